Background: an optimization exercise with open tools, aiming at small area. Do not read the settings as production practice.
Where RTL was checked, it was by simulation tests only, not by an equivalence proof against the original.
The runs stand in the order in which they began. Some may have run side by side, so a run need not build on the results above it, and the first need not be the original design.
The series may have gaps, and a smaller design here may also do less where the tests do not look.
Function not checked in run 4: the RTL went through the layout flow alone.

==> design/flow/design.v <==
module psc_cal_rom (
  input  wire [7:0] fac_off,    
  input  wire [5:0] usr_off,    
  output reg  [7:0] fac_byte,
  output reg  [7:0] usr_byte
);
  always @(*) begin
    case (fac_off)
      8'h12: fac_byte = 8'h03;
      8'h13: fac_byte = 8'ha0;
      8'h1b: fac_byte = 8'h01;
      8'h20: fac_byte = 8'ha5;
      8'h21: fac_byte = 8'h4d;
      8'h22: fac_byte = 8'hca;
      8'h23: fac_byte = 8'h18;
      8'h24: fac_byte = 8'h25;
      8'h25: fac_byte = 8'h30;
      8'h26: fac_byte = 8'hbb;
      8'h27: fac_byte = 8'h1d;
      8'h28: fac_byte = 8'h6d;
      8'h29: fac_byte = 8'h13;
      8'h2a: fac_byte = 8'h2c;
      8'h2b: fac_byte = 8'hde;
      8'h2c: fac_byte = 8'hd6;
      8'h2d: fac_byte = 8'h23;
      8'h2e: fac_byte = 8'h7b;
      8'h2f: fac_byte = 8'h2e;
      8'h30: fac_byte = 8'hd9;
      8'h31: fac_byte = 8'h1e;
      8'h32: fac_byte = 8'h3f;
      8'h33: fac_byte = 8'h72;
      8'h34: fac_byte = 8'h1f;
      8'h35: fac_byte = 8'hcb;
      8'h36: fac_byte = 8'h19;
      8'h37: fac_byte = 8'h71;
      8'h3d: fac_byte = 8'h17;
      8'h3e: fac_byte = 8'h44;
      8'h3f: fac_byte = 8'h94;
      8'h40: fac_byte = 8'hd6;
      8'h41: fac_byte = 8'h49;
      8'h42: fac_byte = 8'h3c;
      8'h43: fac_byte = 8'h9d;
      8'h44: fac_byte = 8'h5c;
      8'h45: fac_byte = 8'h34;
      8'h46: fac_byte = 8'h60;
      8'h47: fac_byte = 8'hbe;
      8'h48: fac_byte = 8'h31;
      8'h49: fac_byte = 8'h20;
      8'h4a: fac_byte = 8'h1e;
      8'h4b: fac_byte = 8'h69;
      8'h4c: fac_byte = 8'hfe;
      8'h4d: fac_byte = 8'hda;
      8'h4e: fac_byte = 8'ha0;
      8'h50: fac_byte = 8'hd5;
      8'h51: fac_byte = 8'hd6;
      8'h52: fac_byte = 8'hb9;
      8'h53: fac_byte = 8'h32;
      8'h54: fac_byte = 8'h32;
      8'h55: fac_byte = 8'h32;
      8'h56: fac_byte = 8'h0a;
      8'h57: fac_byte = 8'h0b;
      8'h58: fac_byte = 8'h0c;
      8'h59: fac_byte = 8'h0d;
      8'h5a: fac_byte = 8'h0e;
      8'h5b: fac_byte = 8'h0f;
      8'h80: fac_byte = 8'h50;
      8'h81: fac_byte = 8'hfd;
      8'h82: fac_byte = 8'h00;
      8'h83: fac_byte = 8'h00;
      8'h84: fac_byte = 8'hc6;
      8'h85: fac_byte = 8'h0f;
      8'h86: fac_byte = 8'hee;
      8'h87: fac_byte = 8'he8;
      8'h88: fac_byte = 8'hb9;
      8'h89: fac_byte = 8'h99;
      8'h8a: fac_byte = 8'h7f;
      8'h8b: fac_byte = 8'h5c;
      8'h8c: fac_byte = 8'h7c;
      8'h8d: fac_byte = 8'h29;
      8'h8e: fac_byte = 8'h99;
      8'h8f: fac_byte = 8'hfd;
      8'h90: fac_byte = 8'haf;
      8'h91: fac_byte = 8'he5;
      8'h92: fac_byte = 8'h93;
      8'h93: fac_byte = 8'h25;
      8'h94: fac_byte = 8'h3c;
      8'h95: fac_byte = 8'hd6;
      8'h96: fac_byte = 8'h54;
      8'h97: fac_byte = 8'haf;
      8'h98: fac_byte = 8'h4d;
      8'h99: fac_byte = 8'hfa;
      8'h9a: fac_byte = 8'hd7;
      8'h9b: fac_byte = 8'h14;
      8'h9c: fac_byte = 8'h27;
      8'h9d: fac_byte = 8'ha0;
      8'h9e: fac_byte = 8'hae;
      8'h9f: fac_byte = 8'hb3;
      default: fac_byte = 8'hff;
    endcase
  end
  always @(*) begin
    case (usr_off)
      6'h10: usr_byte = 8'hb2;
      6'h11: usr_byte = 8'ha1;
      6'h12: usr_byte = 8'hfe;
      6'h13: usr_byte = 8'he9;
      6'h14: usr_byte = 8'h23;
      6'h15: usr_byte = 8'h2f;
      6'h16: usr_byte = 8'h8a;
      6'h17: usr_byte = 8'hf2;
      6'h18: usr_byte = 8'h21;
      6'h19: usr_byte = 8'h1f;
      6'h1a: usr_byte = 8'h9e;
      6'h1b: usr_byte = 8'hb2;
      6'h1c: usr_byte = 8'ha1;
      6'h1d: usr_byte = 8'he4;
      6'h1e: usr_byte = 8'h91;
      6'h1f: usr_byte = 8'hc5;
      6'h20: usr_byte = 8'hb1;
      6'h21: usr_byte = 8'h0b;
      6'h22: usr_byte = 8'hec;
      6'h23: usr_byte = 8'hb5;
      6'h24: usr_byte = 8'h56;
      6'h25: usr_byte = 8'h3b;
      6'h26: usr_byte = 8'hb2;
      6'h27: usr_byte = 8'ha1;
      6'h28: usr_byte = 8'hfc;
      6'h29: usr_byte = 8'h1e;
      6'h2a: usr_byte = 8'h6f;
      6'h2b: usr_byte = 8'h93;
      6'h2c: usr_byte = 8'h42;
      6'h2d: usr_byte = 8'h7e;
      6'h2e: usr_byte = 8'hcb;
      6'h2f: usr_byte = 8'hc8;
      6'h30: usr_byte = 8'hfe;
      6'h31: usr_byte = 8'h29;
      6'h32: usr_byte = 8'h55;
      6'h33: usr_byte = 8'he5;
      6'h34: usr_byte = 8'hcd;
      6'h35: usr_byte = 8'h8e;
      6'h36: usr_byte = 8'h46;
      6'h37: usr_byte = 8'hdc;
      6'h38: usr_byte = 8'h8e;
      6'h39: usr_byte = 8'hd4;
      6'h3a: usr_byte = 8'hb7;
      6'h3b: usr_byte = 8'hc2;
      6'h3c: usr_byte = 8'h76;
      6'h3d: usr_byte = 8'h4d;
      6'h3e: usr_byte = 8'h2a;
      6'h3f: usr_byte = 8'h5a;
      default: usr_byte = 8'hff;
    endcase
  end
endmodule
module psc_mapper (
  input  wire [1:0]  raw_type,
  input  wire [7:0]  r0,
  input  wire [7:0]  r1,
  input  wire [7:0]  r2,
  input  wire [7:0]  r3,
  input  wire [7:0]  r4,
  input  wire        mode,
  output reg  [7:0]  btn0,
  output reg  [7:0]  btn1,
  output reg  [7:0]  btn2,
  output wire [47:0] stick    
);
  localparam [1:0] T_DUALANALOG = 2'd2;
  always @(*) begin
    btn0 = 8'h00;
    btn1 = 8'h00;
    btn2 = 8'h00;
    if (!mode) begin
      btn1[0] = r0[0];    
      btn1[3] = r0[1];    
      btn1[2] = r0[2];    
      btn1[1] = r0[3];    
      btn2[1] = r0[4];    
      btn2[2] = r0[5];    
      btn2[0] = r0[6];    
      btn2[3] = r0[7];    
    end else begin
      btn1[5] = r0[0];    
      btn2[6] = r0[1];    
      btn0[6] = r0[2];    
      btn1[4] = r0[3];    
      btn0[1] = r0[4];    
      btn0[3] = r0[5];    
      btn0[2] = r0[6];    
      btn0[0] = r0[7];    
    end
  end
  function [23:0] pack;
    input [7:0] x;
    input [7:0] y;
    begin
      pack = {~y, 4'h0, x[7:4], x[3:0], 4'h0};
    end
  endfunction
  wire [23:0] left_stick  = pack(r3, r4);
  wire [23:0] right_stick = pack(r1, r2);
  assign stick = (raw_type == T_DUALANALOG) ? {right_stick, left_stick} : 48'h0;
endmodule
module psc_bridge (
  input  wire        clk,
  input  wire        rst,           
  output wire        idle,          
  input  wire        cmd_valid,
  input  wire [7:0]  cmd_data,
  input  wire        cmd_last,
  output wire        cmd_ready,
  input  wire        tick,
  output wire        out_valid,
  output wire [7:0]  out_data,
  output wire        out_last,
  input  wire        out_ready,
  output wire        led,
  input  wire        mode,
  input  wire [31:0] millis,
  input  wire [7:0]  rand_data,
  output wire        rand_req,
  output wire        bus_sel_n,
  output wire        bus_req,
  output wire [7:0]  bus_tx,        
  input  wire        bus_done,
  input  wire [7:0]  bus_rx,        
  input  wire        bus_ack
);
  localparam [2:0] ST_IDLE  = 3'd0,
                   ST_RECV  = 3'd1,
                   ST_EXEC  = 3'd2,
                   ST_RAND  = 3'd3,
                   ST_BUILD = 3'd4,
                   ST_SEND  = 3'd5,
                   ST_BUS   = 3'd6;
  localparam [1:0] T_INVALID    = 2'd0,
                   T_DIGITAL    = 2'd1,
                   T_DUALANALOG = 2'd2;
  localparam [1:0] F_GENERIC  = 2'd0,
                   F_EXTENDED = 2'd1,
                   F_PERIODIC = 2'd2;
  localparam [15:0] FACTORY_BASE = 16'h6000;
  localparam [16:0] FACTORY_LEN  = 17'h000A0;
  localparam [15:0] USER_BASE    = 16'h8000;
  localparam [16:0] USER_LEN     = 17'h00040;
  function [7:0] snapshot;
    input [3:0] i;
    begin
      case (i)
        4'd0:  snapshot = 8'h00;
        4'd1:  snapshot = 8'h91;
        4'd2:  snapshot = 8'h00;
        4'd3:  snapshot = 8'h00;
        4'd4:  snapshot = 8'h00;
        4'd5:  snapshot = 8'h00;
        4'd6:  snapshot = 8'h08;
        4'd7:  snapshot = 8'h80;
        4'd8:  snapshot = 8'h00;
        4'd9:  snapshot = 8'h08;
        4'd10: snapshot = 8'h80;
        default: snapshot = 8'h00;
      endcase
    end
  endfunction
  function [7:0] rev8;
    input [7:0] b;
    integer k;
    begin
      for (k = 0; k < 8; k = k + 1)
        rev8[k] = b[7-k];
    end
  endfunction
  reg [2:0]  state;
  reg        enable;
  reg        id_valid;
  reg [7:0]  id [0:5];
  reg        led_r;
  reg [7:0]  buf_mem [0:63];
  reg [6:0]  runlen;
  reg [1:0]  raw_type;
  reg [7:0]  raw [0:4];
  reg        raw_ok;
  reg        sel;
  reg [4:0]  c_len;        
  reg [7:0]  c_b0, c_b1, c_b10, c_b11, c_b12, c_b15;
  reg [1:0]  fkind;
  reg [6:0]  wr_idx;
  reg [6:0]  rd_idx;
  reg [2:0]  rand_cnt;
  reg [2:0]  xidx;         
  reg [1:0]  poll_type;
  wire is_hs  = (c_b0 == 8'h80) && (c_len >= 5'd2);
  wire is_sub = (c_b0 == 8'h01) && (c_len >= 5'd17);
  wire [15:0] fl_addr = {c_b12, c_b11};
  wire [7:0]  fl_n    = c_b15;
  reg [7:0] sub_ack;
  always @(*) begin
    case (c_b10)
      8'h01: sub_ack = 8'h81;
      8'h02: sub_ack = 8'h82;
      8'h04: sub_ack = 8'h83;
      8'h10: sub_ack = 8'h90;
      8'h21: sub_ack = 8'hA0;
      default: sub_ack = 8'h80;
    endcase
  end
  reg [8:0] sub_dlen;
  always @(*) begin
    case (c_b10)
      8'h01: sub_dlen = 9'd1;
      8'h02: sub_dlen = 9'd12;
      8'h10: sub_dlen = 9'd5 + {1'b0, fl_n};
      8'h11: sub_dlen = 9'd1;
      8'h12: sub_dlen = 9'd1;
      8'h21: sub_dlen = 9'd8;
      default: sub_dlen = 9'd0;
    endcase
  end
  wire [9:0] ext_len = 10'd15 + {1'b0, sub_dlen};
  reg  [6:0] build_len;
  always @(*) begin
    case (fkind)
      F_GENERIC:  build_len = (c_b1 == 8'h01) ? 7'd10 : 7'd2;
      F_EXTENDED: build_len = (ext_len > 10'd64) ? 7'd64 : ext_len[6:0];
      default:    build_len = 7'd13;
    endcase
  end
  wire [6:0] cal_k = wr_idx - 7'd20;
  wire in_fac = ({1'b0, fl_addr} >= {1'b0, FACTORY_BASE}) &&
                ({1'b0, fl_addr} <  {1'b0, FACTORY_BASE} + FACTORY_LEN);
  wire in_usr = ({1'b0, fl_addr} >= {1'b0, USER_BASE}) &&
                ({1'b0, fl_addr} <  {1'b0, USER_BASE} + USER_LEN);
  wire [16:0] fac_pos = {1'b0, fl_addr - FACTORY_BASE} + {10'd0, cal_k};
  wire [16:0] usr_pos = {1'b0, fl_addr - USER_BASE} + {10'd0, cal_k};
  wire [7:0] fac_byte, usr_byte;
  psc_cal_rom u_rom (
    .fac_off  (fac_pos[7:0]),
    .usr_off  (usr_pos[5:0]),
    .fac_byte (fac_byte),
    .usr_byte (usr_byte)
  );
  reg [7:0] cal_byte;
  always @(*) begin
    if (in_fac && fac_pos < FACTORY_LEN)
      cal_byte = fac_byte;
    else if (in_usr && usr_pos < USER_LEN)
      cal_byte = usr_byte;
    else
      cal_byte = 8'hFF;
  end
  wire [7:0]  btn0, btn1, btn2;
  wire [47:0] stick;
  psc_mapper u_map (
    .raw_type (raw_type),
    .r0 (raw[0]), .r1 (raw[1]), .r2 (raw[2]), .r3 (raw[3]), .r4 (raw[4]),
    .mode  (mode),
    .btn0  (btn0),
    .btn1  (btn1),
    .btn2  (btn2),
    .stick (stick)
  );
  reg [7:0] sub_data;      
  reg [6:0] dj;
  always @(*) begin
    dj = wr_idx - 7'd15;
    sub_data = 8'h00;
    case (c_b10)
      8'h01: sub_data = 8'h03;
      8'h02: begin
        case (dj)
          7'd0: sub_data = 8'h03;
          7'd1: sub_data = 8'h48;
          7'd2: sub_data = 8'h03;
          7'd3: sub_data = 8'h02;
          7'd4: sub_data = id[0];
          7'd5: sub_data = id[1];
          7'd6: sub_data = id[2];
          7'd7: sub_data = id[3];
          7'd8: sub_data = id[4];
          7'd9: sub_data = id[5];
          default: sub_data = 8'h01;
        endcase
      end
      8'h10: begin
        case (dj)
          7'd0: sub_data = fl_addr[7:0];
          7'd1: sub_data = fl_addr[15:8];
          7'd2: sub_data = 8'h00;
          7'd3: sub_data = 8'h00;
          7'd4: sub_data = fl_n;
          default: sub_data = cal_byte;
        endcase
      end
      8'h21: begin
        case (dj)
          7'd0: sub_data = 8'h01;
          7'd1: sub_data = 8'h00;
          7'd2: sub_data = 8'hFF;
          7'd3: sub_data = 8'h00;
          7'd4: sub_data = 8'h03;
          7'd5: sub_data = 8'h00;
          7'd6: sub_data = 8'h05;
          default: sub_data = 8'h01;
        endcase
      end
      default: sub_data = 8'h00;
    endcase
  end
  reg [7:0] build_byte;
  always @(*) begin
    build_byte = 8'h00;
    case (fkind)
      F_GENERIC: begin
        case (wr_idx)
          7'd0: build_byte = 8'h81;
          7'd1: build_byte = c_b1;
          7'd2: build_byte = 8'h00;
          7'd3: build_byte = 8'h03;
          7'd4: build_byte = id[0];
          7'd5: build_byte = id[1];
          7'd6: build_byte = id[2];
          7'd7: build_byte = id[3];
          7'd8: build_byte = id[4];
          default: build_byte = id[5];
        endcase
      end
      F_EXTENDED: begin
        if (wr_idx == 7'd0)
          build_byte = 8'h21;
        else if (wr_idx <= 7'd12)
          build_byte = snapshot(wr_idx[3:0] - 4'd1);
        else if (wr_idx == 7'd13)
          build_byte = sub_ack;
        else if (wr_idx == 7'd14)
          build_byte = c_b10;
        else
          build_byte = sub_data;
      end
      default: begin
        case (wr_idx)
          7'd0:  build_byte = 8'h30;
          7'd1:  build_byte = millis[7:0];
          7'd3:  build_byte = btn0;
          7'd4:  build_byte = btn1;
          7'd5:  build_byte = btn2;
          7'd6:  build_byte = stick[7:0];
          7'd7:  build_byte = stick[15:8];
          7'd8:  build_byte = stick[23:16];
          7'd9:  build_byte = stick[31:24];
          7'd10: build_byte = stick[39:32];
          7'd11: build_byte = stick[47:40];
          default: build_byte = snapshot(wr_idx[3:0] - 4'd1);
        endcase
      end
    endcase
  end
  wire [7:0] rx_byte = rev8(bus_rx);
  reg [7:0] tx_logical;
  always @(*) begin
    case (xidx)
      3'd0:    tx_logical = 8'h01;
      3'd1:    tx_logical = 8'h42;
      default: tx_logical = 8'h00;
    endcase
  end
  reg [1:0] rx_class;
  always @(*) begin
    case (rx_byte)
      8'h41:   rx_class = T_DIGITAL;
      8'h73:   rx_class = T_DUALANALOG;
      default: rx_class = T_INVALID;
    endcase
  end
  wire [2:0] data_len  = (poll_type == T_DUALANALOG) ? 3'd5 : 3'd1;
  wire [2:0] data_j    = xidx - 3'd2;
  integer i;
  always @(posedge clk) begin
    if (rst) begin
      state     <= ST_IDLE;
      enable    <= 1'b0;
      id_valid  <= 1'b0;
      led_r     <= 1'b0;
      runlen    <= 7'd0;
      raw_type  <= T_INVALID;
      raw_ok    <= 1'b0;
      sel       <= 1'b0;
      c_len     <= 5'd0;
      fkind     <= F_GENERIC;
      wr_idx    <= 7'd0;
      rd_idx    <= 7'd0;
      rand_cnt  <= 3'd0;
      xidx      <= 3'd0;
      poll_type <= T_INVALID;
    end else begin
      case (state)
        ST_IDLE: begin
          if (cmd_valid) begin
            c_b0  <= cmd_data;
            c_len <= 5'd1;
            state <= cmd_last ? ST_EXEC : ST_RECV;
          end else if (tick && enable) begin
            raw_ok    <= 1'b0;
            raw_type  <= T_INVALID;
            sel       <= 1'b1;
            xidx      <= 3'd0;
            state     <= ST_BUS;
          end
        end
        ST_RECV: begin
          if (cmd_valid) begin
            case (c_len)
              5'd1:  c_b1  <= cmd_data;
              5'd10: c_b10 <= cmd_data;
              5'd11: c_b11 <= cmd_data;
              5'd12: c_b12 <= cmd_data;
              5'd15: c_b15 <= cmd_data;
              default: ;
            endcase
            if (c_len != 5'd17)
              c_len <= c_len + 5'd1;
            if (cmd_last)
              state <= ST_EXEC;
          end
        end
        ST_EXEC: begin
          wr_idx   <= 7'd0;
          rand_cnt <= 3'd0;
          if (is_hs) begin
            fkind <= F_GENERIC;
            case (c_b1)
              8'h01:   state <= id_valid ? ST_BUILD : ST_RAND;
              8'h02,
              8'h03:   state <= ST_BUILD;
              8'h04: begin
                enable <= 1'b1;
                state  <= ST_IDLE;
              end
              default: state <= ST_IDLE;
            endcase
          end else if (is_sub) begin
            fkind <= F_EXTENDED;
            if (c_b10 == 8'h30)
              led_r <= ~led_r;
            if (c_b10 == 8'h02 && !id_valid)
              state <= ST_RAND;
            else
              state <= ST_BUILD;
          end else begin
            state <= ST_IDLE;
          end
        end
        ST_RAND: begin
          id[rand_cnt] <= rand_data;
          rand_cnt     <= rand_cnt + 3'd1;
          if (rand_cnt == 3'd5) begin
            id_valid <= 1'b1;
            state    <= ST_BUILD;
          end
        end
        ST_BUILD: begin
          buf_mem[wr_idx[5:0]] <= build_byte;
          wr_idx <= wr_idx + 7'd1;
          if (wr_idx == build_len - 7'd1) begin
            runlen <= (fkind == F_PERIODIC) ? 7'd64 : build_len;
            rd_idx <= 7'd0;
            state  <= ST_SEND;
          end
        end
        ST_SEND: begin
          if (out_ready) begin
            rd_idx <= rd_idx + 7'd1;
            if (rd_idx == runlen - 7'd1)
              state <= ST_IDLE;
          end
        end
        ST_BUS: begin
          if (bus_done) begin
            if (!bus_ack) begin
              sel   <= 1'b0;
              state <= ST_IDLE;
            end else if (xidx == 3'd0) begin
              xidx <= 3'd1;
            end else if (xidx == 3'd1) begin
              if (rx_class == T_INVALID) begin
                sel   <= 1'b0;
                state <= ST_IDLE;
              end else begin
                poll_type <= rx_class;
                xidx      <= 3'd2;
              end
            end else begin
              raw[data_j] <= (data_j == 3'd0) ? ~rx_byte : rx_byte;
              if (data_j == data_len - 3'd1) begin
                sel      <= 1'b0;
                raw_type <= poll_type;
                raw_ok   <= 1'b1;
                fkind    <= F_PERIODIC;
                wr_idx   <= 7'd0;
                state    <= ST_BUILD;
              end else begin
                xidx <= xidx + 3'd1;
              end
            end
          end
        end
        default: state <= ST_IDLE;
      endcase
    end
  end
  assign idle      = (state == ST_IDLE);
  assign cmd_ready = (state == ST_IDLE) || (state == ST_RECV);
  assign out_valid = (state == ST_SEND);
  assign out_data  = buf_mem[rd_idx[5:0]];
  assign out_last  = (rd_idx == runlen - 7'd1);
  assign led       = led_r;
  assign rand_req  = (state == ST_RAND);
  assign bus_sel_n = ~sel;
  assign bus_req   = (state == ST_BUS);
  assign bus_tx    = rev8(tx_logical);
endmodule
==> design/flow/run.sh <==
#!/bin/bash
# synth_recipe.tcl (not shown) runs the flow's synth.tcl, then flattens the netlist and writes it again
# the make line also repeats each setting of config.mk as NAME=value (left out here)
make -C /OpenROAD-flow-scripts/flow DESIGN_CONFIG=/design/flow/config.mk WORK_HOME=/design/flow/orfs CLKGATE_MAP_FILE= SYNTH_SCRIPT=/design/flow/synth_recipe.tcl finish
==> design/flow/config.mk <==
export PLATFORM = sky130hd
export DESIGN_NAME = psc_bridge
export DESIGN_NICKNAME = psc_bridge
export VERILOG_FILES = /design/flow/design.v
export SDC_FILE = /design/flow/constraint.sdc
export NUM_CORES = 4
export LEC_CHECK = 0
export CAP_MARGIN = 20
export CORE_MARGIN = 2
export CORE_UTILIZATION = 40
export SLEW_MARGIN = 20
==> design/flow/constraint.sdc <==
create_clock -name core_clock -period 10.0 [get_ports {clk}]
set_input_delay 2.0000 -clock core_clock [delete_from_list [all_inputs] [get_ports {clk}]]
set_output_delay 2.0000 -clock core_clock [all_outputs]
set_load 0.01 [all_outputs]
==> summary.md, run 1 <==
| Metric | Value |
|---|---|
| Buffers and inverters on the worst path | 2 |
| Die span in x | 290.5 um |
| RSZ-0062 raised after global routing | false |
| Half-perimeter wire length after placement | 56,270 um |
| Setup Crit Path Kind | reg2out |
| Max-slew headroom at the worst pin | 0.2516 |
| Clock sink count | 699 |
| Iter 0 DRT Violations | 2,381 |
| Total via count in the routed design | 20.62k |
| Final #Nets | 2,456 |
| Area growth, synth to finish | 12.27% |
| Run status | timing/DRC/antenna clean |
| Vias in the first global route | 20.35k |
| Delay contributed by the slowest stage of the critical path | 1.03 ns |
| Commonest non-fill, non-tap cells in the layout | 648 x sky130_fd_sc_hd__edfxtp_1, 200 x sky130_fd_sc_hd__nor2_1, 168 x sky130_fd_sc_hd__mux4_2, 153 x sky130_fd_sc_hd__nand2_1, 107 x sky130_fd_sc_hd__a21oi_1 |
| Post CTS Setup Buffer Count | 0 |
| Number of nets with antenna violations after routing | 0 |
| Maximum net fanout on the critical path | 73 |
| Critical Path Most Common Cell | sky130_fd_sc_hd__mux4_2 |
| Final slew viol count | 0 |
| Number of H-tree levels | 3 |
| Slowest-stage cell, CP | sky130_fd_sc_hd__dfxtp_4 |
| Average cell area after synthesis | 14.16 um^2 |
| Initial antenna violation count | 0 |
| # setup viols final | 0 |
| Cells traversed along the worst timing path | buf_4 -> mux4_2 -> mux4_2 -> mux4_2 -> clkdlybuf4s50_1 |
| Height of the die | 290.5 um |
| Grt ovf | 0 |
| Pin count of the biggest net entering global routing | 116 |
| Setup total negative slack | 0 ns |
| Die Outline Area | 84,360 um^2 |
| Port buffer count | 59 |
| Post-synth EDFFs | 648 |
| Starting utilization of the core area | 0.4017 |
| Peak clock frequency supported by timing | 150.7 MHz |
| TritonCTS clock tree | built |
| Yosys warning total | 3 |
| Deepest clock path buffer count | 3 |
| Final hold viol count | 0 |
| Final clock skew | 0.03061 ns |
| Clock Latency Late Sink | 0.62 ns |
| Number of max-cap violations | 0 |
| Number of remaining DRC errors | 0 |
| Transition at the pin with the smallest max-transition slack | 1.123 ns |
| Antenna diodes | 0 |
| Prevailing post-synth register cell | sky130_fd_sc_hd__edfxtp_1 |
| WP data arrival | 4.64 ns |
| Clock transition at path regs | 0.06 ns |
| WL/cell | 24.60 um |
| Count of cell types in the netlist | 89 |
| Most common library cell in the layout ignoring fill and taps | sky130_fd_sc_hd__edfxtp_1 |
| Global-route wire length before repair | 127,900 um |
| Post-cts sizing count | 0 |
| Crit end category | primary output |
| Hold-fix buffers at CTS | 0 |
| Total standard cell area after synthesis | 32,820 um^2 |
| Number of filler cells placed in the layout | 7,177 |
| Number of vias per cell | 5.964 |
| Overall Global Routing Usage | 0.1987 |
| Number of storage elements in the synthesis netlist | 699 |
| Required arrival time at the worst endpoint | 8.00 ns |
| Number of top-level pins | 89 |
| Std cell rows | 105 |
| Share of flip-flops with an asynchronous set or reset after synthesis | 0 |
| Clock tree root buffer cell | sky130_fd_sc_hd__clkbuf_16 |
| Time the worst path needs with I/O delays and setup | 6.635 ns |
| Ratio of cells with drive above 1 in the final layout | 0.1436 |
| CTS Buf Count | 70 |
| Part of the Yosys area used for sequential elements | 0.6240 |
| Core footprint | 81,720 um^2 |
| Worst hold-check path type | reg2reg |
| Tcrit/Tclk final | 0.6635 |
| Family of cells with the greatest summed delay on the critical path | multiplexers |
| Total length of routed wires | 85,080 um |
| Routability congestion estimate from global placement | 0.9250 |
| Startpoint type of the worst setup path | flop |
| Cells after Synth | 2,318 |
| Length of the first detailed-routing pass in iterations | 8 |
[final timing paths]
kind	startpoint	end	slack, ns	depth (start not counted)
max reg2reg	wr_idx[1]$_SDFFE_PP0P_	buf_mem[44][7]$_DFFE_PP_	3.76	15
min reg2reg	poll_type[1]$_SDFFE_PP0P_	poll_type[1]$_SDFFE_PP0P_	0.51	2
min	poll_type[1]$_SDFFE_PP0P_	poll_type[1]$_SDFFE_PP0P_	0.51	2
max	flop	out_data[5]	3.36	5
[layer usage]
| layer | track usage | share of wire | vias to the layer above |
|---|---|---|---|
| li1 | - | - | 9206 |
| met1 | 0.2649 | 0.41 | 10500 |
| met2 | 0.3374 | 0.50 | 804 |
| met3 | 0.02898 | 0.065 | 114 |
| met4 | 0.06104 | 0.026 | 0 |
| met5 | 0 | 0 | - |
[flip-flops by register name, indices dropped and copies added (netlist names), 2 cells and up, named ones only]
| register | count |
|---|---|
| poll_type | 2 |
| wr_idx | 7 |
| c_b12 | 8 |
| raw | 40 |
| xidx | 3 |
| buf_mem | 512 |
| id | 48 |
| raw_type | 2 |
| c_b10 | 8 |
| c_b1 | 8 |
| state | 3 |
| fkind | 2 |
| runlen | 7 |
| c_len | 5 |
| c_b15 | 8 |
| c_b0 | 8 |
| rand_cnt | 3 |
| rd_idx | 7 |
| c_b11 | 8 |
[area by class of cell]
cell class | count | area, um^2 | area share
flip-flops and latches | 699 | 20490 | 0.5560
multi-input cells | 1419 | 11650 | 0.3161
clock buffers | 87 | 1847 | 0.05012
well taps | 1070 | 1339 | 0.03633
repair buffers | 94 | 860.8 | 0.02336
clock inverters | 41 | 486.7 | 0.01321
inverters | 48 | 180.2 | 0.004889
[logic make-up after synthesis]
logic type	synth area share
AND/OR/NAND/NOR	0.09382
flip-flops	0.6240
adder cells (fa/ha/maj)	0.02272
AO/OA/AOI/OAI	0.09725
other	0.0001143
XOR/XNOR	0.01784
buffers and inverters	0.02531
multiplexers	0.1190
[cells in the mapped netlist (all sizes together) (30+ instances only)]
cell | number | share of area
o21ai | 106 | 0.016
a21oi | 109 | 0.017
a22oi | 40 | 0.0091
clkbuf | 119 | 0.014
dfxtp | 51 | 0.031
buf | 37 | 0.0062
mux4 | 168 | 0.12
nor3 | 54 | 0.0084
nand2 | 155 | 0.018
xnor2 | 44 | 0.012
nand3 | 57 | 0.0088
and3 | 30 | 0.0057
nor2 | 200 | 0.023
inv | 47 | 0.0054
edfxtp | 648 | 0.59
ha | 58 | 0.022
[through the flow]
step	cell area [um^2]	cells	hold slack [ns]	setup WS, ns	utilization
finish	36850	3458	0.5057	3.365	0.4509
global route	36850	3458	0.5375	3.212	0.4509
CTS	36840	3458	0.5065	3.285	0.4509
detailed placement	34510	3330	0.4960	3.933	0.4223
global placement	34510	3330	0.4885	3.943	0.4223
floorplan	32840	2322	0.4367	1.913	-
[worst register-to-register path: cells and delay by family, from the launching register on]
kind | cells | cell delay, ns
flip-flops | 1 | 0.69
AO/OA/AOI/OAI | 7 | 1.81
buffers and inverters | 4 | 1.49
AND/OR/NAND/NOR | 2 | 0.43
adder cells (fa/ha/maj) | 2 | 1.36
Power of run 1 is not shown: the default activity estimate is doubtful for this run.
==> run 2: changes to the inputs <==
==> design/flow/design.v (replaced) <==
module psc_cal_rom (
  input  wire [8:0] addr,
  output reg  [7:0] data
);
  always @(*) begin
    case (addr)
      9'h012: data = 8'h03;
      9'h013: data = 8'ha0;
      9'h01b: data = 8'h01;
      9'h020: data = 8'ha5;
      9'h021: data = 8'h4d;
      9'h022: data = 8'hca;
      9'h023: data = 8'h18;
      9'h024: data = 8'h25;
      9'h025: data = 8'h30;
      9'h026: data = 8'hbb;
      9'h027: data = 8'h1d;
      9'h028: data = 8'h6d;
      9'h029: data = 8'h13;
      9'h02a: data = 8'h2c;
      9'h02b: data = 8'hde;
      9'h02c: data = 8'hd6;
      9'h02d: data = 8'h23;
      9'h02e: data = 8'h7b;
      9'h02f: data = 8'h2e;
      9'h030: data = 8'hd9;
      9'h031: data = 8'h1e;
      9'h032: data = 8'h3f;
      9'h033: data = 8'h72;
      9'h034: data = 8'h1f;
      9'h035: data = 8'hcb;
      9'h036: data = 8'h19;
      9'h037: data = 8'h71;
      9'h03d: data = 8'h17;
      9'h03e: data = 8'h44;
      9'h03f: data = 8'h94;
      9'h040: data = 8'hd6;
      9'h041: data = 8'h49;
      9'h042: data = 8'h3c;
      9'h043: data = 8'h9d;
      9'h044: data = 8'h5c;
      9'h045: data = 8'h34;
      9'h046: data = 8'h60;
      9'h047: data = 8'hbe;
      9'h048: data = 8'h31;
      9'h049: data = 8'h20;
      9'h04a: data = 8'h1e;
      9'h04b: data = 8'h69;
      9'h04c: data = 8'hfe;
      9'h04d: data = 8'hda;
      9'h04e: data = 8'ha0;
      9'h050: data = 8'hd5;
      9'h051: data = 8'hd6;
      9'h052: data = 8'hb9;
      9'h053: data = 8'h32;
      9'h054: data = 8'h32;
      9'h055: data = 8'h32;
      9'h056: data = 8'h0a;
      9'h057: data = 8'h0b;
      9'h058: data = 8'h0c;
      9'h059: data = 8'h0d;
      9'h05a: data = 8'h0e;
      9'h05b: data = 8'h0f;
      9'h080: data = 8'h50;
      9'h081: data = 8'hfd;
      9'h082: data = 8'h00;
      9'h083: data = 8'h00;
      9'h084: data = 8'hc6;
      9'h085: data = 8'h0f;
      9'h086: data = 8'hee;
      9'h087: data = 8'he8;
      9'h088: data = 8'hb9;
      9'h089: data = 8'h99;
      9'h08a: data = 8'h7f;
      9'h08b: data = 8'h5c;
      9'h08c: data = 8'h7c;
      9'h08d: data = 8'h29;
      9'h08e: data = 8'h99;
      9'h08f: data = 8'hfd;
      9'h090: data = 8'haf;
      9'h091: data = 8'he5;
      9'h092: data = 8'h93;
      9'h093: data = 8'h25;
      9'h094: data = 8'h3c;
      9'h095: data = 8'hd6;
      9'h096: data = 8'h54;
      9'h097: data = 8'haf;
      9'h098: data = 8'h4d;
      9'h099: data = 8'hfa;
      9'h09a: data = 8'hd7;
      9'h09b: data = 8'h14;
      9'h09c: data = 8'h27;
      9'h09d: data = 8'ha0;
      9'h09e: data = 8'hae;
      9'h09f: data = 8'hb3;
      9'h110: data = 8'hb2;
      9'h111: data = 8'ha1;
      9'h112: data = 8'hfe;
      9'h113: data = 8'he9;
      9'h114: data = 8'h23;
      9'h115: data = 8'h2f;
      9'h116: data = 8'h8a;
      9'h117: data = 8'hf2;
      9'h118: data = 8'h21;
      9'h119: data = 8'h1f;
      9'h11a: data = 8'h9e;
      9'h11b: data = 8'hb2;
      9'h11c: data = 8'ha1;
      9'h11d: data = 8'he4;
      9'h11e: data = 8'h91;
      9'h11f: data = 8'hc5;
      9'h120: data = 8'hb1;
      9'h121: data = 8'h0b;
      9'h122: data = 8'hec;
      9'h123: data = 8'hb5;
      9'h124: data = 8'h56;
      9'h125: data = 8'h3b;
      9'h126: data = 8'hb2;
      9'h127: data = 8'ha1;
      9'h128: data = 8'hfc;
      9'h129: data = 8'h1e;
      9'h12a: data = 8'h6f;
      9'h12b: data = 8'h93;
      9'h12c: data = 8'h42;
      9'h12d: data = 8'h7e;
      9'h12e: data = 8'hcb;
      9'h12f: data = 8'hc8;
      9'h130: data = 8'hfe;
      9'h131: data = 8'h29;
      9'h132: data = 8'h55;
      9'h133: data = 8'he5;
      9'h134: data = 8'hcd;
      9'h135: data = 8'h8e;
      9'h136: data = 8'h46;
      9'h137: data = 8'hdc;
      9'h138: data = 8'h8e;
      9'h139: data = 8'hd4;
      9'h13a: data = 8'hb7;
      9'h13b: data = 8'hc2;
      9'h13c: data = 8'h76;
      9'h13d: data = 8'h4d;
      9'h13e: data = 8'h2a;
      9'h13f: data = 8'h5a;
      default: data = 8'hff;
    endcase
  end
endmodule
module psc_mapper (
  input  wire [7:0]  d0,
  input  wire        mode,
  output reg  [7:0]  btn0,
  output reg  [7:0]  btn1,
  output reg  [7:0]  btn2
);
  wire [7:0] b = ~d0;     
  always @(*) begin
    btn0 = 8'h00;
    btn1 = 8'h00;
    btn2 = 8'h00;
    if (!mode) begin
      btn1[0] = b[0];
      btn1[3] = b[1];
      btn1[2] = b[2];
      btn1[1] = b[3];
      btn2[1] = b[4];
      btn2[2] = b[5];
      btn2[0] = b[6];
      btn2[3] = b[7];
    end else begin
      btn1[5] = b[0];
      btn2[6] = b[1];
      btn0[6] = b[2];
      btn1[4] = b[3];
      btn0[1] = b[4];
      btn0[3] = b[5];
      btn0[2] = b[6];
      btn0[0] = b[7];
    end
  end
endmodule
module psc_bridge (
  input  wire        clk,
  input  wire        rst,           
  output wire        idle,          
  input  wire        cmd_valid,
  input  wire [7:0]  cmd_data,
  input  wire        cmd_last,
  output wire        cmd_ready,
  input  wire        tick,
  output wire        out_valid,
  output wire [7:0]  out_data,
  output wire        out_last,
  input  wire        out_ready,
  output wire        led,
  input  wire        mode,
  input  wire [31:0] millis,
  input  wire [7:0]  rand_data,
  output wire        rand_req,
  output wire        bus_sel_n,
  output wire        bus_req,
  output wire [7:0]  bus_tx,        
  input  wire        bus_done,
  input  wire [7:0]  bus_rx,        
  input  wire        bus_ack
);
  localparam [2:0] S_IDLE = 3'd0,
                   S_RECV = 3'd1,
                   S_EXEC = 3'd2,
                   S_RAND = 3'd3,
                   S_SEND = 3'd4,
                   S_BUS  = 3'd5;
  localparam [1:0] K_IGN  = 2'd0,    
                   K_HS   = 2'd1,    
                   K_SUB  = 2'd2,    
                   K_POLL = 2'd3;    
  function [7:0] rev8;
    input [7:0] b;
    integer k;
    begin
      for (k = 0; k < 8; k = k + 1)
        rev8[k] = b[7-k];
    end
  endfunction
  reg [2:0]  state;
  reg [1:0]  kind;
  reg [5:0]  cnt;         
  reg        enable;
  reg        id_valid;
  reg        led_r;
  reg [47:0] id;          
  reg        dual;        
  reg [7:0]  s0;          
  reg [7:0]  s1;          
  reg [7:0]  s2;          
  reg [7:0]  s3;          
  reg [7:0]  s4;          
  wire st_idle = (state == S_IDLE);
  wire st_recv = (state == S_RECV);
  wire st_rand = (state == S_RAND);
  wire st_send = (state == S_SEND);
  wire st_bus  = (state == S_BUS);
  wire is_hs  = (kind == K_HS);
  wire is_sub = (kind == K_SUB);
  wire sel01 = (s0 == 8'h01);
  wire sel02 = (s0 == 8'h02);
  wire sel10 = (s0 == 8'h10);
  wire [7:0] rx  = rev8(bus_rx);
  wire [7:0] src = st_bus ? rx : cmd_data;
  wire       cal_ok = (s2 == 8'h60) || (s2 == 8'h80);
  wire [7:0] rom_byte;
  psc_cal_rom u_rom (
    .addr ({s2[7], s1}),
    .data (rom_byte)
  );
  wire [7:0] cal_byte = cal_ok ? rom_byte : 8'hFF;
  wire [7:0] btn0, btn1, btn2;
  psc_mapper u_map (
    .d0   (s0),
    .mode (mode),
    .btn0 (btn0),
    .btn1 (btn1),
    .btn2 (btn2)
  );
  reg [7:0] obyte;
  reg       olast;
  always @(*) begin
    obyte = 8'h00;
    olast = 1'b0;
    case (kind)
      K_HS: begin
        case (cnt)
          6'd0: obyte = 8'h81;
          6'd1: obyte = s0;
          6'd2: obyte = 8'h00;
          6'd3: obyte = 8'h03;
          default: obyte = id[47:40];
        endcase
        olast = (cnt == (sel01 ? 6'd9 : 6'd1));
      end
      K_SUB: begin
        case (cnt)
          6'd0:  obyte = 8'h21;
          6'd2:  obyte = 8'h91;
          6'd7:  obyte = 8'h08;
          6'd8:  obyte = 8'h80;
          6'd10: obyte = 8'h08;
          6'd11: obyte = 8'h80;
          6'd13: begin
            case (s0)
              8'h01: obyte = 8'h81;
              8'h02: obyte = 8'h82;
              8'h04: obyte = 8'h83;
              8'h10: obyte = 8'h90;
              8'h21: obyte = 8'hA0;
              default: obyte = 8'h80;
            endcase
          end
          6'd14: obyte = s0;
          6'd1, 6'd3, 6'd4, 6'd5, 6'd6, 6'd9, 6'd12: obyte = 8'h00;
          default: begin
            case (s0)
              8'h01: obyte = 8'h03;
              8'h02: begin
                case (cnt)
                  6'd15: obyte = 8'h03;
                  6'd16: obyte = 8'h48;
                  6'd17: obyte = 8'h03;
                  6'd18: obyte = 8'h02;
                  6'd25: obyte = 8'h01;
                  6'd26: obyte = 8'h01;
                  default: obyte = id[47:40];
                endcase
              end
              8'h10: begin
                case (cnt)
                  6'd15: obyte = s1;
                  6'd16: obyte = s2;
                  6'd17: obyte = 8'h00;
                  6'd18: obyte = 8'h00;
                  6'd19: obyte = s3;
                  default: obyte = cal_byte;
                endcase
              end
              8'h21: begin
                case (cnt)
                  6'd15: obyte = 8'h01;
                  6'd17: obyte = 8'hFF;
                  6'd19: obyte = 8'h03;
                  6'd21: obyte = 8'h05;
                  6'd22: obyte = 8'h01;
                  default: obyte = 8'h00;
                endcase
              end
              default: obyte = 8'h00;
            endcase
          end
        endcase
        case (s0)
          8'h01, 8'h11, 8'h12: olast = (cnt == 6'd15);
          8'h02: olast = (cnt == 6'd26);
          8'h10: olast = (cnt == 6'd63) ||
                         ((cnt >= 6'd19) && (s3 == {2'b00, cnt - 6'd19}));
          8'h21: olast = (cnt == 6'd22);
          default: olast = (cnt == 6'd14);
        endcase
      end
      default: begin
        case (cnt[3:0])
          4'd0:  obyte = 8'h30;
          4'd1:  obyte = millis[7:0];
          4'd2:  obyte = 8'h91;
          4'd3:  obyte = btn0;
          4'd4:  obyte = btn1;
          4'd5:  obyte = btn2;
          4'd6:  obyte = dual ? {s3[3:0], 4'h0} : 8'h00;
          4'd7:  obyte = dual ? {4'h0, s3[7:4]} : 8'h00;
          4'd8:  obyte = dual ? ~s4 : 8'h00;
          4'd9:  obyte = dual ? {s1[3:0], 4'h0} : 8'h00;
          4'd10: obyte = dual ? {4'h0, s1[7:4]} : 8'h00;
          4'd11: obyte = dual ? ~s2 : 8'h00;
          default: obyte = 8'h00;
        endcase
        olast = (cnt == 6'd63);
      end
    endcase
  end
  wire id_byte = is_hs ? (cnt >= 6'd4)
                       : (sel02 && cnt >= 6'd19 && cnt <= 6'd24);
  wire cal_step = is_sub && sel10 && (cnt >= 6'd20) && (s1 != 8'hFF);
  always @(posedge clk) begin
    if (rst) begin
      state    <= S_IDLE;
      enable   <= 1'b0;
      id_valid <= 1'b0;
      led_r    <= 1'b0;
    end else begin
      case (state)
        S_IDLE: begin
          if (cmd_valid) begin
            kind  <= (cmd_data == 8'h80) ? K_HS :
                     (cmd_data == 8'h01) ? K_SUB : K_IGN;
            cnt   <= 6'd1;
            state <= cmd_last ? S_EXEC : S_RECV;
          end else if (tick && enable) begin
            kind  <= K_POLL;
            cnt   <= 6'd0;
            state <= S_BUS;
          end
        end
        S_RECV: begin
          if (cmd_valid) begin
            if (cnt != 6'd17)
              cnt <= cnt + 6'd1;
            if (cmd_last)
              state <= S_EXEC;
          end
        end
        S_EXEC: begin
          cnt   <= 6'd0;
          state <= S_IDLE;
          if (is_hs && cnt != 6'd1) begin
            if (sel01)
              state <= id_valid ? S_SEND : S_RAND;
            else if (sel02 || s0 == 8'h03)
              state <= S_SEND;
            else if (s0 == 8'h04)
              enable <= 1'b1;
          end else if (is_sub && cnt == 6'd17) begin
            if (s0 == 8'h30)
              led_r <= ~led_r;
            state <= (sel02 && !id_valid) ? S_RAND : S_SEND;
          end
        end
        S_RAND: begin
          cnt <= cnt + 6'd1;
          if (cnt == 6'd5) begin
            id_valid <= 1'b1;
            cnt      <= 6'd0;
            state    <= S_SEND;
          end
        end
        S_SEND: begin
          if (out_ready) begin
            if (olast)
              state <= S_IDLE;
            else
              cnt <= cnt + 6'd1;
          end
        end
        S_BUS: begin
          if (bus_done) begin
            if (!bus_ack) begin
              state <= S_IDLE;
            end else if (cnt == 6'd1) begin
              dual <= (rx == 8'h73);
              if (rx == 8'h41 || rx == 8'h73)
                cnt <= 6'd2;
              else
                state <= S_IDLE;
            end else if (cnt == 6'd6 || (cnt == 6'd2 && !dual)) begin
              cnt   <= 6'd0;
              state <= S_SEND;
            end else begin
              cnt <= cnt + 6'd1;
            end
          end
        end
        default: state <= S_IDLE;
      endcase
    end
  end
  always @(posedge clk) begin
    if (st_rand || (st_send && out_ready && id_byte))
      id <= {id[39:0], st_rand ? rand_data : id[47:40]};
  end
  wire cap  = st_recv && cmd_valid;
  wire xchg = st_bus && bus_done && bus_ack;
  wire ld0 = (cap && ((is_hs && cnt == 6'd1) || (is_sub && cnt == 6'd10))) ||
             (xchg && cnt == 6'd2);
  wire ld1 = (cap && is_sub && cnt == 6'd11) || (xchg && cnt == 6'd3);
  wire ld2 = (cap && is_sub && cnt == 6'd12) || (xchg && cnt == 6'd4);
  wire ld3 = (cap && is_sub && cnt == 6'd15) || (xchg && cnt == 6'd5);
  wire ld4 = xchg && cnt == 6'd6;
  always @(posedge clk) begin
    if (ld0) s0 <= src;
    if (ld1) s1 <= src;
    else if (st_send && out_ready && cal_step) s1 <= s1 + 8'd1;
    if (ld2) s2 <= src;
    if (ld3) s3 <= src;
    if (ld4) s4 <= src;
  end
  assign idle      = st_idle;
  assign cmd_ready = st_idle || st_recv;
  assign out_valid = st_send;
  assign out_data  = obyte;
  assign out_last  = olast;
  assign led       = led_r;
  assign rand_req  = st_rand;
  assign bus_sel_n = ~st_bus;
  assign bus_req   = st_bus;
  assign bus_tx    = (cnt == 6'd0) ? 8'h80 : (cnt == 6'd1) ? 8'h42 : 8'h00;
endmodule
--- a/design/flow/config.mk
+++ b/design/flow/config.mk
@@ -6,4 +6,5 @@
 export NUM_CORES = 4
 export LEC_CHECK = 0
+export ABC_AREA = 1
 export CAP_MARGIN = 20
 export CORE_MARGIN = 2
==> run 2 against run 1 <==
Compared with the run above: highest routed layer unchanged; synthesized area decreased by 75%; setup slack got worse by 0.0030 ns; still clean on timing, DRC and antenna; critical endpoint is now out_data[6]; cell count decreased by 57%.
==> summary.md, run 2 <==
| Metric | Value |
|---|---|
| Run status | timing/DRC/antenna clean (unchanged) |
| Total standard cell area after synthesis | 8258 um^2 (was 32,820 um^2) |
| Required arrival time at the worst endpoint | 8.00 ns (about the same) |
| # setup viols final | 0 (unchanged) |
| Final slew viol count | 0 (unchanged) |
| Global-route wire length before repair | 47,390 um (was 127,900 um) |
| Clock sink count | 103 (was 699) |
| Cell taking the most area after synthesis | sky130_fd_sc_hd__edfxtp_1 (unchanged) |
| Register Area | 3033 um^2 (was 20,490 um^2) |
| Start of the worst register-to-register path | state[0]$_SDFFE_PP0P_ (was wr_idx[1]$_SDFFE_PP0P_) |
| Total via count in the routed design | 8,700 (was 20.62k) |
| Count of cell types in the netlist | 48 (was 89) |
| Core footprint | 20,230 um^2 (was 81,720 um^2) |
| Buffers and inverters on the worst path | 2 (unchanged) |
| Port buffer count | 59 (unchanged) |
| Starting utilization of the core area | 0.4081 (was 0.4017) |
| WL/cell | 21.19 um (was 24.60 um) |
| Cells traversed along the worst timing path | clkinv_1 -> ha_1 -> nand2_1 -> nand2_1 -> nor2_1 -> o21ai_0 -> a31oi_1 -> nand2_1 -> nand2_1 -> nand2_1 -> nand3_1 -> nand2_1 -> nand2_1 -> nand2_1 -> nand2_1 -> clkdlybuf4s50_1 (was buf_4 -> mux4_2 -> mux4_2 -> mux4_2 -> clkdlybuf4s50_1) |
| CTS Buf Count | 9 (was 70) |
| Final hold viol count | 0 (unchanged) |
| Clock transition at path regs | 0.08 ns (was 0.06 ns) |
| Setup total negative slack | 0 ns (unchanged) |
| Routability congestion estimate from global placement | 1.031 (was 0.9250) |
| Area growth, synth to finish | 13.74% (was 12.27%) |
| TritonCTS clock tree | built (unchanged) |
| Die Outline Area | 21,810 um^2 (was 84,360 um^2) |
| Share of flip-flops with an asynchronous set or reset after synthesis | 0 (unchanged) |
| Worst Hold Endpoint | id[29]$_DFFE_PP_ (was poll_type[1]$_SDFFE_PP0P_) |
| Number of filler cells placed in the layout | 2,097 (was 7,177) |
| Deepest clock path buffer count | 2 (was 3) |
| Startpoint type of the worst setup path | flop (unchanged) |
| Post-synth EDFFs | 97 (was 648) |
| Commonest non-fill, non-tap cells in the layout | 332 x sky130_fd_sc_hd__nand2_1, 129 x sky130_fd_sc_hd__inv_1, 104 x sky130_fd_sc_hd__nor2_1, 97 x sky130_fd_sc_hd__edfxtp_1, 89 x sky130_fd_sc_hd__nand3_1 (was 648 x sky130_fd_sc_hd__edfxtp_1, 200 x sky130_fd_sc_hd__nor2_1, 168 x sky130_fd_sc_hd__mux4_2, 153 x sky130_fd_sc_hd__nand2_1, 107 x sky130_fd_sc_hd__a21oi_1) |
| Tcrit/Tclk final | 0.6638 (was 0.6635) |
| Reg-to-reg slack, setup | 6.94 ns (was 3.76 ns) |
| Post CTS Setup Buffer Count | 0 (unchanged) |
| Initial antenna violation count | 0 (unchanged) |
| Yosys warning total | 3 (unchanged) |
| Prevailing post-synth register cell | sky130_fd_sc_hd__edfxtp_1 (unchanged) |
| Height of the die | 147.7 um (was 290.5 um) |
| Instance count along the most critical hold path | 0 (was 2) |
| Number of cells traversed by the worst register-to-register path | 10 (was 15) |
| Slowest-stage cell, CP | sky130_fd_sc_hd__edfxtp_1 (was sky130_fd_sc_hd__dfxtp_4) |
| Number of H-tree levels | 3 (unchanged) |
| Area contributors post-synth | sky130_fd_sc_hd__edfxtp_1 35%, sky130_fd_sc_hd__nand2_1 15%, sky130_fd_sc_hd__inv_1 5.9%, sky130_fd_sc_hd__nand3_1 5.4%, sky130_fd_sc_hd__a21oi_1 5.1% (was sky130_fd_sc_hd__edfxtp_1 59%, sky130_fd_sc_hd__mux4_2 12%, sky130_fd_sc_hd__dfxtp_1 3.1%, sky130_fd_sc_hd__nor2_1 2.3%, sky130_fd_sc_hd__ha_1 2.2%) |
| Flip-flop count of the largest register after layout | 48 (was 512) |
| RR Endpoint | s1[5]$_DFFE_PP_ (was buf_mem[44][7]$_DFFE_PP_) |
| Number of remaining DRC errors | 0 (unchanged) |
| Final #Nets | 1,312 (was 2,456) |
| Max-slew headroom at the worst pin | 0.3107 (was 0.2516) |
| Total length of routed wires | 31,680 um (was 85,080 um) |
| Antenna diodes | 0 (unchanged) |
| RSZ-0062 raised after global routing | false (unchanged) |
| Half-perimeter wire length after placement | 24,130 um (was 56,270 um) |
| Std cell rows | 52 (was 105) |
| Number of top-level pins | 89 (unchanged) |
| Number of max-cap violations | 0 (unchanged) |
| Most common library cell in the layout ignoring fill and taps | sky130_fd_sc_hd__nand2_1 (was sky130_fd_sc_hd__edfxtp_1) |
| Transition at the pin with the smallest max-transition slack | 1.023 ns (was 1.123 ns) |
| Critical Path Most Common Cell | sky130_fd_sc_hd__nand2_1 (was sky130_fd_sc_hd__mux4_2) |
| Worst hold-check path type | reg2reg (unchanged) |
| Number of vias per cell | 5.819 (was 5.964) |
| Commonest cells in the synthesized netlist | 332 x sky130_fd_sc_hd__nand2_1, 129 x sky130_fd_sc_hd__inv_1, 104 x sky130_fd_sc_hd__nor2_1 (was 648 x sky130_fd_sc_hd__edfxtp_1, 200 x sky130_fd_sc_hd__nor2_1, 168 x sky130_fd_sc_hd__mux4_2) |
| Iter 0 DRT Violations | 972 (was 2,381) |
| Total number of cells along the worst setup path | 16 (was 5) |
| Pin count of the biggest net entering global routing | 49 (was 116) |
| Post-synth top area share | 0.3527 (was 0.5929) |
| Vias in the first global route | 7,989 (was 20.35k) |
| Number of storage elements in the synthesis netlist | 103 (was 699) |
| Peak clock frequency supported by timing | 150.6 MHz (was 150.7 MHz) |
| Average cell area after synthesis | 7.022 um^2 (was 14.16 um^2) |
| Source of the worst hold timing path | id[21]$_DFFE_PP_ (was poll_type[1]$_SDFFE_PP0P_) |
| Crit end category | primary output (unchanged) |
| Ratio of cells with drive above 1 in the final layout | 0.05714 (was 0.1436) |
| Delay contributed by the slowest stage of the critical path | 0.75 ns (was 1.03 ns) |
| Hold-fix buffers at CTS | 0 (unchanged) |
| Post-cts sizing count | 0 (unchanged) |
| Length of the first detailed-routing pass in iterations | 6 (was 8) |
| Overall Global Routing Usage | 0.2875 (was 0.1987) |
| Clock tree root buffer cell | sky130_fd_sc_hd__clkbuf_16 (unchanged) |
| Family of cells with the greatest summed delay on the critical path | simple AND/OR/NAND/NOR gates (was multiplexers) |
| WP data arrival | 4.64 ns (about the same) |
| Grt ovf | 0 (unchanged) |
| Final clock skew | 0.01399 ns (was 0.03061 ns) |
| Clock Latency Late Sink | 0.36 ns (was 0.62 ns) |
| Setup Crit Path Kind | reg2out (unchanged) |
| Area of combinational cells with multiple inputs | 4497 um^2 (was 11,650 um^2) |
| Number of nets with antenna violations after routing | 0 (unchanged) |
| Maximum net fanout on the critical path | 14 (was 73) |
| Time the worst path needs with I/O delays and setup | 6.638 ns (was 6.635 ns) |
| Cells after Synth | 1,176 (was 2,318) |
| Part of the Yosys area used for sequential elements | 0.3673 (was 0.6240) |
| Most instantiated library cell after synthesis | sky130_fd_sc_hd__nand2_1 (was sky130_fd_sc_hd__edfxtp_1) |
| Die span in x | 147.7 um (was 290.5 um) |
[run 2: worst max path at each step]
stage / from / to / slack [ns]
final: s1[1]$_DFFE_PP_ / out_data[6] / 3.36
after global routing: s1[1]$_DFFE_PP_ / out_data[5] / 3.19
after CTS: s1[1]$_DFFE_PP_ / out_data[5] / 3.62
after detailed placement: s1[1]$_DFFE_PP_ / out_data[5] / 4.02
after global placement: s1[1]$_DFFE_PP_ / out_data[6] / 3.96
after floorplan: out_ready / id[0]$_DFFE_PP_ / 3.79
[run 2: worst reg2reg max path, stage by stage, from the launching register on]
cell                      delay (ns)
sky130_fd_sc_hd__dfxtp_1        0.38
sky130_fd_sc_hd__inv_1          0.07
sky130_fd_sc_hd__nor2_1         0.10
sky130_fd_sc_hd__inv_1          0.08
sky130_fd_sc_hd__nor2_1         0.59
sky130_fd_sc_hd__nand2_1        0.19
sky130_fd_sc_hd__inv_1          0.12
sky130_fd_sc_hd__nand2_1        0.17
sky130_fd_sc_hd__o21ai_2        0.56
sky130_fd_sc_hd__inv_1          0.16
sky130_fd_sc_hd__nand2_1        0.34
[run 2: cell families (layout without fill, tap and decap cells)]
group | Yosys count | count (layout) | synth area share
AND/OR/NAND/NOR | 588 | 588 | 0.3077
AO/OA/AOI/OAI | 265 | 265 | 0.1841
buffers and inverters | 185 | 230 | 0.09212
flip-flops | 103 | 103 | 0.3673
adder cells (fa/ha/maj) | 27 | 27 | 0.04091
XOR/XNOR | 7 | 7 | 0.007424
other | 1 | 5 | 0.0004541
[run 2: layer usage]
layer / GRT usage / part of all wire
met5: 0 / 0
met4: 0.09567 / 0.029
met3: 0.06389 / 0.098
met2: 0.4223 / 0.42
met1: 0.4185 / 0.45
[run 2: layout make-up]
class,instances,share of cell area
clock inverters,7,0.01039
flip-flops and latches,103,0.3229
clock buffers,9,0.02398
multi-input cells,892,0.4788
repair buffers,66,0.06847
well taps,270,0.03597
inverters,148,0.05954
[run 2: stage by stage]
| step | setup WS (ns) | area (um^2) | instances | hold WS [ns] | util |
|---|---|---|---|---|---|
| global placement | 3.956 | 9066 | 1479 | 0.4011 | 0.4481 |
| global route | 3.188 | 9393 | 1495 | 0.4282 | 0.4642 |
| floorplan | 3.790 | 8273 | 1180 | 0.4003 | - |
| detailed placement | 4.022 | 9066 | 1479 | 0.4045 | 0.4481 |
| CTS | 3.624 | 9389 | 1495 | 0.4198 | 0.4640 |
| finish | 3.362 | 9393 | 1495 | 0.4168 | 0.4642 |
Power of run 2 is not shown: the default activity estimate is doubtful for this run.
==> run 3: changes to the inputs <==
--- a/design/flow/config.mk
+++ b/design/flow/config.mk
@@ -9,4 +9,5 @@
 export CAP_MARGIN = 20
 export CORE_MARGIN = 2
-export CORE_UTILIZATION = 40
+export CORE_UTILIZATION = 85
+export PLACE_DENSITY = 0.92
 export SLEW_MARGIN = 20
==> run 3 against run 2 <==
Compared with the run above: the run now fails in 3_1_place_gp_skip_io; synthesized area unchanged; synthesized cell count unchanged.
==> summary.md, run 3 <==
| Metric | Value |
|---|---|
| Run status | stopped before the end (was timing/DRC/antenna clean) |
| Last stage the flow got to | 3_1_place_gp_skip_io |
| First Error | [ERROR GPL-0301] Utilization 104.150 % exceeds 100%. |
| Part of the Yosys area used for sequential elements | 0.3673 (unchanged) |
| Starting utilization of the core area | 0.8853 (was 0.4081) |
| Share of flip-flops with an asynchronous set or reset after synthesis | 0 (unchanged) |
| Die span in x | 102.6 um (was 147.7 um) |
| Average cell area after synthesis | 7.022 um^2 (unchanged) |
| Prevailing post-synth register cell | sky130_fd_sc_hd__edfxtp_1 (unchanged) |
| Post-synth top area share | 0.3527 (unchanged) |
| Count of cell types in the netlist | 48 (unchanged) |
| Most instantiated library cell after synthesis | sky130_fd_sc_hd__nand2_1 (unchanged) |
| Height of the die | 102.6 um (was 147.7 um) |
| Cells after Synth | 1,176 (unchanged) |
| Std cell rows | 35 (was 52) |
| Cell taking the most area after synthesis | sky130_fd_sc_hd__edfxtp_1 (unchanged) |
| Yosys warning total | 3 (unchanged) |
| Total standard cell area after synthesis | 8258 um^2 (unchanged) |
| Post-synth EDFFs | 97 (unchanged) |
| Area contributors post-synth | sky130_fd_sc_hd__edfxtp_1 35%, sky130_fd_sc_hd__nand2_1 15%, sky130_fd_sc_hd__inv_1 5.9%, sky130_fd_sc_hd__nand3_1 5.4%, sky130_fd_sc_hd__a21oi_1 5.1% (unchanged) |
| Number of storage elements in the synthesis netlist | 103 (unchanged) |
| Commonest cells in the synthesized netlist | 332 x sky130_fd_sc_hd__nand2_1, 129 x sky130_fd_sc_hd__inv_1, 104 x sky130_fd_sc_hd__nor2_1 (unchanged) |
==> run 3: cell counts after synthesis <==
Identical to the previous run, type by type.
==> run 3: cells by family after synthesis <==
| kind of cell | synth area share |
|---|---|
| and+or+nand+nor | 0.3077 |
| adders and majority gates | 0.04091 |
| DFF | 0.3673 |
| xor gates and xnor gates | 0.007424 |
| AOI/OAI and AO/OA | 0.1841 |
| buffers and inverters | 0.09212 |
| other | 0.0004541 |
==> run 4: changes to the inputs <==
--- a/design/flow/design.v
+++ b/design/flow/design.v
@@ -390,6 +390,5 @@
         S_RECV: begin
           if (cmd_valid) begin
-            if (cnt != 6'd17)
-              cnt <= cnt + 6'd1;
+            cnt <= cnt + 6'd1;
             if (cmd_last)
               state <= S_EXEC;
@@ -406,5 +405,5 @@
             else if (s0 == 8'h04)
               enable <= 1'b1;
-          end else if (is_sub && cnt == 6'd17) begin
+          end else if (is_sub && (cnt >= 6'd17 || cnt == 6'd0)) begin
             if (s0 == 8'h30)
               led_r <= ~led_r;
==> design/flow/flow/run.sh (new file) <==
#!/bin/bash
cp standard.sh standard.sh.txt 2>/dev/null
export BUFFER_PORTS_ARGS="-buffer_cell sky130_fd_sc_hd__buf_1"
bash standard.sh > standard.log 2>&1
==> design/flow/standard.sh (new file) <==
#!/bin/bash
# synth_recipe.tcl (not shown) runs the flow's synth.tcl, then flattens the netlist and writes it again
# the make line also repeats each setting of config.mk as NAME=value (left out here)
make -C /OpenROAD-flow-scripts/flow DESIGN_CONFIG=/design/flow/config.mk WORK_HOME=/design/flow/orfs CLKGATE_MAP_FILE= SYNTH_SCRIPT=/design/flow/synth_recipe.tcl "${@:-finish}"
--- a/design/flow/config.mk
+++ b/design/flow/config.mk
@@ -9,5 +9,4 @@
 export CAP_MARGIN = 20
 export CORE_MARGIN = 2
-export CORE_UTILIZATION = 85
-export PLACE_DENSITY = 0.92
+export CORE_UTILIZATION = 40
 export SLEW_MARGIN = 20
removed: design/flow/run.sh
==> run 4 against run 3 <==
Compared with the run above: synthesized cell count fell by 1.0%; synthesized area fell by 0.61%; now clean on timing, DRC and antenna.
==> summary.md, run 4 <==
| Metric | Value |
|---|---|
| Clock transition at path regs | 0.07 ns |
| Half-perimeter wire length after placement | 23,170 um |
| Commonest non-fill, non-tap cells in the layout | 350 x sky130_fd_sc_hd__nand2_1, 112 x sky130_fd_sc_hd__inv_1, 106 x sky130_fd_sc_hd__nor2_1, 97 x sky130_fd_sc_hd__edfxtp_1, 84 x sky130_fd_sc_hd__nand3_1 |
| Cell area after layout | 8932 um^2 |
| Number of H-tree levels | 3 |
| WP data arrival | 4.06 ns |
| Height of the die | 147.2 um (was 102.6 um) |
| Core footprint | 20,170 um^2 |
| Family of cells with the greatest summed delay on the critical path | simple AND/OR/NAND/NOR gates |
| Crit. Startpoint | s1[1]$_DFFE_PP_ |
| Arithmetic-cell share of the synthesized area counting full adders, half adders and majority gates | 0.03659 (was 0.04091) |
| Transition at the pin with the smallest max-transition slack | 0.9475 ns |
| Grt ovf | 0 |
| Area growth, synth to finish | 8.826% |
| Max-slew headroom at the worst pin | 0.3660 |
| Instance count along the most critical hold path | 0 |
| Delay contributed by the slowest stage of the critical path | 0.73 ns |
| Initial antenna violation count | 0 |
| Cells after Synth | 1,164 (was 1,176) |
| Number of cells traversed by the worst register-to-register path | 11 |
| CTS Buf Count | 9 |
| Buffers and inverters on the worst path | 2 |
| Std cell rows | 52 (was 35) |
| Required arrival time at the worst endpoint | 8.00 ns |
| Count of cell types in the netlist | 56 (was 48) |
| Final hold viol count | 0 |
| Clock sink count | 103 |
| Most common library cell in the layout ignoring fill and taps | sky130_fd_sc_hd__nand2_1 |
| Cell taking the most area after synthesis | sky130_fd_sc_hd__edfxtp_1 (unchanged) |
| Final slew viol count | 0 |
| Post-synthesis share of cell area spent on and, or, nand and nor gates | 0.3108 (was 0.3077) |
| Total via count in the routed design | 8,618 |
| Start of the worst register-to-register path | cnt[1]$_DFFE_PP_ |
| Hold-fix buffers at CTS | 0 |
| Post-synth EDFFs | 97 (unchanged) |
| Clock Latency Late Sink | 0.36 ns |
| Share of flip-flops with an asynchronous set or reset after synthesis | 0 (unchanged) |
| Total number of cells along the worst setup path | 18 |
| Number of nets with antenna violations after routing | 0 |
| Number of top-level pins | 89 |
| Average cell area after synthesis | 7.051 um^2 (was 7.022 um^2) |
| Global-route wire length before repair | 46,550 um |
| Deepest clock path buffer count | 2 |
| Post CTS Setup Buffer Count | 0 |
| TritonCTS clock tree | built |
| Worst hold-check path type | reg2reg |
| Final clock skew | 0.01071 ns |
| Setup total negative slack | 0 ns |
| Ratio of cells with drive above 1 in the final layout | 0.06028 |
| Slowest-stage cell, CP | sky130_fd_sc_hd__edfxtp_1 |
| Post-cts sizing count | 0 |
| RR Endpoint | s0[7]$_DFFE_PP_ |
| Die Outline Area | 21,680 um^2 |
| Routability congestion estimate from global placement | 1.001 |
| Peak clock frequency supported by timing | 165.0 MHz |
| Number of vias per cell | 5.819 |
| Tcrit/Tclk final | 0.6062 |
| Pin count of the biggest net entering global routing | 49 |
| Number of max-cap violations | 0 |
| Maximum net fanout on the critical path | 12 |
| Post-synth top area share | 0.3549 (was 0.3527) |
| Iter 0 DRT Violations | 1,146 |
| Number of storage elements in the synthesis netlist | 103 (unchanged) |
| Critical Path Most Common Cell | sky130_fd_sc_hd__nand2_1 |
| RSZ-0062 raised after global routing | false |
| Portion of netlist area occupied by mux cells | 0.001372 (was 0) |
| Startpoint type of the worst setup path | flop |
| Area fraction in compound gates after synthesis | 0.1838 (was 0.1841) |
| Commonest cells in the synthesized netlist | 350 x sky130_fd_sc_hd__nand2_1, 112 x sky130_fd_sc_hd__inv_1, 106 x sky130_fd_sc_hd__nor2_1 (was 332 x sky130_fd_sc_hd__nand2_1, 129 x sky130_fd_sc_hd__inv_1, 104 x sky130_fd_sc_hd__nor2_1) |
| Run status | timing/DRC/antenna clean (was stopped before the end) |
| Reg-to-reg slack, setup | 6.51 ns |
| Number of remaining DRC errors | 0 |
| Total length of routed wires | 30,550 um |
| Xor/xnor cell area share of the yosys netlist | 0.007470 (was 0.007424) |
| Flip-flop count of the largest register after layout | 48 |
| WL/cell | 20.63 um |
| Total standard cell area after synthesis | 8208 um^2 (was 8258 um^2) |
| Area after detailed placement | 8642 um^2 |
| Crit end category | primary output |
| # setup viols final | 0 |
| Prevailing post-synth register cell | sky130_fd_sc_hd__edfxtp_1 (unchanged) |
| Port buffer count | 59 |
| Combinational family with the most area after synthesis | simple AND/OR/NAND/NOR gates (unchanged) |
| End point of the critical path | out_data[0] |
| Antenna diodes | 0 |
| Most instantiated library cell after synthesis | sky130_fd_sc_hd__nand2_1 (unchanged) |
| Clock tree root buffer cell | sky130_fd_sc_hd__clkbuf_16 |
| Part of the Yosys area used for sequential elements | 0.3695 (was 0.3673) |
| Area contributors post-synth | sky130_fd_sc_hd__edfxtp_1 35%, sky130_fd_sc_hd__nand2_1 16%, sky130_fd_sc_hd__inv_1 5.1%, sky130_fd_sc_hd__nand3_1 5.1%, sky130_fd_sc_hd__o21ai_0 5.0% (was sky130_fd_sc_hd__edfxtp_1 35%, sky130_fd_sc_hd__nand2_1 15%, sky130_fd_sc_hd__inv_1 5.9%, sky130_fd_sc_hd__nand3_1 5.4%, sky130_fd_sc_hd__a21oi_1 5.1%) |
| Length of the first detailed-routing pass in iterations | 6 |
| Yosys warning total | 3 (unchanged) |
| Final #Nets | 1,295 |
| Overall Global Routing Usage | 0.2816 |
| Starting utilization of the core area | 0.4069 (was 0.8853) |
| Die span in x | 147.2 um (was 102.6 um) |
| Vias in the first global route | 7,888 |
| Cells traversed along the worst timing path | inv_1 -> ha_1 -> nor2_1 -> o21ai_0 -> nand3_1 -> nand2_1 -> nand2_1 -> a21oi_1 -> nand2_1 -> nand2_1 -> nand2_1 -> nand2_1 -> nand3_1 -> nand2_1 -> nand2_1 -> nand2_1 -> nand2_1 -> buf_1 |
| Time the worst path needs with I/O delays and setup | 6.062 ns |
| Setup Crit Path Kind | reg2out |
run 4: metrics by stage:
| stage | hold WS [ns] | worst slack (ns) | instances | util |
|---|---|---|---|---|
| after detailed placement | 0.4045 | 4.541 | 1465 | 0.4285 |
| after floorplan | 0.4003 | 3.807 | 1168 | - |
| after CTS | 0.4186 | 4.124 | 1481 | 0.4429 |
| after global placement | 0.4011 | 4.443 | 1465 | 0.4285 |
| final | 0.4168 | 3.938 | 1481 | 0.4429 |
| after global routing | 0.4214 | 3.820 | 1481 | 0.4429 |
run 4: how the worst min path moves through the flow:
stage	from	end	slack [ns]
final	id[31]$_DFFE_PP_	id[39]$_DFFE_PP_	0.42
after global routing	id[8]$_DFFE_PP_	id[16]$_DFFE_PP_	0.42
after CTS	id[8]$_DFFE_PP_	id[16]$_DFFE_PP_	0.42
after detailed placement	id[3]$_DFFE_PP_	id[11]$_DFFE_PP_	0.40
after global placement	id[0]$_DFFE_PP_	id[8]$_DFFE_PP_	0.40
after floorplan	id[2]$_DFFE_PP_	id[10]$_DFFE_PP_	0.40
run 4: cell families after synthesis:
family          count (synthesis)
simple gates                  596
xor+xnor                        7
mux                             1
flops                         103
buf+inv                       177
other cells                     1
compound gates                255
fa+ha+maj                      24
run 4: metal layers:
metal  track usage  wire, um
met5             0         0
met4       0.09038       908
met3       0.05621      3008
met2        0.4119     12940
met1        0.4168     13690
run 4: area by class of cell:
class                      instances  area (um^2)
sequential                       103         3033
clock inverter                     7        65.06
tap                              270        337.8
multi-input combinational        888         4466
timing repair buffer              69        296.5
clock buffer                       9        225.2
inverter                         135        509.2
fill                            2165        11240
run 4: worst reg2reg max path, stage by stage, from the launching register on:
cell and delay (ns):
sky130_fd_sc_hd__edfxtp_1 0.44, sky130_fd_sc_hd__inv_1 0.11, sky130_fd_sc_hd__ha_1 0.21, sky130_fd_sc_hd__inv_1 0.11, sky130_fd_sc_hd__nor2_1 0.74, sky130_fd_sc_hd__inv_1 0.16
sky130_fd_sc_hd__nor2_2 0.31, sky130_fd_sc_hd__inv_2 0.19, sky130_fd_sc_hd__nor2_1 0.49, sky130_fd_sc_hd__nand2_1 0.10, sky130_fd_sc_hd__o311ai_1 0.10, sky130_fd_sc_hd__buf_4 0.23
Power of run 4 is not shown: the default activity estimate is doubtful for this run.
==> run 5: changes to the inputs <==
==> design/flow/design.v (replaced) <==
module psc_cal_rom(addr, data);
  input [8:0] addr;
  wire [8:0] addr;
  output [7:0] data;
  wire [7:0] data;
  wire _000_;
  wire _001_;
  wire _002_;
  wire _003_;
  wire _004_;
  wire _005_;
  wire _006_;
  wire _007_;
  wire _008_;
  wire _009_;
  wire _010_;
  wire _011_;
  wire _012_;
  wire _013_;
  wire _014_;
  wire _015_;
  wire _016_;
  wire _017_;
  wire _018_;
  wire _019_;
  wire _020_;
  wire _021_;
  wire _022_;
  wire _023_;
  wire _024_;
  wire _025_;
  wire _026_;
  wire _027_;
  wire _028_;
  wire _029_;
  wire _030_;
  wire _031_;
  wire _032_;
  wire _033_;
  wire _034_;
  wire _035_;
  wire _036_;
  wire _037_;
  wire _038_;
  wire _039_;
  wire _040_;
  wire _041_;
  wire _042_;
  wire _043_;
  wire _044_;
  wire _045_;
  wire _046_;
  wire _047_;
  wire _048_;
  wire _049_;
  wire _050_;
  wire _051_;
  wire _052_;
  wire _053_;
  wire _054_;
  wire _055_;
  wire _056_;
  wire _057_;
  wire _058_;
  wire _059_;
  wire _060_;
  wire _061_;
  wire _062_;
  wire _063_;
  wire _064_;
  wire _065_;
  wire _066_;
  wire _067_;
  wire _068_;
  wire _069_;
  wire _070_;
  wire _071_;
  wire _072_;
  wire _073_;
  wire _074_;
  wire _075_;
  wire _076_;
  wire _077_;
  wire _078_;
  wire _079_;
  wire _080_;
  wire _081_;
  wire _082_;
  wire _083_;
  wire _084_;
  wire _085_;
  wire _086_;
  wire _087_;
  wire _088_;
  wire _089_;
  wire _090_;
  wire _091_;
  wire _092_;
  wire _093_;
  wire _094_;
  wire _095_;
  wire _096_;
  wire _097_;
  wire _098_;
  wire _099_;
  wire _100_;
  wire _101_;
  wire _102_;
  wire _103_;
  wire _104_;
  wire _105_;
  wire _106_;
  wire _107_;
  wire _108_;
  wire _109_;
  wire _110_;
  wire _111_;
  wire _112_;
  wire _113_;
  wire _114_;
  wire _115_;
  wire _116_;
  wire _117_;
  wire _118_;
  wire _119_;
  wire _120_;
  wire _121_;
  wire _122_;
  wire _123_;
  wire _124_;
  wire _125_;
  wire _126_;
  wire _127_;
  wire _128_;
  wire _129_;
  wire _130_;
  wire _131_;
  wire _132_;
  wire _133_;
  wire _134_;
  wire _135_;
  wire _136_;
  wire _137_;
  wire _138_;
  wire _139_;
  wire _140_;
  wire _141_;
  wire _142_;
  wire _143_;
  wire _144_;
  wire _145_;
  wire _146_;
  wire _147_;
  wire _148_;
  wire _149_;
  wire _150_;
  wire _151_;
  wire _152_;
  wire _153_;
  wire _154_;
  wire _155_;
  wire _156_;
  wire _157_;
  wire _158_;
  wire _159_;
  wire _160_;
  wire _161_;
  wire _162_;
  wire _163_;
  wire _164_;
  wire _165_;
  wire _166_;
  wire _167_;
  wire _168_;
  wire _169_;
  wire _170_;
  wire _171_;
  wire _172_;
  wire _173_;
  wire _174_;
  wire _175_;
  wire _176_;
  wire _177_;
  wire _178_;
  wire _179_;
  wire _180_;
  wire _181_;
  wire _182_;
  wire _183_;
  wire _184_;
  wire _185_;
  wire _186_;
  wire _187_;
  wire _188_;
  wire _189_;
  wire _190_;
  wire _191_;
  wire _192_;
  wire _193_;
  wire _194_;
  wire _195_;
  wire _196_;
  wire _197_;
  wire _198_;
  wire _199_;
  wire _200_;
  wire _201_;
  wire _202_;
  wire _203_;
  wire _204_;
  wire _205_;
  wire _206_;
  wire _207_;
  wire _208_;
  wire _209_;
  wire _210_;
  wire _211_;
  wire _212_;
  wire _213_;
  wire _214_;
  wire _215_;
  wire _216_;
  wire _217_;
  wire _218_;
  wire _219_;
  wire _220_;
  wire _221_;
  wire _222_;
  wire _223_;
  wire _224_;
  wire _225_;
  wire _226_;
  wire _227_;
  wire _228_;
  wire _229_;
  wire _230_;
  wire _231_;
  wire _232_;
  wire _233_;
  wire _234_;
  wire _235_;
  wire _236_;
  wire _237_;
  wire _238_;
  wire _239_;
  wire _240_;
  wire _241_;
  wire _242_;
  wire _243_;
  wire _244_;
  wire _245_;
  wire _246_;
  wire _247_;
  wire _248_;
  wire _249_;
  wire _250_;
  wire _251_;
  wire _252_;
  wire _253_;
  wire _254_;
  wire _255_;
  wire _256_;
  wire _257_;
  wire _258_;
  wire _259_;
  wire _260_;
  wire _261_;
  wire _262_;
  wire _263_;
  wire _264_;
  wire _265_;
  wire _266_;
  wire _267_;
  wire _268_;
  wire _269_;
  wire _270_;
  wire _271_;
  wire _272_;
  wire _273_;
  wire _274_;
  wire _275_;
  wire _276_;
  wire _277_;
  wire _278_;
  wire _279_;
  wire _280_;
  wire _281_;
  wire _282_;
  wire _283_;
  wire _284_;
  wire _285_;
  wire _286_;
  wire _287_;
  wire _288_;
  wire _289_;
  wire _290_;
  wire _291_;
  wire _292_;
  wire _293_;
  wire _294_;
  wire _295_;
  wire _296_;
  wire _297_;
  wire _298_;
  wire _299_;
  wire _300_;
  wire _301_;
  wire _302_;
  wire _303_;
  wire _304_;
  wire _305_;
  wire _306_;
  wire _307_;
  wire _308_;
  wire _309_;
  wire _310_;
  wire _311_;
  wire _312_;
  wire _313_;
  wire _314_;
  wire _315_;
  wire _316_;
  wire _317_;
  wire _318_;
  wire _319_;
  wire _320_;
  wire _321_;
  wire _322_;
  wire _323_;
  wire _324_;
  wire _325_;
  wire _326_;
  wire _327_;
  wire _328_;
  wire _329_;
  wire _330_;
  wire _331_;
  wire _332_;
  wire _333_;
  wire _334_;
  wire _335_;
  wire _336_;
  wire _337_;
  wire _338_;
  wire _339_;
  wire _340_;
  wire _341_;
  wire _342_;
  wire _343_;
  wire _344_;
  wire _345_;
  wire _346_;
  wire _347_;
  wire _348_;
  wire _349_;
  wire _350_;
  wire _351_;
  wire _352_;
  wire _353_;
  wire _354_;
  wire _355_;
  wire _356_;
  wire _357_;
  wire _358_;
  wire _359_;
  wire _360_;
  wire _361_;
  wire _362_;
  wire _363_;
  wire _364_;
  wire _365_;
  wire _366_;
  wire _367_;
  assign _079_ = 4'h1 >> addr[7:6];
  assign _090_ = 4'h8 >> { _079_, addr[8] };
  assign _100_ = 4'h2 >> addr[5:4];
  assign _111_ = 4'h8 >> { _100_, _090_ };
  assign _122_ = 4'h8 >> { _090_, addr[5] };
  assign _133_ = 4'h8 >> addr[4:3];
  assign _143_ = 4'h1 >> addr[4:3];
  assign _154_ = 4'h1 >> { _143_, _133_ };
  assign _165_ = 4'h1 >> { addr[2], addr[0] };
  assign _176_ = 4'h1 >> { _165_, addr[1] };
  assign _186_ = 4'h1 >> { _176_, _154_ };
  assign _197_ = 4'h1 >> { _186_, addr[0] };
  assign _208_ = 4'h2 >> { _197_, _122_ };
  assign _219_ = 4'h1 >> { _208_, _111_ };
  assign _229_ = 4'h8 >> { _133_, addr[5] };
  assign _240_ = 4'h8 >> { _229_, addr[0] };
  assign _250_ = 4'h8 >> addr[3:2];
  assign _261_ = 4'h8 >> { _250_, addr[0] };
  assign _272_ = 4'h8 >> { addr[0], addr[1] };
  assign _282_ = 4'h4 >> addr[4:3];
  assign _293_ = 4'h8 >> { _282_, _272_ };
  assign _304_ = 4'h1 >> { _293_, _261_ };
  assign _308_ = 4'h1 >> addr[3:2];
  assign _309_ = 4'h2 >> { addr[0], addr[1] };
  assign _310_ = 4'h8 >> { _309_, _308_ };
  assign _311_ = 4'h2 >> { _310_, _304_ };
  assign _312_ = 4'h4 >> { _311_, _240_ };
  assign _313_ = 4'h4 >> { _312_, _219_ };
  assign _314_ = 4'h1 >> { _308_, _250_ };
  assign _315_ = 4'h1 >> { _314_, addr[1] };
  assign _316_ = 4'h8 >> { _133_, addr[2] };
  assign _317_ = 4'h1 >> addr[8:7];
  assign _318_ = 4'h4 >> addr[6:5];
  assign _319_ = 4'h8 >> { _318_, _317_ };
  assign _320_ = 4'h4 >> { _319_, _316_ };
  assign _321_ = 4'h4 >> { _320_, _315_ };
  assign _322_ = 4'h2 >> { addr[4], addr[2] };
  assign _323_ = 4'h1 >> { addr[3], addr[0] };
  assign _324_ = 4'h8 >> { _323_, _322_ };
  assign _325_ = 4'h2 >> addr[4:3];
  assign _326_ = 4'h8 >> { _325_, _272_ };
  assign _327_ = 4'h1 >> { _326_, _324_ };
  assign _328_ = 4'h8 >> { _327_, _321_ };
  assign _329_ = 4'h1 >> { _328_, _313_ };
  assign _330_ = 4'h1 >> addr[6:5];
  assign _331_ = 4'h4 >> { _330_, addr[8] };
  assign _332_ = 4'h8 >> { _331_, addr[7] };
  assign _333_ = 4'h8 >> { addr[4], addr[0] };
  assign _334_ = 4'h8 >> { _309_, addr[2] };
  assign _335_ = 4'h1 >> addr[2:1];
  assign _336_ = 4'h1 >> { _335_, _334_ };
  assign _337_ = 4'h2 >> { _336_, addr[3] };
  assign _338_ = 4'h1 >> { _337_, _333_ };
  assign _339_ = 4'h2 >> { _338_, addr[1] };
  assign _340_ = 4'h2 >> { addr[3], addr[1] };
  assign _341_ = 4'h4 >> { _325_, addr[1] };
  assign _342_ = 4'h1 >> { _341_, _340_ };
  assign _343_ = 4'h1 >> { _342_, addr[2] };
  assign _344_ = 4'h4 >> { _282_, addr[0] };
  assign _345_ = 4'h1 >> { _344_, _250_ };
  assign _346_ = 4'h8 >> { _345_, addr[4] };
  assign _347_ = 4'h8 >> { addr[2], addr[0] };
  assign _348_ = 4'h1 >> { _347_, addr[4] };
  assign _349_ = 4'h1 >> { _348_, addr[1] };
  assign _350_ = 4'h4 >> { _349_, _346_ };
  assign _351_ = 4'h1 >> { _350_, _343_ };
  assign _352_ = 4'h4 >> { _351_, _339_ };
  assign _353_ = 4'h2 >> { _352_, _332_ };
  assign _354_ = 4'h2 >> { _353_, _329_ };
  assign _355_ = 4'h2 >> { _272_, addr[4] };
  assign _356_ = 4'h4 >> { _272_, addr[4] };
  assign _357_ = 4'h1 >> { _356_, _355_ };
  assign _358_ = 4'h4 >> addr[3:2];
  assign _359_ = 4'h1 >> { addr[3], addr[1] };
  assign _360_ = 4'h8 >> { _359_, _347_ };
  assign _361_ = 4'h1 >> { _360_, _358_ };
  assign _362_ = 4'h1 >> { _361_, _357_ };
  assign _363_ = 4'h8 >> { _358_, _309_ };
  assign _364_ = 4'h8 >> addr[2:1];
  assign _365_ = 4'h1 >> { _364_, _358_ };
  assign _366_ = 4'h2 >> { _365_, _333_ };
  assign _367_ = 4'h2 >> { _366_, addr[7] };
  assign _000_ = 4'h4 >> { addr[4], addr[2] };
  assign _001_ = 4'h8 >> { _000_, addr[1] };
  assign _002_ = 4'h1 >> { _001_, _367_ };
  assign _003_ = 4'h1 >> { _000_, _322_ };
  assign _004_ = 4'h4 >> { _003_, _250_ };
  assign _005_ = 4'h1 >> { _325_, addr[0] };
  assign _006_ = 4'h4 >> { _005_, _358_ };
  assign _007_ = 4'h4 >> { _006_, _004_ };
  assign _008_ = 4'h2 >> { _360_, _331_ };
  assign _009_ = 4'h4 >> { _008_, _007_ };
  assign _010_ = 4'h4 >> { _009_, _002_ };
  assign _011_ = 4'h4 >> { _314_, addr[1] };
  assign _012_ = 4'h4 >> { addr[0], addr[1] };
  assign _013_ = 4'h1 >> { _012_, _309_ };
  assign _014_ = 4'h8 >> { _013_, _357_ };
  assign _015_ = 4'h1 >> { _347_, _333_ };
  assign _016_ = 4'h4 >> { _015_, _014_ };
  assign _017_ = 4'h1 >> { _016_, _011_ };
  assign _018_ = 4'h8 >> { addr[4], addr[2] };
  assign _019_ = 4'h2 >> { _018_, _319_ };
  assign _020_ = 4'h4 >> { _019_, _017_ };
  assign _021_ = 4'h1 >> { _020_, _010_ };
  assign _022_ = 4'h1 >> { _021_, _363_ };
  assign _023_ = 4'h8 >> { _000_, _340_ };
  assign _024_ = 4'h1 >> { _023_, addr[5] };
  assign _025_ = 4'h4 >> { _024_, _022_ };
  assign _026_ = 4'h4 >> { _317_, addr[6] };
  assign _027_ = 4'h4 >> { _026_, _025_ };
  assign _028_ = 4'h4 >> { _027_, _362_ };
  assign _029_ = 4'h8 >> { _339_, addr[5] };
  assign _030_ = 4'h1 >> { addr[0], addr[1] };
  assign _031_ = 4'h4 >> { _030_, _143_ };
  assign _032_ = 4'h2 >> { _013_, _143_ };
  assign _033_ = 4'h1 >> { _032_, _031_ };
  assign _034_ = 4'h1 >> { _033_, addr[2] };
  assign _035_ = 4'h1 >> { _034_, _250_ };
  assign _036_ = 4'h4 >> { _035_, _029_ };
  assign _037_ = 4'h1 >> { _036_, _261_ };
  assign _038_ = 4'h2 >> { _037_, _028_ };
  assign data[6] = 4'h2 >> { _038_, _354_ };
  assign _039_ = 4'h1 >> { addr[4], addr[0] };
  assign _040_ = 4'h8 >> { _039_, _358_ };
  assign _041_ = 4'h1 >> { addr[4], addr[1] };
  assign _042_ = 4'h1 >> { _347_, _165_ };
  assign _043_ = 4'h2 >> { _042_, _041_ };
  assign _044_ = 4'h8 >> { _003_, addr[3] };
  assign _045_ = 4'h8 >> { _044_, _030_ };
  assign _046_ = 4'h1 >> { _045_, _043_ };
  assign _047_ = 4'h8 >> { _143_, addr[1] };
  assign _048_ = 4'h1 >> { _047_, _315_ };
  assign _049_ = 4'h4 >> { _322_, addr[1] };
  assign _050_ = 4'h1 >> { _049_, _100_ };
  assign _051_ = 4'h4 >> { _050_, _003_ };
  assign _052_ = 4'h8 >> { _051_, _048_ };
  assign _053_ = 4'h1 >> { _324_, _293_ };
  assign _054_ = 4'h4 >> { _053_, _052_ };
  assign _055_ = 4'h8 >> { _054_, _027_ };
  assign _056_ = 4'h1 >> { _309_, addr[3] };
  assign _057_ = 4'h8 >> { _056_, _000_ };
  assign _058_ = 4'h8 >> { _309_, _133_ };
  assign _059_ = 4'h1 >> { _058_, _047_ };
  assign _060_ = 4'h8 >> { _059_, _122_ };
  assign _061_ = 4'h4 >> { _060_, _057_ };
  assign _062_ = 4'h1 >> { _061_, _055_ };
  assign _063_ = 4'h2 >> { _062_, _046_ };
  assign _064_ = 4'h2 >> { _325_, addr[0] };
  assign _065_ = 4'h4 >> { _064_, addr[2] };
  assign _066_ = 4'h2 >> { _065_, _345_ };
  assign _067_ = 4'h1 >> { _066_, addr[1] };
  assign _068_ = 4'h1 >> { _047_, _316_ };
  assign _069_ = 4'h2 >> { _068_, addr[2] };
  assign _070_ = 4'h8 >> { _332_, _304_ };
  assign _071_ = 4'h4 >> { _070_, _069_ };
  assign _072_ = 4'h4 >> { _071_, _067_ };
  assign _073_ = 4'h1 >> { _072_, _063_ };
  assign _074_ = 4'h4 >> { _340_, addr[2] };
  assign _075_ = 4'h2 >> { _013_, _314_ };
  assign _076_ = 4'h1 >> { _075_, _074_ };
  assign _077_ = 4'h4 >> { _076_, _250_ };
  assign _078_ = 4'h2 >> { _365_, _111_ };
  assign _080_ = 4'h4 >> { _078_, _077_ };
  assign _081_ = 4'h2 >> { _080_, _073_ };
  assign _082_ = 4'h1 >> { _081_, _040_ };
  assign _083_ = 4'h4 >> { _325_, _309_ };
  assign _084_ = 4'h1 >> { _340_, addr[2] };
  assign _085_ = 4'h4 >> { _084_, _083_ };
  assign _086_ = 4'h8 >> { addr[3], addr[0] };
  assign _087_ = 4'h1 >> { _086_, _323_ };
  assign _088_ = 4'h4 >> { _087_, _308_ };
  assign _089_ = 4'h1 >> { _309_, addr[4] };
  assign _091_ = 4'h8 >> { _089_, _365_ };
  assign _092_ = 4'h4 >> { _091_, _088_ };
  assign _093_ = 4'h1 >> { _092_, _085_ };
  assign _094_ = 4'h2 >> { _093_, _319_ };
  assign _095_ = 4'h8 >> { _321_, _282_ };
  assign _096_ = 4'h8 >> { _095_, _364_ };
  assign _097_ = 4'h1 >> { _096_, _094_ };
  assign data[5] = 4'h4 >> { _097_, _082_ };
  assign _098_ = 4'h2 >> { _340_, addr[0] };
  assign _099_ = 4'h8 >> { _098_, _154_ };
  assign _101_ = 4'h1 >> { _099_, _058_ };
  assign _102_ = 4'h2 >> { _101_, addr[2] };
  assign _103_ = 4'h1 >> { _359_, _165_ };
  assign _104_ = 4'h2 >> { _103_, _348_ };
  assign _105_ = 4'h2 >> { _104_, addr[5] };
  assign _106_ = 4'h4 >> { _105_, _102_ };
  assign _107_ = 4'h2 >> { _106_, _027_ };
  assign _108_ = 4'h1 >> { _336_, addr[4] };
  assign _109_ = 4'h4 >> { _108_, _165_ };
  assign _110_ = 4'h2 >> { _039_, _358_ };
  assign _112_ = 4'h1 >> { _110_, _109_ };
  assign _113_ = 4'h2 >> { _112_, _319_ };
  assign _114_ = 4'h2 >> { _308_, addr[1] };
  assign _115_ = 4'h8 >> { _114_, _087_ };
  assign _116_ = 4'h1 >> { _087_, addr[2] };
  assign _117_ = 4'h2 >> { _116_, _111_ };
  assign _118_ = 4'h4 >> { _117_, _115_ };
  assign _119_ = 4'h1 >> { _118_, _096_ };
  assign _120_ = 4'h4 >> { _004_, addr[1] };
  assign _121_ = 4'h2 >> { _030_, _358_ };
  assign _123_ = 4'h2 >> { _121_, _332_ };
  assign _124_ = 4'h2 >> { _012_, _250_ };
  assign _125_ = 4'h4 >> { _124_, _005_ };
  assign _126_ = 4'h2 >> { _322_, _309_ };
  assign _127_ = 4'h8 >> { _126_, _154_ };
  assign _128_ = 4'h1 >> { _127_, _125_ };
  assign _129_ = 4'h8 >> { _128_, _123_ };
  assign _130_ = 4'h4 >> { _129_, _120_ };
  assign _131_ = 4'h8 >> { _000_, _309_ };
  assign _132_ = 4'h1 >> { _131_, _324_ };
  assign _134_ = 4'h8 >> { _132_, _122_ };
  assign _135_ = 4'h8 >> { _003_, _272_ };
  assign _136_ = 4'h2 >> { _087_, _335_ };
  assign _137_ = 4'h1 >> { _136_, _135_ };
  assign _138_ = 4'h8 >> { _137_, _134_ };
  assign _139_ = 4'h8 >> { _138_, _046_ };
  assign _140_ = 4'h1 >> { _139_, _130_ };
  assign _141_ = 4'h8 >> { _140_, _119_ };
  assign _142_ = 4'h4 >> { _141_, _113_ };
  assign data[4] = 4'h4 >> { _142_, _107_ };
  assign _144_ = 4'h4 >> { _332_, addr[3] };
  assign _145_ = 4'h8 >> { _144_, _354_ };
  assign _146_ = 4'h1 >> { _145_, _027_ };
  assign _147_ = 4'h4 >> { _014_, addr[3] };
  assign _148_ = 4'h1 >> { _364_, _340_ };
  assign _149_ = 4'h4 >> { _148_, _012_ };
  assign _150_ = 4'h2 >> { _149_, _044_ };
  assign _151_ = 4'h2 >> { _150_, _050_ };
  assign _152_ = 4'h4 >> { _151_, _147_ };
  assign _153_ = 4'h1 >> { _152_, _146_ };
  assign _155_ = 4'h4 >> { _108_, _064_ };
  assign _156_ = 4'h4 >> { _359_, _348_ };
  assign _157_ = 4'h1 >> { _156_, _057_ };
  assign _158_ = 4'h4 >> { _157_, _155_ };
  assign _159_ = 4'h2 >> { _158_, _319_ };
  assign _160_ = 4'h8 >> { _076_, _111_ };
  assign _161_ = 4'h2 >> { _039_, _359_ };
  assign _162_ = 4'h1 >> { _161_, _337_ };
  assign _163_ = 4'h1 >> { _162_, _240_ };
  assign _164_ = 4'h1 >> { _308_, _133_ };
  assign _166_ = 4'h2 >> { _164_, _332_ };
  assign _167_ = 4'h4 >> { _039_, addr[2] };
  assign _168_ = 4'h8 >> { _167_, addr[1] };
  assign _169_ = 4'h4 >> { _347_, _143_ };
  assign _170_ = 4'h2 >> { _169_, _122_ };
  assign _171_ = 4'h4 >> { _170_, _168_ };
  assign _172_ = 4'h1 >> { _171_, _166_ };
  assign _173_ = 4'h1 >> { _172_, _163_ };
  assign _174_ = 4'h1 >> { _173_, _160_ };
  assign _175_ = 4'h4 >> { _174_, _159_ };
  assign data[3] = 4'h4 >> { _175_, _153_ };
  assign _177_ = 4'h4 >> { _073_, addr[3] };
  assign _178_ = 4'h2 >> { _073_, addr[3] };
  assign _179_ = 4'h2 >> { _178_, _329_ };
  assign _180_ = 4'h4 >> { _179_, _177_ };
  assign _181_ = 4'h4 >> { _000_, addr[0] };
  assign _182_ = 4'h1 >> { _181_, _074_ };
  assign _183_ = 4'h8 >> { _182_, _122_ };
  assign _184_ = 4'h1 >> { _183_, _111_ };
  assign _185_ = 4'h2 >> { _308_, addr[4] };
  assign _187_ = 4'h1 >> { _064_, _362_ };
  assign _188_ = 4'h1 >> { _187_, _185_ };
  assign _189_ = 4'h1 >> { _013_, _334_ };
  assign _190_ = 4'h4 >> { _189_, _188_ };
  assign _191_ = 4'h1 >> { _190_, _184_ };
  assign _192_ = 4'h4 >> { _191_, _180_ };
  assign _193_ = 4'h1 >> { _131_, _133_ };
  assign _194_ = 4'h2 >> { _193_, addr[5] };
  assign _195_ = 4'h8 >> { _322_, _272_ };
  assign _196_ = 4'h1 >> { _195_, _194_ };
  assign _198_ = 4'h4 >> { _149_, _000_ };
  assign _199_ = 4'h2 >> { _005_, _335_ };
  assign _200_ = 4'h4 >> { _199_, addr[3] };
  assign _201_ = 4'h1 >> { _200_, _198_ };
  assign _202_ = 4'h8 >> { _201_, _196_ };
  assign _203_ = 4'h8 >> { _202_, _027_ };
  assign _204_ = 4'h1 >> { _155_, _086_ };
  assign _205_ = 4'h1 >> { _204_, addr[1] };
  assign _206_ = 4'h2 >> { _068_, addr[0] };
  assign _207_ = 4'h2 >> { _018_, _309_ };
  assign _209_ = 4'h4 >> { _207_, _314_ };
  assign _210_ = 4'h1 >> { _209_, _206_ };
  assign _211_ = 4'h4 >> { _210_, _205_ };
  assign _212_ = 4'h2 >> { _211_, _332_ };
  assign _213_ = 4'h8 >> { _041_, addr[0] };
  assign _214_ = 4'h1 >> { _181_, addr[2] };
  assign _215_ = 4'h1 >> { _214_, _213_ };
  assign _216_ = 4'h2 >> { _215_, _083_ };
  assign _217_ = 4'h1 >> { _216_, _109_ };
  assign _218_ = 4'h2 >> { _217_, _319_ };
  assign _220_ = 4'h1 >> { _218_, _095_ };
  assign _221_ = 4'h4 >> { _220_, _212_ };
  assign _222_ = 4'h4 >> { _221_, _203_ };
  assign data[2] = 4'h4 >> { _222_, _192_ };
  assign _223_ = 4'h2 >> { _165_, addr[4] };
  assign _224_ = 4'h4 >> { _223_, _088_ };
  assign _225_ = 4'h1 >> { _167_, addr[1] };
  assign _226_ = 4'h4 >> { _225_, _224_ };
  assign _227_ = 4'h1 >> { _226_, _114_ };
  assign _228_ = 4'h1 >> { _227_, _195_ };
  assign _230_ = 4'h2 >> { _228_, _122_ };
  assign _231_ = 4'h2 >> { _223_, _056_ };
  assign _232_ = 4'h8 >> { _018_, addr[1] };
  assign _233_ = 4'h1 >> { _232_, _040_ };
  assign _234_ = 4'h4 >> { _233_, _231_ };
  assign _235_ = 4'h2 >> { _234_, _027_ };
  assign _236_ = 4'h1 >> { _235_, _230_ };
  assign _237_ = 4'h4 >> { _118_, addr[2] };
  assign _238_ = 4'h8 >> { _250_, _111_ };
  assign _239_ = 4'h8 >> { _340_, addr[0] };
  assign _241_ = 4'h8 >> { _239_, _122_ };
  assign _242_ = 4'h1 >> { _241_, _238_ };
  assign _243_ = 4'h4 >> { _242_, _237_ };
  assign _244_ = 4'h4 >> { _243_, _022_ };
  assign data[1] = 4'h8 >> { _244_, _236_ };
  assign _245_ = 4'h1 >> { _088_, addr[1] };
  assign _246_ = 4'h1 >> { _364_, addr[4] };
  assign _247_ = 4'h4 >> { _246_, _245_ };
  assign _248_ = 4'h8 >> { _333_, _308_ };
  assign _249_ = 4'h8 >> { _250_, addr[1] };
  assign _251_ = 4'h4 >> { _249_, _039_ };
  assign _252_ = 4'h1 >> { _251_, _248_ };
  assign _253_ = 4'h4 >> { _252_, _247_ };
  assign _254_ = 4'h2 >> { _253_, _027_ };
  assign _255_ = 4'h8 >> { _355_, _308_ };
  assign _256_ = 4'h1 >> { _255_, _169_ };
  assign _257_ = 4'h1 >> { _256_, _012_ };
  assign _258_ = 4'h1 >> { _323_, _282_ };
  assign _259_ = 4'h4 >> { _258_, _341_ };
  assign _260_ = 4'h4 >> { _259_, _088_ };
  assign _262_ = 4'h2 >> { _260_, _320_ };
  assign _263_ = 4'h1 >> { _018_, _143_ };
  assign _264_ = 4'h4 >> { _263_, _041_ };
  assign _265_ = 4'h4 >> { _264_, _086_ };
  assign _266_ = 4'h2 >> { _213_, _332_ };
  assign _267_ = 4'h4 >> { _266_, _265_ };
  assign _268_ = 4'h1 >> { _267_, _262_ };
  assign _269_ = 4'h1 >> { _268_, _257_ };
  assign _270_ = 4'h1 >> { _269_, _254_ };
  assign _271_ = 4'h1 >> { _270_, _045_ };
  assign _273_ = 4'h1 >> { _358_, addr[1] };
  assign _274_ = 4'h4 >> { _273_, _236_ };
  assign _275_ = 4'h8 >> { _264_, _309_ };
  assign _276_ = 4'h2 >> { _275_, _122_ };
  assign _277_ = 4'h2 >> { _124_, _111_ };
  assign _278_ = 4'h4 >> { _277_, _011_ };
  assign _279_ = 4'h1 >> { _278_, _276_ };
  assign _280_ = 4'h1 >> { _279_, _188_ };
  assign _281_ = 4'h4 >> { _280_, _274_ };
  assign data[0] = 4'h1 >> { _281_, _271_ };
  assign _283_ = 4'h1 >> { _048_, addr[0] };
  assign _284_ = 4'h1 >> { _133_, addr[5] };
  assign _285_ = 4'h1 >> { _284_, _229_ };
  assign _286_ = 4'h2 >> { _285_, addr[0] };
  assign _287_ = 4'h8 >> { _286_, _048_ };
  assign _288_ = 4'h1 >> { _287_, _283_ };
  assign _289_ = 4'h8 >> { _288_, _028_ };
  assign _290_ = 4'h4 >> { _111_, addr[1] };
  assign _291_ = 4'h1 >> { _290_, _319_ };
  assign _292_ = 4'h4 >> { _231_, _176_ };
  assign _294_ = 4'h1 >> { _292_, _250_ };
  assign _295_ = 4'h4 >> { _294_, _291_ };
  assign _296_ = 4'h1 >> { _031_, _344_ };
  assign _297_ = 4'h8 >> { _296_, _215_ };
  assign _298_ = 4'h2 >> { _199_, _332_ };
  assign _299_ = 4'h4 >> { _298_, _297_ };
  assign _300_ = 4'h1 >> { _299_, _295_ };
  assign _301_ = 4'h1 >> { _300_, _255_ };
  assign _302_ = 4'h2 >> { _185_, _176_ };
  assign _303_ = 4'h1 >> { _127_, _316_ };
  assign _305_ = 4'h4 >> { _303_, _302_ };
  assign _306_ = 4'h2 >> { _305_, _122_ };
  assign _307_ = 4'h1 >> { _306_, _301_ };
  assign data[7] = 4'h4 >> { _307_, _289_ };
endmodule
module psc_mapper (
  input  wire [7:0]  b,
  input  wire        mode,
  output reg  [7:0]  btn0,
  output reg  [7:0]  btn1,
  output reg  [7:0]  btn2
);
  always @(*) begin
    btn0 = 8'h00;
    btn1 = 8'h00;
    btn2 = 8'h00;
    if (!mode) begin
      btn1[0] = b[0];
      btn1[3] = b[1];
      btn1[2] = b[2];
      btn1[1] = b[3];
      btn2[1] = b[4];
      btn2[2] = b[5];
      btn2[0] = b[6];
      btn2[3] = b[7];
    end else begin
      btn1[5] = b[0];
      btn2[6] = b[1];
      btn0[6] = b[2];
      btn1[4] = b[3];
      btn0[1] = b[4];
      btn0[3] = b[5];
      btn0[2] = b[6];
      btn0[0] = b[7];
    end
  end
endmodule
module psc_bridge (
  input  wire        clk,
  input  wire        rst,           
  output wire        idle,          
  input  wire        cmd_valid,
  input  wire [7:0]  cmd_data,
  input  wire        cmd_last,
  output wire        cmd_ready,
  input  wire        tick,
  output wire        out_valid,
  output wire [7:0]  out_data,
  output wire        out_last,
  input  wire        out_ready,
  output wire        led,
  input  wire        mode,
  input  wire [31:0] millis,
  input  wire [7:0]  rand_data,
  output wire        rand_req,
  output wire        bus_sel_n,
  output wire        bus_req,
  output wire [7:0]  bus_tx,        
  input  wire        bus_done,
  input  wire [7:0]  bus_rx,        
  input  wire        bus_ack
);
  localparam [2:0] S_IDLE = 3'd0,
                   S_RECV = 3'd1,
                   S_EXEC = 3'd2,
                   S_RAND = 3'd3,
                   S_SEND = 3'd4,
                   S_BUS  = 3'd5;
  localparam [1:0] K_IGN  = 2'd0,    
                   K_HS   = 2'd1,    
                   K_SUB  = 2'd2,    
                   K_POLL = 2'd3;    
  localparam [5:0] HS_BASE  = 6'd60,
                   SUB_BASE = 6'd45;
  function [7:0] rev8;
    input [7:0] b;
    integer k;
    begin
      for (k = 0; k < 8; k = k + 1)
        rev8[k] = b[7-k];
    end
  endfunction
  reg [2:0]  state;
  reg [1:0]  kind;
  reg [5:0]  cnt;         
  reg        enable;
  reg        id_valid;
  reg        led_r;
  reg        dual;        
  reg [47:0] id;          
  reg [2:0]  ph;          
  reg        have;        
  reg [7:0]  s0;          
  reg [7:0]  s1;          
  reg [7:0]  s2;          
  reg [7:0]  s3;          
  reg [7:0]  s4;          
  wire st_idle = (state == S_IDLE);
  wire st_recv = (state == S_RECV);
  wire st_exec = (state == S_EXEC);
  wire st_rand = (state == S_RAND);
  wire st_send = (state == S_SEND);
  wire st_bus  = (state == S_BUS);
  wire is_hs   = (kind == K_HS);
  wire is_sub  = (kind == K_SUB);
  wire is_poll = (kind == K_POLL);
  wire sel01 = (s0 == 8'h01);
  wire sel02 = (s0 == 8'h02);
  wire sel03 = (s0 == 8'h03);
  wire sel04 = (s0 == 8'h04);
  wire sel10 = (s0 == 8'h10);
  wire sel11 = (s0 == 8'h11);
  wire sel12 = (s0 == 8'h12);
  wire sel21 = (s0 == 8'h21);
  wire sel30 = (s0 == 8'h30);
  wire [7:0] rx  = rev8(bus_rx);
  wire [7:0] src = st_bus ? ~rx : cmd_data;
  wire       cal_ok = (s2 == 8'h60) || (s2 == 8'h80);
  wire [7:0] rom_byte;
  psc_cal_rom u_rom (
    .addr ({s2[7], s1}),
    .data (rom_byte)
  );
  wire [7:0] cal_byte = cal_ok ? rom_byte : 8'hFF;
  wire [7:0] btn0, btn1, btn2;
  psc_mapper u_map (
    .b    (s4),
    .mode (mode),
    .btn0 (btn0),
    .btn1 (btn1),
    .btn2 (btn2)
  );
  wire [3:0] pc  = cnt[3:0];           
  wire       c0  = (cnt == 6'd0);
  wire       lo6 = (cnt <= 6'd5);      
  wire       hdr = (cnt >= 6'd45);     
  reg [7:0] kbyte;                     
  always @(*) begin
    kbyte = 8'h00;
    case (kind)
      K_HS: begin
        if (cnt == 6'd60) kbyte = 8'h81;
        if (cnt == 6'd63) kbyte = 8'h03;
      end
      K_SUB: begin
        case (cnt)
          6'd45: kbyte = 8'h21;
          6'd47: kbyte = 8'h91;
          6'd52: kbyte = 8'h08;
          6'd53: kbyte = 8'h80;
          6'd55: kbyte = 8'h08;
          6'd56: kbyte = 8'h80;
          6'd58: kbyte = sel01 ? 8'h81 : sel02 ? 8'h82 : sel04 ? 8'h83 :
                         sel10 ? 8'h90 : sel21 ? 8'hA0 : 8'h80;
          6'd60: kbyte = (sel01 || sel02) ? 8'h03 : sel21 ? 8'h01 : 8'h00;
          6'd61: kbyte = sel02 ? 8'h48 : 8'h00;
          6'd62: kbyte = sel02 ? 8'h03 : sel21 ? 8'hFF : 8'h00;
          6'd63: kbyte = sel02 ? 8'h02 : 8'h00;
          6'd0:  kbyte = sel21 ? 8'h03 : 8'h00;
          6'd2:  kbyte = sel21 ? 8'h05 : 8'h00;
          6'd3:  kbyte = sel21 ? 8'h01 : 8'h00;
          6'd6:  kbyte = sel02 ? 8'h01 : 8'h00;
          6'd7:  kbyte = sel02 ? 8'h01 : 8'h00;
          default: kbyte = 8'h00;
        endcase
      end
      K_POLL: begin
        if (pc == 4'd0) kbyte = 8'h30;
        if (pc == 4'd2) kbyte = 8'h91;
      end
      default: ;
    endcase
  end
  wire f_id  = lo6 && (is_hs || (is_sub && sel02));
  wire f_s0  = (is_hs && cnt == 6'd61) || (is_sub && cnt == 6'd59);
  wire f_s1  = is_sub && sel10 && cnt == 6'd60;
  wire f_s2  = (is_sub && sel10 && cnt == 6'd61) ||
               (is_poll && dual && pc == 4'd11);
  wire f_s3  = f_id || (is_sub && sel10 && c0) ||
               (is_poll && dual && pc == 4'd8);
  wire f_cal = is_sub && sel10 && !c0 && !hdr;
  wire f_ms  = is_poll && pc == 4'd1;
  wire f_b0  = is_poll && pc == 4'd3;
  wire f_b1  = is_poll && pc == 4'd4;
  wire f_b2  = is_poll && pc == 4'd5;
  wire f_n1h = is_poll && dual && pc == 4'd6;     
  wire f_n1l = is_poll && dual && pc == 4'd7;     
  wire f_n0h = is_poll && dual && pc == 4'd9;
  wire f_n0l = is_poll && dual && pc == 4'd10;
  wire [7:0] obyte = kbyte
                   | ({8{f_s0}}  & s0)
                   | ({8{f_s1}}  & s1)
                   | ({8{f_s2}}  & s2)
                   | ({8{f_s3}}  & s3)
                   | ({8{f_cal}} & cal_byte)
                   | ({8{f_ms}}  & millis[7:0])
                   | ({8{f_b0}}  & btn0)
                   | ({8{f_b1}}  & btn1)
                   | ({8{f_b2}}  & btn2)
                   | {{4{f_n1h}} & ~s1[3:0], {4{f_n1l}} & ~s1[7:4]}
                   | {{4{f_n0h}} & ~s0[3:0], {4{f_n0l}} & ~s0[7:4]};
  wire flash_last = (cnt == 6'd44) || (!hdr && s3 == {2'b00, cnt});
  wire olast = is_hs  ? (sel01 ? (cnt == 6'd5) : (cnt == 6'd61)) :
               is_sub ? ((sel01 || sel11 || sel12) ? (cnt == 6'd60) :
                         sel02 ? (cnt == 6'd7) :
                         sel10 ? flash_last :
                         sel21 ? (cnt == 6'd3) : (cnt == 6'd59)) :
               (cnt == 6'd63);
  wire id_grab = st_send && f_id && !have && (ph == cnt[2:0]);
  wire out_v   = st_send && (!f_id || have);
  wire take    = out_v && out_ready;
  always @(posedge clk) begin
    if (rst) begin
      state    <= S_IDLE;
      enable   <= 1'b0;
      id_valid <= 1'b0;
      led_r    <= 1'b0;
    end else begin
      case (state)
        S_IDLE: begin
          cnt <= 6'd0;
          if (cmd_valid) begin
            kind  <= (cmd_data == 8'h80) ? K_HS :
                     (cmd_data == 8'h01) ? K_SUB : K_IGN;
            state <= cmd_last ? S_EXEC : S_RECV;
          end else if (tick && enable) begin
            kind  <= K_POLL;
            state <= S_BUS;
          end
        end
        S_RECV: begin
          if (cmd_valid) begin
            cnt <= cnt + 6'd1;
            if (cmd_last)
              state <= S_EXEC;
          end
        end
        S_EXEC: begin
          cnt   <= is_sub ? SUB_BASE : HS_BASE;
          state <= S_IDLE;
          if (is_hs && !c0) begin                   
            if (sel01)
              state <= id_valid ? S_SEND : S_RAND;
            else if (sel02 || sel03)
              state <= S_SEND;
            else if (sel04)
              enable <= 1'b1;
          end else if (is_sub && cnt >= 6'd16) begin   
            if (sel30)
              led_r <= ~led_r;
            state <= (sel02 && !id_valid) ? S_RAND : S_SEND;
          end
        end
        S_RAND: begin
          if (ph == 3'd5) begin
            id_valid <= 1'b1;
            state    <= S_SEND;
          end
        end
        S_SEND: begin
          if (take) begin
            if (olast)
              state <= S_IDLE;
            else
              cnt <= cnt + 6'd1;
          end
        end
        S_BUS: begin
          if (bus_done) begin
            cnt <= cnt + 6'd1;
            if (!bus_ack) begin
              state <= S_IDLE;
            end else if (cnt == 6'd1) begin
              dual <= (rx == 8'h73);
              if (rx != 8'h41 && rx != 8'h73)
                state <= S_IDLE;
            end else if (cnt == 6'd6 || (cnt == 6'd2 && !dual)) begin
              cnt   <= 6'd0;
              state <= S_SEND;
            end
          end
        end
        default: state <= S_IDLE;
      endcase
    end
  end
  always @(posedge clk) begin
    id <= {id[39:0], st_rand ? rand_data : id[47:40]};
    ph <= ((st_exec && !id_valid) || ph == 3'd5) ? 3'd0 : ph + 3'd1;
    have <= !rst && !take && (have || id_grab);
  end
  wire cap  = st_recv && cmd_valid;
  wire xchg = st_bus && bus_done && bus_ack;
  wire ld0 = (cap && ((is_hs && c0) || (is_sub && cnt == 6'd9))) ||
             (xchg && cnt == 6'd3);
  wire ld1 = (cap && is_sub && cnt == 6'd10) || (xchg && cnt == 6'd5);
  wire ld2 = (cap && is_sub && cnt == 6'd11) || (xchg && cnt == 6'd4);
  wire ld3 = (cap && is_sub && cnt == 6'd14) || (xchg && cnt == 6'd6);
  wire ld4 = xchg && cnt == 6'd2;
  always @(posedge clk) begin
    if (ld0) s0 <= src;
    if (ld1) s1 <= src;
    else if (take && f_cal && s1 != 8'hFF) s1 <= s1 + 8'd1;
    if (ld2) s2 <= src;
    if (ld3) s3 <= src;
    else if (id_grab) s3 <= id[47:40];
    if (ld4) s4 <= src;
  end
  assign idle      = st_idle;
  assign cmd_ready = st_idle || st_recv;
  assign out_valid = out_v;
  assign out_data  = obyte;
  assign out_last  = olast;
  assign led       = led_r;
  assign rand_req  = st_rand;
  assign bus_sel_n = ~st_bus;
  assign bus_req   = st_bus;
  assign bus_tx    = {c0, cnt == 6'd1, 4'h0, cnt == 6'd1, 1'b0};
endmodule
==> design/flow/run.sh (new file) <==
#!/bin/bash
# synth_recipe.tcl (not shown) runs the flow's synth.tcl, then flattens the netlist and writes it again
# the make line also repeats each setting of config.mk as NAME=value (left out here)
make -C /OpenROAD-flow-scripts/flow DESIGN_CONFIG=/design/flow/config.mk WORK_HOME=/design/flow/orfs CLKGATE_MAP_FILE= SYNTH_SCRIPT=/design/flow/synth_recipe.tcl finish
removed: design/flow/flow/run.sh
removed: design/flow/standard.sh
==> run 5 against run 4 <==
Compared with the run above: synthesized area decreased by 14%; sequential cell count increased by 4; sequential share of layout area decreased by 1.7 points; die area decreased by 13%; first-iteration DRC count decreased by 28%; routed wire length decreased by 13%; synthesized cell count decreased by 15%; clock skew increased by 0.00055 ns; count of clock-buffer cells in the layout unchanged; critical endpoint is now out_data[2].
==> summary.md, run 5 <==
| Metric | Value |
|---|---|
| Top routing layer in use | met4 (unchanged) |
| Hold-fix buffers at CTS | 0 (unchanged) |
| Setup Crit Path Kind | reg2out (unchanged) |
| Core footprint | 17,300 um^2 (was 20,170 um^2) |
| Grt ovf | 0 (unchanged) |
| Post-synth EDFFs | 49 (was 97) |
| Number of filler cells placed in the layout | 1,809 (was 2,165) |
| Port buffer count | 59 (unchanged) |
| Share of flip-flops with an asynchronous set or reset after synthesis | 0 (unchanged) |
| Number of vias per cell | 5.646 (was 5.819) |
| Clock tree root buffer cell | sky130_fd_sc_hd__clkbuf_16 (unchanged) |
| Tcrit/Tclk final | 0.6210 (was 0.6062) |
| Total via count in the routed design | 7,187 (was 8,618) |
| Height of the die | 137.0 um (was 147.2 um) |
| Crit end category | primary output (unchanged) |
| Met2 WL | 10,820 um (was 12,940 um) |
| CTS Buf Count | 9 (unchanged) |
| Pin count of the biggest net entering global routing | 23 (was 49) |
| Number of H-tree levels | 3 (unchanged) |
| # setup viols final | 0 (unchanged) |
| RSZ-0062 raised after global routing | false (unchanged) |
| Std cell rows | 48 (was 52) |
| Flip-flop count of the largest register after layout | 48 (unchanged) |
| Number of storage elements in the synthesis netlist | 107 (was 103) |
| Final hold viol count | 0 (unchanged) |
| Max-slew headroom at the worst pin | 0.3576 (was 0.3660) |
| Number of nets with antenna violations after routing | 0 (unchanged) |
| Initial antenna violation count | 0 (unchanged) |
| Prevailing post-synth register cell | sky130_fd_sc_hd__dfxtp_1 (was sky130_fd_sc_hd__edfxtp_1) |
| Commonest cells in the synthesized netlist | 237 x sky130_fd_sc_hd__nand2_1, 138 x sky130_fd_sc_hd__inv_1, 93 x sky130_fd_sc_hd__nor2_1 (was 350 x sky130_fd_sc_hd__nand2_1, 112 x sky130_fd_sc_hd__inv_1, 106 x sky130_fd_sc_hd__nor2_1) |
| Count of cell types in the netlist | 58 (was 56) |
| Final #Nets | 1,135 (was 1,295) |
| Ratio of cells with drive above 1 in the final layout | 0.06870 (was 0.06028) |
| Required arrival time at the worst endpoint | 8.00 ns (about the same) |
| Startpoint type of the worst setup path | flop (unchanged) |
| Final slew viol count | 0 (unchanged) |
| Number of top-level pins | 89 (unchanged) |
| Cell taking the most area after synthesis | sky130_fd_sc_hd__edfxtp_1 (unchanged) |
| Reg-to-reg slack, setup | 6.67 ns (was 6.51 ns) |
| Starting utilization of the core area | 0.4091 (was 0.4069) |
| Total length of routed wires | 26,450 um (was 30,550 um) |
| Global-route wire length before repair | 39,990 um (was 46,550 um) |
| TritonCTS clock tree | built (unchanged) |
| Post-synth top area share | 0.2079 (was 0.3549) |
| Routed wl met3 | 2452 um (was 3008 um) |
| Most instantiated library cell after synthesis | sky130_fd_sc_hd__nand2_1 (unchanged) |
| Vias in the first global route | 6,636 (was 7,888) |
| Total standard cell area after synthesis | 7077 um^2 (was 8208 um^2) |
| Iter 0 DRT Violations | 826 (was 1,146) |
| Length of the first detailed-routing pass in iterations | 6 (unchanged) |
| Area growth, synth to finish | 15.35% (was 8.826%) |
| Most common library cell in the layout ignoring fill and taps | sky130_fd_sc_hd__nand2_1 (unchanged) |
| Peak clock frequency supported by timing | 161.0 MHz (was 165.0 MHz) |
| Setup total negative slack | 0 ns (unchanged) |
| Worst hold-check path type | reg2reg (unchanged) |
| Post CTS Setup Buffer Count | 0 (unchanged) |
| Area contributors post-synth | sky130_fd_sc_hd__edfxtp_1 21%, sky130_fd_sc_hd__dfxtp_1 16%, sky130_fd_sc_hd__nand2_1 13%, sky130_fd_sc_hd__inv_1 7.3%, sky130_fd_sc_hd__o21ai_0 5.7% (was sky130_fd_sc_hd__edfxtp_1 35%, sky130_fd_sc_hd__nand2_1 16%, sky130_fd_sc_hd__inv_1 5.1%, sky130_fd_sc_hd__nand3_1 5.1%, sky130_fd_sc_hd__o21ai_0 5.0%) |
| Post-cts sizing count | 0 (unchanged) |
| Number of remaining DRC errors | 0 (unchanged) |
| Post-Route M1 WL | 12,570 um (was 13,690 um) |
| Maximum net fanout on the critical path | 16 (was 12) |
| Clock transition at path regs | 0.08 ns (was 0.07 ns) |
| Average cell area after synthesis | 7.148 um^2 (was 7.051 um^2) |
| Clock Latency Late Sink | 0.35 ns (was 0.36 ns) |
| Transition at the pin with the smallest max-transition slack | 0.9532 ns (was 0.9475 ns) |
| Number of max-cap violations | 0 (unchanged) |
| Clock sink count | 107 (was 103) |
| Die span in x | 137.0 um (was 147.2 um) |
| Overall Global Routing Usage | 0.2867 (was 0.2816) |
| Time the worst path needs with I/O delays and setup | 6.210 ns (was 6.062 ns) |
| Final clock skew | 0.01126 ns (was 0.01071 ns) |
| Deepest clock path buffer count | 2 (unchanged) |
| Antenna diodes | 0 (unchanged) |
| Part of the Yosys area used for sequential elements | 0.3720 (was 0.3695) |
| Cells after Synth | 990 (was 1,164) |
| Half-perimeter wire length after placement | 21,070 um (was 23,170 um) |
| Commonest non-fill, non-tap cells in the layout | 237 x sky130_fd_sc_hd__nand2_1, 138 x sky130_fd_sc_hd__inv_1, 93 x sky130_fd_sc_hd__nor2_1, 80 x sky130_fd_sc_hd__o21ai_0, 59 x sky130_fd_sc_hd__clkdlybuf4s50_1 (was 350 x sky130_fd_sc_hd__nand2_1, 112 x sky130_fd_sc_hd__inv_1, 106 x sky130_fd_sc_hd__nor2_1, 97 x sky130_fd_sc_hd__edfxtp_1, 84 x sky130_fd_sc_hd__nand3_1) |
| WL/cell | 20.78 um (was 20.63 um) |
| WP data arrival | 4.21 ns (was 4.06 ns) |
| Yosys warning total | 2 (was 3) |
| Run status | timing/DRC/antenna clean (unchanged) |
| Die Outline Area | 18,770 um^2 (was 21,680 um^2) |
| Routability congestion estimate from global placement | 0.9955 (was 1.001) |
-- run 5: layout make-up --
class | instances | area [um^2] | share of cell area
sequential | 107 | 2633 | 0.3225
multi-input combinational | 708 | 3737 | 0.4578
tap | 225 | 281.5 | 0.03449
timing repair buffer | 64 | 628.1 | 0.07695
clock inverter | 7 | 83.83 | 0.01027
clock buffer | 9 | 225.2 | 0.02759
inverter | 153 | 574.3 | 0.07036
-- run 5: layer usage --
metal  track usage  vias up
met4       0.08247        0
met1        0.4330     3350
met3       0.06333       45
met2        0.4052      369
li1              -     3423
met5             0        -
-- run 5: kinds of logic after synthesis --
group,count (synthesis),synth area share
multiplexers,1,0.001591
flip-flops,107,0.3720
other,1,0.0005299
adder cells (fa/ha/maj),27,0.04774
XOR/XNOR,14,0.01733
AND/OR/NAND/NOR,456,0.2818
AO/OA/AOI/OAI,205,0.1770
buffers and inverters,179,0.1020
-- run 5: worst paths after layout --
path	start	to	cells past startpoint
setup / recovery	s1[0]$_DFFE_PP_	out_data[2]	23
hold / removal	id[34]$_DFF_P_	id[42]$_DFF_P_	0
setup reg to reg	cnt[1]$_DFFE_PP_	cnt[4]$_DFFE_PP_	12
hold reg to reg	id[34]$_DFF_P_	id[42]$_DFF_P_	0
-- run 5: critical path, cell delays in order, from the launching register on --
cell	delay (ns)
sky130_fd_sc_hd__edfxtp_1	0.33
sky130_fd_sc_hd__buf_4	0.27
sky130_fd_sc_hd__clkinv_1	0.52
sky130_fd_sc_hd__ha_1	0.59
sky130_fd_sc_hd__inv_1	0.09
sky130_fd_sc_hd__nand2_1	0.10
sky130_fd_sc_hd__nand3b_1	0.09
sky130_fd_sc_hd__nand2_1	0.06
sky130_fd_sc_hd__nand3_1	0.07
sky130_fd_sc_hd__nand2_1	0.08
sky130_fd_sc_hd__nand2_1	0.09
sky130_fd_sc_hd__nand2_1	0.11
sky130_fd_sc_hd__nand3_1	0.12
sky130_fd_sc_hd__nand2_1	0.12
sky130_fd_sc_hd__nand2_1	0.07
sky130_fd_sc_hd__nand2_1	0.12
sky130_fd_sc_hd__nand2_1	0.06
sky130_fd_sc_hd__nand3_1	0.10
sky130_fd_sc_hd__nand2_1	0.06
sky130_fd_sc_hd__nand2_1	0.10
sky130_fd_sc_hd__nand2_1	0.06
sky130_fd_sc_hd__nand2_1	0.10
sky130_fd_sc_hd__nand2_1	0.06
sky130_fd_sc_hd__clkdlybuf4s50_1	0.48
-- run 5: through the flow --
step	util	cells	hold slack, ns	area (um^2)	setup WS, ns
2_1_floorplan	-	994	0.3096	7092	4.988
3_3_place_gp	0.4536	1256	0.3101	7846	3.813
3_5_place_dp	0.4536	1256	0.3121	7846	3.836
4_1_cts	0.4715	1272	0.3302	8155	3.822
5_1_grt	0.4719	1273	0.3331	8163	3.566
6_report	0.4719	1273	0.3294	8163	3.790
Power of run 5 is not shown: the default activity estimate is doubtful for this run.
==> run 6: changes to the inputs <==
==> design/flow/flow/run.sh (new file) <==
#!/bin/bash
export BUFFER_PORTS_ARGS="-buffer_cell sky130_fd_sc_hd__buf_1"
export RECOVER_POWER=100
bash standard.sh > standard.log 2>&1
==> design/flow/standard.sh (new file) <==
#!/bin/bash
# synth_recipe.tcl (not shown) runs the flow's synth.tcl, then flattens the netlist and writes it again
# the make line also repeats each setting of config.mk as NAME=value (left out here)
make -C /OpenROAD-flow-scripts/flow DESIGN_CONFIG=/design/flow/config.mk WORK_HOME=/design/flow/orfs CLKGATE_MAP_FILE= SYNTH_SCRIPT=/design/flow/synth_recipe.tcl "${@:-finish}"
--- a/design/flow/config.mk
+++ b/design/flow/config.mk
@@ -10,3 +10,4 @@
 export CORE_MARGIN = 2
 export CORE_UTILIZATION = 40
+export CTS_BUF_LIST = sky130_fd_sc_hd__clkbuf_4 sky130_fd_sc_hd__clkbuf_8
 export SLEW_MARGIN = 20
removed: design/flow/run.sh
==> run 6 against run 5 <==
Compared with the run above: now fails the layout checks on max-capacitance violations, max-slew violations; fmax grew 1.7%; largest cell class unchanged; global-route usage is 0.69 points lower; first-iteration DRC count shrank 2.8%; clock skew grew 0.0081 ns; count of clock-buffer cells in the layout grew 1; sequential share of layout area increased by 2.3 points.
==> summary.md, run 6 <==
| Metric | Value |
|---|---|
| Run status | finished with violations (was timing/DRC/antenna clean) |
| Layout violations | max-capacitance violations, max-slew violations |
| Height of the die | 137.0 um (unchanged) |
| Clock sink count | 107 (unchanged) |
| Prevailing post-synth register cell | sky130_fd_sc_hd__dfxtp_1 (unchanged) |
| Deepest clock path buffer count | 2 (unchanged) |
| Yosys warning total | 2 (unchanged) |
| Iter 0 DRT Violations | 803 (was 826) |
| Number of remaining DRC errors | 0 (unchanged) |
| Most instantiated library cell after synthesis | sky130_fd_sc_hd__nand2_1 (unchanged) |
| Source of the worst hold timing path | id[34]$_DFF_P_ (unchanged) |
| Register Area | 2633 um^2 (unchanged) |
| Flip-flop count of the largest register after layout | 48 (unchanged) |
| WP data arrival | 4.11 ns (was 4.21 ns) |
| Number of H-tree levels | 3 (unchanged) |
| Antenna diodes | 0 (unchanged) |
| Post-synth EDFFs | 49 (unchanged) |
| Average cell area after synthesis | 7.148 um^2 (unchanged) |
| WL/cell | 20.17 um (was 20.78 um) |
| Total via count in the routed design | 7,244 (was 7,187) |
| # setup viols final | 0 (unchanged) |
| Post-cts sizing count | 0 (unchanged) |
| Initial antenna violation count | 0 (unchanged) |
| Final #Nets | 1,132 (was 1,135) |
| Transition at the pin with the smallest max-transition slack | 1.602 ns (was 0.9532 ns) |
| Pin count of the biggest net entering global routing | 21 (was 23) |
| Commonest non-fill, non-tap cells in the layout | 240 x sky130_fd_sc_hd__nand2_1, 140 x sky130_fd_sc_hd__inv_1, 96 x sky130_fd_sc_hd__nor2_1, 85 x sky130_fd_sc_hd__o21ai_0, 58 x sky130_fd_sc_hd__dfxtp_1 (was 237 x sky130_fd_sc_hd__nand2_1, 138 x sky130_fd_sc_hd__inv_1, 93 x sky130_fd_sc_hd__nor2_1, 80 x sky130_fd_sc_hd__o21ai_0, 59 x sky130_fd_sc_hd__clkdlybuf4s50_1) |
| Final slew viol count | 9 (was 0) |
| Number of storage elements in the synthesis netlist | 107 (unchanged) |
| Length of the first detailed-routing pass in iterations | 6 (unchanged) |
| Worst Hold Endpoint | id[42]$_DFF_P_ (unchanged) |
| Hold-fix buffers at CTS | 0 (unchanged) |
| Most common library cell in the layout ignoring fill and taps | sky130_fd_sc_hd__nand2_1 (unchanged) |
| Setup total negative slack | 0 ns (unchanged) |
| Peak clock frequency supported by timing | 163.7 MHz (was 161.0 MHz) |
| Die span in x | 137.0 um (unchanged) |
| Start of the worst register-to-register path | cnt[0]$_DFFE_PP_ (was cnt[1]$_DFFE_PP_) |
| Cells after Synth | 990 (unchanged) |
| Global-route wire length before repair | 39,190 um (was 39,990 um) |
| Port buffer count | 59 (unchanged) |
| Vias in the first global route | 6,681 (was 6,636) |
| Clock transition at path regs | 0.11 ns (was 0.08 ns) |
| Number of top-level pins | 89 (unchanged) |
| Number of cells traversed by the worst register-to-register path | 9 (was 12) |
| Std cell rows | 48 (unchanged) |
| Maximum net fanout on the critical path | 16 (unchanged) |
| Starting utilization of the core area | 0.4091 (unchanged) |
| Tcrit/Tclk final | 0.6109 (was 0.6210) |
| Area of combinational cells with multiple inputs | 3686 um^2 (was 3737 um^2) |
| Overall Global Routing Usage | 0.2798 (was 0.2867) |
| Routability congestion estimate from global placement | 1.004 (was 0.9955) |
| Clock Latency Late Sink | 0.38 ns (was 0.35 ns) |
| Area contributors post-synth | sky130_fd_sc_hd__edfxtp_1 21%, sky130_fd_sc_hd__dfxtp_1 16%, sky130_fd_sc_hd__nand2_1 13%, sky130_fd_sc_hd__inv_1 7.3%, sky130_fd_sc_hd__o21ai_0 5.7% (unchanged) |
| Number of filler cells placed in the layout | 1,849 (was 1,809) |
| Number of max-cap violations | 1 (was 0) |
| Crit end category | primary output (unchanged) |
| RR Endpoint | s1[4]$_DFFE_PP_ (was cnt[4]$_DFFE_PP_) |
| Area growth, synth to finish | 7.709% (was 15.35%) |
| Die Outline Area | 18,770 um^2 (unchanged) |
| Share of flip-flops with an asynchronous set or reset after synthesis | 0 (unchanged) |
| Part of the Yosys area used for sequential elements | 0.3720 (unchanged) |
| Required arrival time at the worst endpoint | 8.00 ns (about the same) |
| Count of cell types in the netlist | 58 (unchanged) |
| TritonCTS clock tree | built (unchanged) |
| Half-perimeter wire length after placement | 20,610 um (was 21,070 um) |
| RSZ-0062 raised after global routing | false (unchanged) |
| Setup Crit Path Kind | reg2out (unchanged) |
| Startpoint type of the worst setup path | flop (unchanged) |
| Clock tree root buffer cell | sky130_fd_sc_hd__clkbuf_8 (was sky130_fd_sc_hd__clkbuf_16) |
| Crit. Startpoint | s1[0]$_DFFE_PP_ (unchanged) |
| CTS Buf Count | 9 (unchanged) |
| Final clock skew | 0.01934 ns (was 0.01126 ns) |
| Worst hold-check path type | reg2reg (unchanged) |
| Core footprint | 17,300 um^2 (unchanged) |
| Time the worst path needs with I/O delays and setup | 6.109 ns (was 6.210 ns) |
| Ratio of cells with drive above 1 in the final layout | 0.05263 (was 0.06870) |
| Final hold viol count | 0 (unchanged) |
| Cell taking the most area after synthesis | sky130_fd_sc_hd__edfxtp_1 (unchanged) |
| Max-slew headroom at the worst pin | -0.08180 (was 0.3576) |
| Number of nets with antenna violations after routing | 0 (unchanged) |
| Number of vias per cell | 5.704 (was 5.646) |
| Total standard cell area after synthesis | 7077 um^2 (unchanged) |
| Grt ovf | 0 (unchanged) |
| Total length of routed wires | 25,610 um (was 26,450 um) |
| Commonest cells in the synthesized netlist | 237 x sky130_fd_sc_hd__nand2_1, 138 x sky130_fd_sc_hd__inv_1, 93 x sky130_fd_sc_hd__nor2_1 (unchanged) |
| Post CTS Setup Buffer Count | 0 (unchanged) |
| Instance count along the most critical hold path | 0 (unchanged) |
| Reg-to-reg slack, setup | 5.77 ns (was 6.67 ns) |
| Post-synth top area share | 0.2079 (unchanged) |
## run 6: changes by cell type in the layout (fill, tap and decap cells not counted), sizes merged
cell	previous run	this run
clkinv	2	4
clkbuf	10	13
clkdlybuf4s50	59	0
buf	4	58
inv	158	154
bufinv	0	1
## run 6: cells by family after synthesis
kind of cell	Yosys count	synth area share
other cells	1	0.0005299
compound gates	205	0.1770
simple gates	456	0.2818
flops	107	0.3720
fa+ha+maj	27	0.04774
buf+inv	179	0.1020
xor+xnor	14	0.01733
mux	1	0.001591
## run 6: per-stage QoR
| stage | instance area [um^2] | utilization | hold slack, ns | instances | setup WS [ns] |
|---|---|---|---|---|---|
| after global routing | 7622 | 0.4407 | 0.3210 | 1270 | 3.621 |
| final | 7622 | 0.4407 | 0.3242 | 1270 | 3.891 |
| after global placement | 7462 | 0.4314 | 0.3100 | 1254 | 4.435 |
| after floorplan | 7092 | - | 0.3096 | 994 | 4.988 |
| after detailed placement | 7462 | 0.4314 | 0.3121 | 1254 | 4.506 |
| after CTS | 7677 | 0.4439 | 0.3253 | 1270 | 4.055 |
## run 6: layout make-up
cell class                 count  share of cell area
sequential                   107              0.3454
clock inverter                 6             0.01100
inverter                     153             0.07534
clock buffer                  10             0.01724
tap                          225             0.03693
timing repair buffer          61             0.03053
multi-input combinational    708              0.4836
## run 6: worst max-delay path: stages, from the launching register on
cell and delay (ns):
sky130_fd_sc_hd__edfxtp_1 0.79, sky130_fd_sc_hd__clkinv_1 0.60, sky130_fd_sc_hd__ha_1 0.55, sky130_fd_sc_hd__inv_1 0.11, sky130_fd_sc_hd__nand2_1 0.13, sky130_fd_sc_hd__nand3b_1 0.09, sky130_fd_sc_hd__nand2_1 0.07, sky130_fd_sc_hd__nand3_1 0.09
sky130_fd_sc_hd__nand2_1 0.11, sky130_fd_sc_hd__nand2_1 0.07, sky130_fd_sc_hd__nand2_1 0.08, sky130_fd_sc_hd__nand2_1 0.16, sky130_fd_sc_hd__inv_1 0.12, sky130_fd_sc_hd__nand2_1 0.06, sky130_fd_sc_hd__nand2_1 0.10, sky130_fd_sc_hd__nand3_1 0.08
sky130_fd_sc_hd__nand3_1 0.11, sky130_fd_sc_hd__a21oi_1 0.07, sky130_fd_sc_hd__o21ai_0 0.17, sky130_fd_sc_hd__buf_1 0.18
## run 6: worst max path at each step
| stage | to | slack (ns) | cells after the start |
|---|---|---|---|
| floorplan | out_data[2] | 4.99 | 7 |
| global placement | out_data[2] | 4.44 | 22 |
| detailed placement | out_data[2] | 4.51 | 8 |
| CTS | out_data[2] | 4.06 | 22 |
| global route | out_data[0] | 3.62 | 19 |
| finish | out_data[0] | 3.89 | 19 |
## run 6: routing by layer
layer	vias up	share of wire	track usage	routed length (um)
li1	3410	-	-	-
met1	3341	0.46	0.4083	11660
met2	451	0.41	0.4082	10560
met3	42	0.11	0.06963	2870
met4	0	0.020	0.07789	522
met5	-	0	0	0
Power of run 6 is not shown: the default activity estimate is doubtful for this run.
==> run 7: changes to the inputs <==
==> design/flow/flow/run.sh (replaced) <==
#!/bin/bash
export BUFFER_PORTS_ARGS="-buffer_cell sky130_fd_sc_hd__buf_1"
bash standard.sh > standard.log 2>&1
--- a/design/flow/config.mk
+++ b/design/flow/config.mk
@@ -10,4 +10,5 @@
 export CORE_MARGIN = 2
 export CORE_UTILIZATION = 40
-export CTS_BUF_LIST = sky130_fd_sc_hd__clkbuf_4 sky130_fd_sc_hd__clkbuf_8
+export CTS_BUF_LIST = sky130_fd_sc_hd__clkbuf_8
+export CTS_CLUSTER_SIZE = 30
 export SLEW_MARGIN = 20
==> run 7 against run 6 <==
Compared with the run above: the run now finishes clean; non-clock buffer count unchanged; routed wire length about the same; core utilization increased by 0.30 points; fmax rose by 0.91%; via count about the same; die area unchanged; count of clock-buffer cells in the layout decreased by 1; cell count unchanged; global-route usage barely moved; clock skew down 0.0020 ns.
==> summary.md, run 7 <==
| Metric | Value |
|---|---|
| Final #Nets | 1,132 (unchanged) |
| Most instantiated library cell after synthesis | sky130_fd_sc_hd__nand2_1 (unchanged) |
| Post-synth EDFFs | 49 (unchanged) |
| Port buffer count | 59 (unchanged) |
| Std cell rows | 48 (unchanged) |
| Tcrit/Tclk final | 0.6054 (was 0.6109) |
| Yosys warning total | 2 (unchanged) |
| Overall Global Routing Usage | 0.2797 (was 0.2798) |
| Antenna diodes | 0 (unchanged) |
| Arithmetic-cell share of the synthesized area counting full adders, half adders and majority gates | 0.04774 (unchanged) |
| Final hold viol count | 0 (unchanged) |
| Most common library cell in the layout ignoring fill and taps | sky130_fd_sc_hd__nand2_1 (unchanged) |
| Part of the Yosys area used for sequential elements | 0.3720 (unchanged) |
| Cells after Synth | 990 (unchanged) |
| Worst Hold Endpoint | id[42]$_DFF_P_ (unchanged) |
| Number of vias per cell | 5.702 (was 5.704) |
| Total via count in the routed design | 7,242 (was 7,244) |
| Commonest non-fill, non-tap cells in the layout | 237 x sky130_fd_sc_hd__nand2_1, 139 x sky130_fd_sc_hd__inv_1, 93 x sky130_fd_sc_hd__nor2_1, 80 x sky130_fd_sc_hd__o21ai_0, 59 x sky130_fd_sc_hd__buf_1 (was 240 x sky130_fd_sc_hd__nand2_1, 140 x sky130_fd_sc_hd__inv_1, 96 x sky130_fd_sc_hd__nor2_1, 85 x sky130_fd_sc_hd__o21ai_0, 58 x sky130_fd_sc_hd__dfxtp_1) |
| Xor/xnor cell area share of the yosys netlist | 0.01733 (unchanged) |
| Start of the worst register-to-register path | cnt[1]$_DFFE_PP_ (was cnt[0]$_DFFE_PP_) |
| Pin count of the biggest net entering global routing | 21 (unchanged) |
| Crit end category | primary output (unchanged) |
| Maximum net fanout on the critical path | 16 (unchanged) |
| Number of top-level pins | 89 (unchanged) |
| Iter 0 DRT Violations | 794 (was 803) |
| Portion of netlist area occupied by mux cells | 0.001591 (unchanged) |
| TritonCTS clock tree | built (unchanged) |
| Length of the first detailed-routing pass in iterations | 5 (was 6) |
| Height of the die | 137.0 um (unchanged) |
| Average cell area after synthesis | 7.148 um^2 (unchanged) |
| Clock transition at path regs | 0.11 ns (about the same) |
| Worst hold-check path type | reg2reg (unchanged) |
| Post-cts sizing count | 0 (unchanged) |
| Startpoint type of the worst setup path | flop (unchanged) |
| Time the worst path needs with I/O delays and setup | 6.054 ns (was 6.109 ns) |
| Post CTS Setup Buffer Count | 0 (unchanged) |
| Vias in the first global route | 6,679 (was 6,681) |
| Die Outline Area | 18,770 um^2 (unchanged) |
| Critical Path Most Common Cell | sky130_fd_sc_hd__nand2_1 (unchanged) |
| Clock tree root buffer cell | sky130_fd_sc_hd__clkbuf_8 (unchanged) |
| Family of cells with the greatest summed delay on the critical path | simple AND/OR/NAND/NOR gates (unchanged) |
| Area of combinational cells with multiple inputs | 3737 um^2 (was 3686 um^2) |
| Core footprint | 17,300 um^2 (unchanged) |
| Instance count along the most critical hold path | 0 (unchanged) |
| Die span in x | 137.0 um (unchanged) |
| Clock Latency Late Sink | 0.38 ns (about the same) |
| Final clock skew | 0.01730 ns (was 0.01934 ns) |
| Slowest-stage cell, CP | sky130_fd_sc_hd__edfxtp_1 (unchanged) |
| Commonest cells in the synthesized netlist | 237 x sky130_fd_sc_hd__nand2_1, 138 x sky130_fd_sc_hd__inv_1, 93 x sky130_fd_sc_hd__nor2_1 (unchanged) |
| Reg-to-reg slack, setup | 6.71 ns (was 5.77 ns) |
| Max-slew headroom at the worst pin | 0.2641 (was -0.08180) |
| Global-route wire length before repair | 39,180 um (was 39,190 um) |
| Number of H-tree levels | 3 (unchanged) |
| Post-synthesis share of cell area spent on and, or, nand and nor gates | 0.2818 (unchanged) |
| Final slew viol count | 0 (was 9) |
| Flip-flop count of the largest register after layout | 48 (unchanged) |
| WP data arrival | 4.05 ns (was 4.11 ns) |
| Number of cells traversed by the worst register-to-register path | 12 (was 9) |
| Buffers and inverters on the worst path | 3 (was 4) |
| Transition at the pin with the smallest max-transition slack | 1.104 ns (was 1.602 ns) |
| Routability congestion estimate from global placement | 1.004 (unchanged) |
| Ratio of cells with drive above 1 in the final layout | 0.06507 (was 0.05263) |
| Source of the worst hold timing path | id[34]$_DFF_P_ (unchanged) |
| Number of remaining DRC errors | 0 (unchanged) |
| Setup Crit Path Kind | reg2out (unchanged) |
| Grt ovf | 0 (unchanged) |
| Half-perimeter wire length after placement | 20,610 um (unchanged) |
| Deepest clock path buffer count | 2 (unchanged) |
| Area fraction in compound gates after synthesis | 0.1770 (unchanged) |
| Total number of cells along the worst setup path | 22 (was 19) |
| Starting utilization of the core area | 0.4091 (unchanged) |
| Clock sink count | 107 (unchanged) |
| # setup viols final | 0 (unchanged) |
| Area growth, synth to finish | 8.434% (was 7.709%) |
| RSZ-0062 raised after global routing | false (unchanged) |
| Total standard cell area after synthesis | 7077 um^2 (unchanged) |
| Peak clock frequency supported by timing | 165.2 MHz (was 163.7 MHz) |
| Post-synth top area share | 0.2079 (unchanged) |
| Hold-fix buffers at CTS | 0 (unchanged) |
| Register Area | 2633 um^2 (unchanged) |
| Total length of routed wires | 25,600 um (was 25,610 um) |
| Count of cell types in the netlist | 58 (unchanged) |
| Cells traversed along the worst timing path | clkinv_1 -> ha_1 -> inv_1 -> nand2_1 -> nand3b_1 -> nand2_1 -> nand3_1 -> nand2_1 -> nand2_1 -> nand2_1 -> nand3_1 -> nand2_1 -> nand2_1 -> nand2_1 -> nand2_1 -> nand3_1 -> nand2_1 -> nand2_1 -> nand2_1 -> nand2_1 -> nand2_1 -> buf_1 (was clkinv_1 -> ha_1 -> inv_1 -> nand2_1 -> nand3b_1 -> nand2_1 -> nand3_1 -> nand2_1 -> nand2_1 -> nand2_1 -> nand2_1 -> inv_1 -> nand2_1 -> nand2_1 -> nand3_1 -> nand3_1 -> a21oi_1 -> o21ai_0 -> buf_1) |
| Number of filler cells placed in the layout | 1,839 (was 1,849) |
| Number of nets with antenna violations after routing | 0 (unchanged) |
| Prevailing post-synth register cell | sky130_fd_sc_hd__dfxtp_1 (unchanged) |
| Delay contributed by the slowest stage of the critical path | 0.82 ns (was 0.79 ns) |
| Share of flip-flops with an asynchronous set or reset after synthesis | 0 (unchanged) |
| Number of storage elements in the synthesis netlist | 107 (unchanged) |
| Run status | timing/DRC/antenna clean (was finished with violations) |
| Area contributors post-synth | sky130_fd_sc_hd__edfxtp_1 21%, sky130_fd_sc_hd__dfxtp_1 16%, sky130_fd_sc_hd__nand2_1 13%, sky130_fd_sc_hd__inv_1 7.3%, sky130_fd_sc_hd__o21ai_0 5.7% (unchanged) |
| Setup total negative slack | 0 ns (unchanged) |
| Combinational family with the most area after synthesis | simple AND/OR/NAND/NOR gates (unchanged) |
| RR Endpoint | cnt[1]$_DFFE_PP_ (was s1[4]$_DFFE_PP_) |
| Initial antenna violation count | 0 (unchanged) |
| WL/cell | 20.16 um (was 20.17 um) |
| Number of max-cap violations | 0 (was 1) |
| CTS Buf Count | 9 (unchanged) |
| Cell taking the most area after synthesis | sky130_fd_sc_hd__edfxtp_1 (unchanged) |
| Required arrival time at the worst endpoint | 8.00 ns (about the same) |
==> run 7: stage by stage <==
stage / worst slack [ns] / cell area (um^2) / util / cells / hold slack (ns)
after global placement: 4.435 / 7462 / 0.4314 / 1254 / 0.3100
after global routing: 3.652 / 7674 / 0.4436 / 1270 / 0.3230
after CTS: 4.055 / 7674 / 0.4436 / 1270 / 0.3261
after floorplan: 4.988 / 7092 / - / 994 / 0.3096
final: 3.946 / 7674 / 0.4436 / 1270 / 0.3242
after detailed placement: 4.506 / 7462 / 0.4314 / 1254 / 0.3121
==> run 7: metal layers <==
| layer | vias up | wire [um] | GRT usage |
|---|---|---|---|
| met5 | - | 0 | 0 |
| met1 | 3366 | 11720 | 0.4083 |
| met3 | 42 | 2756 | 0.06963 |
| met4 | 0 | 510 | 0.07789 |
| met2 | 421 | 10620 | 0.4080 |
| li1 | 3413 | - | - |
==> run 7: final cells by class <==
class	count	share of cell area
clock buffer	9	0.01614
inverter	153	0.07484
tap	225	0.03669
sequential	107	0.3431
clock inverter	7	0.01141
timing repair buffer	61	0.03082
multi-input combinational	708	0.4870
==> run 7: logic make-up after synthesis <==
| kind of cell | Yosys count |
|---|---|
| AOI/OAI and AO/OA | 205 |
| xor gates and xnor gates | 14 |
| adders and majority gates | 27 |
| buffers and inverters | 179 |
| DFF | 107 |
| muxes | 1 |
| other | 1 |
| and+or+nand+nor | 456 |
==> run 7: how the worst max path moves through the flow <==
stage	start	to	slack, ns
after floorplan	mode	out_data[2]	4.99
after global placement	s1[0]$_DFFE_PP_	out_data[2]	4.44
after detailed placement	mode	out_data[2]	4.51
after CTS	s1[0]$_DFFE_PP_	out_data[2]	4.06
after global routing	s1[0]$_DFFE_PP_	out_data[2]	3.65
final	s1[0]$_DFFE_PP_	out_data[2]	3.95
Power of run 7 is not shown: the default activity estimate is doubtful for this run.
==> run 8: changes to the inputs <==
--- a/design/flow/config.mk
+++ b/design/flow/config.mk
@@ -11,4 +11,3 @@
 export CORE_UTILIZATION = 40
 export CTS_BUF_LIST = sky130_fd_sc_hd__clkbuf_8
-export CTS_CLUSTER_SIZE = 30
 export SLEW_MARGIN = 20
==> run 8 against run 7 <==
Compared with the run above: synthesized area stayed put; die area unchanged; worst hold slack stayed put; largest cell class unchanged; critical path type unchanged; first-iteration DRC count is the same; clock skew unchanged; cell area did not move; cell count did not move.
==> summary.md, run 8 <==
| Metric | Value |
|---|---|
| Time the worst path needs with I/O delays and setup | 6.054 ns (unchanged) |
| Prevailing post-synth register cell | sky130_fd_sc_hd__dfxtp_1 (unchanged) |
| Die span in x | 137.0 um (unchanged) |
| Antenna diodes | 0 (unchanged) |
| Area fraction in compound gates after synthesis | 0.1770 (unchanged) |
| Grt ovf | 0 (unchanged) |
| Xor/xnor cell area share of the yosys netlist | 0.01733 (unchanged) |
| Iter 0 DRT Violations | 794 (unchanged) |
| Overall Global Routing Usage | 0.2797 (unchanged) |
| Average cell area after synthesis | 7.148 um^2 (unchanged) |
| Final hold viol count | 0 (unchanged) |
| Max-slew headroom at the worst pin | 0.2641 (unchanged) |
| Length of the first detailed-routing pass in iterations | 5 (unchanged) |
| Half-perimeter wire length after placement | 20,610 um (unchanged) |
| Most instantiated library cell after synthesis | sky130_fd_sc_hd__nand2_1 (unchanged) |
| Ratio of cells with drive above 1 in the final layout | 0.06507 (unchanged) |
| TritonCTS clock tree | built (unchanged) |
| Global-route wire length before repair | 39,180 um (unchanged) |
| Cells after Synth | 990 (unchanged) |
| Number of cells traversed by the worst register-to-register path | 12 (unchanged) |
| Number of max-cap violations | 0 (unchanged) |
| Number of top-level pins | 89 (unchanged) |
| WP data arrival | 4.05 ns (about the same) |
| # setup viols final | 0 (unchanged) |
| Crit end category | primary output (unchanged) |
| Number of storage elements in the synthesis netlist | 107 (unchanged) |
| Port buffer count | 59 (unchanged) |
| Total length of routed wires | 25,600 um (unchanged) |
| Source of the worst hold timing path | id[34]$_DFF_P_ (unchanged) |
| Flip-flop count of the largest register after layout | 48 (unchanged) |
| Peak clock frequency supported by timing | 165.2 MHz (unchanged) |
| Starting utilization of the core area | 0.4091 (unchanged) |
| WL/cell | 20.16 um (unchanged) |
| Portion of netlist area occupied by mux cells | 0.001591 (unchanged) |
| Commonest non-fill, non-tap cells in the layout | 237 x sky130_fd_sc_hd__nand2_1, 139 x sky130_fd_sc_hd__inv_1, 93 x sky130_fd_sc_hd__nor2_1, 80 x sky130_fd_sc_hd__o21ai_0, 59 x sky130_fd_sc_hd__buf_1 (unchanged) |
| Final clock skew | 0.01730 ns (unchanged) |
| Setup total negative slack | 0 ns (unchanged) |
| Vias in the first global route | 6,679 (unchanged) |
| Total via count in the routed design | 7,242 (unchanged) |
| Run status | timing/DRC/antenna clean (unchanged) |
| Clock transition at path regs | 0.11 ns (about the same) |
| Routed wl met3 | 2756 um (unchanged) |
| Die Outline Area | 18,770 um^2 (unchanged) |
| Number of vias per cell | 5.702 (unchanged) |
| Final #Nets | 1,132 (unchanged) |
| Reg-to-reg slack, setup | 6.71 ns (about the same) |
| Number of H-tree levels | 3 (unchanged) |
| Post-cts sizing count | 0 (unchanged) |
| Maximum net fanout on the critical path | 16 (unchanged) |
| Worst Hold Endpoint | id[42]$_DFF_P_ (unchanged) |
| Setup Crit Path Kind | reg2out (unchanged) |
| Total standard cell area after synthesis | 7077 um^2 (unchanged) |
| Hold-fix buffers at CTS | 0 (unchanged) |
| Tcrit/Tclk final | 0.6054 (unchanged) |
| Instance count along the most critical hold path | 0 (unchanged) |
| Part of the Yosys area used for sequential elements | 0.3720 (unchanged) |
| Startpoint type of the worst setup path | flop (unchanged) |
| Clock sink count | 107 (unchanged) |
| Count of cell types in the netlist | 58 (unchanged) |
| Share of flip-flops with an asynchronous set or reset after synthesis | 0 (unchanged) |
| RSZ-0062 raised after global routing | false (unchanged) |
| Area growth, synth to finish | 8.434% (unchanged) |
| Top routing layer in use | met4 (unchanged) |
| Combinational family with the most area after synthesis | simple AND/OR/NAND/NOR gates (unchanged) |
| Yosys warning total | 2 (unchanged) |
| Number of remaining DRC errors | 0 (unchanged) |
| Met2 WL | 10,620 um (unchanged) |
| Clock Latency Late Sink | 0.38 ns (about the same) |
| Post CTS Setup Buffer Count | 0 (unchanged) |
| Pin count of the biggest net entering global routing | 21 (unchanged) |
| Routability congestion estimate from global placement | 1.004 (unchanged) |
| Commonest cells in the synthesized netlist | 237 x sky130_fd_sc_hd__nand2_1, 138 x sky130_fd_sc_hd__inv_1, 93 x sky130_fd_sc_hd__nor2_1 (unchanged) |
| Post-Route M1 WL | 11,720 um (unchanged) |
| Worst hold-check path type | reg2reg (unchanged) |
| Initial antenna violation count | 0 (unchanged) |
| Area contributors post-synth | sky130_fd_sc_hd__edfxtp_1 21%, sky130_fd_sc_hd__dfxtp_1 16%, sky130_fd_sc_hd__nand2_1 13%, sky130_fd_sc_hd__inv_1 7.3%, sky130_fd_sc_hd__o21ai_0 5.7% (unchanged) |
| Post-synthesis share of cell area spent on and, or, nand and nor gates | 0.2818 (unchanged) |
| Transition at the pin with the smallest max-transition slack | 1.104 ns (unchanged) |
| Deepest clock path buffer count | 2 (unchanged) |
| Most common library cell in the layout ignoring fill and taps | sky130_fd_sc_hd__nand2_1 (unchanged) |
| Clock tree root buffer cell | sky130_fd_sc_hd__clkbuf_8 (unchanged) |
| RR Endpoint | cnt[1]$_DFFE_PP_ (unchanged) |
| CTS Buf Count | 9 (unchanged) |
| Start of the worst register-to-register path | cnt[1]$_DFFE_PP_ (unchanged) |
| Height of the die | 137.0 um (unchanged) |
| Number of nets with antenna violations after routing | 0 (unchanged) |
| Std cell rows | 48 (unchanged) |
| Post-synth top area share | 0.2079 (unchanged) |
| Post-synth EDFFs | 49 (unchanged) |
| Arithmetic-cell share of the synthesized area counting full adders, half adders and majority gates | 0.04774 (unchanged) |
| Required arrival time at the worst endpoint | 8.00 ns (about the same) |
| Final slew viol count | 0 (unchanged) |
| Cell taking the most area after synthesis | sky130_fd_sc_hd__edfxtp_1 (unchanged) |
| Core footprint | 17,300 um^2 (unchanged) |
==> run 8: cell counts after synthesis <==
Identical to the previous run, type by type.
==> run 8: cell type report <==
type | instances | area (um^2)
flip-flops and latches | 107 | 2633
fillers | 1839 | 9623
clock inverters | 7 | 87.58
clock buffers | 9 | 123.9
repair buffers | 61 | 236.5
well taps | 225 | 281.5
multi-input cells | 708 | 3737
inverters | 153 | 574.3
==> run 8: cells by family (layout without fill, tap and decap cells) <==
| group | Yosys count | after routing |
|---|---|---|
| buffers and inverters | 179 | 230 |
| flip-flops | 107 | 107 |
| adder cells (fa/ha/maj) | 27 | 27 |
| AO/OA/AOI/OAI | 205 | 205 |
| AND/OR/NAND/NOR | 456 | 456 |
| other | 1 | 5 |
| multiplexers | 1 | 1 |
| XOR/XNOR | 14 | 14 |
==> run 8: metal layers <==
layer | GRT usage | vias to the layer above
li1 | - | 3413
met2 | 0.4080 | 421
met4 | 0.07789 | 0
met1 | 0.4083 | 3366
met3 | 0.06963 | 42
met5 | 0 | -
==> run 8: critical path, cell delays in order, from the launching register on <==
cell,delay (ns)
sky130_fd_sc_hd__edfxtp_1,0.82
sky130_fd_sc_hd__clkinv_1,0.61
sky130_fd_sc_hd__ha_1,0.54
sky130_fd_sc_hd__inv_1,0.10
sky130_fd_sc_hd__nand2_1,0.13
sky130_fd_sc_hd__nand3b_1,0.09
sky130_fd_sc_hd__nand2_1,0.08
sky130_fd_sc_hd__nand3_1,0.09
sky130_fd_sc_hd__nand2_1,0.10
sky130_fd_sc_hd__nand2_1,0.07
sky130_fd_sc_hd__nand2_1,0.09
sky130_fd_sc_hd__nand3_1,0.09
sky130_fd_sc_hd__nand2_1,0.07
sky130_fd_sc_hd__nand2_1,0.07
sky130_fd_sc_hd__nand2_1,0.11
sky130_fd_sc_hd__nand2_1,0.06
sky130_fd_sc_hd__nand3_1,0.11
sky130_fd_sc_hd__nand2_1,0.08
sky130_fd_sc_hd__nand2_1,0.06
sky130_fd_sc_hd__nand2_1,0.05
sky130_fd_sc_hd__nand2_1,0.09
sky130_fd_sc_hd__nand2_1,0.05
sky130_fd_sc_hd__buf_1,0.12
==> run 8: worst max-delay path by stage <==
| stage | startpoint | end | slack (ns) | depth (start not counted) |
|---|---|---|---|---|
| finish | s1[0]$_DFFE_PP_ | out_data[2] | 3.95 | 22 |
| global route | s1[0]$_DFFE_PP_ | out_data[2] | 3.65 | 22 |
| CTS | s1[0]$_DFFE_PP_ | out_data[2] | 4.06 | 22 |
| detailed placement | mode | out_data[2] | 4.51 | 8 |
| global placement | s1[0]$_DFFE_PP_ | out_data[2] | 4.44 | 22 |
| floorplan | mode | out_data[2] | 4.99 | 7 |
==> run 8: metrics by stage <==
step                      instance area [um^2]  hold slack [ns]  utilization  setup slack, ns  cells
after global placement                    7462           0.3100       0.4314            4.435   1254
after CTS                                 7674           0.3261       0.4436            4.055   1270
after floorplan                           7092           0.3096            -            4.988    994
after detailed placement                  7462           0.3121       0.4314            4.506   1254
after global routing                      7674           0.3230       0.4436            3.652   1270
final                                     7674           0.3242       0.4436            3.946   1270
Power of run 8 is not shown: the default activity estimate is doubtful for this run.
==> run 9: changes to the inputs <==
--- a/design/flow/config.mk
+++ b/design/flow/config.mk
@@ -11,3 +11,4 @@
 export CORE_UTILIZATION = 40
 export CTS_BUF_LIST = sky130_fd_sc_hd__clkbuf_8
+export CTS_CLUSTER_SIZE = 60
 export SLEW_MARGIN = 20
==> run 9 against run 8 <==
Compared with the run above: still clean; cell area stayed put; first-iteration DRC count stayed put; clock skew stayed put; setup slack stayed put; non-clock buffer count stayed put; die area stayed put; largest cell class unchanged.
==> summary.md, run 9 <==
| Metric | Value |
|---|---|
| Run status | timing/DRC/antenna clean (unchanged) |
| Post-synth top area share | 0.2079 (unchanged) |
| Area after detailed placement | 7462 um^2 (unchanged) |
| Iter 0 DRT Violations | 794 (unchanged) |
| Family of cells with the greatest summed delay on the critical path | simple AND/OR/NAND/NOR gates (unchanged) |
| Die span in x | 137.0 um (unchanged) |
| TritonCTS clock tree | built (unchanged) |
| Critical Path Most Common Cell | sky130_fd_sc_hd__nand2_1 (unchanged) |
| Cell area after layout | 7674 um^2 (unchanged) |
| Delay contributed by the slowest stage of the critical path | 0.82 ns (about the same) |
| Total standard cell area after synthesis | 7077 um^2 (unchanged) |
| Prevailing post-synth register cell | sky130_fd_sc_hd__dfxtp_1 (unchanged) |
| Post CTS Setup Buffer Count | 0 (unchanged) |
| Final #Nets | 1,132 (unchanged) |
| Total via count in the routed design | 7,242 (unchanged) |
| Clock transition at path regs | 0.11 ns (about the same) |
| Part of the Yosys area used for sequential elements | 0.3720 (unchanged) |
| Buffers and inverters on the worst path | 3 (unchanged) |
| Register Area | 2633 um^2 (unchanged) |
| Number of remaining DRC errors | 0 (unchanged) |
| Hold-fix buffers at CTS | 0 (unchanged) |
| Final slew viol count | 0 (unchanged) |
| Clock sink count | 107 (unchanged) |
| Ratio of cells with drive above 1 in the final layout | 0.06507 (unchanged) |
| Deepest clock path buffer count | 2 (unchanged) |
| Start of the worst register-to-register path | cnt[1]$_DFFE_PP_ (unchanged) |
| # setup viols final | 0 (unchanged) |
| Port buffer count | 59 (unchanged) |
| Worst Hold Endpoint | id[42]$_DFF_P_ (unchanged) |
| RR Endpoint | cnt[1]$_DFFE_PP_ (unchanged) |
| Area of combinational cells with multiple inputs | 3737 um^2 (unchanged) |
| Required arrival time at the worst endpoint | 8.00 ns (about the same) |
| Peak clock frequency supported by timing | 165.2 MHz (unchanged) |
| Number of vias per cell | 5.702 (unchanged) |
| CTS Buf Count | 9 (unchanged) |
| Height of the die | 137.0 um (unchanged) |
| Core footprint | 17,300 um^2 (unchanged) |
| Global-route wire length before repair | 39,180 um (unchanged) |
| Number of nets with antenna violations after routing | 0 (unchanged) |
| Cells traversed along the worst timing path | clkinv_1 -> ha_1 -> inv_1 -> nand2_1 -> nand3b_1 -> nand2_1 -> nand3_1 -> nand2_1 -> nand2_1 -> nand2_1 -> nand3_1 -> nand2_1 -> nand2_1 -> nand2_1 -> nand2_1 -> nand3_1 -> nand2_1 -> nand2_1 -> nand2_1 -> nand2_1 -> nand2_1 -> buf_1 (unchanged) |
| Tcrit/Tclk final | 0.6054 (unchanged) |
| Routability congestion estimate from global placement | 1.004 (unchanged) |
| Time the worst path needs with I/O delays and setup | 6.054 ns (unchanged) |
| Number of storage elements in the synthesis netlist | 107 (unchanged) |
| Startpoint type of the worst setup path | flop (unchanged) |
| Slowest-stage cell, CP | sky130_fd_sc_hd__edfxtp_1 (unchanged) |
| Initial antenna violation count | 0 (unchanged) |
| Clock Latency Late Sink | 0.38 ns (about the same) |
| Half-perimeter wire length after placement | 20,610 um (unchanged) |
| Crit end category | primary output (unchanged) |
| Max-slew headroom at the worst pin | 0.2641 (unchanged) |
| Total number of cells along the worst setup path | 22 (unchanged) |
| Number of cells traversed by the worst register-to-register path | 12 (unchanged) |
| Overall Global Routing Usage | 0.2797 (unchanged) |
| Commonest cells in the synthesized netlist | 237 x sky130_fd_sc_hd__nand2_1, 138 x sky130_fd_sc_hd__inv_1, 93 x sky130_fd_sc_hd__nor2_1 (unchanged) |
| Most instantiated library cell after synthesis | sky130_fd_sc_hd__nand2_1 (unchanged) |
| Grt ovf | 0 (unchanged) |
| WL/cell | 20.16 um (unchanged) |
| Number of max-cap violations | 0 (unchanged) |
| Cell taking the most area after synthesis | sky130_fd_sc_hd__edfxtp_1 (unchanged) |
| Setup Crit Path Kind | reg2out (unchanged) |
| Reg-to-reg slack, setup | 6.71 ns (about the same) |
| Final hold viol count | 0 (unchanged) |
| Area growth, synth to finish | 8.434% (unchanged) |
| Number of H-tree levels | 3 (unchanged) |
| Transition at the pin with the smallest max-transition slack | 1.104 ns (unchanged) |
| Source of the worst hold timing path | id[34]$_DFF_P_ (unchanged) |
| Length of the first detailed-routing pass in iterations | 5 (unchanged) |
| Number of filler cells placed in the layout | 1,839 (unchanged) |
| Antenna diodes | 0 (unchanged) |
| Worst hold-check path type | reg2reg (unchanged) |
| Flip-flop count of the largest register after layout | 48 (unchanged) |
| Commonest non-fill, non-tap cells in the layout | 237 x sky130_fd_sc_hd__nand2_1, 139 x sky130_fd_sc_hd__inv_1, 93 x sky130_fd_sc_hd__nor2_1, 80 x sky130_fd_sc_hd__o21ai_0, 59 x sky130_fd_sc_hd__buf_1 (unchanged) |
| Number of top-level pins | 89 (unchanged) |
| Count of cell types in the netlist | 58 (unchanged) |
| Die Outline Area | 18,770 um^2 (unchanged) |
| Vias in the first global route | 6,679 (unchanged) |
| Std cell rows | 48 (unchanged) |
| Pin count of the biggest net entering global routing | 21 (unchanged) |
| Clock tree root buffer cell | sky130_fd_sc_hd__clkbuf_8 (unchanged) |
| Cells after Synth | 990 (unchanged) |
| WP data arrival | 4.05 ns (about the same) |
| Instance count along the most critical hold path | 0 (unchanged) |
| Average cell area after synthesis | 7.148 um^2 (unchanged) |
| Maximum net fanout on the critical path | 16 (unchanged) |
| Total length of routed wires | 25,600 um (unchanged) |
| Area contributors post-synth | sky130_fd_sc_hd__edfxtp_1 21%, sky130_fd_sc_hd__dfxtp_1 16%, sky130_fd_sc_hd__nand2_1 13%, sky130_fd_sc_hd__inv_1 7.3%, sky130_fd_sc_hd__o21ai_0 5.7% (unchanged) |
| Post-synth EDFFs | 49 (unchanged) |
| RSZ-0062 raised after global routing | false (unchanged) |
| Share of flip-flops with an asynchronous set or reset after synthesis | 0 (unchanged) |
| Setup total negative slack | 0 ns (unchanged) |
| Final clock skew | 0.01730 ns (unchanged) |
| Yosys warning total | 2 (unchanged) |
| Starting utilization of the core area | 0.4091 (unchanged) |
| Post-cts sizing count | 0 (unchanged) |
| Most common library cell in the layout ignoring fill and taps | sky130_fd_sc_hd__nand2_1 (unchanged) |
## run 9: logic make-up after synthesis
logic type               share of synthesized area
flip-flops                                  0.3720
XOR/XNOR                                   0.01733
other                                    0.0005299
AO/OA/AOI/OAI                               0.1770
AND/OR/NAND/NOR                             0.2818
buffers and inverters                       0.1020
adder cells (fa/ha/maj)                    0.04774
multiplexers                              0.001591
## run 9: cell type report
class / count / area share
Inverter: 153 / 0.07484
Clock inverter: 7 / 0.01141
Clock buffer: 9 / 0.01614
Timing Repair Buffer: 61 / 0.03082
Tap cell: 225 / 0.03669
Multi-Input combinational cell: 708 / 0.4870
Sequential cell: 107 / 0.3431
## run 9: worst register-to-register path, stage by stage, from the launching register on
cell                       delay, ns
sky130_fd_sc_hd__edfxtp_1       0.55
sky130_fd_sc_hd__inv_1          0.19
sky130_fd_sc_hd__ha_1           0.29
sky130_fd_sc_hd__inv_1          0.18
sky130_fd_sc_hd__a311oi_1       0.12
sky130_fd_sc_hd__nand2_1        0.22
sky130_fd_sc_hd__nor2_2         0.08
sky130_fd_sc_hd__inv_2          0.05
sky130_fd_sc_hd__nand2_2        0.09
sky130_fd_sc_hd__nor2_2         0.16
sky130_fd_sc_hd__nor2_2         0.06
sky130_fd_sc_hd__nor4_1         0.30
sky130_fd_sc_hd__a21boi_1       0.64
## run 9: worst max-delay path by stage
| stage | start | end | slack, ns |
|---|---|---|---|
| 6_report | s1[0]$_DFFE_PP_ | out_data[2] | 3.95 |
| 5_1_grt | s1[0]$_DFFE_PP_ | out_data[2] | 3.65 |
| 4_1_cts | s1[0]$_DFFE_PP_ | out_data[2] | 4.06 |
| 3_5_place_dp | mode | out_data[2] | 4.51 |
| 3_3_place_gp | s1[0]$_DFFE_PP_ | out_data[2] | 4.44 |
| 2_1_floorplan | mode | out_data[2] | 4.99 |
## run 9: per-stage QoR
stage | instances | hold slack (ns) | setup slack, ns | util
3_3_place_gp | 1254 | 0.3100 | 4.435 | 0.4314
6_report | 1270 | 0.3242 | 3.946 | 0.4436
5_1_grt | 1270 | 0.3230 | 3.652 | 0.4436
3_5_place_dp | 1254 | 0.3121 | 4.506 | 0.4314
4_1_cts | 1270 | 0.3261 | 4.055 | 0.4436
2_1_floorplan | 994 | 0.3096 | 4.988 | -
## run 9: per-layer routing
metal | track usage | routed length, um | up-vias
met1 | 0.4083 | 11720 | 3366
met5 | 0 | 0 | -
li1 | - | - | 3413
met4 | 0.07789 | 510 | 0
met3 | 0.06963 | 2756 | 42
met2 | 0.4080 | 10620 | 421
Power of run 9 is not shown: the default activity estimate is doubtful for this run.
==> run 10: changes to the inputs <==
--- a/design/flow/config.mk
+++ b/design/flow/config.mk
@@ -10,5 +10,5 @@
 export CORE_MARGIN = 2
 export CORE_UTILIZATION = 40
-export CTS_BUF_LIST = sky130_fd_sc_hd__clkbuf_8
-export CTS_CLUSTER_SIZE = 60
+export CTS_BUF_LIST = sky130_fd_sc_hd__clkbuf_16
+export CTS_CLUSTER_SIZE = 100
 export SLEW_MARGIN = 20
==> run 10 against run 9 <==
Compared with the run above: first-iteration DRC count increased by 4.4%; synthesized cell count did not move; clock skew shrank 0.0052 ns; non-clock buffer count did not move; register-to-register slack gained 0.06 ns; sequential share of layout area fell by 0.43 points; critical endpoint unchanged.
==> summary.md, run 10 <==
| Metric | Value |
|---|---|
| Most instantiated library cell after synthesis | sky130_fd_sc_hd__nand2_1 (unchanged) |
| Yosys warning total | 2 (unchanged) |
| Setup total negative slack | 0 ns (unchanged) |
| Global-route wire length before repair | 39,250 um (was 39,180 um) |
| Clock transition at path regs | 0.08 ns (was 0.11 ns) |
| RSZ-0062 raised after global routing | false (unchanged) |
| Vias in the first global route | 6,684 (was 6,679) |
| Ratio of cells with drive above 1 in the final layout | 0.06507 (unchanged) |
| Clock tree root buffer cell | sky130_fd_sc_hd__clkbuf_16 (was sky130_fd_sc_hd__clkbuf_8) |
| Number of top-level pins | 89 (unchanged) |
| Antenna diodes | 0 (unchanged) |
| Length of the first detailed-routing pass in iterations | 5 (unchanged) |
| Std cell rows | 48 (unchanged) |
| Global routing usage on met1 | 0.4108 (was 0.4083) |
| Area growth, synth to finish | 9.795% (was 8.434%) |
| Final clock skew | 0.01208 ns (was 0.01730 ns) |
| Die span in x | 137.0 um (unchanged) |
| Max-slew headroom at the worst pin | 0.2738 (was 0.2641) |
| Instance count along the most critical hold path | 0 (unchanged) |
| Port buffer count | 59 (unchanged) |
| Flip-flop count of the largest register after layout | 48 (unchanged) |
| Commonest cells in the synthesized netlist | 237 x sky130_fd_sc_hd__nand2_1, 138 x sky130_fd_sc_hd__inv_1, 93 x sky130_fd_sc_hd__nor2_1 (unchanged) |
| Starting utilization of the core area | 0.4091 (unchanged) |
| Post-synth top area share | 0.2079 (unchanged) |
| Post CTS Setup Buffer Count | 0 (unchanged) |
| Critical Path Most Common Cell | sky130_fd_sc_hd__nand2_1 (unchanged) |
| Grt ovf | 0 (unchanged) |
| Area of combinational cells with multiple inputs | 3737 um^2 (unchanged) |
| Start of the worst register-to-register path | cnt[1]$_DFFE_PP_ (unchanged) |
| Prevailing post-synth register cell | sky130_fd_sc_hd__dfxtp_1 (unchanged) |
| Final #Nets | 1,132 (unchanged) |
| Part of the Yosys area used for sequential elements | 0.3720 (unchanged) |
| Maximum net fanout on the critical path | 16 (unchanged) |
| Final slew viol count | 0 (unchanged) |
| Number of filler cells placed in the layout | 1,828 (was 1,839) |
| Number of H-tree levels | 3 (unchanged) |
| Worst Hold Endpoint | id[42]$_DFF_P_ (unchanged) |
| TritonCTS clock tree | built (unchanged) |
| Peak clock frequency supported by timing | 167.7 MHz (was 165.2 MHz) |
| Initial antenna violation count | 0 (unchanged) |
| Family of cells with the greatest summed delay on the critical path | simple AND/OR/NAND/NOR gates (unchanged) |
| Met3 Use GR | 0.06630 (was 0.06963) |
| Run status | timing/DRC/antenna clean (unchanged) |
| Commonest non-fill, non-tap cells in the layout | 237 x sky130_fd_sc_hd__nand2_1, 139 x sky130_fd_sc_hd__inv_1, 93 x sky130_fd_sc_hd__nor2_1, 80 x sky130_fd_sc_hd__o21ai_0, 59 x sky130_fd_sc_hd__buf_1 (unchanged) |
| Crit end category | primary output (unchanged) |
| Routability congestion estimate from global placement | 1.004 (unchanged) |
| # setup viols final | 0 (unchanged) |
| Deepest clock path buffer count | 2 (unchanged) |
| Time the worst path needs with I/O delays and setup | 5.962 ns (was 6.054 ns) |
| Tcrit/Tclk final | 0.5962 (was 0.6054) |
| Iter 0 DRT Violations | 829 (was 794) |
| RR Endpoint | cnt[1]$_DFFE_PP_ (unchanged) |
| Most common library cell in the layout ignoring fill and taps | sky130_fd_sc_hd__nand2_1 (unchanged) |
| Number of storage elements in the synthesis netlist | 107 (unchanged) |
| Worst hold-check path type | reg2reg (unchanged) |
| Hold-fix buffers at CTS | 0 (unchanged) |
| Startpoint type of the worst setup path | flop (unchanged) |
| Total standard cell area after synthesis | 7077 um^2 (unchanged) |
| Number of cells traversed by the worst register-to-register path | 12 (unchanged) |
| Buffers and inverters on the worst path | 3 (unchanged) |
| Slowest-stage cell, CP | sky130_fd_sc_hd__edfxtp_1 (unchanged) |
| Setup Crit Path Kind | reg2out (unchanged) |
| Pin count of the biggest net entering global routing | 21 (unchanged) |
| CTS Buf Count | 9 (unchanged) |
| Transition at the pin with the smallest max-transition slack | 1.089 ns (was 1.104 ns) |
| Height of the die | 137.0 um (unchanged) |
| WL/cell | 20.26 um (was 20.16 um) |
| Number of nets with antenna violations after routing | 0 (unchanged) |
| Required arrival time at the worst endpoint | 8.00 ns (about the same) |
| Cell taking the most area after synthesis | sky130_fd_sc_hd__edfxtp_1 (unchanged) |
| Reg-to-reg slack, setup | 6.77 ns (was 6.71 ns) |
| Count of cell types in the netlist | 58 (unchanged) |
| Post-cts sizing count | 0 (unchanged) |
| Number of vias per cell | 5.717 (was 5.702) |
| Register Area | 2633 um^2 (unchanged) |
| Share of flip-flops with an asynchronous set or reset after synthesis | 0 (unchanged) |
| Average cell area after synthesis | 7.148 um^2 (unchanged) |
| Delay contributed by the slowest stage of the critical path | 0.83 ns (was 0.82 ns) |
| Area contributors post-synth | sky130_fd_sc_hd__edfxtp_1 21%, sky130_fd_sc_hd__dfxtp_1 16%, sky130_fd_sc_hd__nand2_1 13%, sky130_fd_sc_hd__inv_1 7.3%, sky130_fd_sc_hd__o21ai_0 5.7% (unchanged) |
| Clock sink count | 107 (unchanged) |
| Core footprint | 17,300 um^2 (unchanged) |
| Clock Latency Late Sink | 0.35 ns (was 0.38 ns) |
| Post-synth EDFFs | 49 (unchanged) |
| End-of-flow core utilization | 0.4492 (was 0.4436) |
| WP data arrival | 3.96 ns (was 4.05 ns) |
| Routing usage on met2 | 0.4093 (was 0.4080) |
| Total length of routed wires | 25,730 um (was 25,600 um) |
| Number of max-cap violations | 0 (unchanged) |
| Final hold viol count | 0 (unchanged) |
| Die Outline Area | 18,770 um^2 (unchanged) |
| Total via count in the routed design | 7,260 (was 7,242) |
| Highest-utilization routing layer at the global route stage | met1 (unchanged) |
| Cells traversed along the worst timing path | inv_1 -> ha_1 -> inv_1 -> nor2_1 -> nor2_1 -> nor2_1 -> nand2_1 -> nand2_1 -> nand2_1 -> nand2_1 -> nand3_1 -> nand2_1 -> nand2_1 -> nand2_1 -> nand2_1 -> nand3_1 -> nand2_1 -> nand2_1 -> nand2_1 -> nand2_1 -> nand2_1 -> buf_1 (was clkinv_1 -> ha_1 -> inv_1 -> nand2_1 -> nand3b_1 -> nand2_1 -> nand3_1 -> nand2_1 -> nand2_1 -> nand2_1 -> nand3_1 -> nand2_1 -> nand2_1 -> nand2_1 -> nand2_1 -> nand3_1 -> nand2_1 -> nand2_1 -> nand2_1 -> nand2_1 -> nand2_1 -> buf_1) |
| Source of the worst hold timing path | id[34]$_DFF_P_ (unchanged) |
| Number of remaining DRC errors | 0 (unchanged) |
| Overall Global Routing Usage | 0.2806 (was 0.2797) |
| Half-perimeter wire length after placement | 20,610 um (unchanged) |
| Cells after Synth | 990 (unchanged) |
## run 10: worst register-to-register path, cell delays in order, from the launching register on
cell	delay [ns]
sky130_fd_sc_hd__edfxtp_1	0.54
sky130_fd_sc_hd__inv_1	0.19
sky130_fd_sc_hd__ha_1	0.29
sky130_fd_sc_hd__inv_1	0.18
sky130_fd_sc_hd__a311oi_1	0.12
sky130_fd_sc_hd__nand2_1	0.21
sky130_fd_sc_hd__nor2_2	0.08
sky130_fd_sc_hd__inv_2	0.05
sky130_fd_sc_hd__nand2_2	0.09
sky130_fd_sc_hd__nor2_2	0.17
sky130_fd_sc_hd__nor2_2	0.06
sky130_fd_sc_hd__nor4_1	0.26
sky130_fd_sc_hd__a21boi_1	0.63
## run 10: area by class of cell
class                      instances  share of cell area
clock buffer                      10             0.03221
clock inverter                     6            0.007407
inverter                         153             0.07391
multi-input combinational        708              0.4810
sequential                       107              0.3388
tap                              225             0.03623
timing repair buffer              61             0.03043
## run 10: worst max-delay path by stage
| stage | slack [ns] | start | to | depth (start not counted) |
|---|---|---|---|---|
| floorplan | 4.99 | mode | out_data[2] | 7 |
| global placement | 4.44 | s1[0]$_DFFE_PP_ | out_data[2] | 22 |
| detailed placement | 4.51 | mode | out_data[2] | 8 |
| CTS | 4.11 | s1[0]$_DFFE_PP_ | out_data[2] | 22 |
| global route | 3.70 | s1[0]$_DFFE_PP_ | out_data[2] | 22 |
| finish | 4.04 | s1[2]$_DFFE_PP_ | out_data[2] | 22 |
## run 10: layer usage
layer,vias to the layer above,part of all wire
met5,-,0
met4,0,0.023
met3,59,0.098
met2,424,0.41
met1,3356,0.47
li1,3421,-
## run 10: logic make-up (layout without fill, tap and decap cells)
logic type / Yosys count / count (layout) / synth area share
flip-flops: 107 / 107 / 0.3720
other: 1 / 5 / 0.0005299
XOR/XNOR: 14 / 14 / 0.01733
multiplexers: 1 / 1 / 0.001591
AO/OA/AOI/OAI: 205 / 205 / 0.1770
adder cells (fa/ha/maj): 27 / 27 / 0.04774
buffers and inverters: 179 / 230 / 0.1020
AND/OR/NAND/NOR: 456 / 456 / 0.2818
## run 10: through the flow
stage	worst slack, ns	hold WS (ns)	instances	instance area, um^2
after floorplan	4.988	0.3096	994	7092
after global placement	4.435	0.3100	1254	7462
after detailed placement	4.506	0.3121	1254	7462
after CTS	4.111	0.3249	1270	7770
after global routing	3.702	0.3246	1270	7770
final	4.038	0.3205	1270	7770
Power of run 10 is not shown: the default activity estimate is doubtful for this run.
==> run 11: changes to the inputs <==
==> design/flow/config.mk (replaced) <==
export PLATFORM = sky130hd
export DESIGN_NAME = psc_bridge
export DESIGN_NICKNAME = psc_bridge
export VERILOG_FILES = /design/flow/design.v
export SDC_FILE = /design/flow/constraint.sdc
export NUM_CORES = 4
export LEC_CHECK = 0
export ABC_AREA = 1
export CAP_MARGIN = 0
export CORE_MARGIN = 2
export CORE_UTILIZATION = 40
export CTS_BUF_LIST = sky130_fd_sc_hd__clkbuf_8
export SLEW_MARGIN = 0
==> run 11 against run 10 <==
Compared with the run above: register-to-register slack is essentially flat; setup slack got worse by 0.036 ns; critical path depth stayed put; synthesized area is the same; largest cell class unchanged; critical path type unchanged; critical endpoint unchanged; fmax fell by 0.59%.
==> summary.md, run 11 <==
| Metric | Value |
|---|---|
| Count of cell types in the netlist | 58 (unchanged) |
| Total length of routed wires | 25,580 um (was 25,730 um) |
| Number of remaining DRC errors | 0 (unchanged) |
| Overall Global Routing Usage | 0.2797 (was 0.2806) |
| Initial antenna violation count | 0 (unchanged) |
| Peak clock frequency supported by timing | 166.7 MHz (was 167.7 MHz) |
| Number of vias per cell | 5.652 (was 5.717) |
| Area growth, synth to finish | 8.434% (was 9.795%) |
| Flip-flop count of the largest register after layout | 48 (unchanged) |
| Average cell area after synthesis | 7.148 um^2 (unchanged) |
| Area of combinational cells with multiple inputs | 3737 um^2 (unchanged) |
| # setup viols final | 0 (unchanged) |
| Final hold viol count | 0 (unchanged) |
| Setup total negative slack | 0 ns (unchanged) |
| Starting utilization of the core area | 0.4091 (unchanged) |
| Most common library cell in the layout ignoring fill and taps | sky130_fd_sc_hd__nand2_1 (unchanged) |
| Final slew viol count | 0 (unchanged) |
| Cell taking the most area after synthesis | sky130_fd_sc_hd__edfxtp_1 (unchanged) |
| Worst hold margin | 0.3251 ns (was 0.3205 ns) |
| Port buffer count | 59 (unchanged) |
| Highest-utilization routing layer at the global route stage | met1 (unchanged) |
| Die Outline Area | 18,770 um^2 (unchanged) |
| Area contributors post-synth | sky130_fd_sc_hd__edfxtp_1 21%, sky130_fd_sc_hd__dfxtp_1 16%, sky130_fd_sc_hd__nand2_1 13%, sky130_fd_sc_hd__inv_1 7.3%, sky130_fd_sc_hd__o21ai_0 5.7% (unchanged) |
| RSZ-0062 raised after global routing | false (unchanged) |
| Routability congestion estimate from global placement | 1.004 (unchanged) |
| Critical Path Most Common Cell | sky130_fd_sc_hd__nand2_1 (unchanged) |
| WL/cell | 20.14 um (was 20.26 um) |
| Clock tree root buffer cell | sky130_fd_sc_hd__clkbuf_8 (was sky130_fd_sc_hd__clkbuf_16) |
| Commonest cells in the synthesized netlist | 237 x sky130_fd_sc_hd__nand2_1, 138 x sky130_fd_sc_hd__inv_1, 93 x sky130_fd_sc_hd__nor2_1 (unchanged) |
| Setup Crit Path Kind | reg2out (unchanged) |
| Post-synth EDFFs | 49 (unchanged) |
| Routing usage on met2 | 0.4080 (was 0.4093) |
| Hold-fix buffers at CTS | 0 (unchanged) |
| Vias in the first global route | 6,679 (was 6,684) |
| Crit. Startpoint | s1[0]$_DFFE_PP_ (was s1[2]$_DFFE_PP_) |
| Worst hold-check path type | reg2reg (unchanged) |
| Pin count of the biggest net entering global routing | 21 (unchanged) |
| Crit end category | primary output (unchanged) |
| Final clock skew | 0.01796 ns (was 0.01208 ns) |
| Height of the die | 137.0 um (unchanged) |
| Deepest clock path buffer count | 2 (unchanged) |
| Post-synth top area share | 0.2079 (unchanged) |
| Std cell rows | 48 (unchanged) |
| Part of the Yosys area used for sequential elements | 0.3720 (unchanged) |
| Share of flip-flops with an asynchronous set or reset after synthesis | 0 (unchanged) |
| Number of top-level pins | 89 (unchanged) |
| Yosys warning total | 2 (unchanged) |
| Prevailing post-synth register cell | sky130_fd_sc_hd__dfxtp_1 (unchanged) |
| Cells traversed along the worst timing path | clkinv_1 -> ha_1 -> inv_1 -> nand2_1 -> nand3b_1 -> nand2_1 -> nand3_1 -> nand2_1 -> nand2_1 -> nand2_1 -> nand3_1 -> nand2_1 -> nand2_1 -> nand2_1 -> nand2_1 -> nand3_1 -> nand2_1 -> nand2_1 -> nand2_1 -> nand2_1 -> nand2_1 -> buf_1 (was inv_1 -> ha_1 -> inv_1 -> nor2_1 -> nor2_1 -> nor2_1 -> nand2_1 -> nand2_1 -> nand2_1 -> nand2_1 -> nand3_1 -> nand2_1 -> nand2_1 -> nand2_1 -> nand2_1 -> nand3_1 -> nand2_1 -> nand2_1 -> nand2_1 -> nand2_1 -> nand2_1 -> buf_1) |
| Total via count in the routed design | 7,178 (was 7,260) |
| Number of filler cells placed in the layout | 1,839 (was 1,828) |
| Delay contributed by the slowest stage of the critical path | 0.80 ns (was 0.83 ns) |
| Iter 0 DRT Violations | 801 (was 829) |
| Maximum net fanout on the critical path | 16 (unchanged) |
| Tcrit/Tclk final | 0.5998 (was 0.5962) |
| Grt ovf | 0 (unchanged) |
| Number of nets with antenna violations after routing | 0 (unchanged) |
| Cells after Synth | 990 (unchanged) |
| Number of H-tree levels | 3 (unchanged) |
| Most instantiated library cell after synthesis | sky130_fd_sc_hd__nand2_1 (unchanged) |
| Ratio of cells with drive above 1 in the final layout | 0.06507 (unchanged) |
| Half-perimeter wire length after placement | 20,610 um (unchanged) |
| Core footprint | 17,300 um^2 (unchanged) |
| Max-slew headroom at the worst pin | 0.2317 (was 0.2738) |
| Global routing usage on met1 | 0.4083 (was 0.4108) |
| WP data arrival | 4.00 ns (was 3.96 ns) |
| Commonest non-fill, non-tap cells in the layout | 237 x sky130_fd_sc_hd__nand2_1, 139 x sky130_fd_sc_hd__inv_1, 93 x sky130_fd_sc_hd__nor2_1, 81 x sky130_fd_sc_hd__o21ai_0, 59 x sky130_fd_sc_hd__buf_1 (was 237 x sky130_fd_sc_hd__nand2_1, 139 x sky130_fd_sc_hd__inv_1, 93 x sky130_fd_sc_hd__nor2_1, 80 x sky130_fd_sc_hd__o21ai_0, 59 x sky130_fd_sc_hd__buf_1) |
| Register Area | 2633 um^2 (unchanged) |
| Clock sink count | 107 (unchanged) |
| Post CTS Setup Buffer Count | 0 (unchanged) |
| Number of storage elements in the synthesis netlist | 107 (unchanged) |
| Antenna diodes | 0 (unchanged) |
| Required arrival time at the worst endpoint | 8.00 ns (about the same) |
| Startpoint type of the worst setup path | flop (unchanged) |
| Clock transition at path regs | 0.11 ns (was 0.08 ns) |
| Clock Latency Late Sink | 0.38 ns (was 0.35 ns) |
| Start of the worst register-to-register path | cnt[1]$_DFFE_PP_ (unchanged) |
| Final #Nets | 1,132 (unchanged) |
| Global-route wire length before repair | 39,180 um (was 39,250 um) |
| Source of the worst hold timing path | id[34]$_DFF_P_ (unchanged) |
| Transition at the pin with the smallest max-transition slack | 1.152 ns (was 1.089 ns) |
| Number of max-cap violations | 0 (unchanged) |
| Met3 Use GR | 0.06963 (was 0.06630) |
| CTS Buf Count | 9 (unchanged) |
| Run status | timing/DRC/antenna clean (unchanged) |
| TritonCTS clock tree | built (unchanged) |
| Time the worst path needs with I/O delays and setup | 5.998 ns (was 5.962 ns) |
| Die span in x | 137.0 um (unchanged) |
| Length of the first detailed-routing pass in iterations | 6 (was 5) |
| Total standard cell area after synthesis | 7077 um^2 (unchanged) |
| Slowest-stage cell, CP | sky130_fd_sc_hd__edfxtp_1 (unchanged) |
| Post-cts sizing count | 0 (unchanged) |
## run 11: through the flow
step           utilization  instances  worst slack [ns]  instance area, um^2
3_5_place_dp        0.4314       1254             4.506                 7462
3_3_place_gp        0.4314       1254             4.435                 7462
2_1_floorplan            -        994             4.988                 7092
6_report            0.4436       1270             4.002                 7674
4_1_cts             0.4436       1270             4.055                 7674
5_1_grt             0.4436       1270             3.652                 7674
## run 11: metal layers
layer	part of all wire	routed length, um
met1	0.46	11710
met5	0	0
met4	0.021	537
met2	0.41	10580
met3	0.11	2744
## run 11: kinds of logic (layout without fill, tap and decap cells)
| group | Yosys count | in the layout | share of synthesized area |
|---|---|---|---|
| muxes | 1 | 1 | 0.001591 |
| and+or+nand+nor | 456 | 456 | 0.2818 |
| buffers and inverters | 179 | 230 | 0.1020 |
| AOI/OAI and AO/OA | 205 | 205 | 0.1770 |
| adders and majority gates | 27 | 27 | 0.04774 |
| other | 1 | 5 | 0.0005299 |
| xor gates and xnor gates | 14 | 14 | 0.01733 |
| DFF | 107 | 107 | 0.3720 |
## run 11: worst paths after layout
check | end | slack (ns) | cells after the start
setup / recovery | out_data[2] | 4.00 | 22
hold / removal | id[42]$_DFF_P_ | 0.33 | 0
hold reg to reg | id[42]$_DFF_P_ | 0.33 | 0
setup reg to reg | cnt[0]$_DFFE_PP_ | 6.77 | 12
## run 11: critical path, delay by kind of cell, from the launching register on
kind	cells	cell delay, ns
buffers and inverters	3	0.82
flip-flops	1	0.80
AND/OR/NAND/NOR	18	1.45
adder cells (fa/ha/maj)	1	0.54
## run 11: final cells by class
type                            instances  share of cell area
Clock buffer                            9             0.01614
Clock inverter                          7             0.01141
Inverter                              153             0.07484
Multi-Input combinational cell        708              0.4870
Sequential cell                       107              0.3431
Tap cell                              225             0.03669
Timing Repair Buffer                   61             0.03082
Power of run 11 is not shown: the default activity estimate is doubtful for this run.
==> run 12: changes to the inputs <==
==> design/flow/flow/run.sh (replaced) <==
#!/bin/bash
# Layout flow: the standard flow (standard.sh: the standard synthesis
# and ORFS steps, unchanged), with one change: the buffers that ORFS puts on
# every input and output port are the smallest buffer cell (buf_1) instead
# of the cell buffer_ports picks by default. The whole output of the flow
# goes to standard.log in this folder; ORFS's per-step logs stay under
# orfs/logs/.
export BUFFER_PORTS_ARGS="-buffer_cell sky130_fd_sc_hd__buf_1"
bash standard.sh > standard.log 2>&1
--- a/design/flow/config.mk
+++ b/design/flow/config.mk
@@ -7,7 +7,7 @@
 export LEC_CHECK = 0
 export ABC_AREA = 1
-export CAP_MARGIN = 0
+export CAP_MARGIN = 20
 export CORE_MARGIN = 2
 export CORE_UTILIZATION = 40
 export CTS_BUF_LIST = sky130_fd_sc_hd__clkbuf_8
-export SLEW_MARGIN = 0
+export SLEW_MARGIN = 20
==> run 12 against run 11 <==
Compared with the run above: largest cell class unchanged; still clean on timing, DRC and antenna; highest routed layer unchanged; cell area stayed put; critical path depth stayed put; critical path type unchanged; core utilization stayed put; routed wire length hardly changed.
==> summary.md, run 12 <==
| Metric | Value |
|---|---|
| CTS Buf Count | 9 (unchanged) |
| # setup viols final | 0 (unchanged) |
| Cell taking the most area after synthesis | sky130_fd_sc_hd__edfxtp_1 (unchanged) |
| Area growth, synth to finish | 8.434% (unchanged) |
| Required arrival time at the worst endpoint | 8.00 ns (about the same) |
| Reg-to-reg slack, setup | 6.71 ns (was 6.77 ns) |
| Time the worst path needs with I/O delays and setup | 6.054 ns (was 5.998 ns) |
| Part of the Yosys area used for sequential elements | 0.3720 (unchanged) |
| Pre-CTS worst setup slack | 4.506 ns (unchanged) |
| Cells after Synth | 990 (unchanged) |
| Pin count of the biggest net entering global routing | 21 (unchanged) |
| Number of storage elements in the synthesis netlist | 107 (unchanged) |
| Most common library cell in the layout ignoring fill and taps | sky130_fd_sc_hd__nand2_1 (unchanged) |
| Start of the worst register-to-register path | cnt[1]$_DFFE_PP_ (unchanged) |
| Post-synth top area share | 0.2079 (unchanged) |
| Delay contributed by the slowest stage of the critical path | 0.82 ns (was 0.80 ns) |
| Family of cells with the greatest summed delay on the critical path | simple AND/OR/NAND/NOR gates (unchanged) |
| TritonCTS clock tree | built (unchanged) |
| Highest-utilization routing layer at the global route stage | met1 (unchanged) |
| Final slew viol count | 0 (unchanged) |
| Die Outline Area | 18,770 um^2 (unchanged) |
| Crit. Startpoint | s1[0]$_DFFE_PP_ (unchanged) |
| Yosys warning total | 2 (unchanged) |
| Std cell rows | 48 (unchanged) |
| Crit end category | primary output (unchanged) |
| Transition at the pin with the smallest max-transition slack | 1.104 ns (was 1.152 ns) |
| Average cell area after synthesis | 7.148 um^2 (unchanged) |
| Tcrit/Tclk final | 0.6054 (was 0.5998) |
| Global-route wire length before repair | 39,180 um (unchanged) |
| Source of the worst hold timing path | id[34]$_DFF_P_ (unchanged) |
| RSZ-0062 raised after global routing | false (unchanged) |
| Iter 0 DRT Violations | 794 (was 801) |
| Share of flip-flops with an asynchronous set or reset after synthesis | 0 (unchanged) |
| Global routing usage on met1 | 0.4083 (unchanged) |
| Number of remaining DRC errors | 0 (unchanged) |
| Post-synth EDFFs | 49 (unchanged) |
| Number of top-level pins | 89 (unchanged) |
| Commonest non-fill, non-tap cells in the layout | 237 x sky130_fd_sc_hd__nand2_1, 139 x sky130_fd_sc_hd__inv_1, 93 x sky130_fd_sc_hd__nor2_1, 80 x sky130_fd_sc_hd__o21ai_0, 59 x sky130_fd_sc_hd__buf_1 (was 237 x sky130_fd_sc_hd__nand2_1, 139 x sky130_fd_sc_hd__inv_1, 93 x sky130_fd_sc_hd__nor2_1, 81 x sky130_fd_sc_hd__o21ai_0, 59 x sky130_fd_sc_hd__buf_1) |
| Number of vias per cell | 5.702 (was 5.652) |
| Number of max-cap violations | 0 (unchanged) |
| Deepest clock path buffer count | 2 (unchanged) |
| Buffers and inverters on the worst path | 3 (unchanged) |
| Antenna diodes | 0 (unchanged) |
| WP data arrival | 4.05 ns (was 4.00 ns) |
| Post CTS Setup Buffer Count | 0 (unchanged) |
| Length of the first detailed-routing pass in iterations | 5 (was 6) |
| WL/cell | 20.16 um (was 20.14 um) |
| Area after detailed placement | 7462 um^2 (unchanged) |
| Commonest cells in the synthesized netlist | 237 x sky130_fd_sc_hd__nand2_1, 138 x sky130_fd_sc_hd__inv_1, 93 x sky130_fd_sc_hd__nor2_1 (unchanged) |
| Flip-flop count of the largest register after layout | 48 (unchanged) |
| Count of cell types in the netlist | 58 (unchanged) |
| Starting utilization of the core area | 0.4091 (unchanged) |
| Met3 Use GR | 0.06963 (unchanged) |
| Peak clock frequency supported by timing | 165.2 MHz (was 166.7 MHz) |
| Final hold viol count | 0 (unchanged) |
| Height of the die | 137.0 um (unchanged) |
| Final clock skew | 0.01730 ns (was 0.01796 ns) |
| Run status | timing/DRC/antenna clean (unchanged) |
| Die span in x | 137.0 um (unchanged) |
| Cell area after layout | 7674 um^2 (unchanged) |
| Overall Global Routing Usage | 0.2797 (unchanged) |
| Most instantiated library cell after synthesis | sky130_fd_sc_hd__nand2_1 (unchanged) |
| Clock transition at path regs | 0.11 ns (about the same) |
| Final #Nets | 1,132 (unchanged) |
| Routing usage on met2 | 0.4080 (unchanged) |
| Critical Path Most Common Cell | sky130_fd_sc_hd__nand2_1 (unchanged) |
| Total via count in the routed design | 7,242 (was 7,178) |
| Worst hold-check path type | reg2reg (unchanged) |
| Total length of routed wires | 25,600 um (was 25,580 um) |
| Half-perimeter wire length after placement | 20,610 um (unchanged) |
| Cells traversed along the worst timing path | clkinv_1 -> ha_1 -> inv_1 -> nand2_1 -> nand3b_1 -> nand2_1 -> nand3_1 -> nand2_1 -> nand2_1 -> nand2_1 -> nand3_1 -> nand2_1 -> nand2_1 -> nand2_1 -> nand2_1 -> nand3_1 -> nand2_1 -> nand2_1 -> nand2_1 -> nand2_1 -> nand2_1 -> buf_1 (unchanged) |
| Clock Latency Late Sink | 0.38 ns (about the same) |
| Clock sink count | 107 (unchanged) |
| Routability congestion estimate from global placement | 1.004 (unchanged) |
| Initial antenna violation count | 0 (unchanged) |
| Hold-fix buffers at CTS | 0 (unchanged) |
| Grt ovf | 0 (unchanged) |
| Setup Crit Path Kind | reg2out (unchanged) |
| Maximum net fanout on the critical path | 16 (unchanged) |
| Clock tree root buffer cell | sky130_fd_sc_hd__clkbuf_8 (unchanged) |
| Number of H-tree levels | 3 (unchanged) |
| Slowest-stage cell, CP | sky130_fd_sc_hd__edfxtp_1 (unchanged) |
| End-of-flow core utilization | 0.4436 (unchanged) |
| Startpoint type of the worst setup path | flop (unchanged) |
| Prevailing post-synth register cell | sky130_fd_sc_hd__dfxtp_1 (unchanged) |
| Number of nets with antenna violations after routing | 0 (unchanged) |
| Ratio of cells with drive above 1 in the final layout | 0.06507 (unchanged) |
| Area contributors post-synth | sky130_fd_sc_hd__edfxtp_1 21%, sky130_fd_sc_hd__dfxtp_1 16%, sky130_fd_sc_hd__nand2_1 13%, sky130_fd_sc_hd__inv_1 7.3%, sky130_fd_sc_hd__o21ai_0 5.7% (unchanged) |
| Post-cts sizing count | 0 (unchanged) |
| Final worst slack | 3.946 ns (was 4.002 ns) |
| Port buffer count | 59 (unchanged) |
| Total standard cell area after synthesis | 7077 um^2 (unchanged) |
| Core footprint | 17,300 um^2 (unchanged) |
| Vias in the first global route | 6,679 (unchanged) |
| Max-slew headroom at the worst pin | 0.2641 (was 0.2317) |
| Setup total negative slack | 0 ns (unchanged) |
run 12: cell counts after synthesis:
Identical to the previous run, type by type.
run 12: area by class of cell:
cell class / count / area (um^2)
clock buffers: 9 / 123.9
flip-flops and latches: 107 / 2633
fillers: 1839 / 9623
well taps: 225 / 281.5
repair buffers: 61 / 236.5
clock inverters: 7 / 87.58
inverters: 153 / 574.3
multi-input cells: 708 / 3737
run 12: cell families after synthesis:
group,after synthesis,synth area share
flops,107,0.3720
buf+inv,179,0.1020
mux,1,0.001591
simple gates,456,0.2818
compound gates,205,0.1770
fa+ha+maj,27,0.04774
xor+xnor,14,0.01733
other cells,1,0.0005299
run 12: final timing paths:
| path | end | depth (start not counted) |
|---|---|---|
| worst max-delay path | out_data[2] | 22 |
| worst min register to register | id[42]$_DFF_P_ | 0 |
| worst max register to register | cnt[1]$_DFFE_PP_ | 12 |
| worst min-delay path | id[42]$_DFF_P_ | 0 |
run 12: routing by layer:
layer / up-vias / wire length (um)
li1: 3413 / -
met1: 3366 / 11720
met2: 421 / 10620
met3: 42 / 2756
met4: 0 / 510
met5: - / 0
run 12: per-stage QoR:
stage	hold slack, ns	cells
global placement	0.3100	1254
CTS	0.3261	1270
global route	0.3230	1270
finish	0.3242	1270
detailed placement	0.3121	1254
floorplan	0.3096	994
Power of run 12 is not shown: the default activity estimate is doubtful for this run.
==> run 13: changes to the inputs <==
==> design/flow/flow/run.sh (replaced) <==
#!/bin/bash
export BUFFER_PORTS_ARGS="-buffer_cell sky130_fd_sc_hd__buf_1"
export CTS_ARGS="-sink_clustering_enable -repair_clock_nets -buf_list sky130_fd_sc_hd__clkbuf_8 -dont_use_dummy_load"
bash standard.sh > standard.log 2>&1
==> run 13 against run 12 <==
Compared with the run above: global-route usage about the same; cell area down 1.1%; largest cell class unchanged; register-to-register slack better by 0.06 ns; synthesized area unchanged; still clean; clock skew increased by 0.021 ns; cell count down 0.55%; setup slack improved by 0.085 ns.
==> summary.md, run 13 <==
| Metric | Value |
|---|---|
| Maximum net fanout on the critical path | 16 (unchanged) |
| Area after detailed placement | 7462 um^2 (unchanged) |
| CTS Buf Count | 9 (unchanged) |
| Initial antenna violation count | 0 (unchanged) |
| RSZ-0062 raised after global routing | false (unchanged) |
| Family of cells with the greatest summed delay on the critical path | simple AND/OR/NAND/NOR gates (unchanged) |
| Deepest clock path buffer count | 2 (unchanged) |
| Iter 0 DRT Violations | 742 (was 794) |
| Total length of routed wires | 25,630 um (was 25,600 um) |
| Required arrival time at the worst endpoint | 8.00 ns (about the same) |
| Number of H-tree levels | 3 (unchanged) |
| Die span in x | 137.0 um (unchanged) |
| Time the worst path needs with I/O delays and setup | 5.969 ns (was 6.054 ns) |
| Total via count in the routed design | 7,210 (was 7,242) |
| Core footprint | 17,300 um^2 (unchanged) |
| Area contributors post-synth | sky130_fd_sc_hd__edfxtp_1 21%, sky130_fd_sc_hd__dfxtp_1 16%, sky130_fd_sc_hd__nand2_1 13%, sky130_fd_sc_hd__inv_1 7.3%, sky130_fd_sc_hd__o21ai_0 5.7% (unchanged) |
| Pin count of the biggest net entering global routing | 21 (unchanged) |
| Post-synth top area share | 0.2079 (unchanged) |
| Yosys warning total | 2 (unchanged) |
| Setup total negative slack | 0 ns (unchanged) |
| Run status | timing/DRC/antenna clean (unchanged) |
| Length of the first detailed-routing pass in iterations | 6 (was 5) |
| Part of the Yosys area used for sequential elements | 0.3720 (unchanged) |
| Flip-flop count of the largest register after layout | 48 (unchanged) |
| Vias in the first global route | 6,681 (was 6,679) |
| Commonest cells in the synthesized netlist | 237 x sky130_fd_sc_hd__nand2_1, 138 x sky130_fd_sc_hd__inv_1, 93 x sky130_fd_sc_hd__nor2_1 (unchanged) |
| Final clock skew | 0.03862 ns (was 0.01730 ns) |
| Slowest-stage cell, CP | sky130_fd_sc_hd__edfxtp_1 (unchanged) |
| Grt ovf | 0 (unchanged) |
| Post-cts sizing count | 0 (unchanged) |
| Number of nets with antenna violations after routing | 0 (unchanged) |
| Number of max-cap violations | 0 (unchanged) |
| Cells after Synth | 990 (unchanged) |
| Delay contributed by the slowest stage of the critical path | 0.79 ns (was 0.82 ns) |
| Cell taking the most area after synthesis | sky130_fd_sc_hd__edfxtp_1 (unchanged) |
| # setup viols final | 0 (unchanged) |
| Startpoint type of the worst setup path | flop (unchanged) |
| Register Area | 2633 um^2 (unchanged) |
| Max-slew headroom at the worst pin | 0.2659 (was 0.2641) |
| Prevailing post-synth register cell | sky130_fd_sc_hd__dfxtp_1 (unchanged) |
| Final #Nets | 1,132 (unchanged) |
| Global-route wire length before repair | 39,140 um (was 39,180 um) |
| WL/cell | 20.29 um (was 20.16 um) |
| Post CTS Setup Buffer Count | 0 (unchanged) |
| Total standard cell area after synthesis | 7077 um^2 (unchanged) |
| Count of cell types in the netlist | 58 (unchanged) |
| Most instantiated library cell after synthesis | sky130_fd_sc_hd__nand2_1 (unchanged) |
| Height of the die | 137.0 um (unchanged) |
| Ratio of cells with drive above 1 in the final layout | 0.05973 (was 0.06507) |
| Critical Path Most Common Cell | sky130_fd_sc_hd__nand2_1 (unchanged) |
| WP data arrival | 3.97 ns (was 4.05 ns) |
| Number of vias per cell | 5.709 (was 5.702) |
| Area of combinational cells with multiple inputs | 3737 um^2 (unchanged) |
| Die Outline Area | 18,770 um^2 (unchanged) |
| Final slew viol count | 0 (unchanged) |
| Antenna diodes | 0 (unchanged) |
| Tcrit/Tclk final | 0.5969 (was 0.6054) |
| Most common library cell in the layout ignoring fill and taps | sky130_fd_sc_hd__nand2_1 (unchanged) |
| Half-perimeter wire length after placement | 20,610 um (unchanged) |
| TritonCTS clock tree | built (unchanged) |
| Cell area after layout | 7586 um^2 (was 7674 um^2) |
| Number of remaining DRC errors | 0 (unchanged) |
| Commonest non-fill, non-tap cells in the layout | 237 x sky130_fd_sc_hd__nand2_1, 138 x sky130_fd_sc_hd__inv_1, 93 x sky130_fd_sc_hd__nor2_1, 80 x sky130_fd_sc_hd__o21ai_0, 59 x sky130_fd_sc_hd__buf_1 (was 237 x sky130_fd_sc_hd__nand2_1, 139 x sky130_fd_sc_hd__inv_1, 93 x sky130_fd_sc_hd__nor2_1, 80 x sky130_fd_sc_hd__o21ai_0, 59 x sky130_fd_sc_hd__buf_1) |
| Std cell rows | 48 (unchanged) |
| Routability congestion estimate from global placement | 1.004 (unchanged) |
| Number of storage elements in the synthesis netlist | 107 (unchanged) |
| Worst hold-check path type | reg2reg (unchanged) |
| Peak clock frequency supported by timing | 167.5 MHz (was 165.2 MHz) |
| Setup Crit Path Kind | reg2out (unchanged) |
| Clock Latency Late Sink | 0.37 ns (was 0.38 ns) |
| Number of filler cells placed in the layout | 1,846 (was 1,839) |
| Area growth, synth to finish | 7.196% (was 8.434%) |
| Share of flip-flops with an asynchronous set or reset after synthesis | 0 (unchanged) |
| Transition at the pin with the smallest max-transition slack | 1.101 ns (was 1.104 ns) |
| Overall Global Routing Usage | 0.2795 (was 0.2797) |
| Clock transition at path regs | 0.10 ns (was 0.11 ns) |
| Number of top-level pins | 89 (unchanged) |
| Clock sink count | 107 (unchanged) |
| Port buffer count | 59 (unchanged) |
| Post-synth EDFFs | 49 (unchanged) |
| Clock tree root buffer cell | sky130_fd_sc_hd__clkbuf_8 (unchanged) |
| Hold-fix buffers at CTS | 0 (unchanged) |
| Starting utilization of the core area | 0.4091 (unchanged) |
| Final hold viol count | 0 (unchanged) |
| Cells traversed along the worst timing path | clkinv_1 -> ha_1 -> inv_1 -> nand2_1 -> nand3b_1 -> nand2_1 -> nand3_1 -> nand2_1 -> nand2_1 -> nand2_1 -> nand3_1 -> nand2_1 -> nand2_1 -> nand2_1 -> nand2_1 -> nand3_1 -> nand2_1 -> nand2_1 -> nand2_1 -> nand2_1 -> nand2_1 -> buf_1 (unchanged) |
| Buffers and inverters on the worst path | 3 (unchanged) |
| Crit end category | primary output (unchanged) |
| Average cell area after synthesis | 7.148 um^2 (unchanged) |
## run 13: kinds of logic after synthesis
group	after synthesis	share of synthesized area
compound gates	205	0.1770
mux	1	0.001591
flops	107	0.3720
simple gates	456	0.2818
other cells	1	0.0005299
xor+xnor	14	0.01733
buf+inv	179	0.1020
fa+ha+maj	27	0.04774
## run 13: per-layer routing
metal | GRT usage | vias to the layer above | share of wire | routed length [um]
met3 | 0.07074 | 49 | 0.11 | 2734
met2 | 0.4069 | 418 | 0.41 | 10620
met1 | 0.4065 | 3343 | 0.46 | 11690
li1 | - | 3400 | - | -
met4 | 0.08133 | 0 | 0.023 | 583
met5 | 0 | - | 0 | 0
## run 13: layout make-up
type,count,share of cell area
multi-input cells,708,0.4927
flip-flops and latches,107,0.3470
inverters,153,0.07571
well taps,225,0.03711
repair buffers,61,0.03117
clock buffers,9,0.01633
## run 13: path summary, 6_finish.rpt
check,startpoint,endpoint,depth (start not counted),slack (ns)
min,id[34]$_DFF_P_,id[42]$_DFF_P_,0,0.31
max reg2reg,cnt[1]$_DFFE_PP_,cnt[4]$_DFFE_PP_,12,6.77
max,s1[0]$_DFFE_PP_,out_data[2],22,4.03
min reg2reg,id[34]$_DFF_P_,id[42]$_DFF_P_,0,0.31
## run 13: worst reg2reg max path: stages (launching register included)
cell and delay [ns]:
sky130_fd_sc_hd__edfxtp_1 0.55, sky130_fd_sc_hd__inv_1 0.19, sky130_fd_sc_hd__ha_1 0.29, sky130_fd_sc_hd__inv_1 0.18, sky130_fd_sc_hd__a311oi_1 0.12, sky130_fd_sc_hd__nand2_1 0.21, sky130_fd_sc_hd__nor2_2 0.08, sky130_fd_sc_hd__inv_2 0.05
sky130_fd_sc_hd__nand2_2 0.08, sky130_fd_sc_hd__nor2_2 0.16, sky130_fd_sc_hd__nor2_2 0.06, sky130_fd_sc_hd__nor4_1 0.27, sky130_fd_sc_hd__a21boi_1 0.62
## run 13: per-stage QoR
stage               worst slack (ns)  instances  hold WS (ns)  utilization
floorplan                      4.988        994        0.3096            -
global placement               4.435       1254        0.3100       0.4314
detailed placement             4.506       1254        0.3121       0.4314
CTS                            4.069       1263        0.3110       0.4386
global route                   3.667       1263        0.3111       0.4386
finish                         4.031       1263        0.3064       0.4386
Power of run 13 is not shown: the default activity estimate is doubtful for this run.
==> run 14: changes to the inputs <==
==> design/flow/flow/run.sh (replaced) <==
#!/bin/bash
# Layout flow: the standard flow (standard.sh: the standard synthesis
# and the ORFS steps, unchanged) with two settings changed:
#  - the buffers ORFS puts on every input and output port are the smallest
#    buffer cell (buf_1), not the cell buffer_ports picks by default;
#  - clock tree synthesis uses clkbuf_8 and inserts no dummy loads (its
#    other arguments are ORFS's defaults).
# The whole output of the flow goes to standard.log in this folder; ORFS's
# per-step logs stay under orfs/logs/.
export BUFFER_PORTS_ARGS="-buffer_cell sky130_fd_sc_hd__buf_1"
export CTS_ARGS="-sink_clustering_enable -repair_clock_nets -buf_list sky130_fd_sc_hd__clkbuf_8 -dont_use_dummy_load"
bash standard.sh > standard.log 2>&1
==> run 14 against run 13 <==
Compared with the run above: via count unchanged; sequential share of layout area unchanged; worst hold slack unchanged; clock skew unchanged; synthesized cell count unchanged; setup slack unchanged; fmax unchanged; core utilization unchanged; count of clock-buffer cells in the layout unchanged; critical path type unchanged; largest cell class unchanged; highest routed layer unchanged.
==> summary.md, run 14 <==
| Metric | Value |
|---|---|
| Clock tree root buffer cell | sky130_fd_sc_hd__clkbuf_8 (unchanged) |
| Share of flip-flops with an asynchronous set or reset after synthesis | 0 (unchanged) |
| Std cell rows | 48 (unchanged) |
| Half-perimeter wire length after placement | 20,610 um (unchanged) |
| Starting utilization of the core area | 0.4091 (unchanged) |
| Post-synth EDFFs | 49 (unchanged) |
| Number of filler cells placed in the layout | 1,846 (unchanged) |
| Worst hold-check path type | reg2reg (unchanged) |
| Total via count in the routed design | 7,210 (unchanged) |
| Iter 0 DRT Violations | 742 (unchanged) |
| Die Outline Area | 18,770 um^2 (unchanged) |
| Maximum net fanout on the critical path | 16 (unchanged) |
| Post-cts sizing count | 0 (unchanged) |
| Clock sink count | 107 (unchanged) |
| Most common library cell in the layout ignoring fill and taps | sky130_fd_sc_hd__nand2_1 (unchanged) |
| Die span in x | 137.0 um (unchanged) |
| Number of max-cap violations | 0 (unchanged) |
| Commonest non-fill, non-tap cells in the layout | 237 x sky130_fd_sc_hd__nand2_1, 138 x sky130_fd_sc_hd__inv_1, 93 x sky130_fd_sc_hd__nor2_1, 80 x sky130_fd_sc_hd__o21ai_0, 59 x sky130_fd_sc_hd__buf_1 (unchanged) |
| WL/cell | 20.29 um (unchanged) |
| Startpoint type of the worst setup path | flop (unchanged) |
| Transition at the pin with the smallest max-transition slack | 1.101 ns (unchanged) |
| Part of the Yosys area used for sequential elements | 0.3720 (unchanged) |
| # setup viols final | 0 (unchanged) |
| Global-route wire length before repair | 39,140 um (unchanged) |
| Post CTS Setup Buffer Count | 0 (unchanged) |
| TritonCTS clock tree | built (unchanged) |
| Delay contributed by the slowest stage of the critical path | 0.79 ns (about the same) |
| Pre-CTS worst setup slack | 4.506 ns (unchanged) |
| Vias in the first global route | 6,681 (unchanged) |
| Total standard cell area after synthesis | 7077 um^2 (unchanged) |
| Crit end category | primary output (unchanged) |
| Setup Crit Path Kind | reg2out (unchanged) |
| Prevailing post-synth register cell | sky130_fd_sc_hd__dfxtp_1 (unchanged) |
| Total length of routed wires | 25,630 um (unchanged) |
| Routed wl met3 | 2734 um (unchanged) |
| Area growth, synth to finish | 7.196% (unchanged) |
| Setup total negative slack | 0 ns (unchanged) |
| Core footprint | 17,300 um^2 (unchanged) |
| Overall Global Routing Usage | 0.2795 (unchanged) |
| Average cell area after synthesis | 7.148 um^2 (unchanged) |
| Number of vias per cell | 5.709 (unchanged) |
| Count of cell types in the netlist | 58 (unchanged) |
| Final worst slack | 4.031 ns (unchanged) |
| Area contributors post-synth | sky130_fd_sc_hd__edfxtp_1 21%, sky130_fd_sc_hd__dfxtp_1 16%, sky130_fd_sc_hd__nand2_1 13%, sky130_fd_sc_hd__inv_1 7.3%, sky130_fd_sc_hd__o21ai_0 5.7% (unchanged) |
| Post-Route M1 WL | 11,690 um (unchanged) |
| Length of the first detailed-routing pass in iterations | 6 (unchanged) |
| Number of H-tree levels | 3 (unchanged) |
| Yosys warning total | 2 (unchanged) |
| Slowest-stage cell, CP | sky130_fd_sc_hd__edfxtp_1 (unchanged) |
| Cells traversed along the worst timing path | clkinv_1 -> ha_1 -> inv_1 -> nand2_1 -> nand3b_1 -> nand2_1 -> nand3_1 -> nand2_1 -> nand2_1 -> nand2_1 -> nand3_1 -> nand2_1 -> nand2_1 -> nand2_1 -> nand2_1 -> nand3_1 -> nand2_1 -> nand2_1 -> nand2_1 -> nand2_1 -> nand2_1 -> buf_1 (unchanged) |
| Post-synth top area share | 0.2079 (unchanged) |
| Initial antenna violation count | 0 (unchanged) |
| Flip-flop count of the largest register after layout | 48 (unchanged) |
| Cell taking the most area after synthesis | sky130_fd_sc_hd__edfxtp_1 (unchanged) |
| Number of nets with antenna violations after routing | 0 (unchanged) |
| Buffers and inverters on the worst path | 3 (unchanged) |
| Height of the die | 137.0 um (unchanged) |
| Hold-fix buffers at CTS | 0 (unchanged) |
| Cells after Synth | 990 (unchanged) |
| Max-slew headroom at the worst pin | 0.2659 (unchanged) |
| Number of top-level pins | 89 (unchanged) |
| Pin count of the biggest net entering global routing | 21 (unchanged) |
| Time the worst path needs with I/O delays and setup | 5.969 ns (unchanged) |
| Commonest cells in the synthesized netlist | 237 x sky130_fd_sc_hd__nand2_1, 138 x sky130_fd_sc_hd__inv_1, 93 x sky130_fd_sc_hd__nor2_1 (unchanged) |
| Deepest clock path buffer count | 2 (unchanged) |
| Final slew viol count | 0 (unchanged) |
| Tcrit/Tclk final | 0.5969 (unchanged) |
| RSZ-0062 raised after global routing | false (unchanged) |
| Run status | timing/DRC/antenna clean (unchanged) |
| End-of-flow core utilization | 0.4386 (unchanged) |
| Peak clock frequency supported by timing | 167.5 MHz (unchanged) |
| Grt ovf | 0 (unchanged) |
| Top routing layer in use | met4 (unchanged) |
| Final hold viol count | 0 (unchanged) |
| Ratio of cells with drive above 1 in the final layout | 0.05973 (unchanged) |
| Critical Path Most Common Cell | sky130_fd_sc_hd__nand2_1 (unchanged) |
| Port buffer count | 59 (unchanged) |
| Most instantiated library cell after synthesis | sky130_fd_sc_hd__nand2_1 (unchanged) |
| Clock Latency Late Sink | 0.37 ns (about the same) |
| Clock transition at path regs | 0.10 ns (about the same) |
| Routability congestion estimate from global placement | 1.004 (unchanged) |
| Required arrival time at the worst endpoint | 8.00 ns (about the same) |
| Met2 WL | 10,620 um (unchanged) |
| WP data arrival | 3.97 ns (about the same) |
| Number of storage elements in the synthesis netlist | 107 (unchanged) |
| Final clock skew | 0.03862 ns (unchanged) |
| Antenna diodes | 0 (unchanged) |
| CTS Buf Count | 9 (unchanged) |
| Final #Nets | 1,132 (unchanged) |
| Family of cells with the greatest summed delay on the critical path | simple AND/OR/NAND/NOR gates (unchanged) |
| Number of remaining DRC errors | 0 (unchanged) |
==> run 14: metrics by stage <==
stage / cells / cell area, um^2 / hold slack (ns)
floorplan: 994 / 7092 / 0.3096
global placement: 1254 / 7462 / 0.3100
detailed placement: 1254 / 7462 / 0.3121
CTS: 1263 / 7586 / 0.3110
global route: 1263 / 7586 / 0.3111
finish: 1263 / 7586 / 0.3064
==> run 14: path summary, 6_finish.rpt <==
kind | start | slack [ns] | end | depth (start not counted)
worst max-delay path | s1[0]$_DFFE_PP_ | 4.03 | out_data[2] | 22
worst min-delay path | id[34]$_DFF_P_ | 0.31 | id[42]$_DFF_P_ | 0
worst max register to register | cnt[1]$_DFFE_PP_ | 6.77 | cnt[4]$_DFFE_PP_ | 12
worst min register to register | id[34]$_DFF_P_ | 0.31 | id[42]$_DFF_P_ | 0
==> run 14: final cells by class <==
class,instances,area (um^2),share of cell area
Sequential cell,107,2633,0.3470
Clock buffer,9,123.9,0.01633
Inverter,153,574.3,0.07571
Multi-Input combinational cell,708,3737,0.4927
Timing Repair Buffer,61,236.5,0.03117
Tap cell,225,281.5,0.03711
==> run 14: per-layer routing <==
metal  vias to the layer above  GRT usage
li1                       3400          -
met1                      3343     0.4065
met2                       418     0.4069
met3                        49    0.07074
met4                         0    0.08133
met5                         -          0
==> run 14: kinds of logic (layout without fill, tap and decap cells) <==
logic type	after synthesis	count (layout)	synth area share
flip-flops	107	107	0.3720
buffers and inverters	179	223	0.1020
AO/OA/AOI/OAI	205	205	0.1770
other	1	5	0.0005299
XOR/XNOR	14	14	0.01733
multiplexers	1	1	0.001591
adder cells (fa/ha/maj)	27	27	0.04774
AND/OR/NAND/NOR	456	456	0.2818
Power of run 14 is not shown: the default activity estimate is doubtful for this run.
==> run 15: changes to the inputs <==
==> design/flow/design.v (replaced) <==
module psc_bridge(clk, rst, idle, cmd_valid, cmd_data, cmd_last, cmd_ready, tick, out_valid, out_data, out_last, out_ready, led, mode, millis, rand_data, rand_req, bus_sel_n, bus_req, bus_tx, bus_done
, bus_rx, bus_ack);
  input clk;
  wire clk;
  input rst;
  wire rst;
  output idle;
  wire idle;
  input cmd_valid;
  wire cmd_valid;
  input [7:0] cmd_data;
  wire [7:0] cmd_data;
  input cmd_last;
  wire cmd_last;
  output cmd_ready;
  wire cmd_ready;
  input tick;
  wire tick;
  output out_valid;
  wire out_valid;
  output [7:0] out_data;
  wire [7:0] out_data;
  output out_last;
  wire out_last;
  input out_ready;
  wire out_ready;
  output led;
  wire led;
  input mode;
  wire mode;
  input [31:0] millis;
  wire [31:0] millis;
  input [7:0] rand_data;
  wire [7:0] rand_data;
  output rand_req;
  wire rand_req;
  output bus_sel_n;
  wire bus_sel_n;
  output bus_req;
  wire bus_req;
  output [7:0] bus_tx;
  wire [7:0] bus_tx;
  input bus_done;
  wire bus_done;
  input [7:0] bus_rx;
  wire [7:0] bus_rx;
  input bus_ack;
  wire bus_ack;
  wire _0000_;
  wire [47:0] _0001_;
  wire [7:0] _0002_;
  wire [7:0] _0003_;
  wire _0004_;
  wire _0005_;
  wire _0006_;
  wire _0007_;
  wire _0008_;
  wire _0009_;
  wire _0010_;
  wire _0011_;
  wire _0012_;
  wire _0013_;
  wire _0014_;
  wire _0015_;
  wire _0016_;
  wire _0017_;
  wire _0018_;
  wire _0019_;
  wire _0020_;
  wire _0021_;
  wire _0022_;
  wire _0023_;
  wire _0024_;
  wire _0025_;
  wire _0026_;
  wire _0027_;
  wire _0028_;
  wire _0029_;
  wire _0030_;
  wire _0031_;
  wire _0032_;
  wire _0033_;
  wire _0034_;
  wire _0035_;
  wire _0036_;
  wire _0037_;
  wire _0038_;
  wire _0039_;
  wire _0040_;
  wire _0041_;
  wire _0042_;
  wire _0043_;
  wire _0044_;
  wire _0045_;
  wire _0046_;
  wire _0047_;
  wire _0048_;
  wire _0049_;
  wire _0050_;
  wire _0051_;
  wire _0052_;
  wire _0053_;
  wire _0054_;
  wire _0055_;
  wire _0056_;
  wire _0057_;
  wire _0058_;
  wire _0059_;
  wire _0060_;
  wire _0061_;
  wire _0062_;
  wire _0063_;
  wire _0064_;
  wire _0065_;
  wire _0066_;
  wire _0067_;
  wire _0068_;
  wire _0069_;
  wire _0070_;
  wire _0071_;
  wire _0072_;
  wire _0073_;
  wire _0074_;
  wire _0075_;
  wire _0076_;
  wire _0077_;
  wire _0078_;
  wire _0079_;
  wire _0080_;
  wire _0081_;
  wire _0082_;
  wire _0083_;
  wire _0084_;
  wire _0085_;
  wire _0086_;
  wire _0087_;
  wire _0088_;
  wire _0089_;
  wire _0090_;
  wire _0091_;
  wire _0092_;
  wire _0093_;
  wire _0094_;
  wire _0095_;
  wire _0096_;
  wire _0097_;
  wire _0098_;
  wire _0099_;
  wire _0100_;
  wire _0101_;
  wire _0102_;
  wire _0103_;
  wire _0104_;
  wire _0105_;
  wire _0106_;
  wire _0107_;
  wire _0108_;
  wire _0109_;
  wire _0110_;
  wire _0111_;
  wire _0112_;
  wire _0113_;
  wire _0114_;
  wire _0115_;
  wire _0116_;
  wire _0117_;
  wire _0118_;
  wire _0119_;
  wire _0120_;
  wire _0121_;
  wire _0122_;
  wire _0123_;
  wire _0124_;
  wire _0125_;
  wire _0126_;
  wire _0127_;
  wire _0128_;
  wire _0129_;
  wire _0130_;
  wire _0131_;
  wire _0132_;
  wire _0133_;
  wire _0134_;
  wire _0135_;
  wire _0136_;
  wire _0137_;
  wire _0138_;
  wire _0139_;
  wire _0140_;
  wire _0141_;
  wire _0142_;
  wire _0143_;
  wire _0144_;
  wire _0145_;
  wire _0146_;
  wire _0147_;
  wire _0148_;
  wire _0149_;
  wire _0150_;
  wire _0151_;
  wire _0152_;
  wire _0153_;
  wire _0154_;
  wire _0155_;
  wire _0156_;
  wire _0157_;
  wire _0158_;
  wire _0159_;
  wire _0160_;
  wire _0161_;
  wire _0162_;
  wire _0163_;
  wire _0164_;
  wire _0165_;
  wire _0166_;
  wire _0167_;
  wire _0168_;
  wire _0169_;
  wire _0170_;
  wire _0171_;
  wire _0172_;
  wire _0173_;
  wire _0174_;
  wire _0175_;
  wire _0176_;
  wire _0177_;
  wire _0178_;
  wire _0179_;
  wire _0180_;
  wire _0181_;
  wire _0182_;
  wire _0183_;
  wire _0184_;
  wire _0185_;
  wire _0186_;
  wire _0187_;
  wire _0188_;
  wire _0189_;
  wire _0190_;
  wire _0191_;
  wire _0192_;
  wire _0193_;
  wire _0194_;
  wire _0195_;
  wire _0196_;
  wire _0197_;
  wire _0198_;
  wire _0199_;
  wire _0200_;
  wire _0201_;
  wire _0202_;
  wire _0203_;
  wire _0204_;
  wire _0205_;
  wire _0206_;
  wire _0207_;
  wire _0208_;
  wire _0209_;
  wire _0210_;
  wire _0211_;
  wire _0212_;
  wire _0213_;
  wire _0214_;
  wire _0215_;
  wire _0216_;
  wire _0217_;
  wire _0218_;
  wire _0219_;
  wire _0220_;
  wire _0221_;
  wire _0222_;
  wire _0223_;
  wire _0224_;
  wire _0225_;
  wire _0226_;
  wire _0227_;
  wire _0228_;
  wire _0229_;
  wire _0230_;
  wire _0231_;
  wire _0232_;
  wire _0233_;
  wire _0234_;
  wire _0235_;
  wire _0236_;
  wire _0237_;
  wire _0238_;
  wire _0239_;
  wire _0240_;
  wire _0241_;
  wire _0242_;
  wire _0243_;
  wire _0244_;
  wire _0245_;
  wire _0246_;
  wire _0247_;
  wire _0248_;
  wire _0249_;
  wire _0250_;
  wire _0251_;
  wire _0252_;
  wire _0253_;
  wire _0254_;
  wire _0255_;
  wire _0256_;
  wire _0257_;
  wire _0258_;
  wire _0259_;
  wire _0260_;
  wire _0261_;
  wire _0262_;
  wire _0263_;
  wire _0264_;
  wire _0265_;
  wire _0266_;
  wire _0267_;
  wire _0268_;
  wire _0269_;
  wire _0270_;
  wire _0271_;
  wire _0272_;
  wire _0273_;
  wire _0274_;
  wire _0275_;
  wire _0276_;
  wire _0277_;
  wire _0278_;
  wire _0279_;
  wire _0280_;
  wire _0281_;
  wire _0282_;
  wire _0283_;
  wire _0284_;
  wire _0285_;
  wire _0286_;
  wire _0287_;
  wire _0288_;
  wire _0289_;
  wire _0290_;
  wire _0291_;
  wire _0292_;
  wire _0293_;
  wire _0294_;
  wire _0295_;
  wire _0296_;
  wire _0297_;
  wire _0298_;
  wire _0299_;
  wire _0300_;
  wire _0301_;
  wire _0302_;
  wire _0303_;
  wire _0304_;
  wire _0305_;
  wire _0306_;
  wire _0307_;
  wire _0308_;
  wire _0309_;
  wire _0310_;
  wire _0311_;
  wire _0312_;
  wire _0313_;
  wire _0314_;
  wire _0315_;
  wire _0316_;
  wire _0317_;
  wire _0318_;
  wire _0319_;
  wire _0320_;
  wire _0321_;
  wire _0322_;
  wire _0323_;
  wire _0324_;
  wire _0325_;
  wire _0326_;
  wire _0327_;
  wire _0328_;
  wire _0329_;
  wire _0330_;
  wire _0331_;
  wire _0332_;
  wire _0333_;
  wire _0334_;
  wire _0335_;
  wire _0336_;
  wire _0337_;
  wire _0338_;
  wire _0339_;
  wire _0340_;
  wire _0341_;
  wire _0342_;
  wire _0343_;
  wire _0344_;
  wire _0345_;
  wire _0346_;
  wire _0347_;
  wire _0348_;
  wire _0349_;
  wire _0350_;
  wire _0351_;
  wire _0352_;
  wire _0353_;
  wire _0354_;
  wire _0355_;
  wire _0356_;
  wire _0357_;
  wire _0358_;
  wire _0359_;
  wire _0360_;
  wire _0361_;
  wire _0362_;
  wire _0363_;
  wire _0364_;
  wire _0365_;
  wire _0366_;
  wire _0367_;
  wire _0368_;
  wire _0369_;
  wire _0370_;
  wire _0371_;
  wire _0372_;
  wire _0373_;
  wire _0374_;
  wire _0375_;
  wire _0376_;
  wire _0377_;
  wire _0378_;
  wire _0379_;
  wire _0380_;
  wire _0381_;
  wire _0382_;
  wire _0383_;
  wire _0384_;
  wire _0385_;
  wire _0386_;
  wire _0387_;
  wire _0388_;
  wire _0389_;
  wire _0390_;
  wire _0391_;
  wire _0392_;
  wire _0393_;
  wire _0394_;
  wire _0395_;
  wire _0396_;
  wire _0397_;
  wire _0398_;
  wire _0399_;
  wire _0400_;
  wire _0401_;
  wire _0402_;
  wire _0403_;
  wire _0404_;
  wire _0405_;
  wire _0406_;
  wire _0407_;
  wire _0408_;
  wire _0409_;
  wire _0410_;
  wire _0411_;
  wire _0412_;
  wire _0413_;
  wire _0414_;
  wire _0415_;
  wire _0416_;
  wire _0417_;
  wire _0418_;
  wire _0419_;
  wire _0420_;
  wire _0421_;
  wire _0422_;
  wire _0423_;
  wire _0424_;
  wire _0425_;
  wire _0426_;
  wire _0427_;
  wire _0428_;
  wire _0429_;
  wire _0430_;
  wire _0431_;
  wire _0432_;
  wire _0433_;
  wire _0434_;
  wire _0435_;
  wire _0436_;
  wire _0437_;
  wire _0438_;
  wire _0439_;
  wire _0440_;
  wire _0441_;
  wire _0442_;
  wire _0443_;
  wire _0444_;
  wire _0445_;
  wire _0446_;
  wire _0447_;
  wire _0448_;
  wire _0449_;
  wire _0450_;
  wire _0451_;
  wire _0452_;
  wire _0453_;
  wire _0454_;
  wire _0455_;
  wire _0456_;
  wire _0457_;
  wire _0458_;
  wire _0459_;
  wire _0460_;
  wire _0461_;
  wire _0462_;
  wire _0463_;
  wire _0464_;
  wire _0465_;
  wire _0466_;
  wire _0467_;
  wire _0468_;
  wire _0469_;
  wire _0470_;
  wire _0471_;
  wire _0472_;
  wire _0473_;
  wire _0474_;
  wire _0475_;
  wire _0476_;
  wire _0477_;
  wire _0478_;
  wire _0479_;
  wire _0480_;
  wire _0481_;
  wire _0482_;
  wire _0483_;
  wire _0484_;
  wire _0485_;
  wire _0486_;
  wire _0487_;
  wire _0488_;
  wire _0489_;
  wire _0490_;
  wire _0491_;
  wire _0492_;
  wire _0493_;
  wire _0494_;
  wire _0495_;
  wire _0496_;
  wire _0497_;
  wire _0498_;
  wire _0499_;
  wire _0500_;
  wire _0501_;
  wire _0502_;
  wire _0503_;
  wire _0504_;
  wire _0505_;
  wire _0506_;
  wire _0507_;
  wire _0508_;
  wire _0509_;
  wire _0510_;
  wire _0511_;
  wire _0512_;
  wire _0513_;
  wire _0514_;
  wire _0515_;
  wire _0516_;
  wire _0517_;
  wire _0518_;
  wire _0519_;
  wire _0520_;
  wire _0521_;
  wire _0522_;
  wire _0523_;
  wire _0524_;
  wire _0525_;
  wire _0526_;
  wire _0527_;
  wire _0528_;
  wire _0529_;
  wire _0530_;
  wire _0531_;
  wire _0532_;
  wire _0533_;
  wire _0534_;
  wire _0535_;
  wire _0536_;
  wire _0537_;
  wire _0538_;
  wire _0539_;
  wire _0540_;
  wire _0541_;
  wire _0542_;
  wire _0543_;
  wire _0544_;
  wire _0545_;
  wire _0546_;
  wire _0547_;
  wire _0548_;
  wire _0549_;
  wire _0550_;
  wire _0551_;
  wire _0552_;
  wire _0553_;
  wire _0554_;
  wire _0555_;
  wire _0556_;
  wire _0557_;
  wire _0558_;
  wire _0559_;
  wire _0560_;
  wire _0561_;
  wire _0562_;
  wire _0563_;
  wire _0564_;
  wire _0565_;
  wire _0566_;
  wire _0567_;
  wire _0568_;
  wire _0569_;
  wire _0570_;
  wire _0571_;
  wire _0572_;
  wire _0573_;
  wire _0574_;
  wire _0575_;
  wire _0576_;
  wire _0577_;
  wire _0578_;
  wire _0579_;
  wire _0580_;
  wire _0581_;
  wire _0582_;
  wire _0583_;
  wire _0584_;
  wire _0585_;
  wire _0586_;
  wire _0587_;
  wire _0588_;
  wire _0589_;
  wire _0590_;
  wire _0591_;
  wire _0592_;
  wire _0593_;
  wire _0594_;
  wire _0595_;
  wire _0596_;
  wire _0597_;
  wire _0598_;
  wire _0599_;
  wire _0600_;
  wire _0601_;
  wire _0602_;
  wire _0603_;
  wire _0604_;
  wire _0605_;
  wire _0606_;
  wire _0607_;
  wire _0608_;
  wire _0609_;
  wire _0610_;
  wire _0611_;
  wire _0612_;
  wire _0613_;
  wire _0614_;
  wire _0615_;
  wire _0616_;
  wire _0617_;
  wire _0618_;
  wire _0619_;
  wire _0620_;
  wire _0621_;
  wire _0622_;
  wire _0623_;
  wire _0624_;
  wire _0625_;
  wire _0626_;
  wire _0627_;
  wire _0628_;
  wire _0629_;
  wire _0630_;
  wire _0631_;
  wire _0632_;
  wire _0633_;
  wire _0634_;
  wire _0635_;
  wire _0636_;
  wire _0637_;
  wire _0638_;
  wire _0639_;
  wire _0640_;
  wire _0641_;
  wire _0642_;
  wire _0643_;
  wire _0644_;
  wire _0645_;
  wire _0646_;
  wire _0647_;
  wire _0648_;
  wire _0649_;
  wire _0650_;
  wire _0651_;
  wire _0652_;
  wire _0653_;
  wire _0654_;
  wire _0655_;
  wire _0656_;
  wire _0657_;
  wire _0658_;
  wire _0659_;
  wire _0660_;
  wire _0661_;
  wire _0662_;
  wire _0663_;
  wire _0664_;
  wire _0665_;
  wire _0666_;
  wire _0667_;
  wire _0668_;
  wire _0669_;
  wire _0670_;
  wire _0671_;
  wire _0672_;
  wire _0673_;
  wire _0674_;
  wire _0675_;
  wire _0676_;
  wire _0677_;
  wire _0678_;
  wire _0679_;
  wire _0680_;
  wire _0681_;
  wire _0682_;
  wire _0683_;
  wire _0684_;
  wire _0685_;
  wire _0686_;
  wire _0687_;
  wire _0688_;
  wire _0689_;
  wire _0690_;
  wire _0691_;
  wire _0692_;
  wire _0693_;
  wire _0694_;
  wire _0695_;
  wire _0696_;
  wire _0697_;
  wire _0698_;
  wire _0699_;
  wire _0700_;
  wire _0701_;
  wire _0702_;
  wire _0703_;
  wire _0704_;
  wire _0705_;
  wire _0706_;
  wire _0707_;
  wire _0708_;
  wire _0709_;
  wire _0710_;
  wire _0711_;
  wire _0712_;
  wire _0713_;
  wire _0714_;
  wire _0715_;
  wire _0716_;
  wire _0717_;
  wire _0718_;
  wire _0719_;
  wire _0720_;
  wire _0721_;
  wire _0722_;
  wire _0723_;
  wire _0724_;
  wire _0725_;
  wire _0726_;
  wire _0727_;
  wire _0728_;
  wire _0729_;
  wire _0730_;
  wire _0731_;
  wire _0732_;
  wire _0733_;
  wire _0734_;
  wire _0735_;
  wire _0736_;
  wire _0737_;
  wire _0738_;
  wire _0739_;
  wire _0740_;
  wire _0741_;
  wire _0742_;
  wire _0743_;
  wire _0744_;
  wire _0745_;
  wire _0746_;
  wire _0747_;
  wire _0748_;
  wire _0749_;
  wire _0750_;
  wire _0751_;
  wire _0752_;
  wire _0753_;
  wire _0754_;
  wire _0755_;
  wire _0756_;
  wire _0757_;
  wire _0758_;
  wire _0759_;
  wire _0760_;
  wire _0761_;
  wire _0762_;
  wire _0763_;
  wire _0764_;
  wire _0765_;
  wire _0766_;
  wire _0767_;
  wire _0768_;
  wire _0769_;
  wire _0770_;
  wire _0771_;
  wire _0772_;
  wire _0773_;
  wire _0774_;
  wire _0775_;
  wire _0776_;
  wire _0777_;
  wire _0778_;
  wire _0779_;
  wire _0780_;
  wire _0781_;
  wire _0782_;
  wire _0783_;
  wire _0784_;
  wire _0785_;
  wire _0786_;
  wire _0787_;
  wire _0788_;
  wire _0789_;
  wire _0790_;
  wire _0791_;
  wire _0792_;
  wire _0793_;
  wire _0794_;
  wire _0795_;
  wire _0796_;
  wire _0797_;
  wire _0798_;
  wire _0799_;
  wire _0800_;
  wire _0801_;
  wire _0802_;
  wire _0803_;
  wire _0804_;
  wire _0805_;
  wire _0806_;
  wire _0807_;
  wire _0808_;
  wire _0809_;
  wire _0810_;
  wire _0811_;
  wire _0812_;
  wire _0813_;
  wire _0814_;
  wire _0815_;
  wire _0816_;
  wire _0817_;
  wire _0818_;
  wire _0819_;
  wire _0820_;
  wire _0821_;
  wire _0822_;
  wire _0823_;
  wire _0824_;
  wire _0825_;
  wire _0826_;
  wire _0827_;
  wire _0828_;
  wire _0829_;
  wire _0830_;
  wire _0831_;
  wire _0832_;
  wire _0833_;
  wire _0834_;
  wire _0835_;
  wire _0836_;
  wire _0837_;
  wire _0838_;
  wire _0839_;
  wire _0840_;
  wire _0841_;
  wire _0842_;
  wire _0843_;
  wire _0844_;
  wire _0845_;
  wire _0846_;
  wire _0847_;
  wire _0848_;
  wire _0849_;
  wire _0850_;
  wire _0851_;
  wire _0852_;
  wire _0853_;
  wire _0854_;
  wire _0855_;
  wire _0856_;
  wire _0857_;
  wire _0858_;
  wire _0859_;
  wire _0860_;
  wire _0861_;
  wire _0862_;
  wire _0863_;
  wire _0864_;
  wire _0865_;
  wire _0866_;
  wire _0867_;
  wire _0868_;
  wire _0869_;
  wire _0870_;
  wire _0871_;
  wire _0872_;
  wire _0873_;
  wire _0874_;
  wire _0875_;
  wire _0876_;
  wire _0877_;
  wire _0878_;
  wire _0879_;
  wire _0880_;
  wire _0881_;
  wire _0882_;
  wire _0883_;
  wire _0884_;
  wire _0885_;
  wire _0886_;
  wire _0887_;
  wire _0888_;
  wire _0889_;
  wire _0890_;
  wire _0891_;
  wire _0892_;
  wire _0893_;
  wire _0894_;
  wire _0895_;
  wire _0896_;
  wire _0897_;
  wire _0898_;
  wire _0899_;
  wire _0900_;
  wire _0901_;
  wire _0902_;
  wire _0903_;
  wire _0904_;
  wire _0905_;
  wire _0906_;
  wire _0907_;
  wire _0908_;
  wire _0909_;
  wire _0910_;
  wire _0911_;
  wire _0912_;
  wire _0913_;
  wire _0914_;
  wire _0915_;
  wire _0916_;
  wire _0917_;
  wire _0918_;
  wire _0919_;
  wire _0920_;
  wire _0921_;
  wire _0922_;
  wire _0923_;
  wire _0924_;
  wire _0925_;
  wire _0926_;
  wire _0927_;
  wire _0928_;
  wire _0929_;
  wire _0930_;
  wire _0931_;
  wire _0932_;
  wire _0933_;
  wire _0934_;
  wire _0935_;
  wire _0936_;
  wire _0937_;
  wire _0938_;
  wire _0939_;
  wire _0940_;
  wire _0941_;
  wire _0942_;
  wire _0943_;
  wire _0944_;
  wire _0945_;
  wire _0946_;
  wire _0947_;
  wire _0948_;
  wire _0949_;
  wire _0950_;
  wire _0951_;
  wire _0952_;
  wire _0953_;
  wire _0954_;
  wire _0955_;
  wire _0956_;
  wire _0957_;
  wire _0958_;
  wire _0959_;
  wire _0960_;
  wire _0961_;
  wire _0962_;
  wire _0963_;
  wire _0964_;
  wire _0965_;
  wire _0966_;
  wire _0967_;
  wire _0968_;
  wire _0969_;
  wire _0970_;
  wire _0971_;
  wire _0972_;
  wire _0973_;
  wire _0974_;
  wire _0975_;
  wire _0976_;
  wire _0977_;
  wire _0978_;
  wire [2:0] _0979_;
  wire [2:0] _0980_;
  wire [5:0] _0981_;
  wire [6:0] btn0;
  wire [6:0] btn2;
  wire c0;
  reg [5:0] cnt;
  reg dual;
  reg enable;
  reg have;
  reg [47:0] id;
  reg id_valid;
  wire is_hs;
  wire is_poll;
  wire is_sub;
  wire [3:0] kind;
  wire ld0;
  wire ld2;
  wire ld4;
  reg led_r;
  wire [7:0] obyte;
  wire olast;
  wire out_v;
  wire [3:0] pc;
  reg [2:0] ph;
  wire [7:0] rx;
  reg [7:0] s0;
  reg [7:0] s1;
  reg [7:0] s2;
  reg [7:0] s3;
  reg [7:0] s4;
  wire [7:0] src;
  wire st_bus;
  wire st_exec;
  wire st_idle;
  wire st_rand;
  wire st_recv;
  wire st_send;
  reg [5:0] state;
  wire [7:0] \u_map.b ;
  wire [7:0] \u_map.btn0 ;
  wire [7:0] \u_map.btn1 ;
  wire [7:0] \u_map.btn2 ;
  wire \u_map.mode ;
  wire [8:0] \u_rom.addr ;
  assign _0205_ = state[5] & ~rand_data[6];
  assign _0206_ = ~(state[5] | id[46]);
  assign _0001_[6] = ~(_0206_ | _0205_);
  assign _0207_ = ~rand_data[5] & state[5];
  assign _0208_ = ~(id[45] | state[5]);
  assign _0001_[5] = ~(_0208_ | _0207_);
  assign _0209_ = ~rand_data[4] & state[5];
  assign _0210_ = ~(id[44] | state[5]);
  assign _0001_[4] = ~(_0210_ | _0209_);
  assign _0211_ = ~rand_data[3] & state[5];
  assign _0212_ = ~(id[43] | state[5]);
  assign _0001_[3] = ~(_0212_ | _0211_);
  assign _0213_ = ~rand_data[2] & state[5];
  assign _0214_ = ~(id[42] | state[5]);
  assign _0001_[2] = ~(_0214_ | _0213_);
  assign _0215_ = ~rand_data[1] & state[5];
  assign _0216_ = ~(id[41] | state[5]);
  assign _0001_[1] = ~(_0216_ | _0215_);
  assign _0217_ = ~rand_data[0] & state[5];
  assign _0218_ = ~(id[40] | state[5]);
  assign _0001_[0] = ~(_0218_ | _0217_);
  assign _0219_ = ~(cnt[4] | cnt[5]);
  assign _0220_ = _0219_ & ~cnt[3];
  assign _0221_ = _0220_ & ~cnt[2];
  assign _0222_ = ~(cnt[1] | cnt[0]);
  assign c0 = _0222_ & _0221_;
  assign _0223_ = s1[3] & ~s1[2];
  assign _0224_ = ~s1[0] & s1[1];
  assign _0225_ = _0224_ & _0223_;
  assign _0226_ = s1[0] & s1[1];
  assign _0227_ = s1[4] & ~s1[2];
  assign _0228_ = _0227_ & _0226_;
  assign _0229_ = ~(s1[3] | s1[2]);
  assign _0230_ = ~_0229_ & s1[4];
  assign _0231_ = s1[2] & ~s1[1];
  assign _0232_ = ~_0231_ & s1[0];
  assign _0233_ = _0232_ & _0230_;
  assign _0234_ = s1[3] & s1[2];
  assign _0235_ = ~s1[0] & s1[4];
  assign _0236_ = _0235_ & _0234_;
  assign _0237_ = ~_0236_ & s1[7];
  assign _0238_ = _0237_ & ~_0233_;
  assign _0239_ = ~(_0238_ | _0228_);
  assign _0240_ = ~(s1[5] | s2[7]);
  assign _0241_ = _0240_ & ~s1[6];
  assign _0242_ = ~(s1[4] | s1[3]);
  assign _0243_ = _0242_ & s1[2];
  assign _0244_ = _0243_ & ~s1[0];
  assign _0245_ = ~_0244_ & _0241_;
  assign _0246_ = s1[0] & s1[2];
  assign _0247_ = ~(s1[3] | s1[1]);
  assign _0248_ = _0247_ & _0246_;
  assign _0249_ = s1[4] & ~s1[3];
  assign _0250_ = ~(s1[0] | s1[2]);
  assign _0251_ = _0250_ & _0249_;
  assign _0252_ = ~(_0251_ | _0248_);
  assign _0253_ = _0252_ & _0245_;
  assign _0254_ = _0253_ & ~_0239_;
  assign _0255_ = s1[0] & s1[4];
  assign _0256_ = ~(s1[0] | s1[1]);
  assign _0257_ = ~(s1[4] | s1[2]);
  assign _0258_ = _0257_ & _0256_;
  assign _0259_ = ~(_0258_ | _0255_);
  assign _0260_ = ~(_0259_ | s1[3]);
  assign _0261_ = _0226_ & s1[4];
  assign _0262_ = _0231_ & s1[3];
  assign _0263_ = ~(_0262_ | _0261_);
  assign _0264_ = ~s1[7] & s1[6];
  assign _0265_ = _0264_ & _0240_;
  assign _0266_ = _0226_ & s1[2];
  assign _0267_ = ~_0266_ & _0265_;
  assign _0268_ = s1[4] & s1[2];
  assign _0269_ = ~_0268_ & _0267_;
  assign _0270_ = _0269_ & _0263_;
  assign _0271_ = _0270_ & ~_0260_;
  assign _0272_ = ~(_0271_ | _0254_);
  assign _0273_ = ~(_0272_ | _0225_);
  assign _0274_ = ~s1[3] & s1[1];
  assign _0275_ = _0274_ & ~s1[2];
  assign _0276_ = _0275_ & s1[4];
  assign _0277_ = ~(_0276_ | s1[5]);
  assign _0278_ = _0277_ & ~_0273_;
  assign _0279_ = ~(s1[7] | s1[6]);
  assign _0280_ = _0279_ & ~s2[7];
  assign _0281_ = _0280_ & ~_0278_;
  assign _0282_ = s1[4] & s1[3];
  assign _0283_ = ~(_0226_ | s1[2]);
  assign _0284_ = _0283_ & _0282_;
  assign _0285_ = s1[3] & s1[1];
  assign _0286_ = _0257_ & s1[0];
  assign _0287_ = _0286_ & _0285_;
  assign _0288_ = _0248_ & s1[4];
  assign _0289_ = ~(_0288_ | _0287_);
  assign _0290_ = _0289_ & ~_0284_;
  assign _0291_ = _0290_ & _0281_;
  assign _0292_ = ~_0234_ & s1[1];
  assign _0293_ = ~(s1[0] | s1[4]);
  assign _0294_ = _0293_ & ~s1[3];
  assign _0295_ = ~(_0294_ | _0292_);
  assign _0296_ = ~s1[3] & s1[2];
  assign _0297_ = ~(_0296_ | s1[0]);
  assign _0298_ = _0297_ & _0295_;
  assign _0299_ = s1[5] & s1[4];
  assign _0300_ = ~_0234_ & _0226_;
  assign _0301_ = _0300_ & _0299_;
  assign _0302_ = ~(_0256_ | _0226_);
  assign _0303_ = _0229_ & ~s1[4];
  assign _0304_ = _0303_ & _0302_;
  assign _0305_ = ~(_0304_ | _0301_);
  assign _0306_ = _0305_ & ~_0298_;
  assign _0307_ = _0306_ & _0291_;
  assign _0308_ = ~(s0[7] | s0[3]);
  assign _0309_ = _0308_ & ~s0[6];
  assign _0310_ = _0309_ & ~s0[5];
  assign _0311_ = kind[1] & ~s0[2];
  assign _0312_ = ~(s0[1] | s0[0]);
  assign _0313_ = _0312_ & s0[4];
  assign _0314_ = _0313_ & _0311_;
  assign _0315_ = _0314_ & _0310_;
  assign _0316_ = cnt[4] & cnt[5];
  assign _0317_ = cnt[3] & cnt[2];
  assign _0318_ = _0317_ & cnt[5];
  assign _0319_ = _0318_ & ~_0222_;
  assign _0320_ = ~(_0319_ | _0316_);
  assign _0321_ = _0320_ & _0315_;
  assign _0322_ = _0321_ & ~c0;
  assign _0323_ = _0246_ & s1[3];
  assign _0324_ = s1[0] & ~s1[4];
  assign _0325_ = ~(_0234_ | _0229_);
  assign _0326_ = _0325_ & ~_0256_;
  assign _0327_ = _0326_ & ~_0226_;
  assign _0328_ = ~_0327_ & _0274_;
  assign _0329_ = _0328_ & ~_0324_;
  assign _0330_ = _0279_ & s2[7];
  assign _0331_ = ~s1[5] & s1[4];
  assign _0332_ = _0331_ & _0330_;
  assign _0333_ = ~(_0282_ | s1[0]);
  assign _0334_ = _0333_ & ~_0242_;
  assign _0335_ = _0330_ & s1[5];
  assign _0336_ = _0231_ & ~s1[0];
  assign _0337_ = ~_0336_ & _0335_;
  assign _0338_ = _0337_ & ~_0334_;
  assign _0339_ = ~(_0338_ | _0332_);
  assign _0340_ = s1[0] & s1[5];
  assign _0341_ = _0340_ & _0282_;
  assign _0342_ = ~(_0341_ | _0339_);
  assign _0343_ = _0342_ & ~_0329_;
  assign _0344_ = _0293_ & _0285_;
  assign _0345_ = _0296_ & ~_0293_;
  assign _0346_ = ~(_0247_ | s1[2]);
  assign _0347_ = ~(_0346_ | _0345_);
  assign _0348_ = _0347_ & ~_0344_;
  assign _0349_ = ~_0287_ & _0265_;
  assign _0350_ = _0349_ & ~_0348_;
  assign _0351_ = ~(_0350_ | _0343_);
  assign _0352_ = ~(_0351_ | _0323_);
  assign _0353_ = _0241_ & s1[7];
  assign _0354_ = _0285_ & ~s1[0];
  assign _0355_ = _0324_ & ~s1[1];
  assign _0356_ = ~(_0355_ | _0354_);
  assign _0357_ = ~_0356_ & s1[2];
  assign _0358_ = _0234_ & s1[4];
  assign _0359_ = ~(_0358_ | _0275_);
  assign _0360_ = ~(s1[4] | s1[1]);
  assign _0361_ = _0360_ & _0223_;
  assign _0362_ = _0247_ & _0235_;
  assign _0363_ = ~(_0362_ | _0261_);
  assign _0364_ = _0363_ & ~_0361_;
  assign _0365_ = _0364_ & _0359_;
  assign _0366_ = _0365_ & ~_0357_;
  assign _0367_ = ~_0366_ & _0353_;
  assign _0368_ = ~(_0367_ | _0352_);
  assign _0369_ = _0368_ & _0322_;
  assign _0370_ = _0369_ & ~_0307_;
  assign _0371_ = dual & ~cnt[2];
  assign _0372_ = kind[3] & cnt[3];
  assign _0373_ = _0372_ & _0371_;
  assign _0374_ = _0315_ & _0221_;
  assign _0375_ = ~(_0374_ | _0373_);
  assign _0376_ = ~_0375_ & _0222_;
  assign _0377_ = _0310_ & ~s0[4];
  assign _0378_ = s0[1] & ~s0[0];
  assign _0379_ = _0378_ & _0311_;
  assign _0380_ = _0379_ & _0377_;
  assign _0381_ = ~(_0380_ | kind[2]);
  assign _0382_ = cnt[2] & cnt[1];
  assign _0383_ = ~_0382_ & _0220_;
  assign _0384_ = _0383_ & ~_0381_;
  assign _0385_ = ~(_0384_ | _0376_);
  assign _0386_ = ~_0385_ & s3[6];
  assign _0387_ = _0309_ & s0[5];
  assign _0388_ = ~s0[1] & s0[0];
  assign _0389_ = _0311_ & ~s0[4];
  assign _0390_ = _0389_ & _0388_;
  assign _0391_ = _0390_ & _0387_;
  assign _0392_ = _0316_ & cnt[3];
  assign _0393_ = _0392_ & cnt[1];
  assign _0394_ = _0393_ & ~cnt[0];
  assign _0395_ = _0394_ & _0391_;
  assign _0396_ = _0395_ & cnt[2];
  assign _0397_ = ~(s2[1] | s2[0]);
  assign _0398_ = ~(s2[3] | s2[2]);
  assign _0399_ = _0398_ & ~s2[4];
  assign _0400_ = _0399_ & _0397_;
  assign _0401_ = s2[5] & s2[6];
  assign _0402_ = ~(_0401_ | s2[7]);
  assign _0403_ = ~(s2[5] | s2[6]);
  assign _0404_ = ~_0403_ & s2[7];
  assign _0405_ = ~(_0404_ | _0402_);
  assign _0406_ = _0405_ & _0400_;
  assign _0407_ = ~_0406_ & _0322_;
  assign _0408_ = ~(_0407_ | _0396_);
  assign _0409_ = ~cnt[1] & cnt[0];
  assign _0410_ = _0409_ & cnt[2];
  assign _0411_ = _0410_ & _0392_;
  assign _0412_ = _0411_ & _0380_;
  assign _0413_ = ~_0412_ & _0408_;
  assign _0414_ = _0411_ & _0315_;
  assign _0415_ = cnt[1] & cnt[0];
  assign _0416_ = _0415_ & _0373_;
  assign _0417_ = ~(_0416_ | _0414_);
  assign _0418_ = ~_0417_ & s2[6];
  assign _0419_ = _0415_ & ~cnt[2];
  assign _0420_ = kind[3] & ~cnt[3];
  assign _0421_ = _0420_ & mode;
  assign _0422_ = _0421_ & _0419_;
  assign _0423_ = _0422_ & s4[2];
  assign _0424_ = _0409_ & _0373_;
  assign _0425_ = _0424_ & ~s0[2];
  assign _0426_ = ~(_0425_ | _0423_);
  assign _0427_ = _0410_ & s4[1];
  assign _0428_ = _0427_ & _0421_;
  assign _0429_ = _0420_ & ~cnt[2];
  assign _0430_ = _0429_ & _0409_;
  assign _0431_ = _0430_ & millis[6];
  assign _0432_ = cnt[1] & ~cnt[0];
  assign _0433_ = _0432_ & cnt[2];
  assign _0434_ = _0420_ & dual;
  assign _0435_ = _0434_ & _0433_;
  assign _0436_ = _0435_ & ~s1[2];
  assign _0437_ = ~(_0436_ | _0431_);
  assign _0438_ = _0437_ & ~_0428_;
  assign _0439_ = _0438_ & _0426_;
  assign _0440_ = _0410_ & kind[2];
  assign _0441_ = _0419_ & kind[1];
  assign _0442_ = ~(_0441_ | _0440_);
  assign _0443_ = ~_0442_ & _0392_;
  assign _0444_ = _0443_ & s0[6];
  assign _0445_ = _0222_ & cnt[2];
  assign _0446_ = _0445_ & _0392_;
  assign _0447_ = _0446_ & _0315_;
  assign _0448_ = _0447_ & s1[6];
  assign _0449_ = ~(_0448_ | _0444_);
  assign _0450_ = _0449_ & _0439_;
  assign _0451_ = _0450_ & ~_0418_;
  assign _0452_ = _0451_ & _0413_;
  assign _0453_ = _0452_ & ~_0386_;
  assign out_data[6] = ~_0453_ | _0370_;
  assign _0454_ = _0293_ & _0223_;
  assign _0455_ = ~(_0257_ | _0247_);
  assign _0456_ = ~(_0293_ | s1[1]);
  assign _0457_ = ~(_0246_ | s1[3]);
  assign _0458_ = _0457_ & _0456_;
  assign _0459_ = ~(_0458_ | _0455_);
  assign _0460_ = ~(_0247_ | _0234_);
  assign _0461_ = _0274_ & ~_0235_;
  assign _0462_ = s1[3] & ~s1[1];
  assign _0463_ = _0462_ & s1[0];
  assign _0464_ = ~(_0463_ | _0461_);
  assign _0465_ = _0464_ & _0460_;
  assign _0466_ = ~(_0465_ | _0344_);
  assign _0467_ = _0466_ & ~_0459_;
  assign _0468_ = ~_0467_ & _0353_;
  assign _0469_ = _0227_ & ~s1[1];
  assign _0470_ = ~(_0469_ | _0461_);
  assign _0471_ = ~(_0470_ | _0230_);
  assign _0472_ = _0285_ & _0235_;
  assign _0473_ = ~_0472_ & _0335_;
  assign _0474_ = _0473_ & ~_0471_;
  assign _0475_ = ~s1[4] & s1[1];
  assign _0476_ = _0475_ & s1[2];
  assign _0477_ = ~(_0476_ | _0461_);
  assign _0478_ = ~(_0477_ | _0242_);
  assign _0479_ = _0346_ & _0299_;
  assign _0480_ = ~(_0479_ | _0244_);
  assign _0481_ = _0480_ & ~_0478_;
  assign _0482_ = _0481_ & _0281_;
  assign _0483_ = ~(_0482_ | _0474_);
  assign _0484_ = ~(_0250_ | _0246_);
  assign _0485_ = ~_0484_ & _0360_;
  assign _0486_ = _0236_ & ~s1[1];
  assign _0487_ = ~(_0486_ | _0485_);
  assign _0488_ = _0487_ & ~_0483_;
  assign _0489_ = ~(_0488_ | _0468_);
  assign _0490_ = ~(_0327_ | _0234_);
  assign _0491_ = _0332_ & ~_0231_;
  assign _0492_ = _0491_ & ~_0490_;
  assign _0493_ = ~_0492_ & _0489_;
  assign _0494_ = ~(_0493_ | _0454_);
  assign _0495_ = _0293_ & _0247_;
  assign _0496_ = ~(_0469_ | _0225_);
  assign _0497_ = _0496_ & ~_0495_;
  assign _0498_ = _0460_ & _0230_;
  assign _0499_ = _0324_ & ~_0285_;
  assign _0500_ = _0499_ & ~_0325_;
  assign _0501_ = ~(_0500_ | _0498_);
  assign _0502_ = _0501_ & _0497_;
  assign _0503_ = ~_0502_ & _0265_;
  assign _0504_ = ~_0503_ & _0322_;
  assign _0505_ = _0504_ & ~_0494_;
  assign _0506_ = ~_0385_ & s3[5];
  assign _0507_ = cnt[0] & ~s0[1];
  assign _0508_ = _0507_ & _0373_;
  assign _0509_ = ~cnt[4] & cnt[0];
  assign _0510_ = _0509_ & kind[1];
  assign _0511_ = _0510_ & _0318_;
  assign _0512_ = ~millis[5] & cnt[0];
  assign _0513_ = ~_0512_ & _0429_;
  assign _0514_ = ~(_0513_ | _0511_);
  assign _0515_ = _0514_ & ~_0508_;
  assign _0516_ = ~(_0515_ | cnt[1]);
  assign _0517_ = _0421_ & _0222_;
  assign _0518_ = _0517_ & s4[0];
  assign _0519_ = _0435_ & ~s1[1];
  assign _0520_ = ~(_0519_ | _0518_);
  assign _0521_ = _0520_ & ~_0395_;
  assign _0522_ = _0521_ & ~_0516_;
  assign _0523_ = _0443_ & s0[5];
  assign _0524_ = _0447_ & s1[5];
  assign _0525_ = ~(_0524_ | _0523_);
  assign _0526_ = _0525_ & _0522_;
  assign _0527_ = ~_0417_ & s2[5];
  assign _0528_ = ~(_0527_ | _0407_);
  assign _0529_ = _0528_ & _0526_;
  assign _0530_ = _0529_ & ~_0506_;
  assign out_data[5] = ~_0530_ | _0505_;
  assign _0531_ = _0247_ & ~_0246_;
  assign _0532_ = ~(_0323_ | _0250_);
  assign _0533_ = _0532_ & ~_0531_;
  assign _0534_ = ~(_0533_ | s1[4]);
  assign _0535_ = _0285_ & _0268_;
  assign _0536_ = _0535_ & ~s1[0];
  assign _0537_ = ~_0288_ & s1[5];
  assign _0538_ = _0537_ & ~_0536_;
  assign _0539_ = _0538_ & ~_0534_;
  assign _0540_ = ~_0539_ & _0281_;
  assign _0541_ = _0223_ & s1[0];
  assign _0542_ = ~(_0243_ | _0236_);
  assign _0543_ = _0542_ & ~_0469_;
  assign _0544_ = _0543_ & _0464_;
  assign _0545_ = ~_0544_ & _0353_;
  assign _0546_ = _0229_ & ~s1[0];
  assign _0547_ = ~(_0546_ | _0292_);
  assign _0548_ = ~(_0547_ | _0484_);
  assign _0549_ = ~_0354_ & _0332_;
  assign _0550_ = _0549_ & ~_0548_;
  assign _0551_ = ~(_0550_ | _0545_);
  assign _0552_ = ~(_0551_ | _0541_);
  assign _0553_ = _0476_ & _0267_;
  assign _0554_ = ~_0553_ & _0322_;
  assign _0555_ = _0230_ & ~s1[1];
  assign _0556_ = ~(_0555_ | _0475_);
  assign _0557_ = ~(_0556_ | _0484_);
  assign _0558_ = _0293_ & _0234_;
  assign _0559_ = _0484_ & ~_0462_;
  assign _0560_ = ~(_0475_ | _0293_);
  assign _0561_ = _0560_ & _0559_;
  assign _0562_ = ~(_0561_ | _0558_);
  assign _0563_ = _0562_ & ~_0557_;
  assign _0564_ = ~_0563_ & _0335_;
  assign _0565_ = _0286_ & ~_0274_;
  assign _0566_ = ~(_0565_ | _0498_);
  assign _0567_ = ~_0566_ & _0265_;
  assign _0568_ = ~(_0567_ | _0564_);
  assign _0569_ = _0568_ & _0554_;
  assign _0570_ = _0569_ & ~_0552_;
  assign _0571_ = _0570_ & ~_0540_;
  assign _0572_ = ~_0385_ & s3[4];
  assign _0573_ = ~_0417_ & s2[4];
  assign _0574_ = _0517_ & s4[3];
  assign _0575_ = millis[4] & ~cnt[1];
  assign _0576_ = ~_0575_ & cnt[0];
  assign _0577_ = ~_0576_ & _0429_;
  assign _0578_ = ~(_0577_ | _0574_);
  assign _0579_ = _0424_ & ~s0[0];
  assign _0580_ = _0435_ & ~s1[0];
  assign _0581_ = _0511_ & cnt[1];
  assign _0582_ = ~(_0581_ | _0580_);
  assign _0583_ = _0582_ & ~_0579_;
  assign _0584_ = _0583_ & _0578_;
  assign _0585_ = kind[1] & ~cnt[2];
  assign _0586_ = _0585_ & _0393_;
  assign _0587_ = _0446_ & s1[4];
  assign _0588_ = ~(_0587_ | _0586_);
  assign _0589_ = ~_0588_ & _0315_;
  assign _0590_ = _0443_ & s0[4];
  assign _0591_ = ~(_0590_ | _0589_);
  assign _0592_ = _0591_ & _0584_;
  assign _0593_ = _0592_ & ~_0573_;
  assign _0594_ = _0593_ & _0408_;
  assign _0595_ = _0594_ & ~_0572_;
  assign out_data[4] = ~_0595_ | _0571_;
  assign _0596_ = _0353_ & ~s1[3];
  assign _0597_ = _0596_ & _0368_;
  assign _0598_ = ~(_0597_ | _0281_);
  assign _0599_ = ~(_0299_ | _0257_);
  assign _0600_ = _0599_ & ~_0475_;
  assign _0601_ = ~(_0535_ | _0495_);
  assign _0602_ = _0601_ & ~_0600_;
  assign _0603_ = _0274_ & _0255_;
  assign _0604_ = _0463_ & ~_0227_;
  assign _0605_ = ~(_0604_ | _0603_);
  assign _0606_ = _0605_ & _0602_;
  assign _0607_ = ~(_0606_ | _0598_);
  assign _0608_ = ~(_0463_ | _0258_);
  assign _0609_ = _0608_ & _0257_;
  assign _0610_ = ~_0456_ & s1[2];
  assign _0611_ = ~_0257_ & s1[3];
  assign _0612_ = _0265_ & ~_0224_;
  assign _0613_ = _0612_ & ~_0611_;
  assign _0614_ = _0613_ & ~_0610_;
  assign _0615_ = _0614_ & ~_0609_;
  assign _0616_ = ~(_0282_ | _0229_);
  assign _0617_ = ~_0616_ & _0353_;
  assign _0618_ = ~_0475_ & _0246_;
  assign _0619_ = _0475_ & _0250_;
  assign _0620_ = ~(_0619_ | _0618_);
  assign _0621_ = _0620_ & _0335_;
  assign _0622_ = ~(_0621_ | _0617_);
  assign _0623_ = ~_0341_ & _0263_;
  assign _0624_ = _0623_ & _0295_;
  assign _0625_ = ~(_0624_ | _0622_);
  assign _0626_ = _0332_ & ~_0275_;
  assign _0627_ = _0626_ & ~_0327_;
  assign _0628_ = ~(_0627_ | _0625_);
  assign _0629_ = _0628_ & ~_0615_;
  assign _0630_ = _0629_ & _0554_;
  assign _0631_ = _0630_ & ~_0607_;
  assign _0632_ = ~_0385_ & s3[3];
  assign _0633_ = ~_0417_ & s2[3];
  assign _0634_ = ~(_0415_ | _0222_);
  assign _0635_ = ~cnt[3] & cnt[2];
  assign _0636_ = _0635_ & kind[1];
  assign _0637_ = _0636_ & _0316_;
  assign _0638_ = _0637_ & ~_0634_;
  assign _0639_ = _0420_ & ~mode;
  assign _0640_ = _0639_ & _0410_;
  assign _0641_ = _0640_ & s4[7];
  assign _0642_ = _0639_ & _0445_;
  assign _0643_ = _0642_ & s4[1];
  assign _0644_ = ~(_0643_ | _0641_);
  assign _0645_ = _0644_ & ~_0638_;
  assign _0646_ = _0432_ & _0373_;
  assign _0647_ = _0646_ & ~s0[7];
  assign _0648_ = _0415_ & cnt[2];
  assign _0649_ = _0648_ & _0434_;
  assign _0650_ = _0649_ & ~s1[7];
  assign _0651_ = ~(_0650_ | _0647_);
  assign _0652_ = _0422_ & s4[5];
  assign _0653_ = _0430_ & millis[3];
  assign _0654_ = ~(_0653_ | _0652_);
  assign _0655_ = _0654_ & _0651_;
  assign _0656_ = _0655_ & _0645_;
  assign _0657_ = _0443_ & s0[3];
  assign _0658_ = _0447_ & s1[3];
  assign _0659_ = ~(_0658_ | _0657_);
  assign _0660_ = _0659_ & _0656_;
  assign _0661_ = _0660_ & ~_0633_;
  assign _0662_ = _0661_ & _0413_;
  assign _0663_ = _0662_ & ~_0632_;
  assign out_data[3] = ~_0663_ | _0631_;
  assign _0664_ = _0489_ & ~s1[3];
  assign _0665_ = ~_0489_ & s1[3];
  assign _0666_ = ~(_0665_ | _0352_);
  assign _0667_ = _0666_ & ~_0664_;
  assign _0668_ = _0250_ & s1[4];
  assign _0669_ = ~(_0668_ | _0275_);
  assign _0670_ = _0669_ & _0335_;
  assign _0671_ = ~(_0670_ | _0332_);
  assign _0672_ = s1[0] & ~s1[3];
  assign _0673_ = _0672_ & ~_0268_;
  assign _0674_ = ~_0673_ & _0302_;
  assign _0675_ = _0674_ & ~_0559_;
  assign _0676_ = ~(_0675_ | _0671_);
  assign _0677_ = _0676_ & ~_0667_;
  assign _0678_ = _0463_ & ~s1[4];
  assign _0679_ = ~_0296_ & s1[5];
  assign _0680_ = _0679_ & ~_0362_;
  assign _0681_ = _0680_ & _0477_;
  assign _0682_ = _0681_ & ~_0678_;
  assign _0683_ = _0266_ & ~s1[4];
  assign _0684_ = ~(_0683_ | _0336_);
  assign _0685_ = _0684_ & ~_0682_;
  assign _0686_ = _0685_ & _0281_;
  assign _0687_ = ~(_0558_ | _0328_);
  assign _0688_ = ~_0687_ & _0263_;
  assign _0689_ = _0358_ & _0226_;
  assign _0690_ = ~_0689_ & _0608_;
  assign _0691_ = _0690_ & ~_0688_;
  assign _0692_ = ~_0691_ & _0353_;
  assign _0693_ = ~(_0565_ | _0361_);
  assign _0694_ = ~_0469_ & _0249_;
  assign _0695_ = ~(_0694_ | _0678_);
  assign _0696_ = _0695_ & _0693_;
  assign _0697_ = ~_0696_ & _0265_;
  assign _0698_ = ~_0697_ & _0554_;
  assign _0699_ = _0698_ & ~_0692_;
  assign _0700_ = _0699_ & ~_0686_;
  assign _0701_ = _0700_ & ~_0677_;
  assign _0702_ = ~_0385_ & s3[2];
  assign _0703_ = _0432_ & ~cnt[2];
  assign _0704_ = _0391_ & _0220_;
  assign _0705_ = _0704_ & _0703_;
  assign _0706_ = _0447_ & s1[2];
  assign _0707_ = _0443_ & s0[2];
  assign _0708_ = ~(_0707_ | _0706_);
  assign _0709_ = _0708_ & ~_0705_;
  assign _0710_ = ~_0417_ & s2[2];
  assign _0711_ = _0649_ & ~s1[6];
  assign _0712_ = _0422_ & s4[6];
  assign _0713_ = ~(_0712_ | _0711_);
  assign _0714_ = _0430_ & millis[2];
  assign _0715_ = _0642_ & s4[2];
  assign _0716_ = ~(_0715_ | _0714_);
  assign _0717_ = _0646_ & ~s0[6];
  assign _0718_ = _0640_ & s4[5];
  assign _0719_ = ~(_0718_ | _0717_);
  assign _0720_ = _0719_ & _0716_;
  assign _0721_ = _0720_ & _0713_;
  assign _0722_ = _0721_ & ~_0710_;
  assign _0723_ = _0722_ & _0709_;
  assign _0724_ = _0723_ & _0408_;
  assign _0725_ = _0724_ & ~_0702_;
  assign out_data[2] = ~_0725_ | _0701_;
  assign _0726_ = ~(_0546_ | _0242_);
  assign _0727_ = ~(_0726_ | _0224_);
  assign _0728_ = _0268_ & s1[1];
  assign _0729_ = ~(_0728_ | _0454_);
  assign _0730_ = _0729_ & ~_0727_;
  assign _0731_ = ~_0730_ & _0281_;
  assign _0732_ = ~(_0608_ | _0324_);
  assign _0733_ = _0336_ & _0249_;
  assign _0734_ = _0255_ & _0229_;
  assign _0735_ = ~(_0734_ | _0683_);
  assign _0736_ = _0735_ & ~_0733_;
  assign _0737_ = _0736_ & ~_0732_;
  assign _0738_ = _0737_ & ~_0328_;
  assign _0739_ = ~_0738_ & _0335_;
  assign _0740_ = ~(_0739_ | _0731_);
  assign _0741_ = ~_0334_ & _0332_;
  assign _0742_ = _0741_ & ~_0326_;
  assign _0743_ = ~_0742_ & _0322_;
  assign _0744_ = _0743_ & ~_0273_;
  assign _0745_ = _0744_ & _0740_;
  assign _0746_ = ~_0385_ & s3[1];
  assign _0747_ = _0648_ & cnt[3];
  assign _0748_ = _0747_ & cnt[4];
  assign _0749_ = _0748_ & _0319_;
  assign _0750_ = _0749_ & kind[2];
  assign _0751_ = _0312_ & s0[2];
  assign _0752_ = _0751_ & _0586_;
  assign _0753_ = ~(_0388_ | _0378_);
  assign _0754_ = ~_0753_ & _0311_;
  assign _0755_ = cnt[1] & ~s0[1];
  assign _0756_ = ~_0755_ & cnt[4];
  assign _0757_ = _0756_ & _0318_;
  assign _0758_ = _0757_ & _0754_;
  assign _0759_ = ~(_0758_ | _0752_);
  assign _0760_ = _0377_ & ~cnt[0];
  assign _0761_ = _0760_ & ~_0759_;
  assign _0762_ = ~(_0761_ | _0750_);
  assign _0763_ = _0762_ & _0408_;
  assign _0764_ = _0443_ & s0[1];
  assign _0765_ = _0393_ & _0380_;
  assign _0766_ = _0447_ & s1[1];
  assign _0767_ = ~(_0766_ | _0765_);
  assign _0768_ = _0767_ & ~_0764_;
  assign _0769_ = ~_0417_ & s2[1];
  assign _0770_ = _0646_ & ~s0[5];
  assign _0771_ = _0649_ & ~s1[5];
  assign _0772_ = ~(_0771_ | _0770_);
  assign _0773_ = _0642_ & s4[3];
  assign _0774_ = _0430_ & millis[1];
  assign _0775_ = ~(_0774_ | _0773_);
  assign _0776_ = _0775_ & _0772_;
  assign _0777_ = ~(_0640_ | _0422_);
  assign _0778_ = ~_0777_ & s4[4];
  assign _0779_ = _0391_ & c0;
  assign _0780_ = ~(_0779_ | _0778_);
  assign _0781_ = _0780_ & _0776_;
  assign _0782_ = _0781_ & ~_0769_;
  assign _0783_ = _0782_ & _0768_;
  assign _0784_ = _0783_ & _0763_;
  assign _0785_ = _0784_ & ~_0746_;
  assign out_data[1] = ~_0785_ | _0745_;
  assign _0786_ = ~(_0223_ | s1[1]);
  assign _0787_ = _0786_ & ~_0740_;
  assign _0788_ = _0282_ & ~_0250_;
  assign _0789_ = _0356_ & ~_0227_;
  assign _0790_ = ~(_0789_ | _0788_);
  assign _0791_ = _0790_ & s1[1];
  assign _0792_ = ~_0791_ & _0335_;
  assign _0793_ = _0323_ & ~s1[1];
  assign _0794_ = ~_0793_ & _0547_;
  assign _0795_ = ~_0794_ & _0332_;
  assign _0796_ = ~(_0795_ | _0792_);
  assign _0797_ = ~(_0673_ | _0287_);
  assign _0798_ = _0797_ & ~_0796_;
  assign _0799_ = _0798_ & ~_0787_;
  assign _0800_ = ~(_0266_ | _0258_);
  assign _0801_ = ~(_0800_ | _0242_);
  assign _0802_ = ~_0790_ & _0353_;
  assign _0803_ = ~_0462_ & _0286_;
  assign _0804_ = _0265_ & ~_0251_;
  assign _0805_ = _0804_ & ~_0788_;
  assign _0806_ = _0805_ & ~_0803_;
  assign _0807_ = ~(_0806_ | _0802_);
  assign _0808_ = ~(_0807_ | _0801_);
  assign _0809_ = _0257_ & s1[1];
  assign _0810_ = ~(_0734_ | _0236_);
  assign _0811_ = _0810_ & ~_0809_;
  assign _0812_ = ~_0302_ & _0234_;
  assign _0813_ = _0248_ & ~s1[4];
  assign _0814_ = ~(_0813_ | _0812_);
  assign _0815_ = _0814_ & _0811_;
  assign _0816_ = ~_0815_ & _0281_;
  assign _0817_ = ~(_0816_ | _0808_);
  assign _0818_ = ~(_0817_ | _0486_);
  assign _0819_ = ~_0818_ & _0322_;
  assign _0820_ = _0819_ & ~_0799_;
  assign _0821_ = ~_0409_ & _0221_;
  assign _0822_ = ~(_0821_ | _0446_);
  assign _0823_ = ~_0822_ & _0391_;
  assign _0824_ = _0382_ & _0220_;
  assign _0825_ = _0824_ & _0380_;
  assign _0826_ = _0443_ & s0[0];
  assign _0827_ = ~(_0826_ | _0825_);
  assign _0828_ = _0827_ & ~_0823_;
  assign _0829_ = _0446_ & kind[2];
  assign _0830_ = _0432_ & _0429_;
  assign _0831_ = ~(_0830_ | _0829_);
  assign _0832_ = _0430_ & millis[0];
  assign _0833_ = ~(_0832_ | _0511_);
  assign _0834_ = _0640_ & s4[6];
  assign _0835_ = _0422_ & s4[7];
  assign _0836_ = ~(_0835_ | _0834_);
  assign _0837_ = _0836_ & _0833_;
  assign _0838_ = _0837_ & _0831_;
  assign _0839_ = _0447_ & s1[0];
  assign _0840_ = _0649_ & ~s1[4];
  assign _0841_ = _0646_ & ~s0[4];
  assign _0842_ = _0642_ & s4[0];
  assign _0843_ = ~(_0842_ | _0841_);
  assign _0844_ = _0843_ & ~_0840_;
  assign _0845_ = _0844_ & ~_0839_;
  assign _0846_ = _0845_ & _0838_;
  assign _0847_ = _0377_ & ~s0[2];
  assign _0848_ = _0847_ & _0388_;
  assign _0849_ = _0848_ & _0586_;
  assign _0850_ = ~_0417_ & s2[0];
  assign _0851_ = ~(_0850_ | _0849_);
  assign _0852_ = _0851_ & _0846_;
  assign _0853_ = _0852_ & _0828_;
  assign _0854_ = ~_0385_ & s3[0];
  assign _0855_ = ~_0854_ & _0763_;
  assign _0856_ = _0855_ & _0853_;
  assign out_data[0] = ~_0856_ | _0820_;
  assign bus_tx[1] = _0409_ & _0221_;
  assign _0857_ = _0220_ & bus_ack;
  assign _0858_ = _0432_ & ~_0371_;
  assign _0859_ = _0858_ & _0857_;
  assign _0860_ = ~_0859_ & state[4];
  assign _0861_ = ~(state[3] | state[1]);
  assign _0862_ = _0861_ & ~_0860_;
  assign _0863_ = ~(_0415_ | cnt[2]);
  assign _0864_ = ~(_0863_ | _0648_);
  assign _0865_ = _0864_ & ~_0862_;
  assign _0981_[2] = _0865_ | state[2];
  assign _0866_ = state[2] & ~kind[1];
  assign _0867_ = ~(_0747_ | cnt[4]);
  assign _0868_ = ~(_0867_ | _0748_);
  assign _0869_ = _0868_ & ~_0862_;
  assign _0981_[4] = _0869_ | _0866_;
  assign _0870_ = ~(cmd_data[6] | state[4]);
  assign _0871_ = bus_rx[1] & state[4];
  assign src[6] = ~(_0871_ | _0870_);
  assign _0872_ = ~(cmd_data[5] | state[4]);
  assign _0873_ = bus_rx[2] & state[4];
  assign src[5] = ~(_0873_ | _0872_);
  assign _0874_ = ~(cmd_data[4] | state[4]);
  assign _0875_ = bus_rx[3] & state[4];
  assign src[4] = ~(_0875_ | _0874_);
  assign _0876_ = ~(cmd_data[3] | state[4]);
  assign _0877_ = bus_rx[4] & state[4];
  assign src[3] = ~(_0877_ | _0876_);
  assign _0878_ = ~(cmd_data[2] | state[4]);
  assign _0879_ = bus_rx[5] & state[4];
  assign src[2] = ~(_0879_ | _0878_);
  assign _0880_ = ~(cmd_data[1] | state[4]);
  assign _0881_ = bus_rx[6] & state[4];
  assign src[1] = ~(_0881_ | _0880_);
  assign _0882_ = ~(cmd_data[0] | state[4]);
  assign _0883_ = bus_rx[7] & state[4];
  assign src[0] = ~(_0883_ | _0882_);
  assign _0981_[1] = ~_0862_ & _0634_;
  assign _0884_ = ~(_0748_ | cnt[5]);
  assign _0885_ = ~(_0884_ | _0749_);
  assign _0886_ = _0885_ & ~_0862_;
  assign _0981_[5] = _0886_ | state[2];
  assign _0887_ = _0754_ & _0310_;
  assign _0888_ = _0392_ & ~_0391_;
  assign _0889_ = ~(_0888_ | _0704_);
  assign _0890_ = _0648_ & ~kind[1];
  assign _0891_ = ~(_0890_ | _0441_);
  assign _0892_ = ~(_0891_ | _0315_);
  assign _0893_ = _0892_ & ~_0889_;
  assign _0894_ = ~(_0893_ | _0887_);
  assign _0895_ = _0887_ & ~_0446_;
  assign _0896_ = ~(_0895_ | _0380_);
  assign _0897_ = _0896_ & ~_0894_;
  assign _0898_ = _0825_ & cnt[0];
  assign _0899_ = ~s3[3] & cnt[3];
  assign _0900_ = s3[4] & ~cnt[4];
  assign _0901_ = ~s3[5] & cnt[5];
  assign _0902_ = ~(_0901_ | _0900_);
  assign _0903_ = _0902_ & ~_0899_;
  assign _0904_ = ~(s3[1] | cnt[1]);
  assign _0905_ = s3[1] & cnt[1];
  assign _0906_ = ~(_0905_ | _0904_);
  assign _0907_ = ~(s3[0] | cnt[0]);
  assign _0908_ = s3[0] & cnt[0];
  assign _0909_ = ~(_0908_ | _0907_);
  assign _0910_ = ~s3[2] & cnt[2];
  assign _0911_ = ~(s3[7] | s3[6]);
  assign _0912_ = _0911_ & ~_0910_;
  assign _0913_ = _0912_ & ~_0909_;
  assign _0914_ = _0913_ & ~_0906_;
  assign _0915_ = _0914_ & _0903_;
  assign _0916_ = ~(_0915_ | _0318_);
  assign _0917_ = ~s3[4] & cnt[4];
  assign _0918_ = s3[3] & ~cnt[3];
  assign _0919_ = ~(_0918_ | _0917_);
  assign _0920_ = s3[5] & ~cnt[5];
  assign _0921_ = s3[2] & ~cnt[2];
  assign _0922_ = ~(_0921_ | _0920_);
  assign _0923_ = _0922_ & _0919_;
  assign _0924_ = _0923_ & _0321_;
  assign _0925_ = _0924_ & ~_0916_;
  assign _0926_ = ~(_0925_ | _0898_);
  assign _0927_ = _0926_ & ~_0897_;
  assign _0928_ = ~(_0927_ | kind[2]);
  assign _0929_ = ~(_0848_ | _0392_);
  assign _0930_ = _0848_ & ~_0220_;
  assign _0931_ = ~_0930_ & _0440_;
  assign _0932_ = _0931_ & ~_0929_;
  assign out_last = _0932_ | _0928_;
  assign _0933_ = ph[1] & ph[0];
  assign _0934_ = ~(ph[1] | ph[0]);
  assign _0980_[1] = ~(_0934_ | _0933_);
  assign _0935_ = ~_0933_ & ph[2];
  assign _0936_ = _0933_ & ~ph[2];
  assign _0980_[2] = _0936_ | _0935_;
  assign cmd_ready = state[0] | state[3];
  assign _0937_ = ~rst & state[0];
  assign _0938_ = _0937_ & cmd_valid;
  assign _0939_ = ~rst & state[3];
  assign _0940_ = ~(_0939_ | _0938_);
  assign _0941_ = cmd_last & cmd_valid;
  assign _0004_ = _0941_ & ~_0940_;
  assign _0942_ = _0384_ & ~have;
  assign out_valid = ~_0942_ & state[1];
  assign _0943_ = out_valid & out_ready;
  assign _0944_ = _0943_ & out_last;
  assign _0945_ = ~_0944_ & state[1];
  assign _0946_ = ~c0 & kind[2];
  assign _0947_ = _0946_ & _0848_;
  assign _0948_ = ~(_0219_ | kind[2]);
  assign _0949_ = _0948_ & _0380_;
  assign _0950_ = ~(_0949_ | _0947_);
  assign _0951_ = ~id_valid & state[2];
  assign _0952_ = _0951_ & ~_0950_;
  assign _0953_ = _0847_ & ~_0312_;
  assign _0954_ = _0953_ & _0946_;
  assign _0955_ = _0948_ & kind[1];
  assign _0956_ = ~_0955_ & state[2];
  assign _0957_ = _0956_ & ~_0954_;
  assign _0958_ = ~_0957_ & state[2];
  assign _0959_ = _0958_ & ~_0952_;
  assign _0960_ = _0935_ & ph[0];
  assign _0017_ = _0960_ & state[5];
  assign _0961_ = bus_done & state[4];
  assign _0962_ = _0961_ & _0859_;
  assign _0963_ = ~(_0962_ | _0017_);
  assign _0964_ = _0963_ & ~_0959_;
  assign _0965_ = _0964_ & ~_0945_;
  assign _0006_ = ~(_0965_ | rst);
  assign _0966_ = ~bus_rx[4] & bus_rx[1];
  assign _0967_ = bus_rx[7] & ~bus_rx[5];
  assign _0968_ = _0967_ & ~bus_rx[0];
  assign _0969_ = _0968_ & _0966_;
  assign _0970_ = bus_rx[3] & bus_rx[2];
  assign _0971_ = _0970_ & bus_rx[6];
  assign _0020_ = _0971_ & _0969_;
  assign _0972_ = ~(bus_rx[3] | bus_rx[2]);
  assign _0973_ = _0972_ & ~bus_rx[6];
  assign _0974_ = _0973_ & _0969_;
  assign _0975_ = ~_0020_ & bus_tx[1];
  assign _0976_ = _0975_ & ~_0974_;
  assign _0977_ = ~_0976_ & bus_ack;
  assign _0978_ = ~_0977_ & _0961_;
  assign _0023_ = ~(_0978_ | rst);
  assign _0024_ = enable & ~cmd_valid;
  assign _0025_ = _0024_ & tick;
  assign _0026_ = _0025_ & _0937_;
  assign _0027_ = ~(_0026_ | _0938_);
  assign _0028_ = _0027_ & state[0];
  assign _0029_ = ~(_0028_ | _0957_);
  assign _0030_ = _0029_ & _0023_;
  assign _0005_ = ~_0030_ | _0944_;
  assign _0031_ = _0027_ & kind[2];
  assign _0032_ = ~(cmd_data[5] | cmd_data[6]);
  assign _0033_ = ~(cmd_data[3] | cmd_data[4]);
  assign _0034_ = ~(cmd_data[1] | cmd_data[2]);
  assign _0035_ = _0034_ & _0033_;
  assign _0036_ = _0035_ & _0032_;
  assign _0037_ = _0036_ & _0938_;
  assign _0038_ = cmd_data[7] & ~cmd_data[0];
  assign _0039_ = _0038_ & _0037_;
  assign _0011_ = _0039_ | _0031_;
  assign _0040_ = ~bus_done & state[4];
  assign _0041_ = ~(_0040_ | _0860_);
  assign _0042_ = ~_0041_ & _0023_;
  assign _0008_ = _0042_ | _0026_;
  assign _0043_ = _0027_ & kind[1];
  assign _0044_ = ~cmd_data[7] & cmd_data[0];
  assign _0045_ = _0044_ & _0037_;
  assign _0010_ = _0045_ | _0043_;
  assign _0046_ = cmd_valid & state[3];
  assign _0047_ = kind[1] & cnt[3];
  assign _0048_ = _0047_ & _0219_;
  assign _0049_ = _0048_ & _0046_;
  assign _0050_ = _0049_ & _0703_;
  assign _0051_ = _0961_ & _0857_;
  assign _0052_ = _0051_ & _0410_;
  assign _0053_ = ~(_0052_ | _0050_);
  assign _0054_ = _0689_ & s1[5];
  assign _0055_ = ~(_0054_ | s1[6]);
  assign _0056_ = _0054_ & s1[6];
  assign _0057_ = ~(_0056_ | _0055_);
  assign _0058_ = _0057_ & _0053_;
  assign _0059_ = ~_0053_ & src[6];
  assign _0002_[6] = _0059_ | _0058_;
  assign _0060_ = ~(_0689_ | s1[5]);
  assign _0061_ = ~(_0060_ | _0054_);
  assign _0062_ = _0061_ & _0053_;
  assign _0063_ = ~_0053_ & src[5];
  assign _0002_[5] = _0063_ | _0062_;
  assign _0064_ = _0234_ & _0226_;
  assign _0065_ = ~(_0064_ | s1[4]);
  assign _0066_ = ~(_0065_ | _0689_);
  assign _0067_ = ~_0066_ & _0053_;
  assign _0068_ = ~(_0053_ | src[4]);
  assign _0002_[4] = ~(_0068_ | _0067_);
  assign _0069_ = ~(_0266_ | s1[3]);
  assign _0070_ = ~(_0069_ | _0064_);
  assign _0071_ = ~_0070_ & _0053_;
  assign _0072_ = ~(_0053_ | src[3]);
  assign _0002_[3] = ~(_0072_ | _0071_);
  assign _0073_ = ~_0053_ & src[2];
  assign _0074_ = ~(_0283_ | _0266_);
  assign _0075_ = _0074_ & _0053_;
  assign _0002_[2] = _0075_ | _0073_;
  assign _0076_ = ~_0053_ & src[1];
  assign _0077_ = _0053_ & _0302_;
  assign _0002_[1] = _0077_ | _0076_;
  assign _0078_ = ~_0053_ & src[0];
  assign _0079_ = _0053_ & ~s1[0];
  assign _0002_[0] = _0079_ | _0078_;
  assign _0080_ = ~(_0648_ | cnt[3]);
  assign _0081_ = ~(_0080_ | _0747_);
  assign _0082_ = _0081_ & ~_0862_;
  assign _0981_[3] = _0082_ | state[2];
  assign _0083_ = ~(_0051_ | _0049_);
  assign _0084_ = ~_0083_ & _0433_;
  assign _0085_ = ~_0084_ & id[46];
  assign _0086_ = _0084_ & src[6];
  assign _0003_[6] = _0086_ | _0085_;
  assign _0087_ = ~_0084_ & id[45];
  assign _0088_ = _0084_ & src[5];
  assign _0003_[5] = _0088_ | _0087_;
  assign _0089_ = ~_0084_ & id[44];
  assign _0090_ = _0084_ & src[4];
  assign _0003_[4] = _0090_ | _0089_;
  assign _0091_ = state[2] & kind[1];
  assign _0092_ = ~(_0862_ | cnt[0]);
  assign _0981_[0] = _0092_ | _0091_;
  assign _0093_ = ~_0084_ & id[43];
  assign _0094_ = _0084_ & src[3];
  assign _0003_[3] = _0094_ | _0093_;
  assign _0095_ = ~_0084_ & id[42];
  assign _0096_ = _0084_ & src[2];
  assign _0003_[2] = _0096_ | _0095_;
  assign _0097_ = ~_0084_ & id[41];
  assign _0098_ = _0084_ & src[1];
  assign _0003_[1] = _0098_ | _0097_;
  assign _0007_ = ~(_0941_ | _0940_);
  assign _0099_ = _0056_ & s1[7];
  assign _0100_ = ~_0099_ & _0322_;
  assign _0101_ = _0100_ & _0943_;
  assign _0013_ = _0101_ | ~_0053_;
  assign _0102_ = ph[2] & ~cnt[2];
  assign _0103_ = ph[1] & ~cnt[1];
  assign _0104_ = ~ph[0] & cnt[0];
  assign _0105_ = ~(_0104_ | _0103_);
  assign _0106_ = _0105_ & ~_0102_;
  assign _0107_ = ph[0] & ~cnt[0];
  assign _0108_ = ~_0107_ & state[1];
  assign _0109_ = ~ph[2] & cnt[2];
  assign _0110_ = ~ph[1] & cnt[1];
  assign _0111_ = ~(_0110_ | _0109_);
  assign _0112_ = _0111_ & _0108_;
  assign _0113_ = _0112_ & _0106_;
  assign _0114_ = _0113_ & _0942_;
  assign _0014_ = _0114_ | _0084_;
  assign _0115_ = _0943_ & ~out_last;
  assign _0116_ = ~(state[2] | state[4]);
  assign _0117_ = _0116_ & ~cmd_ready;
  assign _0118_ = ~(_0117_ | state[1]);
  assign _0119_ = ~(_0118_ | _0115_);
  assign _0120_ = ~cmd_valid & state[3];
  assign _0121_ = ~(_0040_ | rst);
  assign _0122_ = _0121_ & ~_0120_;
  assign _0015_ = _0122_ & ~_0119_;
  assign _0123_ = _0751_ & state[2];
  assign _0124_ = _0123_ & _0377_;
  assign _0016_ = _0124_ & _0946_;
  assign _0125_ = ~(cmd_data[7] | state[4]);
  assign _0126_ = bus_rx[0] & state[4];
  assign src[7] = ~(_0126_ | _0125_);
  assign _0127_ = ~(_0056_ | s1[7]);
  assign _0128_ = ~_0099_ & _0053_;
  assign _0129_ = _0128_ & ~_0127_;
  assign _0130_ = src[7] & ~_0053_;
  assign _0002_[7] = _0130_ | _0129_;
  assign _0131_ = _0948_ & state[2];
  assign _0132_ = _0131_ & _0314_;
  assign _0018_ = _0132_ & _0387_;
  assign _0133_ = ~_0084_ & id[47];
  assign _0134_ = src[7] & _0084_;
  assign _0003_[7] = _0134_ | _0133_;
  assign _0135_ = ~_0084_ & id[40];
  assign _0136_ = _0084_ & src[0];
  assign _0003_[0] = _0136_ | _0135_;
  assign ld4 = _0051_ & _0703_;
  assign _0137_ = _0051_ & _0445_;
  assign _0138_ = _0049_ & _0419_;
  assign ld2 = _0138_ | _0137_;
  assign _0139_ = _0046_ & kind[2];
  assign _0140_ = _0139_ & c0;
  assign _0141_ = _0051_ & _0419_;
  assign _0142_ = _0409_ & ~cnt[2];
  assign _0143_ = _0142_ & _0049_;
  assign _0144_ = ~(_0143_ | _0141_);
  assign ld0 = ~_0144_ | _0140_;
  assign _0145_ = ~(_0114_ | have);
  assign _0146_ = ~(_0943_ | rst);
  assign _0000_ = _0146_ & ~_0145_;
  assign _0147_ = bus_tx[1] & ~rst;
  assign _0019_ = _0147_ & _0051_;
  assign _0021_ = _0960_ | _0951_;
  assign _0148_ = ~rand_data[7] & state[5];
  assign _0149_ = ~(id[47] | state[5]);
  assign _0001_[7] = ~(_0149_ | _0148_);
  assign _0150_ = ~_0938_ & kind[3];
  assign _0012_ = _0150_ | _0026_;
  assign _0151_ = ~_0960_ & state[5];
  assign _0152_ = ~(_0151_ | _0952_);
  assign _0009_ = ~(_0152_ | rst);
  assign _0153_ = _0461_ & ~_0340_;
  assign _0154_ = ~_0325_ & _0256_;
  assign _0155_ = _0341_ & s1[1];
  assign _0156_ = ~(_0155_ | _0154_);
  assign _0157_ = _0156_ & ~_0153_;
  assign _0158_ = _0157_ & _0291_;
  assign _0159_ = _0283_ & _0249_;
  assign _0160_ = _0332_ & ~s1[1];
  assign _0161_ = ~(_0160_ | _0265_);
  assign _0162_ = ~(_0250_ | s1[1]);
  assign _0163_ = ~_0162_ & _0727_;
  assign _0164_ = ~(_0163_ | _0234_);
  assign _0165_ = _0164_ & ~_0161_;
  assign _0166_ = ~s1[2] & s1[1];
  assign _0167_ = ~(_0602_ | _0255_);
  assign _0168_ = ~(_0167_ | _0166_);
  assign _0169_ = ~_0472_ & s1[7];
  assign _0170_ = _0169_ & _0245_;
  assign _0171_ = _0170_ & ~_0168_;
  assign _0172_ = ~(_0171_ | _0165_);
  assign _0173_ = ~(_0172_ | _0159_);
  assign _0174_ = _0162_ & ~_0230_;
  assign _0175_ = _0344_ & ~s1[2];
  assign _0176_ = _0274_ & _0235_;
  assign _0177_ = ~(_0176_ | _0358_);
  assign _0178_ = _0177_ & ~_0175_;
  assign _0179_ = _0178_ & ~_0174_;
  assign _0180_ = ~_0179_ & _0335_;
  assign _0181_ = ~_0180_ & _0322_;
  assign _0182_ = _0181_ & ~_0173_;
  assign _0183_ = _0182_ & ~_0158_;
  assign _0184_ = ~_0385_ & s3[7];
  assign _0185_ = ~_0417_ & s2[7];
  assign _0186_ = _0585_ & ~cnt[0];
  assign _0187_ = _0186_ & _0392_;
  assign _0188_ = ~(_0187_ | _0581_);
  assign _0189_ = _0430_ & millis[7];
  assign _0190_ = _0435_ & ~s1[3];
  assign _0191_ = ~(_0190_ | _0189_);
  assign _0192_ = _0191_ & _0188_;
  assign _0193_ = _0373_ & ~s0[3];
  assign _0194_ = ~(_0193_ | _0637_);
  assign _0195_ = ~_0194_ & _0409_;
  assign _0196_ = ~_0195_ & _0831_;
  assign _0197_ = _0196_ & _0192_;
  assign _0198_ = _0443_ & s0[7];
  assign _0199_ = _0447_ & s1[7];
  assign _0200_ = ~(_0199_ | _0198_);
  assign _0201_ = _0200_ & _0197_;
  assign _0202_ = _0201_ & ~_0185_;
  assign _0203_ = _0202_ & _0408_;
  assign _0204_ = _0203_ & ~_0184_;
  assign out_data[7] = ~_0204_ | _0183_;
  assign bus_sel_n = ~state[4];
  assign _0979_[0] = ~ph[0];
  assign _0022_ = ~led_r;
  always @(posedge clk)
    if (_0019_) dual <= _0020_;
  always @(posedge clk)
    if (rst) led_r <= 1'h0;
    else if (_0018_) led_r <= _0022_;
  always @(posedge clk)
    if (rst) id_valid <= 1'h0;
    else if (_0017_) id_valid <= 1'h1;
  always @(posedge clk)
    if (rst) enable <= 1'h0;
    else if (_0016_) enable <= 1'h1;
  always @(posedge clk)
    if (_0015_) cnt[0] <= _0981_[0];
  always @(posedge clk)
    if (_0015_) cnt[1] <= _0981_[1];
  always @(posedge clk)
    if (_0015_) cnt[2] <= _0981_[2];
  always @(posedge clk)
    if (_0015_) cnt[3] <= _0981_[3];
  always @(posedge clk)
    if (_0015_) cnt[4] <= _0981_[4];
  always @(posedge clk)
    if (_0015_) cnt[5] <= _0981_[5];
  always @(posedge clk)
    if (_0021_) ph[0] <= 1'h0;
    else ph[0] <= _0979_[0];
  always @(posedge clk)
    if (_0021_) ph[1] <= 1'h0;
    else ph[1] <= _0980_[1];
  always @(posedge clk)
    if (_0021_) ph[2] <= 1'h0;
    else ph[2] <= _0980_[2];
  always @(posedge clk)
    if (ld4) s4[0] <= src[0];
  always @(posedge clk)
    if (ld4) s4[1] <= src[1];
  always @(posedge clk)
    if (ld4) s4[2] <= src[2];
  always @(posedge clk)
    if (ld4) s4[3] <= src[3];
  always @(posedge clk)
    if (ld4) s4[4] <= src[4];
  always @(posedge clk)
    if (ld4) s4[5] <= src[5];
  always @(posedge clk)
    if (ld4) s4[6] <= src[6];
  always @(posedge clk)
    if (ld4) s4[7] <= src[7];
  always @(posedge clk)
    if (_0014_) s3[0] <= _0003_[0];
  always @(posedge clk)
    if (_0014_) s3[1] <= _0003_[1];
  always @(posedge clk)
    if (_0014_) s3[2] <= _0003_[2];
  always @(posedge clk)
    if (_0014_) s3[3] <= _0003_[3];
  always @(posedge clk)
    if (_0014_) s3[4] <= _0003_[4];
  always @(posedge clk)
    if (_0014_) s3[5] <= _0003_[5];
  always @(posedge clk)
    if (_0014_) s3[6] <= _0003_[6];
  always @(posedge clk)
    if (_0014_) s3[7] <= _0003_[7];
  always @(posedge clk)
    if (ld2) s2[0] <= src[0];
  always @(posedge clk)
    if (ld2) s2[1] <= src[1];
  always @(posedge clk)
    if (ld2) s2[2] <= src[2];
  always @(posedge clk)
    if (ld2) s2[3] <= src[3];
  always @(posedge clk)
    if (ld2) s2[4] <= src[4];
  always @(posedge clk)
    if (ld2) s2[5] <= src[5];
  always @(posedge clk)
    if (ld2) s2[6] <= src[6];
  always @(posedge clk)
    if (ld2) s2[7] <= src[7];
  always @(posedge clk)
    if (_0013_) s1[0] <= _0002_[0];
  always @(posedge clk)
    if (_0013_) s1[1] <= _0002_[1];
  always @(posedge clk)
    if (_0013_) s1[2] <= _0002_[2];
  always @(posedge clk)
    if (_0013_) s1[3] <= _0002_[3];
  always @(posedge clk)
    if (_0013_) s1[4] <= _0002_[4];
  always @(posedge clk)
    if (_0013_) s1[5] <= _0002_[5];
  always @(posedge clk)
    if (_0013_) s1[6] <= _0002_[6];
  always @(posedge clk)
    if (_0013_) s1[7] <= _0002_[7];
  always @(posedge clk)
    if (ld0) s0[0] <= src[0];
  always @(posedge clk)
    if (ld0) s0[1] <= src[1];
  always @(posedge clk)
    if (ld0) s0[2] <= src[2];
  always @(posedge clk)
    if (ld0) s0[3] <= src[3];
  always @(posedge clk)
    if (ld0) s0[4] <= src[4];
  always @(posedge clk)
    if (ld0) s0[5] <= src[5];
  always @(posedge clk)
    if (ld0) s0[6] <= src[6];
  always @(posedge clk)
    if (ld0) s0[7] <= src[7];
  always @(posedge clk)
    state[0] <= _0005_;
  always @(posedge clk)
    state[1] <= _0006_;
  always @(posedge clk)
    state[2] <= _0004_;
  always @(posedge clk)
    state[3] <= _0007_;
  always @(posedge clk)
    state[4] <= _0008_;
  always @(posedge clk)
    state[5] <= _0009_;
  reg kind_oh1;
  always @(posedge clk)
    kind_oh1 <= _0010_;
  assign kind[1] = kind_oh1;
  reg kind_oh2;
  always @(posedge clk)
    kind_oh2 <= _0011_;
  assign kind[2] = kind_oh2;
  reg kind_oh3;
  always @(posedge clk)
    kind_oh3 <= _0012_;
  assign kind[3] = kind_oh3;
  always @(posedge clk)
    id[0] <= _0001_[0];
  always @(posedge clk)
    id[1] <= _0001_[1];
  always @(posedge clk)
    id[2] <= _0001_[2];
  always @(posedge clk)
    id[3] <= _0001_[3];
  always @(posedge clk)
    id[4] <= _0001_[4];
  always @(posedge clk)
    id[5] <= _0001_[5];
  always @(posedge clk)
    id[6] <= _0001_[6];
  always @(posedge clk)
    id[7] <= _0001_[7];
  always @(posedge clk)
    id[8] <= id[0];
  always @(posedge clk)
    id[9] <= id[1];
  always @(posedge clk)
    id[10] <= id[2];
  always @(posedge clk)
    id[11] <= id[3];
  always @(posedge clk)
    id[12] <= id[4];
  always @(posedge clk)
    id[13] <= id[5];
  always @(posedge clk)
    id[14] <= id[6];
  always @(posedge clk)
    id[15] <= id[7];
  always @(posedge clk)
    id[16] <= id[8];
  always @(posedge clk)
    id[17] <= id[9];
  always @(posedge clk)
    id[18] <= id[10];
  always @(posedge clk)
    id[19] <= id[11];
  always @(posedge clk)
    id[20] <= id[12];
  always @(posedge clk)
    id[21] <= id[13];
  always @(posedge clk)
    id[22] <= id[14];
  always @(posedge clk)
    id[23] <= id[15];
  always @(posedge clk)
    id[24] <= id[16];
  always @(posedge clk)
    id[25] <= id[17];
  always @(posedge clk)
    id[26] <= id[18];
  always @(posedge clk)
    id[27] <= id[19];
  always @(posedge clk)
    id[28] <= id[20];
  always @(posedge clk)
    id[29] <= id[21];
  always @(posedge clk)
    id[30] <= id[22];
  always @(posedge clk)
    id[31] <= id[23];
  always @(posedge clk)
    id[32] <= id[24];
  always @(posedge clk)
    id[33] <= id[25];
  always @(posedge clk)
    id[34] <= id[26];
  always @(posedge clk)
    id[35] <= id[27];
  always @(posedge clk)
    id[36] <= id[28];
  always @(posedge clk)
    id[37] <= id[29];
  always @(posedge clk)
    id[38] <= id[30];
  always @(posedge clk)
    id[39] <= id[31];
  always @(posedge clk)
    id[40] <= id[32];
  always @(posedge clk)
    id[41] <= id[33];
  always @(posedge clk)
    id[42] <= id[34];
  always @(posedge clk)
    id[43] <= id[35];
  always @(posedge clk)
    id[44] <= id[36];
  always @(posedge clk)
    id[45] <= id[37];
  always @(posedge clk)
    id[46] <= id[38];
  always @(posedge clk)
    id[47] <= id[39];
  always @(posedge clk)
    have <= _0000_;
  assign _0980_[0] = _0979_[0];
  assign _0979_[2:1] = ph[2:1];
  assign _0001_[47:8] = id[39:0];
  assign \u_rom.addr  = { s2[7], s1 };
  assign \u_map.btn2  = { 1'h0, btn2[6], 2'h0, btn2[3:0] };
  assign \u_map.btn1 [7:6] = 2'h0;
  assign \u_map.btn0  = { 1'h0, btn0[6], 2'h0, btn0[3:0] };
  assign \u_map.mode  = mode;
  assign \u_map.b  = s4;
  assign out_v = out_valid;
  assign olast = out_last;
  assign obyte = out_data;
  assign pc = cnt[3:0];
  assign btn0[5:4] = 2'h0;
  assign btn2[5:4] = 2'h0;
  assign rx = { bus_rx[0], bus_rx[1], bus_rx[2], bus_rx[3], bus_rx[4], bus_rx[5], bus_rx[6], bus_rx[7] };
  assign is_poll = kind[3];
  assign is_sub = kind[1];
  assign is_hs = kind[2];
  assign st_bus = state[4];
  assign st_send = state[1];
  assign st_rand = state[5];
  assign st_exec = state[2];
  assign st_recv = state[3];
  assign st_idle = state[0];
  assign { bus_tx[7:2], bus_tx[0] } = { c0, bus_tx[1], 5'h00 };
  assign bus_req = state[4];
  assign rand_req = state[5];
  assign led = led_r;
  assign idle = state[0];
endmodule
==> run 15 against run 14 <==
Compared with the run above: sequential cell count grew 4; routed wire length shrank 1.8%; cell area shrank 4.0%; global-route usage grew 0.31 points.
==> summary.md, run 15 <==
| Metric | Value |
|---|---|
| Run status | timing/DRC/antenna clean (unchanged) |
| Number of top-level pins | 89 (unchanged) |
| Pre-CTS worst setup slack | 4.596 ns (was 4.506 ns) |
| Source of the worst hold timing path | id[24]$_DFF_P_ (was id[34]$_DFF_P_) |
| Worst hold-check path type | reg2reg (unchanged) |
| Startpoint type of the worst setup path | flop (unchanged) |
| Commonest non-fill, non-tap cells in the layout | 209 x sky130_fd_sc_hd__nand2_1, 123 x sky130_fd_sc_hd__inv_1, 96 x sky130_fd_sc_hd__nor2_1, 84 x sky130_fd_sc_hd__o21ai_0, 64 x sky130_fd_sc_hd__dfxtp_1 (was 237 x sky130_fd_sc_hd__nand2_1, 138 x sky130_fd_sc_hd__inv_1, 93 x sky130_fd_sc_hd__nor2_1, 80 x sky130_fd_sc_hd__o21ai_0, 59 x sky130_fd_sc_hd__buf_1) |
| Core footprint | 16,580 um^2 (was 17,300 um^2) |
| Share of flip-flops with an asynchronous set or reset after synthesis | 0 (unchanged) |
| Prevailing post-synth register cell | sky130_fd_sc_hd__dfxtp_1 (unchanged) |
| Number of remaining DRC errors | 0 (unchanged) |
| WP data arrival | 3.81 ns (was 3.97 ns) |
| TritonCTS clock tree | built (unchanged) |
| Clock transition at path regs | 0.10 ns (about the same) |
| Height of the die | 134.1 um (was 137.0 um) |
| Iter 0 DRT Violations | 929 (was 742) |
| Total standard cell area after synthesis | 6769 um^2 (was 7077 um^2) |
| CTS Buf Count | 9 (unchanged) |
| Crit end category | primary output (unchanged) |
| Yosys warning total | 1 (was 2) |
| Hold-fix buffers at CTS | 0 (unchanged) |
| Peak clock frequency supported by timing | 172.2 MHz (was 167.5 MHz) |
| Post-synth top area share | 0.2085 (was 0.2079) |
| Grt ovf | 0 (unchanged) |
| Final clock skew | 0.03521 ns (was 0.03862 ns) |
| Commonest cells in the synthesized netlist | 209 x sky130_fd_sc_hd__nand2_1, 123 x sky130_fd_sc_hd__inv_1, 96 x sky130_fd_sc_hd__nor2_1 (was 237 x sky130_fd_sc_hd__nand2_1, 138 x sky130_fd_sc_hd__inv_1, 93 x sky130_fd_sc_hd__nor2_1) |
| Average cell area after synthesis | 7.271 um^2 (was 7.148 um^2) |
| Cell taking the most area after synthesis | sky130_fd_sc_hd__edfxtp_1 (unchanged) |
| Overall Global Routing Usage | 0.2826 (was 0.2795) |
| Total length of routed wires | 25,180 um (was 25,630 um) |
| Antenna diodes | 0 (unchanged) |
| Pin count of the biggest net entering global routing | 21 (unchanged) |
| Setup Crit Path Kind | reg2out (unchanged) |
| Buffers and inverters on the worst path | 2 (was 3) |
| Die span in x | 134.1 um (was 137.0 um) |
| Post-synth EDFFs | 47 (was 49) |
| Instance count along the most critical hold path | 0 (unchanged) |
| Length of the first detailed-routing pass in iterations | 5 (was 6) |
| Part of the Yosys area used for sequential elements | 0.3978 (was 0.3720) |
| Final worst slack | 4.194 ns (was 4.031 ns) |
| Count of cell types in the netlist | 49 (was 58) |
| End-of-flow core utilization | 0.4390 (was 0.4386) |
| Die Outline Area | 17,980 um^2 (was 18,770 um^2) |
| Family of cells with the greatest summed delay on the critical path | simple AND/OR/NAND/NOR gates (unchanged) |
| Total number of cells along the worst setup path | 16 (was 22) |
| Port buffer count | 59 (unchanged) |
| Area growth, synth to finish | 7.560% (was 7.196%) |
| Final slew viol count | 0 (unchanged) |
| Time the worst path needs with I/O delays and setup | 5.806 ns (was 5.969 ns) |
| Required arrival time at the worst endpoint | 8.00 ns (about the same) |
| Vias in the first global route | 6,400 (was 6,681) |
| Number of nets with antenna violations after routing | 0 (unchanged) |
| Slowest-stage cell, CP | sky130_fd_sc_hd__edfxtp_1 (unchanged) |
| Number of storage elements in the synthesis netlist | 111 (was 107) |
| Tcrit/Tclk final | 0.5806 (was 0.5969) |
| Max-slew headroom at the worst pin | 0.3691 (was 0.2659) |
| Global-route wire length before repair | 38,210 um (was 39,140 um) |
| Worst Hold Endpoint | id[32]$_DFF_P_ (was id[42]$_DFF_P_) |
| Maximum net fanout on the critical path | 19 (was 16) |
| Number of max-cap violations | 0 (unchanged) |
| Flip-flop count of the largest register after layout | 48 (unchanged) |
| Number of H-tree levels | 3 (unchanged) |
| Final #Nets | 1,075 (was 1,132) |
| Std cell rows | 47 (was 48) |
| Cells after Synth | 931 (was 990) |
| Post CTS Setup Buffer Count | 0 (unchanged) |
| Starting utilization of the core area | 0.4082 (was 0.4091) |
| Most instantiated library cell after synthesis | sky130_fd_sc_hd__nand2_1 (unchanged) |
| Initial antenna violation count | 0 (unchanged) |
| WL/cell | 20.95 um (was 20.29 um) |
| Transition at the pin with the smallest max-transition slack | 0.9365 ns (was 1.101 ns) |
| RSZ-0062 raised after global routing | false (unchanged) |
| Clock sink count | 111 (was 107) |
| Half-perimeter wire length after placement | 20,050 um (was 20,610 um) |
| Number of vias per cell | 5.834 (was 5.709) |
| Delay contributed by the slowest stage of the critical path | 0.86 ns (was 0.79 ns) |
| Post-cts sizing count | 0 (unchanged) |
| Area contributors post-synth | sky130_fd_sc_hd__edfxtp_1 21%, sky130_fd_sc_hd__dfxtp_1 19%, sky130_fd_sc_hd__nand2_1 12%, sky130_fd_sc_hd__inv_1 6.8%, sky130_fd_sc_hd__o21ai_0 6.2% (was sky130_fd_sc_hd__edfxtp_1 21%, sky130_fd_sc_hd__dfxtp_1 16%, sky130_fd_sc_hd__nand2_1 13%, sky130_fd_sc_hd__inv_1 7.3%, sky130_fd_sc_hd__o21ai_0 5.7%) |
| Number of cells traversed by the worst register-to-register path | 10 (was 12) |
| Clock tree root buffer cell | sky130_fd_sc_hd__clkbuf_8 (unchanged) |
| Cells traversed along the worst timing path | inv_1 -> ha_1 -> nand2_1 -> nand2_1 -> nor2_1 -> nand2_1 -> nand2_1 -> nand2_1 -> nand2_1 -> nand2_1 -> o21ai_1 -> nand3_1 -> nand2_1 -> nand2_1 -> nand2_1 -> buf_1 (was clkinv_1 -> ha_1 -> inv_1 -> nand2_1 -> nand3b_1 -> nand2_1 -> nand3_1 -> nand2_1 -> nand2_1 -> nand2_1 -> nand3_1 -> nand2_1 -> nand2_1 -> nand2_1 -> nand2_1 -> nand3_1 -> nand2_1 -> nand2_1 -> nand2_1 -> nand2_1 -> nand2_1 -> buf_1) |
| Reg-to-reg slack, setup | 6.35 ns (was 6.77 ns) |
| Start of the worst register-to-register path | cnt[2]$_DFFE_PP_ (was cnt[1]$_DFFE_PP_) |
| # setup viols final | 0 (unchanged) |
| Routability congestion estimate from global placement | 0.9835 (was 1.004) |
| Critical Path Most Common Cell | sky130_fd_sc_hd__nand2_1 (unchanged) |
| Ratio of cells with drive above 1 in the final layout | 0.05397 (was 0.05973) |
| Most common library cell in the layout ignoring fill and taps | sky130_fd_sc_hd__nand2_1 (unchanged) |
| Setup total negative slack | 0 ns (unchanged) |
| Deepest clock path buffer count | 2 (unchanged) |
| Total via count in the routed design | 7,013 (was 7,210) |
| Final hold viol count | 0 (unchanged) |
| Clock Latency Late Sink | 0.38 ns (was 0.37 ns) |
| RR Endpoint | cnt[1]$_DFFE_PP_ (was cnt[4]$_DFFE_PP_) |
==> run 15: changes by cell type in the layout (fill, tap and decap cells not counted), moves of 4 or more <==
| cell | before | now |
|---|---|---|
| sky130_fd_sc_hd__a21oi_1 | 42 | 25 |
| sky130_fd_sc_hd__a31oi_1 | 11 | 4 |
| sky130_fd_sc_hd__dfxtp_1 | 58 | 64 |
| sky130_fd_sc_hd__inv_1 | 138 | 123 |
| sky130_fd_sc_hd__nand2_1 | 237 | 209 |
| sky130_fd_sc_hd__nand3_1 | 47 | 57 |
| sky130_fd_sc_hd__nand4_1 | 12 | 16 |
| sky130_fd_sc_hd__nor2_2 | 9 | 5 |
| sky130_fd_sc_hd__o21ai_0 | 80 | 84 |
| sky130_fd_sc_hd__o21ai_1 | 6 | 10 |
| sky130_fd_sc_hd__xor2_1 | 11 | 1 |
==> run 15: how the worst max path moves through the flow <==
stage | startpoint | to
4_1_cts | s1[2]$_DFFE_PP_ | out_data[0]
3_3_place_gp | s1[2]$_DFFE_PP_ | out_data[0]
3_5_place_dp | mode | out_data[3]
6_report | s1[2]$_DFFE_PP_ | out_data[0]
2_1_floorplan | mode | out_data[1]
5_1_grt | s1[2]$_DFFE_PP_ | out_data[0]
==> run 15: logic make-up (layout without fill, tap and decap cells) <==
| family | Yosys count | after routing | share of synthesized area |
|---|---|---|---|
| AOI/OAI and AO/OA | 189 | 189 | 0.1671 |
| xor gates and xnor gates | 2 | 2 | 0.002588 |
| adders and majority gates | 26 | 26 | 0.04806 |
| buffers and inverters | 162 | 209 | 0.09834 |
| DFF | 111 | 111 | 0.3978 |
| other | 1 | 5 | 0.0005540 |
| and+or+nand+nor | 440 | 440 | 0.2856 |
==> run 15: layout make-up <==
type                       instances  area [um^2]
fill                            1767         9303
inverter                         137        514.2
multi-input combinational        662         3426
tap                              220        275.3
clock buffer                       9        123.9
timing repair buffer              63        249.0
sequential                       111         2693
==> run 15: stage by stage <==
| step | std cells | hold WS, ns | instance area, um^2 |
|---|---|---|---|
| finish | 1202 | 0.3156 | 7281 |
| global route | 1202 | 0.3156 | 7281 |
| CTS | 1201 | 0.3105 | 7276 |
| detailed placement | 1192 | 0.3121 | 7152 |
| global placement | 1192 | 0.3112 | 7152 |
| floorplan | 935 | 0.3096 | 6784 |
==> run 15: routing by layer <==
metal  GRT usage  share of wire  vias to the layer above
li1            -              -                     3245
met1      0.4252           0.45                     3284
met2      0.3906           0.40                      435
met3     0.08239           0.13                       49
met4     0.08012          0.022                        0
met5           0              0                        -
Power of run 15 is not shown: the default activity estimate is doubtful for this run.
==> run 16: changes to the inputs <==
==> design/flow/flow/run.sh (replaced) <==
#!/bin/bash
export BUFFER_PORTS_ARGS="-buffer_cell sky130_fd_sc_hd__buf_1"
export CTS_ARGS="-sink_clustering_enable -repair_clock_nets -buf_list sky130_fd_sc_hd__clkbuf_8 -dont_use_dummy_load"
export PRE_RESIZE_TCL="$PWD/flow/recover.tcl"
bash standard.sh > standard.log 2>&1
==> design/flow/flow/recover.tcl (new file) <==
# Before the placement repair: downsize gates with positive slack (power
# recovery also recovers area); repair_design, which runs next, then fixes
# any slew or capacitance the smaller gates leave.
estimate_parasitics -placement
repair_timing -recover_power 100 -verbose
==> run 16 against run 15 <==
Compared with the run above: synthesized cell count is the same; routed wire length down 1.4%; highest routed layer unchanged; non-clock buffer count down 1; cell count is essentially flat; sequential cell count stayed put; fmax shrank 1.7%; global-route usage is 0.42 points lower; cell area down 0.27%; still clean; via count is 2.1% lower; clock skew rose by 0.0025 ns; first-iteration DRC count rose by 24%.
==> summary.md, run 16 <==
| Metric | Value |
|---|---|
| TritonCTS clock tree | built (unchanged) |
| Number of remaining DRC errors | 0 (unchanged) |
| Delay contributed by the slowest stage of the critical path | 0.88 ns (was 0.86 ns) |
| Starting utilization of the core area | 0.4082 (unchanged) |
| Peak clock frequency supported by timing | 169.2 MHz (was 172.2 MHz) |
| Average cell area after synthesis | 7.271 um^2 (unchanged) |
| Overall Global Routing Usage | 0.2785 (was 0.2826) |
| Number of cells traversed by the worst register-to-register path | 10 (unchanged) |
| Pin count of the biggest net entering global routing | 21 (unchanged) |
| Pre-CTS worst setup slack | 4.591 ns (was 4.596 ns) |
| Max-slew headroom at the worst pin | 0.3816 (was 0.3691) |
| Ratio of cells with drive above 1 in the final layout | 0.04689 (was 0.05397) |
| Commonest cells in the synthesized netlist | 209 x sky130_fd_sc_hd__nand2_1, 123 x sky130_fd_sc_hd__inv_1, 96 x sky130_fd_sc_hd__nor2_1 (unchanged) |
| Number of vias per cell | 5.717 (was 5.834) |
| Total length of routed wires | 24,820 um (was 25,180 um) |
| Crit. Startpoint | s1[2]$_DFFE_PP_ (unchanged) |
| Clock Latency Late Sink | 0.38 ns (about the same) |
| Number of H-tree levels | 3 (unchanged) |
| Register Area | 2693 um^2 (unchanged) |
| Number of nets with antenna violations after routing | 0 (unchanged) |
| Total standard cell area after synthesis | 6769 um^2 (unchanged) |
| Number of filler cells placed in the layout | 1,792 (was 1,767) |
| Iter 0 DRT Violations | 1,154 (was 929) |
| Hold-fix buffers at CTS | 0 (unchanged) |
| Std cell rows | 47 (unchanged) |
| Final hold viol count | 0 (unchanged) |
| Die Outline Area | 17,980 um^2 (unchanged) |
| Die span in x | 134.1 um (unchanged) |
| Slowest-stage cell, CP | sky130_fd_sc_hd__edfxtp_1 (unchanged) |
| RR Endpoint | cnt[1]$_DFFE_PP_ (unchanged) |
| Half-perimeter wire length after placement | 19,760 um (was 20,050 um) |
| Number of max-cap violations | 0 (unchanged) |
| Area growth, synth to finish | 7.264% (was 7.560%) |
| Share of flip-flops with an asynchronous set or reset after synthesis | 0 (unchanged) |
| Number of top-level pins | 89 (unchanged) |
| Cells after Synth | 931 (unchanged) |
| Post-synth top area share | 0.2085 (unchanged) |
| Clock transition at path regs | 0.11 ns (was 0.10 ns) |
| Final clock skew | 0.03772 ns (was 0.03521 ns) |
| Total via count in the routed design | 6,866 (was 7,013) |
| Area contributors post-synth | sky130_fd_sc_hd__edfxtp_1 21%, sky130_fd_sc_hd__dfxtp_1 19%, sky130_fd_sc_hd__nand2_1 12%, sky130_fd_sc_hd__inv_1 6.8%, sky130_fd_sc_hd__o21ai_0 6.2% (unchanged) |
| Required arrival time at the worst endpoint | 8.00 ns (about the same) |
| Tcrit/Tclk final | 0.5909 (was 0.5806) |
| Port buffer count | 59 (unchanged) |
| Global-route wire length before repair | 37,550 um (was 38,210 um) |
| Run status | timing/DRC/antenna clean (unchanged) |
| Startpoint type of the worst setup path | flop (unchanged) |
| Time the worst path needs with I/O delays and setup | 5.909 ns (was 5.806 ns) |
| Commonest non-fill, non-tap cells in the layout | 209 x sky130_fd_sc_hd__nand2_1, 124 x sky130_fd_sc_hd__inv_1, 97 x sky130_fd_sc_hd__nor2_1, 85 x sky130_fd_sc_hd__o21ai_0, 64 x sky130_fd_sc_hd__dfxtp_1 (was 209 x sky130_fd_sc_hd__nand2_1, 123 x sky130_fd_sc_hd__inv_1, 96 x sky130_fd_sc_hd__nor2_1, 84 x sky130_fd_sc_hd__o21ai_0, 64 x sky130_fd_sc_hd__dfxtp_1) |
| Area after detailed placement | 7128 um^2 (was 7152 um^2) |
| Grt ovf | 0 (unchanged) |
| Flip-flop count of the largest register after layout | 48 (unchanged) |
| Prevailing post-synth register cell | sky130_fd_sc_hd__dfxtp_1 (unchanged) |
| Total number of cells along the worst setup path | 16 (unchanged) |
| End point of the critical path | out_data[0] (unchanged) |
| CTS Buf Count | 9 (unchanged) |
| Yosys warning total | 1 (unchanged) |
| WL/cell | 20.66 um (was 20.95 um) |
| Number of storage elements in the synthesis netlist | 111 (unchanged) |
| Transition at the pin with the smallest max-transition slack | 0.9179 ns (was 0.9365 ns) |
| Post-synth EDFFs | 47 (unchanged) |
| Start of the worst register-to-register path | cnt[2]$_DFFE_PP_ (unchanged) |
| Clock sink count | 111 (unchanged) |
| Critical Path Most Common Cell | sky130_fd_sc_hd__nand2_1 (unchanged) |
| Cells traversed along the worst timing path | inv_1 -> ha_1 -> nand2_1 -> nand2_1 -> nor2_1 -> nand2_1 -> nand2_1 -> nand2_1 -> nand2_1 -> nand2_1 -> o21ai_0 -> nand3_1 -> nand2_1 -> nand2_1 -> nand2_1 -> buf_1 (was inv_1 -> ha_1 -> nand2_1 -> nand2_1 -> nor2_1 -> nand2_1 -> nand2_1 -> nand2_1 -> nand2_1 -> nand2_1 -> o21ai_1 -> nand3_1 -> nand2_1 -> nand2_1 -> nand2_1 -> buf_1) |
| Family of cells with the greatest summed delay on the critical path | simple AND/OR/NAND/NOR gates (unchanged) |
| WP data arrival | 3.91 ns (was 3.81 ns) |
| Final worst slack | 4.091 ns (was 4.194 ns) |
| Buffers and inverters on the worst path | 2 (unchanged) |
| Cell taking the most area after synthesis | sky130_fd_sc_hd__edfxtp_1 (unchanged) |
| Length of the first detailed-routing pass in iterations | 6 (was 5) |
| Final slew viol count | 0 (unchanged) |
| Part of the Yosys area used for sequential elements | 0.3978 (unchanged) |
| Vias in the first global route | 6,333 (was 6,400) |
| Cell area after layout | 7261 um^2 (was 7281 um^2) |
| # setup viols final | 0 (unchanged) |
| RSZ-0062 raised after global routing | false (unchanged) |
| Worst hold-check path type | reg2reg (unchanged) |
| Setup Crit Path Kind | reg2out (unchanged) |
| Routability congestion estimate from global placement | 0.9835 (unchanged) |
| Setup total negative slack | 0 ns (unchanged) |
| Most instantiated library cell after synthesis | sky130_fd_sc_hd__nand2_1 (unchanged) |
| Post CTS Setup Buffer Count | 0 (unchanged) |
| Deepest clock path buffer count | 2 (unchanged) |
| Height of the die | 134.1 um (unchanged) |
| Initial antenna violation count | 0 (unchanged) |
| Final #Nets | 1,074 (was 1,075) |
| Count of cell types in the netlist | 49 (unchanged) |
| Post-cts sizing count | 0 (unchanged) |
| Clock tree root buffer cell | sky130_fd_sc_hd__clkbuf_8 (unchanged) |
| Core footprint | 16,580 um^2 (unchanged) |
| Crit end category | primary output (unchanged) |
| Reg-to-reg slack, setup | 6.41 ns (was 6.35 ns) |
| Antenna diodes | 0 (unchanged) |
| Most common library cell in the layout ignoring fill and taps | sky130_fd_sc_hd__nand2_1 (unchanged) |
| Area of combinational cells with multiple inputs | 3418 um^2 (was 3426 um^2) |
| Maximum net fanout on the critical path | 19 (unchanged) |
run 16: layout make-up:
class                           count  share of cell area
Tap cell                          220             0.03791
Sequential cell                   111              0.3708
Multi-Input combinational cell    662              0.4708
Timing Repair Buffer               62             0.03257
Inverter                          137             0.07083
Clock buffer                        9             0.01706
run 16: worst min path at each step:
stage / from / endpoint / slack, ns / depth (start not counted)
after floorplan: id[2]$_DFF_P_ / id[10]$_DFF_P_ / 0.31 / 0
after global placement: id[4]$_DFF_P_ / id[12]$_DFF_P_ / 0.31 / 0
after detailed placement: id[38]$_DFF_P_ / id[46]$_DFF_P_ / 0.31 / 0
after CTS: id[1]$_DFF_P_ / id[9]$_DFF_P_ / 0.31 / 0
after global routing: id[1]$_DFF_P_ / id[9]$_DFF_P_ / 0.31 / 0
final: id[1]$_DFF_P_ / id[9]$_DFF_P_ / 0.31 / 0
run 16: cell families (layout without fill, tap and decap cells):
logic type      Yosys count  in the layout  synth area share
simple gates            440            440            0.2856
compound gates          189            189            0.1671
buf+inv                 162            208           0.09834
flops                   111            111            0.3978
fa+ha+maj                26             26           0.04806
xor+xnor                  2              2          0.002588
other cells               1              5         0.0005540
run 16: routing by layer:
layer / vias to the layer above / wire length [um] / share of wire / track usage
met1: 3157 / 11200 / 0.45 / 0.4164
met4: 0 / 529 / 0.021 / 0.06667
met2: 421 / 10070 / 0.41 / 0.3920
li1: 3240 / - / - / -
met3: 48 / 3016 / 0.12 / 0.08352
met5: - / 0 / 0 / 0
run 16: per-stage QoR:
| step | util | instances | hold slack, ns |
|---|---|---|---|
| floorplan | - | 935 | 0.3096 |
| global placement | 0.4313 | 1192 | 0.3112 |
| detailed placement | 0.4298 | 1192 | 0.3121 |
| CTS | 0.4373 | 1201 | 0.3132 |
| global route | 0.4378 | 1201 | 0.3083 |
| finish | 0.4378 | 1201 | 0.3113 |
Power of run 16 is not shown: the default activity estimate is doubtful for this run.
==> run 17: changes to the inputs <==
==> design/flow/flow/run.sh (replaced) <==
#!/bin/bash
# Layout flow: the standard flow (standard.sh: the standard synthesis
# and the ORFS steps, unchanged) with these settings changed:
#  - the buffers ORFS puts on every input and output port are the smallest
#    buffer cell (buf_1), not the cell buffer_ports picks by default;
#  - clock tree synthesis uses clkbuf_8 and inserts no dummy loads (its
#    other arguments are ORFS's defaults);
#  - before the placement repair, gates with positive slack are downsized
#    (flow/recover.tcl, run through ORFS's PRE_RESIZE_TCL hook).
# The whole output of the flow goes to standard.log in this folder; ORFS's
# per-step logs stay under orfs/logs/.
export BUFFER_PORTS_ARGS="-buffer_cell sky130_fd_sc_hd__buf_1"
export CTS_ARGS="-sink_clustering_enable -repair_clock_nets -buf_list sky130_fd_sc_hd__clkbuf_8 -dont_use_dummy_load"
export PRE_RESIZE_TCL="$PWD/flow/recover.tcl"
bash standard.sh > standard.log 2>&1
==> run 17 against run 16 <==
Compared with the run above: synthesized cell count stayed put; via count unchanged; register-to-register slack is essentially flat; count of clock-buffer cells in the layout unchanged; routed wire length is the same; highest routed layer unchanged; cell count unchanged; fmax did not move; setup slack is the same; sequential share of layout area is the same; still clean on timing, DRC and antenna; worst hold slack unchanged; synthesized area unchanged; sequential cell count unchanged.
==> summary.md, run 17 <==
| Metric | Value |
|---|---|
| Post-cts sizing count | 0 (unchanged) |
| Crit end category | primary output (unchanged) |
| Max-slew headroom at the worst pin | 0.3816 (unchanged) |
| Area contributors post-synth | sky130_fd_sc_hd__edfxtp_1 21%, sky130_fd_sc_hd__dfxtp_1 19%, sky130_fd_sc_hd__nand2_1 12%, sky130_fd_sc_hd__inv_1 6.8%, sky130_fd_sc_hd__o21ai_0 6.2% (unchanged) |
| Post CTS Setup Buffer Count | 0 (unchanged) |
| Maximum net fanout on the critical path | 19 (unchanged) |
| Die Outline Area | 17,980 um^2 (unchanged) |
| Commonest non-fill, non-tap cells in the layout | 209 x sky130_fd_sc_hd__nand2_1, 124 x sky130_fd_sc_hd__inv_1, 97 x sky130_fd_sc_hd__nor2_1, 85 x sky130_fd_sc_hd__o21ai_0, 64 x sky130_fd_sc_hd__dfxtp_1 (unchanged) |
| Global routing usage on met1 | 0.4164 (unchanged) |
| Length of the first detailed-routing pass in iterations | 6 (unchanged) |
| Clock sink count | 111 (unchanged) |
| Ratio of cells with drive above 1 in the final layout | 0.04689 (unchanged) |
| TritonCTS clock tree | built (unchanged) |
| Global-route wire length before repair | 37,550 um (unchanged) |
| Cell area after layout | 7261 um^2 (unchanged) |
| Starting utilization of the core area | 0.4082 (unchanged) |
| Deepest clock path buffer count | 2 (unchanged) |
| Flip-flop count of the largest register after layout | 48 (unchanged) |
| Final clock skew | 0.03772 ns (unchanged) |
| Height of the die | 134.1 um (unchanged) |
| Cell taking the most area after synthesis | sky130_fd_sc_hd__edfxtp_1 (unchanged) |
| Die span in x | 134.1 um (unchanged) |
| Required arrival time at the worst endpoint | 8.00 ns (about the same) |
| Highest-utilization routing layer at the global route stage | met1 (unchanged) |
| Cells after Synth | 931 (unchanged) |
| Vias in the first global route | 6,333 (unchanged) |
| WL/cell | 20.66 um (unchanged) |
| Port buffer count | 59 (unchanged) |
| Area growth, synth to finish | 7.264% (unchanged) |
| Prevailing post-synth register cell | sky130_fd_sc_hd__dfxtp_1 (unchanged) |
| Antenna diodes | 0 (unchanged) |
| Part of the Yosys area used for sequential elements | 0.3978 (unchanged) |
| Area after detailed placement | 7128 um^2 (unchanged) |
| Number of remaining DRC errors | 0 (unchanged) |
| Yosys warning total | 1 (unchanged) |
| Run status | timing/DRC/antenna clean (unchanged) |
| Half-perimeter wire length after placement | 19,760 um (unchanged) |
| Core footprint | 16,580 um^2 (unchanged) |
| Number of storage elements in the synthesis netlist | 111 (unchanged) |
| RSZ-0062 raised after global routing | false (unchanged) |
| Total via count in the routed design | 6,866 (unchanged) |
| Clock Latency Late Sink | 0.38 ns (about the same) |
| WP data arrival | 3.91 ns (about the same) |
| Post-synth top area share | 0.2085 (unchanged) |
| Peak clock frequency supported by timing | 169.2 MHz (unchanged) |
| Time the worst path needs with I/O delays and setup | 5.909 ns (unchanged) |
| Setup total negative slack | 0 ns (unchanged) |
| Iter 0 DRT Violations | 1,154 (unchanged) |
| Most instantiated library cell after synthesis | sky130_fd_sc_hd__nand2_1 (unchanged) |
| Hold-fix buffers at CTS | 0 (unchanged) |
| Met3 Use GR | 0.08352 (unchanged) |
| Commonest cells in the synthesized netlist | 209 x sky130_fd_sc_hd__nand2_1, 123 x sky130_fd_sc_hd__inv_1, 96 x sky130_fd_sc_hd__nor2_1 (unchanged) |
| Average cell area after synthesis | 7.271 um^2 (unchanged) |
| # setup viols final | 0 (unchanged) |
| Number of nets with antenna violations after routing | 0 (unchanged) |
| Tcrit/Tclk final | 0.5909 (unchanged) |
| Number of H-tree levels | 3 (unchanged) |
| Overall Global Routing Usage | 0.2785 (unchanged) |
| Share of flip-flops with an asynchronous set or reset after synthesis | 0 (unchanged) |
| Final #Nets | 1,074 (unchanged) |
| Routing usage on met2 | 0.3920 (unchanged) |
| Most common library cell in the layout ignoring fill and taps | sky130_fd_sc_hd__nand2_1 (unchanged) |
| Std cell rows | 47 (unchanged) |
| Count of cell types in the netlist | 49 (unchanged) |
| Routability congestion estimate from global placement | 0.9835 (unchanged) |
| Setup Crit Path Kind | reg2out (unchanged) |
| Startpoint type of the worst setup path | flop (unchanged) |
| Post-synth EDFFs | 47 (unchanged) |
| Number of vias per cell | 5.717 (unchanged) |
| Initial antenna violation count | 0 (unchanged) |
| Total standard cell area after synthesis | 6769 um^2 (unchanged) |
| Clock tree root buffer cell | sky130_fd_sc_hd__clkbuf_8 (unchanged) |
| CTS Buf Count | 9 (unchanged) |
| Final hold viol count | 0 (unchanged) |
| Pin count of the biggest net entering global routing | 21 (unchanged) |
| Number of max-cap violations | 0 (unchanged) |
| Total length of routed wires | 24,820 um (unchanged) |
| Transition at the pin with the smallest max-transition slack | 0.9179 ns (unchanged) |
| Worst hold-check path type | reg2reg (unchanged) |
| End-of-flow core utilization | 0.4378 (unchanged) |
| Clock transition at path regs | 0.11 ns (about the same) |
| Grt ovf | 0 (unchanged) |
| Number of top-level pins | 89 (unchanged) |
| Final slew viol count | 0 (unchanged) |
## run 17: cell counts in the layout (fill, tap and decap cells not counted)
Identical to the previous run, type by type.
## run 17: critical path, stage by stage (launching register included)
cell and delay, ns:
sky130_fd_sc_hd__edfxtp_1 0.88, sky130_fd_sc_hd__inv_1 0.41, sky130_fd_sc_hd__ha_1 0.40, sky130_fd_sc_hd__nand2_1 0.15
sky130_fd_sc_hd__nand2_1 0.06, sky130_fd_sc_hd__nor2_1 0.13, sky130_fd_sc_hd__nand2_1 0.09, sky130_fd_sc_hd__nand2_1 0.06
sky130_fd_sc_hd__nand2_1 0.13, sky130_fd_sc_hd__nand2_1 0.12, sky130_fd_sc_hd__nand2_1 0.20, sky130_fd_sc_hd__o21ai_0 0.41
sky130_fd_sc_hd__nand3_1 0.11, sky130_fd_sc_hd__nand2_1 0.08, sky130_fd_sc_hd__nand2_1 0.07, sky130_fd_sc_hd__nand2_1 0.07
sky130_fd_sc_hd__buf_1 0.16
## run 17: final timing paths
path                     from                to  slack (ns)  cells past startpoint
max           s1[2]$_DFFE_PP_       out_data[0]        4.09                     16
min             id[1]$_DFF_P_     id[9]$_DFF_P_        0.31                      0
max reg2reg  cnt[2]$_DFFE_PP_  cnt[1]$_DFFE_PP_        6.41                     10
min reg2reg     id[1]$_DFF_P_     id[9]$_DFF_P_        0.31                      0
## run 17: final cells by class
| type | instances | area [um^2] |
|---|---|---|
| Clock buffer | 9 | 123.9 |
| Multi-Input combinational cell | 662 | 3418 |
| Inverter | 137 | 514.2 |
| Sequential cell | 111 | 2693 |
| Tap cell | 220 | 275.3 |
| Fill cell | 1792 | 9323 |
| Timing Repair Buffer | 62 | 236.5 |
## run 17: stage by stage
| stage | std cells | worst slack (ns) | hold WS, ns |
|---|---|---|---|
| 6_report | 1201 | 4.091 | 0.3113 |
| 2_1_floorplan | 935 | 5.177 | 0.3096 |
| 3_5_place_dp | 1192 | 4.591 | 0.3121 |
| 3_3_place_gp | 1192 | 4.525 | 0.3112 |
| 5_1_grt | 1201 | 3.855 | 0.3083 |
| 4_1_cts | 1201 | 4.221 | 0.3132 |
## run 17: kinds of logic (layout without fill, tap and decap cells)
group / after synthesis / count (layout) / share of synthesized area
XOR/XNOR: 2 / 2 / 0.002588
AO/OA/AOI/OAI: 189 / 189 / 0.1671
buffers and inverters: 162 / 208 / 0.09834
other: 1 / 5 / 0.0005540
AND/OR/NAND/NOR: 440 / 440 / 0.2856
flip-flops: 111 / 111 / 0.3978
adder cells (fa/ha/maj): 26 / 26 / 0.04806
## run 17: per-layer routing
metal,share of wire,up-vias
li1,-,3240
met1,0.45,3157
met2,0.41,421
met3,0.12,48
met4,0.021,0
met5,0,-
Power of run 17 is not shown: the default activity estimate is doubtful for this run.
==> run 18: changes to the inputs <==
--- a/design/flow/flow/run.sh
+++ b/design/flow/flow/run.sh
@@ -11,5 +11,5 @@
 # per-step logs stay under orfs/logs/.
 export BUFFER_PORTS_ARGS="-buffer_cell sky130_fd_sc_hd__buf_1"
-export CTS_ARGS="-sink_clustering_enable -repair_clock_nets -buf_list sky130_fd_sc_hd__clkbuf_8 -dont_use_dummy_load"
+export CTS_ARGS="-sink_clustering_enable -repair_clock_nets -buf_list sky130_fd_sc_hd__clkbuf_8 -dont_use_dummy_load -sink_clustering_size 30 -sink_clustering_max_diameter 200"
 export PRE_RESIZE_TCL="$PWD/flow/recover.tcl"
 bash standard.sh > standard.log 2>&1
==> run 18 against run 17 <==
Compared with the run above: worst hold slack stayed put; cell area is the same; register-to-register slack is essentially flat; still clean on timing, DRC and antenna; sequential cell count did not move.
==> summary.md, run 18 <==
| Metric | Value |
|---|---|
| Run status | timing/DRC/antenna clean (unchanged) |
| Average cell area after synthesis | 7.271 um^2 (unchanged) |
| WP data arrival | 3.91 ns (about the same) |
| Most common library cell in the layout ignoring fill and taps | sky130_fd_sc_hd__nand2_1 (unchanged) |
| Number of H-tree levels | 3 (unchanged) |
| Setup Crit Path Kind | reg2out (unchanged) |
| Post-cts sizing count | 0 (unchanged) |
| Slowest-stage cell, CP | sky130_fd_sc_hd__edfxtp_1 (unchanged) |
| Final hold viol count | 0 (unchanged) |
| Met2 WL | 10,070 um (unchanged) |
| Most instantiated library cell after synthesis | sky130_fd_sc_hd__nand2_1 (unchanged) |
| Pin count of the biggest net entering global routing | 21 (unchanged) |
| Cell taking the most area after synthesis | sky130_fd_sc_hd__edfxtp_1 (unchanged) |
| Number of storage elements in the synthesis netlist | 111 (unchanged) |
| Clock sink count | 111 (unchanged) |
| Final clock skew | 0.03772 ns (unchanged) |
| Ratio of cells with drive above 1 in the final layout | 0.04689 (unchanged) |
| Post-synth EDFFs | 47 (unchanged) |
| Initial antenna violation count | 0 (unchanged) |
| Total via count in the routed design | 6,866 (unchanged) |
| # setup viols final | 0 (unchanged) |
| Die span in x | 134.1 um (unchanged) |
| Clock Latency Late Sink | 0.38 ns (about the same) |
| Deepest clock path buffer count | 2 (unchanged) |
| Family of cells with the greatest summed delay on the critical path | simple AND/OR/NAND/NOR gates (unchanged) |
| Commonest cells in the synthesized netlist | 209 x sky130_fd_sc_hd__nand2_1, 123 x sky130_fd_sc_hd__inv_1, 96 x sky130_fd_sc_hd__nor2_1 (unchanged) |
| Core footprint | 16,580 um^2 (unchanged) |
| Setup total negative slack | 0 ns (unchanged) |
| Total standard cell area after synthesis | 6769 um^2 (unchanged) |
| Buffers and inverters on the worst path | 2 (unchanged) |
| Area contributors post-synth | sky130_fd_sc_hd__edfxtp_1 21%, sky130_fd_sc_hd__dfxtp_1 19%, sky130_fd_sc_hd__nand2_1 12%, sky130_fd_sc_hd__inv_1 6.8%, sky130_fd_sc_hd__o21ai_0 6.2% (unchanged) |
| Transition at the pin with the smallest max-transition slack | 0.9179 ns (unchanged) |
| Global-route wire length before repair | 37,550 um (unchanged) |
| Hold-fix buffers at CTS | 0 (unchanged) |
| Overall Global Routing Usage | 0.2785 (unchanged) |
| Vias in the first global route | 6,333 (unchanged) |
| Iter 0 DRT Violations | 1,154 (unchanged) |
| Cells traversed along the worst timing path | inv_1 -> ha_1 -> nand2_1 -> nand2_1 -> nor2_1 -> nand2_1 -> nand2_1 -> nand2_1 -> nand2_1 -> nand2_1 -> o21ai_0 -> nand3_1 -> nand2_1 -> nand2_1 -> nand2_1 -> buf_1 (unchanged) |
| Crit end category | primary output (unchanged) |
| Time the worst path needs with I/O delays and setup | 5.909 ns (unchanged) |
| Final slew viol count | 0 (unchanged) |
| Maximum net fanout on the critical path | 19 (unchanged) |
| Post-synth top area share | 0.2085 (unchanged) |
| Die Outline Area | 17,980 um^2 (unchanged) |
| Clock transition at path regs | 0.11 ns (about the same) |
| Max-slew headroom at the worst pin | 0.3816 (unchanged) |
| Part of the Yosys area used for sequential elements | 0.3978 (unchanged) |
| Final #Nets | 1,074 (unchanged) |
| Top routing layer in use | met4 (unchanged) |
| Number of top-level pins | 89 (unchanged) |
| WL/cell | 20.66 um (unchanged) |
| Starting utilization of the core area | 0.4082 (unchanged) |
| Tcrit/Tclk final | 0.5909 (unchanged) |
| Grt ovf | 0 (unchanged) |
| Cells after Synth | 931 (unchanged) |
| Antenna diodes | 0 (unchanged) |
| Worst hold-check path type | reg2reg (unchanged) |
| Number of vias per cell | 5.717 (unchanged) |
| Required arrival time at the worst endpoint | 8.00 ns (about the same) |
| Total length of routed wires | 24,820 um (unchanged) |
| Count of cell types in the netlist | 49 (unchanged) |
| Delay contributed by the slowest stage of the critical path | 0.88 ns (about the same) |
| Peak clock frequency supported by timing | 169.2 MHz (unchanged) |
| Area growth, synth to finish | 7.264% (unchanged) |
| Half-perimeter wire length after placement | 19,760 um (unchanged) |
| Std cell rows | 47 (unchanged) |
| Commonest non-fill, non-tap cells in the layout | 209 x sky130_fd_sc_hd__nand2_1, 124 x sky130_fd_sc_hd__inv_1, 97 x sky130_fd_sc_hd__nor2_1, 85 x sky130_fd_sc_hd__o21ai_0, 64 x sky130_fd_sc_hd__dfxtp_1 (unchanged) |
| RSZ-0062 raised after global routing | false (unchanged) |
| TritonCTS clock tree | built (unchanged) |
| Number of nets with antenna violations after routing | 0 (unchanged) |
| Yosys warning total | 1 (unchanged) |
| Post CTS Setup Buffer Count | 0 (unchanged) |
| Startpoint type of the worst setup path | flop (unchanged) |
| Routed wl met3 | 3016 um (unchanged) |
| Share of flip-flops with an asynchronous set or reset after synthesis | 0 (unchanged) |
| Number of max-cap violations | 0 (unchanged) |
| Prevailing post-synth register cell | sky130_fd_sc_hd__dfxtp_1 (unchanged) |
| Clock tree root buffer cell | sky130_fd_sc_hd__clkbuf_8 (unchanged) |
| Height of the die | 134.1 um (unchanged) |
| Number of remaining DRC errors | 0 (unchanged) |
| Critical Path Most Common Cell | sky130_fd_sc_hd__nand2_1 (unchanged) |
| Routability congestion estimate from global placement | 0.9835 (unchanged) |
| Post-Route M1 WL | 11,200 um (unchanged) |
| Port buffer count | 59 (unchanged) |
| CTS Buf Count | 9 (unchanged) |
| Length of the first detailed-routing pass in iterations | 6 (unchanged) |
| Flip-flop count of the largest register after layout | 48 (unchanged) |
==> run 18: cell counts in the layout (fill, tap and decap cells not counted) <==
Identical to the previous run, type by type.
==> run 18: routing by layer <==
layer,vias up,global-route usage
met4,0,0.06667
met1,3157,0.4164
met5,-,0
li1,3240,-
met3,48,0.08352
met2,421,0.3920
==> run 18: kinds of logic (layout without fill, tap and decap cells) <==
group,count (synthesis),count (layout),share of synthesized area
simple gates,440,440,0.2856
compound gates,189,189,0.1671
buf+inv,162,208,0.09834
flops,111,111,0.3978
fa+ha+maj,26,26,0.04806
xor+xnor,2,2,0.002588
other cells,1,5,0.0005540
==> run 18: final timing paths <==
kind,from,end,cells past startpoint,slack [ns]
hold reg to reg,id[1]$_DFF_P_,id[9]$_DFF_P_,0,0.31
hold / removal,id[1]$_DFF_P_,id[9]$_DFF_P_,0,0.31
setup / recovery,s1[2]$_DFFE_PP_,out_data[0],16,4.09
setup reg to reg,cnt[2]$_DFFE_PP_,cnt[1]$_DFFE_PP_,10,6.41
==> run 18: stage by stage <==
stage          instances  hold WS, ns  cell area, um^2  setup WS [ns]    util
2_1_floorplan        935       0.3096             6784          5.177       -
3_3_place_gp        1192       0.3112             7152          4.525  0.4313
3_5_place_dp        1192       0.3121             7128          4.591  0.4298
4_1_cts             1201       0.3132             7252          4.221  0.4373
5_1_grt             1201       0.3083             7261          3.855  0.4378
6_report            1201       0.3113             7261          4.091  0.4378
==> run 18: cell type report <==
cell class	count	area, um^2
Timing Repair Buffer	62	236.5
Fill cell	1792	9323
Sequential cell	111	2693
Multi-Input combinational cell	662	3418
Tap cell	220	275.3
Inverter	137	514.2
Clock buffer	9	123.9
Power of run 18 is not shown: the default activity estimate is doubtful for this run.
==> run 19: changes to the inputs <==
--- a/design/flow/flow/run.sh
+++ b/design/flow/flow/run.sh
@@ -11,5 +11,5 @@
 # per-step logs stay under orfs/logs/.
 export BUFFER_PORTS_ARGS="-buffer_cell sky130_fd_sc_hd__buf_1"
-export CTS_ARGS="-sink_clustering_enable -repair_clock_nets -buf_list sky130_fd_sc_hd__clkbuf_8 -dont_use_dummy_load -sink_clustering_size 30 -sink_clustering_max_diameter 200"
+export CTS_ARGS="-repair_clock_nets -buf_list sky130_fd_sc_hd__clkbuf_8 -dont_use_dummy_load"
 export PRE_RESIZE_TCL="$PWD/flow/recover.tcl"
 bash standard.sh > standard.log 2>&1
==> run 19 against run 18 <==
Compared with the run above: sequential cell count did not move; worst hold slack stayed put; global-route usage did not move; non-clock buffer count unchanged; via count unchanged; cell count unchanged; cell area is the same; sequential share of layout area is the same; routed wire length stayed put; critical endpoint unchanged.
==> summary.md, run 19 <==
| Metric | Value |
|---|---|
| Peak clock frequency supported by timing | 169.2 MHz (unchanged) |
| Std cell rows | 47 (unchanged) |
| CTS Buf Count | 9 (unchanged) |
| Most common library cell in the layout ignoring fill and taps | sky130_fd_sc_hd__nand2_1 (unchanged) |
| Cells traversed along the worst timing path | inv_1 -> ha_1 -> nand2_1 -> nand2_1 -> nor2_1 -> nand2_1 -> nand2_1 -> nand2_1 -> nand2_1 -> nand2_1 -> o21ai_0 -> nand3_1 -> nand2_1 -> nand2_1 -> nand2_1 -> buf_1 (unchanged) |
| Initial antenna violation count | 0 (unchanged) |
| Startpoint type of the worst setup path | flop (unchanged) |
| Count of cell types in the netlist | 49 (unchanged) |
| Total standard cell area after synthesis | 6769 um^2 (unchanged) |
| Number of vias per cell | 5.717 (unchanged) |
| Area contributors post-synth | sky130_fd_sc_hd__edfxtp_1 21%, sky130_fd_sc_hd__dfxtp_1 19%, sky130_fd_sc_hd__nand2_1 12%, sky130_fd_sc_hd__inv_1 6.8%, sky130_fd_sc_hd__o21ai_0 6.2% (unchanged) |
| Cells after Synth | 931 (unchanged) |
| Total via count in the routed design | 6,866 (unchanged) |
| TritonCTS clock tree | built (unchanged) |
| Global-route wire length before repair | 37,550 um (unchanged) |
| Most instantiated library cell after synthesis | sky130_fd_sc_hd__nand2_1 (unchanged) |
| Setup Crit Path Kind | reg2out (unchanged) |
| Number of filler cells placed in the layout | 1,792 (unchanged) |
| Final hold viol count | 0 (unchanged) |
| # setup viols final | 0 (unchanged) |
| Cell taking the most area after synthesis | sky130_fd_sc_hd__edfxtp_1 (unchanged) |
| Total length of routed wires | 24,820 um (unchanged) |
| Slowest-stage cell, CP | sky130_fd_sc_hd__edfxtp_1 (unchanged) |
| Clock tree root buffer cell | sky130_fd_sc_hd__clkbuf_8 (unchanged) |
| Number of H-tree levels | 3 (unchanged) |
| Reg-to-reg slack, setup | 6.41 ns (about the same) |
| Hold-fix buffers at CTS | 0 (unchanged) |
| Final #Nets | 1,074 (unchanged) |
| Height of the die | 134.1 um (unchanged) |
| Number of nets with antenna violations after routing | 0 (unchanged) |
| Die span in x | 134.1 um (unchanged) |
| Iter 0 DRT Violations | 1,154 (unchanged) |
| Final slew viol count | 0 (unchanged) |
| Post-cts sizing count | 0 (unchanged) |
| Post-synth EDFFs | 47 (unchanged) |
| Port buffer count | 59 (unchanged) |
| Critical Path Most Common Cell | sky130_fd_sc_hd__nand2_1 (unchanged) |
| Crit. Startpoint | s1[2]$_DFFE_PP_ (unchanged) |
| Flip-flop count of the largest register after layout | 48 (unchanged) |
| Number of remaining DRC errors | 0 (unchanged) |
| Overall Global Routing Usage | 0.2785 (unchanged) |
| Antenna diodes | 0 (unchanged) |
| WL/cell | 20.66 um (unchanged) |
| Share of flip-flops with an asynchronous set or reset after synthesis | 0 (unchanged) |
| Half-perimeter wire length after placement | 19,760 um (unchanged) |
| Ratio of cells with drive above 1 in the final layout | 0.04689 (unchanged) |
| Tcrit/Tclk final | 0.5909 (unchanged) |
| Run status | timing/DRC/antenna clean (unchanged) |
| Start of the worst register-to-register path | cnt[2]$_DFFE_PP_ (unchanged) |
| Post CTS Setup Buffer Count | 0 (unchanged) |
| Average cell area after synthesis | 7.271 um^2 (unchanged) |
| Final clock skew | 0.03772 ns (unchanged) |
| RR Endpoint | cnt[1]$_DFFE_PP_ (unchanged) |
| Clock transition at path regs | 0.11 ns (about the same) |
| Transition at the pin with the smallest max-transition slack | 0.9179 ns (unchanged) |
| Core footprint | 16,580 um^2 (unchanged) |
| Required arrival time at the worst endpoint | 8.00 ns (about the same) |
| Time the worst path needs with I/O delays and setup | 5.909 ns (unchanged) |
| Area growth, synth to finish | 7.264% (unchanged) |
| Number of storage elements in the synthesis netlist | 111 (unchanged) |
| Die Outline Area | 17,980 um^2 (unchanged) |
| Worst hold-check path type | reg2reg (unchanged) |
| Clock sink count | 111 (unchanged) |
| Length of the first detailed-routing pass in iterations | 6 (unchanged) |
| Yosys warning total | 1 (unchanged) |
| Maximum net fanout on the critical path | 19 (unchanged) |
| Deepest clock path buffer count | 2 (unchanged) |
| Crit end category | primary output (unchanged) |
| Part of the Yosys area used for sequential elements | 0.3978 (unchanged) |
| Prevailing post-synth register cell | sky130_fd_sc_hd__dfxtp_1 (unchanged) |
| Commonest non-fill, non-tap cells in the layout | 209 x sky130_fd_sc_hd__nand2_1, 124 x sky130_fd_sc_hd__inv_1, 97 x sky130_fd_sc_hd__nor2_1, 85 x sky130_fd_sc_hd__o21ai_0, 64 x sky130_fd_sc_hd__dfxtp_1 (unchanged) |
| Pin count of the biggest net entering global routing | 21 (unchanged) |
| Grt ovf | 0 (unchanged) |
| Commonest cells in the synthesized netlist | 209 x sky130_fd_sc_hd__nand2_1, 123 x sky130_fd_sc_hd__inv_1, 96 x sky130_fd_sc_hd__nor2_1 (unchanged) |
| Delay contributed by the slowest stage of the critical path | 0.88 ns (about the same) |
| End point of the critical path | out_data[0] (unchanged) |
| WP data arrival | 3.91 ns (about the same) |
| Max-slew headroom at the worst pin | 0.3816 (unchanged) |
| Final instance count without filler cells | 1,201 (unchanged) |
| Number of cells traversed by the worst register-to-register path | 10 (unchanged) |
| Vias in the first global route | 6,333 (unchanged) |
| Starting utilization of the core area | 0.4082 (unchanged) |
| Clock Latency Late Sink | 0.38 ns (about the same) |
| RSZ-0062 raised after global routing | false (unchanged) |
| Routability congestion estimate from global placement | 0.9835 (unchanged) |
| Cells after DPL | 1,192 (unchanged) |
| Setup total negative slack | 0 ns (unchanged) |
| Number of top-level pins | 89 (unchanged) |
| Post-synth top area share | 0.2085 (unchanged) |
| Number of max-cap violations | 0 (unchanged) |
run 19: cell counts after synthesis:
Identical to the previous run, type by type.
run 19: worst min-delay path by stage:
stage,start,endpoint,depth (start not counted)
after global placement,id[4]$_DFF_P_,id[12]$_DFF_P_,0
after floorplan,id[2]$_DFF_P_,id[10]$_DFF_P_,0
after CTS,id[1]$_DFF_P_,id[9]$_DFF_P_,0
after detailed placement,id[38]$_DFF_P_,id[46]$_DFF_P_,0
after global routing,id[1]$_DFF_P_,id[9]$_DFF_P_,0
final,id[1]$_DFF_P_,id[9]$_DFF_P_,0
run 19: area by class of cell:
cell class              count  area [um^2]  share of cell area
repair buffers             62        236.5             0.03257
clock buffers               9        123.9             0.01706
flip-flops and latches    111         2693              0.3708
multi-input cells         662         3418              0.4708
inverters                 137        514.2             0.07083
well taps                 220        275.3             0.03791
run 19: metal layers:
| metal | GRT usage | vias to the layer above | part of all wire |
|---|---|---|---|
| met5 | 0 | - | 0 |
| met4 | 0.06667 | 0 | 0.021 |
| met3 | 0.08352 | 48 | 0.12 |
| met2 | 0.3920 | 421 | 0.41 |
| met1 | 0.4164 | 3157 | 0.45 |
| li1 | - | 3240 | - |
run 19: cell families (layout without fill, tap and decap cells):
logic type	count (synthesis)	after routing	share of synthesized area
buf+inv	162	208	0.09834
compound gates	189	189	0.1671
other cells	1	5	0.0005540
flops	111	111	0.3978
fa+ha+maj	26	26	0.04806
xor+xnor	2	2	0.002588
simple gates	440	440	0.2856
run 19: through the flow:
step	utilization	instance area, um^2	hold slack [ns]	worst slack, ns
after global placement	0.4313	7152	0.3112	4.525
after detailed placement	0.4298	7128	0.3121	4.591
final	0.4378	7261	0.3113	4.091
after floorplan	-	6784	0.3096	5.177
after CTS	0.4373	7252	0.3132	4.221
after global routing	0.4378	7261	0.3083	3.855
run 19: critical path: cells and delay by family, from the launching register on:
family | cells | cell delay (ns)
adders and majority gates | 1 | 0.40
DFF | 1 | 0.88
AOI/OAI and AO/OA | 1 | 0.41
and+or+nand+nor | 12 | 1.27
buffers and inverters | 2 | 0.57
Power of run 19 is not shown: the default activity estimate is doubtful for this run.
==> run 20: changes to the inputs <==
==> design/flow/flow/run.sh (replaced) <==
#!/bin/bash
export BUFFER_PORTS_ARGS="-buffer_cell sky130_fd_sc_hd__buf_1"
export CTS_ARGS="-sink_clustering_enable -repair_clock_nets -buf_list sky130_fd_sc_hd__clkbuf_8 -dont_use_dummy_load"
export PRE_RESIZE_TCL="$PWD/flow/downsize.tcl"
bash standard.sh > standard.log 2>&1
==> design/flow/flow/downsize.tcl (new file) <==
# Runs before the placement repair (ORFS's PRE_RESIZE_TCL hook). Synthesis
# (ABC's upsize step) leaves some gates at a higher drive strength than the
# design needs at its clock period; this gives every combinational gate that
# has a drive-1 variant of the same function that variant. repair_design,
# which runs next in this step, and the timing repairs of the later steps
# size gates up again wherever slew, capacitance or timing needs it.
set dont_use $::env(DONT_USE_CELLS)
set n 0
foreach inst [get_cells *] {
  set master [get_property $inst ref_name]
  if {![regexp {^(sky130_fd_sc_hd__[a-z0-9]+)_([0-9]+)$} $master -> base drive]} { continue }
  if {$drive <= 1} { continue }
  # registers, latches, clock cells, tie and physical cells keep their size
  if {[regexp {__(df|edf|sdf|dl|clk|tap|fill|decap|conb|diode)} $master]} { continue }
  set target ${base}_1
  if {[lsearch -exact $dont_use $target] >= 0} { continue }
  set lc [get_lib_cells -quiet */$target]
  if {[llength $lc] == 0} { continue }
  replace_cell $inst [lindex $lc 0]
  incr n
}
puts "downsize.tcl: $n gates set to drive strength 1"
removed: design/flow/flow/recover.tcl
==> run 20 against run 19 <==
Compared with the run above: fmax shrank 0.61%; setup slack lost 0.036 ns; cell area shrank 1.3%; register-to-register slack gained 0.05 ns; non-clock buffer count is the same; global-route usage shrank 0.35 points; sequential cell count is the same; clock skew shrank 0.0025 ns; first-iteration DRC count shrank 7.9%; synthesized area is the same.
==> summary.md, run 20 <==
| Metric | Value |
|---|---|
| Std cell rows | 47 (unchanged) |
| Total number of cells along the worst setup path | 17 (was 16) |
| Tcrit/Tclk final | 0.5945 (was 0.5909) |
| Number of storage elements in the synthesis netlist | 111 (unchanged) |
| Setup total negative slack | 0 ns (unchanged) |
| Final #Nets | 1,074 (unchanged) |
| Final hold viol count | 0 (unchanged) |
| Area growth, synth to finish | 5.878% (was 7.264%) |
| Number of top-level pins | 89 (unchanged) |
| Clock tree root buffer cell | sky130_fd_sc_hd__clkbuf_8 (unchanged) |
| Max-slew headroom at the worst pin | 0.3481 (was 0.3816) |
| Required arrival time at the worst endpoint | 8.00 ns (about the same) |
| Total length of routed wires | 24,750 um (was 24,820 um) |
| Die span in x | 134.1 um (unchanged) |
| Number of H-tree levels | 3 (unchanged) |
| Post CTS Setup Buffer Count | 0 (unchanged) |
| Prevailing post-synth register cell | sky130_fd_sc_hd__dfxtp_1 (unchanged) |
| Maximum net fanout on the critical path | 15 (was 19) |
| Port buffer count | 59 (unchanged) |
| Number of filler cells placed in the layout | 1,794 (was 1,792) |
| Commonest non-fill, non-tap cells in the layout | 214 x sky130_fd_sc_hd__nand2_1, 136 x sky130_fd_sc_hd__inv_1, 104 x sky130_fd_sc_hd__nor2_1, 84 x sky130_fd_sc_hd__o21ai_0, 64 x sky130_fd_sc_hd__dfxtp_1 (was 209 x sky130_fd_sc_hd__nand2_1, 124 x sky130_fd_sc_hd__inv_1, 97 x sky130_fd_sc_hd__nor2_1, 85 x sky130_fd_sc_hd__o21ai_0, 64 x sky130_fd_sc_hd__dfxtp_1) |
| TritonCTS clock tree | built (unchanged) |
| Iter 0 DRT Violations | 1,063 (was 1,154) |
| Overall Global Routing Usage | 0.2750 (was 0.2785) |
| Flip-flop count of the largest register after layout | 48 (unchanged) |
| Count of cell types in the netlist | 49 (unchanged) |
| Total standard cell area after synthesis | 6769 um^2 (unchanged) |
| Vias in the first global route | 6,350 (was 6,333) |
| Final slew viol count | 0 (unchanged) |
| Global-route wire length before repair | 37,220 um (was 37,550 um) |
| Part of the Yosys area used for sequential elements | 0.3978 (unchanged) |
| Instance count along the most critical hold path | 0 (unchanged) |
| Height of the die | 134.1 um (unchanged) |
| Initial antenna violation count | 0 (unchanged) |
| Number of max-cap violations | 0 (unchanged) |
| Number of remaining DRC errors | 0 (unchanged) |
| Post-cts sizing count | 0 (unchanged) |
| Most common library cell in the layout ignoring fill and taps | sky130_fd_sc_hd__nand2_1 (unchanged) |
| Slowest-stage cell, CP | sky130_fd_sc_hd__buf_1 (was sky130_fd_sc_hd__edfxtp_1) |
| Clock Latency Late Sink | 0.38 ns (about the same) |
| Number of nets with antenna violations after routing | 0 (unchanged) |
| Half-perimeter wire length after placement | 19,760 um (about the same) |
| Yosys warning total | 1 (unchanged) |
| Share of flip-flops with an asynchronous set or reset after synthesis | 0 (unchanged) |
| Ratio of cells with drive above 1 in the final layout | 0.01121 (was 0.04689) |
| Grt ovf | 0 (unchanged) |
| Run status | timing/DRC/antenna clean (unchanged) |
| Number of cells traversed by the worst register-to-register path | 10 (unchanged) |
| RSZ-0062 raised after global routing | false (unchanged) |
| Time the worst path needs with I/O delays and setup | 5.945 ns (was 5.909 ns) |
| Setup Crit Path Kind | reg2out (unchanged) |
| Total via count in the routed design | 6,871 (was 6,866) |
| Pin count of the biggest net entering global routing | 21 (unchanged) |
| Clock transition at path regs | 0.11 ns (about the same) |
| Number of vias per cell | 5.721 (was 5.717) |
| Peak clock frequency supported by timing | 168.2 MHz (was 169.2 MHz) |
| Cell taking the most area after synthesis | sky130_fd_sc_hd__edfxtp_1 (unchanged) |
| Startpoint type of the worst setup path | flop (unchanged) |
| Antenna diodes | 0 (unchanged) |
| Worst hold-check path type | reg2reg (unchanged) |
| Family of cells with the greatest summed delay on the critical path | simple AND/OR/NAND/NOR gates (unchanged) |
| Post-synth EDFFs | 47 (unchanged) |
| Post-synth top area share | 0.2085 (unchanged) |
| Commonest cells in the synthesized netlist | 209 x sky130_fd_sc_hd__nand2_1, 123 x sky130_fd_sc_hd__inv_1, 96 x sky130_fd_sc_hd__nor2_1 (unchanged) |
| Final instance count without filler cells | 1,201 (unchanged) |
| Die Outline Area | 17,980 um^2 (unchanged) |
| Clock sink count | 111 (unchanged) |
| CTS Buf Count | 9 (unchanged) |
| Cells after Synth | 931 (unchanged) |
| Starting utilization of the core area | 0.4082 (unchanged) |
| Length of the first detailed-routing pass in iterations | 6 (unchanged) |
| Transition at the pin with the smallest max-transition slack | 0.9778 ns (was 0.9179 ns) |
| Area contributors post-synth | sky130_fd_sc_hd__edfxtp_1 21%, sky130_fd_sc_hd__dfxtp_1 19%, sky130_fd_sc_hd__nand2_1 12%, sky130_fd_sc_hd__inv_1 6.8%, sky130_fd_sc_hd__o21ai_0 6.2% (unchanged) |
| Routability congestion estimate from global placement | 0.9835 (unchanged) |
| WL/cell | 20.61 um (was 20.66 um) |
| Critical Path Most Common Cell | sky130_fd_sc_hd__nand2_1 (unchanged) |
| Most instantiated library cell after synthesis | sky130_fd_sc_hd__nand2_1 (unchanged) |
| Buffers and inverters on the worst path | 3 (was 2) |
| Average cell area after synthesis | 7.271 um^2 (unchanged) |
| Delay contributed by the slowest stage of the critical path | 0.73 ns (was 0.88 ns) |
| Cells after DPL | 1,192 (unchanged) |
| Crit end category | primary output (unchanged) |
| Core footprint | 16,580 um^2 (unchanged) |
| WP data arrival | 3.94 ns (was 3.91 ns) |
| Cells traversed along the worst timing path | buf_1 -> inv_1 -> nand2_1 -> nor2_1 -> a21oi_1 -> o21ai_0 -> nor2_1 -> nand3_1 -> nand2_1 -> nand2_1 -> nand2_1 -> nand2_1 -> nand3_1 -> nand2_1 -> nand2_1 -> nand2_1 -> buf_1 (was inv_1 -> ha_1 -> nand2_1 -> nand2_1 -> nor2_1 -> nand2_1 -> nand2_1 -> nand2_1 -> nand2_1 -> nand2_1 -> o21ai_0 -> nand3_1 -> nand2_1 -> nand2_1 -> nand2_1 -> buf_1) |
| Hold-fix buffers at CTS | 0 (unchanged) |
| Final clock skew | 0.03520 ns (was 0.03772 ns) |
| # setup viols final | 0 (unchanged) |
| Deepest clock path buffer count | 2 (unchanged) |
-- run 20: per-stage QoR --
stage / instance area (um^2) / hold WS (ns) / worst slack (ns) / utilization
after floorplan: 6784 / 0.3096 / 5.177 / -
after global placement: 7152 / 0.3112 / 4.525 / 0.4313
after detailed placement: 7034 / 0.3121 / 4.607 / 0.4242
after CTS: 7158 / 0.3110 / 4.315 / 0.4316
after global routing: 7167 / 0.3143 / 3.910 / 0.4322
final: 7167 / 0.3104 / 4.055 / 0.4322
-- run 20: cell families (layout without fill, tap and decap cells) --
logic type / after synthesis / count (layout) / share of synthesized area
other cells: 1 / 5 / 0.0005540
xor+xnor: 2 / 2 / 0.002588
fa+ha+maj: 26 / 26 / 0.04806
compound gates: 189 / 189 / 0.1671
buf+inv: 162 / 208 / 0.09834
flops: 111 / 111 / 0.3978
simple gates: 440 / 440 / 0.2856
-- run 20: worst paths after layout --
check	from	endpoint	slack, ns
setup / recovery	s1[3]$_DFFE_PP_	out_data[2]	4.06
hold / removal	id[24]$_DFF_P_	id[32]$_DFF_P_	0.31
setup reg to reg	cnt[2]$_DFFE_PP_	cnt[1]$_DFFE_PP_	6.46
hold reg to reg	id[24]$_DFF_P_	id[32]$_DFF_P_	0.31
-- run 20: routing by layer --
metal,wire [um],track usage
met3,3094,0.09335
met5,0,0
met1,10890,0.4000
met4,738,0.09064
met2,10020,0.3801
-- run 20: area by class of cell --
cell class	count	area, um^2	area share
clock buffers	9	123.9	0.01728
inverters	137	514.2	0.07175
multi-input cells	662	3328	0.4644
flip-flops and latches	111	2693	0.3757
well taps	220	275.3	0.03841
repair buffers	62	232.7	0.03247
Power of run 20 is not shown: the default activity estimate is doubtful for this run.
==> run 21: changes to the inputs <==
==> design/flow/flow/run.sh (replaced) <==
#!/bin/bash
export BUFFER_PORTS_ARGS="-buffer_cell sky130_fd_sc_hd__buf_1"
export CTS_ARGS="-sink_clustering_enable -repair_clock_nets -buf_list sky130_fd_sc_hd__clkbuf_8 -dont_use_dummy_load"
export PRE_RESIZE_TCL="$PWD/flow/downsize.tcl"
export POST_FLOORPLAN_TCL="$PWD/flow/restructure.tcl"
bash standard.sh > standard.log 2>&1
==> design/flow/flow/restructure.tcl (new file) <==
# Runs at the end of the floorplan step (ORFS's POST_FLOORPLAN_TCL hook):
# OpenROAD's restructure re-maps the combinational logic for area with ABC
# (registers are not touched), keeping the cells ORFS marks don't-use out.
set_dont_use $::env(DONT_USE_CELLS)
set tielo_cell [lindex $::env(TIELO_CELL_AND_PORT) 0]
set tiehi_cell [lindex $::env(TIEHI_CELL_AND_PORT) 0]
set tielo_lib [get_name [get_property [lindex [get_lib_cell $tielo_cell] 0] library]]
set tiehi_lib [get_name [get_property [lindex [get_lib_cell $tiehi_cell] 0] library]]
set tielo_port $tielo_lib/$tielo_cell/[lindex $::env(TIELO_CELL_AND_PORT) 1]
set tiehi_port $tiehi_lib/$tiehi_cell/[lindex $::env(TIEHI_CELL_AND_PORT) 1]
set lib [lindex $::env(LIB_FILES) 0]
puts "restructure.tcl: area before [sta::format_area [rsz::design_area] 0]"
restructure -target area -liberty_file $lib -tielo_port $tielo_port -tiehi_port $tiehi_port \
  -work_dir $::env(OBJECTS_DIR) -abc_logfile $::env(LOG_DIR)/2_1_restructure_abc.log
puts "restructure.tcl: area after [sta::format_area [rsz::design_area] 0]"
==> run 21 against run 20 <==
Compared with the run above: still clean; core utilization is 2.4 points lower; non-clock buffer count is 11 higher; fmax is 25% lower; register-to-register slack worse by 0.82 ns; critical path type unchanged; critical endpoint unchanged.
==> summary.md, run 21 <==
| Metric | Value |
|---|---|
| Prevailing post-synth register cell | sky130_fd_sc_hd__dfxtp_1 (unchanged) |
| Max-slew headroom at the worst pin | 0.2658 (was 0.3481) |
| Post-synth EDFFs | 47 (unchanged) |
| Cell taking the most area after synthesis | sky130_fd_sc_hd__edfxtp_1 (unchanged) |
| Setup total negative slack | 0 ns (unchanged) |
| Clock tree root buffer cell | sky130_fd_sc_hd__clkbuf_8 (unchanged) |
| Required arrival time at the worst endpoint | 8.00 ns (about the same) |
| Most common library cell in the layout ignoring fill and taps | sky130_fd_sc_hd__clkinv_1 (was sky130_fd_sc_hd__nand2_1) |
| Deepest clock path buffer count | 2 (unchanged) |
| Reg-to-reg slack, setup | 5.64 ns (was 6.46 ns) |
| Initial antenna violation count | 0 (unchanged) |
| Ratio of cells with drive above 1 in the final layout | 0.01462 (was 0.01121) |
| TritonCTS clock tree | built (unchanged) |
| Post CTS Setup Buffer Count | 0 (unchanged) |
| Number of max-cap violations | 0 (unchanged) |
| Tcrit/Tclk final | 0.7883 (was 0.5945) |
| Pin count of the biggest net entering global routing | 24 (was 21) |
| Routability congestion estimate from global placement | 1.052 (was 0.9835) |
| Core footprint | 16,580 um^2 (unchanged) |
| Half-perimeter wire length after placement | 18,400 um (was 19,760 um) |
| Std cell rows | 47 (unchanged) |
| Die Outline Area | 17,980 um^2 (unchanged) |
| Time the worst path needs with I/O delays and setup | 7.883 ns (was 5.945 ns) |
| WL/cell | 22.72 um (was 20.61 um) |
| Number of H-tree levels | 3 (unchanged) |
| Port buffer count | 59 (unchanged) |
| Final clock skew | 0.03857 ns (was 0.03520 ns) |
| Setup Crit Path Kind | reg2out (unchanged) |
| Grt ovf | 0 (unchanged) |
| Startpoint type of the worst setup path | flop (unchanged) |
| Transition at the pin with the smallest max-transition slack | 1.101 ns (was 0.9778 ns) |
| Area contributors post-synth | sky130_fd_sc_hd__edfxtp_1 21%, sky130_fd_sc_hd__dfxtp_1 19%, sky130_fd_sc_hd__nand2_1 12%, sky130_fd_sc_hd__inv_1 6.8%, sky130_fd_sc_hd__o21ai_0 6.2% (unchanged) |
| Area growth, synth to finish | -0.05543% (was 5.878%) |
| Number of top-level pins | 89 (unchanged) |
| Part of the Yosys area used for sequential elements | 0.3978 (unchanged) |
| Antenna diodes | 0 (unchanged) |
| Final hold viol count | 0 (unchanged) |
| Hold-fix buffers at CTS | 0 (unchanged) |
| Number of filler cells placed in the layout | 1,759 (was 1,794) |
| Average cell area after synthesis | 7.271 um^2 (unchanged) |
| CTS Buf Count | 9 (unchanged) |
| Final #Nets | 888 (was 1,074) |
| Clock transition at path regs | 0.08 ns (was 0.11 ns) |
| Area of combinational cells with multiple inputs | 2929 um^2 (was 3328 um^2) |
| Vias in the first global route | 6,051 (was 6,350) |
| Crit end category | primary output (unchanged) |
| Number of storage elements in the synthesis netlist | 111 (unchanged) |
| Clock sink count | 111 (unchanged) |
| Share of flip-flops with an asynchronous set or reset after synthesis | 0 (unchanged) |
| Length of the first detailed-routing pass in iterations | 9 (was 6) |
| Count of cell types in the netlist | 49 (unchanged) |
| Total via count in the routed design | 6,619 (was 6,871) |
| Overall Global Routing Usage | 0.2619 (was 0.2750) |
| Yosys warning total | 1 (unchanged) |
| Post-synth top area share | 0.2085 (unchanged) |
| Starting utilization of the core area | 0.4082 (unchanged) |
| Clock Latency Late Sink | 0.37 ns (was 0.38 ns) |
| Worst hold margin | 0.3333 ns (was 0.3104 ns) |
| Run status | timing/DRC/antenna clean (unchanged) |
| Total standard cell area after synthesis | 6769 um^2 (unchanged) |
| Height of the die | 134.1 um (unchanged) |
| Post-cts sizing count | 0 (unchanged) |
| Die span in x | 134.1 um (unchanged) |
| Commonest cells in the synthesized netlist | 209 x sky130_fd_sc_hd__nand2_1, 123 x sky130_fd_sc_hd__inv_1, 96 x sky130_fd_sc_hd__nor2_1 (unchanged) |
| Maximum net fanout on the critical path | 21 (was 15) |
| Total length of routed wires | 23,650 um (was 24,750 um) |
| Number of vias per cell | 6.358 (was 5.721) |
| Worst hold-check path type | reg2reg (unchanged) |
| Flip-flop count of the largest register after layout | 48 (unchanged) |
| Peak clock frequency supported by timing | 126.9 MHz (was 168.2 MHz) |
| Most instantiated library cell after synthesis | sky130_fd_sc_hd__nand2_1 (unchanged) |
| # setup viols final | 0 (unchanged) |
| RSZ-0062 raised after global routing | false (unchanged) |
| Cells after Synth | 931 (unchanged) |
| Number of remaining DRC errors | 0 (unchanged) |
| Final slew viol count | 0 (unchanged) |
| Iter 0 DRT Violations | 1,014 (was 1,063) |
| WP data arrival | 5.88 ns (was 3.94 ns) |
| Number of nets with antenna violations after routing | 0 (unchanged) |
| Register Area | 2693 um^2 (unchanged) |
| Commonest non-fill, non-tap cells in the layout | 125 x sky130_fd_sc_hd__clkinv_1, 111 x sky130_fd_sc_hd__nor2_1, 72 x sky130_fd_sc_hd__buf_1, 64 x sky130_fd_sc_hd__dfxtp_1, 47 x sky130_fd_sc_hd__edfxtp_1 (was 214 x sky130_fd_sc_hd__nand2_1, 136 x sky130_fd_sc_hd__inv_1, 104 x sky130_fd_sc_hd__nor2_1, 84 x sky130_fd_sc_hd__o21ai_0, 64 x sky130_fd_sc_hd__dfxtp_1) |
| Global-route wire length before repair | 35,880 um (was 37,220 um) |
run 21: cell counts after synthesis:
Identical to the previous run, type by type.
run 21: worst paths after layout:
path                                      start              end  cells past startpoint
worst min-delay path             id[27]$_DFF_P_   id[35]$_DFF_P_                      0
worst max register to register  s1[3]$_DFFE_PP_  s1[2]$_DFFE_PP_                     11
worst max-delay path            s1[1]$_DFFE_PP_      out_data[2]                     20
worst min register to register   id[27]$_DFF_P_   id[35]$_DFF_P_                      0
run 21: cell type report:
cell class / instances / share of cell area
Multi-Input combinational cell: 503 / 0.4330
Sequential cell: 111 / 0.3980
Inverter: 125 / 0.06935
Timing Repair Buffer: 73 / 0.04069
Tap cell: 220 / 0.04069
Clock buffer: 9 / 0.01831
run 21: logic make-up after synthesis:
family                     after synthesis  share of synthesized area
and+or+nand+nor                        440                     0.2856
AOI/OAI and AO/OA                      189                     0.1671
buffers and inverters                  162                    0.09834
DFF                                    111                     0.3978
adders and majority gates               26                    0.04806
xor gates and xnor gates                 2                   0.002588
other                                    1                  0.0005540
run 21: metrics by stage:
| stage | utilization | std cells | cell area [um^2] | worst slack [ns] |
|---|---|---|---|---|
| 6_report | 0.4080 | 1041 | 6765 | 2.117 |
| 5_1_grt | 0.4080 | 1041 | 6765 | 1.831 |
| 4_1_cts | 0.4080 | 1041 | 6765 | 2.295 |
| 3_5_place_dp | 0.4005 | 1032 | 6641 | 2.717 |
| 3_3_place_gp | 0.4028 | 1031 | 6680 | 3.045 |
| 2_1_floorplan | - | 935 | 6784 | 5.177 |
run 21: metal layers:
metal	wire length (um)	vias up	track usage
li1	-	2952	-
met2	10110	506	0.3917
met5	0	-	0
met1	10010	3084	0.3787
met3	2717	77	0.04989
met4	821	0	0.09181
run 21: worst max-delay path: stages (launching register included):
cell                        delay (ns)
sky130_fd_sc_hd__edfxtp_1         0.33
sky130_fd_sc_hd__buf_1            0.81
sky130_fd_sc_hd__clkinv_1         0.17
sky130_fd_sc_hd__buf_1            0.38
sky130_fd_sc_hd__nor2_1           0.42
sky130_fd_sc_hd__nand2_1          0.19
sky130_fd_sc_hd__o32a_1           0.25
sky130_fd_sc_hd__nor4_1           0.32
sky130_fd_sc_hd__o21a_1           0.23
sky130_fd_sc_hd__a21oi_1          0.06
sky130_fd_sc_hd__a2111oi_0        0.48
sky130_fd_sc_hd__buf_1            0.21
sky130_fd_sc_hd__clkinv_1         0.21
sky130_fd_sc_hd__o22ai_1          0.21
sky130_fd_sc_hd__o221ai_1         0.16
sky130_fd_sc_hd__nand3_1          0.14
sky130_fd_sc_hd__nand2_1          0.07
sky130_fd_sc_hd__a21oi_1          0.19
sky130_fd_sc_hd__o22ai_1          0.15
sky130_fd_sc_hd__o41ai_1          0.35
sky130_fd_sc_hd__buf_1            0.20
Power of run 21 is not shown: the default activity estimate is doubtful for this run.
==> run 22: changes to the inputs <==
==> design/flow/flow/run.sh (replaced) <==
#!/bin/bash
# Layout flow: the standard flow (standard.sh: the standard synthesis
# and the ORFS steps, unchanged) with these settings changed:
#  - the buffers ORFS puts on every input and output port are the smallest
#    buffer cell (buf_1), not the cell buffer_ports picks by default;
#  - clock tree synthesis uses clkbuf_8 and inserts no dummy loads (its
#    other arguments are ORFS's defaults);
#  - before the placement repair, combinational gates that synthesis sized
#    up get drive strength 1 again (flow/downsize.tcl, run through ORFS's
#    PRE_RESIZE_TCL hook); the repairs that follow size up what needs it.
# The whole output of the flow goes to standard.log in this folder; ORFS's
# per-step logs stay under orfs/logs/.
export BUFFER_PORTS_ARGS="-buffer_cell sky130_fd_sc_hd__buf_1"
export CTS_ARGS="-sink_clustering_enable -repair_clock_nets -buf_list sky130_fd_sc_hd__clkbuf_8 -dont_use_dummy_load"
export PRE_RESIZE_TCL="$PWD/flow/downsize.tcl"
bash standard.sh > standard.log 2>&1
removed: design/flow/flow/restructure.tcl
==> run 22 against run 21 <==
Compared with the run above: critical path depth decreased by 3; core utilization increased by 2.4 points; highest routed layer unchanged; first-iteration DRC count increased by 4.8%; cell count increased by 15%; count of clock-buffer cells in the layout unchanged; non-clock buffer count decreased by 11.
==> summary.md, run 22 <==
| Metric | Value |
|---|---|
| Prevailing post-synth register cell | sky130_fd_sc_hd__dfxtp_1 (unchanged) |
| Iter 0 DRT Violations | 1,063 (was 1,014) |
| Yosys warning total | 1 (unchanged) |
| Clock transition at path regs | 0.11 ns (was 0.08 ns) |
| Die span in x | 134.1 um (unchanged) |
| Most common library cell in the layout ignoring fill and taps | sky130_fd_sc_hd__nand2_1 (was sky130_fd_sc_hd__clkinv_1) |
| Number of nets with antenna violations after routing | 0 (unchanged) |
| Final slew viol count | 0 (unchanged) |
| Most instantiated library cell after synthesis | sky130_fd_sc_hd__nand2_1 (unchanged) |
| Cells after Synth | 931 (unchanged) |
| Number of filler cells placed in the layout | 1,794 (was 1,759) |
| Startpoint type of the worst setup path | flop (unchanged) |
| Length of the first detailed-routing pass in iterations | 6 (was 9) |
| Half-perimeter wire length after placement | 19,760 um (was 18,400 um) |
| End-of-flow core utilization | 0.4322 (was 0.4080) |
| # setup viols final | 0 (unchanged) |
| Setup Crit Path Kind | reg2out (unchanged) |
| Family of cells with the greatest summed delay on the critical path | simple AND/OR/NAND/NOR gates (was compound AO/OA/AOI/OAI gates) |
| Total via count in the routed design | 6,871 (was 6,619) |
| Run status | timing/DRC/antenna clean (unchanged) |
| Area growth, synth to finish | 5.878% (was -0.05543%) |
| Cell taking the most area after synthesis | sky130_fd_sc_hd__edfxtp_1 (unchanged) |
| Portion of netlist area occupied by mux cells | 0 (unchanged) |
| Final #Nets | 1,074 (was 888) |
| Setup total negative slack | 0 ns (unchanged) |
| Combinational family with the most area after synthesis | simple AND/OR/NAND/NOR gates (unchanged) |
| Transition at the pin with the smallest max-transition slack | 0.9778 ns (was 1.101 ns) |
| Core footprint | 16,580 um^2 (unchanged) |
| Grt ovf | 0 (unchanged) |
| Final clock skew | 0.03520 ns (was 0.03857 ns) |
| Final hold viol count | 0 (unchanged) |
| Arithmetic-cell share of the synthesized area counting full adders, half adders and majority gates | 0.04806 (unchanged) |
| Maximum net fanout on the critical path | 15 (was 21) |
| RSZ-0062 raised after global routing | false (unchanged) |
| Crit. Startpoint | s1[3]$_DFFE_PP_ (was s1[1]$_DFFE_PP_) |
| Starting utilization of the core area | 0.4082 (unchanged) |
| Time the worst path needs with I/O delays and setup | 5.945 ns (was 7.883 ns) |
| Critical Path Most Common Cell | sky130_fd_sc_hd__nand2_1 (was sky130_fd_sc_hd__buf_1) |
| Total length of routed wires | 24,750 um (was 23,650 um) |
| Height of the die | 134.1 um (unchanged) |
| Register Area | 2693 um^2 (unchanged) |
| Hold-fix buffers at CTS | 0 (unchanged) |
| Post-synth top area share | 0.2085 (unchanged) |
| CTS Buf Count | 9 (unchanged) |
| Peak clock frequency supported by timing | 168.2 MHz (was 126.9 MHz) |
| Crit end category | primary output (unchanged) |
| Clock sink count | 111 (unchanged) |
| Slowest-stage cell, CP | sky130_fd_sc_hd__buf_1 (unchanged) |
| Worst hold-check path type | reg2reg (unchanged) |
| Source of the worst hold timing path | id[24]$_DFF_P_ (was id[27]$_DFF_P_) |
| Post-synthesis share of cell area spent on and, or, nand and nor gates | 0.2856 (unchanged) |
| Flip-flop count of the largest register after layout | 48 (unchanged) |
| Area fraction in compound gates after synthesis | 0.1671 (unchanged) |
| Max-slew headroom at the worst pin | 0.3481 (was 0.2658) |
| Post CTS Setup Buffer Count | 0 (unchanged) |
| Commonest non-fill, non-tap cells in the layout | 214 x sky130_fd_sc_hd__nand2_1, 136 x sky130_fd_sc_hd__inv_1, 104 x sky130_fd_sc_hd__nor2_1, 84 x sky130_fd_sc_hd__o21ai_0, 64 x sky130_fd_sc_hd__dfxtp_1 (was 125 x sky130_fd_sc_hd__clkinv_1, 111 x sky130_fd_sc_hd__nor2_1, 72 x sky130_fd_sc_hd__buf_1, 64 x sky130_fd_sc_hd__dfxtp_1, 47 x sky130_fd_sc_hd__edfxtp_1) |
| Post-synth EDFFs | 47 (unchanged) |
| Start of the worst register-to-register path | cnt[2]$_DFFE_PP_ (was s1[3]$_DFFE_PP_) |
| Commonest cells in the synthesized netlist | 209 x sky130_fd_sc_hd__nand2_1, 123 x sky130_fd_sc_hd__inv_1, 96 x sky130_fd_sc_hd__nor2_1 (unchanged) |
| WP data arrival | 3.94 ns (was 5.88 ns) |
| Post-cts sizing count | 0 (unchanged) |
| Clock Latency Late Sink | 0.38 ns (was 0.37 ns) |
| Cells traversed along the worst timing path | buf_1 -> inv_1 -> nand2_1 -> nor2_1 -> a21oi_1 -> o21ai_0 -> nor2_1 -> nand3_1 -> nand2_1 -> nand2_1 -> nand2_1 -> nand2_1 -> nand3_1 -> nand2_1 -> nand2_1 -> nand2_1 -> buf_1 (was buf_1 -> clkinv_1 -> buf_1 -> nor2_1 -> nand2_1 -> o32a_1 -> nor4_1 -> o21a_1 -> a21oi_1 -> a2111oi_0 -> buf_1 -> clkinv_1 -> o22ai_1 -> o221ai_1 -> nand3_1 -> nand2_1 -> a21oi_1 -> o22ai_1 -> o41ai_1 -> buf_1) |
| Vias in the first global route | 6,350 (was 6,051) |
| TritonCTS clock tree | built (unchanged) |
| Buffers and inverters on the worst path | 3 (was 6) |
| Ratio of cells with drive above 1 in the final layout | 0.01121 (was 0.01462) |
| Initial antenna violation count | 0 (unchanged) |
| Die Outline Area | 17,980 um^2 (unchanged) |
| Port buffer count | 59 (unchanged) |
| Required arrival time at the worst endpoint | 8.00 ns (about the same) |
| Routability congestion estimate from global placement | 0.9835 (was 1.052) |
| Delay contributed by the slowest stage of the critical path | 0.73 ns (was 0.81 ns) |
| Number of H-tree levels | 3 (unchanged) |
| Number of vias per cell | 5.721 (was 6.358) |
| Xor/xnor cell area share of the yosys netlist | 0.002588 (unchanged) |
| Clock tree root buffer cell | sky130_fd_sc_hd__clkbuf_8 (unchanged) |
| Share of flip-flops with an asynchronous set or reset after synthesis | 0 (unchanged) |
| Area contributors post-synth | sky130_fd_sc_hd__edfxtp_1 21%, sky130_fd_sc_hd__dfxtp_1 19%, sky130_fd_sc_hd__nand2_1 12%, sky130_fd_sc_hd__inv_1 6.8%, sky130_fd_sc_hd__o21ai_0 6.2% (unchanged) |
| Pin count of the biggest net entering global routing | 21 (was 24) |
| Part of the Yosys area used for sequential elements | 0.3978 (unchanged) |
| Antenna diodes | 0 (unchanged) |
| Std cell rows | 47 (unchanged) |
| WL/cell | 20.61 um (was 22.72 um) |
| Global-route wire length before repair | 37,220 um (was 35,880 um) |
| Area of combinational cells with multiple inputs | 3328 um^2 (was 2929 um^2) |
| Total standard cell area after synthesis | 6769 um^2 (unchanged) |
| Number of max-cap violations | 0 (unchanged) |
| Average cell area after synthesis | 7.271 um^2 (unchanged) |
| Count of cell types in the netlist | 49 (unchanged) |
| Number of remaining DRC errors | 0 (unchanged) |
| Tcrit/Tclk final | 0.5945 (was 0.7883) |
| Deepest clock path buffer count | 2 (unchanged) |
| Number of storage elements in the synthesis netlist | 111 (unchanged) |
| Overall Global Routing Usage | 0.2750 (was 0.2619) |
| Number of top-level pins | 89 (unchanged) |
[run 22: logic make-up after synthesis]
| group | after synthesis |
|---|---|
| flops | 111 |
| compound gates | 189 |
| fa+ha+maj | 26 |
| simple gates | 440 |
| other cells | 1 |
| buf+inv | 162 |
| xor+xnor | 2 |
[run 22: worst paths after layout]
path                      endpoint  slack [ns]  cells after the start
setup / recovery       out_data[2]        4.06                     17
setup reg to reg  cnt[1]$_DFFE_PP_        6.46                     10
hold reg to reg     id[32]$_DFF_P_        0.31                      0
hold / removal      id[32]$_DFF_P_        0.31                      0
[run 22: cell type report]
cell class                      count  share of cell area
Multi-Input combinational cell    662              0.4644
Tap cell                          220             0.03841
Inverter                          137             0.07175
Timing Repair Buffer               62             0.03247
Clock buffer                        9             0.01728
Sequential cell                   111              0.3757
[run 22: metrics by stage]
stage / cells / worst slack (ns) / instance area [um^2] / hold slack, ns
after floorplan: 935 / 5.177 / 6784 / 0.3096
after global placement: 1192 / 4.525 / 7152 / 0.3112
after detailed placement: 1192 / 4.607 / 7034 / 0.3121
after CTS: 1201 / 4.315 / 7158 / 0.3110
after global routing: 1201 / 3.910 / 7167 / 0.3143
final: 1201 / 4.055 / 7167 / 0.3104
[run 22: worst register-to-register path: cells and delay by family, from the launching register on]
family | cells | cell delay [ns]
AND/OR/NAND/NOR | 5 | 1.02
adder cells (fa/ha/maj) | 1 | 0.41
AO/OA/AOI/OAI | 3 | 0.43
flip-flops | 1 | 0.82
buffers and inverters | 1 | 0.52
[run 22: routing by layer]
layer | vias up | GRT usage | wire length (um)
met4 | 0 | 0.09064 | 738
met2 | 402 | 0.3801 | 10020
li1 | 3234 | - | -
met1 | 3163 | 0.4000 | 10890
met5 | - | 0 | 0
met3 | 72 | 0.09335 | 3094
Power of run 22 is not shown: the default activity estimate is doubtful for this run.
==> run 23: changes to the inputs <==
==> design/flow/flow/run.sh (replaced) <==
#!/bin/bash
# Layout flow: the standard flow (standard.sh: the standard synthesis
# and the ORFS steps, unchanged) with these settings changed:
#  - at the end of the floorplan step, OpenROAD's restructure re-maps the
#    combinational logic for area (flow/restructure.tcl, run through ORFS's
#    POST_FLOORPLAN_TCL hook); the registers are not touched;
#  - the buffers ORFS puts on every input and output port are the smallest
#    buffer cell (buf_1), not the cell buffer_ports picks by default;
#  - before the placement repair, combinational gates above drive strength
#    1 get drive strength 1 (flow/downsize.tcl, run through ORFS's
#    PRE_RESIZE_TCL hook); the repairs that follow size up what needs it;
#  - clock tree synthesis uses clkbuf_8 and inserts no dummy loads (its
#    other arguments are ORFS's defaults).
# The whole output of the flow goes to standard.log in this folder; ORFS's
# per-step logs stay under orfs/logs/.
export POST_FLOORPLAN_TCL="$PWD/flow/restructure.tcl"
export BUFFER_PORTS_ARGS="-buffer_cell sky130_fd_sc_hd__buf_1"
export PRE_RESIZE_TCL="$PWD/flow/downsize.tcl"
export CTS_ARGS="-sink_clustering_enable -repair_clock_nets -buf_list sky130_fd_sc_hd__clkbuf_8 -dont_use_dummy_load"
bash standard.sh > standard.log 2>&1
==> design/flow/flow/restructure.tcl (new file) <==
# Runs at the end of the floorplan step (ORFS's POST_FLOORPLAN_TCL hook):
# OpenROAD's restructure re-maps the combinational logic for area with ABC
# (registers are not touched), keeping the cells ORFS marks don't-use out.
set_dont_use $::env(DONT_USE_CELLS)
set tielo_cell [lindex $::env(TIELO_CELL_AND_PORT) 0]
set tiehi_cell [lindex $::env(TIEHI_CELL_AND_PORT) 0]
set tielo_lib [get_name [get_property [lindex [get_lib_cell $tielo_cell] 0] library]]
set tiehi_lib [get_name [get_property [lindex [get_lib_cell $tiehi_cell] 0] library]]
set tielo_port $tielo_lib/$tielo_cell/[lindex $::env(TIELO_CELL_AND_PORT) 1]
set tiehi_port $tiehi_lib/$tiehi_cell/[lindex $::env(TIEHI_CELL_AND_PORT) 1]
set lib [lindex $::env(LIB_FILES) 0]
puts "restructure.tcl: area before [sta::format_area [rsz::design_area] 0]"
restructure -target area -liberty_file $lib -tielo_port $tielo_port -tiehi_port $tiehi_port \
  -work_dir $::env(OBJECTS_DIR) -abc_logfile $::env(LOG_DIR)/2_1_restructure_abc.log
puts "restructure.tcl: area after [sta::format_area [rsz::design_area] 0]"
==> run 23 against run 22 <==
Compared with the run above: setup slack got worse by 1.9 ns; sequential cell count unchanged; critical path type unchanged; clock skew increased by 0.0034 ns; die area unchanged; critical endpoint unchanged; cell count decreased by 13%.
==> summary.md, run 23 <==
| Metric | Value |
|---|---|
| Clock tree root buffer cell | sky130_fd_sc_hd__clkbuf_8 (unchanged) |
| Commonest non-fill, non-tap cells in the layout | 125 x sky130_fd_sc_hd__clkinv_1, 111 x sky130_fd_sc_hd__nor2_1, 72 x sky130_fd_sc_hd__buf_1, 64 x sky130_fd_sc_hd__dfxtp_1, 47 x sky130_fd_sc_hd__edfxtp_1 (was 214 x sky130_fd_sc_hd__nand2_1, 136 x sky130_fd_sc_hd__inv_1, 104 x sky130_fd_sc_hd__nor2_1, 84 x sky130_fd_sc_hd__o21ai_0, 64 x sky130_fd_sc_hd__dfxtp_1) |
| RSZ-0062 raised after global routing | false (unchanged) |
| Half-perimeter wire length after placement | 18,400 um (was 19,760 um) |
| Share of flip-flops with an asynchronous set or reset after synthesis | 0 (unchanged) |
| Starting utilization of the core area | 0.4082 (unchanged) |
| Final hold viol count | 0 (unchanged) |
| Area growth, synth to finish | -0.05543% (was 5.878%) |
| Required arrival time at the worst endpoint | 8.00 ns (about the same) |
| Worst Hold Endpoint | id[35]$_DFF_P_ (was id[32]$_DFF_P_) |
| Instance count along the most critical hold path | 0 (unchanged) |
| RR Endpoint | s1[2]$_DFFE_PP_ (was cnt[1]$_DFFE_PP_) |
| Number of H-tree levels | 3 (unchanged) |
| Max-slew headroom at the worst pin | 0.2658 (was 0.3481) |
| Cells after DPL | 1,032 (was 1,192) |
| Final clock skew | 0.03857 ns (was 0.03520 ns) |
| Die Outline Area | 17,980 um^2 (unchanged) |
| Most common library cell in the layout ignoring fill and taps | sky130_fd_sc_hd__clkinv_1 (was sky130_fd_sc_hd__nand2_1) |
| WL/cell | 22.72 um (was 20.61 um) |
| Most instantiated library cell after synthesis | sky130_fd_sc_hd__nand2_1 (unchanged) |
| Run status | timing/DRC/antenna clean (unchanged) |
| Total via count in the routed design | 6,619 (was 6,871) |
| Worst hold-check path type | reg2reg (unchanged) |
| Cell taking the most area after synthesis | sky130_fd_sc_hd__edfxtp_1 (unchanged) |
| Startpoint type of the worst setup path | flop (unchanged) |
| Initial antenna violation count | 0 (unchanged) |
| Core footprint | 16,580 um^2 (unchanged) |
| Part of the Yosys area used for sequential elements | 0.3978 (unchanged) |
| Flip-flop count of the largest register after layout | 48 (unchanged) |
| Start of the worst register-to-register path | s1[3]$_DFFE_PP_ (was cnt[2]$_DFFE_PP_) |
| Overall Global Routing Usage | 0.2619 (was 0.2750) |
| Post-cts sizing count | 0 (unchanged) |
| Vias in the first global route | 6,051 (was 6,350) |
| # setup viols final | 0 (unchanged) |
| Average cell area after synthesis | 7.271 um^2 (unchanged) |
| Global-route wire length before repair | 35,880 um (was 37,220 um) |
| Number of storage elements in the synthesis netlist | 111 (unchanged) |
| Yosys warning total | 1 (unchanged) |
| Setup total negative slack | 0 ns (unchanged) |
| Reg-to-reg slack, setup | 5.64 ns (was 6.46 ns) |
| Iter 0 DRT Violations | 1,014 (was 1,063) |
| Source of the worst hold timing path | id[27]$_DFF_P_ (was id[24]$_DFF_P_) |
| Height of the die | 134.1 um (unchanged) |
| Total length of routed wires | 23,650 um (was 24,750 um) |
| Time the worst path needs with I/O delays and setup | 7.883 ns (was 5.945 ns) |
| Maximum net fanout on the critical path | 21 (was 15) |
| Cells after Synth | 931 (unchanged) |
| Number of top-level pins | 89 (unchanged) |
| Clock Latency Late Sink | 0.37 ns (was 0.38 ns) |
| Prevailing post-synth register cell | sky130_fd_sc_hd__dfxtp_1 (unchanged) |
| Std cell rows | 47 (unchanged) |
| Number of max-cap violations | 0 (unchanged) |
| Number of cells traversed by the worst register-to-register path | 11 (was 10) |
| Peak clock frequency supported by timing | 126.9 MHz (was 168.2 MHz) |
| Number of nets with antenna violations after routing | 0 (unchanged) |
| Transition at the pin with the smallest max-transition slack | 1.101 ns (was 0.9778 ns) |
| CTS Buf Count | 9 (unchanged) |
| Post-synth EDFFs | 47 (unchanged) |
| Number of remaining DRC errors | 0 (unchanged) |
| Final slew viol count | 0 (unchanged) |
| Routability congestion estimate from global placement | 1.052 (was 0.9835) |
| Hold-fix buffers at CTS | 0 (unchanged) |
| Post CTS Setup Buffer Count | 0 (unchanged) |
| Clock transition at path regs | 0.08 ns (was 0.11 ns) |
| Count of cell types in the netlist | 49 (unchanged) |
| Tcrit/Tclk final | 0.7883 (was 0.5945) |
| Number of vias per cell | 6.358 (was 5.721) |
| Post-synth top area share | 0.2085 (unchanged) |
| Crit end category | primary output (unchanged) |
| WP data arrival | 5.88 ns (was 3.94 ns) |
| Final #Nets | 888 (was 1,074) |
| Pin count of the biggest net entering global routing | 24 (was 21) |
| Port buffer count | 59 (unchanged) |
| TritonCTS clock tree | built (unchanged) |
| Die span in x | 134.1 um (unchanged) |
| Grt ovf | 0 (unchanged) |
| Clock sink count | 111 (unchanged) |
| Area contributors post-synth | sky130_fd_sc_hd__edfxtp_1 21%, sky130_fd_sc_hd__dfxtp_1 19%, sky130_fd_sc_hd__nand2_1 12%, sky130_fd_sc_hd__inv_1 6.8%, sky130_fd_sc_hd__o21ai_0 6.2% (unchanged) |
| Setup Crit Path Kind | reg2out (unchanged) |
| Commonest cells in the synthesized netlist | 209 x sky130_fd_sc_hd__nand2_1, 123 x sky130_fd_sc_hd__inv_1, 96 x sky130_fd_sc_hd__nor2_1 (unchanged) |
| Ratio of cells with drive above 1 in the final layout | 0.01462 (was 0.01121) |
| Deepest clock path buffer count | 2 (unchanged) |
| Final instance count without filler cells | 1,041 (was 1,201) |
| Total standard cell area after synthesis | 6769 um^2 (unchanged) |
| Antenna diodes | 0 (unchanged) |
| Length of the first detailed-routing pass in iterations | 9 (was 6) |
run 23: per-stage QoR:
| stage | hold slack (ns) | worst slack [ns] | area [um^2] | util |
|---|---|---|---|---|
| floorplan | 0.3096 | 5.177 | 6784 | - |
| CTS | 0.3363 | 2.295 | 6765 | 0.4080 |
| finish | 0.3333 | 2.117 | 6765 | 0.4080 |
| global placement | 0.3105 | 3.045 | 6680 | 0.4028 |
| detailed placement | 0.3121 | 2.717 | 6641 | 0.4005 |
| global route | 0.3402 | 1.831 | 6765 | 0.4080 |
run 23: kinds of logic (layout without fill, tap and decap cells):
logic type / after synthesis / after routing / share of synthesized area
flip-flops: 111 / 111 / 0.3978
buffers and inverters: 162 / 207 / 0.09834
other: 1 / 10 / 0.0005540
adder cells (fa/ha/maj): 26 / 0 / 0.04806
AO/OA/AOI/OAI: 189 / 246 / 0.1671
XOR/XNOR: 2 / 1 / 0.002588
AND/OR/NAND/NOR: 440 / 246 / 0.2856
run 23: worst max path at each step:
| stage | to | start | slack, ns |
|---|---|---|---|
| floorplan | out_data[1] | mode | 5.18 |
| global placement | out_data[2] | s1[3]$_DFFE_PP_ | 3.04 |
| detailed placement | out_data[2] | s1[1]$_DFFE_PP_ | 2.72 |
| CTS | out_data[2] | s1[1]$_DFFE_PP_ | 2.30 |
| global route | out_data[2] | s1[1]$_DFFE_PP_ | 1.83 |
| finish | out_data[2] | s1[1]$_DFFE_PP_ | 2.12 |
run 23: per-layer routing:
| metal | part of all wire | vias to the layer above | track usage |
|---|---|---|---|
| li1 | - | 2952 | - |
| met1 | 0.42 | 3084 | 0.3787 |
| met2 | 0.43 | 506 | 0.3917 |
| met3 | 0.11 | 77 | 0.04989 |
| met4 | 0.035 | 0 | 0.09181 |
| met5 | 0 | - | 0 |
run 23: worst max-delay path, stage by stage, from the launching register on:
cell,delay [ns]
sky130_fd_sc_hd__edfxtp_1,0.33
sky130_fd_sc_hd__buf_1,0.81
sky130_fd_sc_hd__clkinv_1,0.17
sky130_fd_sc_hd__buf_1,0.38
sky130_fd_sc_hd__nor2_1,0.42
sky130_fd_sc_hd__nand2_1,0.19
sky130_fd_sc_hd__o32a_1,0.25
sky130_fd_sc_hd__nor4_1,0.32
sky130_fd_sc_hd__o21a_1,0.23
sky130_fd_sc_hd__a21oi_1,0.06
sky130_fd_sc_hd__a2111oi_0,0.48
sky130_fd_sc_hd__buf_1,0.21
sky130_fd_sc_hd__clkinv_1,0.21
sky130_fd_sc_hd__o22ai_1,0.21
sky130_fd_sc_hd__o221ai_1,0.16
sky130_fd_sc_hd__nand3_1,0.14
sky130_fd_sc_hd__nand2_1,0.07
sky130_fd_sc_hd__a21oi_1,0.19
sky130_fd_sc_hd__o22ai_1,0.15
sky130_fd_sc_hd__o41ai_1,0.35
sky130_fd_sc_hd__buf_1,0.20
run 23: cell type report:
| cell class | count | area [um^2] |
|---|---|---|
| Clock buffer | 9 | 123.9 |
| Timing Repair Buffer | 73 | 275.3 |
| Sequential cell | 111 | 2693 |
| Inverter | 125 | 469.2 |
| Tap cell | 220 | 275.3 |
| Multi-Input combinational cell | 503 | 2929 |
| Fill cell | 1759 | 9818 |
Power of run 23 is not shown: the default activity estimate is doubtful for this run.
==> run 24: changes to the inputs <==
==> design/flow/design.v: back to that of run 5 <==
==> design/flow/flow/run.sh (replaced) <==
#!/bin/bash
export BUFFER_PORTS_ARGS="-buffer_cell sky130_fd_sc_hd__buf_1"
export CTS_ARGS="-sink_clustering_enable -repair_clock_nets -buf_list sky130_fd_sc_hd__clkbuf_8 -dont_use_dummy_load"
export PRE_RESIZE_TCL="$PWD/flow/downsize.tcl"
export POST_FLOORPLAN_TCL="$PWD/flow/restructure.tcl"
bash standard.sh > standard.log 2>&1
==> run 24 against run 23 <==
Compared with the run above: global-route usage fell by 0.37 points; fmax down 3.4%; largest cell class unchanged; cell count grew 2.9%; clock skew rose by 0.0057 ns; critical path depth decreased by 1; cell area grew 2.5%; non-clock buffer count stayed put; synthesized area is 4.5% higher; still clean; die area is 4.4% higher.
==> summary.md, run 24 <==
| Metric | Value |
|---|---|
| Pin count of the biggest net entering global routing | 23 (was 24) |
| Final instance count without filler cells | 1,071 (was 1,041) |
| Time the worst path needs with I/O delays and setup | 8.159 ns (was 7.883 ns) |
| CTS Buf Count | 9 (unchanged) |
| Count of cell types in the netlist | 58 (was 49) |
| Routability congestion estimate from global placement | 0.9854 (was 1.052) |
| Cell taking the most area after synthesis | sky130_fd_sc_hd__edfxtp_1 (unchanged) |
| Clock transition at path regs | 0.09 ns (was 0.08 ns) |
| Clock Latency Late Sink | 0.38 ns (was 0.37 ns) |
| Crit. Startpoint | s1[1]$_DFFE_PP_ (unchanged) |
| Run status | timing/DRC/antenna clean (unchanged) |
| Final slew viol count | 0 (unchanged) |
| Commonest non-fill, non-tap cells in the layout | 128 x sky130_fd_sc_hd__clkinv_1, 123 x sky130_fd_sc_hd__nor2_1, 71 x sky130_fd_sc_hd__buf_1, 58 x sky130_fd_sc_hd__dfxtp_1, 55 x sky130_fd_sc_hd__o21ai_0 (was 125 x sky130_fd_sc_hd__clkinv_1, 111 x sky130_fd_sc_hd__nor2_1, 72 x sky130_fd_sc_hd__buf_1, 64 x sky130_fd_sc_hd__dfxtp_1, 47 x sky130_fd_sc_hd__edfxtp_1) |
| Yosys warning total | 2 (was 1) |
| Deepest clock path buffer count | 2 (unchanged) |
| Grt ovf | 0 (unchanged) |
| WP data arrival | 6.16 ns (was 5.88 ns) |
| Share of flip-flops with an asynchronous set or reset after synthesis | 0 (unchanged) |
| Number of top-level pins | 89 (unchanged) |
| TritonCTS clock tree | built (unchanged) |
| Start of the worst register-to-register path | s1[1]$_DFFE_PP_ (was s1[3]$_DFFE_PP_) |
| Port buffer count | 59 (unchanged) |
| Number of vias per cell | 6.292 (was 6.358) |
| Prevailing post-synth register cell | sky130_fd_sc_hd__dfxtp_1 (unchanged) |
| Routing usage on met2 | 0.3718 (was 0.3917) |
| Length of the first detailed-routing pass in iterations | 7 (was 9) |
| Iter 0 DRT Violations | 872 (was 1,014) |
| Final #Nets | 913 (was 888) |
| Core footprint | 17,300 um^2 (was 16,580 um^2) |
| Transition at the pin with the smallest max-transition slack | 1.125 ns (was 1.101 ns) |
| Global routing usage on met1 | 0.3756 (was 0.3787) |
| Clock tree root buffer cell | sky130_fd_sc_hd__clkbuf_8 (unchanged) |
| Std cell rows | 48 (was 47) |
| Flip-flop count of the largest register after layout | 48 (unchanged) |
| Overall Global Routing Usage | 0.2583 (was 0.2619) |
| Setup Crit Path Kind | reg2out (unchanged) |
| Cells after DPL | 1,061 (was 1,032) |
| Half-perimeter wire length after placement | 18,590 um (was 18,400 um) |
| Instance count along the most critical hold path | 0 (unchanged) |
| RSZ-0062 raised after global routing | false (unchanged) |
| Max-slew headroom at the worst pin | 0.2500 (was 0.2658) |
| Die span in x | 137.0 um (was 134.1 um) |
| Startpoint type of the worst setup path | flop (unchanged) |
| Most common library cell in the layout ignoring fill and taps | sky130_fd_sc_hd__clkinv_1 (unchanged) |
| Post CTS Setup Buffer Count | 0 (unchanged) |
| Height of the die | 137.0 um (was 134.1 um) |
| Number of storage elements in the synthesis netlist | 107 (was 111) |
| Final hold viol count | 0 (unchanged) |
| Number of nets with antenna violations after routing | 0 (unchanged) |
| Total standard cell area after synthesis | 7077 um^2 (was 6769 um^2) |
| Antenna diodes | 0 (unchanged) |
| Ratio of cells with drive above 1 in the final layout | 0.01418 (was 0.01462) |
| Highest-utilization routing layer at the global route stage | met1 (was met2) |
| Part of the Yosys area used for sequential elements | 0.3720 (was 0.3978) |
| Tcrit/Tclk final | 0.8159 (was 0.7883) |
| Average cell area after synthesis | 7.148 um^2 (was 7.271 um^2) |
| Number of cells traversed by the worst register-to-register path | 13 (was 11) |
| Post-synth EDFFs | 49 (was 47) |
| Die Outline Area | 18,770 um^2 (was 17,980 um^2) |
| Post-cts sizing count | 0 (unchanged) |
| Area growth, synth to finish | -1.980% (was -0.05543%) |
| Initial antenna violation count | 0 (unchanged) |
| Global-route wire length before repair | 36,400 um (was 35,880 um) |
| Maximum net fanout on the critical path | 22 (was 21) |
| Cells after Synth | 990 (was 931) |
| WL/cell | 22.16 um (was 22.72 um) |
| # setup viols final | 0 (unchanged) |
| Area contributors post-synth | sky130_fd_sc_hd__edfxtp_1 21%, sky130_fd_sc_hd__dfxtp_1 16%, sky130_fd_sc_hd__nand2_1 13%, sky130_fd_sc_hd__inv_1 7.3%, sky130_fd_sc_hd__o21ai_0 5.7% (was sky130_fd_sc_hd__edfxtp_1 21%, sky130_fd_sc_hd__dfxtp_1 19%, sky130_fd_sc_hd__nand2_1 12%, sky130_fd_sc_hd__inv_1 6.8%, sky130_fd_sc_hd__o21ai_0 6.2%) |
| Number of max-cap violations | 0 (unchanged) |
| Starting utilization of the core area | 0.4091 (was 0.4082) |
| Worst hold-check path type | reg2reg (unchanged) |
| Vias in the first global route | 6,233 (was 6,051) |
| Total via count in the routed design | 6,739 (was 6,619) |
| Crit end category | primary output (unchanged) |
| Total length of routed wires | 23,740 um (was 23,650 um) |
| Commonest cells in the synthesized netlist | 237 x sky130_fd_sc_hd__nand2_1, 138 x sky130_fd_sc_hd__inv_1, 93 x sky130_fd_sc_hd__nor2_1 (was 209 x sky130_fd_sc_hd__nand2_1, 123 x sky130_fd_sc_hd__inv_1, 96 x sky130_fd_sc_hd__nor2_1) |
| Clock sink count | 107 (was 111) |
| Number of H-tree levels | 3 (unchanged) |
| Met3 Use GR | 0.05815 (was 0.04989) |
| Hold-fix buffers at CTS | 0 (unchanged) |
| Most instantiated library cell after synthesis | sky130_fd_sc_hd__nand2_1 (unchanged) |
| Post-synth top area share | 0.2079 (was 0.2085) |
| Required arrival time at the worst endpoint | 8.00 ns (about the same) |
| Worst hold margin | 0.3305 ns (was 0.3333 ns) |
| Final clock skew | 0.04432 ns (was 0.03857 ns) |
| Setup total negative slack | 0 ns (unchanged) |
| Peak clock frequency supported by timing | 122.6 MHz (was 126.9 MHz) |
| Number of remaining DRC errors | 0 (unchanged) |
| Source of the worst hold timing path | id[21]$_DFF_P_ (was id[27]$_DFF_P_) |
run 24: changes by cell type after synthesis, sizes merged, moves of 3 or more:
cell,previous run,this run
nand3,59,51
xor2,1,11
dfxtp,64,58
a211oi,8,5
a31oi,4,11
nand4,16,12
nand2,214,245
inv,136,152
o21ai,94,88
a21oi,27,42
nor3,35,32
nand3b,0,3
run 24: layout make-up:
type	instances	area [um^2]
repair buffers	73	279.0
inverters	128	480.5
well taps	225	281.5
fillers	1834	10360
flip-flops and latches	107	2633
multi-input cells	529	3139
clock buffers	9	123.9
run 24: final timing paths:
path,to,slack [ns]
min reg2reg,id[29]$_DFF_P_,0.33
min,id[29]$_DFF_P_,0.33
max reg2reg,s1[4]$_DFFE_PP_,5.82
max,out_data[2],1.84
run 24: per-stage QoR:
stage	worst slack (ns)	instance area, um^2	utilization
3_3_place_gp	3.192	6845	0.3958
3_5_place_dp	2.428	6808	0.3936
6_report	1.841	6937	0.4010
5_1_grt	1.483	6937	0.4010
4_1_cts	2.020	6932	0.4008
2_1_floorplan	4.988	7092	-
run 24: worst max-delay path: stages (launching register included):
cell	delay (ns)
sky130_fd_sc_hd__edfxtp_1	0.33
sky130_fd_sc_hd__buf_1	0.81
sky130_fd_sc_hd__clkinv_1	0.16
sky130_fd_sc_hd__buf_1	0.42
sky130_fd_sc_hd__nor2_1	0.50
sky130_fd_sc_hd__clkinv_1	0.30
sky130_fd_sc_hd__a22oi_1	0.36
sky130_fd_sc_hd__nor2_1	0.12
sky130_fd_sc_hd__o32a_1	0.35
sky130_fd_sc_hd__o32ai_1	0.33
sky130_fd_sc_hd__o21a_1	0.19
sky130_fd_sc_hd__o2111ai_1	0.33
sky130_fd_sc_hd__o31a_1	0.40
sky130_fd_sc_hd__o32ai_1	0.26
sky130_fd_sc_hd__o21ai_0	0.15
sky130_fd_sc_hd__a21oi_1	0.14
sky130_fd_sc_hd__o22a_1	0.16
sky130_fd_sc_hd__a31oi_1	0.11
sky130_fd_sc_hd__o221ai_1	0.19
sky130_fd_sc_hd__buf_1	0.20
run 24: kinds of logic after synthesis:
kind of cell | after synthesis | synth area share
simple gates | 456 | 0.2818
mux | 1 | 0.001591
other cells | 1 | 0.0005299
buf+inv | 179 | 0.1020
fa+ha+maj | 27 | 0.04774
compound gates | 205 | 0.1770
flops | 107 | 0.3720
xor+xnor | 14 | 0.01733
run 24: routing by layer:
layer / vias up / share of wire
met5: - / 0
li1: 3065 / -
met1: 3106 / 0.44
met2: 481 / 0.41
met4: 0 / 0.038
met3: 87 / 0.11
Power of run 24 is not shown: the default activity estimate is doubtful for this run.
==> run 25: changes to the inputs <==
==> design/flow/design.v: back to that of run 15 <==
==> design/flow/flow/run.sh (replaced) <==
#!/bin/bash
# Layout flow: the standard flow (standard.sh: the standard synthesis
# and the ORFS steps, unchanged) with these settings changed:
#  - at the end of the floorplan step, OpenROAD's restructure re-maps the
#    combinational logic for area (flow/restructure.tcl, run through ORFS's
#    POST_FLOORPLAN_TCL hook); the registers are not touched;
#  - the buffers ORFS puts on every input and output port are the smallest
#    buffer cell (buf_1), not the cell buffer_ports picks by default;
#  - before the placement repair, combinational gates above drive strength
#    1 get drive strength 1 (flow/downsize.tcl, run through ORFS's
#    PRE_RESIZE_TCL hook); the repairs that follow size up what needs it;
#  - clock tree synthesis uses clkbuf_8 and inserts no dummy loads (its
#    other arguments are ORFS's defaults).
# The whole output of the flow goes to standard.log in this folder; ORFS's
# per-step logs stay under orfs/logs/.
export POST_FLOORPLAN_TCL="$PWD/flow/restructure.tcl"
export BUFFER_PORTS_ARGS="-buffer_cell sky130_fd_sc_hd__buf_1"
export PRE_RESIZE_TCL="$PWD/flow/downsize.tcl"
export CTS_ARGS="-sink_clustering_enable -repair_clock_nets -buf_list sky130_fd_sc_hd__clkbuf_8 -dont_use_dummy_load"
bash standard.sh > standard.log 2>&1
--- a/design/flow/config.mk
+++ b/design/flow/config.mk
@@ -9,5 +9,6 @@
 export CAP_MARGIN = 20
 export CORE_MARGIN = 2
-export CORE_UTILIZATION = 40
+export CORE_UTILIZATION = 55
 export CTS_BUF_LIST = sky130_fd_sc_hd__clkbuf_8
+export PLACE_DENSITY = 0.68
 export SLEW_MARGIN = 20
==> run 25 against run 24 <==
Compared with the run above: still clean; clock skew rose by 0.00057 ns; setup slack lost 0.055 ns; routed wire length decreased by 1.6%; non-clock buffer count fell by 4; fmax down 0.67%; core utilization up 15 points; cell area fell by 4.1%; highest routed layer unchanged.
==> summary.md, run 25 <==
| Metric | Value |
|---|---|
| Die span in x | 114.9 um (was 137.0 um) |
| Worst hold margin | 0.3155 ns (was 0.3305 ns) |
| Final clock skew | 0.04489 ns (was 0.04432 ns) |
| Share of flip-flops with an asynchronous set or reset after synthesis | 0 (unchanged) |
| Final instance count without filler cells | 964 (was 1,071) |
| Average cell area after synthesis | 7.271 um^2 (was 7.148 um^2) |
| Prevailing post-synth register cell | sky130_fd_sc_hd__dfxtp_1 (unchanged) |
| Yosys warning total | 1 (was 2) |
| Pin count of the biggest net entering global routing | 24 (was 23) |
| Peak clock frequency supported by timing | 121.7 MHz (was 122.6 MHz) |
| Routability congestion estimate from global placement | 1.122 (was 0.9854) |
| WP data arrival | 6.21 ns (was 6.16 ns) |
| Setup Crit Path Kind | reg2out (unchanged) |
| Number of max-cap violations | 0 (unchanged) |
| Cells after Synth | 931 (was 990) |
| Iter 0 DRT Violations | 1,513 (was 872) |
| Maximum net fanout on the critical path | 17 (was 22) |
| Slowest-stage cell, CP | sky130_fd_sc_hd__clkinv_1 (was sky130_fd_sc_hd__buf_1) |
| Cells after DPL | 954 (was 1,061) |
| WL/cell | 24.22 um (was 22.16 um) |
| End-of-flow core utilization | 0.5535 (was 0.4010) |
| Tcrit/Tclk final | 0.8214 (was 0.8159) |
| Clock tree root buffer cell | sky130_fd_sc_hd__clkbuf_8 (unchanged) |
| Most common library cell in the layout ignoring fill and taps | sky130_fd_sc_hd__clkinv_1 (unchanged) |
| Initial antenna violation count | 0 (unchanged) |
| Register Area | 2693 um^2 (was 2633 um^2) |
| Cells traversed along the worst timing path | buf_1 -> clkinv_1 -> nor2_1 -> nor3_1 -> o32a_1 -> nor4_1 -> o21a_1 -> a21oi_1 -> a2111oi_0 -> clkinv_1 -> o22ai_1 -> o221ai_1 -> nand3_1 -> nand2_1 -> a21oi_1 -> o22ai_1 -> o41ai_1 -> buf_1 (was buf_1 -> clkinv_1 -> buf_1 -> nor2_1 -> clkinv_1 -> a22oi_1 -> nor2_1 -> o32a_1 -> o32ai_1 -> o21a_1 -> o2111ai_1 -> o31a_1 -> o32ai_1 -> o21ai_0 -> a21oi_1 -> o22a_1 -> a31oi_1 -> o221ai_1 -> buf_1) |
| Clock sink count | 111 (was 107) |
| Total standard cell area after synthesis | 6769 um^2 (was 7077 um^2) |
| Setup total negative slack | 0 ns (unchanged) |
| Grt ovf | 0 (unchanged) |
| Max-slew headroom at the worst pin | 0.2137 (was 0.2500) |
| Time the worst path needs with I/O delays and setup | 8.214 ns (was 8.159 ns) |
| Commonest non-fill, non-tap cells in the layout | 125 x sky130_fd_sc_hd__clkinv_1, 111 x sky130_fd_sc_hd__nor2_1, 68 x sky130_fd_sc_hd__buf_1, 64 x sky130_fd_sc_hd__dfxtp_1, 47 x sky130_fd_sc_hd__edfxtp_1 (was 128 x sky130_fd_sc_hd__clkinv_1, 123 x sky130_fd_sc_hd__nor2_1, 71 x sky130_fd_sc_hd__buf_1, 58 x sky130_fd_sc_hd__dfxtp_1, 55 x sky130_fd_sc_hd__o21ai_0) |
| Clock Latency Late Sink | 0.38 ns (about the same) |
| Deepest clock path buffer count | 2 (unchanged) |
| Post CTS Setup Buffer Count | 0 (unchanged) |
| Crit end category | primary output (unchanged) |
| Ratio of cells with drive above 1 in the final layout | 0.01224 (was 0.01418) |
| RSZ-0062 raised after global routing | false (unchanged) |
| CTS Buf Count | 9 (unchanged) |
| Starting utilization of the core area | 0.5635 (was 0.4091) |
| Height of the die | 114.9 um (was 137.0 um) |
| Total length of routed wires | 23,350 um (was 23,740 um) |
| Total via count in the routed design | 6,924 (was 6,739) |
| Half-perimeter wire length after placement | 18,050 um (was 18,590 um) |
| Post-synth EDFFs | 47 (was 49) |
| Most instantiated library cell after synthesis | sky130_fd_sc_hd__nand2_1 (unchanged) |
| Die Outline Area | 13,210 um^2 (was 18,770 um^2) |
| Area contributors post-synth | sky130_fd_sc_hd__edfxtp_1 21%, sky130_fd_sc_hd__dfxtp_1 19%, sky130_fd_sc_hd__nand2_1 12%, sky130_fd_sc_hd__inv_1 6.8%, sky130_fd_sc_hd__o21ai_0 6.2% (was sky130_fd_sc_hd__edfxtp_1 21%, sky130_fd_sc_hd__dfxtp_1 16%, sky130_fd_sc_hd__nand2_1 13%, sky130_fd_sc_hd__inv_1 7.3%, sky130_fd_sc_hd__o21ai_0 5.7%) |
| Count of cell types in the netlist | 49 (was 58) |
| TritonCTS clock tree | built (unchanged) |
| Clock transition at path regs | 0.08 ns (was 0.09 ns) |
| Worst hold-check path type | reg2reg (unchanged) |
| Global-route wire length before repair | 35,560 um (was 36,400 um) |
| Commonest cells in the synthesized netlist | 209 x sky130_fd_sc_hd__nand2_1, 123 x sky130_fd_sc_hd__inv_1, 96 x sky130_fd_sc_hd__nor2_1 (was 237 x sky130_fd_sc_hd__nand2_1, 138 x sky130_fd_sc_hd__inv_1, 93 x sky130_fd_sc_hd__nor2_1) |
| Number of storage elements in the synthesis netlist | 111 (was 107) |
| Port buffer count | 59 (unchanged) |
| Cell taking the most area after synthesis | sky130_fd_sc_hd__edfxtp_1 (unchanged) |
| Vias in the first global route | 6,309 (was 6,233) |
| # setup viols final | 0 (unchanged) |
| Final hold viol count | 0 (unchanged) |
| Reg-to-reg slack, setup | 5.37 ns (was 5.82 ns) |
| Length of the first detailed-routing pass in iterations | 7 (unchanged) |
| Number of remaining DRC errors | 0 (unchanged) |
| Post-synth top area share | 0.2085 (was 0.2079) |
| Antenna diodes | 0 (unchanged) |
| Flip-flop count of the largest register after layout | 48 (unchanged) |
| Area of combinational cells with multiple inputs | 2919 um^2 (was 3139 um^2) |
| Number of vias per cell | 7.183 (was 6.292) |
| Part of the Yosys area used for sequential elements | 0.3978 (was 0.3720) |
| Core footprint | 12,010 um^2 (was 17,300 um^2) |
| Delay contributed by the slowest stage of the critical path | 0.83 ns (was 0.81 ns) |
| Hold-fix buffers at CTS | 0 (unchanged) |
| Number of top-level pins | 89 (unchanged) |
| Std cell rows | 40 (was 48) |
| Startpoint type of the worst setup path | flop (unchanged) |
| Post-cts sizing count | 0 (unchanged) |
| Number of nets with antenna violations after routing | 0 (unchanged) |
| Area growth, synth to finish | -1.774% (was -1.980%) |
| Required arrival time at the worst endpoint | 8.00 ns (about the same) |
| Final #Nets | 884 (was 913) |
| Transition at the pin with the smallest max-transition slack | 1.176 ns (was 1.125 ns) |
| Overall Global Routing Usage | 0.3546 (was 0.2583) |
| Number of filler cells placed in the layout | 1,086 (was 1,834) |
| Final slew viol count | 0 (unchanged) |
| Run status | timing/DRC/antenna clean (unchanged) |
| Number of H-tree levels | 3 (unchanged) |
-- run 25: path summary, 6_finish.rpt --
path                                       from               to  cells past startpoint
worst max-delay path            s1[2]$_DFFE_PP_      out_data[2]                     18
worst min-delay path             id[26]$_DFF_P_   id[34]$_DFF_P_                      0
worst max register to register  s1[2]$_DFFE_PP_  s1[1]$_DFFE_PP_                     13
worst min register to register   id[26]$_DFF_P_   id[34]$_DFF_P_                      0
-- run 25: routing by layer --
layer | vias to the layer above | routed length [um] | GRT usage
met3 | 135 | 3660 | 0.1028
met4 | 0 | 1115 | 0.1510
met1 | 3144 | 8978 | 0.4960
met2 | 703 | 9594 | 0.5141
met5 | - | 0 | 0
li1 | 2942 | - | -
-- run 25: critical path: cells and delay by family (launching register included) --
family                 cells  cell delay (ns)
AO/OA/AOI/OAI              9             2.62
buffers and inverters      4             2.08
AND/OR/NAND/NOR            5             0.83
flip-flops                 1             0.33
-- run 25: final cells by class --
class                           instances  share of cell area
Multi-Input combinational cell        503              0.4390
Timing Repair Buffer                   69             0.03914
Inverter                              125             0.07057
Sequential cell                       111              0.4050
Clock buffer                            9             0.01863
Tap cell                              147             0.02766
-- run 25: cell families after synthesis --
kind of cell,count (synthesis),synth area share
AO/OA/AOI/OAI,189,0.1671
XOR/XNOR,2,0.002588
adder cells (fa/ha/maj),26,0.04806
buffers and inverters,162,0.09834
flip-flops,111,0.3978
other,1,0.0005540
AND/OR/NAND/NOR,440,0.2856
-- run 25: per-stage QoR --
stage               setup WS (ns)  cell area [um^2]
floorplan                   5.177              6784
global placement            2.688              6554
detailed placement          2.509              6520
CTS                         2.106              6644
global route                1.471              6649
finish                      1.786              6649
Power of run 25 is not shown: the default activity estimate is doubtful for this run.

## re-timing with driven ports
In the flow no input, the clock included, has a driving cell. The finished layouts below were timed again as built, in two steps. Step 1 (the two cells are an assumption about what drives the block):
set clk [get_ports {clk}]
set_driving_cell -lib_cell sky130_fd_sc_hd__clkbuf_16 $clk
set_driving_cell -lib_cell sky130_fd_sc_hd__buf_2 [delete_from_list [all_inputs] $clk]
Step 2 times the ports against the registers' clock, not the clock port: input delays grow and output delays shrink by t, the midpoint of the rising clock arrivals with the driver on. a / b / c = ideal / step 1 / step 2; a / b = the first two.
run | t (ns) | setup WS [ns] | cell pins on the clock port's net
run 1 | 0.667 | 3.365 / 3.301 / 3.763 | 1
run 2 | 0.400 | 3.362 / 3.314 / 3.714 | 1
run 4 | 0.401 | 3.938 / 3.893 / 4.294 | 1
run 5 | 0.386 | 3.790 / 3.751 / 3.751 | 1
run 6 | 0.402 | 3.891 / 3.856 / 4.258 | 1
run 7 | 0.404 | 3.946 / 3.910 / 4.314 | 1
run 8 | 0.404 | 3.946 / 3.910 / 4.314 | 1
run 9 | 0.404 | 3.946 / 3.910 / 4.314 | 1
run 10 | 0.384 | 4.038 / 4.001 / 4.385 | 1
run 11 | 0.405 | 4.002 / 3.966 / 4.371 | 1
run 12 | 0.404 | 3.946 / 3.910 / 4.314 | 1
run 13 | 0.387 | 4.031 / 3.997 / 4.384 | 1
run 14 | 0.387 | 4.031 / 3.997 / 4.384 | 1
run 15 | 0.398 | 4.194 / 4.157 / 4.512 | 1
run 16 | 0.398 | 4.091 / 4.053 / 4.451 | 1
run 17 | 0.398 | 4.091 / 4.053 / 4.451 | 1
run 18 | 0.398 | 4.091 / 4.053 / 4.451 | 1
run 19 | 0.398 | 4.091 / 4.053 / 4.451 | 1
run 20 | 0.395 | 4.055 / 4.022 / 4.417 | 1
run 21 | 0.383 | 2.117 / 2.085 / 2.467 | 1
run 22 | 0.395 | 4.055 / 4.022 / 4.417 | 1
run 23 | 0.383 | 2.117 / 2.085 / 2.467 | 1
run 24 | 0.393 | 1.841 / 1.804 / 2.197 | 1
run 25 | 0.385 | 1.786 / 1.754 / 2.140 | 1
The setup slack of run 5, which loses most, moves by -0.039 ns with the drivers and by -0.039 ns with both steps.
